What follows belongs to an exercise in optimizing a design on an open flow for small area, a short achievable clock period and few clock cycles; a production flow would make more cautious choices.
At most, simulation tests tie the RTL to the original design; equivalence was not proved.
The runs stand in the order in which they began. Some may have run side by side, so a run need not build on the results above it, and the first need not be the original design.
Some runs may be left out. An edit can pass the tests and still lose a function that they never use.
Only the layout flow was run in runs 2 to 8; the RTL was not checked for function there.
No activity file was given, so power comes from the tool's default toggle rates.

===== flow/design.v =====
module stele_codec (
    input  wire        clk,
    input  wire        rst,
    input  wire        cmd_valid,
    output wire        cmd_ready,
    input  wire        cmd_op,         
    input  wire [31:0] pal0,
    input  wire [31:0] pal1,
    input  wire [31:0] pal2,
    input  wire [1:0]  pal_n,
    input  wire [15:0] width,
    input  wire [15:0] height,
    input  wire [31:0] npix,
    input  wire        px_valid,
    output wire        px_ready,
    input  wire [31:0] px_data,
    output wire        bo_valid,
    input  wire        bo_ready,
    output wire [7:0]  bo_data,
    input  wire        bi_valid,
    output wire        bi_ready,
    input  wire        bi_eos,
    input  wire [7:0]  bi_data,
    output wire        po_valid,
    input  wire        po_ready,
    output wire [31:0] po_data,
    output wire        busy,
    output reg         done,
    output reg         err,
    output reg  [3:0]  err_kind,
    output reg  [2:0]  err_detail
);
    localparam [3:0] K_INVALID_PALETTE = 4'd1;
    localparam [3:0] K_UNMAPPED_PIXEL  = 4'd2;
    localparam [3:0] K_UNMAPPED_CODE   = 4'd3;
    localparam [3:0] K_INVALID_HEADER  = 4'd4;
    localparam [3:0] K_SIZE_MISMATCH   = 4'd5;
    localparam [3:0] K_TRUNCATED       = 4'd6;
    localparam [2:0] D_NONE            = 3'd0;
    localparam [2:0] D_DUPLICATE       = 3'd3;
    localparam [2:0] D_BAD_COUNT       = 3'd4;
    localparam [2:0] D_OUT_OF_RANGE    = 3'd1;
    localparam [2:0] D_ORPHAN_ESCAPE   = 3'd2;
    localparam [2:0] D_BAD_VERSION     = 3'd1;
    localparam [2:0] D_W_TOO_SMALL     = 3'd2;
    localparam [2:0] D_W_NOT_DIV4      = 3'd3;
    localparam [2:0] D_H_TOO_SMALL     = 3'd4;
    localparam [2:0] D_H_NOT_DIV4      = 3'd5;
    localparam [2:0] D_SHORT           = 3'd1;
    localparam [2:0] D_OVERRUN         = 3'd2;
    localparam [2:0] D_EOS_IN_HEADER   = 3'd3;
    localparam [2:0] D_EOS_AT_COUNT    = 3'd4;
    localparam [1:0] ENT_NONE = 2'd0;
    localparam [1:0] ENT_P0   = 2'd1;
    localparam [1:0] ENT_P1   = 2'd2;
    localparam [1:0] ENT_P2   = 2'd3;
    localparam [3:0] S_IDLE   = 4'd0;
    localparam [3:0] S_CHECK  = 4'd1;    
    localparam [3:0] S_EHDR   = 4'd2;    
    localparam [3:0] S_EPIX   = 4'd3;    
    localparam [3:0] S_ESTEP  = 4'd4;    
    localparam [3:0] S_EOUT1  = 4'd5;    
    localparam [3:0] S_EOUT2  = 4'd6;    
    localparam [3:0] S_DHDR   = 4'd7;    
    localparam [3:0] S_DVAL   = 4'd8;    
    localparam [3:0] S_DBYTE  = 4'd9;    
    localparam [3:0] S_DFIELD = 4'd10;   
    localparam [3:0] S_DCOUNT = 4'd11;   
    localparam [3:0] S_DFILL  = 4'd12;   
    reg  [3:0]  state;
    reg         op_r;
    reg  [31:0] pal_r0, pal_r1, pal_r2;
    reg  [1:0]  paln_r;
    reg  [15:0] w_r;
    reg  [15:0] h_r;
    reg  [31:0] npix_r;
    reg  [31:0] pix_idx;      
    reg  [2:0]  hcnt;         
    reg  [1:0]  lane;         
    reg  [7:0]  enc_acc;
    reg  [7:0]  enc_prev;
    reg  [7:0]  enc_count;
    reg  [1:0]  enc_ent;
    reg         enc_final;    
    reg  [7:0]  dec_byte;
    reg  [1:0]  field;
    reg  [31:0] dec_last;
    reg         dec_has_last;
    reg  [9:0]  run_left;
    reg  [7:0]  hdr_ver;
    wire m0 = (pal_r0 == px_data);
    wire m1 = (pal_r1 == px_data);
    wire m2 = (paln_r == 2'd3) && (pal_r2 == px_data);
    wire px_mapped = m0 | m1 | m2;
    wire [1:0] px_code = m0 ? 2'd0 : (m1 ? 2'd1 : 2'd2);
    reg        dims_bad;
    reg [2:0]  dims_detail;
    always @(*) begin
        dims_bad    = 1'b1;
        dims_detail = D_NONE;
        if (w_r < 16'd4)            dims_detail = D_W_TOO_SMALL;
        else if (w_r[1:0] != 2'b00) dims_detail = D_W_NOT_DIV4;
        else if (h_r < 16'd4)       dims_detail = D_H_TOO_SMALL;
        else if (h_r[1:0] != 2'b00) dims_detail = D_H_NOT_DIV4;
        else                        dims_bad    = 1'b0;
    end
    wire [31:0] n_pix = w_r * h_r;
    wire        size_bad = (npix_r != n_pix);
    wire [7:0] grp_byte = enc_acc;     
    wire enc_match = ((enc_ent == ENT_P0) && (grp_byte == 8'h00)) ||
                     ((enc_ent == ENT_P1) && (grp_byte == 8'h55));
    wire enc_extend = enc_match && (enc_count != 8'd255);
    wire enc_last_group = (pix_idx == npix_r);
    reg [1:0] ent_of_byte;
    always @(*) begin
        case (grp_byte[7:4])
            4'h0:    ent_of_byte = ENT_P0;
            4'h5:    ent_of_byte = ENT_P1;
            4'hA:    ent_of_byte = ENT_P2;
            default: ent_of_byte = ENT_NONE;
        endcase
    end
    reg [7:0] hdr_out;
    always @(*) begin
        case (hcnt)
            3'd0:    hdr_out = 8'h01;
            3'd1:    hdr_out = w_r[7:0];
            3'd2:    hdr_out = w_r[15:8];
            3'd3:    hdr_out = h_r[7:0];
            default: hdr_out = h_r[15:8];
        endcase
    end
    reg [1:0] cur_code;
    always @(*) begin
        case (field)
            2'd0:    cur_code = dec_byte[1:0];
            2'd1:    cur_code = dec_byte[3:2];
            2'd2:    cur_code = dec_byte[5:4];
            default: cur_code = dec_byte[7:6];
        endcase
    end
    wire [31:0] cur_pixel = (cur_code == 2'd0) ? pal_r0 :
                            (cur_code == 2'd1) ? pal_r1 : pal_r2;
    wire        code_oor  = ({1'b0, cur_code} >= {1'b0, paln_r});
    wire        img_full  = (pix_idx == npix_r);
    wire [9:0]  count_len = {bi_data, 2'b00} + 10'd1;
    wire [32:0] run_end   = {1'b0, pix_idx} + {23'd0, count_len};
    wire        run_over  = (run_end > {1'b0, npix_r});
    assign busy      = (state != S_IDLE);
    assign cmd_ready = (state == S_IDLE);
    assign px_ready  = (state == S_EPIX);
    assign bo_valid  = (state == S_EHDR) || (state == S_EOUT1) || (state == S_EOUT2);
    assign bo_data   = (state == S_EHDR)  ? hdr_out :
                       (state == S_EOUT2) ? enc_count :
                       ((enc_count != 8'd0) ? (enc_prev | 8'hC0) : enc_prev);
    assign bi_ready  = (state == S_DHDR) || (state == S_DBYTE) || (state == S_DCOUNT);
    assign po_valid  = ((state == S_DFIELD) && (cur_code != 2'd3) && !code_oor && !img_full) ||
                       (state == S_DFILL);
    assign po_data   = (state == S_DFILL) ? dec_last : cur_pixel;
    task finish_ok;
        begin
            state <= S_IDLE;
            done  <= 1'b1;
        end
    endtask
    task finish_err(input [3:0] kind, input [2:0] detail);
        begin
            state      <= S_IDLE;
            err        <= 1'b1;
            err_kind   <= kind;
            err_detail <= detail;
        end
    endtask
    always @(posedge clk) begin
        if (rst) begin
            state        <= S_IDLE;
            done         <= 1'b0;
            err          <= 1'b0;
            err_kind     <= 4'd0;
            err_detail   <= 3'd0;
        end else begin
            case (state)
                S_IDLE: begin
                    if (cmd_valid) begin
                        op_r       <= cmd_op;
                        pal_r0   <= pal0;
                        pal_r1   <= pal1;
                        pal_r2   <= pal2;
                        paln_r     <= pal_n;
                        w_r        <= width;
                        h_r        <= height;
                        npix_r     <= npix;
                        pix_idx    <= 32'd0;
                        hcnt       <= 3'd0;
                        done       <= 1'b0;
                        err        <= 1'b0;
                        err_kind   <= 4'd0;
                        err_detail <= 3'd0;
                        state      <= S_CHECK;
                    end
                end
                S_CHECK: begin
                    if ((paln_r != 2'd2) && (paln_r != 2'd3))
                        finish_err(K_INVALID_PALETTE, D_BAD_COUNT);
                    else if ((pal_r0 == pal_r1) ||
                             ((paln_r == 2'd3) && ((pal_r0 == pal_r2) || (pal_r1 == pal_r2))))
                        finish_err(K_INVALID_PALETTE, D_DUPLICATE);
                    else if (op_r) begin
                        state <= S_DHDR;
                    end else if (dims_bad)
                        finish_err(K_INVALID_HEADER, dims_detail);
                    else if (size_bad)
                        finish_err(K_SIZE_MISMATCH, D_NONE);
                    else begin
                        enc_prev  <= 8'hFF;
                        enc_count <= 8'd0;
                        enc_ent   <= ENT_NONE;
                        enc_final <= 1'b0;
                        state     <= S_EHDR;
                    end
                end
                S_EHDR: begin
                    if (bo_ready) begin
                        hcnt <= hcnt + 3'd1;
                        if (hcnt == 3'd4) begin
                            lane    <= 2'd0;
                            enc_acc <= 8'd0;
                            state   <= S_EPIX;
                        end
                    end
                end
                S_EPIX: begin
                    if (px_valid) begin
                        if (!px_mapped)
                            finish_err(K_UNMAPPED_PIXEL, D_NONE);
                        else begin
                            pix_idx <= pix_idx + 32'd1;
                            case (lane)
                                2'd0: enc_acc <= {6'd0, px_code};
                                2'd1: enc_acc[3:2] <= px_code;
                                2'd2: enc_acc[5:4] <= px_code;
                                default: enc_acc[7:6] <= px_code;
                            endcase
                            lane <= lane + 2'd1;
                            if (lane == 2'd3)
                                state <= S_ESTEP;
                        end
                    end
                end
                S_ESTEP: begin
                    if (enc_extend) begin
                        enc_count <= enc_count + 8'd1;
                        if (enc_last_group) begin
                            enc_final <= 1'b1;
                            state     <= S_EOUT1;
                        end else
                            state <= S_EPIX;
                    end else if (enc_prev == 8'hFF && enc_count == 8'd0) begin
                        enc_count <= 8'd0;
                        enc_ent   <= ent_of_byte;
                        enc_prev  <= grp_byte;
                        if (enc_last_group) begin
                            enc_final <= 1'b1;
                            state     <= S_EOUT1;
                        end else
                            state <= S_EPIX;
                    end else begin
                        state <= S_EOUT1;
                    end
                end
                S_EOUT1: begin
                    if (bo_ready) begin
                        if (enc_count != 8'd0)
                            state <= S_EOUT2;
                        else if (enc_final)
                            finish_ok();
                        else begin
                            enc_count <= 8'd0;
                            enc_ent   <= ent_of_byte;
                            enc_prev  <= grp_byte;
                            if (enc_last_group)
                                enc_final <= 1'b1;
                            else
                                state <= S_EPIX;
                        end
                    end
                end
                S_EOUT2: begin
                    if (bo_ready) begin
                        if (enc_final)
                            finish_ok();
                        else begin
                            enc_count <= 8'd0;
                            enc_ent   <= ent_of_byte;
                            enc_prev  <= grp_byte;
                            if (enc_last_group) begin
                                enc_final <= 1'b1;
                                state     <= S_EOUT1;
                            end else
                                state <= S_EPIX;
                        end
                    end
                end
                S_DHDR: begin
                    if (bi_valid) begin
                        if (bi_eos)
                            finish_err(K_TRUNCATED, D_EOS_IN_HEADER);
                        else begin
                            hcnt <= hcnt + 3'd1;
                            case (hcnt)
                                3'd0: hdr_ver     <= bi_data;
                                3'd1: w_r[7:0]    <= bi_data;
                                3'd2: w_r[15:8]   <= bi_data;
                                3'd3: h_r[7:0]    <= bi_data;
                                default: h_r[15:8] <= bi_data;
                            endcase
                            if (hcnt == 3'd4)
                                state <= S_DVAL;
                        end
                    end
                end
                S_DVAL: begin
                    if (hdr_ver != 8'h01)
                        finish_err(K_INVALID_HEADER, D_BAD_VERSION);
                    else if (dims_bad)
                        finish_err(K_INVALID_HEADER, dims_detail);
                    else if (size_bad)
                        finish_err(K_SIZE_MISMATCH, D_NONE);
                    else begin
                        dec_has_last <= 1'b0;
                        dec_last     <= 32'd0;
                        state        <= S_DBYTE;
                    end
                end
                S_DBYTE: begin
                    if (bi_valid) begin
                        if (bi_eos) begin
                            if (pix_idx != npix_r)
                                finish_err(K_TRUNCATED, D_SHORT);
                            else
                                finish_ok();
                        end else begin
                            dec_byte <= bi_data;
                            field    <= 2'd0;
                            state    <= S_DFIELD;
                        end
                    end
                end
                S_DFIELD: begin
                    if (cur_code == 2'd3) begin
                        state <= S_DCOUNT;
                    end else if (code_oor) begin
                        finish_err(K_UNMAPPED_CODE, D_OUT_OF_RANGE);
                    end else if (img_full) begin
                        finish_err(K_TRUNCATED, D_OVERRUN);
                    end else if (po_ready) begin
                        pix_idx      <= pix_idx + 32'd1;
                        dec_last     <= cur_pixel;
                        dec_has_last <= 1'b1;
                        field        <= field + 2'd1;
                        if (field == 2'd3)
                            state <= S_DBYTE;
                    end
                end
                S_DCOUNT: begin
                    if (bi_valid) begin
                        if (bi_eos)
                            finish_err(K_TRUNCATED, D_EOS_AT_COUNT);
                        else if (!dec_has_last)
                            finish_err(K_UNMAPPED_CODE, D_ORPHAN_ESCAPE);
                        else if (run_over)
                            finish_err(K_TRUNCATED, D_OVERRUN);
                        else begin
                            run_left <= count_len;
                            state    <= S_DFILL;
                        end
                    end
                end
                S_DFILL: begin
                    if (po_ready) begin
                        pix_idx  <= pix_idx + 32'd1;
                        run_left <= run_left - 10'd1;
                        if (run_left == 10'd1)
                            state <= S_DBYTE;
                    end
                end
                default: state <= S_IDLE;
            endcase
        end
    end
endmodule

===== flow/run.sh =====
#!/bin/bash
# synth_recipe.tcl (not shown) runs the flow's synth.tcl, then flattens the netlist and writes it again
# the make line also repeats each setting of config.mk as NAME=value (left out here)
make -C /OpenROAD-flow-scripts/flow DESIGN_CONFIG=/design/flow/config.mk WORK_HOME=/design/flow/orfs CLKGATE_MAP_FILE= SYNTH_SCRIPT=/design/flow/synth_recipe.tcl finish

===== flow/config.mk =====
export PLATFORM = sky130hd
export DESIGN_NAME = stele_codec
export DESIGN_NICKNAME = stele_codec
export VERILOG_FILES = /design/flow/design.v
export SDC_FILE = /design/flow/constraint.sdc
export NUM_CORES = 4
export LEC_CHECK = 0
export CAP_MARGIN = 20
export CORE_MARGIN = 2
export CORE_UTILIZATION = 40
export SLEW_MARGIN = 20

===== flow/constraint.sdc =====
create_clock -name core_clock -period 10.0 [get_ports {clk}]
set_input_delay 2.0000 -clock core_clock [delete_from_list [all_inputs] [get_ports {clk}]]
set_output_delay 2.0000 -clock core_clock [all_outputs]
set_load 0.01 [all_outputs]

==> impl_results.rst, run 1 <==
.. list-table::
   :header-rows: 1

   * - Metric
     - Value
   * - Endpoint arrival time on the critical path
     - 9.39 ns
   * - Number of buffer and inverter instances along the worst setup path
     - 2
   * - Vertical die dimension
     - 264.9 microns
   * - Wire length of the first global-routing pass
     - 143.6 mm
   * - Clock transition at the registers of the reported paths
     - 0.06 ns
   * - I/O pin count
     - 266
   * - Startpoint of the worst setup timing path
     - w_r[1]
   * - Drt first pass iters
     - 6
   * - Worst R2R Setup Slack
     - 0.82 ns
   * - Sink Count
     - 301
   * - Slew Limit Fails
     - 0
   * - Yosys warning total
     - 1
   * - CP max FO
     - 33
   * - Worst hold path type
     - flop to flop
   * - Crit start category
     - flop
   * - DR vias
     - 22.36k
   * - Worst setup skew after layout
     - 0.02893 ns
   * - Net count reported at finish
     - 3,630
   * - Fraction of synthesis flops using an asynchronous set or reset pin
     - 0%
   * - Die boundary width
     - 264.9 microns
   * - Routed length per placed instance
     - 24.01 microns
   * - Max-cap violations
     - 0
   * - Count of mapped cells out of synthesis
     - 2,865
   * - Flop and latch count out of synthesis
     - 301
   * - Most common flop cell mapped by yosys
     - edfxtp_1
   * - Later-pin clock latency in the skew report
     - 0.59 ns
   * - Number of nets in the synthesized netlist
     - 3,434
   * - Share of the yosys chip area belonging to registers
     - 32.72%
   * - Number of DRC violations after detailed-routing iteration 0
     - 1,721
   * - Startpoint-to-endpoint class of the critical path
     - flop to flop
   * - Buffer type at the clock tree root
     - clkbuf_16
   * - Relative max-transition margin
     - 28.71%
   * - Final GP Congestion
     - 0.9972
   * - Critical path's largest stage delay
     - 1.00 ns
   * - Clock tree from TritonCTS
     - built
   * - Number of global-route vias before repair
     - 22.90k
   * - Placeable core region
     - 67,280 sq um
   * - Clock buffer count from CTS
     - 38
   * - Cts-stage hold buffer count
     - 0
   * - Cell seen most often among critical-path stages
     - fa_1
   * - Fraction of the cycle the final worst path needs
     - 91.85%
   * - Yosys cell types
     - 84
   * - Sum of negative setup slack
     - 0 ns
   * - Pin count of the biggest net entering global routing
     - 100
   * - Proportion of layout cells with a drive suffix above 1
     - 3.948%
   * - Maximum root-to-sink buffer count
     - 3
   * - Number of flops mapped to enable cells by yosys
     - 288
   * - Number of antenna violations at the first check in global routing
     - 7
   * - Post-Syn Area
     - 27,230 sq um
   * - Final hold violation count
     - 0
   * - Endpoint type of the worst setup path
     - flop
   * - Number of nets with antenna violations after detailed routing
     - 0
   * - Detailed-route DRC error count
     - 0
   * - Critical R2R Launch
     - w_r[1]
   * - Die outline area
     - 70,170 sq um
   * - Setup violation total in the final timing report
     - 0
   * - Clock period minus worst slack
     - 9.185 ns
   * - H-tree Lvls
     - 2
   * - HPWL after detailed placement
     - 76.39 mm
   * - Worst-Margin Slew
     - 1.069 ns
   * - Post-CTS Repair Setup Buffers
     - 0
   * - Starting utilization of the core area
     - 40.47%
   * - Total number of placement rows
     - 95
   * - Synthesized area divided by synthesized cell count
     - 9.503 sq um
   * - Launch point of the worst hold path
     - err_kind[0]
   * - Fmax
     - 108.9 MHz
   * - RSZ-0062 raised after global routing
     - false
   * - Vias per inst
     - 5.637
   * - Crit-path slowest cell
     - edfxtp_1
   * - Top Family by Delay on Critical Path
     - adder cells
   * - Required time of the critical path
     - 10.21 ns
   * - Critical path, cell by cell
     - nand2_1 > fa_1 > fa_1 > fa_1 > fa_1 > fa_1 > fa_1 > inv_1 > ha_1 > a21oi_1 > o21ai_0 > o21ai_0 > a21oi_1 > o41ai_1 > nand4_1 > or4_1 > or4_1 > a21oi_4 > buf_4
   * - Area growth, synth to finish
     - 17.51%
   * - Status
     - no timing/DRC/antenna violations
   * - Total global-route track usage
     - 27.18%
   * - Detailed-route wire length
     - 95.24 mm
   * - Number of gates resized after CTS
     - 0
   * - Sum of overflow across all layers after global routing
     - 0
   * - Quantity of I/O buffers inserted on ports
     - 265
worst reg2reg max path, delay by kind of cell, from the launching register on:
kind	cells	cell delay, ns
AO/OA/AOI/OAI	6	1.87
flip-flops	1	1.00
adder cells (fa/ha/maj)	7	3.62
AND/OR/NAND/NOR	4	1.83
buffers and inverters	2	0.49
cell usage after synthesis, types with 17 or more instances:
cell type	n	share of area, %
a21oi_1	130	2.4
and2_1	97	2.2
and3_1	22	0.51
clkbuf_1	113	1.6
edfxtp_1	288	32
fa_1	194	14
ha_1	164	7.5
inv_1	251	3.5
mux2i_1	43	1.6
nand2_1	417	5.7
nand2b_1	20	0.46
nand3_1	56	1.0
nand4_1	69	1.6
nor2_1	203	2.8
nor3_1	28	0.51
nor4_1	43	0.99
o21ai_0	98	1.8
or3_1	17	0.39
xnor2_1	220	7.1
xor2_1	112	3.6
final timing paths:
kind | end | cells past startpoint
max | dec_last[30] | 19
min | err_kind[0] | 2
max reg2reg | dec_last[30] | 19
min reg2reg | err_kind[0] | 2
cell usage in the layout, fill, tap and decap left out, types with 22 or more instances in the layout:
master	netlist	layout
nor3_1	28	27
edfxtp_1	288	288
nand2_1	417	417
clkbuf_16	0	38
nor2_1	203	202
nand3_1	56	56
and2_1	97	97
nand4_1	69	69
o21ai_0	98	98
nor4_1	43	42
xnor2_1	220	220
ha_1	164	164
clkdlybuf4s50_1	0	265
mux2i_1	43	41
xor2_1	112	112
a21oi_1	130	127
buf_4	2	22
inv_1	251	251
fa_1	194	194
area by class of cell:
cell class,count,area [sq um]
fill,6345,35280
multi-input combinational,2180,16920
sequential,301,8909
timing repair buffer,288,2838
tap,873,1092
clock buffer,43,969.7
inverter,252,945.9
clock inverter,26,314.1
antenna,4,10.01
kinds of logic (layout without fill, tap and decap cells):
kind of cell | after synthesis | in the layout | share of synthesized area, %
simple gates | 1048 | 1048 | 18.39
compound gates | 394 | 394 | 9.200
buf+inv | 384 | 609 | 5.409
xor+xnor | 333 | 333 | 10.74
flops | 301 | 301 | 32.72
fa+ha+maj | 358 | 358 | 21.80
mux | 47 | 47 | 1.746
other cells | 0 | 4 | 0
stage by stage:
step | utilization (%) | cell area, sq um | worst slack, ns | std cells | hold slack [ns]
after floorplan | - | 27230 | 0.9050 | 2865 | 0.4564
after global placement | 45.62 | 30690 | 0.8700 | 3894 | 0.4978
after detailed placement | 45.63 | 30700 | 0.9395 | 3894 | 0.4892
after CTS | 47.54 | 31980 | 0.9140 | 3963 | 0.5004
after global routing | 47.56 | 31990 | 0.5563 | 3967 | 0.5145
final | 47.56 | 31990 | 0.8152 | 3967 | 0.4964
sequential cells by signal, summed over array words and instances, names as in the netlist, 2 cells and up:
name        cells
hdr_ver         8
lane            2
pal_r2         32
enc_prev        8
w_r            16
dec_last       32
dec_byte        8
pal_r1         32
field           2
err_detail      3
paln_r          2
err_kind        4
run_left       10
enc_count       8
enc_ent         2
pal_r0         32
h_r            16
hcnt            3
pix_idx        32
enc_acc         8
npix_r         32
state           4
metal layers:
| layer | share of wire, % | up-vias | global-route usage, % |
|---|---|---|---|
| li1 | - | 10180 | - |
| met1 | 39 | 11070 | 33.68 |
| met2 | 49 | 904 | 46.77 |
| met3 | 6.7 | 207 | 4.162 |
| met4 | 4.9 | 6 | 12.29 |
| met5 | 0.045 | - | 0 |
Testbench counts, summed over its fixed seeds: cycles 117,586.
Power of run 1 is left out: the tool's default activity adds up to more than one toggle a clock period on the data nets, which glitch-free logic cannot reach.
==> run 2, diff against run 1 <==
==> flow/design.v (replaced) <==
module stele_codec (
    input  wire        clk,
    input  wire        rst,
    input  wire        cmd_valid,
    output wire        cmd_ready,
    input  wire        cmd_op,         
    input  wire [31:0] pal0,
    input  wire [31:0] pal1,
    input  wire [31:0] pal2,
    input  wire [1:0]  pal_n,
    input  wire [15:0] width,
    input  wire [15:0] height,
    input  wire [31:0] npix,
    input  wire        px_valid,
    output wire        px_ready,
    input  wire [31:0] px_data,
    output wire        bo_valid,
    input  wire        bo_ready,
    output wire [7:0]  bo_data,
    input  wire        bi_valid,
    output wire        bi_ready,
    input  wire        bi_eos,
    input  wire [7:0]  bi_data,
    output wire        po_valid,
    input  wire        po_ready,
    output wire [31:0] po_data,
    output wire        busy,
    output reg         done,
    output reg         err,
    output wire [3:0]  err_kind,
    output reg  [2:0]  err_detail
);
    localparam [2:0] S_IDLE = 3'd0;
    localparam [2:0] S_PAL  = 3'd1;    
    localparam [2:0] S_DHDR = 3'd2;    
    localparam [2:0] S_MUL  = 3'd3;    
    localparam [2:0] S_EVAL = 3'd4;    
    localparam [2:0] S_ENC  = 3'd5;    
    localparam [2:0] S_DEC  = 3'd6;    
    reg  [2:0]  state;
    reg  [2:0]  kind_r;
    assign err_kind = {1'b0, kind_r};
    reg         op_r;
    reg  [31:0] p0, p1, p2;
    reg  [1:0]  paln_r;
    wire        is3 = paln_r[0];
    reg  [31:0] sr;           
    reg  [31:0] rem;          
    reg  [3:0]  k;            
    reg  [13:0] acc_m;        
    reg         mm;           
    reg         ver_ok;
    reg  [5:0]  acc;          
    reg  [7:0]  g;            
    reg         gv;           
    reg  [7:0]  prev;         
    reg  [7:0]  cnt;          
    reg  [1:0]  fl;           
    reg         fin;          
    reg         uerr;         
    reg  [7:0]  bb;           
    reg  [1:0]  f;            
    reg         bv;
    reg  [7:0]  lb;           
    reg         lv;
    reg         eos;
    reg         rm;           
    reg  [1:0]  last;
    reg         hl;
    wire st_idle = (state == S_IDLE);
    wire st_pal  = (state == S_PAL);
    wire st_dhdr = (state == S_DHDR);
    wire st_mul  = (state == S_MUL);
    wire st_eval = (state == S_EVAL);
    wire st_enc  = (state == S_ENC);
    wire st_dec  = (state == S_DEC);
    wire rz = (rem == 32'd0);
    wire [31:0] cx = st_pal ? (k[0] ? p2 : p1) : px_data;
    wire e0 = (p0 == cx);
    wire e1 = (p1 == cx);
    wire e2 = (p2 == cx);
    wire m2 = is3 & e2;
    wire px_mapped = e0 | e1 | m2;
    wire [1:0] px_code = e0 ? 2'd0 : (e1 ? 2'd1 : 2'd2);
    wire [15:0] w_r = sr[15:0];
    wire [15:0] h_r = sr[31:16];
    reg        dims_bad;
    reg [2:0]  dims_detail;
    always @(*) begin
        dims_bad    = 1'b1;
        dims_detail = 3'd0;
        if (w_r[15:2] == 14'd0)     dims_detail = 3'd2;
        else if (w_r[1:0] != 2'b00) dims_detail = 3'd3;
        else if (h_r[15:2] == 14'd0) dims_detail = 3'd4;
        else if (h_r[1:0] != 2'b00) dims_detail = 3'd5;
        else                        dims_bad    = 1'b0;
    end
    wire        hbit  = h_r[k + 4'd2];
    wire [14:0] msum  = {1'b0, acc_m} + (hbit ? {1'b0, w_r[15:2]} : 15'd0);
    wire        nbit  = rem[k + 5'd4];
    wire        size_ok = !mm && (acc_m == rem[31:18]) && (rem[3:0] == 4'd0);
    wire hv = st_enc && !(k[2] && k[0]);       
    wire ext = (((prev[7:4] == 4'h0) && (g == 8'h00)) ||
                ((prev[7:4] == 4'h5) && (g == 8'h55))) && (cnt != 8'hFF);
    wire [7:0] rec_byte = (cnt != 8'd0) ? (prev | 8'hC0) : prev;
    reg [1:0] cur;
    always @(*) begin
        case (f)
            2'd0:    cur = bb[1:0];
            2'd1:    cur = bb[3:2];
            2'd2:    cur = bb[5:4];
            default: cur = bb[7:6];
        endcase
    end
    wire esc  = (cur == 2'd3);
    wire oor  = (cur == 2'd2) && !is3;
    wire over = (rem[31:10] == 22'd0) && (rem[9:0] <= {lb, 2'b00});
    wire [1:0] osel = rm ? last : cur;
    assign busy      = !st_idle;
    assign cmd_ready = st_idle;
    assign px_ready  = st_enc && !rz && !uerr && !(gv && rem[1:0] == 2'd1);
    assign bo_valid  = hv || (st_enc && fl != 2'd0);
    assign bo_data   = hv ? ((k == 4'd0) ? 8'h01 : sr[7:0]) :
                       (fl == 2'd2) ? cnt : rec_byte;
    assign bi_ready  = st_dhdr || (st_dec && !eos && !lv);
    assign po_valid  = st_dec && (rm || (bv && !esc && !oor && !rz));
    assign po_data   = (osel == 2'd0) ? p0 : (osel == 2'd1) ? p1 : p2;
    wire px_take = px_valid && px_ready;
    wire bi_take = bi_valid && bi_ready;
    wire bi_push = bi_take && !bi_eos;
    wire po_take = po_valid && po_ready;
    task finish(input [2:0] kind, input [2:0] detail);
        begin
            state      <= S_IDLE;
            done       <= (kind == 3'd0);
            err        <= (kind != 3'd0);
            kind_r     <= kind;
            err_detail <= detail;
        end
    endtask
    task dec_refill;
        begin
            f <= 2'd0;
            if (lv) begin
                bb <= lb;
                bv <= 1'b1;
                lv <= 1'b0;
            end else if (bi_push) begin
                bb <= bi_data;
                bv <= 1'b1;
            end else
                bv <= 1'b0;
        end
    endtask
    always @(posedge clk) begin
        if (rst) begin
            state      <= S_IDLE;
            done       <= 1'b0;
            err        <= 1'b0;
            kind_r     <= 3'd0;
            err_detail <= 3'd0;
        end else begin
            case (state)
                S_IDLE: begin
                    if (cmd_valid) begin
                        op_r   <= cmd_op;
                        p0     <= pal0;
                        p1     <= pal1;
                        p2     <= pal2;
                        paln_r <= pal_n;
                        sr     <= {height, width};
                        rem    <= npix;
                        k      <= 4'd0;
                        state  <= S_PAL;
                    end
                end
                S_PAL: begin
                    k <= k + 4'd1;
                    if (!k[0])
                        mm <= e0 | m2;                  
                    else begin
                        k     <= 4'd0;
                        acc_m <= 14'd0;
                        mm    <= 1'b0;
                        if (!paln_r[1])
                            finish(3'd1, 3'd4);
                        else if (mm || (is3 && e0))     
                            finish(3'd1, 3'd3);
                        else if (op_r)
                            state <= S_DHDR;
                        else
                            state <= S_MUL;
                    end
                end
                S_DHDR: begin
                    if (bi_valid) begin
                        if (bi_eos)
                            finish(3'd6, 3'd3);
                        else begin
                            k <= k + 4'd1;
                            if (k == 4'd0)
                                ver_ok <= (bi_data == 8'h01);
                            else
                                sr <= {bi_data, sr[31:8]};
                            if (k == 4'd4) begin
                                k     <= 4'd0;
                                state <= S_MUL;
                            end
                        end
                    end
                end
                S_MUL: begin
                    k     <= k + 4'd1;
                    acc_m <= msum[14:1];
                    if (msum[0] != nbit)
                        mm <= 1'b1;
                    if (k == 4'd13)
                        state <= S_EVAL;
                end
                S_EVAL: begin
                    k    <= 4'd0;
                    prev <= 8'hFF;
                    cnt  <= 8'd0;
                    gv   <= 1'b0;
                    fl   <= 2'd0;
                    fin  <= 1'b0;
                    uerr <= 1'b0;
                    f    <= 2'd0;
                    bv   <= 1'b0;
                    lv   <= 1'b0;
                    eos  <= 1'b0;
                    rm   <= 1'b0;
                    hl   <= 1'b0;
                    if (op_r && !ver_ok)
                        finish(3'd4, 3'd1);
                    else if (dims_bad)
                        finish(3'd4, dims_detail);
                    else if (!size_ok)
                        finish(3'd5, 3'd0);
                    else
                        state <= op_r ? S_DEC : S_ENC;
                end
                S_ENC: begin
                    if (hv && bo_ready) begin
                        k <= k + 4'd1;
                        if (k != 4'd0)
                            sr <= {bi_data, sr[31:8]};
                    end
                    if (px_take) begin
                        if (!px_mapped)
                            uerr <= 1'b1;
                        else begin
                            rem <= rem - 32'd1;
                            acc <= {px_code, acc[5:2]};
                            if (rem[1:0] == 2'd1) begin
                                g  <= {px_code, acc};
                                gv <= 1'b1;
                            end
                        end
                    end
                    if (fl == 2'd0) begin
                        if (gv) begin
                            if (ext) begin
                                cnt <= cnt + 8'd1;
                                gv  <= 1'b0;
                            end else if (prev == 8'hFF) begin
                                prev <= g;
                                gv   <= 1'b0;
                            end else if (!hv)
                                fl <= 2'd1;
                        end else if (!hv && (rz || uerr)) begin
                            if (uerr)
                                finish(3'd2, 3'd0);
                            else if (fin)
                                finish(3'd0, 3'd0);
                            else begin
                                fin <= 1'b1;
                                fl  <= 2'd1;
                            end
                        end
                    end else if (bo_ready) begin
                        if (fl == 2'd1 && cnt != 8'd0)
                            fl <= 2'd2;
                        else begin
                            fl   <= 2'd0;
                            prev <= g;
                            cnt  <= 8'd0;
                            gv   <= 1'b0;
                        end
                    end
                end
                S_DEC: begin
                    if (bi_take && bi_eos)
                        eos <= 1'b1;
                    if (rm) begin
                        if (po_ready) begin
                            rem <= rem - 32'd1;
                            if ({bb, f} != 10'd0)
                                {bb, f} <= {bb, f} - 10'd1;
                        end
                        if (po_ready && {bb, f} == 10'd0) begin
                            rm <= 1'b0;
                            dec_refill;
                        end else if (bi_push)
                            begin lb <= bi_data; lv <= 1'b1; end
                    end else if (bv) begin
                        if (esc) begin
                            if (bi_push)
                                begin lb <= bi_data; lv <= 1'b1; end
                            if (lv) begin
                                if (!hl)
                                    finish(3'd3, 3'd2);
                                else if (over)
                                    finish(3'd6, 3'd2);
                                else begin
                                    rm      <= 1'b1;
                                    {bb, f} <= {lb, 2'b00};
                                    bv      <= 1'b0;
                                    lv      <= 1'b0;
                                end
                            end else if (eos)
                                finish(3'd6, 3'd4);
                        end else if (oor)
                            finish(3'd3, 3'd1);
                        else if (rz)
                            finish(3'd6, 3'd2);
                        else begin
                            if (po_ready) begin
                                rem  <= rem - 32'd1;
                                last <= cur;
                                hl   <= 1'b1;
                                f    <= f + 2'd1;
                            end
                            if (po_ready && f == 2'd3)
                                dec_refill;
                            else if (bi_push)
                                begin lb <= bi_data; lv <= 1'b1; end
                        end
                    end else begin
                        if (bi_push) begin
                            bb <= bi_data;
                            bv <= 1'b1;
                            f  <= 2'd0;
                        end
                        if (eos) begin
                            if (rz)
                                finish(3'd0, 3'd0);
                            else
                                finish(3'd6, 3'd1);
                        end
                    end
                end
                default: state <= S_IDLE;
            endcase
        end
    end
endmodule
==> impl_results.rst, run 2 <==
.. list-table::
   :header-rows: 1

   * - Metric
     - Value
   * - Sum of negative setup slack
     - 0 ns (unchanged)
   * - Routed length per placed instance
     - 22.67 microns (-5.6%)
   * - Area growth, synth to finish
     - 25.36%
   * - Detailed-route DRC error count
     - 0 (unchanged)
   * - Total design power
     - 0.004164 W
   * - Launch point of the worst hold path
     - acc[1]
   * - Worst R2R Setup Slack
     - 5.13 ns (+4.31 ns)
   * - Maximum root-to-sink buffer count
     - 3 (unchanged)
   * - Number of cells on the worst hold path
     - 0 (-2)
   * - Proportion of layout cells with a drive suffix above 1
     - 7.950% (+4.0 points)
   * - Required time of the critical path
     - 8.00 ns (-2.21 ns)
   * - Count of mapped cells out of synthesis
     - 1,590 (-45%)
   * - Final cell count without fillers
     - 2,378 (-40%)
   * - Number of cells traversed by the worst register-to-register path
     - 16 (-3)
   * - Most used standard cells in the synthesized netlist
     - edfxtp_1 (243), nor2_1 (137), nand2_1 (126)
   * - Net count reported at finish
     - 2,076 (-43%)
   * - Number of buffer and inverter instances along the worst setup path
     - 3 (+1)
   * - Hold Path Sink
     - g[1]
   * - Setup slack of the critical path after layout
     - 3.815 ns (+3.000 ns)
   * - Post-CTS Repair Setup Buffers
     - 0 (unchanged)
   * - Buffer type at the clock tree root
     - clkbuf_16
   * - Fmax
     - 161.7 MHz (+48%)
   * - Clock buffer count from CTS
     - 30 (-21%)
   * - Setup violation total in the final timing report
     - 0 (unchanged)
   * - Worst setup skew after layout
     - 0.01581 ns (-0.01312 ns)
   * - Flop and latch count out of synthesis
     - 254 (-16%)
   * - Portion of total power attributed to the clock network
     - 25.4%
   * - Pwr per Cell Area
     - 203.8 nW/um^2
   * - Relative max-transition margin
     - 25.62% (-3.1 points)
   * - Endpoint arrival time on the critical path
     - 4.19 ns (-5.20 ns)
   * - Die boundary width
     - 205.9 microns (-22%)
   * - Wire length of the first global-routing pass
     - 79.90 mm (-44%)
   * - Number of flops mapped to enable cells by yosys
     - 243 (-16%)
   * - Endpoint type of the worst setup path
     - primary output
   * - Leakage component of the power
     - 7.256 nW
   * - Drt first pass iters
     - 5 (-1)
   * - Sum of overflow across all layers after global routing
     - 0 (unchanged)
   * - Number of global-route vias before repair
     - 13.28k (-42%)
   * - Worst hold path type
     - flop to flop
   * - Commonest cells after routing, fill and taps aside
     - clkdlybuf4s50_1 (264), edfxtp_1 (243), nor2_1 (137)
   * - HPWL after detailed placement
     - 41.85 mm (-45%)
   * - Post-placement worst setup slack
     - 4.067 ns (+3.128 ns)
   * - H-tree Lvls
     - 1 (-1)
   * - Cts-stage hold buffer count
     - 0 (unchanged)
   * - Critical path's largest stage delay
     - 0.65 ns (-0.35 ns)
   * - Main area contributors after synthesis
     - edfxtp_1 (45%), xnor2_1 (5.2%), mux2i_1 (4.5%)
   * - Clock period minus worst slack
     - 6.185 ns (-3.000 ns)
   * - Detailed-route wire length
     - 53.91 mm (-43%)
   * - Pin count of the biggest net entering global routing
     - 67 (-33%)
   * - Vertical die dimension
     - 205.9 microns (-22%)
   * - Fraction of the cycle the final worst path needs
     - 61.85% (-30 points)
   * - Share of the yosys chip area belonging to registers
     - 46.12% (+13 points)
   * - Number of nets in the synthesized netlist
     - 1,839 (-46%)
   * - Number of placed instances, taps included
     - 2,319 (-40%)
   * - Total global-route track usage
     - 24.96% (-2.2 points)
   * - Internal power consumption
     - 0.002674 W
   * - Final GP Congestion
     - 0.9290 (-6.8%)
   * - Status
     - no timing/DRC/antenna violations
   * - Most frequent standard cell in the layout excluding fill and tap cells
     - clkdlybuf4s50_1
   * - Fraction of synthesis flops using an asynchronous set or reset pin
     - 0% (unchanged)
   * - Final hold violation count
     - 0 (unchanged)
   * - Count of filler cells inserted in the layout
     - 3,682 (-42%)
   * - P_sw
     - 0.001490 W
   * - Sink Count
     - 254 (-16%)
   * - Crit-path slowest cell
     - clkdlybuf4s50_1
   * - Cell type with the largest total area after synthesis
     - edfxtp_1
   * - Number of nets with antenna violations after detailed routing
     - 0 (unchanged)
   * - Startpoint-to-endpoint class of the critical path
     - flop to primary output
   * - Combinational fraction of design power
     - 36.6%
   * - Seq pwr share
     - 38.0%
   * - Die outline area
     - 42,380 sq um (-40%)
   * - Worst-Margin Slew
     - 1.116 ns (+0.04625 ns)
   * - Yosys cell types
     - 94 (+12%)
   * - Crit start category
     - flop
   * - Yosys top cell area share
     - 44.77% (+13 points)
   * - Clock transition at the registers of the reported paths
     - 0.06 ns (about the same)
   * - Top Family by Delay on Critical Path
     - buffers and inverters
   * - Number of gates resized after CTS
     - 0 (unchanged)
   * - I/O pin count
     - 266 (unchanged)
   * - Max-cap violations
     - 0 (unchanged)
   * - CP max FO
     - 32 (-3.0%)
   * - Switching share of total power
     - 35.78%
   * - Quantity of I/O buffers inserted on ports
     - 264 (-0.38%)
   * - Library cell with the highest instance count after synthesis
     - edfxtp_1
   * - Placeable core region
     - 40,010 sq um (-41%)
   * - RSZ-0062 raised after global routing
     - false
   * - Worst VDD drop
     - 141.9 uV
   * - Clock tree from TritonCTS
     - built
   * - Slew Limit Fails
     - 0 (unchanged)
   * - Critical R2R Launch
     - k[0]
   * - Synthesized area divided by synthesized cell count
     - 10.25 sq um (+7.9%)
   * - Starting utilization of the core area
     - 40.74% (+0.27 points)
   * - Total number of placement rows
     - 73 (-23%)
   * - Endpoint of the most critical register-to-register path
     - acc_m[11]
   * - Post-Syn Area
     - 16,300 sq um (-40%)
   * - Most common flop cell mapped by yosys
     - edfxtp_1
   * - Later-pin clock latency in the skew report
     - 0.57 ns (-0.02 ns)
   * - DR vias
     - 13.51k (-40%)
   * - Number of DRC violations after detailed-routing iteration 0
     - 1,134 (-34%)
   * - Yosys warning total
     - 1 (unchanged)
   * - Critical path, cell by cell
     - inv_1 > ha_1 > ha_1 > a211o_1 > a21oi_1 > nor3_1 > a21oi_4 > buf_4 > mux2i_1 > a21oi_1 > clkdlybuf4s50_1
   * - Vias per inst
     - 5.683 (+0.80%)
   * - Number of antenna violations at the first check in global routing
     - 4 (-3)
   * - Utilization after layout
     - 51.07% (+3.5 points)
run 2: worst max path at each step:
stage,to,cells past startpoint,from,slack [ns]
floorplan,rem[0],8,px_data[10],4.70
global placement,rem[25],10,px_data[10],4.10
detailed placement,rem[28],10,px_data[10],4.07
CTS,po_data[21],11,f[0],3.91
global route,po_data[21],11,f[0],3.65
finish,po_data[21],11,f[0],3.81
run 2: area by class of cell:
cell class                      instances  area (sq um)  share of cell area (%)
Inverter                               55         206.4                   1.010
Tap cell                              525         656.9                   3.215
Clock buffer                           38         802.0                   3.925
Sequential cell                       254          7517                   36.79
Timing Repair Buffer                  283          2805                   13.73
Clock inverter                         16         128.9                  0.6307
Multi-Input combinational cell       1203          8305                   40.65
Antenna cell                            4         10.01                 0.04899
run 2: stage by stage:
| stage | hold slack, ns | area (sq um) |
|---|---|---|
| 6_report | 0.4238 | 20430 |
| 5_1_grt | 0.4262 | 20430 |
| 4_1_cts | 0.4269 | 20390 |
| 3_5_place_dp | 0.4045 | 19460 |
| 3_3_place_gp | 0.4037 | 19460 |
| 2_1_floorplan | 0.4003 | 16300 |
run 2: kinds of logic after synthesis:
group                      synth area share, %
and+or+nand+nor                          16.37
AOI/OAI and AO/OA                        13.29
DFF                                      46.12
xor gates and xnor gates                 9.565
buffers and inverters                    3.370
muxes                                    8.306
adders and majority gates                2.963
other                                  0.02301
run 2: power by group through the flow:
stage / clock network (W) / registers (W) / logic, W
final: 0.00106 / 0.00158 / 0.00152
after global routing: 0.00112 / 0.00160 / 0.00165
after CTS: 0.00108 / 0.00158 / 0.00150
after detailed placement: 0 / 0.00160 / 0.00149
after global placement: 0 / 0.00160 / 0.00147
after floorplan: 0 / 0.00151 / 0.00104
run 2: metal layers:
| layer | wire [microns] | GRT usage, % | up-vias |
|---|---|---|---|
| li1 | - | - | 6380 |
| met1 | 23890 | 34.85 | 6521 |
| met2 | 24530 | 39.32 | 521 |
| met3 | 3956 | 5.046 | 89 |
| met4 | 1517 | 7.168 | 2 |
| met5 | 12 | 0 | - |
==> run 3, diff against run 2 <==
==> flow/design.v (replaced) <==
module stele_codec (
    input  wire        clk,
    input  wire        rst,
    input  wire        cmd_valid,
    output wire        cmd_ready,
    input  wire        cmd_op,         
    input  wire [31:0] pal0,
    input  wire [31:0] pal1,
    input  wire [31:0] pal2,
    input  wire [1:0]  pal_n,
    input  wire [15:0] width,
    input  wire [15:0] height,
    input  wire [31:0] npix,
    input  wire        px_valid,
    output wire        px_ready,
    input  wire [31:0] px_data,
    output wire        bo_valid,
    input  wire        bo_ready,
    output wire [7:0]  bo_data,
    input  wire        bi_valid,
    output wire        bi_ready,
    input  wire        bi_eos,
    input  wire [7:0]  bi_data,
    output wire        po_valid,
    input  wire        po_ready,
    output wire [31:0] po_data,
    output wire        busy,
    output reg         done,
    output reg         err,
    output wire [3:0]  err_kind,
    output reg  [2:0]  err_detail
);
    localparam [2:0] S_IDLE = 3'd0;
    localparam [2:0] S_PAL  = 3'd1;    
    localparam [2:0] S_DHDR = 3'd2;    
    localparam [2:0] S_MUL  = 3'd3;    
    localparam [2:0] S_EVAL = 3'd4;    
    localparam [2:0] S_EHDR = 3'd5;    
    localparam [2:0] S_ENC  = 3'd6;    
    localparam [2:0] S_DEC  = 3'd7;    
    reg  [2:0]  state;
    reg  [2:0]  kind_r;
    assign err_kind = {1'b0, kind_r};
    reg         op_r;
    reg  [31:0] p0, p1, p2;
    reg  [1:0]  paln_r;
    wire        is3 = paln_r[0];
    reg  [31:0] rem;          
    reg  [3:0]  k;            
    reg         mm;           
    reg         ver_ok;
    reg  [31:0] sr;
    reg  [13:0] am;
    wire [7:0]  g    = sr[7:0];
    wire [7:0]  prev = sr[15:8];
    wire [7:0]  cnt  = sr[23:16];
    wire [5:0]  acc  = sr[29:24];
    wire [1:0]  fl   = sr[31:30];
    wire        gv   = am[0];
    wire        fin  = am[1];
    wire        uerr = am[2];
    wire [7:0]  bb   = sr[7:0];
    wire [7:0]  lb   = sr[15:8];
    wire [1:0]  f    = sr[17:16];
    wire        bv   = sr[20];
    wire        lv   = sr[21];
    wire        eos  = sr[22];
    wire        rm   = sr[23];
    wire        hl   = sr[24];
    wire st_idle = (state == S_IDLE);
    wire st_pal  = (state == S_PAL);
    wire st_dhdr = (state == S_DHDR);
    wire st_ehdr = (state == S_EHDR);
    wire st_enc  = (state == S_ENC);
    wire st_dec  = (state == S_DEC);
    reg         rz;           
    reg         ov;
    reg  [2:0]  os;
    wire [31:0] cx = st_pal ? (k[0] ? p2 : p1) : px_data;
    wire e0 = (p0 == cx);
    wire e1 = (p1 == cx);
    wire e2 = (p2 == cx);
    wire m2 = is3 & e2;
    wire px_mapped = e0 | e1 | m2;
    wire [1:0] px_code = e0 ? 2'd0 : (e1 ? 2'd1 : 2'd2);
    wire [15:0] w_r = sr[15:0];
    wire [15:0] h_r = sr[31:16];
    reg        dims_bad;
    reg [2:0]  dims_detail;
    always @(*) begin
        dims_bad    = 1'b1;
        dims_detail = 3'd0;
        if (w_r[15:2] == 14'd0)      dims_detail = 3'd2;
        else if (w_r[1:0] != 2'b00)  dims_detail = 3'd3;
        else if (h_r[15:2] == 14'd0) dims_detail = 3'd4;
        else if (h_r[1:0] != 2'b00)  dims_detail = 3'd5;
        else                         dims_bad    = 1'b0;
    end
    wire        hbit  = h_r[k + 4'd2];
    wire [14:0] msum  = {1'b0, am} + (hbit ? {1'b0, w_r[15:2]} : 15'd0);
    wire        nbit  = rem[k + 5'd4];
    wire        size_ok = !mm && (am == rem[31:18]) && (rem[3:0] == 4'd0);
    wire ext = (((prev[7:4] == 4'h0) && (g == 8'h00)) ||
                ((prev[7:4] == 4'h5) && (g == 8'h55))) && (cnt != 8'hFF);
    wire [7:0] rec_byte = (cnt != 8'd0) ? (prev | 8'hC0) : prev;
    reg [1:0] cur;
    always @(*) begin
        case (f)
            2'd0:    cur = bb[1:0];
            2'd1:    cur = bb[3:2];
            2'd2:    cur = bb[5:4];
            default: cur = bb[7:6];
        endcase
    end
    wire esc  = (cur == 2'd3);
    wire oor  = (cur == 2'd2) && !is3;
    wire over = (rem[31:10] == 22'd0) && (rem[9:0] <= {lb, 2'b00});
    wire [2:0] cur_oh = {cur == 2'd2, cur == 2'd1, cur == 2'd0};
    wire       free   = !ov || po_ready;           
    assign busy      = !st_idle;
    assign cmd_ready = st_idle;
    assign px_ready  = st_enc && !rz && !uerr && !(gv && rem[1:0] == 2'd1);
    assign bo_valid  = st_ehdr || (st_enc && fl != 2'd0);
    assign bo_data   = st_ehdr ? ((k == 4'd0) ? 8'h01 : sr[7:0]) :
                       (fl == 2'd2) ? cnt : rec_byte;
    assign bi_ready  = st_dhdr || (st_dec && !eos && !lv);
    assign po_valid  = st_dec && ov;
    assign po_data   = ({32{os[0]}} & p0) | ({32{os[1]}} & p1) | ({32{os[2]}} & p2);
    wire px_take = px_valid && px_ready;
    wire bi_take = bi_valid && bi_ready;
    wire bi_push = bi_take && !bi_eos;
    task finish(input [2:0] kind, input [2:0] detail);
        begin
            state      <= S_IDLE;
            done       <= (kind == 3'd0);
            err        <= (kind != 3'd0);
            kind_r     <= kind;
            err_detail <= detail;
        end
    endtask
    task dec_refill;
        begin
            sr[17:16] <= 2'd0;                        
            if (lv) begin
                sr[7:0] <= lb;
                sr[20]  <= 1'b1;                      
                sr[21]  <= 1'b0;                      
            end else if (bi_push) begin
                sr[7:0] <= bi_data;
                sr[20]  <= 1'b1;
            end else
                sr[20]  <= 1'b0;
        end
    endtask
    task dec_look;
        begin
            if (bi_push) begin
                sr[15:8] <= bi_data;                  
                sr[21]   <= 1'b1;                     
            end
        end
    endtask
    always @(posedge clk) begin
        if (rst) begin
            state      <= S_IDLE;
            done       <= 1'b0;
            err        <= 1'b0;
            kind_r     <= 3'd0;
            err_detail <= 3'd0;
        end else begin
            case (state)
                S_IDLE: begin
                    if (cmd_valid) begin
                        op_r   <= cmd_op;
                        p0     <= pal0;
                        p1     <= pal1;
                        p2     <= pal2;
                        paln_r <= pal_n;
                        sr     <= {height, width};
                        rem    <= npix;
                        k      <= 4'd0;
                        state  <= S_PAL;
                    end
                end
                S_PAL: begin
                    k <= k + 4'd1;
                    if (!k[0])
                        mm <= e0 | m2;                  
                    else begin
                        k  <= 4'd0;
                        am <= 14'd0;
                        mm <= 1'b0;
                        if (!paln_r[1])
                            finish(3'd1, 3'd4);
                        else if (mm || (is3 && e0))     
                            finish(3'd1, 3'd3);
                        else if (op_r)
                            state <= S_DHDR;
                        else
                            state <= S_MUL;
                    end
                end
                S_DHDR: begin
                    if (bi_valid) begin
                        if (bi_eos)
                            finish(3'd6, 3'd3);
                        else begin
                            k <= k + 4'd1;
                            if (k == 4'd0)
                                ver_ok <= (bi_data == 8'h01);
                            else
                                sr <= {bi_data, sr[31:8]};
                            if (k == 4'd4) begin
                                k     <= 4'd0;
                                state <= S_MUL;
                            end
                        end
                    end
                end
                S_MUL: begin
                    k  <= k + 4'd1;
                    am <= msum[14:1];
                    if (msum[0] != nbit)
                        mm <= 1'b1;
                    if (k == 4'd13)
                        state <= S_EVAL;
                end
                S_EVAL: begin
                    k <= 4'd0;
                    if (op_r && !ver_ok)
                        finish(3'd4, 3'd1);
                    else if (dims_bad)
                        finish(3'd4, dims_detail);
                    else if (!size_ok)
                        finish(3'd5, 3'd0);
                    else if (op_r) begin
                        sr[17:16] <= 2'd0;              
                        sr[24:20] <= 5'd0;              
                        ov        <= 1'b0;
                        rz        <= 1'b0;
                        state     <= S_DEC;
                    end else
                        state     <= S_EHDR;
                end
                S_EHDR: begin
                    if (bo_ready) begin
                        k <= k + 4'd1;
                        if (k != 4'd0)
                            sr <= {bi_data, sr[31:8]};
                        if (k == 4'd4) begin
                            sr[15:8]  <= 8'hFF;         
                            sr[23:16] <= 8'd0;          
                            sr[31:30] <= 2'd0;          
                            am[2:0]   <= 3'd0;          
                            rz        <= 1'b0;
                            state     <= S_ENC;
                        end
                    end
                end
                S_ENC: begin
                    if (px_take) begin
                        if (!px_mapped)
                            am[2] <= 1'b1;              
                        else begin
                            rem        <= rem - 32'd1;
                            rz         <= (rem == 32'd1);
                            sr[29:24]  <= {px_code, acc[5:2]};
                            if (rem[1:0] == 2'd1) begin
                                sr[7:0] <= {px_code, acc};
                                am[0]   <= 1'b1;        
                            end
                        end
                    end
                    if (fl == 2'd0) begin
                        if (gv) begin
                            if (ext) begin
                                sr[23:16] <= cnt + 8'd1;
                                am[0]     <= 1'b0;
                            end else if (prev == 8'hFF) begin
                                sr[15:8]  <= g;
                                am[0]     <= 1'b0;
                            end else
                                sr[31:30] <= 2'd1;
                        end else if (rz || uerr) begin
                            if (uerr)
                                finish(3'd2, 3'd0);
                            else if (fin)
                                finish(3'd0, 3'd0);
                            else begin
                                am[1]     <= 1'b1;      
                                sr[31:30] <= 2'd1;
                            end
                        end
                    end else if (bo_ready) begin
                        if (fl == 2'd1 && cnt != 8'd0)
                            sr[31:30] <= 2'd2;
                        else begin
                            sr[31:30] <= 2'd0;
                            sr[15:8]  <= g;             
                            sr[23:16] <= 8'd0;          
                            am[0]     <= 1'b0;
                        end
                    end
                end
                S_DEC: begin
                    if (bi_take && bi_eos)
                        sr[22] <= 1'b1;                           
                    if (free)
                        ov <= 1'b0;
                    if (rm) begin
                        if (free) begin
                            ov  <= 1'b1;
                            rem <= rem - 32'd1;
                            rz  <= (rem == 32'd1);
                            {sr[7:0], sr[17:16]} <= {bb, f} - 10'd1;
                        end
                        if (free && {bb, f} == 10'd1) begin
                            sr[23] <= 1'b0;                       
                            dec_refill;
                        end else
                            dec_look;
                    end else if (bv) begin
                        if (esc) begin
                            if (lv) begin
                                if (free) begin
                                    if (!hl)
                                        finish(3'd3, 3'd2);
                                    else if (over)
                                        finish(3'd6, 3'd2);
                                    else begin
                                        ov  <= 1'b1;
                                        rem <= rem - 32'd1;
                                        rz  <= (rem == 32'd1);
                                        sr[21]    <= 1'b0;        
                                        sr[20]    <= 1'b0;        
                                        sr[23]    <= (lb != 8'd0);    
                                        sr[7:0]   <= lb;
                                        sr[17:16] <= 2'd0;
                                    end
                                end
                            end else begin
                                dec_look;
                                if (eos && free)
                                    finish(3'd6, 3'd4);
                            end
                        end else if (free) begin
                            if (oor)
                                finish(3'd3, 3'd1);
                            else if (rz)
                                finish(3'd6, 3'd2);
                            else begin
                                ov        <= 1'b1;
                                os        <= cur_oh;
                                rem       <= rem - 32'd1;
                                rz        <= (rem == 32'd1);
                                sr[24]    <= 1'b1;                
                                sr[17:16] <= f + 2'd1;
                                if (f == 2'd3)
                                    dec_refill;
                                else
                                    dec_look;
                            end
                        end else
                            dec_look;
                    end else begin
                        if (bi_push) begin
                            sr[7:0]   <= bi_data;
                            sr[20]    <= 1'b1;
                            sr[17:16] <= 2'd0;
                        end
                        if (eos && free) begin
                            if (rz)
                                finish(3'd0, 3'd0);
                            else
                                finish(3'd6, 3'd1);
                        end
                    end
                end
                default: state <= S_IDLE;
            endcase
        end
    end
endmodule
--- a/flow/config.mk
+++ b/flow/config.mk
@@ -6,6 +6,8 @@
 export NUM_CORES = 4
 export LEC_CHECK = 0
+export ABC_CLOCK_PERIOD_IN_PS = 3000
 export CAP_MARGIN = 20
 export CORE_MARGIN = 2
 export CORE_UTILIZATION = 40
+export SETUP_SLACK_MARGIN = 5
 export SLEW_MARGIN = 20
==> impl_results.rst, run 3 <==
.. list-table::
   :header-rows: 1

   * - Metric
     - Value
   * - Yosys cell types
     - 80 (-15%)
   * - HPWL after detailed placement
     - 47.26 mm (+13%)
   * - Synthesized area divided by synthesized cell count
     - 8.998 sq um (-12%)
   * - Count of filler cells inserted in the layout
     - 3,544 (-3.7%)
   * - Multi-input combinational cell area
     - 8493 sq um (+2.3%)
   * - RSZ-0062 raised after global routing
     - true
   * - Clock buffer count from CTS
     - 17 (-43%)
   * - Leakage component of the power
     - 6.695 nW (-7.7%)
   * - Worst hold path type
     - flop to flop
   * - Pin count of the biggest net entering global routing
     - 75 (+12%)
   * - Register Area
     - 5866 sq um (-22%)
   * - Portion of total power attributed to the clock network
     - 17.7% (-7.7 points)
   * - Switching share of total power
     - 44.29% (+8.5 points)
   * - Max-cap violations
     - 0 (unchanged)
   * - Total global-route track usage
     - 31.65% (+6.7 points)
   * - Sum of overflow across all layers after global routing
     - 0 (unchanged)
   * - Clock tree from TritonCTS
     - built
   * - Startpoint-to-endpoint class of the critical path
     - flop to primary output
   * - Endpoint of the most critical register-to-register path
     - am[13]
   * - Number of buffer and inverter instances along the worst setup path
     - 3 (unchanged)
   * - Commonest cells after routing, fill and taps aside
     - clkdlybuf4s50_1 (264), edfxtp_1 (188), nor2_1 (146)
   * - Count of mapped cells out of synthesis
     - 1,668 (+4.9%)
   * - Most frequent standard cell in the layout excluding fill and tap cells
     - clkdlybuf4s50_1
   * - Starting utilization of the core area
     - 40.80% (+0.060 points)
   * - Utilization after layout
     - 51.12% (about the same)
   * - CP max FO
     - 15 (-53%)
   * - Number of antenna violations at the first check in global routing
     - 3 (-1)
   * - ANT cells
     - 0 (-4)
   * - Number of global-route vias before repair
     - 14.58k (+9.8%)
   * - Drt first pass iters
     - 6 (+1)
   * - Pwr per Cell Area
     - 216.0 nW/um^2 (+6.0%)
   * - Endpoint arrival time on the critical path
     - 2.86 ns (-1.33 ns)
   * - Worst setup skew after layout
     - 0.01687 ns (+0.001061 ns)
   * - Flop and latch count out of synthesis
     - 199 (-22%)
   * - Post-Syn Area
     - 15,010 sq um (-7.9%)
   * - Number of nets in the synthesized netlist
     - 1,915 (+4.1%)
   * - Critical R2R Launch
     - k[0]
   * - Clock period minus worst slack
     - 4.865 ns (-1.321 ns)
   * - Critical path's largest stage delay
     - 0.58 ns (-0.07 ns)
   * - DR vias
     - 14.66k (+8.5%)
   * - H-tree Lvls
     - 4 (+3)
   * - Required time of the critical path
     - 8.00 ns (about the same)
   * - Launch point of the worst hold path
     - kind_r[1]
   * - Number of flops mapped to enable cells by yosys
     - 188 (-23%)
   * - Detailed-route wire length
     - 62.30 mm (+16%)
   * - Relative max-transition margin
     - 33.73% (+8.1 points)
   * - Hold Path Sink
     - kind_r[1]
   * - Seq pwr share
     - 33.7% (-4.3 points)
   * - Clock transition at the registers of the reported paths
     - 0.08 ns (+0.02 ns)
   * - Yosys top cell area share
     - 37.61% (-7.2 points)
   * - Buffer type at the clock tree root
     - clkbuf_16
   * - Setup slack of the critical path after layout
     - 5.135 ns (+1.321 ns)
   * - Crit-path slowest cell
     - clkdlybuf4s50_1
   * - Quantity of I/O buffers inserted on ports
     - 264 (unchanged)
   * - Vias per inst
     - 6.192 (+9.0%)
   * - Crit start category
     - flop
   * - I/O pin count
     - 266 (unchanged)
   * - Sum of negative setup slack
     - 0 ns (unchanged)
   * - Die outline area
     - 39,090 sq um (-7.8%)
   * - Wire length of the first global-routing pass
     - 91.43 mm (+14%)
   * - Placed instance area
     - 18,080 sq um (-7.1%)
   * - Most used standard cells in the synthesized netlist
     - edfxtp_1 (188), nor2_1 (148), o21ai_0 (141)
   * - Net count reported at finish
     - 2,134 (+2.8%)
   * - Yosys warning total
     - 1 (unchanged)
   * - Cts-stage hold buffer count
     - 0 (unchanged)
   * - Final hold violation count
     - 0 (unchanged)
   * - Status
     - no timing/DRC/antenna violations
   * - Maximum root-to-sink buffer count
     - 2 (-1)
   * - Slew Limit Fails
     - 0 (unchanged)
   * - Top Family by Delay on Critical Path
     - buffers and inverters
   * - Worst-Margin Slew
     - 0.9874 ns (-0.1282 ns)
   * - Number of cells traversed by the worst register-to-register path
     - 16 (unchanged)
   * - Routed length per placed instance
     - 26.31 microns (+16%)
   * - Combinational fraction of design power
     - 48.6% (+12 points)
   * - Endpoint type of the worst setup path
     - primary output
   * - Worst VDD drop
     - 126.7 uV (-11%)
   * - Share of the yosys chip area belonging to registers
     - 39.08% (-7.0 points)
   * - Die boundary width
     - 197.7 microns (-4.0%)
   * - Library cell with the highest instance count after synthesis
     - edfxtp_1
   * - Number of nets with antenna violations after detailed routing
     - 0 (unchanged)
   * - Critical path, cell by cell
     - buf_4 > clkinvlp_4 > ha_1 > nor3b_2 > nor2_4 > nand2_1 > o21ai_0 > clkdlybuf4s50_1
   * - Area growth, synth to finish
     - 25.27% (about the same)
   * - Fmax
     - 205.6 MHz (+27%)
   * - P_sw
     - 0.001798 W (+21%)
   * - Internal power consumption
     - 0.002262 W (-15%)
   * - Detailed-route DRC error count
     - 0 (unchanged)
   * - Cell type with the largest total area after synthesis
     - edfxtp_1
   * - Fraction of synthesis flops using an asynchronous set or reset pin
     - 0% (unchanged)
   * - Main area contributors after synthesis
     - edfxtp_1 (38%), xnor2_1 (6.9%), o21ai_0 (4.7%)
   * - Vertical die dimension
     - 197.7 microns (-4.0%)
   * - Fraction of the cycle the final worst path needs
     - 48.65% (-13 points)
   * - Total number of placement rows
     - 70 (-4.1%)
   * - Number of DRC violations after detailed-routing iteration 0
     - 1,644 (+45%)
   * - Later-pin clock latency in the skew report
     - 0.47 ns (-0.10 ns)
   * - Sink Count
     - 199 (-22%)
   * - Post-placement worst setup slack
     - 4.204 ns (+0.1369 ns)
   * - Final GP Congestion
     - 0.9886 (+6.4%)
   * - Total design power
     - 0.004061 W (-2.5%)
   * - Setup violation total in the final timing report
     - 0 (unchanged)
   * - Worst R2R Setup Slack
     - 5.17 ns (+0.04 ns)
   * - Placeable core region
     - 36,790 sq um (-8.1%)
   * - Number of cells on the worst hold path
     - 2 (+2)
   * - Most common flop cell mapped by yosys
     - edfxtp_1
   * - Proportion of layout cells with a drive suffix above 1
     - 5.947% (-2.0 points)
   * - Finished Cell Area
     - 18,800 sq um (-8.0%)
## run 3: changes by cell type after synthesis, moves of 30 or more
cell / change
mux2_2: -30
edfxtp_1: -55
o21ai_0: +64
a222oi_1: +34
xor2_1: -33
inv_1: +45
## run 3: cell type report
type | count | area share, %
Multi-Input combinational cell | 1272 | 45.17
Sequential cell | 199 | 31.20
Timing Repair Buffer | 297 | 15.41
Tap cell | 468 | 3.114
Clock buffer | 21 | 2.569
Inverter | 100 | 2.016
Clock inverter | 11 | 0.5257
## run 3: metrics by stage
step	cells	hold WS (ns)
after floorplan	1668	0.4924
after global placement	2331	0.4932
after detailed placement	2331	0.4936
after CTS	2364	0.5067
after global routing	2368	0.5275
final	2368	0.5044
## run 3: cell families after synthesis
group,share of synthesized area [%]
flip-flops,39.08
AO/OA/AOI/OAI,19.77
other,0.02498
multiplexers,5.335
adder cells (fa/ha/maj),3.051
XOR/XNOR,9.803
AND/OR/NAND/NOR,17.86
buffers and inverters,5.085
## run 3: worst max-delay path by stage
stage	from	endpoint	slack, ns	cells after the start
after CTS	k[0]	am[13]	4.85	16
final	k[0]	bo_data[7]	5.14	8
after global placement	px_data[31]	err_detail[0]	4.37	10
after global routing	k[0]	am[13]	4.84	16
after floorplan	k[0]	am[13]	5.26	20
after detailed placement	px_data[31]	err_detail[0]	4.20	10
## run 3: what timing repair did
action,4_1_cts,5_1_grt
setup buffers,1,4
pin swaps,1,1
endpoints found under the setup margin,61,61
resized for setup,9,11
## run 3: power groups by stage
stage	Clock [W]	Combinational (W)	Sequential, W
finish	0.000717	0.00198	0.00137
global route	0.000756	0.00214	0.00137
CTS	0.000726	0.00191	0.00136
detailed placement	0	0.00189	0.00138
global placement	0	0.00188	0.00138
floorplan	0	0.00132	0.00123
## run 3: metal layers
layer	wire length [microns]	part of all wire (%)	up-vias	track usage (%)
li1	-	-	6671	-
met1	24440	39	7009	38.75
met2	30010	48	832	53.64
met3	4899	7.9	144	6.200
met4	2908	4.7	6	14.95
met5	46	0.074	-	0
## run 3: worst min-delay path, delay by kind of cell, from the launching register on
family | cells | cell delay (ns)
AOI/OAI and AO/OA | 1 | 0.06
DFF | 1 | 0.33
and+or+nand+nor | 1 | 0.07
==> run 4, diff against run 3 <==
--- a/flow/config.mk
+++ b/flow/config.mk
@@ -6,8 +6,6 @@
 export NUM_CORES = 4
 export LEC_CHECK = 0
-export ABC_CLOCK_PERIOD_IN_PS = 3000
 export CAP_MARGIN = 20
 export CORE_MARGIN = 2
 export CORE_UTILIZATION = 40
-export SETUP_SLACK_MARGIN = 5
 export SLEW_MARGIN = 20
==> impl_results.rst, run 4 <==
.. list-table::
   :header-rows: 1

   * - Metric
     - Value
   * - Endpoint type of the worst setup path
     - primary output
   * - Leakage component of the power
     - 6.662 nW (-0.49%)
   * - Number of flops mapped to enable cells by yosys
     - 188 (unchanged)
   * - Setup slack of the critical path after layout
     - 4.300 ns (-0.8350 ns)
   * - Commonest cells after routing, fill and taps aside
     - clkdlybuf4s50_1 (264), edfxtp_1 (188), nor2_1 (147)
   * - Internal power consumption
     - 0.002226 W (-1.6%)
   * - Area fraction in compound gates after synthesis
     - 19.76% (unchanged)
   * - Number of nets with antenna violations after detailed routing
     - 0 (unchanged)
   * - DR vias
     - 14.64k (-0.16%)
   * - Library cell with the highest instance count after synthesis
     - edfxtp_1
   * - Required time of the critical path
     - 8.00 ns (about the same)
   * - Vertical die dimension
     - 197.7 microns (unchanged)
   * - Most used standard cells in the synthesized netlist
     - edfxtp_1 (188), nor2_1 (148), o21ai_0 (141)
   * - Max-cap violations
     - 0 (unchanged)
   * - Worst hold path type
     - flop to flop
   * - Starting utilization of the core area
     - 40.80% (unchanged)
   * - Yosys cell types
     - 80 (unchanged)
   * - Share of the yosys chip area belonging to registers
     - 39.08% (unchanged)
   * - Post-Syn Area
     - 15,010 sq um (unchanged)
   * - Fmax
     - 175.5 MHz (-15%)
   * - Status
     - no timing/DRC/antenna violations
   * - Endpoint arrival time on the critical path
     - 3.70 ns (+0.84 ns)
   * - Clock period minus worst slack
     - 5.700 ns (+0.8350 ns)
   * - Flop and latch count out of synthesis
     - 199 (unchanged)
   * - Fraction of synthesis flops using an asynchronous set or reset pin
     - 0% (unchanged)
   * - Routed length per placed instance
     - 26.26 microns (-0.18%)
   * - Final hold violation count
     - 0 (unchanged)
   * - Proportion of layout cells with a drive suffix above 1
     - 5.069% (-0.88 points)
   * - Cell type with the largest total area after synthesis
     - edfxtp_1
   * - Placeable core region
     - 36,790 sq um (unchanged)
   * - Die boundary width
     - 197.7 microns (unchanged)
   * - P_sw
     - 0.001791 W (-0.40%)
   * - Detailed-route wire length
     - 62.03 mm (-0.43%)
   * - Largest family of logic cells by synthesized area
     - compound AO/OA/AOI/OAI gates
   * - Post-synthesis adder-cell area fraction
     - 3.051% (unchanged)
   * - Maximum root-to-sink buffer count
     - 2 (unchanged)
   * - Pwr per Cell Area
     - 215.0 nW/um^2 (-0.46%)
   * - Number of gates resized after CTS
     - 0 (-9)
   * - Sum of overflow across all layers after global routing
     - 0 (unchanged)
   * - Fraction of the cycle the final worst path needs
     - 57.00% (+8.3 points)
   * - Combinational fraction of design power
     - 48.3% (-0.3 points)
   * - Post-placement worst setup slack
     - 4.304 ns (+0.1000 ns)
   * - Portion of total power attributed to the clock network
     - 17.9% (+0.2 points)
   * - Most frequent standard cell in the layout excluding fill and tap cells
     - clkdlybuf4s50_1
   * - Proportion of synthesized area in mux cells
     - 5.335% (unchanged)
   * - Number of nets in the synthesized netlist
     - 1,915 (unchanged)
   * - Final GP Congestion
     - 0.9711 (-1.8%)
   * - Vias per inst
     - 6.197 (about the same)
   * - Yosys warning total
     - 1 (unchanged)
   * - CP max FO
     - 43 (+28)
   * - H-tree Lvls
     - 4 (unchanged)
   * - Worst setup skew after layout
     - 0.01113 ns (-0.005740 ns)
   * - Number of antenna violations at the first check in global routing
     - 0 (-3)
   * - Setup violation total in the final timing report
     - 0 (unchanged)
   * - Clock transition at the registers of the reported paths
     - 0.08 ns (about the same)
   * - Count of mapped cells out of synthesis
     - 1,668 (unchanged)
   * - RSZ-0062 raised after global routing
     - false
   * - Net count reported at finish
     - 2,128 (-0.28%)
   * - Seq pwr share
     - 33.8% (about the same)
   * - Slew Limit Fails
     - 0 (unchanged)
   * - Sink Count
     - 199 (unchanged)
   * - Yosys top cell area share
     - 37.61% (unchanged)
   * - Drt first pass iters
     - 6 (unchanged)
   * - Worst-Margin Slew
     - 1.078 ns (+0.09099 ns)
   * - Area growth, synth to finish
     - 24.49%
   * - Number of global-route vias before repair
     - 14.39k (-1.3%)
   * - Clock tree from TritonCTS
     - built
   * - Cts-stage hold buffer count
     - 0 (unchanged)
   * - Synthesized area divided by synthesized cell count
     - 8.998 sq um (unchanged)
   * - Detailed-route DRC error count
     - 0 (unchanged)
   * - Switching share of total power
     - 44.59% (+0.30 points)
   * - Basic-gate share of the synthesized area counting and, or, nand and nor cells
     - 17.86% (unchanged)
   * - I/O pin count
     - 266 (unchanged)
   * - XOR/XNOR Fraction of Synth Area
     - 9.803% (unchanged)
   * - Main area contributors after synthesis
     - edfxtp_1 (38%), xnor2_1 (6.9%), o21ai_0 (4.7%)
   * - Die outline area
     - 39,090 sq um (unchanged)
   * - Buffer type at the clock tree root
     - clkbuf_16
   * - Worst VDD drop
     - 121.9 uV (-3.8%)
   * - Number of DRC violations after detailed-routing iteration 0
     - 1,667 (+1.4%)
   * - Sum of negative setup slack
     - 0 ns (unchanged)
   * - Post-CTS Repair Setup Buffers
     - 0 (-1)
   * - Wire length of the first global-routing pass
     - 90.81 mm (-0.68%)
   * - Quantity of I/O buffers inserted on ports
     - 264 (unchanged)
   * - HPWL after detailed placement
     - 47.58 mm (+0.66%)
   * - Relative max-transition margin
     - 27.51% (-6.2 points)
   * - Crit start category
     - flop
   * - Most common flop cell mapped by yosys
     - edfxtp_1
   * - Pin count of the biggest net entering global routing
     - 65 (-13%)
   * - Total number of placement rows
     - 70 (unchanged)
   * - Clock buffer count from CTS
     - 17 (unchanged)
   * - Later-pin clock latency in the skew report
     - 0.47 ns (about the same)
   * - Tightest hold margin
     - 0.4977 ns (-0.006652 ns)
   * - ANT cells
     - 0 (unchanged)
   * - Total global-route track usage
     - 31.56% (-0.089 points)
   * - Startpoint-to-endpoint class of the critical path
     - flop to primary output
-- run 4: cell counts after synthesis --
Identical to the previous run, type by type.
-- run 4: routing by layer --
layer | global-route usage [%] | part of all wire, % | vias to the layer above
met3 | 6.353 | 8.4 | 159
met2 | 54.04 | 48 | 822
met5 | 0 | 0 | -
met4 | 14.04 | 4.5 | 0
li1 | - | - | 6668
met1 | 38.41 | 39 | 6989
-- run 4: per-stage QoR --
stage	util (%)	instance area [sq um]	total power, W	cells
6_report	50.80	18690	0.004017	2362
3_5_place_dp	49.11	18060	0.003267	2329
2_1_floorplan	-	15010	0.002561	1668
3_3_place_gp	49.11	18060	0.003254	2329
4_1_cts	50.74	18670	0.003994	2361
5_1_grt	50.80	18690	0.004230	2362
-- run 4: path summary, 6_finish.rpt --
kind          endpoint  slack (ns)       from  cells past startpoint
max reg2reg     am[13]        4.47       k[1]                     16
min reg2reg  kind_r[1]        0.50  kind_r[1]                      2
min          kind_r[1]        0.50  kind_r[1]                      2
max           px_ready        4.30   state[1]                      7
-- run 4: area by class of cell --
cell class                 count  area, sq um
inverter                     100        375.4
sequential                   199         5866
multi-input combinational   1272         8401
tap                          468        585.6
clock buffer                  17        425.4
clock inverter                15        175.2
fill                        3499        18100
timing repair buffer         291         2858
-- run 4: critical path, stage by stage (launching register included) --
cell             delay [ns]
dfxtp_1                0.32
buf_4                  0.46
inv_1                  0.08
buf_4                  0.25
nor2_1                 0.15
nand2_1                0.25
a2111oi_0              0.99
clkdlybuf4s50_1        0.70
-- run 4: power groups by stage --
stage                     Combinational [W]  Sequential (W)  Clock [W]
after CTS                           0.00191         0.00135   0.000735
after global placement              0.00189         0.00137          0
after detailed placement            0.00190         0.00137          0
after global routing                0.00210         0.00137   0.000761
final                               0.00194         0.00136   0.000720
after floorplan                     0.00132         0.00124          0
-- run 4: cells by family after synthesis --
kind of cell,after synthesis
adder cells (fa/ha/maj),36
AO/OA/AOI/OAI,450
buffers and inverters,197
AND/OR/NAND/NOR,548
other,1
multiplexers,69
XOR/XNOR,168
flip-flops,199
==> run 5, diff against run 4 <==
--- a/flow/design.v
+++ b/flow/design.v
@@ -77,5 +77,6 @@
     reg         ov;
     reg  [2:0]  os;
-    wire [31:0] cx = st_pal ? (k[0] ? p2 : p1) : px_data;
+    wire [31:0] cx = px_data;
+    wire dup = (p0 == p1) || (is3 && ((p0 == p2) || (p1 == p2)));
     wire e0 = (p0 == cx);
     wire e1 = (p1 == cx);
@@ -184,20 +185,15 @@
                 end
                 S_PAL: begin
-                    k <= k + 4'd1;
-                    if (!k[0])
-                        mm <= e0 | m2;                  
-                    else begin
-                        k  <= 4'd0;
-                        am <= 14'd0;
-                        mm <= 1'b0;
-                        if (!paln_r[1])
-                            finish(3'd1, 3'd4);
-                        else if (mm || (is3 && e0))     
-                            finish(3'd1, 3'd3);
-                        else if (op_r)
-                            state <= S_DHDR;
-                        else
-                            state <= S_MUL;
-                    end
+                    k  <= 4'd0;
+                    am <= 14'd0;
+                    mm <= 1'b0;
+                    if (!paln_r[1])
+                        finish(3'd1, 3'd4);
+                    else if (dup)
+                        finish(3'd1, 3'd3);
+                    else if (op_r)
+                        state <= S_DHDR;
+                    else
+                        state <= S_MUL;
                 end
                 S_DHDR: begin
==> flow/flow/run.sh (new file) <==
#!/bin/bash
# Layout flow: the standard ORFS flow, with the port buffers that
# buffer_ports inserts made plain sky130 buffers.
set -euo pipefail
export BUFFER_PORTS_ARGS="-buffer_cell sky130_fd_sc_hd__buf_1"
bash standard.sh finish > standard_flow.log 2>&1
==> flow/standard.sh (new file) <==
#!/bin/bash
# synth_recipe.tcl (not shown) runs the flow's synth.tcl, then flattens the netlist and writes it again
# the make line also repeats each setting of config.mk as NAME=value (left out here)
make -C /OpenROAD-flow-scripts/flow DESIGN_CONFIG=/design/flow/config.mk WORK_HOME=/design/flow/orfs CLKGATE_MAP_FILE= SYNTH_SCRIPT=/design/flow/synth_recipe.tcl "${@:-finish}"
--- a/flow/config.mk
+++ b/flow/config.mk
@@ -6,6 +6,8 @@
 export NUM_CORES = 4
 export LEC_CHECK = 0
+export ABC_CLOCK_PERIOD_IN_PS = 3000
 export CAP_MARGIN = 20
 export CORE_MARGIN = 2
 export CORE_UTILIZATION = 40
+export SETUP_SLACK_MARGIN = 5
 export SLEW_MARGIN = 20
removed: flow/run.sh
==> impl_results.rst, run 5 <==
.. list-table::
   :header-rows: 1

   * - Metric
     - Value
   * - Drt first pass iters
     - 9 (+3)
   * - Later-pin clock latency in the skew report
     - 0.47 ns (about the same)
   * - Yosys top cell area share
     - 38.85% (+1.2 points)
   * - Sum of overflow across all layers after global routing
     - 0 (unchanged)
   * - Area growth, synth to finish
     - 14.24%
   * - Commonest cells after routing, fill and taps aside
     - buf_1 (264), edfxtp_1 (188), xor2_1 (154)
   * - Setup violation total in the final timing report
     - 0 (unchanged)
   * - Number of antenna violations at the first check in global routing
     - 7 (+7)
   * - Yosys cell types
     - 82 (+2.5%)
   * - Number of nets with antenna violations after detailed routing
     - 0 (unchanged)
   * - Worst VDD drop
     - 155.2 uV (+27%)
   * - Number of buffer and inverter instances along the worst setup path
     - 3 (-1)
   * - Flop and latch count out of synthesis
     - 199 (unchanged)
   * - Routed length per placed instance
     - 24.27 microns (-7.6%)
   * - Total global-route track usage
     - 28.31% (-3.2 points)
   * - DR vias
     - 13.55k (-7.5%)
   * - Crit start category
     - flop
   * - Share of the yosys chip area belonging to registers
     - 40.36% (+1.3 points)
   * - Die boundary width
     - 194.6 microns (-1.6%)
   * - Fraction of synthesis flops using an asynchronous set or reset pin
     - 0% (unchanged)
   * - Pwr per Cell Area
     - 236.7 nW/um^2 (+10%)
   * - Worst hold path type
     - flop to flop
   * - Cts-stage hold buffer count
     - 0 (unchanged)
   * - P_sw
     - 0.001777 W (-0.79%)
   * - Worst-Margin Slew
     - 1.156 ns (+0.07735 ns)
   * - Fraction of the cycle the final worst path needs
     - 48.66% (-8.3 points)
   * - Count of filler cells inserted in the layout
     - 3,531 (+0.91%)
   * - H-tree Lvls
     - 4 (unchanged)
   * - Synthesized area divided by synthesized cell count
     - 9.486 sq um (+5.4%)
   * - Cell seen most often among critical-path stages
     - buf_4
   * - Clock transition at the registers of the reported paths
     - 0.08 ns (about the same)
   * - Most common flop cell mapped by yosys
     - edfxtp_1
   * - Worst setup skew after layout
     - 0.01593 ns (+0.004793 ns)
   * - Utilization after layout
     - 46.56% (-4.2 points)
   * - Clock buffer count from CTS
     - 17 (unchanged)
   * - Max-cap violations
     - 0 (unchanged)
   * - Internal power consumption
     - 0.002153 W (-3.3%)
   * - Final hold violation count
     - 0 (unchanged)
   * - Sink Count
     - 199 (unchanged)
   * - RSZ-0062 raised after global routing
     - true
   * - Clock tree from TritonCTS
     - built
   * - Number of global-route vias before repair
     - 13.08k (-9.1%)
   * - Seq pwr share
     - 37.6% (+3.8 points)
   * - Buffer type at the clock tree root
     - clkbuf_16
   * - Number of nets in the synthesized netlist
     - 1,778 (-7.2%)
   * - Required time of the critical path
     - 8.00 ns (about the same)
   * - Crit-path slowest cell
     - a2111oi_2
   * - Vias per inst
     - 6.061 (-2.2%)
   * - HPWL after detailed placement
     - 41.44 mm (-13%)
   * - Clock period minus worst slack
     - 4.866 ns (-0.8335 ns)
   * - Number of flops mapped to enable cells by yosys
     - 188 (unchanged)
   * - Detailed-route DRC error count
     - 0 (unchanged)
   * - Pin count of the biggest net entering global routing
     - 76 (+17%)
   * - Total number of placement rows
     - 69 (-1.4%)
   * - Detailed-route wire length
     - 54.24 mm (-13%)
   * - Count of mapped cells out of synthesis
     - 1,532 (-8.2%)
   * - Total design power
     - 0.003930 W (-2.2%)
   * - Endpoint type of the worst setup path
     - primary output
   * - Main area contributors after synthesis
     - edfxtp_1 (39%), xor2_1 (9.3%), xnor2_1 (6.3%)
   * - Post-Syn Area
     - 14,530 sq um (-3.2%)
   * - Sum of negative setup slack
     - 0 ns (unchanged)
   * - Wire length of the first global-routing pass
     - 81.34 mm (-10%)
   * - Status
     - no timing/DRC/antenna violations
   * - Vertical die dimension
     - 194.6 microns (-1.6%)
   * - I/O pin count
     - 266 (unchanged)
   * - Net count reported at finish
     - 2,001 (-6.0%)
   * - Placeable core region
     - 35,660 sq um (-3.1%)
   * - Quantity of I/O buffers inserted on ports
     - 264 (unchanged)
   * - Maximum root-to-sink buffer count
     - 2 (unchanged)
   * - Critical path's largest stage delay
     - 0.58 ns (-0.41 ns)
   * - Startpoint-to-endpoint class of the critical path
     - flop to primary output
   * - CP max FO
     - 45 (+4.7%)
   * - Critical path, cell by cell
     - buf_4 > nor2b_1 > buf_4 > nand2_1 > a2111oi_2 > buf_1
   * - Library cell with the highest instance count after synthesis
     - edfxtp_1
   * - Most used standard cells in the synthesized netlist
     - edfxtp_1 (188), xor2_1 (154), nor2_1 (133)
   * - Cell type with the largest total area after synthesis
     - edfxtp_1
   * - Yosys warning total
     - 1 (unchanged)
   * - Leakage component of the power
     - 5.695 nW (-15%)
   * - Switching share of total power
     - 45.22% (+0.63 points)
   * - Relative max-transition margin
     - 22.24% (-5.3 points)
   * - Starting utilization of the core area
     - 40.76% (-0.044 points)
   * - Combinational fraction of design power
     - 44.5% (-3.8 points)
   * - Top Family by Delay on Critical Path
     - buffers and inverters
   * - Multi-input combinational cell area
     - 8132 sq um (-3.2%)
   * - Proportion of layout cells with a drive suffix above 1
     - 6.109% (+1.0 points)
   * - Most frequent standard cell in the layout excluding fill and tap cells
     - buf_1
   * - Slew Limit Fails
     - 0 (unchanged)
   * - Endpoint arrival time on the critical path
     - 2.87 ns (-0.83 ns)
   * - Final GP Congestion
     - 1.012 (+4.2%)
   * - Number of DRC violations after detailed-routing iteration 0
     - 1,674 (+0.42%)
   * - Fmax
     - 205.5 MHz (+17%)
   * - Portion of total power attributed to the clock network
     - 17.9% (about the same)
   * - Die outline area
     - 37,870 sq um (-3.1%)
   * - Register Area
     - 5868 sq um (about the same)
## run 5: cell count changes after synthesis, moves of 19 or more
cell     previous run  this run
xor2_1             49       154
o21ai_0           141        96
mux2i_1            53         9
a21oi_1            83        51
inv_1              99        69
o22ai_1            33         3
nor3_1             56        34
nor4_1             33        52
## run 5: power by group through the flow
stage | registers, W | clock network [W] | logic (W)
2_1_floorplan | 0.00131 | 0 | 0.00127
3_3_place_gp | 0.00148 | 0 | 0.00169
3_5_place_dp | 0.00148 | 0 | 0.00169
4_1_cts | 0.00146 | 0.000718 | 0.00171
5_1_grt | 0.00149 | 0.000748 | 0.00190
6_report | 0.00148 | 0.000704 | 0.00175
## run 5: per-stage QoR
step                      worst slack, ns  instances  instance area (sq um)  hold WS, ns
after floorplan                     5.049       1532                  14550       0.4674
after global placement              5.072       2194                  15950       0.4389
after detailed placement            4.975       2194                  15950       0.4413
after CTS                           5.007       2226                  16540       0.4538
after global routing                4.986       2234                  16600       0.4837
final                               5.134       2235                  16600       0.4530
## run 5: worst paths after layout
check                               from       end  slack [ns]  cells after the start
worst max register to register      k[1]    am[11]        5.35                     14
worst min-delay path                 err       err        0.45                      2
worst min register to register       err       err        0.45                      2
worst max-delay path            state[1]  px_ready        5.13                      6
## run 5: routing by layer
| metal | wire length, microns | vias to the layer above | track usage [%] |
|---|---|---|---|
| li1 | - | 6164 | - |
| met1 | 22210 | 6475 | 37.52 |
| met2 | 25140 | 796 | 44.60 |
| met3 | 4950 | 112 | 5.848 |
| met4 | 1941 | 0 | 12.85 |
| met5 | 0 | - | 0 |
## run 5: timing repair
action,4_1_cts,5_1_grt
setup endpoints to repair,8,13
setup buffers,0,3
resized for setup,2,3
## run 5: cell type report
type	instances	area share [%]
clock inverter	14	0.9345
inverter	72	1.628
tap	461	3.474
clock buffer	18	2.585
timing repair buffer	286	6.964
sequential	199	35.35
antenna	6	0.09044
multi-input combinational	1179	48.98
## run 5: cells by family (layout without fill, tap and decap cells)
logic type | count (synthesis) | after routing | share of synthesized area, %
AND/OR/NAND/NOR | 531 | 531 | 18.61
other | 1 | 7 | 0.02580
flip-flops | 199 | 199 | 40.36
multiplexers | 28 | 28 | 2.764
buffers and inverters | 154 | 390 | 4.115
adder cells (fa/ha/maj) | 35 | 35 | 3.065
XOR/XNOR | 259 | 259 | 15.61
AO/OA/AOI/OAI | 325 | 325 | 15.45
## run 5: worst reg2reg max path, cell delays in order, from the launching register on
cell	delay (ns)
edfxtp_1	0.67
ha_1	0.27
xor2_1	0.26
mux2_2	0.40
a21oi_4	0.34
nor2b_1	0.10
ha_1	0.23
fa_1	0.41
a21o_1	0.17
a21o_1	0.20
a2111oi_0	0.58
o31ai_1	0.20
o41a_1	0.37
xnor2_1	0.15
nor2_1	0.05
==> run 6, diff against run 5 <==
==> flow/flow/run.sh (replaced) <==
#!/bin/bash
# Layout flow: the standard ORFS flow, with the port buffers that
# buffer_ports inserts made plain sky130 buffers.
set -euo pipefail
export BUFFER_PORTS_ARGS="-buffer_cell sky130_fd_sc_hd__buf_2"
bash standard.sh finish > standard_flow.log 2>&1
==> impl_results.rst, run 6 <==
.. list-table::
   :header-rows: 1

   * - Metric
     - Value
   * - Quantity of I/O buffers inserted on ports
     - 264 (unchanged)
   * - Finished Cell Area
     - 16,940 sq um (+2.0%)
   * - Relative max-transition margin
     - 33.47% (+11 points)
   * - Area fraction in compound gates after synthesis
     - 15.45% (unchanged)
   * - Total number of placement rows
     - 69 (unchanged)
   * - Status
     - no timing/DRC/antenna violations
   * - Detailed-route DRC error count
     - 0 (unchanged)
   * - Multi-input combinational cell area
     - 8134 sq um (about the same)
   * - Fraction of synthesis flops using an asynchronous set or reset pin
     - 0% (unchanged)
   * - Fraction of the cycle the final worst path needs
     - 48.26% (-0.40 points)
   * - Clock tree from TritonCTS
     - built
   * - Worst VDD drop
     - 164.2 uV (+5.8%)
   * - Number of buffer and inverter instances along the worst setup path
     - 3 (unchanged)
   * - Worst R2R Setup Slack
     - 5.41 ns (+0.06 ns)
   * - Synthesized area divided by synthesized cell count
     - 9.486 sq um (unchanged)
   * - Commonest cells after routing, fill and taps aside
     - buf_2 (264), edfxtp_1 (188), xor2_1 (154)
   * - Max-cap violations
     - 0 (unchanged)
   * - Number of cells traversed by the worst register-to-register path
     - 14 (unchanged)
   * - Total global-route track usage
     - 29.46% (+1.1 points)
   * - Worst setup skew after layout
     - 0.01756 ns (+0.001635 ns)
   * - Slew Limit Fails
     - 0 (unchanged)
   * - Routed length per placed instance
     - 25.24 microns (+4.0%)
   * - Hold Path Sink
     - err
   * - DR vias
     - 13.62k (+0.54%)
   * - Critical R2R Launch
     - k[2]
   * - Number of antenna violations at the first check in global routing
     - 8 (+1)
   * - Number of DRC violations after detailed-routing iteration 0
     - 1,766 (+5.5%)
   * - Post-Syn Area
     - 14,530 sq um (unchanged)
   * - Count of mapped cells out of synthesis
     - 1,532 (unchanged)
   * - Critical path, cell by cell
     - buf_4 > nor2b_1 > buf_4 > nand2_1 > a2111oi_2 > buf_2
   * - Most common flop cell mapped by yosys
     - edfxtp_1
   * - Largest family of logic cells by synthesized area
     - simple AND/OR/NAND/NOR gates
   * - Sink Count
     - 199 (unchanged)
   * - Final GP Congestion
     - 1.042 (+3.0%)
   * - Number of nets in the synthesized netlist
     - 1,778 (unchanged)
   * - Launch point of the worst hold path
     - err
   * - Share of the yosys chip area belonging to registers
     - 40.36% (unchanged)
   * - XOR/XNOR Fraction of Synth Area
     - 15.61% (unchanged)
   * - Most frequent standard cell in the layout excluding fill and tap cells
     - buf_2
   * - Startpoint-to-endpoint class of the critical path
     - flop to primary output
   * - Buffer type at the clock tree root
     - clkbuf_16
   * - Net count reported at finish
     - 2,003 (+0.10%)
   * - Cell type with the largest total area after synthesis
     - edfxtp_1
   * - Crit start category
     - flop
   * - Startpoint of the worst setup timing path
     - state[1]
   * - Basic-gate share of the synthesized area counting and, or, nand and nor cells
     - 18.61% (unchanged)
   * - Placed instance area
     - 16,280 sq um (+2.1%)
   * - H-tree Lvls
     - 4 (unchanged)
   * - Top Family by Delay on Critical Path
     - buffers and inverters
   * - Register Area
     - 5868 sq um (unchanged)
   * - Maximum root-to-sink buffer count
     - 2 (unchanged)
   * - Post-placement worst setup slack
     - 4.920 ns (-0.05450 ns)
   * - Yosys warning total
     - 1 (unchanged)
   * - Endpoint arrival time on the critical path
     - 2.83 ns (-0.04 ns)
   * - Yosys top cell area share
     - 38.85% (unchanged)
   * - Vias per inst
     - 6.083 (+0.36%)
   * - Pin count of the biggest net entering global routing
     - 67 (-12%)
   * - Area growth, synth to finish
     - 16.56%
   * - Cts-stage hold buffer count
     - 0 (unchanged)
   * - Fmax
     - 207.2 MHz (+0.83%)
   * - I/O pin count
     - 266 (unchanged)
   * - Number of cells on the worst hold path
     - 2 (unchanged)
   * - Clock transition at the registers of the reported paths
     - 0.08 ns (about the same)
   * - Final hold violation count
     - 0 (unchanged)
   * - Library cell with the highest instance count after synthesis
     - edfxtp_1
   * - Required time of the critical path
     - 8.00 ns (about the same)
   * - Post-synthesis adder-cell area fraction
     - 3.065% (unchanged)
   * - HPWL after detailed placement
     - 43.60 mm (+5.2%)
   * - Worst hold path type
     - flop to flop
   * - Die outline area
     - 37,870 sq um (unchanged)
   * - Count of filler cells inserted in the layout
     - 3,441 (-2.5%)
   * - Utilization after layout
     - 47.51% (+0.94 points)
   * - Flop and latch count out of synthesis
     - 199 (unchanged)
   * - Proportion of synthesized area in mux cells
     - 2.764% (unchanged)
   * - Vertical die dimension
     - 194.6 microns (unchanged)
   * - Critical path's largest stage delay
     - 0.56 ns (-0.02 ns)
   * - CP max FO
     - 45 (unchanged)
   * - Leakage component of the power
     - 6.421 nW (+13%)
   * - Number of flops mapped to enable cells by yosys
     - 188 (unchanged)
   * - Endpoint of the most critical register-to-register path
     - am[11]
   * - Most used standard cells in the synthesized netlist
     - edfxtp_1 (188), xor2_1 (154), nor2_1 (133)
   * - Worst-Margin Slew
     - 0.9903 ns (-0.1655 ns)
   * - RSZ-0062 raised after global routing
     - false
   * - Setup slack of the critical path after layout
     - 5.174 ns (+0.04018 ns)
   * - Sum of negative setup slack
     - 0 ns (unchanged)
   * - Placeable core region
     - 35,660 sq um (unchanged)
   * - Wire length of the first global-routing pass
     - 84.44 mm (+3.8%)
   * - Main area contributors after synthesis
     - edfxtp_1 (39%), xor2_1 (9.3%), xnor2_1 (6.3%)
   * - Starting utilization of the core area
     - 40.76% (unchanged)
   * - Crit-path slowest cell
     - a2111oi_2
   * - Number of nets with antenna violations after detailed routing
     - 0 (unchanged)
   * - Number of global-route vias before repair
     - 13.22k (+1.1%)
   * - Detailed-route wire length
     - 56.51 mm (+4.2%)
   * - Clock buffer count from CTS
     - 17 (unchanged)
   * - Sum of overflow across all layers after global routing
     - 0 (unchanged)
   * - Cell seen most often among critical-path stages
     - buf_4
   * - Proportion of layout cells with a drive suffix above 1
     - 21.19% (+15 points)
   * - Clock period minus worst slack
     - 4.826 ns (-0.04018 ns)
   * - Pwr per Cell Area
     - 235.9 nW/um^2 (-0.36%)
   * - Die boundary width
     - 194.6 microns (unchanged)
   * - Setup violation total in the final timing report
     - 0 (unchanged)
   * - Drt first pass iters
     - 9 (unchanged)
   * - Endpoint type of the worst setup path
     - primary output
   * - Yosys cell types
     - 82 (unchanged)
   * - Later-pin clock latency in the skew report
     - 0.47 ns (about the same)
[run 6: kinds of logic (layout without fill, tap and decap cells)]
group | after synthesis | after routing
AOI/OAI and AO/OA | 325 | 325
xor gates and xnor gates | 259 | 259
adders and majority gates | 35 | 35
buffers and inverters | 154 | 392
DFF | 199 | 199
muxes | 28 | 28
other | 1 | 9
and+or+nand+nor | 531 | 531
[run 6: where the power goes]
group,switching [W],internal (W)
logic,0.00111,0.000691
registers,0.000332,0.00115
clock network,0.000359,0.000351
total,0.00180,0.00220
[run 6: area by class of cell]
type                    instances  share of cell area, %
diodes                          8                 0.1182
multi-input cells            1179                  48.02
clock inverters                14                 0.8199
inverters                      72                  1.596
flip-flops and latches        199                  34.64
repair buffers                288                  8.864
well taps                     461                  3.405
clock buffers                  18                  2.534
[run 6: metrics by stage]
stage / total power, W / hold slack (ns) / instances
2_1_floorplan: 0.002585 / 0.4674 / 1532
3_3_place_gp: 0.003224 / 0.4478 / 2193
3_5_place_dp: 0.003223 / 0.4562 / 2193
4_1_cts: 0.003936 / 0.4685 / 2225
5_1_grt: 0.004196 / 0.4756 / 2237
6_report: 0.003995 / 0.4622 / 2239
[run 6: timing repair]
item                                    4_1_cts  5_1_grt
setup buffers                                 0        6
endpoints found under the setup margin        4       14
resized for setup                             2        4
[run 6: how the worst max path moves through the flow]
stage | to | slack [ns] | cells past startpoint
final | px_ready | 5.17 | 6
after global routing | am[11] | 5.01 | 14
after CTS | bo_data[0] | 5.01 | 6
after detailed placement | am[11] | 4.92 | 14
after global placement | am[11] | 5.01 | 14
after floorplan | rem[0] | 5.05 | 7
[run 6: worst register-to-register path, cell delays in order (launching register included)]
cell and delay (ns):
edfxtp_1 0.59, ha_1 0.27, xor2_1 0.29, mux2_2 0.41, a21oi_4 0.35, nor2b_1 0.10
ha_1 0.22, fa_1 0.41, a21o_1 0.17, a21o_1 0.21, a2111oi_0 0.56, o31ai_1 0.19
o41a_1 0.37, xnor2_1 0.15, nor2_1 0.05
[run 6: routing by layer]
metal	share of wire, %	global-route usage, %	vias to the layer above
li1	-	-	6161
met1	41	39.21	6535
met2	46	46.32	782
met5	0	0	-
met4	4.4	14.22	0
met3	8.7	5.396	142
==> run 7, diff against run 6 <==
==> flow/design.v (replaced) <==
module stele_codec (
    input  wire        clk,
    input  wire        rst,
    input  wire        cmd_valid,
    output wire        cmd_ready,
    input  wire        cmd_op,         
    input  wire [31:0] pal0,
    input  wire [31:0] pal1,
    input  wire [31:0] pal2,
    input  wire [1:0]  pal_n,
    input  wire [15:0] width,
    input  wire [15:0] height,
    input  wire [31:0] npix,
    input  wire        px_valid,
    output wire        px_ready,
    input  wire [31:0] px_data,
    output wire        bo_valid,
    input  wire        bo_ready,
    output wire [7:0]  bo_data,
    input  wire        bi_valid,
    output wire        bi_ready,
    input  wire        bi_eos,
    input  wire [7:0]  bi_data,
    output wire        po_valid,
    input  wire        po_ready,
    output wire [31:0] po_data,
    output wire        busy,
    output reg         done,
    output reg         err,
    output wire [3:0]  err_kind,
    output reg  [2:0]  err_detail
);
    localparam [2:0] S_IDLE = 3'd0;
    localparam [2:0] S_DHDR = 3'd1;    
    localparam [2:0] S_MUL  = 3'd2;    
    localparam [2:0] S_EVAL = 3'd3;    
    localparam [2:0] S_EHDR = 3'd4;    
    localparam [2:0] S_ENC  = 3'd5;    
    localparam [2:0] S_DEC  = 3'd6;    
    reg  [2:0]  state;
    reg         s_idle, s_dhdr, s_ehdr, s_dec;
    reg  [2:0]  kind_r;
    assign err_kind = {1'b0, kind_r};
    reg         op_r;
    reg  [31:0] p0, p1, p2;
    reg         is3;          
    reg  [31:0] rem;          
    reg         rz;           
    reg  [3:0]  k;            
    reg         mm;           
    reg         ver_ok;
    reg  [31:0] sr;
    reg  [13:0] am;
    wire [7:0]  g    = sr[7:0];
    wire [7:0]  prev = sr[15:8];
    wire [7:0]  cnt  = sr[23:16];
    wire [5:0]  acc  = sr[29:24];
    wire        gv   = am[0];
    wire        fin  = am[1];
    wire        uerr = am[2];
    wire [7:0]  bb   = sr[7:0];
    wire [7:0]  lb   = sr[15:8];
    wire [1:0]  f    = sr[17:16];
    wire        bv   = sr[20];
    wire        lv   = sr[21];
    wire        eos  = sr[22];
    wire        rm   = sr[23];
    wire        hl   = sr[24];
    reg         pe;           
    reg  [1:0]  fl;           
    reg         ov;
    reg  [2:0]  os;
    wire e0 = (p0 == px_data);
    wire e1 = (p1 == px_data);
    wire m2 = is3 & (p2 == px_data);
    wire px_mapped = e0 | e1 | m2;
    wire [1:0] px_code = e0 ? 2'd0 : (e1 ? 2'd1 : 2'd2);
    wire dup = (pal0 == pal1) || (pal_n[0] && ((pal0 == pal2) || (pal1 == pal2)));
    wire [15:0] w_r = sr[15:0];
    wire [15:0] h_r = sr[31:16];
    reg        dims_bad;
    reg [2:0]  dims_detail;
    always @(*) begin
        dims_bad    = 1'b1;
        dims_detail = 3'd0;
        if (w_r[15:2] == 14'd0)      dims_detail = 3'd2;
        else if (w_r[1:0] != 2'b00)  dims_detail = 3'd3;
        else if (h_r[15:2] == 14'd0) dims_detail = 3'd4;
        else if (h_r[1:0] != 2'b00)  dims_detail = 3'd5;
        else                         dims_bad    = 1'b0;
    end
    wire        hbit  = h_r[k + 4'd2];
    wire [14:0] msum  = {1'b0, am} + (hbit ? {1'b0, w_r[15:2]} : 15'd0);
    wire        nbit  = rem[k + 5'd4];
    wire        size_ok = !mm && (am == rem[31:18]) && (rem[3:0] == 4'd0);
    wire ext = (((prev[7:4] == 4'h0) && (g == 8'h00)) ||
                ((prev[7:4] == 4'h5) && (g == 8'h55))) && (cnt != 8'hFF);
    wire [7:0] rec_byte = (cnt != 8'd0) ? (prev | 8'hC0) : prev;
    reg [1:0] cur;
    always @(*) begin
        case (f)
            2'd0:    cur = bb[1:0];
            2'd1:    cur = bb[3:2];
            2'd2:    cur = bb[5:4];
            default: cur = bb[7:6];
        endcase
    end
    wire esc  = (cur == 2'd3);
    wire oor  = (cur == 2'd2) && !is3;
    wire over = (rem[31:10] == 22'd0) && (rem[9:0] <= {lb, 2'b00});
    wire [2:0] cur_oh = {cur == 2'd2, cur == 2'd1, cur == 2'd0};
    wire       free   = !ov || po_ready;           
    assign busy      = !s_idle;
    assign cmd_ready = s_idle;
    assign px_ready  = pe && !(gv && rem[1:0] == 2'd1);
    assign bo_valid  = s_ehdr || fl[0] || fl[1];
    assign bo_data   = s_ehdr ? ((k == 4'd0) ? 8'h01 : sr[7:0]) :
                       fl[1] ? cnt : rec_byte;
    assign bi_ready  = s_dhdr || (s_dec && !eos && !lv);
    assign po_valid  = ov;
    assign po_data   = ({32{os[0]}} & p0) | ({32{os[1]}} & p1) | ({32{os[2]}} & p2);
    wire px_take = px_valid && px_ready;
    wire bi_take = bi_valid && bi_ready;
    wire bi_push = bi_take && !bi_eos;
    task go(input [2:0] n);
        begin
            state  <= n;
            s_idle <= (n == S_IDLE);
            s_dhdr <= (n == S_DHDR);
            s_ehdr <= (n == S_EHDR);
            s_dec  <= (n == S_DEC);
        end
    endtask
    task finish(input [2:0] kind, input [2:0] detail);
        begin
            go(S_IDLE);
            ov         <= 1'b0;
            done       <= (kind == 3'd0);
            err        <= (kind != 3'd0);
            kind_r     <= kind;
            err_detail <= detail;
        end
    endtask
    task dec_refill;
        begin
            sr[17:16] <= 2'd0;                        
            if (lv) begin
                sr[7:0] <= lb;
                sr[20]  <= 1'b1;                      
                sr[21]  <= 1'b0;                      
            end else if (bi_push) begin
                sr[7:0] <= bi_data;
                sr[20]  <= 1'b1;
            end else
                sr[20]  <= 1'b0;
        end
    endtask
    task dec_look;
        begin
            if (bi_push) begin
                sr[15:8] <= bi_data;                  
                sr[21]   <= 1'b1;                     
            end
        end
    endtask
    always @(posedge clk) begin
        if (rst) begin
            go(S_IDLE);
            pe         <= 1'b0;
            fl         <= 2'b00;
            ov         <= 1'b0;
            done       <= 1'b0;
            err        <= 1'b0;
            kind_r     <= 3'd0;
            err_detail <= 3'd0;
        end else begin
            case (state)
            S_IDLE: begin
                if (cmd_valid) begin
                    op_r <= cmd_op;
                    p0   <= pal0;
                    p1   <= pal1;
                    p2   <= pal2;
                    is3  <= pal_n[0];
                    sr   <= {height, width};
                    rem  <= npix;
                    k    <= 4'd0;
                    am   <= 14'd0;
                    mm   <= 1'b0;
                    if (!pal_n[1])
                        finish(3'd1, 3'd4);
                    else if (dup)
                        finish(3'd1, 3'd3);
                    else if (cmd_op)
                        go(S_DHDR);
                    else
                        go(S_MUL);
                end
            end
            S_DHDR: begin
                if (bi_valid) begin
                    if (bi_eos)
                        finish(3'd6, 3'd3);
                    else begin
                        k <= k + 4'd1;
                        if (k == 4'd0)
                            ver_ok <= (bi_data == 8'h01);
                        else
                            sr <= {bi_data, sr[31:8]};
                        if (k == 4'd4) begin
                            k <= 4'd0;
                            go(S_MUL);
                        end
                    end
                end
            end
            S_MUL: begin
                k  <= k + 4'd1;
                am <= msum[14:1];
                if (msum[0] != nbit)
                    mm <= 1'b1;
                if (k == 4'd13)
                    go(S_EVAL);
            end
            S_EVAL: begin
                k <= 4'd0;
                if (op_r && !ver_ok)
                    finish(3'd4, 3'd1);
                else if (dims_bad)
                    finish(3'd4, dims_detail);
                else if (!size_ok)
                    finish(3'd5, 3'd0);
                else if (op_r) begin
                    sr[17:16] <= 2'd0;              
                    sr[24:20] <= 5'd0;              
                    rz        <= 1'b0;
                    go(S_DEC);
                end else
                    go(S_EHDR);
            end
            S_EHDR: begin
                if (bo_ready) begin
                    k <= k + 4'd1;
                    if (k != 4'd0)
                        sr <= {bi_data, sr[31:8]};
                    if (k == 4'd4) begin
                        sr[15:8]  <= 8'hFF;         
                        sr[23:16] <= 8'd0;          
                        am[2:0]   <= 3'd0;          
                        rz        <= 1'b0;
                        pe        <= 1'b1;
                        go(S_ENC);
                    end
                end
            end
            S_ENC: begin
                if (px_take) begin
                    if (!px_mapped) begin
                        am[2] <= 1'b1;              
                        pe    <= 1'b0;
                    end else begin
                        rem       <= rem - 32'd1;
                        rz        <= (rem == 32'd1);
                        if (rem == 32'd1)
                            pe    <= 1'b0;
                        sr[29:24] <= {px_code, acc[5:2]};
                        if (rem[1:0] == 2'd1) begin
                            sr[7:0] <= {px_code, acc};
                            am[0]   <= 1'b1;        
                        end
                    end
                end
                if (fl == 2'b00) begin
                    if (gv) begin
                        if (ext) begin
                            sr[23:16] <= cnt + 8'd1;
                            am[0]     <= 1'b0;
                        end else if (prev == 8'hFF) begin
                            sr[15:8]  <= g;
                            am[0]     <= 1'b0;
                        end else
                            fl <= 2'b01;
                    end else if (rz || uerr) begin
                        if (uerr)
                            finish(3'd2, 3'd0);
                        else if (fin)
                            finish(3'd0, 3'd0);
                        else begin
                            am[1] <= 1'b1;          
                            fl    <= 2'b01;
                        end
                    end
                end else if (bo_ready) begin
                    if (fl[0] && cnt != 8'd0)
                        fl <= 2'b10;
                    else begin
                        fl        <= 2'b00;
                        sr[15:8]  <= g;             
                        sr[23:16] <= 8'd0;          
                        am[0]     <= 1'b0;
                    end
                end
            end
            S_DEC: begin
                if (bi_take && bi_eos)
                    sr[22] <= 1'b1;                           
                if (free)
                    ov <= 1'b0;
                if (rm) begin
                    if (free) begin
                        ov  <= 1'b1;
                        rem <= rem - 32'd1;
                        rz  <= (rem == 32'd1);
                        {sr[7:0], sr[17:16]} <= {bb, f} - 10'd1;
                    end
                    if (free && {bb, f} == 10'd1) begin
                        sr[23] <= 1'b0;                       
                        dec_refill;
                    end else
                        dec_look;
                end else if (bv) begin
                    if (esc) begin
                        if (lv) begin
                            if (free) begin
                                if (!hl)
                                    finish(3'd3, 3'd2);
                                else if (over)
                                    finish(3'd6, 3'd2);
                                else begin
                                    ov        <= 1'b1;
                                    rem       <= rem - 32'd1;
                                    rz        <= (rem == 32'd1);
                                    sr[21]    <= 1'b0;        
                                    sr[20]    <= 1'b0;        
                                    sr[23]    <= (lb != 8'd0);    
                                    sr[7:0]   <= lb;
                                    sr[17:16] <= 2'd0;
                                end
                            end
                        end else begin
                            dec_look;
                            if (eos && free)
                                finish(3'd6, 3'd4);
                        end
                    end else if (free) begin
                        if (oor)
                            finish(3'd3, 3'd1);
                        else if (rz)
                            finish(3'd6, 3'd2);
                        else begin
                            ov        <= 1'b1;
                            os        <= cur_oh;
                            rem       <= rem - 32'd1;
                            rz        <= (rem == 32'd1);
                            sr[24]    <= 1'b1;                
                            sr[17:16] <= f + 2'd1;
                            if (f == 2'd3)
                                dec_refill;
                            else
                                dec_look;
                        end
                    end else
                        dec_look;
                end else begin
                    if (bi_push) begin
                        sr[7:0]   <= bi_data;
                        sr[20]    <= 1'b1;
                        sr[17:16] <= 2'd0;
                    end
                    if (eos && free) begin
                        if (rz)
                            finish(3'd0, 3'd0);
                        else
                            finish(3'd6, 3'd1);
                    end
                end
            end
            default: go(S_IDLE);
            endcase
        end
    end
endmodule
==> impl_results.rst, run 7 <==
.. list-table::
   :header-rows: 1

   * - Metric
     - Value
   * - Required time of the critical path
     - 8.00 ns (about the same)
   * - Routing usage on met3
     - 5.698% (+0.30 points)
   * - Basic-gate share of the synthesized area counting and, or, nand and nor cells
     - 17.23% (-1.4 points)
   * - Drt first pass iters
     - 7 (-2)
   * - Number of flops mapped to enable cells by yosys
     - 186 (-1.1%)
   * - Post-Syn Area
     - 14,870 sq um (+2.3%)
   * - Crit start category
     - flop
   * - Synthesized area divided by synthesized cell count
     - 9.344 sq um (-1.5%)
   * - Cell type with the largest total area after synthesis
     - edfxtp_1
   * - Relative max-transition margin
     - 35.95% (+2.5 points)
   * - Worst hold path type
     - flop to flop
   * - Yosys top cell area share
     - 37.57% (-1.3 points)
   * - Finished Cell Area
     - 17,430 sq um (+2.9%)
   * - Placed instance area
     - 16,590 sq um (+1.9%)
   * - Number of antenna violations at the first check in global routing
     - 5 (-3)
   * - Clock tree from TritonCTS
     - built
   * - Tightest hold margin
     - 0.4859 ns (+0.02376 ns)
   * - Endpoint type of the worst setup path
     - primary output
   * - RSZ-0062 raised after global routing
     - false
   * - Commonest cells after routing, fill and taps aside
     - buf_2 (264), xor2_1 (189), edfxtp_1 (186)
   * - Maximum root-to-sink buffer count
     - 3 (+1)
   * - HPWL after detailed placement
     - 43.62 mm (about the same)
   * - Leakage component of the power
     - 6.665 nW (+3.8%)
   * - XOR/XNOR Fraction of Synth Area
     - 15.38% (-0.23 points)
   * - Most frequent standard cell in the layout excluding fill and tap cells
     - buf_2
   * - Most Crowded Layer GR
     - met2
   * - Worst-Margin Slew
     - 0.9608 ns (-0.02950 ns)
   * - Sink Count
     - 205 (+3.0%)
   * - I/O pin count
     - 266 (unchanged)
   * - Slew Limit Fails
     - 0 (unchanged)
   * - Switching share of total power
     - 36.79% (-8.2 points)
   * - Buffer type at the clock tree root
     - clkbuf_16
   * - Area fraction in compound gates after synthesis
     - 16.98% (+1.5 points)
   * - Count of mapped cells out of synthesis
     - 1,591 (+3.9%)
   * - Number of gates resized after CTS
     - 0 (-2)
   * - Main area contributors after synthesis
     - edfxtp_1 (38%), xor2_1 (11%), xnor2_1 (4.2%)
   * - Startpoint-to-endpoint class of the critical path
     - flop to primary output
   * - Most common flop cell mapped by yosys
     - edfxtp_1
   * - Vias per inst
     - 6.057 (-0.43%)
   * - Internal power consumption
     - 0.002024 W (-7.9%)
   * - Yosys warning total
     - 1 (unchanged)
   * - Starting utilization of the core area
     - 40.61% (-0.15 points)
   * - Pin count of the biggest net entering global routing
     - 67 (unchanged)
   * - Wire length of the first global-routing pass
     - 84.64 mm (+0.24%)
   * - Worst setup skew after layout
     - 0.02294 ns (+0.005374 ns)
   * - Detailed-route DRC error count
     - 0 (unchanged)
   * - H-tree Lvls
     - 1 (-3)
   * - Number of nets with antenna violations after detailed routing
     - 0 (unchanged)
   * - Placeable core region
     - 36,610 sq um (+2.7%)
   * - Fraction of the cycle the final worst path needs
     - 47.95% (-0.31 points)
   * - Met1 Use GR
     - 35.85% (-3.4 points)
   * - Pwr per Cell Area
     - 183.7 nW/um^2 (-22%)
   * - Yosys cell types
     - 82 (unchanged)
   * - Proportion of layout cells with a drive suffix above 1
     - 19.19% (-2.0 points)
   * - Final hold violation count
     - 0 (unchanged)
   * - Crit-path slowest cell
     - edfxtp_1
   * - Clock transition at the registers of the reported paths
     - 0.06 ns (-0.02 ns)
   * - Quantity of I/O buffers inserted on ports
     - 264 (unchanged)
   * - Later-pin clock latency in the skew report
     - 0.56 ns (+0.09 ns)
   * - Routed length per placed instance
     - 24.81 microns (-1.7%)
   * - Library cell with the highest instance count after synthesis
     - xor2_1
   * - Flop and latch count out of synthesis
     - 205 (+3.0%)
   * - Share of the yosys chip area belonging to registers
     - 40.13% (-0.23 points)
   * - Fmax
     - 208.6 MHz (+0.65%)
   * - Fraction of synthesis flops using an asynchronous set or reset pin
     - 0% (unchanged)
   * - Final cell count without fillers
     - 2,305 (+2.9%)
   * - Most used standard cells in the synthesized netlist
     - xor2_1 (189), edfxtp_1 (186), nand2_1 (147)
   * - Seq pwr share
     - 39.0% (+1.8 points)
   * - Total number of placement rows
     - 70 (+1.4%)
   * - Critical path's largest stage delay
     - 0.72 ns (+0.16 ns)
   * - Endpoint arrival time on the critical path
     - 2.79 ns (-0.04 ns)
   * - Max-cap violations
     - 0 (unchanged)
   * - Die outline area
     - 38,720 sq um (+2.2%)
   * - Combinational fraction of design power
     - 32.1% (-13 points)
   * - Proportion of synthesized area in mux cells
     - 2.920% (+0.16 points)
   * - Portion of total power attributed to the clock network
     - 28.9% (+11 points)
   * - Net count reported at finish
     - 2,063 (+3.0%)
   * - DR vias
     - 13.96k (+2.5%)
   * - Number of placed instances, taps included
     - 2,254 (+2.8%)
   * - CP max FO
     - 19 (-58%)
   * - Cts-stage hold buffer count
     - 0 (unchanged)
   * - Area growth, synth to finish
     - 17.24%
   * - Detailed-route wire length
     - 57.20 mm (+1.2%)
   * - Clock period minus worst slack
     - 4.795 ns (-0.03118 ns)
   * - Setup violation total in the final timing report
     - 0 (unchanged)
   * - Final GP Congestion
     - 0.9820 (-5.8%)
   * - Critical path, cell by cell
     - or4_4 > nor2_1 > a31oi_1 > a21oi_1 > o22ai_1 > buf_2
   * - Vertical die dimension
     - 196.8 microns (+1.1%)
   * - Die boundary width
     - 196.8 microns (+1.1%)
   * - Post-CTS Repair Setup Buffers
     - 0 (unchanged)
   * - Total global-route track usage
     - 28.89% (-0.57 points)
   * - Worst VDD drop
     - 156.1 uV (-5.0%)
   * - P_sw
     - 0.001178 W (-35%)
   * - Largest family of logic cells by synthesized area
     - simple AND/OR/NAND/NOR gates
   * - Worst R2R Setup Slack
     - 5.59 ns (+0.18 ns)
   * - Post-synthesis adder-cell area fraction
     - 3.232% (+0.17 points)
   * - Number of nets in the synthesized netlist
     - 1,839 (+3.4%)
   * - Clock buffer count from CTS
     - 26 (+9)
   * - Number of global-route vias before repair
     - 13.78k (+4.2%)
   * - Sum of negative setup slack
     - 0 ns (unchanged)
   * - Met2 usage
     - 49.54% (+3.2 points)
   * - Sum of overflow across all layers after global routing
     - 0 (unchanged)
   * - Status
     - no timing/DRC/antenna violations
   * - Number of DRC violations after detailed-routing iteration 0
     - 1,542 (-13%)
-- run 7: cells by family after synthesis --
logic type,Yosys count
flip-flops,205
AND/OR/NAND/NOR,511
other,1
XOR/XNOR,261
multiplexers,33
buffers and inverters,156
adder cells (fa/ha/maj),38
AO/OA/AOI/OAI,386
-- run 7: worst paths after layout --
kind,startpoint,end,cells after the start
worst max-delay path,sr[20],bo_data[7],6
worst min-delay path,s_dhdr,s_dhdr,2
worst max register to register,sr[16],sr[2],11
worst min register to register,s_dhdr,s_dhdr,2
-- run 7: metrics by stage --
step	util [%]	setup WS (ns)	power [W]
detailed placement	45.32	4.675	0.002267
floorplan	-	5.437	0.001885
finish	47.61	5.205	0.003201
CTS	47.55	5.258	0.003191
global placement	45.32	4.736	0.002249
global route	47.59	5.037	0.003343
-- run 7: final cells by class --
class	instances	area (sq um)
antenna	3	7.507
clock buffer	33	698.2
clock inverter	14	118.9
fill	3582	19180
inverter	68	256.5
multi-input combinational	1230	8327
sequential	205	5967
tap	468	585.6
timing repair buffer	284	1469
-- run 7: power by group through the flow --
stage / clock network, W / registers [W] / logic (W)
5_1_grt: 0.000962 / 0.00126 / 0.00112
3_5_place_dp: 0 / 0.00126 / 0.00101
4_1_cts: 0.000935 / 0.00124 / 0.00101
3_3_place_gp: 0 / 0.00125 / 0.000994
6_report: 0.000924 / 0.00125 / 0.00103
2_1_floorplan: 0 / 0.00117 / 0.000720
-- run 7: routing by layer --
layer,vias up,share of wire (%)
met5,-,0.026
met4,2,4.3
met3,111,9.7
met2,805,48
met1,6661,38
li1,6382,-
-- run 7: worst max-delay path: cells and delay by family, from the launching register on --
kind                   cells  cell delay [ns]
AND/OR/NAND/NOR            2             0.93
flip-flops                 1             0.72
AO/OA/AOI/OAI              3             0.40
buffers and inverters      1             0.18
==> run 8, diff against run 7 <==
--- a/flow/config.mk
+++ b/flow/config.mk
@@ -10,4 +10,5 @@
 export CORE_MARGIN = 2
 export CORE_UTILIZATION = 40
+export CTS_BUF_LIST = sky130_fd_sc_hd__clkbuf_4 sky130_fd_sc_hd__clkbuf_8
 export SETUP_SLACK_MARGIN = 5
 export SLEW_MARGIN = 20
==> impl_results.rst, run 8 <==
.. list-table::
   :header-rows: 1

   * - Metric
     - Value
   * - Number of gates resized after CTS
     - 0 (unchanged)
   * - Count of filler cells inserted in the layout
     - 3,575 (-0.20%)
   * - Utilization after layout
     - 47.78% (+0.17 points)
   * - CP max FO
     - 19 (unchanged)
   * - Quantity of I/O buffers inserted on ports
     - 264 (unchanged)
   * - Register Area
     - 5967 sq um (unchanged)
   * - Die boundary width
     - 196.8 microns (unchanged)
   * - Worst VDD drop
     - 89.00 uV (-43%)
   * - Total number of placement rows
     - 70 (unchanged)
   * - Buffer type at the clock tree root
     - clkbuf_8
   * - Slew Limit Fails
     - 0 (unchanged)
   * - Total global-route track usage
     - 29.14% (+0.25 points)
   * - Fmax
     - 205.4 MHz (-1.5%)
   * - Wire length of the first global-routing pass
     - 84.65 mm (about the same)
   * - Pwr per Cell Area
     - 185.0 nW/um^2 (+0.71%)
   * - Status
     - no timing/DRC/antenna violations
   * - DR vias
     - 14.14k (+1.3%)
   * - Combinational fraction of design power
     - 31.8% (-0.3 points)
   * - Seq pwr share
     - 38.6% (-0.4 points)
   * - Placeable core region
     - 36,610 sq um (unchanged)
   * - Fraction of the cycle the final worst path needs
     - 48.68% (+0.73 points)
   * - Number of nets with antenna violations after detailed routing
     - 0 (unchanged)
   * - Vertical die dimension
     - 196.8 microns (unchanged)
   * - RSZ-0062 raised after global routing
     - false
   * - Yosys top cell area share
     - 37.57% (unchanged)
   * - Worst hold path type
     - flop to flop
   * - Later-pin clock latency in the skew report
     - 0.62 ns (+0.06 ns)
   * - Detailed-route wire length
     - 57.28 mm (+0.15%)
   * - Flop and latch count out of synthesis
     - 205 (unchanged)
   * - Critical path's largest stage delay
     - 0.72 ns (about the same)
   * - Drt first pass iters
     - 5 (-2)
   * - Leakage component of the power
     - 6.726 nW (+0.91%)
   * - HPWL after detailed placement
     - 43.62 mm (unchanged)
   * - Count of mapped cells out of synthesis
     - 1,591 (unchanged)
   * - Yosys warning total
     - 1 (unchanged)
   * - Required time of the critical path
     - 8.00 ns (about the same)
   * - Die outline area
     - 38,720 sq um (unchanged)
   * - H-tree Lvls
     - 2 (+1)
   * - Share of the yosys chip area belonging to registers
     - 40.13% (unchanged)
   * - Clock tree from TritonCTS
     - built
   * - Net count reported at finish
     - 2,077 (+0.68%)
   * - Endpoint type of the worst setup path
     - primary output
   * - Synthesized area divided by synthesized cell count
     - 9.344 sq um (unchanged)
   * - Crit-path slowest cell
     - edfxtp_1
   * - Sink Count
     - 205 (unchanged)
   * - Number of nets in the synthesized netlist
     - 1,839 (unchanged)
   * - Area growth, synth to finish
     - 17.66%
   * - Crit start category
     - flop
   * - Cts-stage hold buffer count
     - 0 (unchanged)
   * - Switching share of total power
     - 36.85% (+0.062 points)
   * - P_sw
     - 0.001192 W (+1.2%)
   * - Main area contributors after synthesis
     - edfxtp_1 (38%), xor2_1 (11%), xnor2_1 (4.2%)
   * - Yosys cell types
     - 82 (unchanged)
   * - Clock buffer count from CTS
     - 40 (+54%)
   * - Clock period minus worst slack
     - 4.868 ns (+0.07319 ns)
   * - Most common flop cell mapped by yosys
     - edfxtp_1
   * - I/O pin count
     - 266 (unchanged)
   * - Internal power consumption
     - 0.002043 W (+0.97%)
   * - Most frequent standard cell in the layout excluding fill and tap cells
     - buf_2
   * - Commonest cells after routing, fill and taps aside
     - buf_2 (264), xor2_1 (189), edfxtp_1 (186)
   * - Worst-Margin Slew
     - 0.9465 ns (-0.01432 ns)
   * - Sum of negative setup slack
     - 0 ns (unchanged)
   * - Proportion of layout cells with a drive suffix above 1
     - 20.52% (+1.3 points)
   * - Final GP Congestion
     - 0.9820 (unchanged)
   * - Most used standard cells in the synthesized netlist
     - xor2_1 (189), edfxtp_1 (186), nand2_1 (147)
   * - Detailed-route DRC error count
     - 0 (unchanged)
   * - Portion of total power attributed to the clock network
     - 29.6% (+0.7 points)
   * - Library cell with the highest instance count after synthesis
     - xor2_1
   * - Critical path, cell by cell
     - or4_4 > nor2_1 > a31oi_1 > a21oi_1 > o22ai_1 > buf_2
   * - Routed length per placed instance
     - 24.62 microns (-0.80%)
   * - Placed instance area
     - 16,590 sq um (unchanged)
   * - Relative max-transition margin
     - 36.90% (+0.95 points)
   * - Sum of overflow across all layers after global routing
     - 0 (unchanged)
   * - Startpoint-to-endpoint class of the critical path
     - flop to primary output
   * - Number of flops mapped to enable cells by yosys
     - 186 (unchanged)
   * - Clock transition at the registers of the reported paths
     - 0.06 ns (about the same)
   * - Finished Cell Area
     - 17,490 sq um (+0.36%)
   * - Max-cap violations
     - 0 (unchanged)
   * - Endpoint arrival time on the critical path
     - 2.87 ns (+0.08 ns)
   * - Worst setup skew after layout
     - 0.03064 ns (+0.007706 ns)
   * - Post-CTS Repair Setup Buffers
     - 0 (unchanged)
   * - Pin count of the biggest net entering global routing
     - 67 (unchanged)
   * - Final hold violation count
     - 0 (unchanged)
   * - Multi-input combinational cell area
     - 8327 sq um (unchanged)
   * - Starting utilization of the core area
     - 40.61% (unchanged)
   * - Number of DRC violations after detailed-routing iteration 0
     - 1,521 (-1.4%)
   * - Vias per inst
     - 6.076 (+0.32%)
   * - Number of antenna violations at the first check in global routing
     - 5 (unchanged)
   * - Post-Syn Area
     - 14,870 sq um (unchanged)
   * - Number of global-route vias before repair
     - 13.95k (+1.3%)
   * - Cell type with the largest total area after synthesis
     - edfxtp_1
   * - Fraction of synthesis flops using an asynchronous set or reset pin
     - 0% (unchanged)
   * - Maximum root-to-sink buffer count
     - 3 (unchanged)
   * - Setup violation total in the final timing report
     - 0 (unchanged)
-- run 8: metrics by stage --
stage	setup WS, ns	hold slack, ns	power, W	instances
6_report	5.132	0.4827	0.003236	2327
5_1_grt	5.082	0.5140	0.003378	2325
4_1_cts	5.215	0.4865	0.003229	2324
3_5_place_dp	4.675	0.4785	0.002267	2254
3_3_place_gp	4.736	0.4679	0.002249	2254
2_1_floorplan	5.437	0.4498	0.001885	1591
-- run 8: worst max-delay path, delay by kind of cell, from the launching register on --
family	cells	cell delay, ns
AND/OR/NAND/NOR	2	0.94
AO/OA/AOI/OAI	3	0.40
buffers and inverters	1	0.19
flip-flops	1	0.72
-- run 8: layer usage --
layer	routed length [microns]	part of all wire [%]	track usage (%)
met1	21660	38	35.88
met2	26830	47	48.19
met3	5726	10	5.869
met4	3049	5.3	15.57
met5	14	0.024	0
-- run 8: cell families (layout without fill, tap and decap cells) --
family | count (synthesis) | count (layout) | share of synthesized area [%]
buf+inv | 156 | 422 | 4.107
compound gates | 386 | 386 | 16.98
simple gates | 511 | 511 | 17.23
fa+ha+maj | 38 | 38 | 3.232
flops | 205 | 205 | 40.13
xor+xnor | 261 | 261 | 15.38
mux | 33 | 33 | 2.920
other cells | 1 | 3 | 0.02522
-- run 8: power groups by stage --
stage                     clock (W)  combinational (W)  sequential, W
after detailed placement          0            0.00101        0.00126
after CTS                  0.000973            0.00101        0.00124
after global routing       0.000998            0.00112        0.00126
final                      0.000958            0.00103        0.00125
after floorplan                   0           0.000720        0.00117
after global placement            0           0.000994        0.00125
-- run 8: path summary, 6_finish.rpt --
check,slack [ns],start,end,cells after the start
setup / recovery,5.13,sr[20],bo_data[7],6
hold / removal,0.48,s_dhdr,s_dhdr,2
setup reg to reg,5.61,sr[16],sr[2],11
hold reg to reg,0.48,s_dhdr,s_dhdr,2
-- run 8: area by class of cell --
type | count | share of cell area [%]
diodes | 2 | 0.02861
clock buffers | 58 | 4.063
clock inverters | 12 | 0.9800
inverters | 68 | 1.466
multi-input cells | 1230 | 47.60
flip-flops and latches | 205 | 34.11
well taps | 468 | 3.348
repair buffers | 284 | 8.398
==> run 9, diff against run 8 <==
--- a/flow/design.v
+++ b/flow/design.v
@@ -69,4 +69,5 @@
     reg         pe;           
     reg  [1:0]  fl;           
+    reg         cz;           
     reg         ov;
     reg  [2:0]  os;
@@ -90,20 +91,12 @@
         else                         dims_bad    = 1'b0;
     end
-    wire        hbit  = h_r[k + 4'd2];
-    wire [14:0] msum  = {1'b0, am} + (hbit ? {1'b0, w_r[15:2]} : 15'd0);
+    reg         hb;           
+    wire [14:0] msum  = {1'b0, am} + (hb ? {1'b0, w_r[15:2]} : 15'd0);
     wire        nbit  = rem[k + 5'd4];
     wire        size_ok = !mm && (am == rem[31:18]) && (rem[3:0] == 4'd0);
     wire ext = (((prev[7:4] == 4'h0) && (g == 8'h00)) ||
                 ((prev[7:4] == 4'h5) && (g == 8'h55))) && (cnt != 8'hFF);
-    wire [7:0] rec_byte = (cnt != 8'd0) ? (prev | 8'hC0) : prev;
-    reg [1:0] cur;
-    always @(*) begin
-        case (f)
-            2'd0:    cur = bb[1:0];
-            2'd1:    cur = bb[3:2];
-            2'd2:    cur = bb[5:4];
-            default: cur = bb[7:6];
-        endcase
-    end
+    wire [7:0] rec_byte = {prev[7:6] | {2{cz}}, prev[5:0]};
+    wire [1:0] cur = bb[1:0];
     wire esc  = (cur == 2'd3);
     wire oor  = (cur == 2'd2) && !is3;
@@ -188,16 +181,17 @@
                     am   <= 14'd0;
                     mm   <= 1'b0;
-                    if (!pal_n[1])
-                        finish(3'd1, 3'd4);
-                    else if (dup)
-                        finish(3'd1, 3'd3);
-                    else if (cmd_op)
-                        go(S_DHDR);
-                    else
-                        go(S_MUL);
+                    hb   <= height[2];
+                    done       <= 1'b0;
+                    err        <= !pal_n[1] || dup;
+                    kind_r     <= 3'd1;
+                    err_detail <= pal_n[1] ? 3'd3 : 3'd4;
+                    go(cmd_op ? S_DHDR : S_MUL);
+                    s_dhdr     <= cmd_op && pal_n[1] && !dup;
                 end
             end
             S_DHDR: begin
-                if (bi_valid) begin
+                if (err)
+                    go(S_IDLE);
+                else if (bi_valid) begin
                     if (bi_eos)
                         finish(3'd6, 3'd3);
@@ -209,5 +203,6 @@
                             sr <= {bi_data, sr[31:8]};
                         if (k == 4'd4) begin
-                            k <= 4'd0;
+                            k  <= 4'd0;
+                            hb <= sr[26];           
                             go(S_MUL);
                         end
@@ -216,5 +211,8 @@
             end
             S_MUL: begin
+                if (err)
+                    go(S_IDLE);
                 k  <= k + 4'd1;
+                hb <= h_r[k + 4'd3];
                 am <= msum[14:1];
                 if (msum[0] != nbit)
@@ -247,4 +245,5 @@
                         sr[15:8]  <= 8'hFF;         
                         sr[23:16] <= 8'd0;          
+                        cz        <= 1'b0;
                         am[2:0]   <= 3'd0;          
                         rz        <= 1'b0;
@@ -256,18 +255,15 @@
             S_ENC: begin
                 if (px_take) begin
-                    if (!px_mapped) begin
+                    rem       <= rem - 32'd1;
+                    rz        <= (rem == 32'd1);
+                    sr[29:24] <= {px_code, acc[5:2]};
+                    if (rem[1:0] == 2'd1)
+                        sr[7:0] <= {px_code, acc};
+                    if (!px_mapped || rem == 32'd1)
+                        pe <= 1'b0;
+                    if (!px_mapped)
                         am[2] <= 1'b1;              
-                        pe    <= 1'b0;
-                    end else begin
-                        rem       <= rem - 32'd1;
-                        rz        <= (rem == 32'd1);
-                        if (rem == 32'd1)
-                            pe    <= 1'b0;
-                        sr[29:24] <= {px_code, acc[5:2]};
-                        if (rem[1:0] == 2'd1) begin
-                            sr[7:0] <= {px_code, acc};
-                            am[0]   <= 1'b1;        
-                        end
-                    end
+                    else if (rem[1:0] == 2'd1)
+                        am[0] <= 1'b1;              
                 end
                 if (fl == 2'b00) begin
@@ -275,4 +271,5 @@
                         if (ext) begin
                             sr[23:16] <= cnt + 8'd1;
+                            cz        <= 1'b1;
                             am[0]     <= 1'b0;
                         end else if (prev == 8'hFF) begin
@@ -292,5 +289,5 @@
                     end
                 end else if (bo_ready) begin
-                    if (fl[0] && cnt != 8'd0)
+                    if (fl[0] && cz)
                         fl <= 2'b10;
                     else begin
@@ -298,4 +295,5 @@
                         sr[15:8]  <= g;             
                         sr[23:16] <= 8'd0;          
+                        cz        <= 1'b0;
                         am[0]     <= 1'b0;
                     end
@@ -355,4 +353,5 @@
                             sr[24]    <= 1'b1;                
                             sr[17:16] <= f + 2'd1;
+                            sr[7:0]   <= {2'b00, bb[7:2]};
                             if (f == 2'd3)
                                 dec_refill;
--- a/flow/config.mk
+++ b/flow/config.mk
@@ -10,5 +10,4 @@
 export CORE_MARGIN = 2
 export CORE_UTILIZATION = 40
-export CTS_BUF_LIST = sky130_fd_sc_hd__clkbuf_4 sky130_fd_sc_hd__clkbuf_8
 export SETUP_SLACK_MARGIN = 5
 export SLEW_MARGIN = 20
==> impl_results.rst, run 9 <==
.. list-table::
   :header-rows: 1

   * - Metric
     - Value
   * - Endpoint type of the worst setup path
     - primary output
   * - HPWL after detailed placement
     - 43.09 mm (-1.2%)
   * - Clock tree from TritonCTS
     - built
   * - Number of gates resized after CTS
     - 0 (unchanged)
   * - Fraction of synthesis flops using an asynchronous set or reset pin
     - 0% (unchanged)
   * - Cts-stage hold buffer count
     - 0 (unchanged)
   * - Fraction of the cycle the final worst path needs
     - 46.15% (-2.5 points)
   * - Commonest cells after routing, fill and taps aside
     - buf_2 (264), xor2_1 (199), edfxtp_1 (188)
   * - Clock period minus worst slack
     - 4.615 ns (-0.2533 ns)
   * - Vias per inst
     - 6.155 (+1.3%)
   * - Clock buffer count from CTS
     - 26 (-35%)
   * - Utilization after layout
     - 47.62% (-0.16 points)
   * - Drt first pass iters
     - 9 (+4)
   * - Proportion of layout cells with a drive suffix above 1
     - 20.22% (-0.30 points)
   * - Later-pin clock latency in the skew report
     - 0.57 ns (-0.05 ns)
   * - Wire length of the first global-routing pass
     - 83.32 mm (-1.6%)
   * - Worst-Margin Slew
     - 1.063 ns (+0.1170 ns)
   * - Count of mapped cells out of synthesis
     - 1,560 (-1.9%)
   * - Number of global-route vias before repair
     - 13.38k (-4.1%)
   * - Library cell with the highest instance count after synthesis
     - xor2_1
   * - Sum of negative setup slack
     - 0 ns (unchanged)
   * - Area growth, synth to finish
     - 17.09%
   * - Number of antenna violations at the first check in global routing
     - 7 (+2)
   * - Max-cap violations
     - 0 (unchanged)
   * - Worst setup skew after layout
     - 0.03346 ns (+0.002822 ns)
   * - Number of nets in the synthesized netlist
     - 1,806 (-1.8%)
   * - Total number of placement rows
     - 70 (unchanged)
   * - Number of nets with antenna violations after detailed routing
     - 0 (unchanged)
   * - Main area contributors after synthesis
     - edfxtp_1 (38%), xor2_1 (12%), xnor2_1 (3.5%)
   * - Seq pwr share
     - 37.4% (-1.2 points)
   * - Flop and latch count out of synthesis
     - 207 (+0.98%)
   * - Detailed-route wire length
     - 56.98 mm (-0.54%)
   * - Worst hold path type
     - flop to flop
   * - Fmax
     - 216.7 MHz (+5.5%)
   * - Final hold violation count
     - 0 (unchanged)
   * - Sum of overflow across all layers after global routing
     - 0 (unchanged)
   * - Starting utilization of the core area
     - 40.67% (+0.060 points)
   * - Share of the yosys chip area belonging to registers
     - 40.38% (+0.25 points)
   * - Cell type with the largest total area after synthesis
     - edfxtp_1
   * - Switching share of total power
     - 40.77% (+3.9 points)
   * - Buffer type at the clock tree root
     - clkbuf_16
   * - H-tree Lvls
     - 1 (-1)
   * - Total design power
     - 0.003907 W (+21%)
   * - Yosys cell types
     - 89 (+8.5%)
   * - Status
     - no timing/DRC/antenna violations
   * - Most common flop cell mapped by yosys
     - edfxtp_1
   * - Quantity of I/O buffers inserted on ports
     - 264 (unchanged)
   * - Maximum root-to-sink buffer count
     - 3 (unchanged)
   * - Worst VDD drop
     - 122.9 uV (+38%)
   * - Total global-route track usage
     - 28.51% (-0.63 points)
   * - I/O pin count
     - 266 (unchanged)
   * - Pwr per Cell Area
     - 223.5 nW/um^2 (+21%)
   * - DR vias
     - 14.01k (-0.93%)
   * - Crit start category
     - flop
   * - Post-Syn Area
     - 14,920 sq um (+0.39%)
   * - Final cell count without fillers
     - 2,276 (-2.2%)
   * - Internal power consumption
     - 0.002314 W (+13%)
   * - Required time of the critical path
     - 8.00 ns (about the same)
   * - Pin count of the biggest net entering global routing
     - 72 (+7.5%)
   * - Startpoint-to-endpoint class of the critical path
     - flop to primary output
   * - Portion of total power attributed to the clock network
     - 24.4% (-5.2 points)
   * - Vertical die dimension
     - 197.2 microns (+0.19%)
   * - Post-CTS Repair Setup Buffers
     - 0 (unchanged)
   * - Die outline area
     - 38,870 sq um (+0.38%)
   * - Endpoint arrival time on the critical path
     - 2.61 ns (-0.26 ns)
   * - Placeable core region
     - 36,700 sq um (+0.24%)
   * - Setup violation total in the final timing report
     - 0 (unchanged)
   * - CP max FO
     - 14 (-5)
   * - Routed length per placed instance
     - 25.03 microns (+1.7%)
   * - Sink Count
     - 207 (+0.98%)
   * - Slew Limit Fails
     - 0 (unchanged)
   * - Tightest hold margin
     - 0.4762 ns (-0.006467 ns)
   * - Clock transition at the registers of the reported paths
     - 0.07 ns (about the same)
   * - Yosys warning total
     - 1 (unchanged)
   * - RSZ-0062 raised after global routing
     - false
   * - Relative max-transition margin
     - 28.56% (-8.3 points)
   * - Die boundary width
     - 197.2 microns (+0.19%)
   * - Detailed-route DRC error count
     - 0 (unchanged)
   * - Number of placed instances, taps included
     - 2,225 (-1.3%)
   * - P_sw
     - 0.001593 W (+34%)
   * - Net count reported at finish
     - 2,031 (-2.2%)
   * - Yosys top cell area share
     - 37.83% (+0.26 points)
   * - Synthesized area divided by synthesized cell count
     - 9.567 sq um (+2.4%)
   * - Leakage component of the power
     - 6.677 nW (-0.72%)
   * - Number of DRC violations after detailed-routing iteration 0
     - 1,755 (+15%)
   * - Most used standard cells in the synthesized netlist
     - xor2_1 (199), edfxtp_1 (188), nor2_1 (108)
   * - Combinational fraction of design power
     - 38.2% (+6.4 points)
   * - Number of flops mapped to enable cells by yosys
     - 188 (+1.1%)
   * - Most frequent standard cell in the layout excluding fill and tap cells
     - buf_2
   * - Final GP Congestion
     - 0.9896 (+0.77%)
==> run 9: cell count changes after synthesis, moves of 11 or more <==
cell / change
and2_1: +14
o21ai_0: -11
xnor2_1: -13
clkbuf_1: -12
nand2_1: -42
==> run 9: critical path, cell delays in order (launching register included) <==
cell and delay [ns]:
edfxtp_1 0.81, inv_1 0.10, ha_1 0.27, nor3b_1 0.15, buf_4 0.22, o22ai_1 0.31
buf_2 0.20
==> run 9: metrics by stage <==
stage	cell area [sq um]	setup slack, ns
6_report	17480	5.385
5_1_grt	17470	5.270
4_1_cts	17470	5.368
3_5_place_dp	16610	5.581
3_3_place_gp	16610	5.638
2_1_floorplan	14930	5.138
==> run 9: final timing paths <==
check	slack (ns)	endpoint	startpoint	depth (start not counted)
min	0.48	ov	ov	2
max reg2reg	5.98	sr[16]	rem[0]	10
max	5.39	bo_data[6]	k[0]	6
min reg2reg	0.48	ov	ov	2
==> run 9: kinds of logic after synthesis <==
kind of cell	count (synthesis)	share of synthesized area (%)
other	1	0.02513
DFF	207	40.38
xor gates and xnor gates	258	15.14
buffers and inverters	159	4.460
muxes	36	3.270
AOI/OAI and AO/OA	386	17.22
and+or+nand+nor	477	16.46
adders and majority gates	36	3.052
==> run 9: layout make-up <==
class	count	area [sq um]
diodes	3	7.507
clock buffers	29	661.9
clock inverters	19	195.2
fillers	3572	19220
inverters	72	270.3
multi-input cells	1194	8258
flip-flops and latches	207	6026
well taps	468	585.6
repair buffers	284	1471
==> run 9: power groups by stage <==
stage | clock network (W) | registers [W] | logic (W)
2_1_floorplan | 0 | 0.00129 | 0.00107
3_5_place_dp | 0 | 0.00146 | 0.00146
5_1_grt | 0.000993 | 0.00147 | 0.00162
6_report | 0.000954 | 0.00146 | 0.00149
3_3_place_gp | 0 | 0.00146 | 0.00145
4_1_cts | 0.000967 | 0.00145 | 0.00147
==> run 9: routing by layer <==
layer | GRT usage, % | part of all wire [%] | vias to the layer above
li1 | - | - | 6312
met1 | 37.27 | 39 | 6628
met2 | 47.04 | 46 | 897
met3 | 5.668 | 10 | 161
met4 | 10.11 | 4.2 | 10
met5 | 0 | 0.11 | -
Testbench counts for the RTL of run 9, summed over its fixed seeds: cycles 95,056.
==> run 10, diff against run 9 <==
==> flow/flow/run.sh (replaced) <==
#!/bin/bash
set -euo pipefail
export BUFFER_PORTS_ARGS="-buffer_cell sky130_fd_sc_hd__buf_2"
export SETUP_SLACK_MARGIN=6.5
bash standard.sh finish > standard_flow.log 2>&1
--- a/flow/config.mk
+++ b/flow/config.mk
@@ -6,8 +6,6 @@
 export NUM_CORES = 4
 export LEC_CHECK = 0
-export ABC_CLOCK_PERIOD_IN_PS = 3000
 export CAP_MARGIN = 20
 export CORE_MARGIN = 2
 export CORE_UTILIZATION = 40
-export SETUP_SLACK_MARGIN = 5
 export SLEW_MARGIN = 20
==> impl_results.rst, run 10 <==
.. list-table::
   :header-rows: 1

   * - Metric
     - Value
   * - Number of placed instances, taps included
     - 2,222 (-0.13%)
   * - Detailed-route wire length
     - 59.05 mm (+3.6%)
   * - XOR/XNOR Fraction of Synth Area
     - 15.14% (unchanged)
   * - Sum of overflow across all layers after global routing
     - 0 (unchanged)
   * - Vias per inst
     - 6.254 (+1.6%)
   * - Fraction of the cycle the final worst path needs
     - 39.36% (-6.8 points)
   * - Number of nets in the synthesized netlist
     - 1,806 (unchanged)
   * - Die boundary width
     - 197.2 microns (unchanged)
   * - Sink Count
     - 207 (unchanged)
   * - Status
     - no timing/DRC/antenna violations
   * - Max-cap violations
     - 0 (unchanged)
   * - Area fraction in compound gates after synthesis
     - 17.22% (unchanged)
   * - Most common flop cell mapped by yosys
     - edfxtp_1
   * - Wire length of the first global-routing pass
     - 86.85 mm (+4.2%)
   * - Sum of negative setup slack
     - 0 ns (unchanged)
   * - Pwr per Cell Area
     - 220.1 nW/um^2 (-1.6%)
   * - Post-synthesis adder-cell area fraction
     - 3.052% (unchanged)
   * - Clock period minus worst slack
     - 3.936 ns (-0.6787 ns)
   * - Drt first pass iters
     - 8 (-1)
   * - Leakage component of the power
     - 7.005 nW (+4.9%)
   * - Share of the yosys chip area belonging to registers
     - 40.38% (unchanged)
   * - DR vias
     - 14.52k (+3.6%)
   * - Worst setup skew after layout
     - 0.01319 ns (-0.02027 ns)
   * - Clock transition at the registers of the reported paths
     - 0.06 ns (about the same)
   * - Clock tree from TritonCTS
     - built
   * - Maximum root-to-sink buffer count
     - 3 (unchanged)
   * - Fmax
     - 254.1 MHz (+17%)
   * - Crit start category
     - flop
   * - Synthesized area divided by synthesized cell count
     - 9.567 sq um (unchanged)
   * - Fraction of synthesis flops using an asynchronous set or reset pin
     - 0% (unchanged)
   * - Clock buffer count from CTS
     - 25 (-3.8%)
   * - Number of global-route vias before repair
     - 14.05k (+5.0%)
   * - Number of flops mapped to enable cells by yosys
     - 188 (unchanged)
   * - Most used standard cells in the synthesized netlist
     - xor2_1 (199), edfxtp_1 (188), nor2_1 (108)
   * - Proportion of synthesized area in mux cells
     - 3.270% (unchanged)
   * - Endpoint of the most critical register-to-register path
     - sr[3]
   * - Worst VDD drop
     - 139.9 uV (+14%)
   * - Library cell with the highest instance count after synthesis
     - xor2_1
   * - Utilization after layout
     - 49.84% (+2.2 points)
   * - Routed length per placed instance
     - 25.44 microns (+1.6%)
   * - Number of nets with antenna violations after detailed routing
     - 0 (unchanged)
   * - Relative max-transition margin
     - 23.27% (-5.3 points)
   * - Worst-Margin Slew
     - 1.146 ns (+0.08239 ns)
   * - Pin count of the biggest net entering global routing
     - 76 (+5.6%)
   * - Worst hold path type
     - flop to flop
   * - Post-placement worst setup slack
     - 5.672 ns (+0.09179 ns)
   * - Count of mapped cells out of synthesis
     - 1,560 (unchanged)
   * - Post-Syn Area
     - 14,920 sq um (unchanged)
   * - Proportion of layout cells with a drive suffix above 1
     - 24.85% (+4.6 points)
   * - Largest family of logic cells by synthesized area
     - compound AO/OA/AOI/OAI gates
   * - Count of filler cells inserted in the layout
     - 3,442 (-3.6%)
   * - Detailed-route DRC error count
     - 0 (unchanged)
   * - Worst R2R Setup Slack
     - 6.52 ns (+0.54 ns)
   * - Quantity of I/O buffers inserted on ports
     - 264 (unchanged)
   * - Placed instance area
     - 16,700 sq um (+0.56%)
   * - Basic-gate share of the synthesized area counting and, or, nand and nor cells
     - 16.46% (unchanged)
   * - Final GP Congestion
     - 0.9997 (+1.0%)
   * - Number of cells traversed by the worst register-to-register path
     - 7 (-3)
   * - Finished Cell Area
     - 18,290 sq um (+4.7%)
   * - Setup slack of the critical path after layout
     - 6.064 ns (+0.6787 ns)
   * - Total number of placement rows
     - 70 (unchanged)
   * - Buffer type at the clock tree root
     - clkbuf_16
   * - Commonest cells after routing, fill and taps aside
     - buf_2 (261), xor2_1 (199), edfxtp_1 (188)
   * - Capture point of the critical path
     - bo_data[2]
   * - Critical R2R Launch
     - state[0]
   * - Startpoint of the worst setup timing path
     - k[1]
   * - I/O pin count
     - 266 (unchanged)
   * - Placeable core region
     - 36,700 sq um (unchanged)
   * - Area growth, synth to finish
     - 22.54%
   * - Endpoint arrival time on the critical path
     - 1.94 ns (-0.67 ns)
   * - Vertical die dimension
     - 197.2 microns (unchanged)
   * - Startpoint-to-endpoint class of the critical path
     - flop to primary output
   * - Main area contributors after synthesis
     - edfxtp_1 (38%), xor2_1 (12%), xnor2_1 (3.5%)
   * - Final hold violation count
     - 0 (unchanged)
   * - Later-pin clock latency in the skew report
     - 0.56 ns (about the same)
   * - Endpoint type of the worst setup path
     - primary output
   * - Required time of the critical path
     - 8.00 ns (about the same)
   * - Slew Limit Fails
     - 0 (unchanged)
   * - Number of antenna violations at the first check in global routing
     - 2 (-5)
   * - Cell type with the largest total area after synthesis
     - edfxtp_1
   * - Yosys cell types
     - 89 (unchanged)
   * - CP max FO
     - 4 (-10)
   * - Yosys top cell area share
     - 37.83% (unchanged)
   * - Most frequent standard cell in the layout excluding fill and tap cells
     - buf_2
   * - H-tree Lvls
     - 1 (unchanged)
   * - HPWL after detailed placement
     - 43.30 mm (+0.50%)
   * - Final cell count without fillers
     - 2,321 (+2.0%)
   * - Setup violation total in the final timing report
     - 0 (unchanged)
   * - RSZ-0062 raised after global routing
     - true
   * - Yosys warning total
     - 1 (unchanged)
   * - Flop and latch count out of synthesis
     - 207 (unchanged)
   * - Starting utilization of the core area
     - 40.67% (unchanged)
   * - Die outline area
     - 38,870 sq um (unchanged)
   * - Net count reported at finish
     - 2,081 (+2.5%)
   * - Total global-route track usage
     - 29.52% (+1.0 points)
   * - Number of DRC violations after detailed-routing iteration 0
     - 1,791 (+2.1%)
-- run 10: how the worst min path moves through the flow --
stage	from	end	slack [ns]	cells past startpoint
after floorplan	s_dec	s_dec	0.45	2
after global placement	err_detail[2]	err_detail[2]	0.46	2
after detailed placement	err_detail[1]	err_detail[1]	0.47	2
after CTS	err_detail[2]	err_detail[2]	0.49	2
after global routing	err_detail[0]	err_detail[0]	0.51	2
final	err_detail[2]	err_detail[2]	0.48	2
-- run 10: layout make-up --
type / instances / area [sq um] / area share [%]
timing repair buffer: 334 / 2021 / 11.05
clock inverter: 15 / 130.1 / 0.7115
inverter: 72 / 277.8 / 1.519
sequential: 207 / 6035 / 33.00
antenna: 2 / 5.005 / 0.02737
tap: 468 / 585.6 / 3.202
multi-input combinational: 1195 / 8598 / 47.01
clock buffer: 28 / 636.9 / 3.482
-- run 10: kinds of logic (layout without fill, tap and decap cells) --
logic type | count (synthesis) | after routing
AO/OA/AOI/OAI | 386 | 386
XOR/XNOR | 258 | 258
adder cells (fa/ha/maj) | 36 | 36
buffers and inverters | 159 | 449
flip-flops | 207 | 207
multiplexers | 36 | 36
other | 1 | 3
AND/OR/NAND/NOR | 477 | 478
-- run 10: timing repair --
item                       CTS  global route
gates cloned                 2             2
hold buffers                 0             0
hold endpoints to repair     0             0
pin swaps                   36            18
setup buffers               30            20
gates resized for setup     41            34
setup endpoints to repair  177           194
-- run 10: critical path, stage by stage (launching register included) --
cell	delay, ns
edfxtp_1	0.41
inv_2	0.11
ha_4	0.16
nor3b_4	0.30
buf_4	0.18
o22ai_2	0.07
buf_2	0.15
-- run 10: metrics by stage --
step                power (W)  hold WS, ns
finish               0.004025       0.4808
CTS                  0.003919       0.4897
floorplan            0.002394       0.4538
global placement     0.002923       0.4607
detailed placement   0.002938       0.4727
global route         0.004194       0.5081
-- run 10: report_power, final --
group / internal (W) / switching, W / leakage, nW
sequential: 0.00117 / 0.000257 / 1.91
clock: 0.000507 / 0.000386 / 0.369
combinational: 0.000690 / 0.00101 / 4.72
-- run 10: layer usage --
metal / global-route usage [%] / routed length (microns)
met4: 10.78 / 2422
met2: 48.42 / 27210
met3: 6.044 / 6505
met1: 38.60 / 22910
met5: 0 / 0
==> run 11, diff against run 10 <==
==> flow/flow/run.sh (replaced) <==
#!/bin/bash
set -euo pipefail
export BUFFER_PORTS_ARGS="-buffer_cell sky130_fd_sc_hd__buf_2"
export SETUP_SLACK_MARGIN=7
bash standard.sh finish > standard_flow.log 2>&1
==> impl_results.rst, run 11 <==
.. list-table::
   :header-rows: 1

   * - Metric
     - Value
   * - Combinational fraction of design power
     - 46.6% (+4.3 points)
   * - Number of flops mapped to enable cells by yosys
     - 188 (unchanged)
   * - Proportion of layout cells with a drive suffix above 1
     - 36.78% (+12 points)
   * - Clock tree from TritonCTS
     - built
   * - Net count reported at finish
     - 2,170 (+4.3%)
   * - DR WL met2
     - 29.62 mm (+8.9%)
   * - Crit start category
     - flop
   * - Met3 wire length
     - 6.283 mm (-3.4%)
   * - Max-cap violations
     - 0 (unchanged)
   * - Utilization after layout
     - 56.71% (+6.9 points)
   * - Cts-stage hold buffer count
     - 0 (unchanged)
   * - Worst VDD drop
     - 156.3 uV (+12%)
   * - Main area contributors after synthesis
     - edfxtp_1 (38%), xor2_1 (12%), xnor2_1 (3.5%)
   * - Tightest hold margin
     - 0.4933 ns (+0.01249 ns)
   * - Status
     - no timing/DRC/antenna violations
   * - P_sw
     - 0.001880 W (+14%)
   * - Endpoint arrival time on the critical path
     - 2.04 ns (+0.10 ns)
   * - Sum of negative setup slack
     - 0 ns (unchanged)
   * - Buffer type at the clock tree root
     - clkbuf_16
   * - Internal power consumption
     - 0.002678 W (+13%)
   * - Required time of the critical path
     - 8.00 ns (about the same)
   * - Yosys top cell area share
     - 37.83% (unchanged)
   * - Top Layer Used
     - met4
   * - Leakage component of the power
     - 7.901 nW (+13%)
   * - I/O pin count
     - 266 (unchanged)
   * - Detailed-route wire length
     - 64.26 mm (+8.8%)
   * - Number of DRC violations after detailed-routing iteration 0
     - 1,589 (-11%)
   * - Starting utilization of the core area
     - 40.67% (unchanged)
   * - Fmax
     - 247.3 MHz (-2.7%)
   * - Wire length of the first global-routing pass
     - 91.57 mm (+5.4%)
   * - Portion of total power attributed to the clock network
     - 22.4% (+0.2 points)
   * - Maximum root-to-sink buffer count
     - 3 (unchanged)
   * - Die boundary width
     - 197.2 microns (unchanged)
   * - Library cell with the highest instance count after synthesis
     - xor2_1
   * - Later-pin clock latency in the skew report
     - 0.58 ns (+0.02 ns)
   * - HPWL after detailed placement
     - 44.84 mm (+3.5%)
   * - Startpoint-to-endpoint class of the critical path
     - flop to primary output
   * - Final hold violation count
     - 0 (unchanged)
   * - Number of nets with antenna violations after detailed routing
     - 0 (unchanged)
   * - Placeable core region
     - 36,700 sq um (unchanged)
   * - Clock period minus worst slack
     - 4.044 ns (+0.1083 ns)
   * - Fraction of the cycle the final worst path needs
     - 40.44% (+1.1 points)
   * - Total number of placement rows
     - 70 (unchanged)
   * - Endpoint type of the worst setup path
     - primary output
   * - RSZ-0062 raised after global routing
     - true
   * - Pwr per Cell Area
     - 219.0 nW/um^2 (-0.47%)
   * - Number of global-route vias before repair
     - 14.54k (+3.4%)
   * - Count of mapped cells out of synthesis
     - 1,560 (unchanged)
   * - Fraction of synthesis flops using an asynchronous set or reset pin
     - 0% (unchanged)
   * - Commonest cells after routing, fill and taps aside
     - buf_2 (232), edfxtp_1 (188), xor2_1 (178)
   * - H-tree Lvls
     - 1 (unchanged)
   * - Setup violation total in the final timing report
     - 0 (unchanged)
   * - Flop and latch count out of synthesis
     - 207 (unchanged)
   * - Cell type with the largest total area after synthesis
     - edfxtp_1
   * - Pin count of the biggest net entering global routing
     - 74 (-2.6%)
   * - Worst-Margin Slew
     - 1.067 ns (-0.07928 ns)
   * - Drt first pass iters
     - 10 (+2)
   * - Worst setup skew after layout
     - 0.01174 ns (-0.001451 ns)
   * - Number of nets in the synthesized netlist
     - 1,806 (unchanged)
   * - Synthesized area divided by synthesized cell count
     - 9.567 sq um (unchanged)
   * - Clock transition at the registers of the reported paths
     - 0.06 ns (about the same)
   * - Area growth, synth to finish
     - 39.44%
   * - Yosys cell types
     - 89 (unchanged)
   * - Share of the yosys chip area belonging to registers
     - 40.38% (unchanged)
   * - Quantity of I/O buffers inserted on ports
     - 264 (unchanged)
   * - Relative max-transition margin
     - 28.63% (+5.4 points)
   * - Total global-route track usage
     - 31.60% (+2.1 points)
   * - Post-Syn Area
     - 14,920 sq um (unchanged)
   * - Vertical die dimension
     - 197.2 microns (unchanged)
   * - Yosys warning total
     - 1 (unchanged)
   * - Clock buffer count from CTS
     - 27 (+8.0%)
   * - Routed length per placed instance
     - 26.60 microns (+4.5%)
   * - Number of antenna violations at the first check in global routing
     - 3 (+1)
   * - Most common flop cell mapped by yosys
     - edfxtp_1
   * - Detailed-route DRC error count
     - 0 (unchanged)
   * - Most used standard cells in the synthesized netlist
     - xor2_1 (199), edfxtp_1 (188), nor2_1 (108)
   * - Switching share of total power
     - 41.25% (+0.17 points)
   * - Vias per inst
     - 6.225 (-0.47%)
   * - Met1 Routed Length
     - 24.69 mm (+7.8%)
   * - Worst hold path type
     - flop to flop
   * - Die outline area
     - 38,870 sq um (unchanged)
   * - CP max FO
     - 7 (+3)
   * - Sum of overflow across all layers after global routing
     - 0 (unchanged)
   * - Sink Count
     - 207 (unchanged)
   * - Slew Limit Fails
     - 0 (unchanged)
   * - Seq pwr share
     - 31.1% (-4.5 points)
   * - Most frequent standard cell in the layout excluding fill and tap cells
     - buf_2
   * - Final GP Congestion
     - 0.9612 (-3.9%)
   * - DR vias
     - 15.04k (+3.6%)
[run 11: path summary, 6_finish.rpt]
check / from / to / slack, ns / cells past startpoint
hold / removal: s_dec / s_dec / 0.49 / 2
hold reg to reg: s_dec / s_dec / 0.49 / 2
setup / recovery: k[0] / bo_data[2] / 5.96 / 6
setup reg to reg: rem[14] / err_detail[0] / 6.63 / 10
[run 11: cell families (layout without fill, tap and decap cells)]
kind of cell | after synthesis | after routing | share of synthesized area, %
simple gates | 477 | 478 | 16.46
compound gates | 386 | 387 | 17.22
xor+xnor | 258 | 258 | 15.14
flops | 207 | 207 | 40.38
buf+inv | 159 | 541 | 4.460
fa+ha+maj | 36 | 36 | 3.052
mux | 36 | 36 | 3.270
other cells | 1 | 5 | 0.02513
[run 11: critical path: stages, from the launching register on]
cell,delay (ns)
edfxtp_1,0.44
inv_4,0.08
ha_4,0.12
nor3b_4,0.42
buf_4,0.21
o22ai_4,0.06
buf_2,0.15
[run 11: per-layer routing]
layer  track usage [%]  vias up
met3             6.847      224
met4             15.01        0
met1             39.92     7257
li1                  -     6567
met5                 0        -
met2             51.60      991
[run 11: layout make-up]
cell class	instances	area, sq um
Antenna cell	4	10.01
Clock inverter	15	183.9
Multi-Input combinational cell	1196	9928
Inverter	72	279.0
Clock buffer	34	721.9
Tap cell	468	585.6
Timing Repair Buffer	420	3050
Sequential cell	207	6051
Fill cell	3155	15890
[run 11: power groups by stage]
stage                     clock, W  sequential (W)  combinational [W]
final                      0.00102         0.00142            0.00212
after global routing       0.00105         0.00142            0.00225
after CTS                  0.00102         0.00140            0.00190
after detailed placement         0         0.00148            0.00156
after global placement           0         0.00148            0.00155
after floorplan                  0         0.00129            0.00117
[run 11: metrics by stage]
| step | power, W | instance area, sq um | setup WS (ns) | std cells |
|---|---|---|---|---|
| after global routing | 0.004727 | 20810 | 5.903 | 2414 |
| after floorplan | 0.002467 | 15450 | 6.158 | 1560 |
| final | 0.004558 | 20810 | 5.956 | 2416 |
| after detailed placement | 0.003038 | 17020 | 5.629 | 2223 |
| after CTS | 0.004327 | 19620 | 5.968 | 2366 |
| after global placement | 0.003029 | 17020 | 5.666 | 2223 |
[run 11: what timing repair did]
action / in CTS / in global routing
resized for setup: 200 / 142
gates cloned: 3 / 6
setup endpoints to repair: 226 / 229
endpoints found under the hold margin: 0 / 0
setup buffers: 91 / 40
pin swaps: 70 / 95
==> run 12, diff against run 11 <==
==> flow/flow/run.sh (replaced) <==
#!/bin/bash
set -euo pipefail
export BUFFER_PORTS_ARGS="-buffer_cell sky130_fd_sc_hd__buf_2"
export SETUP_SLACK_MARGIN=6.0
bash standard.sh finish > standard_flow.log 2>&1
==> impl_results.rst, run 12 <==
.. list-table::
   :header-rows: 1

   * - Metric
     - Value
   * - Status
     - no timing/DRC/antenna violations
   * - Commonest cells after routing, fill and taps aside
     - buf_2 (264), xor2_1 (199), edfxtp_1 (188)
   * - Yosys cell types
     - 89 (unchanged)
   * - Critical path, cell by cell
     - buf_12 > buf_4 > a222oi_1 > inv_1 > buf_2
   * - DR WL met2
     - 27.18 mm (-8.3%)
   * - Detailed-route wire length
     - 58.80 mm (-8.5%)
   * - Finished Cell Area
     - 17,710 sq um (-15%)
   * - HPWL after detailed placement
     - 44.34 mm (-1.1%)
   * - Vias per inst
     - 6.120 (-1.7%)
   * - Placed instance area
     - 16,610 sq um (-2.4%)
   * - Maximum root-to-sink buffer count
     - 3 (unchanged)
   * - Pwr per Cell Area
     - 223.6 nW/um^2 (+2.1%)
   * - Required time of the critical path
     - 8.00 ns (about the same)
   * - Yosys warning total
     - 1 (unchanged)
   * - CP max FO
     - 9 (+2)
   * - Main area contributors after synthesis
     - edfxtp_1 (38%), xor2_1 (12%), xnor2_1 (3.5%)
   * - Number of global-route vias before repair
     - 13.59k (-6.5%)
   * - Most used standard cells in the synthesized netlist
     - xor2_1 (199), edfxtp_1 (188), nor2_1 (108)
   * - Proportion of layout cells with a drive suffix above 1
     - 21.33% (-15 points)
   * - Number of flops mapped to enable cells by yosys
     - 188 (unchanged)
   * - Final GP Congestion
     - 0.9771 (+1.7%)
   * - Sink Count
     - 207 (unchanged)
   * - Total number of placement rows
     - 70 (unchanged)
   * - Starting utilization of the core area
     - 40.67% (unchanged)
   * - Fmax
     - 250.2 MHz (+1.2%)
   * - Cts-stage hold buffer count
     - 0 (unchanged)
   * - Placeable core region
     - 36,700 sq um (unchanged)
   * - Number of DRC violations after detailed-routing iteration 0
     - 1,555 (-2.1%)
   * - Share of the yosys chip area belonging to registers
     - 40.38% (unchanged)
   * - Buffer type at the clock tree root
     - clkbuf_16
   * - Max-cap violations
     - 0 (unchanged)
   * - Launch point of the worst hold path
     - kind_r[1]
   * - Sum of overflow across all layers after global routing
     - 0 (unchanged)
   * - Final hold violation count
     - 0 (unchanged)
   * - Drt first pass iters
     - 9 (-1)
   * - Routed length per placed instance
     - 25.59 microns (-3.8%)
   * - Library cell with the highest instance count after synthesis
     - xor2_1
   * - Wire length of the first global-routing pass
     - 86.46 mm (-5.6%)
   * - Worst hold path type
     - flop to flop
   * - Worst-Margin Slew
     - 1.058 ns (-0.008232 ns)
   * - H-tree Lvls
     - 1 (unchanged)
   * - Crit-path slowest cell
     - edfxtp_1
   * - Crit start category
     - flop
   * - RSZ-0062 raised after global routing
     - true
   * - Clock tree from TritonCTS
     - built
   * - Net count reported at finish
     - 2,051 (-5.5%)
   * - Quantity of I/O buffers inserted on ports
     - 264 (unchanged)
   * - Worst VDD drop
     - 146.2 uV (-6.5%)
   * - Die outline area
     - 38,870 sq um (unchanged)
   * - Number of nets with antenna violations after detailed routing
     - 0 (unchanged)
   * - Count of filler cells inserted in the layout
     - 3,534 (+12%)
   * - Worst setup skew after layout
     - 0.02144 ns (+0.009700 ns)
   * - Synthesized area divided by synthesized cell count
     - 9.567 sq um (unchanged)
   * - Startpoint of the worst setup timing path
     - os[0]
   * - Flop and latch count out of synthesis
     - 207 (unchanged)
   * - Startpoint-to-endpoint class of the critical path
     - flop to primary output
   * - Post-Syn Area
     - 14,920 sq um (unchanged)
   * - Worst R2R Setup Slack
     - 6.21 ns (-0.42 ns)
   * - Pin count of the biggest net entering global routing
     - 69 (-6.8%)
   * - Setup violation total in the final timing report
     - 0 (unchanged)
   * - Relative max-transition margin
     - 28.90% (+0.27 points)
   * - Met3 wire length
     - 5.865 mm (-6.7%)
   * - Slew Limit Fails
     - 0 (unchanged)
   * - Most common flop cell mapped by yosys
     - edfxtp_1
   * - Sum of negative setup slack
     - 0 ns (unchanged)
   * - Cell type with the largest total area after synthesis
     - edfxtp_1
   * - Critical path's largest stage delay
     - 0.43 ns (about the same)
   * - Vertical die dimension
     - 197.2 microns (unchanged)
   * - Number of antenna violations at the first check in global routing
     - 6 (+3)
   * - Clock period minus worst slack
     - 3.997 ns (-0.04731 ns)
   * - Final cell count without fillers
     - 2,298 (-4.9%)
   * - Top Layer Used
     - met5
   * - Leakage component of the power
     - 6.776 nW (-14%)
   * - DR vias
     - 14.06k (-6.5%)
   * - Area growth, synth to finish
     - 18.67%
   * - Utilization after layout
     - 48.26% (-8.4 points)
   * - Critical R2R Launch
     - rem[0]
   * - Clock transition at the registers of the reported paths
     - 0.06 ns (about the same)
   * - Total global-route track usage
     - 29.59% (-2.0 points)
   * - Die boundary width
     - 197.2 microns (unchanged)
   * - Fraction of synthesis flops using an asynchronous set or reset pin
     - 0% (unchanged)
   * - Most frequent standard cell in the layout excluding fill and tap cells
     - buf_2
   * - Endpoint arrival time on the critical path
     - 2.00 ns (-0.04 ns)
   * - Met1 Routed Length
     - 23.52 mm (-4.7%)
   * - Number of nets in the synthesized netlist
     - 1,806 (unchanged)
   * - Later-pin clock latency in the skew report
     - 0.57 ns (about the same)
   * - Count of mapped cells out of synthesis
     - 1,560 (unchanged)
   * - Fraction of the cycle the final worst path needs
     - 39.97% (-0.47 points)
   * - Endpoint type of the worst setup path
     - primary output
   * - Yosys top cell area share
     - 37.83% (unchanged)
   * - Detailed-route DRC error count
     - 0 (unchanged)
   * - Number of placed instances, taps included
     - 2,225 (+0.090%)
   * - Clock buffer count from CTS
     - 27 (unchanged)
   * - I/O pin count
     - 266 (unchanged)
[run 12: cell counts after synthesis]
No cell type changed its count.
[run 12: path summary, 6_finish.rpt]
kind              cells after the start           to
hold reg to reg                       2    kind_r[1]
hold / removal                        2    kind_r[1]
setup reg to reg                     11       sr[16]
setup / recovery                      5  po_data[27]
[run 12: logic make-up (layout without fill, tap and decap cells)]
family	Yosys count	count (layout)	synth area share, %
other cells	1	7	0.02513
compound gates	386	386	17.22
xor+xnor	258	258	15.14
buf+inv	159	423	4.460
simple gates	477	477	16.46
flops	207	207	40.38
mux	36	36	3.270
fa+ha+maj	36	36	3.052
[run 12: power breakdown]
| part | internal, W | total (W) | leakage (nW) | switching (W) |
|---|---|---|---|---|
| logic | 0.000615 | 0.00158 | 4.46 | 0.000967 |
| clock network | 0.000543 | 0.000936 | 0.402 | 0.000393 |
| registers | 0.00118 | 0.00144 | 1.91 | 0.000266 |
[run 12: repair_timing]
item	CTS	global route
setup buffers	10	7
resized for setup	15	13
hold endpoints to repair	0	0
pin swaps	4	2
cloned	1	1
endpoints found under the setup margin	12	17
[run 12: layout make-up]
type | instances | area, sq um | area share (%)
inverter | 72 | 274.0 | 1.547
clock buffer | 42 | 752.0 | 4.246
timing repair buffer | 303 | 1672 | 9.438
multi-input combinational | 1194 | 8309 | 46.92
antenna | 6 | 15.01 | 0.08478
tap | 468 | 585.6 | 3.306
clock inverter | 6 | 75.07 | 0.4239
sequential | 207 | 6028 | 34.04
[run 12: routing by layer]
| layer | GRT usage [%] | vias up |
|---|---|---|
| met3 | 5.822 | 153 |
| li1 | - | 6347 |
| met2 | 48.85 | 809 |
| met5 | 0 | - |
| met1 | 39.08 | 6750 |
| met4 | 9.580 | 4 |
[run 12: critical path, delay by kind of cell (launching register included)]
family / cells / cell delay [ns]
buffers and inverters: 4 / 0.57
DFF: 1 / 0.43
AOI/OAI and AO/OA: 1 / 0.43
[run 12: metrics by stage]
| stage | power [W] | hold slack, ns | setup slack, ns |
|---|---|---|---|
| floorplan | 0.002366 | 0.4538 | 6.042 |
| global route | 0.004145 | 0.4980 | 5.913 |
| global placement | 0.002934 | 0.4661 | 5.685 |
| detailed placement | 0.002943 | 0.4704 | 5.617 |
| CTS | 0.003917 | 0.4854 | 5.942 |
| finish | 0.003960 | 0.4861 | 6.003 |
==> run 13, diff against run 12 <==
--- a/flow/config.mk
+++ b/flow/config.mk
@@ -9,3 +9,5 @@
 export CORE_MARGIN = 2
 export CORE_UTILIZATION = 40
+export CTS_CLUSTER_DIAMETER = 100
+export CTS_CLUSTER_SIZE = 30
 export SLEW_MARGIN = 20
==> impl_results.rst, run 13 <==
.. list-table::
   :header-rows: 1

   * - Metric
     - Value
   * - Relative max-transition margin
     - 32.53% (+3.6 points)
   * - Fraction of the cycle the final worst path needs
     - 39.87% (-0.097 points)
   * - Fmax
     - 250.8 MHz (+0.24%)
   * - Number of nets with antenna violations after detailed routing
     - 0 (unchanged)
   * - Launch point of the worst hold path
     - ov
   * - Clock period minus worst slack
     - 3.987 ns (-0.009690 ns)
   * - CP max FO
     - 9 (unchanged)
   * - H-tree Lvls
     - 1 (unchanged)
   * - Yosys top cell area share
     - 37.83% (unchanged)
   * - Die boundary width
     - 197.2 microns (unchanged)
   * - Utilization after layout
     - 47.29% (-0.97 points)
   * - Wire length of the first global-routing pass
     - 85.78 mm (-0.79%)
   * - Maximum root-to-sink buffer count
     - 3 (unchanged)
   * - Endpoint of the most critical register-to-register path
     - sr[4]
   * - Most used standard cells in the synthesized netlist
     - xor2_1 (199), edfxtp_1 (188), nor2_1 (108)
   * - Total global-route track usage
     - 29.36% (-0.24 points)
   * - Proportion of layout cells with a drive suffix above 1
     - 21.12% (-0.20 points)
   * - Critical R2R Launch
     - sr[15]
   * - Endpoint arrival time on the critical path
     - 1.99 ns (about the same)
   * - Detailed-route DRC error count
     - 0 (unchanged)
   * - Worst VDD drop
     - 97.78 uV (-33%)
   * - Library cell with the highest instance count after synthesis
     - xor2_1
   * - Area growth, synth to finish
     - 16.28%
   * - Count of filler cells inserted in the layout
     - 3,560 (+0.74%)
   * - Buffer type at the clock tree root
     - clkbuf_16
   * - Number of cells traversed by the worst register-to-register path
     - 10 (-1)
   * - I/O pin count
     - 266 (unchanged)
   * - Status
     - no timing/DRC/antenna violations
   * - Cell type with the largest total area after synthesis
     - edfxtp_1
   * - Worst-Margin Slew
     - 1.004 ns (-0.05399 ns)
   * - Required time of the critical path
     - 8.00 ns (about the same)
   * - HPWL after detailed placement
     - 44.34 mm (unchanged)
   * - Main area contributors after synthesis
     - edfxtp_1 (38%), xor2_1 (12%), xnor2_1 (3.5%)
   * - Sum of negative setup slack
     - 0 ns (unchanged)
   * - Most common flop cell mapped by yosys
     - edfxtp_1
   * - Pin count of the biggest net entering global routing
     - 69 (unchanged)
   * - Yosys cell types
     - 89 (unchanged)
   * - Pwr per Cell Area
     - 211.5 nW/um^2 (-5.4%)
   * - Flop and latch count out of synthesis
     - 207 (unchanged)
   * - Detailed-route wire length
     - 58.29 mm (-0.87%)
   * - Routed length per placed instance
     - 25.66 microns (+0.27%)
   * - Drt first pass iters
     - 6 (-3)
   * - Starting utilization of the core area
     - 40.67% (unchanged)
   * - Fraction of synthesis flops using an asynchronous set or reset pin
     - 0% (unchanged)
   * - Number of global-route vias before repair
     - 13.39k (-1.5%)
   * - Leakage component of the power
     - 6.603 nW (-2.6%)
   * - Worst setup skew after layout
     - 0.03756 ns (+0.01612 ns)
   * - Vertical die dimension
     - 197.2 microns (unchanged)
   * - Quantity of I/O buffers inserted on ports
     - 264 (unchanged)
   * - Slew Limit Fails
     - 0 (unchanged)
   * - Clock tree from TritonCTS
     - built
   * - Multi-input combinational cell area
     - 8322 sq um (+0.15%)
   * - Synthesized area divided by synthesized cell count
     - 9.567 sq um (unchanged)
   * - Clock transition at the registers of the reported paths
     - 0.12 ns (+0.06 ns)
   * - Die outline area
     - 38,870 sq um (unchanged)
   * - Number of flops mapped to enable cells by yosys
     - 188 (unchanged)
   * - Sum of overflow across all layers after global routing
     - 0 (unchanged)
   * - Final hold violation count
     - 0 (unchanged)
   * - Yosys warning total
     - 1 (unchanged)
   * - Number of nets in the synthesized netlist
     - 1,806 (unchanged)
   * - Worst R2R Setup Slack
     - 6.22 ns (about the same)
   * - Number of antenna violations at the first check in global routing
     - 6 (unchanged)
   * - Critical path's largest stage delay
     - 0.45 ns (+0.02 ns)
   * - Final GP Congestion
     - 0.9771 (unchanged)
   * - Setup violation total in the final timing report
     - 0 (unchanged)
   * - Share of the yosys chip area belonging to registers
     - 40.38% (unchanged)
   * - Worst hold path type
     - flop to flop
   * - Critical path, cell by cell
     - buf_12 > buf_4 > a222oi_1 > inv_1 > buf_2
   * - Crit-path slowest cell
     - edfxtp_1
   * - Endpoint type of the worst setup path
     - primary output
   * - RSZ-0062 raised after global routing
     - true
   * - Post-Syn Area
     - 14,920 sq um (unchanged)
   * - Register Area
     - 6028 sq um (unchanged)
   * - Total number of placement rows
     - 70 (unchanged)
   * - Vias per inst
     - 6.148 (+0.46%)
   * - Net count reported at finish
     - 2,037 (-0.68%)
   * - Placeable core region
     - 36,700 sq um (unchanged)
   * - Sink Count
     - 207 (unchanged)
   * - DR vias
     - 13.97k (-0.68%)
   * - Startpoint-to-endpoint class of the critical path
     - flop to primary output
   * - Commonest cells after routing, fill and taps aside
     - buf_2 (264), xor2_1 (199), edfxtp_1 (188)
   * - Count of mapped cells out of synthesis
     - 1,560 (unchanged)
   * - Later-pin clock latency in the skew report
     - 0.53 ns (-0.04 ns)
   * - Crit start category
     - flop
   * - Clock buffer count from CTS
     - 14 (-48%)
   * - Number of cells on the worst hold path
     - 2 (unchanged)
   * - Max-cap violations
     - 0 (unchanged)
   * - Number of DRC violations after detailed-routing iteration 0
     - 1,673 (+7.6%)
   * - Most frequent standard cell in the layout excluding fill and tap cells
     - buf_2
   * - Hold Path Sink
     - ov
## run 13: cell counts after synthesis
Identical to the previous run, type by type.
## run 13: logic make-up (layout without fill, tap and decap cells)
kind of cell	Yosys count	in the layout	share of synthesized area, %
AO/OA/AOI/OAI	386	386	17.22
buffers and inverters	159	398	4.460
XOR/XNOR	258	258	15.14
AND/OR/NAND/NOR	477	477	16.46
adder cells (fa/ha/maj)	36	36	3.052
multiplexers	36	36	3.270
flip-flops	207	207	40.38
other	1	6	0.02513
## run 13: cell type report
class / instances / area share, %
Inverter: 72 / 1.579
Tap cell: 468 / 3.374
Multi-Input combinational cell: 1194 / 47.95
Sequential cell: 207 / 34.74
Antenna cell: 5 / 0.07210
Clock inverter: 8 / 0.5335
Timing Repair Buffer: 302 / 9.567
Clock buffer: 16 / 2.185
## run 13: metal layers
layer / GRT usage, % / part of all wire [%] / vias up
met2: 48.27 / 46 / 786
met3: 5.156 / 9.6 / 117
met5: 0 / 0.033 / -
met1: 39.14 / 40 / 6760
li1: - / - / 6301
met4: 9.997 / 3.7 / 4
## run 13: worst max-delay path by stage
stage / start / end / slack [ns] / cells past startpoint
global placement: rst / p0[5] / 5.69 / 4
global route: os[0] / po_data[14] / 5.93 / 4
CTS: os[0] / po_data[14] / 5.96 / 4
floorplan: k[0] / bo_data[0] / 6.04 / 7
finish: os[0] / po_data[27] / 6.01 / 5
detailed placement: bi_valid / sr[4] / 5.62 / 5
## run 13: what timing repair did
item | 4_1_cts | 5_1_grt
pin swaps | 3 | 3
hold endpoints to repair | 0 | 0
endpoints found under the setup margin | 20 | 26
cloned | 1 | 1
hold buffers | 0 | 0
setup buffers | 7 | 9
resized for setup | 15 | 14
## run 13: per-stage QoR
stage / setup WS (ns) / hold slack, ns / instances / total power [W] / area [sq um]
final: 6.013 / 0.4907 / 2272 / 0.003671 / 17350
after global routing: 5.925 / 0.5022 / 2268 / 0.003852 / 17340
after CTS: 5.964 / 0.4889 / 2257 / 0.003625 / 17210
after detailed placement: 5.617 / 0.4704 / 2225 / 0.002943 / 16610
after global placement: 5.685 / 0.4661 / 2225 / 0.002934 / 16610
after floorplan: 6.042 / 0.4538 / 1560 / 0.002366 / 14950
## run 13: where the power goes
part           internal [W]  leakage, nW  switching [W]
registers           0.00117         1.91       0.000267
logic              0.000614         4.46       0.000965
clock network      0.000294        0.234       0.000357
## run 13: worst max-delay path: cells and delay by family, from the launching register on
family / cells / cell delay, ns
compound gates: 1 / 0.43
buf+inv: 4 / 0.57
flops: 1 / 0.45
==> run 14, diff against run 13 <==
--- a/flow/design.v
+++ b/flow/design.v
@@ -72,10 +72,12 @@
     reg         ov;
     reg  [2:0]  os;
-    wire e0 = (p0 == px_data);
-    wire e1 = (p1 == px_data);
+    reg  s_pal;
+    wire [31:0] cx = s_pal ? p2 : px_data;
+    wire e0 = (p0 == cx);
+    wire e1 = (p1 == cx);
     wire m2 = is3 & (p2 == px_data);
     wire px_mapped = e0 | e1 | m2;
     wire [1:0] px_code = e0 ? 2'd0 : (e1 ? 2'd1 : 2'd2);
-    wire dup = (pal0 == pal1) || (pal_n[0] && ((pal0 == pal2) || (pal1 == pal2)));
+    wire dup = (pal0 == pal1);
     wire [15:0] w_r = sr[15:0];
     wire [15:0] h_r = sr[31:16];
@@ -157,4 +159,6 @@
         end
     endtask
+    always @(posedge clk)
+        s_pal <= !rst && s_idle && cmd_valid;
     always @(posedge clk) begin
         if (rst) begin
@@ -187,11 +191,15 @@
                     err_detail <= pal_n[1] ? 3'd3 : 3'd4;
                     go(cmd_op ? S_DHDR : S_MUL);
-                    s_dhdr     <= cmd_op && pal_n[1] && !dup;
+                    s_dhdr     <= 1'b0;
                 end
             end
             S_DHDR: begin
-                if (err)
-                    go(S_IDLE);
-                else if (bi_valid) begin
+                if (s_pal) begin
+                    if (err || (is3 && (e0 || e1))) begin
+                        err <= 1'b1;
+                        go(S_IDLE);
+                    end else
+                        s_dhdr <= 1'b1;
+                end else if (bi_valid) begin
                     if (bi_eos)
                         finish(3'd6, 3'd3);
@@ -211,6 +219,8 @@
             end
             S_MUL: begin
-                if (err)
+                if (s_pal && (err || (is3 && (e0 || e1)))) begin
+                    err <= 1'b1;
                     go(S_IDLE);
+                end
                 k  <= k + 4'd1;
                 hb <= h_r[k + 4'd3];
==> flow/flow/run.sh (replaced) <==
#!/bin/bash
set -euo pipefail
export BUFFER_PORTS_ARGS="-buffer_cell sky130_fd_sc_hd__buf_1"
export SETUP_SLACK_MARGIN=6.0
bash standard.sh finish > standard_flow.log 2>&1
--- a/flow/config.mk
+++ b/flow/config.mk
@@ -9,5 +9,3 @@
 export CORE_MARGIN = 2
 export CORE_UTILIZATION = 40
-export CTS_CLUSTER_DIAMETER = 100
-export CTS_CLUSTER_SIZE = 30
 export SLEW_MARGIN = 20
==> impl_results.rst, run 14 <==
.. list-table::
   :header-rows: 1

   * - Metric
     - Value
   * - Vertical die dimension
     - 195.4 microns (-0.87%)
   * - Number of cells traversed by the worst register-to-register path
     - 11 (+1)
   * - Number of DRC violations after detailed-routing iteration 0
     - 1,710 (+2.2%)
   * - Buffer type at the clock tree root
     - clkbuf_16
   * - I/O pin count
     - 266 (unchanged)
   * - Number of nets in the synthesized netlist
     - 1,795 (-0.61%)
   * - Endpoint type of the worst setup path
     - flop
   * - Register Area
     - 6050 sq um (+0.35%)
   * - Proportion of layout cells with a drive suffix above 1
     - 7.582% (-14 points)
   * - HPWL after detailed placement
     - 42.41 mm (-4.4%)
   * - Pin count of the biggest net entering global routing
     - 71 (+2.9%)
   * - Clock transition at the registers of the reported paths
     - 0.06 ns (-0.06 ns)
   * - CP max FO
     - 32 (+23)
   * - Share of the yosys chip area belonging to registers
     - 41.24% (+0.86 points)
   * - Most frequent standard cell in the layout excluding fill and tap cells
     - buf_1
   * - Capture point of the critical path
     - rem[25]
   * - Worst-Margin Slew
     - 1.083 ns (+0.07846 ns)
   * - Count of mapped cells out of synthesis
     - 1,548 (-0.77%)
   * - Total design power
     - 0.003810 W (+3.8%)
   * - Multi-input combinational cell area
     - 8149 sq um (-2.1%)
   * - Detailed-route wire length
     - 56.81 mm (-2.5%)
   * - Worst hold path type
     - flop to flop
   * - RSZ-0062 raised after global routing
     - false
   * - Cell type with the largest total area after synthesis
     - edfxtp_1
   * - Vias per inst
     - 6.051 (-1.6%)
   * - Most used standard cells in the synthesized netlist
     - edfxtp_1 (188), nand2_1 (127), nor2_1 (125)
   * - Number of antenna violations at the first check in global routing
     - 2 (-4)
   * - Number of flops mapped to enable cells by yosys
     - 188 (unchanged)
   * - Clock buffer count from CTS
     - 26 (+12)
   * - Starting utilization of the core area
     - 40.33% (-0.33 points)
   * - Total global-route track usage
     - 28.94% (-0.42 points)
   * - Critical path's largest stage delay
     - 0.67 ns (+0.22 ns)
   * - Worst R2R Setup Slack
     - 6.05 ns (-0.17 ns)
   * - Max-cap violations
     - 0 (unchanged)
   * - H-tree Lvls
     - 1 (unchanged)
   * - Critical R2R Launch
     - sr[10]
   * - Required time of the critical path
     - 10.19 ns (+2.19 ns)
   * - Setup violation total in the final timing report
     - 0 (unchanged)
   * - Sink Count
     - 208 (+0.48%)
   * - Die boundary width
     - 195.4 microns (-0.87%)
   * - Fraction of the cycle the final worst path needs
     - 39.47% (-0.40 points)
   * - Clock period minus worst slack
     - 3.947 ns (-0.04008 ns)
   * - Post-Syn Area
     - 14,660 sq um (-1.8%)
   * - Sum of negative setup slack
     - 0 ns (unchanged)
   * - Main area contributors after synthesis
     - edfxtp_1 (39%), xnor2_1 (7.0%), xor2_1 (4.7%)
   * - Maximum root-to-sink buffer count
     - 3 (unchanged)
   * - Total number of placement rows
     - 70 (unchanged)
   * - Worst VDD drop
     - 142.9 uV (+46%)
   * - Commonest cells after routing, fill and taps aside
     - buf_1 (257), edfxtp_1 (188), nand2_1 (127)
   * - Number of global-route vias before repair
     - 13.24k (-1.2%)
   * - Endpoint of the most critical register-to-register path
     - rem[25]
   * - Final hold violation count
     - 0 (unchanged)
   * - Crit start category
     - flop
   * - DR vias
     - 13.78k (-1.4%)
   * - Post-placement worst setup slack
     - 5.462 ns (-0.1552 ns)
   * - Relative max-transition margin
     - 27.54% (-5.0 points)
   * - Yosys top cell area share
     - 38.51% (+0.68 points)
   * - Library cell with the highest instance count after synthesis
     - edfxtp_1
   * - Number of nets with antenna violations after detailed routing
     - 0 (unchanged)
   * - Later-pin clock latency in the skew report
     - 0.56 ns (+0.03 ns)
   * - Flop and latch count out of synthesis
     - 208 (+0.48%)
   * - Launch point of the worst hold path
     - err_detail[1]
   * - Synthesized area divided by synthesized cell count
     - 9.470 sq um (-1.0%)
   * - Startpoint of the worst setup timing path
     - sr[10]
   * - Slew Limit Fails
     - 0 (unchanged)
   * - Detailed-route DRC error count
     - 0 (unchanged)
   * - Status
     - no timing/DRC/antenna violations
   * - Drt first pass iters
     - 9 (+3)
   * - Utilization after layout
     - 47.47% (+0.18 points)
   * - Leakage component of the power
     - 5.911 nW (-10%)
   * - Most common flop cell mapped by yosys
     - edfxtp_1
   * - Sum of overflow across all layers after global routing
     - 0 (unchanged)
   * - Setup slack of the critical path after layout
     - 6.053 ns (+0.04008 ns)
   * - Fmax
     - 253.4 MHz (+1.0%)
   * - Yosys cell types
     - 87 (-2.2%)
   * - Endpoint arrival time on the critical path
     - 4.14 ns (+2.15 ns)
   * - Final GP Congestion
     - 1.001 (+2.4%)
   * - Area growth, synth to finish
     - 17.68%
   * - Count of filler cells inserted in the layout
     - 3,529 (-0.87%)
   * - Crit-path slowest cell
     - o21ai_1
   * - Routed length per placed instance
     - 24.95 microns (-2.7%)
   * - Tightest hold margin
     - 0.4640 ns (-0.02672 ns)
   * - Placeable core region
     - 36,350 sq um (-0.95%)
   * - Wire length of the first global-routing pass
     - 83.90 mm (-2.2%)
   * - Clock tree from TritonCTS
     - built
   * - Cell seen most often among critical-path stages
     - a21oi_1
   * - Startpoint-to-endpoint class of the critical path
     - flop to flop
   * - Quantity of I/O buffers inserted on ports
     - 264 (unchanged)
   * - Fraction of synthesis flops using an asynchronous set or reset pin
     - 0% (unchanged)
   * - Net count reported at finish
     - 2,034 (-0.15%)
   * - Cts-stage hold buffer count
     - 0 (unchanged)
   * - Die outline area
     - 38,200 sq um (-1.7%)
   * - Critical path, cell by cell
     - inv_1 > ha_1 > nand4_1 > o221ai_1 > a41oi_1 > o21ai_1 > a21oi_1 > o21ai_0 > a21oi_1 > nor4_4 > buf_4
   * - Yosys warning total
     - 1 (unchanged)
   * - Pwr per Cell Area
     - 220.8 nW/um^2 (+4.4%)
   * - Worst setup skew after layout
     - 0.01406 ns (-0.02350 ns)
## run 14: cell count changes after synthesis, moves of 9 or more
cell / before / now
clkbuf_1: 64 / 77
xor2_1: 199 / 79
nor2_1: 108 / 125
nand2_1: 105 / 127
nor4_1: 66 / 49
mux2i_1: 24 / 61
a21oi_1: 100 / 91
o22ai_1: 21 / 11
xnor2_1: 59 / 118
## run 14: worst min-delay path by stage
stage                    endpoint  slack, ns  cells after the start
detailed placement  err_detail[1]       0.45                      2
global placement    err_detail[1]       0.44                      2
finish              err_detail[1]       0.46                      2
floorplan                   s_dec       0.45                      2
CTS                 err_detail[1]       0.46                      2
global route        err_detail[1]       0.48                      2
## run 14: power breakdown
part           internal (W)  switching, W
Combinational      0.000563      0.000908
Sequential          0.00116      0.000221
Clock              0.000569      0.000389
Total               0.00229       0.00152
## run 14: final cells by class
| cell class | instances | share of cell area (%) |
|---|---|---|
| Multi-Input combinational cell | 1171 | 47.23 |
| Clock inverter | 10 | 0.6745 |
| Timing Repair Buffer | 301 | 7.564 |
| Clock buffer | 38 | 4.322 |
| Antenna cell | 2 | 0.02901 |
| Tap cell | 468 | 3.394 |
| Sequential cell | 208 | 35.06 |
| Inverter | 79 | 1.719 |
## run 14: what timing repair did
item                                    4_1_cts  5_1_grt
endpoints found under the setup margin       41       39
resized for setup                            15       26
setup buffers                                 7        8
pin swaps                                     1        8
## run 14: worst max-delay path, delay by kind of cell, from the launching register on
family                   cells  cell delay [ns]
flip-flops                   1             0.60
adder cells (fa/ha/maj)      1             0.35
AO/OA/AOI/OAI                6             1.59
AND/OR/NAND/NOR              2             0.36
buffers and inverters        2             0.65
## run 14: per-layer routing
layer  up-vias  track usage [%]  part of all wire (%)
li1       6259                -                     -
met1      6606            39.25                    40
met3       114            5.440                    11
met4         4            10.01                   3.4
met5         -                0                 0.046
met2       794            46.39                    45
## run 14: logic make-up (layout without fill, tap and decap cells)
group / Yosys count / in the layout / synth area share [%]
simple gates: 482 / 482 / 16.08
xor+xnor: 197 / 197 / 11.77
fa+ha+maj: 38 / 38 / 3.260
flops: 208 / 208 / 41.24
compound gates: 379 / 379 / 17.33
other cells: 1 / 3 / 0.02558
buf+inv: 169 / 428 / 4.438
mux: 74 / 74 / 5.855
## run 14: per-stage QoR
| stage | instances | instance area, sq um |
|---|---|---|
| finish | 2277 | 17250 |
| global route | 2275 | 17250 |
| CTS | 2267 | 17070 |
| detailed placement | 2212 | 16100 |
| global placement | 2212 | 16100 |
| floorplan | 1548 | 14700 |
Testbench counts for the RTL of run 14, summed over its fixed seeds: cycles 95,120.
==> run 15, diff against run 14 <==
--- a/flow/config.mk
+++ b/flow/config.mk
@@ -9,3 +9,5 @@
 export CORE_MARGIN = 2
 export CORE_UTILIZATION = 40
+export CTS_CLUSTER_DIAMETER = 100
+export CTS_CLUSTER_SIZE = 30
 export SLEW_MARGIN = 20
==> impl_results.rst, run 15 <==
.. list-table::
   :header-rows: 1

   * - Metric
     - Value
   * - Drt first pass iters
     - 7 (-2)
   * - Number of cells on the worst hold path
     - 2 (unchanged)
   * - Endpoint of the most critical register-to-register path
     - rem[6]
   * - Max-cap violations
     - 0 (unchanged)
   * - Most frequent standard cell in the layout excluding fill and tap cells
     - buf_1
   * - Status
     - no timing/DRC/antenna violations
   * - Startpoint-to-endpoint class of the critical path
     - flop to primary output
   * - Number of nets with antenna violations after detailed routing
     - 0 (unchanged)
   * - Multi-input combinational cell area
     - 8135 sq um (-0.17%)
   * - Vertical die dimension
     - 195.4 microns (unchanged)
   * - Main area contributors after synthesis
     - edfxtp_1 (39%), xnor2_1 (7.0%), xor2_1 (4.7%)
   * - H-tree Lvls
     - 1 (unchanged)
   * - Area growth, synth to finish
     - 14.88%
   * - Launch point of the worst hold path
     - err_detail[1]
   * - Most common flop cell mapped by yosys
     - edfxtp_1
   * - Most used standard cells in the synthesized netlist
     - edfxtp_1 (188), nand2_1 (127), nor2_1 (125)
   * - Number of buffer and inverter instances along the worst setup path
     - 4 (+2)
   * - Sum of negative setup slack
     - 0 ns (unchanged)
   * - Cts-stage hold buffer count
     - 0 (unchanged)
   * - Worst setup skew after layout
     - 0.02565 ns (+0.01159 ns)
   * - Placeable core region
     - 36,350 sq um (unchanged)
   * - Die boundary width
     - 195.4 microns (unchanged)
   * - Worst-Margin Slew
     - 1.100 ns (+0.01751 ns)
   * - Register Area
     - 6050 sq um (unchanged)
   * - Post-Syn Area
     - 14,660 sq um (unchanged)
   * - Clock period minus worst slack
     - 3.986 ns (+0.03854 ns)
   * - Pin count of the biggest net entering global routing
     - 71 (unchanged)
   * - Met2 usage
     - 45.94% (-0.45 points)
   * - Number of cells traversed by the worst register-to-register path
     - 11 (unchanged)
   * - Relative max-transition margin
     - 26.37% (-1.2 points)
   * - Cell seen most often among critical-path stages
     - buf_4
   * - Worst R2R Setup Slack
     - 6.12 ns (+0.07 ns)
   * - Routed length per placed instance
     - 25.16 microns (+0.84%)
   * - Endpoint type of the worst setup path
     - primary output
   * - I/O pin count
     - 266 (unchanged)
   * - Count of filler cells inserted in the layout
     - 3,578 (+1.4%)
   * - Later-pin clock latency in the skew report
     - 0.51 ns (-0.05 ns)
   * - Leakage component of the power
     - 5.714 nW (-3.3%)
   * - Share of the yosys chip area belonging to registers
     - 41.24% (unchanged)
   * - Worst VDD drop
     - 109.3 uV (-24%)
   * - Number of global-route vias before repair
     - 13.11k (-0.96%)
   * - Fraction of synthesis flops using an asynchronous set or reset pin
     - 0% (unchanged)
   * - Setup violation total in the final timing report
     - 0 (unchanged)
   * - Number of placed instances, taps included
     - 2,212 (unchanged)
   * - CP max FO
     - 6 (-81%)
   * - Flop and latch count out of synthesis
     - 208 (unchanged)
   * - HPWL after detailed placement
     - 42.41 mm (unchanged)
   * - Critical path's largest stage delay
     - 0.39 ns (-0.28 ns)
   * - Detailed-route wire length
     - 56.59 mm (-0.40%)
   * - Critical R2R Launch
     - sr[10]
   * - Count of mapped cells out of synthesis
     - 1,548 (unchanged)
   * - Yosys top cell area share
     - 38.51% (unchanged)
   * - Fraction of the cycle the final worst path needs
     - 39.86% (+0.39 points)
   * - Pwr per Cell Area
     - 208.4 nW/um^2 (-5.6%)
   * - Clock transition at the registers of the reported paths
     - 0.11 ns (+0.05 ns)
   * - Yosys cell types
     - 87 (unchanged)
   * - Clock buffer count from CTS
     - 14 (-46%)
   * - Final GP Congestion
     - 1.001 (unchanged)
   * - Library cell with the highest instance count after synthesis
     - edfxtp_1
   * - Crit-path slowest cell
     - edfxtp_1
   * - Yosys warning total
     - 1 (unchanged)
   * - Utilization after layout
     - 46.34% (-1.1 points)
   * - Top Family by Delay on Critical Path
     - buffers and inverters
   * - Clock tree from TritonCTS
     - built
   * - Buffer type at the clock tree root
     - clkbuf_16
   * - Die outline area
     - 38,200 sq um (unchanged)
   * - Routing usage on met3
     - 5.820% (+0.38 points)
   * - Wire length of the first global-routing pass
     - 82.59 mm (-1.6%)
   * - Sink Count
     - 208 (unchanged)
   * - Cell type with the largest total area after synthesis
     - edfxtp_1
   * - Proportion of layout cells with a drive suffix above 1
     - 6.633% (-0.95 points)
   * - Slew Limit Fails
     - 0 (unchanged)
   * - DR vias
     - 13.74k (-0.27%)
   * - Most Crowded Layer GR
     - met2
   * - Total global-route track usage
     - 28.60% (-0.34 points)
   * - Quantity of I/O buffers inserted on ports
     - 264 (unchanged)
   * - Synthesized area divided by synthesized cell count
     - 9.470 sq um (unchanged)
   * - Required time of the critical path
     - 8.00 ns (-2.19 ns)
   * - Starting utilization of the core area
     - 40.33% (unchanged)
   * - Critical path, cell by cell
     - inv_2 > ha_4 > nor3b_2 > buf_4 > buf_4 > o22ai_1 > buf_1
   * - Final hold violation count
     - 0 (unchanged)
   * - Worst hold path type
     - flop to flop
   * - Total number of placement rows
     - 70 (unchanged)
   * - Met1 Use GR
     - 38.29% (-0.97 points)
   * - Number of antenna violations at the first check in global routing
     - 5 (+3)
   * - Number of flops mapped to enable cells by yosys
     - 188 (unchanged)
   * - Commonest cells after routing, fill and taps aside
     - buf_1 (257), edfxtp_1 (188), nand2_1 (127)
   * - Number of DRC violations after detailed-routing iteration 0
     - 1,602 (-6.3%)
   * - Final cell count without fillers
     - 2,249 (-1.2%)
   * - Sum of overflow across all layers after global routing
     - 0 (unchanged)
   * - Net count reported at finish
     - 2,018 (-0.79%)
   * - Fmax
     - 250.9 MHz (-0.97%)
   * - Detailed-route DRC error count
     - 0 (unchanged)
   * - Hold Path Sink
     - err_detail[1]
   * - RSZ-0062 raised after global routing
     - true
   * - Vias per inst
     - 6.109 (+0.97%)
   * - Crit start category
     - flop
   * - Maximum root-to-sink buffer count
     - 3 (unchanged)
   * - Endpoint arrival time on the critical path
     - 1.99 ns (-2.15 ns)
   * - Number of nets in the synthesized netlist
     - 1,795 (unchanged)
==> run 15: tightest hold or removal path: cells and delay by family, from the launching register on <==
kind               cells  cell delay [ns]
and+or+nand+nor        1             0.05
DFF                    1             0.33
AOI/OAI and AO/OA      1             0.05
==> run 15: logic make-up after synthesis <==
kind of cell	after synthesis	synth area share [%]
and+or+nand+nor	482	16.08
AOI/OAI and AO/OA	379	17.33
muxes	74	5.855
buffers and inverters	169	4.438
other	1	0.02558
adders and majority gates	38	3.260
xor gates and xnor gates	197	11.77
DFF	208	41.24
==> run 15: through the flow <==
stage / cell area (sq um) / total power (W) / hold slack, ns / worst slack, ns
2_1_floorplan: 14700 / 0.002276 / 0.4497 / 6.011
3_3_place_gp: 16100 / 0.002754 / 0.4414 / 5.569
3_5_place_dp: 16100 / 0.002766 / 0.4535 / 5.462
4_1_cts: 16700 / 0.003466 / 0.4684 / 5.934
5_1_grt: 16840 / 0.003671 / 0.4830 / 5.920
6_report: 16840 / 0.003510 / 0.4708 / 6.014
==> run 15: timing repair <==
action / CTS / global route
resized for setup: 12 / 22
hold endpoints to repair: 0 / 0
setup buffers: 7 / 4
endpoints found under the setup margin: 42 / 39
pin swaps: 0 / 8
==> run 15: cell type report <==
cell class | instances | share of cell area (%)
Antenna cell | 2 | 0.02972
Clock buffer | 16 | 2.377
Clock inverter | 8 | 0.6686
Inverter | 79 | 1.761
Multi-Input combinational cell | 1171 | 48.30
Sequential cell | 208 | 35.92
Tap cell | 468 | 3.477
Timing Repair Buffer | 297 | 7.466
==> run 15: worst max path at each step <==
| stage | startpoint | to | slack, ns | cells past startpoint |
|---|---|---|---|---|
| after floorplan | rst | rem[0] | 6.01 | 3 |
| after global placement | bi_eos | sr[3] | 5.57 | 8 |
| after detailed placement | px_data[28] | err | 5.46 | 9 |
| after CTS | sr[15] | bo_data[7] | 5.93 | 5 |
| after global routing | k[0] | bo_data[7] | 5.92 | 7 |
| final | k[0] | bo_data[7] | 6.01 | 7 |
==> run 15: per-layer routing <==
metal  share of wire (%)  vias to the layer above  wire, microns
met4                 4.1                        8           2344
met1                  40                     6539          22540
met3                  11                      130           6116
li1                    -                     6207              -
met2                  45                      856          25500
met5                0.14                        -             78
==> run 15: where the power goes <==
group	leakage [nW]	internal (W)	switching, W
Combinational	3.54	0.000553	0.000898
Clock	0.251	0.000313	0.000363
Sequential	1.92	0.00116	0.000226
==> run 16, diff against run 15 <==
--- a/flow/config.mk
+++ b/flow/config.mk
@@ -9,5 +9,5 @@
 export CORE_MARGIN = 2
 export CORE_UTILIZATION = 40
-export CTS_CLUSTER_DIAMETER = 100
-export CTS_CLUSTER_SIZE = 30
+export CTS_CLUSTER_DIAMETER = 80
+export CTS_CLUSTER_SIZE = 24
 export SLEW_MARGIN = 20
==> impl_results.rst, run 16 <==
.. list-table::
   :header-rows: 1

   * - Metric
     - Value
   * - Status
     - no timing/DRC/antenna violations
   * - Count of filler cells inserted in the layout
     - 3,595 (+0.48%)
   * - Worst VDD drop
     - 110.9 uV (+1.5%)
   * - Endpoint type of the worst setup path
     - primary output
   * - Pwr per Cell Area
     - 210.7 nW/um^2 (+1.1%)
   * - Detailed-route wire length
     - 56.69 mm (+0.18%)
   * - Buffer type at the clock tree root
     - clkbuf_16
   * - Most common flop cell mapped by yosys
     - edfxtp_1
   * - Number of flops mapped to enable cells by yosys
     - 188 (unchanged)
   * - Fraction of the cycle the final worst path needs
     - 40.30% (+0.44 points)
   * - Most frequent standard cell in the layout excluding fill and tap cells
     - buf_1
   * - Total global-route track usage
     - 28.73% (+0.13 points)
   * - Endpoint of the most critical register-to-register path
     - rem[14]
   * - Vias per inst
     - 6.110 (about the same)
   * - Final GP Congestion
     - 1.001 (unchanged)
   * - Starting utilization of the core area
     - 40.33% (unchanged)
   * - Max-cap violations
     - 0 (unchanged)
   * - H-tree Lvls
     - 1 (unchanged)
   * - Die outline area
     - 38,200 sq um (unchanged)
   * - Setup violation total in the final timing report
     - 0 (unchanged)
   * - Number of global-route vias before repair
     - 13.20k (+0.65%)
   * - Final hold violation count
     - 0 (unchanged)
   * - Total number of placement rows
     - 70 (unchanged)
   * - Count of mapped cells out of synthesis
     - 1,548 (unchanged)
   * - Startpoint-to-endpoint class of the critical path
     - flop to primary output
   * - Vertical die dimension
     - 195.4 microns (unchanged)
   * - Number of cells traversed by the worst register-to-register path
     - 11 (unchanged)
   * - Detailed-route DRC error count
     - 0 (unchanged)
   * - Yosys warning total
     - 1 (unchanged)
   * - HPWL after detailed placement
     - 42.41 mm (unchanged)
   * - Sum of negative setup slack
     - 0 ns (unchanged)
   * - Cell type with the largest total area after synthesis
     - edfxtp_1
   * - Fmax
     - 248.1 MHz (-1.1%)
   * - Yosys top cell area share
     - 38.51% (unchanged)
   * - Post-Syn Area
     - 14,660 sq um (unchanged)
   * - Setup slack of the critical path after layout
     - 5.970 ns (-0.04432 ns)
   * - Startpoint of the worst setup timing path
     - sr[21]
   * - Drt first pass iters
     - 9 (+2)
   * - Worst setup skew after layout
     - 0.01367 ns (-0.01198 ns)
   * - Number of nets in the synthesized netlist
     - 1,795 (unchanged)
   * - Die boundary width
     - 195.4 microns (unchanged)
   * - Post-placement worst setup slack
     - 5.462 ns (unchanged)
   * - Sink Count
     - 208 (unchanged)
   * - Worst-Margin Slew
     - 1.069 ns (-0.03142 ns)
   * - Clock buffer count from CTS
     - 19 (+5)
   * - Commonest cells after routing, fill and taps aside
     - buf_1 (259), edfxtp_1 (188), nand2_1 (127)
   * - Slew Limit Fails
     - 0 (unchanged)
   * - Maximum root-to-sink buffer count
     - 3 (unchanged)
   * - Share of the yosys chip area belonging to registers
     - 41.24% (unchanged)
   * - Clock transition at the registers of the reported paths
     - 0.08 ns (-0.03 ns)
   * - Net count reported at finish
     - 2,022 (+0.20%)
   * - Capture point of the critical path
     - bo_data[5]
   * - Flop and latch count out of synthesis
     - 208 (unchanged)
   * - Library cell with the highest instance count after synthesis
     - edfxtp_1
   * - Yosys cell types
     - 87 (unchanged)
   * - Placed instance area
     - 16,100 sq um (unchanged)
   * - Worst hold path type
     - flop to flop
   * - Area growth, synth to finish
     - 14.93% (about the same)
   * - Tightest hold margin
     - 0.4675 ns (-0.003300 ns)
   * - Required time of the critical path
     - 8.00 ns (about the same)
   * - Later-pin clock latency in the skew report
     - 0.52 ns (about the same)
   * - Clock period minus worst slack
     - 4.030 ns (+0.04432 ns)
   * - Main area contributors after synthesis
     - edfxtp_1 (39%), xnor2_1 (7.0%), xor2_1 (4.7%)
   * - Total design power
     - 0.003550 W (+1.1%)
   * - Finished Cell Area
     - 16,850 sq um (about the same)
   * - Most used standard cells in the synthesized netlist
     - edfxtp_1 (188), nand2_1 (127), nor2_1 (125)
   * - Quantity of I/O buffers inserted on ports
     - 264 (unchanged)
   * - Endpoint arrival time on the critical path
     - 2.03 ns (+0.04 ns)
   * - Proportion of layout cells with a drive suffix above 1
     - 6.551% (-0.082 points)
   * - Worst R2R Setup Slack
     - 6.11 ns (about the same)
   * - Number of nets with antenna violations after detailed routing
     - 0 (unchanged)
   * - Wire length of the first global-routing pass
     - 83.08 mm (+0.58%)
   * - CP max FO
     - 28 (+22)
   * - Relative max-transition margin
     - 28.48% (+2.1 points)
   * - Number of antenna violations at the first check in global routing
     - 6 (+1)
   * - Clock tree from TritonCTS
     - built
   * - RSZ-0062 raised after global routing
     - true
   * - Critical R2R Launch
     - sr[10]
   * - I/O pin count
     - 266 (unchanged)
   * - Leakage component of the power
     - 5.724 nW (+0.17%)
   * - Synthesized area divided by synthesized cell count
     - 9.470 sq um (unchanged)
   * - Fraction of synthesis flops using an asynchronous set or reset pin
     - 0% (unchanged)
   * - Sum of overflow across all layers after global routing
     - 0 (unchanged)
   * - Placeable core region
     - 36,350 sq um (unchanged)
   * - Number of DRC violations after detailed-routing iteration 0
     - 1,640 (+2.4%)
   * - Routed length per placed instance
     - 25.12 microns (-0.18%)
   * - Crit start category
     - flop
   * - DR vias
     - 13.79k (+0.37%)
   * - Pin count of the biggest net entering global routing
     - 71 (unchanged)
==> run 16: worst min path at each step <==
stage	start	to	cells past startpoint
after CTS	err_detail[1]	err_detail[1]	2
after floorplan	s_dec	s_dec	2
final	err_detail[1]	err_detail[1]	2
after detailed placement	err_detail[1]	err_detail[1]	2
after global routing	err_detail[1]	err_detail[1]	2
after global placement	err_detail[1]	err_detail[1]	2
==> run 16: metrics by stage <==
| stage | utilization [%] | cells |
|---|---|---|
| 5_1_grt | 46.34 | 2255 |
| 3_3_place_gp | 44.31 | 2212 |
| 2_1_floorplan | - | 1548 |
| 3_5_place_dp | 44.31 | 2212 |
| 4_1_cts | 46.08 | 2251 |
| 6_report | 46.35 | 2257 |
==> run 16: cells by family (layout without fill, tap and decap cells) <==
kind of cell / after synthesis / in the layout / synth area share [%]
other cells: 1 / 4 / 0.02558
buf+inv: 169 / 407 / 4.438
flops: 208 / 208 / 41.24
compound gates: 379 / 379 / 17.33
fa+ha+maj: 38 / 38 / 3.260
xor+xnor: 197 / 197 / 11.77
simple gates: 482 / 482 / 16.08
mux: 74 / 74 / 5.855
==> run 16: power by group <==
group | internal, W | total [W] | switching, W
registers | 0.00116 | 0.00138 | 0.000226
logic | 0.000547 | 0.00144 | 0.000897
clock network | 0.000358 | 0.000721 | 0.000363
==> run 16: what timing repair did <==
| action | CTS | global route |
|---|---|---|
| hold endpoints to repair | 0 | 0 |
| setup buffers | 7 | 3 |
| pin swaps | 0 | 3 |
| hold buffers | 0 | 0 |
| endpoints found under the setup margin | 44 | 38 |
| gates resized for setup | 8 | 19 |
==> run 16: critical path: stages, from the launching register on <==
cell and delay, ns:
edfxtp_1 0.59, buf_4 0.39, mux2i_1 0.13, o22ai_1 0.21, buf_2 0.18
==> run 16: metal layers <==
layer | wire [microns] | vias to the layer above | GRT usage [%]
met5 | 38 | - | 0
met4 | 2403 | 6 | 10.38
met3 | 6047 | 133 | 5.907
met2 | 25530 | 840 | 46.07
met1 | 22660 | 6587 | 38.47
li1 | - | 6225 | -
==> run 16: area by class of cell <==
| cell class | count | area, sq um | share of cell area [%] |
|---|---|---|---|
| multi-input cells | 1171 | 8100 | 48.08 |
| well taps | 468 | 585.6 | 3.475 |
| clock inverters | 11 | 85.08 | 0.5050 |
| flip-flops and latches | 208 | 6050 | 35.91 |
| repair buffers | 296 | 1241 | 7.367 |
| diodes | 3 | 7.507 | 0.04456 |
| clock buffers | 21 | 483.0 | 2.866 |
| inverters | 79 | 296.5 | 1.760 |
==> run 17, diff against run 16 <==
--- a/flow/design.v
+++ b/flow/design.v
@@ -52,19 +52,19 @@
     reg  [31:0] sr;
     reg  [13:0] am;
-    wire [7:0]  g    = sr[7:0];
+    wire [7:0]  g    = sr[23:16];
     wire [7:0]  prev = sr[15:8];
-    wire [7:0]  cnt  = sr[23:16];
+    wire [7:0]  cnt  = sr[7:0];
     wire [5:0]  acc  = sr[29:24];
     wire        gv   = am[0];
     wire        fin  = am[1];
     wire        uerr = am[2];
-    wire [7:0]  bb   = sr[7:0];
-    wire [7:0]  lb   = sr[15:8];
-    wire [1:0]  f    = sr[17:16];
-    wire        bv   = sr[20];
-    wire        lv   = sr[21];
-    wire        eos  = sr[22];
-    wire        rm   = sr[23];
-    wire        hl   = sr[24];
+    wire [7:0]  bb   = sr[23:16];
+    wire [7:0]  lb   = sr[31:24];
+    wire [1:0]  f    = sr[1:0];
+    wire        bv   = sr[4];
+    wire        lv   = sr[5];
+    wire        eos  = sr[6];
+    wire        rm   = sr[7];
+    wire        hl   = sr[8];
     reg         pe;           
     reg  [1:0]  fl;           
@@ -137,26 +137,21 @@
         end
     endtask
-    task dec_refill;
-        begin
-            sr[17:16] <= 2'd0;                        
-            if (lv) begin
-                sr[7:0] <= lb;
-                sr[20]  <= 1'b1;                      
-                sr[21]  <= 1'b0;                      
-            end else if (bi_push) begin
-                sr[7:0] <= bi_data;
-                sr[20]  <= 1'b1;
-            end else
-                sr[20]  <= 1'b0;
-        end
-    endtask
     task dec_look;
         begin
             if (bi_push) begin
-                sr[15:8] <= bi_data;                  
-                sr[21]   <= 1'b1;                     
+                sr[31:24] <= bi_data;                  
+                sr[5]   <= 1'b1;                     
             end
         end
     endtask
+    task dec_refill;
+        begin
+            sr[1:0] <= 2'd0;                        
+            sr[23:16] <= lb;
+            sr[4]     <= lv;                         
+            sr[5]     <= 1'b0;                       
+            dec_look;
+        end
+    endtask
     always @(posedge clk)
         s_pal <= !rst && s_idle && cmd_valid;
@@ -240,6 +235,6 @@
                     finish(3'd5, 3'd0);
                 else if (op_r) begin
-                    sr[17:16] <= 2'd0;              
-                    sr[24:20] <= 5'd0;              
+                    sr[1:0] <= 2'd0;              
+                    sr[8:4] <= 5'd0;              
                     rz        <= 1'b0;
                     go(S_DEC);
@@ -254,5 +249,5 @@
                     if (k == 4'd4) begin
                         sr[15:8]  <= 8'hFF;         
-                        sr[23:16] <= 8'd0;          
+                        sr[7:0] <= 8'd0;          
                         cz        <= 1'b0;
                         am[2:0]   <= 3'd0;          
@@ -269,5 +264,5 @@
                     sr[29:24] <= {px_code, acc[5:2]};
                     if (rem[1:0] == 2'd1)
-                        sr[7:0] <= {px_code, acc};
+                        sr[23:16] <= {px_code, acc};
                     if (!px_mapped || rem == 32'd1)
                         pe <= 1'b0;
@@ -280,5 +275,5 @@
                     if (gv) begin
                         if (ext) begin
-                            sr[23:16] <= cnt + 8'd1;
+                            sr[7:0] <= cnt + 8'd1;
                             cz        <= 1'b1;
                             am[0]     <= 1'b0;
@@ -304,5 +299,5 @@
                         fl        <= 2'b00;
                         sr[15:8]  <= g;             
-                        sr[23:16] <= 8'd0;          
+                        sr[7:0] <= 8'd0;          
                         cz        <= 1'b0;
                         am[0]     <= 1'b0;
@@ -312,5 +307,5 @@
             S_DEC: begin
                 if (bi_take && bi_eos)
-                    sr[22] <= 1'b1;                           
+                    sr[6] <= 1'b1;                           
                 if (free)
                     ov <= 1'b0;
@@ -320,8 +315,8 @@
                         rem <= rem - 32'd1;
                         rz  <= (rem == 32'd1);
-                        {sr[7:0], sr[17:16]} <= {bb, f} - 10'd1;
+                        {sr[23:16], sr[1:0]} <= {bb, f} - 10'd1;
                     end
                     if (free && {bb, f} == 10'd1) begin
-                        sr[23] <= 1'b0;                       
+                        sr[7] <= 1'b0;                       
                         dec_refill;
                     end else
@@ -339,9 +334,9 @@
                                     rem       <= rem - 32'd1;
                                     rz        <= (rem == 32'd1);
-                                    sr[21]    <= 1'b0;        
-                                    sr[20]    <= 1'b0;        
-                                    sr[23]    <= (lb != 8'd0);    
-                                    sr[7:0]   <= lb;
-                                    sr[17:16] <= 2'd0;
+                                    sr[5]    <= 1'b0;        
+                                    sr[4]    <= 1'b0;        
+                                    sr[7]    <= (lb != 8'd0);    
+                                    sr[23:16]   <= lb;
+                                    sr[1:0] <= 2'd0;
                                 end
                             end
@@ -361,7 +356,7 @@
                             rem       <= rem - 32'd1;
                             rz        <= (rem == 32'd1);
-                            sr[24]    <= 1'b1;                
-                            sr[17:16] <= f + 2'd1;
-                            sr[7:0]   <= {2'b00, bb[7:2]};
+                            sr[8]    <= 1'b1;                
+                            sr[1:0] <= f + 2'd1;
+                            sr[23:16]   <= {2'b00, bb[7:2]};
                             if (f == 2'd3)
                                 dec_refill;
@@ -372,9 +367,9 @@
                         dec_look;
                 end else begin
-                    if (bi_push) begin
-                        sr[7:0]   <= bi_data;
-                        sr[20]    <= 1'b1;
-                        sr[17:16] <= 2'd0;
-                    end
+                    sr[23:16] <= lb;
+                    sr[4]     <= lv;
+                    sr[1:0]   <= 2'd0;
+                    sr[5]     <= 1'b0;
+                    dec_look;
                     if (eos && free) begin
                         if (rz)
--- a/flow/config.mk
+++ b/flow/config.mk
@@ -8,6 +8,6 @@
 export CAP_MARGIN = 20
 export CORE_MARGIN = 2
-export CORE_UTILIZATION = 40
-export CTS_CLUSTER_DIAMETER = 80
-export CTS_CLUSTER_SIZE = 24
+export CORE_UTILIZATION = 55
+export CTS_CLUSTER_DIAMETER = 100
+export CTS_CLUSTER_SIZE = 30
 export SLEW_MARGIN = 20
==> impl_results.rst, run 17 <==
.. list-table::
   :header-rows: 1

   * - Metric
     - Value
   * - Drt first pass iters
     - 10 (+1)
   * - Later-pin clock latency in the skew report
     - 0.51 ns (about the same)
   * - Critical path, cell by cell
     - inv_1 > o31ai_1 > buf_1
   * - Required time of the critical path
     - 8.00 ns (about the same)
   * - Number of flops mapped to enable cells by yosys
     - 188 (unchanged)
   * - Main area contributors after synthesis
     - edfxtp_1 (40%), xnor2_1 (8.4%), xor2_1 (4.1%)
   * - Relative max-transition margin
     - 26.18% (-2.3 points)
   * - Endpoint arrival time on the critical path
     - 1.91 ns (-0.12 ns)
   * - Sum of overflow across all layers after global routing
     - 0 (unchanged)
   * - Cts-stage hold buffer count
     - 0 (unchanged)
   * - RSZ-0062 raised after global routing
     - true
   * - Count of mapped cells out of synthesis
     - 1,409 (-9.0%)
   * - Starting utilization of the core area
     - 55.82% (+15 points)
   * - Worst-Margin Slew
     - 1.079 ns (+0.01048 ns)
   * - Vias per inst
     - 6.332 (+3.6%)
   * - Clock transition at the registers of the reported paths
     - 0.11 ns (+0.03 ns)
   * - Synthesized area divided by synthesized cell count
     - 9.919 sq um (+4.7%)
   * - Quantity of I/O buffers inserted on ports
     - 264 (unchanged)
   * - Area growth, synth to finish
     - 13.00%
   * - Net count reported at finish
     - 1,890 (-6.5%)
   * - Setup violation total in the final timing report
     - 0 (unchanged)
   * - Die outline area
     - 26,700 sq um (-30%)
   * - Number of nets with antenna violations after detailed routing
     - 0 (unchanged)
   * - ANT cells
     - 0 (-3)
   * - Leakage component of the power
     - 5.383 nW (-6.0%)
   * - Number of antenna violations at the first check in global routing
     - 4 (-2)
   * - Crit start category
     - flop
   * - Yosys cell types
     - 91 (+4.6%)
   * - Fmax
     - 255.8 MHz (+3.1%)
   * - Critical path's largest stage delay
     - 0.66 ns (+0.07 ns)
   * - Wire length of the first global-routing pass
     - 67.54 mm (-19%)
   * - Clock period minus worst slack
     - 3.909 ns (-0.1210 ns)
   * - CP max FO
     - 15 (-46%)
   * - Detailed-route wire length
     - 45.76 mm (-19%)
   * - Pwr per Cell Area
     - 203.9 nW/um^2 (-3.2%)
   * - Most used standard cells in the synthesized netlist
     - edfxtp_1 (188), xnor2_1 (134), nor2_1 (132)
   * - Worst hold path type
     - flop to flop
   * - Number of placed instances, taps included
     - 1,949 (-12%)
   * - Worst setup skew after layout
     - 0.02657 ns (+0.01290 ns)
   * - Number of nets in the synthesized netlist
     - 1,656 (-7.7%)
   * - Pin count of the biggest net entering global routing
     - 77 (+8.5%)
   * - DR vias
     - 12.53k (-9.1%)
   * - HPWL after detailed placement
     - 34.36 mm (-19%)
   * - Final cell count without fillers
     - 1,979 (-12%)
   * - Multi-input combinational cell area
     - 7462 sq um (-7.9%)
   * - Clock tree from TritonCTS
     - built
   * - Post-Syn Area
     - 13,980 sq um (-4.7%)
   * - Yosys warning total
     - 1 (unchanged)
   * - I/O pin count
     - 266 (unchanged)
   * - Fraction of synthesis flops using an asynchronous set or reset pin
     - 0% (unchanged)
   * - Worst VDD drop
     - 128.3 uV (+16%)
   * - Most frequent standard cell in the layout excluding fill and tap cells
     - buf_1
   * - Register Area
     - 6047 sq um (about the same)
   * - Clock buffer count from CTS
     - 12 (-7)
   * - Vertical die dimension
     - 163.4 microns (-16%)
   * - Final GP Congestion
     - 0.9925 (-0.81%)
   * - Routed length per placed instance
     - 23.12 microns (-7.9%)
   * - Crit-path slowest cell
     - dfxtp_1
   * - Detailed-route DRC error count
     - 0 (unchanged)
   * - Proportion of layout cells with a drive suffix above 1
     - 5.943% (-0.61 points)
   * - Startpoint-to-endpoint class of the critical path
     - flop to primary output
   * - Cell type with the largest total area after synthesis
     - edfxtp_1
   * - Final hold violation count
     - 0 (unchanged)
   * - Placeable core region
     - 25,040 sq um (-31%)
   * - Total global-route track usage
     - 33.42% (+4.7 points)
   * - Number of DRC violations after detailed-routing iteration 0
     - 1,686 (+2.8%)
   * - Endpoint type of the worst setup path
     - primary output
   * - Slew Limit Fails
     - 0 (unchanged)
   * - Commonest cells after routing, fill and taps aside
     - buf_1 (263), edfxtp_1 (188), xnor2_1 (133)
   * - Buffer type at the clock tree root
     - clkbuf_16
   * - Library cell with the highest instance count after synthesis
     - edfxtp_1
   * - Share of the yosys chip area belonging to registers
     - 43.26% (+2.0 points)
   * - Die boundary width
     - 163.4 microns (-16%)
   * - Total number of placement rows
     - 58 (-17%)
   * - Yosys top cell area share
     - 40.39% (+1.9 points)
   * - Max-cap violations
     - 0 (unchanged)
   * - Maximum root-to-sink buffer count
     - 3 (unchanged)
   * - Count of filler cells inserted in the layout
     - 2,151 (-40%)
   * - Status
     - no timing/DRC/antenna violations
   * - Number of global-route vias before repair
     - 11.57k (-12%)
   * - Most common flop cell mapped by yosys
     - edfxtp_1
   * - Sum of negative setup slack
     - 0 ns (unchanged)
   * - Fraction of the cycle the final worst path needs
     - 39.09% (-1.2 points)
   * - Flop and latch count out of synthesis
     - 208 (unchanged)
   * - Sink Count
     - 208 (unchanged)
   * - H-tree Lvls
     - 1 (unchanged)
run 17: cell types whose count changed in the layout (fill, tap and decap cells not counted), moves of 8 or more:
cell,before,now
a21oi_1,90,63
buf_4,31,23
inv_1,76,62
mux2i_1,61,43
nand2_1,127,114
nor3_1,43,35
o21a_1,14,5
o21ai_0,94,64
xnor2_1,118,133
xor2_1,79,65
run 17: power breakdown:
group / switching, W / internal, W / leakage (nW)
sequential: 0.000216 / 0.00116 / 1.93
clock: 0.000327 / 0.000281 / 0.208
combinational: 0.000751 / 0.000490 / 3.25
run 17: final timing paths:
check | startpoint | end | slack [ns] | depth (start not counted)
max reg2reg | rem[18] | rem[8] | 6.28 | 9
min reg2reg | err_detail[0] | err_detail[0] | 0.47 | 2
min | err_detail[0] | err_detail[0] | 0.47 | 2
max | s_ehdr | bo_data[7] | 6.09 | 3
run 17: cell type report:
type	count	share of cell area, %
multi-input combinational	1066	47.25
timing repair buffer	289	7.574
sequential	208	38.29
tap	330	2.614
clock inverter	6	0.6100
clock buffer	14	2.084
inverter	66	1.577
run 17: worst max-delay path: cells and delay by family (launching register included):
family	cells	cell delay, ns
compound gates	1	0.33
buf+inv	2	0.42
flops	1	0.66
run 17: cell families (layout without fill, tap and decap cells):
group / Yosys count / count (layout) / share of synthesized area [%]
adders and majority gates: 36 / 36 / 3.277
and+or+nand+nor: 473 / 473 / 16.91
buffers and inverters: 135 / 375 / 4.011
xor gates and xnor gates: 199 / 199 / 12.47
muxes: 56 / 56 / 4.960
other: 1 / 1 / 0.02683
AOI/OAI and AO/OA: 301 / 301 / 15.09
DFF: 208 / 208 / 43.26
run 17: metrics by stage:
stage                     area (sq um)  power (W)  hold slack [ns]  util, %  worst slack, ns
final                            15790   0.003221           0.4654    63.08            6.091
after global routing             15790   0.003372           0.4973    63.08            5.897
after CTS                        15690   0.003173           0.4695    62.67            6.013
after detailed placement         15200   0.002555           0.4555    60.72            5.465
after global placement           15200   0.002542           0.4411    60.72            5.373
after floorplan                  13990   0.002161           0.4487        -            6.043
run 17: layer usage:
layer	up-vias	wire length, microns	global-route usage [%]
li1	5745	-	-
met1	5961	19030	48.13
met2	725	19940	50.38
met3	98	5243	7.517
met4	2	1523	10.18
met5	-	14	0
run 17: timing repair:
| action | in CTS | in global routing |
|---|---|---|
| resized for setup | 6 | 11 |
| cloned | 0 | 0 |
| setup buffers | 5 | 5 |
| pin swaps | 0 | 2 |
| setup endpoints to repair | 16 | 26 |
Testbench counts for the RTL of run 17, summed over its fixed seeds: cycles 95,184.
==> run 18, diff against run 17 <==
--- a/flow/config.mk
+++ b/flow/config.mk
@@ -8,5 +8,5 @@
 export CAP_MARGIN = 20
 export CORE_MARGIN = 2
-export CORE_UTILIZATION = 55
+export CORE_UTILIZATION = 40
 export CTS_CLUSTER_DIAMETER = 100
 export CTS_CLUSTER_SIZE = 30
==> impl_results.rst, run 18 <==
.. list-table::
   :header-rows: 1

   * - Metric
     - Value
   * - Routing usage on met3
     - 5.177% (-2.3 points)
   * - Vias per inst
     - 5.929 (-6.4%)
   * - Number of antenna violations at the first check in global routing
     - 5 (+1)
   * - DR vias
     - 12.51k (-0.21%)
   * - Required time of the critical path
     - 8.00 ns (about the same)
   * - Share of the yosys chip area belonging to registers
     - 43.26% (unchanged)
   * - Count of mapped cells out of synthesis
     - 1,409 (unchanged)
   * - Number of cells on the worst hold path
     - 2 (unchanged)
   * - Worst VDD drop
     - 125.2 uV (-2.4%)
   * - Count of filler cells inserted in the layout
     - 3,373 (+57%)
   * - Crit start category
     - flop
   * - Critical path's largest stage delay
     - 0.64 ns (-0.02 ns)
   * - Main area contributors after synthesis
     - edfxtp_1 (40%), xnor2_1 (8.4%), xor2_1 (4.1%)
   * - Detailed-route wire length
     - 49.66 mm (+8.5%)
   * - Number of DRC violations after detailed-routing iteration 0
     - 1,223 (-27%)
   * - Register Area
     - 6048 sq um (about the same)
   * - Met1 Use GR
     - 34.96% (-13 points)
   * - Number of nets with antenna violations after detailed routing
     - 0 (unchanged)
   * - Flop and latch count out of synthesis
     - 208 (unchanged)
   * - Starting utilization of the core area
     - 40.56% (-15 points)
   * - Endpoint arrival time on the critical path
     - 1.93 ns (+0.02 ns)
   * - Leakage component of the power
     - 5.372 nW (-0.21%)
   * - Number of cells traversed by the worst register-to-register path
     - 10 (+1)
   * - Proportion of layout cells with a drive suffix above 1
     - 5.818% (-0.12 points)
   * - Drt first pass iters
     - 9 (-1)
   * - Clock buffer count from CTS
     - 13 (+1)
   * - Most Crowded Layer GR
     - met2
   * - Maximum root-to-sink buffer count
     - 3 (unchanged)
   * - Quantity of I/O buffers inserted on ports
     - 264 (unchanged)
   * - Met2 usage
     - 42.80% (-7.6 points)
   * - Number of flops mapped to enable cells by yosys
     - 188 (unchanged)
   * - Yosys cell types
     - 91 (unchanged)
   * - Net count reported at finish
     - 1,890 (unchanged)
   * - Placeable core region
     - 34,460 sq um (+38%)
   * - Fraction of synthesis flops using an asynchronous set or reset pin
     - 0% (unchanged)
   * - Critical path, cell by cell
     - nor2_1 > nand2_1 > nand2_1 > buf_1
   * - Worst hold path type
     - flop to flop
   * - Final GP Congestion
     - 0.9454 (-4.7%)
   * - Routed length per placed instance
     - 23.55 microns (+1.8%)
   * - Relative max-transition margin
     - 31.51% (+5.3 points)
   * - Top Family by Delay on Critical Path
     - flip-flops
   * - Post-Syn Area
     - 13,980 sq um (unchanged)
   * - Cell type with the largest total area after synthesis
     - edfxtp_1
   * - Sink Count
     - 208 (unchanged)
   * - H-tree Lvls
     - 1 (unchanged)
   * - Clock tree from TritonCTS
     - built
   * - Sum of negative setup slack
     - 0 ns (unchanged)
   * - Critical Path Stages
     - 4 (+1)
   * - Multi-input combinational cell area
     - 7456 sq um (about the same)
   * - Most used standard cells in the synthesized netlist
     - edfxtp_1 (188), xnor2_1 (134), nor2_1 (132)
   * - Tightest hold margin
     - 0.4670 ns (+0.001620 ns)
   * - Worst-Margin Slew
     - 1.002 ns (-0.07788 ns)
   * - Library cell with the highest instance count after synthesis
     - edfxtp_1
   * - Finished Cell Area
     - 15,920 sq um (+0.80%)
   * - Area growth, synth to finish
     - 13.90%
   * - Buffer type at the clock tree root
     - clkbuf_16
   * - Most common flop cell mapped by yosys
     - edfxtp_1
   * - Number of buffer and inverter instances along the worst setup path
     - 1 (-1)
   * - Cell seen most often among critical-path stages
     - nand2_1
   * - Total global-route track usage
     - 26.43% (-7.0 points)
   * - Die boundary width
     - 190.9 microns (+17%)
   * - Total number of placement rows
     - 68 (+17%)
   * - Fmax
     - 254.5 MHz (-0.52%)
   * - Status
     - no timing/DRC/antenna violations
   * - Later-pin clock latency in the skew report
     - 0.51 ns (about the same)
   * - Final hold violation count
     - 0 (unchanged)
   * - Crit-path slowest cell
     - edfxtp_1
   * - Vertical die dimension
     - 190.9 microns (+17%)
   * - Pwr per Cell Area
     - 200.7 nW/um^2 (-1.6%)
   * - HPWL after detailed placement
     - 38.09 mm (+11%)
   * - Worst setup skew after layout
     - 0.04559 ns (+0.01902 ns)
   * - Sum of overflow across all layers after global routing
     - 0 (unchanged)
   * - Max-cap violations
     - 0 (unchanged)
   * - Endpoint type of the worst setup path
     - primary output
   * - Placed instance area
     - 15,370 sq um (+1.1%)
   * - Clock transition at the registers of the reported paths
     - 0.10 ns (about the same)
   * - Yosys top cell area share
     - 40.39% (unchanged)
   * - Number of global-route vias before repair
     - 11.85k (+2.4%)
   * - Pin count of the biggest net entering global routing
     - 73 (-5.2%)
   * - Die outline area
     - 36,450 sq um (+37%)
   * - Most frequent standard cell in the layout excluding fill and tap cells
     - buf_1
   * - Total design power
     - 0.003196 W (-0.78%)
   * - Number of nets in the synthesized netlist
     - 1,656 (unchanged)
   * - Setup violation total in the final timing report
     - 0 (unchanged)
   * - CP max FO
     - 12 (-3)
   * - Detailed-route DRC error count
     - 0 (unchanged)
   * - Startpoint-to-endpoint class of the critical path
     - flop to primary output
   * - Yosys warning total
     - 1 (unchanged)
   * - Fraction of the cycle the final worst path needs
     - 39.29% (+0.20 points)
   * - Clock period minus worst slack
     - 3.929 ns (+0.02033 ns)
   * - Commonest cells after routing, fill and taps aside
     - buf_1 (263), edfxtp_1 (188), xnor2_1 (134)
   * - RSZ-0062 raised after global routing
     - true
   * - Slew Limit Fails
     - 0 (unchanged)
   * - I/O pin count
     - 266 (unchanged)
   * - Synthesized area divided by synthesized cell count
     - 9.919 sq um (unchanged)
   * - Wire length of the first global-routing pass
     - 72.92 mm (+8.0%)
[run 18: through the flow]
step,std cells,util [%],setup WS (ns)
global route,2107,46.18,5.990
CTS,2102,45.97,5.967
global placement,2076,44.62,5.331
finish,2109,46.20,6.071
detailed placement,2076,44.62,5.305
floorplan,1409,-,6.043
[run 18: kinds of logic after synthesis]
kind of cell    after synthesis  share of synthesized area [%]
simple gates                473                          16.91
compound gates              301                          15.09
flops                       208                          43.26
xor+xnor                    199                          12.47
buf+inv                     135                          4.011
mux                          56                          4.960
fa+ha+maj                    36                          3.277
other cells                   1                        0.02683
[run 18: final timing paths]
kind	from	to	slack, ns
min reg2reg	err_detail[0]	err_detail[0]	0.47
max reg2reg	rem[0]	sr[1]	6.30
max	sr[5]	bi_ready	6.07
min	err_detail[0]	err_detail[0]	0.47
[run 18: metal layers]
layer / vias up / wire length, microns
met2: 679 / 22620
li1: 5747 / -
met4: 2 / 1967
met5: - / 10
met1: 5970 / 19960
met3: 107 / 5107
[run 18: power breakdown]
group	switching [W]	leakage [nW]	internal (W)	total [W]
Combinational	0.000756	3.25	0.000487	0.00124
Clock	0.000323	0.197	0.000253	0.000576
Sequential	0.000220	1.93	0.00116	0.00138
[run 18: final cells by class]
cell class                 instances  share of cell area (%)
tap                              455                   3.576
multi-input combinational       1066                   46.84
inverter                          66                   1.564
sequential                       208                   37.99
clock inverter                     7                  0.4401
antenna                            4                 0.06288
timing repair buffer             288                   7.435
clock buffer                      15                   2.091
[run 18: what timing repair did]
| action | in CTS | in global routing |
|---|---|---|
| setup buffers | 4 | 2 |
| hold buffers | 0 | 0 |
| pin swaps | 0 | 1 |
| gates resized for setup | 10 | 7 |
| setup endpoints to repair | 13 | 27 |
[run 18: worst reg2reg max path, delay by kind of cell, from the launching register on]
family / cells / cell delay (ns)
AO/OA/AOI/OAI: 1 / 0.22
adder cells (fa/ha/maj): 1 / 0.18
AND/OR/NAND/NOR: 7 / 2.46
flip-flops: 1 / 0.45
buffers and inverters: 1 / 0.12
==> run 19, diff against run 18 <==
==> flow/flow/run.sh (replaced) <==
#!/bin/bash
set -euo pipefail
export BUFFER_PORTS_ARGS="-buffer_cell sky130_fd_sc_hd__buf_1"
export SETUP_SLACK_MARGIN=6.2
bash standard.sh finish > standard_flow.log 2>&1
==> impl_results.rst, run 19 <==
.. list-table::
   :header-rows: 1

   * - Metric
     - Value
   * - Crit start category
     - flop
   * - Status
     - no timing/DRC/antenna violations
   * - Critical R2R Launch
     - sr[21]
   * - Fraction of the cycle the final worst path needs
     - 38.82% (-0.47 points)
   * - Top Family by Delay on Critical Path
     - flip-flops
   * - XOR/XNOR Fraction of Synth Area
     - 12.47% (unchanged)
   * - Met1 Routed Length
     - 20.12 mm (+0.80%)
   * - Pin count of the biggest net entering global routing
     - 76 (+4.1%)
   * - Total number of placement rows
     - 68 (unchanged)
   * - Critical path's largest stage delay
     - 0.61 ns (-0.03 ns)
   * - Flop and latch count out of synthesis
     - 208 (unchanged)
   * - Basic-gate share of the synthesized area counting and, or, nand and nor cells
     - 16.91% (unchanged)
   * - Detailed-route DRC error count
     - 0 (unchanged)
   * - Area fraction in compound gates after synthesis
     - 15.09% (unchanged)
   * - Routed length per placed instance
     - 23.59 microns (+0.18%)
   * - Setup violation total in the final timing report
     - 0 (unchanged)
   * - Most common flop cell mapped by yosys
     - edfxtp_1
   * - Yosys cell types
     - 91 (unchanged)
   * - Worst R2R Setup Slack
     - 6.37 ns (+0.07 ns)
   * - Main area contributors after synthesis
     - edfxtp_1 (40%), xnor2_1 (8.4%), xor2_1 (4.1%)
   * - Leakage component of the power
     - 5.532 nW (+3.0%)
   * - DR WL met2
     - 22.85 mm (+1.0%)
   * - HPWL after detailed placement
     - 38.13 mm (+0.10%)
   * - Placed instance area
     - 15,360 sq um (about the same)
   * - Post-synthesis adder-cell area fraction
     - 3.277% (unchanged)
   * - Critical path, cell by cell
     - inv_1 > o211a_1 > a21oi_2 > buf_2
   * - Maximum root-to-sink buffer count
     - 3 (unchanged)
   * - Fmax
     - 257.6 MHz (+1.2%)
   * - Largest family of logic cells by synthesized area
     - simple AND/OR/NAND/NOR gates
   * - Number of buffer and inverter instances along the worst setup path
     - 2 (+1)
   * - Sum of overflow across all layers after global routing
     - 0 (unchanged)
   * - Wire length of the first global-routing pass
     - 73.36 mm (+0.60%)
   * - Proportion of layout cells with a drive suffix above 1
     - 8.494% (+2.7 points)
   * - Met3 wire length
     - 5.349 mm (+4.7%)
   * - Detailed-route wire length
     - 49.96 mm (+0.61%)
   * - Hold Path Sink
     - err_detail[1]
   * - CP max FO
     - 6 (-6)
   * - Final hold violation count
     - 0 (unchanged)
   * - Cell type with the largest total area after synthesis
     - edfxtp_1
   * - Drt first pass iters
     - 10 (+1)
   * - Relative max-transition margin
     - 11.17% (-20 points)
   * - Startpoint-to-endpoint class of the critical path
     - flop to primary output
   * - Share of the yosys chip area belonging to registers
     - 43.26% (unchanged)
   * - Worst setup skew after layout
     - 0.03814 ns (-0.007449 ns)
   * - Most frequent standard cell in the layout excluding fill and tap cells
     - buf_1
   * - Worst VDD drop
     - 124.1 uV (-0.88%)
   * - Later-pin clock latency in the skew report
     - 0.51 ns (about the same)
   * - Number of antenna violations at the first check in global routing
     - 4 (-1)
   * - Fraction of synthesis flops using an asynchronous set or reset pin
     - 0% (unchanged)
   * - Clock period minus worst slack
     - 3.882 ns (-0.04716 ns)
   * - Required time of the critical path
     - 8.00 ns (about the same)
   * - Vertical die dimension
     - 190.9 microns (unchanged)
   * - Endpoint arrival time on the critical path
     - 1.88 ns (-0.05 ns)
   * - Worst hold path type
     - flop to flop
   * - Max-cap violations
     - 0 (unchanged)
   * - Finished Cell Area
     - 16,280 sq um (+2.3%)
   * - Clock buffer count from CTS
     - 13 (unchanged)
   * - Yosys top cell area share
     - 40.39% (unchanged)
   * - Worst-Margin Slew
     - 1.315 ns (+0.3138 ns)
   * - Die boundary width
     - 190.9 microns (unchanged)
   * - DR vias
     - 12.61k (+0.82%)
   * - Crit-path slowest cell
     - edfxtp_1
   * - Number of cells traversed by the worst register-to-register path
     - 8 (-2)
   * - Yosys warning total
     - 1 (unchanged)
   * - Total global-route track usage
     - 26.60% (+0.16 points)
   * - Proportion of synthesized area in mux cells
     - 4.960% (unchanged)
   * - Sink Count
     - 208 (unchanged)
   * - Synthesized area divided by synthesized cell count
     - 9.919 sq um (unchanged)
   * - Commonest cells after routing, fill and taps aside
     - buf_1 (255), edfxtp_1 (188), xnor2_1 (133)
   * - Launch point of the worst hold path
     - err_detail[1]
   * - Most used standard cells in the synthesized netlist
     - edfxtp_1 (188), xnor2_1 (134), nor2_1 (132)
   * - Pwr per Cell Area
     - 201.1 nW/um^2 (+0.18%)
   * - Die outline area
     - 36,450 sq um (unchanged)
   * - Number of global-route vias before repair
     - 11.97k (+1.1%)
   * - Library cell with the highest instance count after synthesis
     - edfxtp_1
   * - Total design power
     - 0.003275 W (+2.5%)
   * - Number of nets with antenna violations after detailed routing
     - 0 (unchanged)
   * - Count of mapped cells out of synthesis
     - 1,409 (unchanged)
   * - Area growth, synth to finish
     - 16.51%
   * - Top Layer Used
     - met5
   * - Clock transition at the registers of the reported paths
     - 0.11 ns (about the same)
   * - Number of DRC violations after detailed-routing iteration 0
     - 1,274 (+4.2%)
   * - Slew Limit Fails
     - 0 (unchanged)
   * - Buffer type at the clock tree root
     - clkbuf_16
   * - Final GP Congestion
     - 0.9446 (about the same)
   * - RSZ-0062 raised after global routing
     - true
   * - Endpoint type of the worst setup path
     - primary output
   * - Starting utilization of the core area
     - 40.56% (unchanged)
   * - Sum of negative setup slack
     - 0 ns (unchanged)
   * - Endpoint of the most critical register-to-register path
     - sr[1]
   * - Number of nets in the synthesized netlist
     - 1,656 (unchanged)
   * - Post-Syn Area
     - 13,980 sq um (unchanged)
   * - Quantity of I/O buffers inserted on ports
     - 264 (unchanged)
   * - Vias per inst
     - 5.952 (+0.39%)
   * - Clock tree from TritonCTS
     - built
   * - H-tree Lvls
     - 1 (unchanged)
   * - I/O pin count
     - 266 (unchanged)
   * - Count of filler cells inserted in the layout
     - 3,321 (-1.5%)
   * - Number of flops mapped to enable cells by yosys
     - 188 (unchanged)
   * - Number of cells on the worst hold path
     - 2 (unchanged)
   * - Placeable core region
     - 34,460 sq um (unchanged)
   * - Net count reported at finish
     - 1,901 (+0.58%)
-- run 19: cell types whose count changed in the layout (fill, tap and decap cells not counted), moves of 4 or more --
cell and delta:
buf_6 +10, nor4_1 -7, buf_1 -8, o22ai_1 -5, nor4_2 +5, buf_4 +7, o22ai_2 +4
-- run 19: tightest hold or removal path, delay by kind of cell, from the launching register on --
kind / cells / cell delay [ns]
DFF: 1 / 0.33
and+or+nand+nor: 1 / 0.07
AOI/OAI and AO/OA: 1 / 0.04
-- run 19: worst max path at each step --
stage	from	to	slack [ns]	cells after the start
3_3_place_gp	px_data[19]	pe	5.22	9
5_1_grt	k[1]	bo_data[0]	6.05	7
2_1_floorplan	cmd_valid	rem[0]	6.25	4
4_1_cts	k[1]	bo_data[7]	6.10	7
3_5_place_dp	px_data[19]	pe	5.26	9
6_report	sr[8]	bo_data[0]	6.12	4
-- run 19: metrics by stage --
stage	worst slack, ns	hold WS (ns)	std cells	utilization [%]
2_1_floorplan	6.247	0.4487	1409	-
3_3_place_gp	5.216	0.4485	2074	44.58
3_5_place_dp	5.258	0.4544	2074	44.58
4_1_cts	6.104	0.4704	2106	46.57
5_1_grt	6.046	0.4914	2117	47.25
6_report	6.118	0.4710	2118	47.25
-- run 19: cell type report --
type                       count  area (sq um)  share of cell area, %
clock inverter                 7         116.4                 0.7146
clock buffer                  14         329.1                  2.021
timing repair buffer         299          1334                  8.191
antenna                        3         7.507                0.04610
tap                          455         569.3                  3.496
multi-input combinational   1066          7627                  46.84
inverter                      66         249.0                  1.529
sequential                   208          6051                  37.16
-- run 19: report_power, final --
group	internal, W	switching [W]	leakage, nW
combinational	0.000511	0.000777	3.39
clock	0.000264	0.000351	0.212
sequential	0.00116	0.000216	1.93
total	0.00193	0.00134	5.53
-- run 19: kinds of logic after synthesis --
group                      Yosys count
other                                1
muxes                               56
buffers and inverters              135
AOI/OAI and AO/OA                  301
xor gates and xnor gates           199
DFF                                208
adders and majority gates           36
and+or+nand+nor                    473
-- run 19: routing by layer --
layer	global-route usage (%)	vias up
met2	42.50	733
met4	9.422	4
met1	35.87	5997
li1	-	5775
met5	0	-
met3	5.251	98
-- run 19: what timing repair did --
action | in CTS | in global routing
setup buffers | 11 | 9
cloned | 0 | 0
hold buffers | 0 | 0
pin swaps | 4 | 22
setup endpoints to repair | 117 | 95
resized for setup | 42 | 38
==> run 20, diff against run 19 <==
==> flow/flow/run.sh (replaced) <==
#!/bin/bash
set -euo pipefail
export BUFFER_PORTS_ARGS="-buffer_cell sky130_fd_sc_hd__buf_1"
export SETUP_SLACK_MARGIN=5.8
bash standard.sh finish > standard_flow.log 2>&1
==> impl_results.rst, run 20 <==
.. list-table::
   :header-rows: 1

   * - Metric
     - Value
   * - Met1 Routed Length
     - 20.83 mm (+3.5%)
   * - Portion of total power attributed to the clock network
     - 20.9% (+2.1 points)
   * - Commonest cells after routing, fill and taps aside
     - buf_1 (264), edfxtp_1 (188), xnor2_1 (134)
   * - Total number of placement rows
     - 68 (unchanged)
   * - Number of antenna violations at the first check in global routing
     - 6 (+2)
   * - Cell type with the largest total area after synthesis
     - edfxtp_1
   * - Max-cap violations
     - 0 (unchanged)
   * - Later-pin clock latency in the skew report
     - 0.52 ns (about the same)
   * - Relative max-transition margin
     - 32.29% (+21 points)
   * - Switching share of total power
     - 41.24% (+0.20 points)
   * - Endpoint type of the worst setup path
     - primary output
   * - DR WL met2
     - 23.16 mm (+1.4%)
   * - Total design power
     - 0.003303 W (+0.85%)
   * - Met3 wire length
     - 4.872 mm (-8.9%)
   * - Flop and latch count out of synthesis
     - 208 (unchanged)
   * - Clock buffer count from CTS
     - 14 (+1)
   * - Routed length per placed instance
     - 24.05 microns (+1.9%)
   * - Most common flop cell mapped by yosys
     - edfxtp_1
   * - Net count reported at finish
     - 1,890 (-0.58%)
   * - Fraction of the cycle the final worst path needs
     - 41.19% (+2.4 points)
   * - Crit start category
     - flop
   * - Detailed-route wire length
     - 50.74 mm (+1.6%)
   * - Required time of the critical path
     - 8.00 ns (about the same)
   * - Top Layer Used
     - met5
   * - Most used standard cells in the synthesized netlist
     - edfxtp_1 (188), xnor2_1 (134), nor2_1 (132)
   * - Worst hold path type
     - flop to flop
   * - Number of nets with antenna violations after detailed routing
     - 0 (unchanged)
   * - Pin count of the biggest net entering global routing
     - 59 (-22%)
   * - Clock tree from TritonCTS
     - built
   * - Count of filler cells inserted in the layout
     - 3,355 (+1.0%)
   * - Cell seen most often among critical-path stages
     - buf_4
   * - Clock transition at the registers of the reported paths
     - 0.12 ns (about the same)
   * - Vias per inst
     - 5.988 (+0.59%)
   * - H-tree Lvls
     - 1 (unchanged)
   * - Number of nets in the synthesized netlist
     - 1,656 (unchanged)
   * - RSZ-0062 raised after global routing
     - true
   * - Number of DRC violations after detailed-routing iteration 0
     - 1,268 (-0.47%)
   * - Proportion of layout cells with a drive suffix above 1
     - 5.633% (-2.9 points)
   * - Sink Count
     - 208 (unchanged)
   * - Synthesized area divided by synthesized cell count
     - 9.919 sq um (unchanged)
   * - Seq pwr share
     - 41.6% (-0.3 points)
   * - Clock period minus worst slack
     - 4.119 ns (+0.2373 ns)
   * - Pwr per Cell Area
     - 206.6 nW/um^2 (+2.7%)
   * - Worst-Margin Slew
     - 0.9901 ns (-0.3252 ns)
   * - Wire length of the first global-routing pass
     - 75.23 mm (+2.5%)
   * - Critical path, cell by cell
     - inv_2 > ha_2 > nor3b_2 > buf_4 > buf_4 > o31ai_1 > buf_1
   * - Number of global-route vias before repair
     - 12.04k (+0.54%)
   * - HPWL after detailed placement
     - 38.58 mm (+1.2%)
   * - Quantity of I/O buffers inserted on ports
     - 264 (unchanged)
   * - Count of mapped cells out of synthesis
     - 1,409 (unchanged)
   * - Placeable core region
     - 34,460 sq um (unchanged)
   * - Vertical die dimension
     - 190.9 microns (unchanged)
   * - Main area contributors after synthesis
     - edfxtp_1 (40%), xnor2_1 (8.4%), xor2_1 (4.1%)
   * - Final hold violation count
     - 0 (unchanged)
   * - Area growth, synth to finish
     - 14.38%
   * - DR vias
     - 12.63k (+0.21%)
   * - Combinational fraction of design power
     - 37.5% (-1.8 points)
   * - Post-Syn Area
     - 13,980 sq um (unchanged)
   * - CP max FO
     - 6 (unchanged)
   * - Yosys cell types
     - 91 (unchanged)
   * - Endpoint arrival time on the critical path
     - 2.12 ns (+0.24 ns)
   * - Critical path's largest stage delay
     - 0.42 ns (-0.19 ns)
   * - Die outline area
     - 36,450 sq um (unchanged)
   * - Sum of negative setup slack
     - 0 ns (unchanged)
   * - Die boundary width
     - 190.9 microns (unchanged)
   * - Fmax
     - 242.8 MHz (-5.8%)
   * - Number of flops mapped to enable cells by yosys
     - 188 (unchanged)
   * - I/O pin count
     - 266 (unchanged)
   * - Share of the yosys chip area belonging to registers
     - 43.26% (unchanged)
   * - Leakage component of the power
     - 5.393 nW (-2.5%)
   * - Startpoint-to-endpoint class of the critical path
     - flop to primary output
   * - Status
     - no timing/DRC/antenna violations
   * - Yosys warning total
     - 1 (unchanged)
   * - Most frequent standard cell in the layout excluding fill and tap cells
     - buf_1
   * - Internal power consumption
     - 0.001941 W (+0.51%)
   * - Worst setup skew after layout
     - 0.03293 ns (-0.005210 ns)
   * - Drt first pass iters
     - 8 (-2)
   * - Yosys top cell area share
     - 40.39% (unchanged)
   * - P_sw
     - 0.001362 W (+1.4%)
   * - Buffer type at the clock tree root
     - clkbuf_16
   * - Library cell with the highest instance count after synthesis
     - edfxtp_1
   * - Maximum root-to-sink buffer count
     - 3 (unchanged)
   * - Final GP Congestion
     - 0.9645 (+2.1%)
   * - Setup violation total in the final timing report
     - 0 (unchanged)
   * - Worst VDD drop
     - 159.7 uV (+29%)
   * - Fraction of synthesis flops using an asynchronous set or reset pin
     - 0% (unchanged)
   * - Detailed-route DRC error count
     - 0 (unchanged)
   * - Starting utilization of the core area
     - 40.56% (unchanged)
   * - Crit-path slowest cell
     - edfxtp_1
   * - Total global-route track usage
     - 27.20% (+0.60 points)
   * - Slew Limit Fails
     - 0 (unchanged)
   * - Sum of overflow across all layers after global routing
     - 0 (unchanged)
[run 20: cell counts after synthesis]
No cell type changed its count.
[run 20: final timing paths]
path / start / endpoint / slack (ns) / cells past startpoint
hold / removal: err_detail[0] / err_detail[0] / 0.46 / 2
setup reg to reg: rem[0] / sr[0] / 6.21 / 10
setup / recovery: k[1] / bo_data[7] / 5.88 / 7
hold reg to reg: err_detail[0] / err_detail[0] / 0.46 / 2
[run 20: layout make-up]
class / instances / area [sq um] / share of cell area [%]
multi-input combinational: 1066 / 7413 / 46.38
sequential: 208 / 6047 / 37.83
timing repair buffer: 287 / 1164 / 7.279
tap: 455 / 569.3 / 3.561
clock buffer: 16 / 379.1 / 2.372
inverter: 66 / 251.5 / 1.573
clock inverter: 8 / 151.4 / 0.9471
antenna: 4 / 10.01 / 0.06262
[run 20: metal layers]
layer / global-route usage (%) / vias up
met1: 36.91 / 6092
met5: 0 / -
met3: 4.516 / 116
met2: 44.29 / 688
li1: - / 5732
met4: 8.676 / 6
[run 20: metrics by stage]
stage | setup slack (ns) | utilization (%) | instance area [sq um] | cells | hold slack (ns)
after floorplan | 5.990 | - | 13990 | 1409 | 0.4487
after global placement | 5.236 | 44.60 | 15370 | 2076 | 0.4421
final | 5.881 | 46.39 | 15990 | 2110 | 0.4585
after CTS | 5.771 | 46.24 | 15930 | 2103 | 0.4624
after detailed placement | 5.233 | 44.60 | 15370 | 2076 | 0.4480
after global routing | 5.773 | 46.38 | 15980 | 2108 | 0.4991
[run 20: power by group through the flow]
stage	logic (W)	clock network, W	registers [W]
floorplan	0.000882	0	0.00128
global placement	0.00119	0	0.00139
detailed placement	0.00120	0	0.00140
CTS	0.00122	0.000698	0.00137
global route	0.00135	0.000721	0.00139
finish	0.00124	0.000689	0.00137
[run 20: timing repair]
item	CTS	global route
setup endpoints to repair	9	14
setup buffers	3	2
hold buffers	0	0
pin swaps	0	0
resized for setup	2	6
[run 20: critical path, delay by kind of cell (launching register included)]
kind	cells	cell delay [ns]
buffers and inverters	4	0.65
flip-flops	1	0.42
adder cells (fa/ha/maj)	1	0.20
AO/OA/AOI/OAI	1	0.18
AND/OR/NAND/NOR	1	0.15
[run 20: kinds of logic after synthesis]
| logic type | count (synthesis) | share of synthesized area (%) |
|---|---|---|
| multiplexers | 56 | 4.960 |
| flip-flops | 208 | 43.26 |
| adder cells (fa/ha/maj) | 36 | 3.277 |
| AO/OA/AOI/OAI | 301 | 15.09 |
| other | 1 | 0.02683 |
| buffers and inverters | 135 | 4.011 |
| XOR/XNOR | 199 | 12.47 |
| AND/OR/NAND/NOR | 473 | 16.91 |
==> run 21, diff against run 20 <==
==> flow/flow/run.sh (replaced) <==
#!/bin/bash
set -euo pipefail
export BUFFER_PORTS_ARGS="-buffer_cell sky130_fd_sc_hd__buf_1"
export SETUP_SLACK_MARGIN=5.9
bash standard.sh finish > standard_flow.log 2>&1
==> impl_results.rst, run 21 <==
.. list-table::
   :header-rows: 1

   * - Metric
     - Value
   * - Tightest hold margin
     - 0.4589 ns (+0.0003820 ns)
   * - Critical R2R Launch
     - rem[0]
   * - Number of flops mapped to enable cells by yosys
     - 188 (unchanged)
   * - Detailed-route wire length
     - 50.81 mm (+0.13%)
   * - Required time of the critical path
     - 10.38 ns (+2.38 ns)
   * - Proportion of layout cells with a drive suffix above 1
     - 5.936% (+0.30 points)
   * - Top Family by Delay on Critical Path
     - simple AND/OR/NAND/NOR gates
   * - Area growth, synth to finish
     - 14.60%
   * - Endpoint type of the worst setup path
     - flop
   * - Fmax
     - 247.6 MHz (+2.0%)
   * - Wire length of the first global-routing pass
     - 75.33 mm (+0.13%)
   * - Hold Path Sink
     - err_detail[0]
   * - Leakage component of the power
     - 5.426 nW (+0.62%)
   * - Commonest cells after routing, fill and taps aside
     - buf_1 (261), edfxtp_1 (188), xnor2_1 (133)
   * - Clock tree from TritonCTS
     - built
   * - Die outline area
     - 36,450 sq um (unchanged)
   * - Starting utilization of the core area
     - 40.56% (unchanged)
   * - Number of nets with antenna violations after detailed routing
     - 0 (unchanged)
   * - Routed length per placed instance
     - 24.09 microns (+0.18%)
   * - Count of mapped cells out of synthesis
     - 1,409 (unchanged)
   * - Sum of overflow across all layers after global routing
     - 0 (unchanged)
   * - Most common flop cell mapped by yosys
     - edfxtp_1
   * - Slew Limit Fails
     - 0 (unchanged)
   * - Number of global-route vias before repair
     - 12.06k (+0.17%)
   * - Fraction of the cycle the final worst path needs
     - 40.39% (-0.80 points)
   * - Number of buffer and inverter instances along the worst setup path
     - 1 (-3)
   * - Pin count of the biggest net entering global routing
     - 59 (unchanged)
   * - Worst setup skew after layout
     - 0.03279 ns (-0.0001461 ns)
   * - Cts-stage hold buffer count
     - 0 (unchanged)
   * - Main area contributors after synthesis
     - edfxtp_1 (40%), xnor2_1 (8.4%), xor2_1 (4.1%)
   * - Total number of placement rows
     - 68 (unchanged)
   * - Clock transition at the registers of the reported paths
     - 0.11 ns (about the same)
   * - Endpoint arrival time on the critical path
     - 4.42 ns (+2.30 ns)
   * - Detailed-route DRC error count
     - 0 (unchanged)
   * - I/O pin count
     - 266 (unchanged)
   * - Net count reported at finish
     - 1,890 (unchanged)
   * - Worst VDD drop
     - 160.7 uV (+0.63%)
   * - Vertical die dimension
     - 190.9 microns (unchanged)
   * - Synthesized area divided by synthesized cell count
     - 9.919 sq um (unchanged)
   * - Quantity of I/O buffers inserted on ports
     - 264 (unchanged)
   * - Most frequent standard cell in the layout excluding fill and tap cells
     - buf_1
   * - H-tree Lvls
     - 1 (unchanged)
   * - Fraction of synthesis flops using an asynchronous set or reset pin
     - 0% (unchanged)
   * - Startpoint-to-endpoint class of the critical path
     - primary input to flop
   * - Status
     - no timing/DRC/antenna violations
   * - Maximum root-to-sink buffer count
     - 3 (unchanged)
   * - Critical path, cell by cell
     - buf_1 > mux2i_1 > xnor2_1 > nor4_1 > nand4_1 > nor4_1 > nor2_1 > a31oi_1
   * - DR vias
     - 12.59k (-0.39%)
   * - Share of the yosys chip area belonging to registers
     - 43.26% (unchanged)
   * - Die boundary width
     - 190.9 microns (unchanged)
   * - Sum of negative setup slack
     - 0 ns (unchanged)
   * - CP max FO
     - 2 (-4)
   * - XOR/XNOR Fraction of Synth Area
     - 12.47% (unchanged)
   * - Library cell with the highest instance count after synthesis
     - edfxtp_1
   * - Clock buffer count from CTS
     - 14 (unchanged)
   * - Basic-gate share of the synthesized area counting and, or, nand and nor cells
     - 16.91% (unchanged)
   * - Most used standard cells in the synthesized netlist
     - edfxtp_1 (188), xnor2_1 (134), nor2_1 (132)
   * - Worst R2R Setup Slack
     - 6.23 ns (+0.02 ns)
   * - Area fraction in compound gates after synthesis
     - 15.09% (unchanged)
   * - Cell type with the largest total area after synthesis
     - edfxtp_1
   * - Post-placement worst setup slack
     - 5.233 ns (unchanged)
   * - Number of DRC violations after detailed-routing iteration 0
     - 1,157 (-8.8%)
   * - Pwr per Cell Area
     - 206.6 nW/um^2 (about the same)
   * - Buffer type at the clock tree root
     - clkbuf_16
   * - Crit start category
     - primary input
   * - RSZ-0062 raised after global routing
     - false
   * - Later-pin clock latency in the skew report
     - 0.52 ns (about the same)
   * - Number of antenna violations at the first check in global routing
     - 6 (unchanged)
   * - Proportion of synthesized area in mux cells
     - 4.960% (unchanged)
   * - Crit-path slowest cell
     - nor4_1
   * - Post-synthesis adder-cell area fraction
     - 3.277% (unchanged)
   * - Flop and latch count out of synthesis
     - 208 (unchanged)
   * - HPWL after detailed placement
     - 38.58 mm (unchanged)
   * - Vias per inst
     - 5.967 (-0.34%)
   * - Setup violation total in the final timing report
     - 0 (unchanged)
   * - Number of cells traversed by the worst register-to-register path
     - 10 (unchanged)
   * - Post-Syn Area
     - 13,980 sq um (unchanged)
   * - Yosys cell types
     - 91 (unchanged)
   * - Setup slack of the critical path after layout
     - 5.961 ns (+0.08020 ns)
   * - Yosys top cell area share
     - 40.39% (unchanged)
   * - Drt first pass iters
     - 7 (-1)
   * - Relative max-transition margin
     - 28.72% (-3.6 points)
   * - Number of cells on the worst hold path
     - 2 (unchanged)
   * - Sink Count
     - 208 (unchanged)
   * - Max-cap violations
     - 0 (unchanged)
   * - Placeable core region
     - 34,460 sq um (unchanged)
   * - Total global-route track usage
     - 27.23% (+0.028 points)
   * - Number of nets in the synthesized netlist
     - 1,656 (unchanged)
   * - Largest family of logic cells by synthesized area
     - simple AND/OR/NAND/NOR gates
   * - Total design power
     - 0.003309 W (+0.19%)
   * - Final hold violation count
     - 0 (unchanged)
   * - Clock period minus worst slack
     - 4.039 ns (-0.08020 ns)
   * - Worst hold path type
     - flop to flop
   * - Worst-Margin Slew
     - 1.042 ns (+0.05208 ns)
   * - Critical path's largest stage delay
     - 0.78 ns (+0.36 ns)
   * - Endpoint of the most critical register-to-register path
     - sr[0]
   * - Cell seen most often among critical-path stages
     - nor4_1
   * - Final GP Congestion
     - 0.9645 (unchanged)
   * - Launch point of the worst hold path
     - err_detail[0]
   * - Yosys warning total
     - 1 (unchanged)
-- run 21: final cells by class --
| type | instances | area (sq um) |
|---|---|---|
| multi-input combinational | 1066 | 7446 |
| tap | 455 | 569.3 |
| fill | 3351 | 18440 |
| antenna | 3 | 7.507 |
| clock buffer | 16 | 379.1 |
| clock inverter | 8 | 151.4 |
| inverter | 66 | 249.0 |
| timing repair buffer | 287 | 1167 |
| sequential | 208 | 6047 |
-- run 21: power by group --
group,switching (W),internal [W],leakage [nW],total (W)
combinational,0.000758,0.000483,3.25,0.00124
clock,0.000383,0.000306,0.250,0.000689
sequential,0.000223,0.00116,1.93,0.00138
total,0.00136,0.00194,5.43,0.00331
-- run 21: how the worst max path moves through the flow --
stage                start    endpoint  slack (ns)  depth (start not counted)
2_1_floorplan         k[0]  bo_data[0]        5.99                          7
3_3_place_gp   px_data[19]          pe        5.24                          9
3_5_place_dp   px_data[19]          pe        5.23                          9
4_1_cts               k[1]  bo_data[0]        5.89                          7
5_1_grt        px_data[10]    state[1]        5.90                          9
6_report       px_data[10]      sr[22]        5.96                          8
-- run 21: logic make-up after synthesis --
| group | count (synthesis) |
|---|---|
| simple gates | 473 |
| compound gates | 301 |
| flops | 208 |
| xor+xnor | 199 |
| buf+inv | 135 |
| mux | 56 |
| fa+ha+maj | 36 |
| other cells | 1 |
-- run 21: metal layers --
metal  track usage [%]  routed length [microns]  vias to the layer above
li1                  -                        -                     5730
met1             36.96                    21000                     6063
met2             44.33                    23140                      673
met3             4.516                     4798                      113
met4             8.676                     1831                        6
met5                 0                       43                        -
-- run 21: worst reg2reg max path, cell delays in order (launching register included) --
cell and delay [ns]:
edfxtp_1 0.45, inv_1 0.12, ha_1 0.18, or4b_2 0.66, and4b_1 0.28, nand4_1 0.25, nor3_1 0.49, a21o_1 0.21
nand2_1 0.11, or3_1 0.47, nor2_1 0.23
-- run 21: per-stage QoR --
stage / cell area (sq um) / utilization (%) / instances
final: 16020 / 46.48 / 2109
after global routing: 16010 / 46.47 / 2108
after CTS: 15950 / 46.30 / 2104
after detailed placement: 15370 / 44.60 / 2076
after global placement: 15370 / 44.60 / 2076
after floorplan: 13990 / - / 1409
-- run 21: timing repair --
action	4_1_cts	5_1_grt
gates cloned	0	0
pin swaps	0	1
setup buffers	4	1
gates resized for setup	8	7
hold endpoints to repair	0	0
setup endpoints to repair	11	10
==> run 22, diff against run 21 <==
==> flow/flow/run.sh (replaced) <==
#!/bin/bash
set -euo pipefail
export BUFFER_PORTS_ARGS="-buffer_cell sky130_fd_sc_hd__buf_1"
export SETUP_SLACK_MARGIN=6.0
bash standard.sh finish > standard_flow.log 2>&1
--- a/flow/config.mk
+++ b/flow/config.mk
@@ -11,3 +11,4 @@
 export CTS_CLUSTER_DIAMETER = 100
 export CTS_CLUSTER_SIZE = 30
+export PLACE_DENSITY = 0.75
 export SLEW_MARGIN = 20
==> impl_results.rst, run 22 <==
.. list-table::
   :header-rows: 1

   * - Metric
     - Value
   * - Status
     - no timing/DRC/antenna violations
   * - Required time of the critical path
     - 8.00 ns (-2.38 ns)
   * - Starting utilization of the core area
     - 40.56% (unchanged)
   * - Most common flop cell mapped by yosys
     - edfxtp_1
   * - Cell type with the largest total area after synthesis
     - edfxtp_1
   * - Main area contributors after synthesis
     - edfxtp_1 (40%), xnor2_1 (8.4%), xor2_1 (4.1%)
   * - Yosys top cell area share
     - 40.39% (unchanged)
   * - Wire length of the first global-routing pass
     - 73.84 mm (-2.0%)
   * - Sum of overflow across all layers after global routing
     - 0 (unchanged)
   * - Maximum root-to-sink buffer count
     - 3 (unchanged)
   * - Endpoint arrival time on the critical path
     - 1.95 ns (-2.47 ns)
   * - Later-pin clock latency in the skew report
     - 0.50 ns (-0.02 ns)
   * - Buffer type at the clock tree root
     - clkbuf_16
   * - Hold Path Sink
     - err_detail[1]
   * - Worst VDD drop
     - 117.4 uV (-27%)
   * - Clock buffer count from CTS
     - 13 (-1)
   * - Vias per inst
     - 6.105 (+2.3%)
   * - Die boundary width
     - 190.9 microns (unchanged)
   * - Drt first pass iters
     - 9 (+2)
   * - Launch point of the worst hold path
     - err_detail[1]
   * - Clock transition at the registers of the reported paths
     - 0.10 ns (about the same)
   * - Detailed-route wire length
     - 49.68 mm (-2.2%)
   * - I/O pin count
     - 266 (unchanged)
   * - Total number of placement rows
     - 68 (unchanged)
   * - Number of nets in the synthesized netlist
     - 1,656 (unchanged)
   * - Routed length per placed instance
     - 23.60 microns (-2.0%)
   * - Worst setup skew after layout
     - 0.02516 ns (-0.007633 ns)
   * - Number of flops mapped to enable cells by yosys
     - 188 (unchanged)
   * - Commonest cells after routing, fill and taps aside
     - buf_1 (263), edfxtp_1 (188), xnor2_1 (134)
   * - Number of global-route vias before repair
     - 12.24k (+1.5%)
   * - Fmax
     - 253.4 MHz (+2.4%)
   * - Library cell with the highest instance count after synthesis
     - edfxtp_1
   * - Crit start category
     - flop
   * - Proportion of layout cells with a drive suffix above 1
     - 5.822% (-0.11 points)
   * - Final hold violation count
     - 0 (unchanged)
   * - Area growth, synth to finish
     - 14.19%
   * - Share of the yosys chip area belonging to registers
     - 43.26% (unchanged)
   * - RSZ-0062 raised after global routing
     - true
   * - Worst R2R Setup Slack
     - 6.25 ns (+0.02 ns)
   * - Startpoint of the worst setup timing path
     - k[1]
   * - Worst-Margin Slew
     - 1.076 ns (+0.03352 ns)
   * - Cts-stage hold buffer count
     - 0 (unchanged)
   * - Total global-route track usage
     - 26.58% (-0.65 points)
   * - Leakage component of the power
     - 5.381 nW (-0.84%)
   * - Endpoint of the most critical register-to-register path
     - sr[0]
   * - Worst hold path type
     - flop to flop
   * - Sum of negative setup slack
     - 0 ns (unchanged)
   * - Vertical die dimension
     - 190.9 microns (unchanged)
   * - Most used standard cells in the synthesized netlist
     - edfxtp_1 (188), xnor2_1 (134), nor2_1 (132)
   * - Slew Limit Fails
     - 0 (unchanged)
   * - Number of antenna violations at the first check in global routing
     - 5 (-1)
   * - Yosys warning total
     - 1 (unchanged)
   * - Most frequent standard cell in the layout excluding fill and tap cells
     - buf_1
   * - H-tree Lvls
     - 1 (unchanged)
   * - Quantity of I/O buffers inserted on ports
     - 264 (unchanged)
   * - Detailed-route DRC error count
     - 0 (unchanged)
   * - Placeable core region
     - 34,460 sq um (unchanged)
   * - Number of DRC violations after detailed-routing iteration 0
     - 1,814 (+57%)
   * - Number of cells traversed by the worst register-to-register path
     - 10 (unchanged)
   * - Pwr per Cell Area
     - 204.1 nW/um^2 (-1.2%)
   * - Setup violation total in the final timing report
     - 0 (unchanged)
   * - Startpoint-to-endpoint class of the critical path
     - flop to primary output
   * - Total design power
     - 0.003258 W (-1.5%)
   * - Die outline area
     - 36,450 sq um (unchanged)
   * - Endpoint type of the worst setup path
     - primary output
   * - HPWL after detailed placement
     - 38.00 mm (-1.5%)
   * - Fraction of synthesis flops using an asynchronous set or reset pin
     - 0% (unchanged)
   * - Count of mapped cells out of synthesis
     - 1,409 (unchanged)
   * - DR vias
     - 12.85k (+2.1%)
   * - Synthesized area divided by synthesized cell count
     - 9.919 sq um (unchanged)
   * - Number of cells on the worst hold path
     - 2 (unchanged)
   * - Yosys cell types
     - 91 (unchanged)
   * - CP max FO
     - 5 (+3)
   * - Clock period minus worst slack
     - 3.946 ns (-0.09331 ns)
   * - Number of nets with antenna violations after detailed routing
     - 0 (unchanged)
   * - Relative max-transition margin
     - 28.02% (-0.70 points)
   * - Pin count of the biggest net entering global routing
     - 65 (+10%)
   * - Clock tree from TritonCTS
     - built
   * - Post-Syn Area
     - 13,980 sq um (unchanged)
   * - Fraction of the cycle the final worst path needs
     - 39.46% (-0.93 points)
   * - Max-cap violations
     - 0 (unchanged)
   * - Final GP Congestion
     - 1.000 (+3.7%)
   * - Critical R2R Launch
     - rem[0]
   * - Flop and latch count out of synthesis
     - 208 (unchanged)
   * - Sink Count
     - 208 (unchanged)
   * - Net count reported at finish
     - 1,890 (unchanged)
==> run 22: critical path: stages (launching register included) <==
cell	delay (ns)
edfxtp_1	0.43
inv_2	0.13
ha_4	0.19
nor3b_4	0.24
buf_12	0.15
nor2_1	0.05
a21oi_2	0.12
clkbuf_2	0.14
==> run 22: what timing repair did <==
action,CTS,global route
resized for setup,6,8
pin swaps,0,1
setup endpoints to repair,8,18
setup buffers,8,0
gates cloned,1,0
==> run 22: per-layer routing <==
layer	vias up	GRT usage (%)	share of wire, %
met5	-	0	0.085
met3	133	4.590	10
li1	5737	-	-
met1	6191	36.91	40
met2	782	41.79	45
met4	8	9.183	3.7
==> run 22: worst max path at each step <==
stage | to | cells after the start
3_3_place_gp | pe | 9
6_report | bo_data[0] | 7
4_1_cts | bo_data[0] | 7
5_1_grt | bo_data[0] | 7
2_1_floorplan | is3 | 2
3_5_place_dp | sr[23] | 9
==> run 22: final cells by class <==
cell class,instances,area (sq um)
multi-input combinational,1067,7456
tap,455,569.3
fill,3295,18500
clock buffer,14,339.1
clock inverter,7,117.6
sequential,208,6048
antenna,1,2.502
inverter,66,249.0
timing repair buffer,287,1177
==> run 22: metrics by stage <==
step                instances  hold WS (ns)  cell area [sq um]  setup slack (ns)  util, %
floorplan                1409        0.4487              13990             6.043        -
global placement         2074        0.4419              15360             5.595    44.58
detailed placement       2074        0.4516              15360             5.550    44.58
CTS                      2104        0.4664              15930             5.998    46.22
global route             2104        0.4790              15960             5.963    46.31
finish                   2105        0.4643              15960             6.054    46.31
==> run 22: logic make-up after synthesis <==
family,after synthesis,share of synthesized area (%)
multiplexers,56,4.960
buffers and inverters,135,4.011
flip-flops,208,43.26
other,1,0.02683
AND/OR/NAND/NOR,473,16.91
adder cells (fa/ha/maj),36,3.277
XOR/XNOR,199,12.47
AO/OA/AOI/OAI,301,15.09
==> run 22: where the power goes <==
part           internal (W)  leakage, nW  total (W)  switching (W)
logic              0.000490         3.24    0.00127       0.000778
clock network      0.000290        0.216   0.000623       0.000332
registers           0.00116         1.93    0.00137       0.000212
total               0.00194         5.38    0.00326        0.00132
==> run 23, diff against run 22 <==
==> flow/flow/run.sh (replaced) <==
#!/bin/bash
set -euo pipefail
export BUFFER_PORTS_ARGS="-buffer_cell sky130_fd_sc_hd__buf_1"
export SETUP_SLACK_MARGIN=6.0
export SETUP_REPAIR_SEQUENCE="unbuffer,sizedown,sizeup,swap"
bash standard.sh finish > standard_flow.log 2>&1
--- a/flow/config.mk
+++ b/flow/config.mk
@@ -11,4 +11,3 @@
 export CTS_CLUSTER_DIAMETER = 100
 export CTS_CLUSTER_SIZE = 30
-export PLACE_DENSITY = 0.75
 export SLEW_MARGIN = 20
==> impl_results.rst, run 23 <==
.. list-table::
   :header-rows: 1

   * - Metric
     - Value
   * - Number of global-route vias before repair
     - 11.85k (-3.2%)
   * - Multi-input combinational cell area
     - 7456 sq um (unchanged)
   * - Post-placement worst setup slack
     - 5.305 ns (-0.2445 ns)
   * - Commonest cells after routing, fill and taps aside
     - buf_1 (263), edfxtp_1 (188), xnor2_1 (134)
   * - Final GP Congestion
     - 0.9454 (-5.5%)
   * - Area growth, synth to finish
     - 13.90%
   * - Max-cap violations
     - 0 (unchanged)
   * - Number of antenna violations at the first check in global routing
     - 5 (unchanged)
   * - Worst R2R Setup Slack
     - 6.30 ns (+0.05 ns)
   * - Fmax
     - 254.5 MHz (+0.42%)
   * - Die outline area
     - 36,450 sq um (unchanged)
   * - Total number of placement rows
     - 68 (unchanged)
   * - Status
     - no timing/DRC/antenna violations
   * - Pin count of the biggest net entering global routing
     - 73 (+12%)
   * - H-tree Lvls
     - 1 (unchanged)
   * - Proportion of layout cells with a drive suffix above 1
     - 5.818% (about the same)
   * - Fraction of the cycle the final worst path needs
     - 39.29% (-0.17 points)
   * - Share of the yosys chip area belonging to registers
     - 43.26% (unchanged)
   * - Yosys cell types
     - 91 (unchanged)
   * - Crit start category
     - flop
   * - Setup violation total in the final timing report
     - 0 (unchanged)
   * - HPWL after detailed placement
     - 38.09 mm (+0.25%)
   * - Most frequent standard cell in the layout excluding fill and tap cells
     - buf_1
   * - CP max FO
     - 12 (+7)
   * - Endpoint arrival time on the critical path
     - 1.93 ns (-0.02 ns)
   * - RSZ-0062 raised after global routing
     - true
   * - Post-Syn Area
     - 13,980 sq um (unchanged)
   * - Number of nets with antenna violations after detailed routing
     - 0 (unchanged)
   * - Sum of negative setup slack
     - 0 ns (unchanged)
   * - DR vias
     - 12.51k (-2.7%)
   * - I/O pin count
     - 266 (unchanged)
   * - Critical R2R Launch
     - rem[0]
   * - Starting utilization of the core area
     - 40.56% (unchanged)
   * - Placeable core region
     - 34,460 sq um (unchanged)
   * - Later-pin clock latency in the skew report
     - 0.51 ns (about the same)
   * - Net count reported at finish
     - 1,890 (unchanged)
   * - Relative max-transition margin
     - 31.51% (+3.5 points)
   * - Buffer type at the clock tree root
     - clkbuf_16
   * - Finished Cell Area
     - 15,920 sq um (-0.25%)
   * - Endpoint of the most critical register-to-register path
     - sr[1]
   * - Vertical die dimension
     - 190.9 microns (unchanged)
   * - Setup slack of the critical path after layout
     - 6.071 ns (+0.01666 ns)
   * - Endpoint type of the worst setup path
     - primary output
   * - Clock buffer count from CTS
     - 13 (unchanged)
   * - Most used standard cells in the synthesized netlist
     - edfxtp_1 (188), xnor2_1 (134), nor2_1 (132)
   * - Yosys top cell area share
     - 40.39% (unchanged)
   * - Routed length per placed instance
     - 23.55 microns (-0.24%)
   * - Switching share of total power
     - 40.66% (+0.088 points)
   * - Sink Count
     - 208 (unchanged)
   * - Worst setup skew after layout
     - 0.04559 ns (+0.02044 ns)
   * - Launch point of the worst hold path
     - err_detail[0]
   * - Most common flop cell mapped by yosys
     - edfxtp_1
   * - Fraction of synthesis flops using an asynchronous set or reset pin
     - 0% (unchanged)
   * - Seq pwr share
     - 43.1% (+1.1 points)
   * - Detailed-route wire length
     - 49.66 mm (about the same)
   * - Library cell with the highest instance count after synthesis
     - edfxtp_1
   * - P_sw
     - 0.001299 W (-1.7%)
   * - Leakage component of the power
     - 5.372 nW (-0.16%)
   * - Flop and latch count out of synthesis
     - 208 (unchanged)
   * - Drt first pass iters
     - 9 (unchanged)
   * - Count of mapped cells out of synthesis
     - 1,409 (unchanged)
   * - Hold Path Sink
     - err_detail[0]
   * - Portion of total power attributed to the clock network
     - 18.0% (-1.1 points)
   * - Startpoint-to-endpoint class of the critical path
     - flop to primary output
   * - Internal power consumption
     - 0.001896 W (-2.1%)
   * - Number of cells on the worst hold path
     - 2 (unchanged)
   * - Number of flops mapped to enable cells by yosys
     - 188 (unchanged)
   * - Sum of overflow across all layers after global routing
     - 0 (unchanged)
   * - Clock period minus worst slack
     - 3.929 ns (-0.01666 ns)
   * - Number of nets in the synthesized netlist
     - 1,656 (unchanged)
   * - Die boundary width
     - 190.9 microns (unchanged)
   * - Placed instance area
     - 15,370 sq um (about the same)
   * - Yosys warning total
     - 1 (unchanged)
   * - Worst hold path type
     - flop to flop
   * - Main area contributors after synthesis
     - edfxtp_1 (40%), xnor2_1 (8.4%), xor2_1 (4.1%)
   * - Slew Limit Fails
     - 0 (unchanged)
   * - Vias per inst
     - 5.929 (-2.9%)
   * - Final hold violation count
     - 0 (unchanged)
   * - Pwr per Cell Area
     - 200.7 nW/um^2 (-1.7%)
   * - Required time of the critical path
     - 8.00 ns (about the same)
   * - Worst-Margin Slew
     - 1.002 ns (-0.07419 ns)
   * - Combinational fraction of design power
     - 38.9% (about the same)
   * - Number of DRC violations after detailed-routing iteration 0
     - 1,223 (-33%)
   * - Wire length of the first global-routing pass
     - 72.92 mm (-1.3%)
   * - Clock transition at the registers of the reported paths
     - 0.10 ns (about the same)
   * - Register Area
     - 6048 sq um (unchanged)
   * - Count of filler cells inserted in the layout
     - 3,373 (+2.4%)
   * - Total global-route track usage
     - 26.43% (-0.14 points)
   * - Maximum root-to-sink buffer count
     - 3 (unchanged)
   * - Cts-stage hold buffer count
     - 0 (unchanged)
   * - Worst VDD drop
     - 125.2 uV (+6.6%)
   * - Synthesized area divided by synthesized cell count
     - 9.919 sq um (unchanged)
   * - Cell type with the largest total area after synthesis
     - edfxtp_1
   * - Quantity of I/O buffers inserted on ports
     - 264 (unchanged)
   * - Number of cells traversed by the worst register-to-register path
     - 10 (unchanged)
   * - Clock tree from TritonCTS
     - built
   * - Detailed-route DRC error count
     - 0 (unchanged)
[run 23: cell counts after synthesis]
Identical to the previous run, type by type.
[run 23: final cells by class]
type                       instances  share of cell area (%)
multi-input combinational       1066                   46.84
timing repair buffer             288                   7.435
antenna                            4                 0.06288
inverter                          66                   1.564
clock buffer                      15                   2.091
tap                              455                   3.576
sequential                       208                   37.99
clock inverter                     7                  0.4401
[run 23: per-stage QoR]
| step | total power, W | utilization, % | instances | hold WS [ns] |
|---|---|---|---|---|
| finish | 0.003196 | 46.20 | 2109 | 0.4670 |
| CTS | 0.003178 | 45.97 | 2102 | 0.4679 |
| floorplan | 0.002161 | - | 1409 | 0.4487 |
| global route | 0.003363 | 46.18 | 2107 | 0.4943 |
| detailed placement | 0.002591 | 44.62 | 2076 | 0.4534 |
| global placement | 0.002582 | 44.62 | 2076 | 0.4550 |
[run 23: how the worst max path moves through the flow]
stage	from	to	depth (start not counted)	slack (ns)
after floorplan	rst	is3	2	6.04
after detailed placement	px_data[19]	pe	9	5.31
after global routing	px_data[28]	state[2]	9	5.99
final	sr[5]	bi_ready	4	6.07
after CTS	sr[7]	bo_data[7]	4	5.97
after global placement	px_data[19]	pe	9	5.33
[run 23: cells by family (layout without fill, tap and decap cells)]
| family | after synthesis | count (layout) | share of synthesized area [%] |
|---|---|---|---|
| and+or+nand+nor | 473 | 473 | 16.91 |
| xor gates and xnor gates | 199 | 199 | 12.47 |
| DFF | 208 | 208 | 43.26 |
| muxes | 56 | 56 | 4.960 |
| AOI/OAI and AO/OA | 301 | 301 | 15.09 |
| buffers and inverters | 135 | 376 | 4.011 |
| adders and majority gates | 36 | 36 | 3.277 |
| other | 1 | 5 | 0.02683 |
[run 23: worst max-delay path, stage by stage (launching register included)]
cell and delay (ns):
edfxtp_1 0.64, nor2_1 0.28, nand2_1 0.08, nand2_1 0.23, buf_1 0.19
[run 23: power groups by stage]
stage,combinational [W],clock [W],sequential [W]
2_1_floorplan,0.000883,0,0.00128
3_3_place_gp,0.00119,0,0.00140
3_5_place_dp,0.00119,0,0.00140
4_1_cts,0.00122,0.000588,0.00137
5_1_grt,0.00136,0.000612,0.00139
6_report,0.00124,0.000576,0.00138
[run 23: timing repair]
item                       in CTS  in global routing
pin swaps                       0                  1
gates resized for setup        10                  7
setup buffers                   4                  2
setup endpoints to repair      13                 27
[run 23: layer usage]
metal	wire length [microns]	global-route usage [%]
met5	10	0
met2	22620	42.80
met3	5107	5.177
met1	19960	34.96
met4	1967	9.958
==> run 24, diff against run 23 <==
==> flow/flow/run.sh (replaced) <==
#!/bin/bash
set -euo pipefail
export BUFFER_PORTS_ARGS="-buffer_cell sky130_fd_sc_hd__buf_1"
export SETUP_SLACK_MARGIN=6.1
export SETUP_REPAIR_SEQUENCE="unbuffer,sizedown,sizeup,swap"
bash standard.sh finish > standard_flow.log 2>&1
==> impl_results.rst, run 24 <==
.. list-table::
   :header-rows: 1

   * - Metric
     - Value
   * - Cts-stage hold buffer count
     - 0 (unchanged)
   * - Detailed-route wire length
     - 50.50 mm (+1.7%)
   * - Count of filler cells inserted in the layout
     - 3,367 (-0.18%)
   * - Number of placed instances, taps included
     - 2,076 (unchanged)
   * - Commonest cells after routing, fill and taps aside
     - buf_1 (256), edfxtp_1 (188), xnor2_1 (133)
   * - Final cell count without fillers
     - 2,115 (+0.28%)
   * - DR vias
     - 12.63k (+0.98%)
   * - Endpoint arrival time on the critical path
     - 1.90 ns (-0.03 ns)
   * - Pin count of the biggest net entering global routing
     - 74 (+1.4%)
   * - Met3 wire length
     - 4.882 mm (-4.4%)
   * - Net count reported at finish
     - 1,898 (+0.42%)
   * - Share of the yosys chip area belonging to registers
     - 43.26% (unchanged)
   * - Most used standard cells in the synthesized netlist
     - edfxtp_1 (188), xnor2_1 (134), nor2_1 (132)
   * - Die boundary width
     - 190.9 microns (unchanged)
   * - Area growth, synth to finish
     - 15.09%
   * - Proportion of layout cells with a drive suffix above 1
     - 7.363% (+1.5 points)
   * - Required time of the critical path
     - 8.00 ns (about the same)
   * - Number of DRC violations after detailed-routing iteration 0
     - 1,493 (+22%)
   * - Crit start category
     - flop
   * - Number of global-route vias before repair
     - 12.06k (+1.8%)
   * - HPWL after detailed placement
     - 38.41 mm (+0.84%)
   * - Finished Cell Area
     - 16,080 sq um (+1.0%)
   * - Sum of overflow across all layers after global routing
     - 0 (unchanged)
   * - Critical path's largest stage delay
     - 0.63 ns (about the same)
   * - I/O pin count
     - 266 (unchanged)
   * - Status
     - no timing/DRC/antenna violations
   * - Final hold violation count
     - 0 (unchanged)
   * - Top Family by Delay on Critical Path
     - flip-flops
   * - Endpoint type of the worst setup path
     - primary output
   * - CP max FO
     - 6 (-6)
   * - Post-Syn Area
     - 13,980 sq um (unchanged)
   * - Clock transition at the registers of the reported paths
     - 0.10 ns (about the same)
   * - Relative max-transition margin
     - 29.62% (-1.9 points)
   * - Placeable core region
     - 34,460 sq um (unchanged)
   * - Yosys warning total
     - 1 (unchanged)
   * - Total global-route track usage
     - 26.96% (+0.53 points)
   * - Starting utilization of the core area
     - 40.56% (unchanged)
   * - Final GP Congestion
     - 0.9577 (+1.3%)
   * - Synthesized area divided by synthesized cell count
     - 9.919 sq um (unchanged)
   * - Placed instance area
     - 15,370 sq um (unchanged)
   * - Number of flops mapped to enable cells by yosys
     - 188 (unchanged)
   * - Number of nets in the synthesized netlist
     - 1,656 (unchanged)
   * - Routed length per placed instance
     - 23.88 microns (+1.4%)
   * - Flop and latch count out of synthesis
     - 208 (unchanged)
   * - Total number of placement rows
     - 68 (unchanged)
   * - Detailed-route DRC error count
     - 0 (unchanged)
   * - Clock tree from TritonCTS
     - built
   * - Startpoint-to-endpoint class of the critical path
     - flop to primary output
   * - Pwr per Cell Area
     - 201.4 nW/um^2 (+0.33%)
   * - Slew Limit Fails
     - 0 (unchanged)
   * - Worst setup skew after layout
     - 0.01952 ns (-0.02607 ns)
   * - Quantity of I/O buffers inserted on ports
     - 264 (unchanged)
   * - Met1 Routed Length
     - 20.72 mm (+3.8%)
   * - Leakage component of the power
     - 5.456 nW (+1.6%)
   * - Number of antenna violations at the first check in global routing
     - 2 (-3)
   * - Critical path, cell by cell
     - inv_1 > o211a_1 > a21oi_2 > buf_2
   * - Worst-Margin Slew
     - 1.042 ns (+0.04048 ns)
   * - Maximum root-to-sink buffer count
     - 3 (unchanged)
   * - Setup violation total in the final timing report
     - 0 (unchanged)
   * - Cell type with the largest total area after synthesis
     - edfxtp_1
   * - DR WL met2
     - 23.18 mm (+2.5%)
   * - Vias per inst
     - 5.971 (+0.70%)
   * - Yosys cell types
     - 91 (unchanged)
   * - Library cell with the highest instance count after synthesis
     - edfxtp_1
   * - RSZ-0062 raised after global routing
     - true
   * - Number of nets with antenna violations after detailed routing
     - 0 (unchanged)
   * - Number of buffer and inverter instances along the worst setup path
     - 2 (+1)
   * - Most frequent standard cell in the layout excluding fill and tap cells
     - buf_1
   * - Yosys top cell area share
     - 40.39% (unchanged)
   * - Sum of negative setup slack
     - 0 ns (unchanged)
   * - Fmax
     - 256.2 MHz (+0.68%)
   * - Vertical die dimension
     - 190.9 microns (unchanged)
   * - Crit-path slowest cell
     - edfxtp_1
   * - Worst hold path type
     - flop to flop
   * - Buffer type at the clock tree root
     - clkbuf_16
   * - Later-pin clock latency in the skew report
     - 0.50 ns (about the same)
   * - Clock buffer count from CTS
     - 13 (unchanged)
   * - Clock period minus worst slack
     - 3.903 ns (-0.02670 ns)
   * - Max-cap violations
     - 0 (unchanged)
   * - Sink Count
     - 208 (unchanged)
   * - Wire length of the first global-routing pass
     - 74.61 mm (+2.3%)
   * - Die outline area
     - 36,450 sq um (unchanged)
   * - Count of mapped cells out of synthesis
     - 1,409 (unchanged)
   * - Most common flop cell mapped by yosys
     - edfxtp_1
   * - Number of cells on the worst hold path
     - 2 (unchanged)
   * - Main area contributors after synthesis
     - edfxtp_1 (40%), xnor2_1 (8.4%), xor2_1 (4.1%)
   * - Fraction of synthesis flops using an asynchronous set or reset pin
     - 0% (unchanged)
   * - Fraction of the cycle the final worst path needs
     - 39.03% (-0.27 points)
   * - Worst VDD drop
     - 110.6 uV (-12%)
   * - Critical Path Stages
     - 4 (unchanged)
   * - H-tree Lvls
     - 1 (unchanged)
   * - Top Layer Used
     - met5
   * - Number of cells traversed by the worst register-to-register path
     - 10 (unchanged)
   * - Drt first pass iters
     - 6 (-3)
run 24: cell count changes in the layout (fill, tap and decap cells not counted), moves of 4 or more:
cell,previous run,this run
buf_1,263,256
buf_4,22,26
buf_6,1,6
o22ai_1,7,3
run 24: worst paths after layout:
kind / start / end / slack [ns]
min: err_detail[1] / err_detail[1] / 0.48
max reg2reg: rem[0] / sr[0] / 6.28
max: sr[8] / bo_data[0] / 6.10
min reg2reg: err_detail[1] / err_detail[1] / 0.48
run 24: logic make-up (layout without fill, tap and decap cells):
logic type / Yosys count / after routing / synth area share [%]
and+or+nand+nor: 473 / 473 / 16.91
other: 1 / 4 / 0.02683
buffers and inverters: 135 / 383 / 4.011
xor gates and xnor gates: 199 / 199 / 12.47
DFF: 208 / 208 / 43.26
adders and majority gates: 36 / 36 / 3.277
AOI/OAI and AO/OA: 301 / 301 / 15.09
muxes: 56 / 56 / 4.960
run 24: worst min-delay path, delay by kind of cell (launching register included):
kind | cells | cell delay (ns)
compound gates | 1 | 0.05
flops | 1 | 0.33
simple gates | 1 | 0.07
run 24: what timing repair did:
| item | 4_1_cts | 5_1_grt |
|---|---|---|
| setup buffers | 8 | 6 |
| endpoints found under the hold margin | 0 | 0 |
| cloned | 0 | 0 |
| gates resized for setup | 19 | 29 |
| endpoints found under the setup margin | 20 | 113 |
| pin swaps | 3 | 4 |
run 24: cell type report:
cell class	count	area [sq um]	share of cell area [%]
multi-input combinational	1066	7526	46.79
clock inverter	5	51.30	0.3189
antenna	3	7.507	0.04667
tap	455	569.3	3.539
clock buffer	16	357.8	2.225
sequential	208	6050	37.61
inverter	66	249.0	1.548
timing repair buffer	296	1274	7.919
run 24: report_power, final:
| group | total (W) | switching, W | internal (W) |
|---|---|---|---|
| sequential | 0.00138 | 0.000221 | 0.00116 |
| clock | 0.000590 | 0.000324 | 0.000266 |
| combinational | 0.00127 | 0.000769 | 0.000503 |
| total | 0.00324 | 0.00131 | 0.00193 |
run 24: routing by layer:
metal	GRT usage, %	vias to the layer above
met5	0	-
met4	7.931	2
met3	4.461	92
met2	44.47	678
met1	36.39	6085
li1	-	5771
run 24: metrics by stage:
stage	total power, W	hold slack (ns)	util (%)	setup slack, ns
floorplan	0.002160	0.4487	-	6.102
global placement	0.002582	0.4446	44.62	5.233
detailed placement	0.002594	0.4625	44.62	5.268
CTS	0.003205	0.4769	46.20	6.018
global route	0.003404	0.5009	46.66	6.039
finish	0.003239	0.4761	46.68	6.097
==> run 25, diff against run 24 <==
==> flow/flow/run.sh (replaced) <==
#!/bin/bash
set -euo pipefail
export BUFFER_PORTS_ARGS="-buffer_cell sky130_fd_sc_hd__buf_1"
export SETUP_SLACK_MARGIN=6.0
export CTS_ARGS="-sink_clustering_enable -repair_clock_nets -sink_clustering_size 30 -sink_clustering_max_diameter 100 -distance_between_buffers 2000 -branching_point_buffers_distance 2000"
bash standard.sh finish > standard_flow.log 2>&1
==> impl_results.rst, run 25 <==
.. list-table::
   :header-rows: 1

   * - Metric
     - Value
   * - Status
     - no timing/DRC/antenna violations
   * - CP max FO
     - 12 (+6)
   * - Relative max-transition margin
     - 31.51% (+1.9 points)
   * - Fmax
     - 254.5 MHz (-0.68%)
   * - Proportion of layout cells with a drive suffix above 1
     - 5.818% (-1.5 points)
   * - H-tree Lvls
     - 1 (unchanged)
   * - Quantity of I/O buffers inserted on ports
     - 264 (unchanged)
   * - Startpoint of the worst setup timing path
     - sr[5]
   * - Critical path, cell by cell
     - nor2_1 > nand2_1 > nand2_1 > buf_1
   * - Die boundary width
     - 190.9 microns (unchanged)
   * - Endpoint of the most critical register-to-register path
     - sr[1]
   * - Share of the yosys chip area belonging to registers
     - 43.26% (unchanged)
   * - Final GP Congestion
     - 0.9454 (-1.3%)
   * - Clock tree from TritonCTS
     - built
   * - Endpoint type of the worst setup path
     - primary output
   * - Most used standard cells in the synthesized netlist
     - edfxtp_1 (188), xnor2_1 (134), nor2_1 (132)
   * - Cell type with the largest total area after synthesis
     - edfxtp_1
   * - Synthesized area divided by synthesized cell count
     - 9.919 sq um (unchanged)
   * - Met1 Routed Length
     - 19.96 mm (-3.7%)
   * - Total design power
     - 0.003196 W (-1.3%)
   * - Setup slack of the critical path after layout
     - 6.071 ns (-0.02670 ns)
   * - Detailed-route DRC error count
     - 0 (unchanged)
   * - Required time of the critical path
     - 8.00 ns (about the same)
   * - Post-synthesis adder-cell area fraction
     - 3.277% (unchanged)
   * - Fraction of the cycle the final worst path needs
     - 39.29% (+0.27 points)
   * - Slew Limit Fails
     - 0 (unchanged)
   * - DR WL met2
     - 22.62 mm (-2.4%)
   * - Number of DRC violations after detailed-routing iteration 0
     - 1,223 (-18%)
   * - Leakage component of the power
     - 5.372 nW (-1.5%)
   * - Die outline area
     - 36,450 sq um (unchanged)
   * - Worst setup skew after layout
     - 0.04559 ns (+0.02607 ns)
   * - Yosys cell types
     - 91 (unchanged)
   * - Post-Syn Area
     - 13,980 sq um (unchanged)
   * - Pwr per Cell Area
     - 200.7 nW/um^2 (-0.33%)
   * - Flop and latch count out of synthesis
     - 208 (unchanged)
   * - Final hold violation count
     - 0 (unchanged)
   * - Detailed-route wire length
     - 49.66 mm (-1.7%)
   * - Largest family of logic cells by synthesized area
     - simple AND/OR/NAND/NOR gates
   * - Worst-Margin Slew
     - 1.002 ns (-0.04048 ns)
   * - Sink Count
     - 208 (unchanged)
   * - Cell seen most often among critical-path stages
     - nand2_1
   * - XOR/XNOR Fraction of Synth Area
     - 12.47% (unchanged)
   * - Top Layer Used
     - met5
   * - Commonest cells after routing, fill and taps aside
     - buf_1 (263), edfxtp_1 (188), xnor2_1 (134)
   * - Sum of overflow across all layers after global routing
     - 0 (unchanged)
   * - Maximum root-to-sink buffer count
     - 3 (unchanged)
   * - Met3 wire length
     - 5.107 mm (+4.6%)
   * - Endpoint arrival time on the critical path
     - 1.93 ns (+0.03 ns)
   * - Placeable core region
     - 34,460 sq um (unchanged)
   * - Vertical die dimension
     - 190.9 microns (unchanged)
   * - Worst VDD drop
     - 125.2 uV (+13%)
   * - Critical R2R Launch
     - rem[0]
   * - DR vias
     - 12.51k (-0.97%)
   * - Max-cap violations
     - 0 (unchanged)
   * - HPWL after detailed placement
     - 38.09 mm (-0.83%)
   * - Clock transition at the registers of the reported paths
     - 0.10 ns (about the same)
   * - Routed length per placed instance
     - 23.55 microns (-1.4%)
   * - Pin count of the biggest net entering global routing
     - 73 (-1.4%)
   * - Starting utilization of the core area
     - 40.56% (unchanged)
   * - Most frequent standard cell in the layout excluding fill and tap cells
     - buf_1
   * - Wire length of the first global-routing pass
     - 72.92 mm (-2.3%)
   * - Number of nets in the synthesized netlist
     - 1,656 (unchanged)
   * - RSZ-0062 raised after global routing
     - true
   * - Count of filler cells inserted in the layout
     - 3,373 (+0.18%)
   * - Crit start category
     - flop
   * - Drt first pass iters
     - 9 (+3)
   * - Library cell with the highest instance count after synthesis
     - edfxtp_1
   * - Total global-route track usage
     - 26.43% (-0.53 points)
   * - Worst hold path type
     - flop to flop
   * - Yosys top cell area share
     - 40.39% (unchanged)
   * - Number of antenna violations at the first check in global routing
     - 5 (+3)
   * - Main area contributors after synthesis
     - edfxtp_1 (40%), xnor2_1 (8.4%), xor2_1 (4.1%)
   * - Yosys warning total
     - 1 (unchanged)
   * - I/O pin count
     - 266 (unchanged)
   * - Number of cells traversed by the worst register-to-register path
     - 10 (unchanged)
   * - Clock period minus worst slack
     - 3.929 ns (+0.02670 ns)
   * - Area fraction in compound gates after synthesis
     - 15.09% (unchanged)
   * - Startpoint-to-endpoint class of the critical path
     - flop to primary output
   * - Crit-path slowest cell
     - edfxtp_1
   * - Placed instance area
     - 15,370 sq um (unchanged)
   * - Area growth, synth to finish
     - 13.90%
   * - Sum of negative setup slack
     - 0 ns (unchanged)
   * - Number of global-route vias before repair
     - 11.85k (-1.8%)
   * - Setup violation total in the final timing report
     - 0 (unchanged)
   * - Finished Cell Area
     - 15,920 sq um (-1.0%)
   * - Worst R2R Setup Slack
     - 6.30 ns (+0.02 ns)
   * - Buffer type at the clock tree root
     - clkbuf_16
   * - Count of mapped cells out of synthesis
     - 1,409 (unchanged)
   * - Clock buffer count from CTS
     - 13 (unchanged)
   * - Post-placement worst setup slack
     - 5.305 ns (+0.03728 ns)
   * - Number of nets with antenna violations after detailed routing
     - 0 (unchanged)
   * - Vias per inst
     - 5.929 (-0.69%)
   * - Fraction of synthesis flops using an asynchronous set or reset pin
     - 0% (unchanged)
   * - Capture point of the critical path
     - bi_ready
   * - Net count reported at finish
     - 1,890 (-0.42%)
   * - Total number of placement rows
     - 68 (unchanged)
   * - Basic-gate share of the synthesized area counting and, or, nand and nor cells
     - 16.91% (unchanged)
   * - Proportion of synthesized area in mux cells
     - 4.960% (unchanged)
   * - Most common flop cell mapped by yosys
     - edfxtp_1
   * - Number of flops mapped to enable cells by yosys
     - 188 (unchanged)
   * - Later-pin clock latency in the skew report
     - 0.51 ns (about the same)
   * - Critical path's largest stage delay
     - 0.64 ns (about the same)
-- run 25: how the worst min path moves through the flow --
stage / depth (start not counted) / start / slack [ns] / end
after floorplan: 2 / s_dec / 0.45 / s_dec
after global placement: 2 / err_detail[1] / 0.46 / err_detail[1]
after detailed placement: 2 / err_detail[0] / 0.45 / err_detail[0]
after CTS: 2 / err_detail[0] / 0.47 / err_detail[0]
after global routing: 2 / err_detail[0] / 0.49 / err_detail[0]
final: 2 / err_detail[0] / 0.47 / err_detail[0]
-- run 25: layer usage --
layer	track usage (%)	up-vias
met5	0	-
met4	9.958	2
met3	5.177	107
li1	-	5747
met1	34.96	5970
met2	42.80	679
-- run 25: cells by family (layout without fill, tap and decap cells) --
kind of cell / Yosys count / count (layout)
and+or+nand+nor: 473 / 473
AOI/OAI and AO/OA: 301 / 301
DFF: 208 / 208
xor gates and xnor gates: 199 / 199
buffers and inverters: 135 / 376
muxes: 56 / 56
adders and majority gates: 36 / 36
other: 1 / 5
-- run 25: final cells by class --
type / instances / area, sq um / share of cell area, %
clock buffers: 15 / 332.8 / 2.091
repair buffers: 288 / 1184 / 7.435
multi-input cells: 1066 / 7456 / 46.84
clock inverters: 7 / 70.07 / 0.4401
well taps: 455 / 569.3 / 3.576
diodes: 4 / 10.01 / 0.06288
flip-flops and latches: 208 / 6048 / 37.99
inverters: 66 / 249.0 / 1.564
-- run 25: power by group --
group          switching (W)  internal [W]  total, W
combinational       0.000756      0.000487   0.00124
sequential          0.000220       0.00116   0.00138
clock               0.000323      0.000253  0.000576
total                0.00130       0.00190   0.00320
-- run 25: worst max-delay path: cells and delay by family, from the launching register on --
kind                   cells  cell delay (ns)
DFF                        1             0.64
buffers and inverters      1             0.19
and+or+nand+nor            3             0.59
-- run 25: what timing repair did --
item	4_1_cts	5_1_grt
setup buffers	4	2
pin swaps	0	1
hold buffers	0	0
gates resized for setup	10	7
endpoints found under the setup margin	13	27
-- run 25: metrics by stage --
stage,hold slack (ns),std cells,utilization [%]
after CTS,0.4679,2102,45.97
after global placement,0.4550,2076,44.62
final,0.4670,2109,46.20
after detailed placement,0.4534,2076,44.62
after global routing,0.4943,2107,46.18
after floorplan,0.4487,1409,-
==> run 26, diff against run 25 <==
==> flow/flow/run.sh (replaced) <==
#!/bin/bash
set -euo pipefail
export BUFFER_PORTS_ARGS="-buffer_cell sky130_fd_sc_hd__buf_1"
export SETUP_SLACK_MARGIN=6.0
export CTS_ARGS="-sink_clustering_enable -repair_clock_nets -sink_clustering_size 30 -sink_clustering_max_diameter 100 -balance_levels -wire_unit 100"
bash standard.sh finish > standard_flow.log 2>&1
==> impl_results.rst, run 26 <==
.. list-table::
   :header-rows: 1

   * - Metric
     - Value
   * - Leakage component of the power
     - 5.372 nW (unchanged)
   * - Number of buffer and inverter instances along the worst setup path
     - 3 (+2)
   * - Sink Count
     - 208 (unchanged)
   * - Final hold violation count
     - 0 (unchanged)
   * - Worst VDD drop
     - 125.2 uV (about the same)
   * - Sum of negative setup slack
     - 0 ns (unchanged)
   * - Number of DRC violations after detailed-routing iteration 0
     - 1,131 (-7.5%)
   * - Pin count of the biggest net entering global routing
     - 73 (unchanged)
   * - Launch point of the worst hold path
     - err_detail[0]
   * - Status
     - no timing/DRC/antenna violations
   * - RSZ-0062 raised after global routing
     - true
   * - Proportion of layout cells with a drive suffix above 1
     - 5.818% (unchanged)
   * - Clock transition at the registers of the reported paths
     - 0.10 ns (about the same)
   * - Endpoint type of the worst setup path
     - primary output
   * - Detailed-route DRC error count
     - 0 (unchanged)
   * - Total number of placement rows
     - 68 (unchanged)
   * - Most used standard cells in the synthesized netlist
     - edfxtp_1 (188), xnor2_1 (134), nor2_1 (132)
   * - Count of mapped cells out of synthesis
     - 1,409 (unchanged)
   * - Yosys warning total
     - 1 (unchanged)
   * - Total global-route track usage
     - 26.45% (about the same)
   * - Post-Syn Area
     - 13,980 sq um (unchanged)
   * - HPWL after detailed placement
     - 38.09 mm (unchanged)
   * - Critical R2R Launch
     - rem[0]
   * - Number of nets in the synthesized netlist
     - 1,656 (unchanged)
   * - Number of antenna violations at the first check in global routing
     - 5 (unchanged)
   * - Fraction of synthesis flops using an asynchronous set or reset pin
     - 0% (unchanged)
   * - Most common flop cell mapped by yosys
     - edfxtp_1
   * - I/O pin count
     - 266 (unchanged)
   * - Buffer type at the clock tree root
     - clkbuf_16
   * - Clock tree from TritonCTS
     - built
   * - Endpoint arrival time on the critical path
     - 1.93 ns (about the same)
   * - Worst R2R Setup Slack
     - 6.24 ns (-0.06 ns)
   * - Count of filler cells inserted in the layout
     - 3,377 (+0.12%)
   * - Required time of the critical path
     - 8.00 ns (about the same)
   * - DR vias
     - 12.46k (-0.35%)
   * - Net count reported at finish
     - 1,890 (unchanged)
   * - Placed instance area
     - 15,370 sq um (unchanged)
   * - Number of nets with antenna violations after detailed routing
     - 0 (unchanged)
   * - Setup slack of the critical path after layout
     - 6.068 ns (-0.002980 ns)
   * - Critical path's largest stage delay
     - 0.38 ns (-0.26 ns)
   * - Hold Path Sink
     - err_detail[0]
   * - Fraction of the cycle the final worst path needs
     - 39.32% (about the same)
   * - Sum of overflow across all layers after global routing
     - 0 (unchanged)
   * - Detailed-route wire length
     - 49.69 mm (about the same)
   * - Finished Cell Area
     - 15,920 sq um (about the same)
   * - Setup violation total in the final timing report
     - 0 (unchanged)
   * - Number of flops mapped to enable cells by yosys
     - 188 (unchanged)
   * - Critical path, cell by cell
     - inv_2 > ha_4 > nor3b_4 > buf_6 > o31ai_1 > buf_1
   * - Main area contributors after synthesis
     - edfxtp_1 (40%), xnor2_1 (8.4%), xor2_1 (4.1%)
   * - Placeable core region
     - 34,460 sq um (unchanged)
   * - Yosys cell types
     - 91 (unchanged)
   * - Startpoint-to-endpoint class of the critical path
     - flop to primary output
   * - Synthesized area divided by synthesized cell count
     - 9.919 sq um (unchanged)
   * - Clock period minus worst slack
     - 3.932 ns (+0.002980 ns)
   * - Number of global-route vias before repair
     - 11.85k (+0.059%)
   * - Share of the yosys chip area belonging to registers
     - 43.26% (unchanged)
   * - Most frequent standard cell in the layout excluding fill and tap cells
     - buf_1
   * - Final cell count without fillers
     - 2,108 (-0.047%)
   * - Vertical die dimension
     - 190.9 microns (unchanged)
   * - Crit start category
     - flop
   * - Routed length per placed instance
     - 23.57 microns (+0.11%)
   * - Worst setup skew after layout
     - 0.04351 ns (-0.002079 ns)
   * - Relative max-transition margin
     - 29.50% (-2.0 points)
   * - Quantity of I/O buffers inserted on ports
     - 264 (unchanged)
   * - Top Family by Delay on Critical Path
     - buffers and inverters
   * - Die outline area
     - 36,450 sq um (unchanged)
   * - Library cell with the highest instance count after synthesis
     - edfxtp_1
   * - Starting utilization of the core area
     - 40.56% (unchanged)
   * - Fmax
     - 254.3 MHz (about the same)
   * - Vias per inst
     - 5.911 (-0.30%)
   * - Post-placement worst setup slack
     - 5.305 ns (unchanged)
   * - Clock buffer count from CTS
     - 13 (unchanged)
   * - Cell type with the largest total area after synthesis
     - edfxtp_1
   * - Worst-Margin Slew
     - 1.031 ns (+0.02932 ns)
   * - H-tree Lvls
     - 1 (unchanged)
   * - Crit-path slowest cell
     - edfxtp_1
   * - Slew Limit Fails
     - 0 (unchanged)
   * - Yosys top cell area share
     - 40.39% (unchanged)
   * - CP max FO
     - 5 (-7)
   * - Final GP Congestion
     - 0.9454 (unchanged)
   * - Flop and latch count out of synthesis
     - 208 (unchanged)
   * - Number of placed instances, taps included
     - 2,076 (unchanged)
   * - Endpoint of the most critical register-to-register path
     - sr[1]
   * - Area growth, synth to finish
     - 13.89% (about the same)
   * - Number of cells traversed by the worst register-to-register path
     - 10 (unchanged)
   * - Maximum root-to-sink buffer count
     - 3 (unchanged)
   * - Commonest cells after routing, fill and taps aside
     - buf_1 (263), edfxtp_1 (188), xnor2_1 (134)
   * - Later-pin clock latency in the skew report
     - 0.51 ns (about the same)
   * - Drt first pass iters
     - 6 (-3)
   * - Pwr per Cell Area
     - 200.9 nW/um^2 (about the same)
   * - Die boundary width
     - 190.9 microns (unchanged)
   * - Max-cap violations
     - 0 (unchanged)
   * - Wire length of the first global-routing pass
     - 72.96 mm (about the same)
   * - Number of cells on the worst hold path
     - 2 (unchanged)
   * - Worst hold path type
     - flop to flop
-- run 26: worst max-delay path by stage --
stage | startpoint | to | slack, ns | depth (start not counted)
after floorplan | rst | is3 | 6.04 | 2
after global placement | px_data[19] | pe | 5.33 | 9
after detailed placement | px_data[19] | pe | 5.31 | 9
after CTS | sr[7] | bo_data[7] | 5.97 | 4
after global routing | px_data[28] | state[2] | 5.99 | 9
final | k[1] | bo_data[7] | 6.07 | 6
-- run 26: cell families after synthesis --
| kind of cell | Yosys count | synth area share (%) |
|---|---|---|
| adders and majority gates | 36 | 3.277 |
| xor gates and xnor gates | 199 | 12.47 |
| DFF | 208 | 43.26 |
| buffers and inverters | 135 | 4.011 |
| and+or+nand+nor | 473 | 16.91 |
| AOI/OAI and AO/OA | 301 | 15.09 |
| other | 1 | 0.02683 |
| muxes | 56 | 4.960 |
-- run 26: per-layer routing --
layer  vias up  GRT usage [%]  part of all wire (%)
li1       5747              -                     -
met1      5962          34.98                    41
met2       642          42.85                    45
met3       108          5.177                   9.8
met4         2          9.958                   4.0
met5         -              0                 0.026
-- run 26: where the power goes --
group,switching (W),leakage (nW),internal [W]
logic,0.000756,3.25,0.000487
registers,0.000220,1.93,0.00116
clock network,0.000324,0.197,0.000253
-- run 26: repair_timing --
item                       in CTS  in global routing
hold endpoints to repair        0                  0
pin swaps                       0                  1
resized for setup              10                  7
hold buffers                    0                  0
setup endpoints to repair      13                 27
setup buffers                   4                  2
-- run 26: stage by stage --
step                      hold WS, ns  power (W)  utilization (%)
final                          0.4671   0.003197            46.19
after CTS                      0.4679   0.003178            45.97
after floorplan                0.4487   0.002161                -
after global routing           0.4943   0.003364            46.18
after global placement         0.4550   0.002582            44.62
after detailed placement       0.4534   0.002591            44.62
-- run 26: cell type report --
| type | instances | area, sq um | area share [%] |
|---|---|---|---|
| Antenna cell | 3 | 7.507 | 0.04717 |
| Clock buffer | 15 | 332.8 | 2.091 |
| Clock inverter | 7 | 70.07 | 0.4402 |
| Inverter | 66 | 249.0 | 1.564 |
| Multi-Input combinational cell | 1066 | 7456 | 46.84 |
| Sequential cell | 208 | 6048 | 38.00 |
| Tap cell | 455 | 569.3 | 3.577 |
| Timing Repair Buffer | 288 | 1184 | 7.437 |
-- run 26: worst reg2reg max path, stage by stage (launching register included) --
cell      delay [ns]
edfxtp_1        0.45
inv_1           0.12
ha_1            0.18
or4b_2          0.65
and4b_1         0.28
nand4_1         0.24
nor3_1          0.49
a21o_1          0.23
nand2_1         0.13
or3_1           0.47
nor2_1          0.25

==> re-timing with driven ports <==
Ports are ideal in the flow. The routed layouts listed here were re-timed in OpenROAD.
Step 1 assumes that a clkbuf_16 drives the clock port and a buf_2 every other input.
Step 2 moves the port delays by t, midway between the first and last clock arrival at a register: inputs arrive t later, outputs are due t later. That takes back most of the time a late clock gives input paths.
a / b / c = no drivers / after step 1 / after step 2; a / b = the first two.
| run | t (ns) | setup WS [ns] | worst setup path at the end | latest minus earliest clock arrival (ns) |
|---|---|---|---|---|
| run 1 | 0.633 | 0.815 / 0.815 / 0.815 | register to register | 0.029 / 0.029 |
| run 2 | 0.623 | 3.815 / 3.758 / 4.053 | input to register | 0.017 / 0.017 |
| run 3 | 0.520 | 5.135 / 5.081 / 4.682 | input to register | 0.016 / 0.017 |
| run 4 | 0.528 | 4.300 / 4.242 / 4.158 | input to register | 0.011 / 0.011 |
| run 5 | 0.517 | 5.134 / 5.081 / 5.125 | input to register | 0.016 / 0.016 |
| run 6 | 0.515 | 5.174 / 5.120 / 5.051 | input to register | 0.018 / 0.018 |
| run 7 | 0.603 | 5.205 / 5.154 / 4.630 | input to register | 0.023 / 0.023 |
| run 8 | 0.654 | 5.132 / 5.082 / 4.589 | input to register | 0.031 / 0.030 |
| run 9 | 0.609 | 5.385 / 5.332 / 5.522 | input to register | 0.033 / 0.033 |
| run 10 | 0.611 | 6.064 / 6.011 / 5.992 | input to register | 0.014 / 0.013 |
| run 11 | 0.628 | 5.956 / 5.899 / 6.102 | input to register | 0.011 / 0.012 |
| run 12 | 0.607 | 6.003 / 5.952 / 5.610 | input to register | 0.022 / 0.022 |
| run 13 | 0.562 | 6.013 / 5.959 / 5.711 | input to register | 0.038 / 0.037 |
| run 14 | 0.605 | 6.053 / 6.027 / 5.553 | input to register | 0.015 / 0.014 |
| run 15 | 0.556 | 6.014 / 5.958 / 5.574 | input to register | 0.028 / 0.027 |
| run 16 | 0.561 | 5.970 / 5.917 / 5.542 | input to register | 0.014 / 0.015 |
| run 17 | 0.546 | 6.091 / 6.041 / 5.587 | input to register | 0.027 / 0.027 |
| run 18 | 0.542 | 6.071 / 6.017 / 5.613 | input to register | 0.046 / 0.046 |
| run 19 | 0.544 | 6.118 / 6.064 / 5.729 | input to register | 0.039 / 0.040 |
| run 20 | 0.558 | 5.881 / 5.826 / 5.410 | input to register | 0.033 / 0.033 |
| run 21 | 0.558 | 5.961 / 5.907 / 5.431 | input to register | 0.033 / 0.033 |
| run 22 | 0.542 | 6.054 / 5.998 / 5.568 | input to register | 0.027 / 0.027 |
| run 23 | 0.542 | 6.071 / 6.017 / 5.613 | input to register | 0.046 / 0.046 |
| run 24 | 0.541 | 6.097 / 6.044 / 5.732 | input to register | 0.020 / 0.020 |
| run 25 | 0.542 | 6.071 / 6.017 / 5.613 | input to register | 0.046 / 0.046 |
| run 26 | 0.542 | 6.068 / 6.014 / 5.612 | input to register | 0.044 / 0.044 |
After both steps setup and hold are still met in every run listed. The setup slack of run 7, which loses most, moves by -0.051 ns with the drivers and by -0.575 ns with both steps.
